Background: an optimization exercise with open tools, aiming at small area, a short achievable clock period and few clock cycles. Do not read the settings as production practice. RTL that was checked went through simulation tests only; none was proved equivalent to the original. Order is by start time. A run may have started before the one above it ended, and the first run may already hold edits. Not every run is shown, and edits may drop behaviour that the tests do not exercise. For runs 10, 11, 14 to 17, 22 to 24, 27 and 30, only the layout was checked, not whether the RTL still works.

## design.v

```verilog
module cic_xfer (
    input  wire       clk,
    input  wire       rst,
    input  wire       go,         
    input  wire       send,       
    input  wire [2:0] nbits,      
    input  wire [3:0] tx_data,    
    input  wire       pif_clk,
    input  wire       pif_din,
    output reg  [3:0] rx_data,    
    output reg        done,       
    output reg        drive_low,
    output wire       ready       
);
    localparam X_IDLE  = 2'd0;
    localparam X_WLOW  = 2'd1;
    localparam X_WHIGH = 2'd2;
    reg [1:0] xstate;
    reg [3:0] sh;
    reg [2:0] cnt;
    reg       dir_send;
    assign ready = (xstate == X_WLOW) || (xstate == X_WHIGH);
    always @(posedge clk) begin
        if (rst) begin
            xstate    <= X_IDLE;
            drive_low <= 1'b0;
            done      <= 1'b0;
            rx_data   <= 4'd0;
            sh        <= 4'd0;
            cnt       <= 3'd0;
            dir_send  <= 1'b0;
        end else begin
            done <= 1'b0;
            case (xstate)
                X_IDLE: begin
                    if (go) begin
                        dir_send <= send;
                        cnt      <= nbits;
                        sh       <= tx_data << (3'd4 - nbits);
                        xstate   <= X_WLOW;
                    end
                end
                X_WLOW: begin
                    if (!pif_clk) begin
                        if (dir_send)
                            drive_low <= ~sh[3];
                        else
                            sh <= {sh[2:0], pif_din};
                        xstate <= X_WHIGH;
                    end
                end
                X_WHIGH: begin
                    if (pif_clk) begin
                        drive_low <= 1'b0;
                        if (dir_send)
                            sh <= {sh[2:0], 1'b0};
                        cnt <= cnt - 3'd1;
                        if (cnt == 3'd1) begin
                            rx_data <= sh;
                            done    <= 1'b1;
                            xstate  <= X_IDLE;
                        end else begin
                            xstate  <= X_WLOW;
                        end
                    end
                end
                default: xstate <= X_IDLE;
            endcase
        end
    end
endmodule
module cic_core (
    input  wire        clk,
    input  wire        rst,
    input  wire        start,
    input  wire        region_pal,
    input  wire        abort_req,
    input  wire [7:0]  seed,
    input  wire [47:0] checksum,    
    input  wire        pif_clk,
    input  wire        pif_din,
    output wire        drive_low,
    output wire        ready,
    output wire        busy,
    output wire        lockup,
    output reg  [1:0]  outcome
);
    localparam [127:0] TABLE_NTSC = 128'h89E16DC75B8F41B0CED01E31A581A90E;
    localparam [127:0] TABLE_PAL  = 128'hC511891728F321B0A57589171215F40E;
    localparam [1:0] OUT_NONE    = 2'd0;
    localparam [1:0] OUT_ENDED   = 2'd1;
    localparam [1:0] OUT_ABORTED = 2'd2;
    localparam [1:0] OUT_LOCKUP  = 2'd3;
    localparam [4:0] S_IDLE      = 5'd0,
                     S_HELLO     = 5'd1,
                     S_SEED_ENC  = 5'd2,
                     S_SEED_TX   = 5'd3,
                     S_CK_LOAD   = 5'd4,
                     S_CK_ENC    = 5'd5,
                     S_CK_DONE   = 5'd6,
                     S_CK_TX     = 5'd7,
                     S_REGION    = 5'd8,
                     S_INIT_RX   = 5'd9,
                     S_POLL      = 5'd10,
                     S_CMD_RX    = 5'd11,
                     S_CMP_ROUND = 5'd12,
                     S_CMP_PTR   = 5'd13,
                     S_CMP_RX    = 5'd14,
                     S_CMP_TX    = 5'd15,
                     S_V2_HELLO  = 5'd16,
                     S_V2_RX     = 5'd17,
                     S_V2_ROUND  = 5'd18,
                     S_V2_DONE   = 5'd19,
                     S_V2_TX     = 5'd20,
                     S_ACK       = 5'd21,
                     S_DONE      = 5'd22,
                     S_LOCK      = 5'd23;
    reg  [4:0]   state;
    reg  [127:0] pm;
    reg  [119:0] sm;
    reg          rgn;
    reg  [4:0]   idx;      
    reg  [2:0]   rnd;      
    reg  [3:0]   acc;      
    reg  [3:0]   xacc;     
    reg  [3:0]   bcur;     
    reg  [3:0]   cstep;    
    reg          cy;       
    reg  [4:0]   ptr;      
    reg          xf_go;
    reg          xf_send;
    reg  [2:0]   xf_nbits;
    reg  [3:0]   xf_tx;
    reg          xf_wait;  
    wire [3:0]   xf_rx;
    wire         xf_done;
    cic_xfer u_xfer (
        .clk       (clk),
        .rst       (rst),
        .go        (xf_go),
        .send      (xf_send),
        .nbits     (xf_nbits),
        .tx_data   (xf_tx),
        .pif_clk   (pif_clk),
        .pif_din   (pif_din),
        .rx_data   (xf_rx),
        .done      (xf_done),
        .drive_low (drive_low),
        .ready     (ready)
    );
    assign busy   = (state != S_IDLE) && (state != S_DONE);
    assign lockup = (state == S_LOCK);
    wire [3:0] pm_idx  = pm[{idx, 2'b00} +: 4];         
    wire [3:0] pm0     = pm[3:0];                        
    wire [3:0] pm17    = pm[4*23 +: 4];                  
    wire [3:0] pm_ptr  = pm[{ptr, 2'b00} +: 4];          
    wire [3:0] m_b     = pm[{1'b1, bcur, 2'b00} +: 4];   
    wire [3:0] m_15    = pm[4*31 +: 4];                  
    wire [3:0] sm_idx  = sm[{idx, 2'b00} +: 4];          
    wire [3:0] enc_sum = acc + 4'd1 + pm_idx;
    wire [3:0] cr_add1  = acc + m_b + 4'd1;             
    wire [4:0] cr_wide1 = {1'b0, acc} + {1'b0, m_b} + 5'd1;   
    wire [3:0] cr_add0  = acc + m_b;                    
    wire [4:0] cr_wide8 = {1'b0, acc} + 5'd8;
    wire [3:0] cr_step6 = cr_wide8[4] ? cr_wide8[3:0] : (cr_wide8[3:0] + m_b);
    wire [3:0] xacc_dec = xacc - 4'd1;
    wire [4:0] v2_a1 = {1'b0, acc} + (sm_idx[0] ? 5'd0 : 5'd8);
    wire [4:0] v2_a2 = v2_a1 + (v2_a1[1] ? 5'd0 : 5'd4);
    wire [3:0] v2_t  = v2_a2[3:0] + sm_idx;
    wire [3:0] v2_u  = (cy ? v2_t : v2_t + 4'd7) + v2_t;
    wire [4:0] v2_w  = {1'b0, v2_u} + {1'b0, v2_t} + {4'd0, cy};
    wire [3:0] v2_out = ~v2_w[3:0];
    always @(posedge clk) begin
        if (rst) begin
            state    <= S_IDLE;
            pm       <= 128'd0;
            sm       <= 120'd0;
            rgn      <= 1'b0;
            outcome  <= OUT_NONE;
            idx      <= 5'd0;
            rnd      <= 3'd0;
            acc      <= 4'd0;
            xacc     <= 4'd0;
            bcur     <= 4'd0;
            cstep    <= 4'd0;
            cy       <= 1'b0;
            ptr      <= 5'd0;
            xf_go    <= 1'b0;
            xf_send  <= 1'b0;
            xf_nbits <= 3'd0;
            xf_tx    <= 4'd0;
            xf_wait  <= 1'b0;
        end else begin
            xf_go <= 1'b0;
            case (state)
                S_IDLE, S_DONE: begin
                    if (start) begin
                        pm      <= 128'd0;
                        sm      <= 120'd0;
                        rgn     <= region_pal;
                        outcome <= OUT_NONE;
                        state   <= S_HELLO;
                    end
                end
                S_HELLO: begin
                    if (!xf_wait) begin
                        xf_go    <= 1'b1;
                        xf_send  <= 1'b1;
                        xf_nbits <= 3'd4;
                        xf_tx    <= rgn ? 4'h5 : 4'h1;
                        xf_wait  <= 1'b1;
                    end else if (xf_done) begin
                        xf_wait  <= 1'b0;
                        pm[3:0]  <= seed[7:4];
                        pm[7:4]  <= seed[3:0];
                        acc      <= seed[7:4];
                        idx      <= 5'd1;
                        rnd      <= 3'd0;
                        state    <= S_SEED_ENC;
                    end
                end
                S_SEED_ENC: begin
                    pm[{idx, 2'b00} +: 4] <= enc_sum;
                    acc <= enc_sum;
                    if (idx == 5'd15) begin
                        idx <= 5'd1;
                        acc <= pm0;
                        rnd <= rnd + 3'd1;
                        if (rnd == 3'd1) begin
                            idx   <= 5'd0;
                            state <= S_SEED_TX;
                        end
                    end else begin
                        idx <= idx + 5'd1;
                    end
                end
                S_SEED_TX: begin
                    if (!xf_wait) begin
                        xf_go    <= 1'b1;
                        xf_send  <= 1'b1;
                        xf_nbits <= 3'd4;
                        xf_tx    <= pm_idx;
                        xf_wait  <= 1'b1;
                    end else if (xf_done) begin
                        xf_wait <= 1'b0;
                        idx     <= idx + 5'd1;
                        if (idx == 5'd15)
                            state <= S_CK_LOAD;
                    end
                end
                S_CK_LOAD: begin
                    pm[15:0] <= 16'd0;
                    pm[63:16] <= checksum;
                    acc   <= 4'd0;
                    idx   <= 5'd1;
                    rnd   <= 3'd0;
                    state <= S_CK_ENC;
                end
                S_CK_ENC: begin
                    pm[{idx, 2'b00} +: 4] <= enc_sum;
                    acc <= enc_sum;
                    if (idx == 5'd15) begin
                        idx <= 5'd1;
                        acc <= pm0;
                        rnd <= rnd + 3'd1;
                        if (rnd == 3'd3)
                            state <= S_CK_DONE;
                    end else begin
                        idx <= idx + 5'd1;
                    end
                end
                S_CK_DONE: begin
                    if (!xf_wait) begin
                        xf_go    <= 1'b1;
                        xf_send  <= 1'b1;
                        xf_nbits <= 3'd1;
                        xf_tx    <= 4'd0;
                        xf_wait  <= 1'b1;
                    end else if (xf_done) begin
                        xf_wait <= 1'b0;
                        idx     <= 5'd0;
                        state   <= S_CK_TX;
                    end
                end
                S_CK_TX: begin
                    if (!xf_wait) begin
                        xf_go    <= 1'b1;
                        xf_send  <= 1'b1;
                        xf_nbits <= 3'd4;
                        xf_tx    <= pm_idx;
                        xf_wait  <= 1'b1;
                    end else if (xf_done) begin
                        xf_wait <= 1'b0;
                        idx     <= idx + 5'd1;
                        if (idx == 5'd15)
                            state <= S_REGION;
                    end
                end
                S_REGION: begin
                    pm    <= rgn ? TABLE_PAL : TABLE_NTSC;
                    idx   <= 5'd0;
                    state <= S_INIT_RX;
                end
                S_INIT_RX: begin
                    if (!xf_wait) begin
                        xf_go    <= 1'b1;
                        xf_send  <= 1'b0;
                        xf_nbits <= 3'd4;
                        xf_wait  <= 1'b1;
                    end else if (xf_done) begin
                        xf_wait <= 1'b0;
                        if (idx == 5'd0) begin
                            pm[4*1 +: 4] <= xf_rx;       
                            idx <= 5'd1;
                        end else begin
                            pm[4*17 +: 4] <= xf_rx;      
                            state <= S_POLL;
                        end
                    end
                end
                S_POLL: begin
                    if (abort_req) begin
                        outcome <= OUT_ABORTED;
                        state   <= S_DONE;
                    end else begin
                        state   <= S_CMD_RX;
                    end
                end
                S_CMD_RX: begin
                    if (!xf_wait) begin
                        xf_go    <= 1'b1;
                        xf_send  <= 1'b0;
                        xf_nbits <= 3'd2;
                        xf_wait  <= 1'b1;
                    end else if (xf_done) begin
                        xf_wait <= 1'b0;
                        case (xf_rx[1:0])
                            2'b00: begin
                                rnd   <= 3'd0;
                                cstep <= 4'd0;
                                state <= S_CMP_ROUND;
                            end
                            2'b10: begin
                                idx   <= 5'd0;
                                state <= S_V2_HELLO;
                            end
                            2'b11: state <= S_ACK;
                            default: begin
                                outcome <= OUT_LOCKUP;
                                state   <= S_LOCK;
                            end
                        endcase
                    end
                end
                S_CMP_ROUND: begin
                    case (cstep)
                        4'd0: begin                  
                            xacc  <= m_15;
                            acc   <= m_15;
                            bcur  <= 4'd1;
                            cstep <= 4'd1;
                        end
                        4'd1: begin                  
                            pm[{1'b1, bcur, 2'b00} +: 4] <= cr_add1;
                            acc   <= cr_add1;
                            bcur  <= bcur + 4'd1;
                            cstep <= 4'd2;
                        end
                        4'd2: begin                  
                            pm[{1'b1, bcur, 2'b00} +: 4] <= ~cr_add1;
                            acc   <= m_b;
                            bcur  <= bcur + 4'd1;
                            cstep <= 4'd3;
                        end
                        4'd3: begin                  
                            if (!cr_wide1[4]) begin
                                pm[{1'b1, bcur, 2'b00} +: 4] <= cr_wide1[3:0];
                                acc  <= m_b;
                                bcur <= bcur + 4'd1;
                            end else begin
                                acc  <= cr_wide1[3:0];
                            end
                            cstep <= 4'd4;
                        end
                        4'd4: begin                  
                            pm[{1'b1, bcur, 2'b00} +: 4] <= cr_add0;
                            acc   <= cr_add0;
                            bcur  <= bcur + 4'd1;
                            cstep <= 4'd5;
                        end
                        4'd5: begin                  
                            pm[{1'b1, bcur, 2'b00} +: 4] <= cr_add0;
                            acc   <= m_b;
                            bcur  <= bcur + 4'd1;
                            cstep <= 4'd6;
                        end
                        4'd6: begin                  
                            pm[{1'b1, bcur, 2'b00} +: 4] <= cr_step6;
                            acc   <= m_b;
                            bcur  <= bcur + 4'd1;
                            cstep <= 4'd7;
                        end
                        4'd7: begin                  
                            pm[{1'b1, bcur, 2'b00} +: 4] <= cr_add1;
                            acc   <= cr_add1;
                            bcur  <= bcur + 4'd1;
                            if (bcur == 4'd15)
                                cstep <= 4'd8;
                        end
                        default: begin               
                            xacc  <= xacc_dec;
                            acc   <= xacc_dec;
                            bcur  <= 4'd1;
                            cstep <= 4'd1;
                            if (xacc_dec == 4'd15) begin
                                cstep <= 4'd0;
                                rnd   <= rnd + 3'd1;
                                if (rnd == 3'd2)
                                    state <= S_CMP_PTR;
                            end
                        end
                    endcase
                end
                S_CMP_PTR: begin
                    ptr   <= {1'b1, (pm17 == 4'd0) ? 4'd1 : pm17};
                    state <= S_CMP_RX;
                end
                S_CMP_RX: begin                      
                    if (!xf_wait) begin
                        xf_go    <= 1'b1;
                        xf_send  <= 1'b0;
                        xf_nbits <= 3'd1;
                        xf_wait  <= 1'b1;
                    end else if (xf_done) begin
                        xf_wait <= 1'b0;
                        state   <= S_CMP_TX;
                    end
                end
                S_CMP_TX: begin
                    if (!xf_wait) begin
                        xf_go    <= 1'b1;
                        xf_send  <= 1'b1;
                        xf_nbits <= 3'd1;
                        xf_tx    <= {3'd0, pm_ptr[0]};
                        xf_wait  <= 1'b1;
                    end else if (xf_done) begin
                        xf_wait <= 1'b0;
                        if (rgn) begin
                            ptr <= ptr - 5'd1;
                            state <= (ptr[3:0] == 4'd1) ? S_POLL : S_CMP_RX;
                        end else begin
                            ptr <= ptr + 5'd1;
                            state <= (ptr[3:0] == 4'd15) ? S_POLL : S_CMP_RX;
                        end
                    end
                end
                S_V2_HELLO: begin
                    if (!xf_wait) begin
                        xf_go    <= 1'b1;
                        xf_send  <= 1'b1;
                        xf_nbits <= 3'd4;
                        xf_tx    <= 4'hA;
                        xf_wait  <= 1'b1;
                    end else if (xf_done) begin
                        xf_wait <= 1'b0;
                        idx     <= idx + 5'd1;
                        if (idx == 5'd1) begin
                            idx   <= 5'd0;
                            state <= S_V2_RX;
                        end
                    end
                end
                S_V2_RX: begin
                    if (!xf_wait) begin
                        xf_go    <= 1'b1;
                        xf_send  <= 1'b0;
                        xf_nbits <= 3'd4;
                        xf_wait  <= 1'b1;
                    end else if (xf_done) begin
                        xf_wait <= 1'b0;
                        sm[{idx, 2'b00} +: 4] <= xf_rx;
                        idx <= idx + 5'd1;
                        if (idx == 5'd29) begin
                            idx   <= 5'd0;
                            acc   <= 4'd5;
                            cy    <= 1'b1;
                            state <= S_V2_ROUND;
                        end
                    end
                end
                S_V2_ROUND: begin
                    sm[{idx, 2'b00} +: 4] <= v2_out;
                    acc <= v2_out;
                    cy  <= v2_w[4];
                    idx <= idx + 5'd1;
                    if (idx == 5'd29)
                        state <= S_V2_DONE;
                end
                S_V2_DONE: begin
                    if (!xf_wait) begin
                        xf_go    <= 1'b1;
                        xf_send  <= 1'b1;
                        xf_nbits <= 3'd1;
                        xf_tx    <= 4'd0;
                        xf_wait  <= 1'b1;
                    end else if (xf_done) begin
                        xf_wait <= 1'b0;
                        idx     <= 5'd0;
                        state   <= S_V2_TX;
                    end
                end
                S_V2_TX: begin
                    if (!xf_wait) begin
                        xf_go    <= 1'b1;
                        xf_send  <= 1'b1;
                        xf_nbits <= 3'd4;
                        xf_tx    <= sm_idx;
                        xf_wait  <= 1'b1;
                    end else if (xf_done) begin
                        xf_wait <= 1'b0;
                        idx     <= idx + 5'd1;
                        if (idx == 5'd29)
                            state <= S_POLL;
                    end
                end
                S_ACK: begin
                    if (!xf_wait) begin
                        xf_go    <= 1'b1;
                        xf_send  <= 1'b1;
                        xf_nbits <= 3'd1;
                        xf_tx    <= 4'd0;
                        xf_wait  <= 1'b1;
                    end else if (xf_done) begin
                        xf_wait <= 1'b0;
                        outcome <= OUT_ENDED;
                        state   <= S_DONE;
                    end
                end
                S_LOCK: begin
                end
                default: state <= S_IDLE;
            endcase
        end
    end
endmodule
```

## run.sh

```bash
#!/bin/bash
# synth_recipe.tcl (not shown) runs the flow's synth.tcl, then flattens the netlist and writes it again
# the make line also repeats each setting of config.mk as NAME=value (left out here)
make -C /OpenROAD-flow-scripts/flow DESIGN_CONFIG=/design/flow/config.mk WORK_HOME=/design/flow/orfs CLKGATE_MAP_FILE= SYNTH_SCRIPT=/design/flow/synth_recipe.tcl finish
```

## config.mk

```make
export PLATFORM = sky130hd
export DESIGN_NAME = cic_core
export DESIGN_NICKNAME = cic_core
export VERILOG_FILES = /design/flow/design.v
export SDC_FILE = /design/flow/constraint.sdc
export NUM_CORES = 4
export LEC_CHECK = 0
export CAP_MARGIN = 20
export CORE_MARGIN = 2
export CORE_UTILIZATION = 30
export PLACE_DENSITY = 0.5
export SLEW_MARGIN = 20
```

## constraint.sdc

```tcl
create_clock -name core_clock -period 7.0 [get_ports {clk}]
set_input_delay 1.4000 -clock core_clock [delete_from_list [all_inputs] [get_ports {clk}]]
set_output_delay 1.4000 -clock core_clock [all_outputs]
set_load 0.01 [all_outputs]
```

==> metrics.csv, run 1 <==
stage;metric;value;unit
status;status;complete, no violations;
critical_path;crit_type;flip-flop to flip-flop;
synth;yosys_warnings;2;
critical_path;cp-end-kind;flip-flop;
global_route;grt_start_max_net_pins;96;
route;wl;92.0;mm
timing;rsz0062_at_grt;no;
run;maxCapViolations;0;
global_route;grt_remaining_overflow;0;
floorplanning;pin_count;69;
floorplanning;die_width;265;microns
floorplanning;dieArea;70300;sq um
timing;relSlewSlack;24.1;%
synth;synth.distinct_cells;94;
synth;synth-async-reset-ratio;0;%
timing;min_period;6.06;ns
clock_tree;cts_tree;done;
critical_path;cp_max_fo;36;
route;wl_per_cell;27.8;microns
timing;finalCritPeriodShare;86.6;%
critical_path;critPathSlowestCell;dfxtp_4;
critical_path;timing.critical_path.buf_inv;1;
clock_tree;cts-resized-gates;0;
clock_tree;cts_inserted_buffers;39;
clock_tree;clock-root-buffer;clkbuf_16;
timing;fmax;165;MHz
final_layout;area_growth;14.1;%
route;dr_total_vias;21200;
timing;finalHoldViolCount;0;
floorplanning;die_y;265;microns
route;drc;0;
place;portBuffers;68;
critical_path;required;7.51;ns
critical_path;crit_path_frequent_cell;ha_1;
route;dr.pass1.iters;6;
final_layout;multiInputGateArea;13200;sq um
critical_path;cp.arrival;6.57;ns
place;dp_hpwl;67.1;mm
synth;yosysTopAreaCell;dfxtp_1;
clock_tree;clk_latency;0.59;ns
timing;slew_violations;0;
synth;syn_nets;2537;
clock_tree;cts_sinks;312;
floorplanning;core;67400;sq um
synth;yosysSeqAreaShare;30.5;%
critical_path;cp_slowest_stage_delay;0.79;ns
clock_tree;ctsLongestPathBuffers;3;
route;postRouteAntennaNets;0;
final_layout;fillCellCount;6909;
timing;worst_pin_slew;1.13;ns
clock_tree;htree_num_levels;2;
final_layout;layout_commonest_cell;dfxtp_1;
route;drt_iter0_drc;2698;
synth;synth_ff_type;dfxtp_1;
route;vias_per_cell;6.40;
clock_tree;ctsHoldBuffers;0;
synth;avgSynthCellArea;8.46;sq um
final_layout;fin_nets;2520;
timing;setup_tns;0;ns
final_layout;final_cell_mix;309 x dfxtp_1, 302 x nor2_1, 179 x nand2_1, 166 x a22oi_1, 148 x a21oi_1;
global_route;grt_pass1_wl;136;mm
final_layout;seq_area;6250;sq um
synth;netlist_instances;2419;
synth;synth_edf_count;0;
synth;syn-cell-area;20500;sq um
critical_path;cp_cell_sequence;mux4_2 -> mux4_2 -> mux2_2 -> ha_1 -> ha_1 -> inv_1 -> ha_1 -> o21ai_0 -> ha_1 -> a21o_1 -> a21oi_1 -> xnor2_1 -> ha_1 -> or3_1 -> a21o_1 -> a211oi_1 -> a32oi_1 -> nor2_1;
global_route;grt_pass1_vias;20300;
floorplanning;initial_utilization;30.4;%
synth;ys_top_cells_by_area;dfxtp_1 31%, mux4_2 9.7%, a22oi_1 6.1%, nor2_1 5.6%, a21oi_1 3.6%;
global_route;antenna_found_initial;5;
floorplanning;std_cell_rows;95;
min_path;hold_path.class;flip-flop to flip-flop;
critical_path;start_kind;flip-flop;
final_layout;drive_above_1_share;11.6;%
timing;setup_viol;0;
place;gp_congestion;1.01;
global_route;track_usage;25.5;%
clock_tree;path_clk_slew;0.06;ns
clock_tree;cts_setup_buffers;0;
critical_path;path_delay_family;compound AO/OA/AOI/OAI gates;
timing;finClkSkew;0.0345;ns
synth;synth_top_area_share;30.5;%
synth;synth-seq-cells;312;
-- metal layers --
metal | GRT usage [%] | wire (microns) | vias up
met3 | 5.80 | 9330 | 260
li1 | - | - | 9183
met4 | 13.3 | 5180 | 8
met2 | 37.6 | 38600 | 1246
met5 | 0 | 51 | -
met1 | 34.6 | 38800 | 10500
-- sequential cells by signal, indices dropped and copies added, names as in the netlist, 2 cells and up --
name / count
ptr: 5
state: 5
sm: 120
xf_tx: 4
idx: 5
u_xfer.xstate: 2
u_xfer.sh: 4
u_xfer.rx_data: 4
u_xfer.cnt: 3
outcome: 2
xf_nbits: 3
acc: 4
cstep: 4
pm: 128
rnd: 3
xacc: 4
bcur: 4
-- cells in the mapped netlist, types with 11 or more instances --
library cell	instances
a211oi_1	35
a21o_1	29
a21oi_1	149
a221oi_1	42
a22o_1	19
a22oi_1	166
a311oi_1	14
a31oi_1	22
a32o_1	11
a32oi_1	15
and2_1	14
and3_1	22
buf_1	16
buf_2	57
buf_4	13
clkbuf_1	109
dfxtp_1	312
ha_1	48
inv_1	63
mux2i_1	49
mux4_2	88
nand2_1	179
nand2b_1	25
nand3_1	55
nor2_1	303
nor2b_1	34
nor3_1	54
nor3b_1	12
nor4_1	11
o211ai_1	18
o21ai_0	131
o221ai_1	49
o22ai_1	25
or3_1	13
xnor2_1	15
xor2_1	12
-- kinds of logic (layout without fill, tap and decap cells) --
family          Yosys count  count (layout)  share of synthesized area (%)
compound gates          827             827                           28.3
flops                   312             312                           30.5
other cells               0               1                              0
buf+inv                 265             279                           5.60
xor+xnor                 28              28                           1.27
mux                     146             146                           12.6
fa+ha+maj                55              55                           3.62
simple gates            786             786                           18.1
-- stage by stage --
stage	util, %	worst slack, ns	instances	area, sq um	hold slack [ns]
finish	34.7	0.936	3307	23400	0.471
global route	34.7	0.485	3306	23400	0.492
CTS	34.6	0.861	3306	23300	0.466
detailed placement	32.6	0.886	3234	22000	0.451
global placement	32.6	1.05	3234	22000	0.434
floorplan	-	1.45	2419	20500	0.420
-- worst paths after layout --
path                        from             endpoint  slack, ns  cells after the start
max          idx[0]$_SDFFE_PP0P_  sm[95]$_SDFFE_PP0P_       0.94                     18
min          pm[26]$_SDFFE_PP0P_  pm[26]$_SDFFE_PP0P_       0.47                      1
max reg2reg  idx[0]$_SDFFE_PP0P_  sm[95]$_SDFFE_PP0P_       0.94                     18
min reg2reg  pm[26]$_SDFFE_PP0P_  pm[26]$_SDFFE_PP0P_       0.47                      1
-- layout make-up --
cell class                 instances  area share [%]
clock buffer                      50            4.44
antenna                            1          0.0107
timing repair buffer             142            5.31
sequential                       312            26.8
clock inverter                    22            1.42
multi-input combinational       1842            56.3
inverter                          65            1.04
tap                              873            4.68
Testbench counts, summed over its fixed seeds: cycles 96,494.
Power of run 1 is not shown: the default activity estimate is doubtful for this run.
==> run 2: changes to the inputs <==
==> design.v (replaced) <==
module cic_xfer (
    input  wire clk,
    input  wire rst,
    input  wire rdy,        
    input  wire pif_clk,
    output wire fall,       
    output wire rise        
);
    reg lvl;                
    wire taken = rdy & (pif_clk ^ lvl);
    assign fall = taken & lvl;
    assign rise = taken & ~lvl;
    always @(posedge clk) begin
        if (rst)
            lvl <= 1'b1;
        else if (taken)
            lvl <= pif_clk;
    end
endmodule
module cic_core (
    input  wire        clk,
    input  wire        rst,
    input  wire        start,
    input  wire        region_pal,
    input  wire        abort_req,
    input  wire [7:0]  seed,
    input  wire [47:0] checksum,    
    input  wire        pif_clk,
    input  wire        pif_din,
    output wire        drive_low,
    output wire        ready,
    output wire        busy,
    output wire        lockup,
    output reg  [1:0]  outcome
);
    localparam [127:0] TABLE_NTSC = 128'h89E16DC75B8F41B0CED01E31A581A90E;
    localparam [127:0] TABLE_PAL  = 128'hC511891728F321B0A57589171215F40E;
    localparam [1:0] OUT_NONE    = 2'd0;
    localparam [1:0] OUT_ENDED   = 2'd1;
    localparam [1:0] OUT_ABORTED = 2'd2;
    localparam [1:0] OUT_LOCKUP  = 2'd3;
    localparam [3:0] G_IDLE = 4'd0,
                     G_HELLO = 4'd1,    
                     G_SEED  = 4'd2,    
                     G_CK0   = 4'd3,    
                     G_CK    = 4'd4,    
                     G_INIT  = 4'd5,    
                     G_CMD   = 4'd6,    
                     G_CMPC  = 4'd7,    
                     G_CMPB  = 4'd8,    
                     G_V2A   = 4'd9,    
                     G_V2R   = 4'd10,   
                     G_V2Z   = 4'd11,   
                     G_V2T   = 4'd12,   
                     G_ACK   = 4'd13,   
                     G_LOCK  = 4'd14;
    reg  [3:0]   seg;
    reg          busy_r;
    reg          lock_r;
    reg          rdy;
    reg          drv;
    reg          rgn;
    reg  [1:0]   bc;        
    reg  [4:0]   nc;        
    reg  [3:0]   rsh;       
    reg  [3:0]   r1, r2, r3, r4;    
    reg  [3:0]   m1, m2, m3, m4, m5, m6, m7, m8,
                 m9, m10, m11, m12, m13, m14, m15;    
    reg  [119:0] sm;        
    reg  [3:0]   va;        
    reg          vcy;       
    reg  [3:0]   ptr;       
    reg  [1:0]   rnd;
    reg          cfirst;    
    reg          act0;      
    reg  [3:0]   cx;        
    reg  [3:0]   p6;        
    reg          v1, v2, v3;    
    wire fall, rise;
    cic_xfer u_xfer (
        .clk     (clk),
        .rst     (rst),
        .rdy     (rdy),
        .pif_clk (pif_clk),
        .fall    (fall),
        .rise    (rise)
    );
    assign ready     = rdy;
    assign drive_low = drv;
    assign busy      = busy_r;
    assign lockup    = lock_r;
    wire [1:0] bsel = ~bc;                  
    reg cmp_bit;
    always @* begin
        case (ptr)
            4'd1:  cmp_bit = m1[0];
            4'd2:  cmp_bit = m2[0];
            4'd3:  cmp_bit = m3[0];
            4'd4:  cmp_bit = m4[0];
            4'd5:  cmp_bit = m5[0];
            4'd6:  cmp_bit = m6[0];
            4'd7:  cmp_bit = m7[0];
            4'd8:  cmp_bit = m8[0];
            4'd9:  cmp_bit = m9[0];
            4'd10: cmp_bit = m10[0];
            4'd11: cmp_bit = m11[0];
            4'd12: cmp_bit = m12[0];
            4'd13: cmp_bit = m13[0];
            4'd14: cmp_bit = m14[0];
            default: cmp_bit = m15[0];
        endcase
    end
    reg ssend;    
    reg sbit;     
    always @* begin
        ssend = 1'b1;
        sbit  = 1'b0;
        case (seg)
            G_HELLO: sbit = bc[0] & (bc[1] | rgn);       
            G_SEED:  sbit = r2[bsel];
            G_CK:    sbit = r4[bsel];
            G_CMPB:  begin ssend = bc[0]; sbit = cmp_bit; end
            G_V2A:   sbit = ~bc[0];                     
            G_V2T:   sbit = sm[bsel];
            G_CK0, G_V2Z, G_ACK: sbit = 1'b0;
            default: ssend = 1'b0;
        endcase
    end
    reg [3:0] ckx;
    always @* begin
        case (nc[3:0])
            4'd3:  ckx = checksum[3:0];
            4'd4:  ckx = checksum[7:4];
            4'd5:  ckx = checksum[11:8];
            4'd6:  ckx = checksum[15:12];
            4'd7:  ckx = checksum[19:16];
            4'd8:  ckx = checksum[23:20];
            4'd9:  ckx = checksum[27:24];
            4'd10: ckx = checksum[31:28];
            4'd11: ckx = checksum[35:32];
            4'd12: ckx = checksum[39:36];
            4'd13: ckx = checksum[43:40];
            4'd14: ckx = checksum[47:44];
            default: ckx = 4'd0;
        endcase
    end
    wire [3:0] encx = (seg == G_SEED) ? ((nc[3:0] == 4'd0) ? seed[3:0] : 4'd0) : ckx;
    wire [3:0] v2_a1 = va ^ {~rsh[0], 3'b000};
    wire [3:0] v2_a2 = v2_a1 + {~v2_a1[1], 2'b00};
    wire [3:0] v2_t  = v2_a2 + rsh;
    wire [3:0] v2_u  = (vcy ? v2_t : v2_t + 4'd7) + v2_t;
    wire [4:0] v2_w  = {1'b0, v2_u} + {1'b0, v2_t} + {4'd0, vcy};
    wire [3:0] v2_out = ~v2_w[3:0];
    wire       g0  = cfirst | act0;
    wire [3:0] xv  = cfirst ? m15 : cx;
    wire [3:0] n1  = xv + m1 + 4'd1;
    wire [3:0] n2  = ~(n1 + m2 + 4'd1);
    wire [4:0] s23 = {1'b0, m2} + {1'b0, m3} + 5'd1;
    wire       cc  = s23[4];                  
    wire [3:0] n4a = m3 + m4;
    wire [3:0] n5a = n4a + m5;
    wire [3:0] n6a = {~m5[3], m5[2:0]} + (m5[3] ? 4'd0 : m6);
    wire [3:0] n3b = s23[3:0] + m3;
    wire [3:0] n4b = n3b + m4;
    wire [3:0] n5b = {~m4[3], m4[2:0]} + (m4[3] ? 4'd0 : m5);
    wire [3:0] n6b = m5 + m6 + 4'd1;
    wire [3:0] n3  = cc ? n3b : s23[3:0];
    wire [3:0] n4  = cc ? n4b : n4a;
    wire [3:0] n5  = cc ? n5b : n5a;
    wire [3:0] n6  = cc ? n6b : n6a;
    wire [3:0] a6  = cc ? n6b : m6;
    wire [3:0] n7  = p6  + m7  + 4'd1;
    wire [3:0] n8  = n7  + m8  + 4'd1;
    wire [3:0] n9  = n8  + m9  + 4'd1;
    wire [3:0] n10 = m9  + m10 + 4'd1;
    wire [3:0] n11 = n10 + m11 + 4'd1;
    wire [3:0] n12 = n11 + m12 + 4'd1;
    wire [3:0] n13 = m12 + m13 + 4'd1;
    wire [3:0] n14 = n13 + m14 + 4'd1;
    wire [3:0] n15 = n14 + m15 + 4'd1;
    wire       rnd_end = v3 & ~v2;            
    wire [3:0] ptr_next = rgn ? ptr - 4'd1 : ptr + 4'd1;
    wire       nib_end  = rise & (bc == 2'd3);
    wire       sm_shift = nib_end & ((seg == G_V2R) | (seg == G_V2T));
    always @(posedge clk) begin
        if (sm_shift) begin
            sm  <= {v2_out, sm[119:4]};
            va  <= v2_out;
            vcy <= v2_w[4];
        end else if (seg == G_V2A) begin
            va  <= 4'd5;
            vcy <= 1'b1;
        end
        if (fall)
            rsh <= {rsh[2:0], pif_din};
        if (seg == G_HELLO) begin
            r1 <= seed[7:4];
            r2 <= seed[7:4];
        end else if (seg == G_CK0) begin
            r1 <= 4'd0;
            r2 <= 4'd0;
            r3 <= 4'd0;
            r4 <= 4'd0;
        end else if (rise && (seg == G_SEED || seg == G_CK)) begin
            case (bc)
                2'd0: r1 <= r1 + 4'd1 + encx;
                2'd1: if (seg == G_CK) r2 <= r2 + 4'd1 + r1;
                2'd2: r3 <= r3 + 4'd1 + r2;
                default: begin
                    if (seg == G_SEED) r2 <= r2 + 4'd1 + r1;
                    r4 <= r4 + 4'd1 + r3;
                end
            endcase
        end
        if (nib_end && seg == G_CK && nc[3:0] == 4'd15) begin
            m1  <= rgn ? TABLE_PAL[4*17 +: 4] : TABLE_NTSC[4*17 +: 4];
            m2  <= rgn ? TABLE_PAL[4*18 +: 4] : TABLE_NTSC[4*18 +: 4];
            m3  <= rgn ? TABLE_PAL[4*19 +: 4] : TABLE_NTSC[4*19 +: 4];
            m4  <= rgn ? TABLE_PAL[4*20 +: 4] : TABLE_NTSC[4*20 +: 4];
            m5  <= rgn ? TABLE_PAL[4*21 +: 4] : TABLE_NTSC[4*21 +: 4];
            m6  <= rgn ? TABLE_PAL[4*22 +: 4] : TABLE_NTSC[4*22 +: 4];
            m7  <= rgn ? TABLE_PAL[4*23 +: 4] : TABLE_NTSC[4*23 +: 4];
            m8  <= rgn ? TABLE_PAL[4*24 +: 4] : TABLE_NTSC[4*24 +: 4];
            m9  <= rgn ? TABLE_PAL[4*25 +: 4] : TABLE_NTSC[4*25 +: 4];
            m10 <= rgn ? TABLE_PAL[4*26 +: 4] : TABLE_NTSC[4*26 +: 4];
            m11 <= rgn ? TABLE_PAL[4*27 +: 4] : TABLE_NTSC[4*27 +: 4];
            m12 <= rgn ? TABLE_PAL[4*28 +: 4] : TABLE_NTSC[4*28 +: 4];
            m13 <= rgn ? TABLE_PAL[4*29 +: 4] : TABLE_NTSC[4*29 +: 4];
            m14 <= rgn ? TABLE_PAL[4*30 +: 4] : TABLE_NTSC[4*30 +: 4];
            m15 <= rgn ? TABLE_PAL[4*31 +: 4] : TABLE_NTSC[4*31 +: 4];
        end else if (nib_end && seg == G_INIT && nc[0]) begin
            m1 <= rsh;                           
        end else if (seg == G_CMPC) begin
            if (g0) begin
                m1 <= n1;  m2 <= n2;  m3 <= n3;
                m4 <= n4;  m5 <= n5;  m6 <= n6;
            end
            if (v1) begin m7  <= n7;  m8  <= n8;  m9  <= n9;  end
            if (v2) begin m10 <= n10; m11 <= n11; m12 <= n12; end
            if (v3) begin m13 <= n13; m14 <= n14; m15 <= n15; end
        end
        if (seg == G_CMPC) begin
            if (g0) begin
                p6 <= a6;
                cx <= xv - 4'd1;
            end
            if (rnd_end)
                ptr <= (m7 == 4'd0) ? 4'd1 : m7;
        end else if (rise && seg == G_CMPB && bc[0]) begin
            ptr <= ptr_next;
        end
    end
    always @(posedge clk) begin
        if (rst) begin
            seg     <= G_IDLE;
            busy_r  <= 1'b0;
            lock_r  <= 1'b0;
            rdy     <= 1'b0;
            drv     <= 1'b0;
            outcome <= OUT_NONE;
            cfirst  <= 1'b0;
            act0    <= 1'b0;
            v1      <= 1'b0;
            v2      <= 1'b0;
            v3      <= 1'b0;
        end else begin
            if (seg == G_CMPC) begin
                cfirst <= 1'b0;
                if (g0)
                    act0 <= (xv != 4'd0);
                v1 <= g0;
                v2 <= v1;
                v3 <= v2;
                if (rnd_end) begin
                    rnd <= rnd + 2'd1;
                    if (rnd == 2'd2) begin
                        seg <= G_CMPB;
                        bc  <= 2'd0;
                        rdy <= 1'b1;
                    end else begin
                        cfirst <= 1'b1;
                    end
                end
            end
            if (fall)
                drv <= ssend & ~sbit;
            if (seg == G_IDLE) begin
                if (start) begin
                    seg     <= G_HELLO;
                    busy_r  <= 1'b1;
                    rdy     <= 1'b1;
                    rgn     <= region_pal;
                    outcome <= OUT_NONE;
                    bc      <= 2'd0;
                    nc      <= 5'd0;
                end
            end else if (rise) begin
                drv <= 1'b0;
                bc  <= bc + 2'd1;
                case (seg)
                    G_HELLO: if (bc == 2'd3) seg <= G_SEED;
                    G_SEED: if (bc == 2'd3) begin
                        nc <= nc + 5'd1;
                        if (nc[3:0] == 4'd15) begin
                            seg <= G_CK0;
                            nc  <= 5'd0;
                        end
                    end
                    G_CK0: begin
                        seg <= G_CK;
                        bc  <= 2'd0;
                    end
                    G_CK: if (bc == 2'd3) begin
                        nc <= nc + 5'd1;
                        if (nc[3:0] == 4'd15) begin
                            seg <= G_INIT;
                            nc  <= 5'd0;
                        end
                    end
                    G_INIT: if (bc == 2'd3) begin
                        nc <= nc + 5'd1;
                        if (nc[0]) begin
                            if (abort_req) begin
                                seg     <= G_IDLE;
                                busy_r  <= 1'b0;
                                rdy     <= 1'b0;
                                outcome <= OUT_ABORTED;
                            end else begin
                                seg <= G_CMD;
                            end
                        end
                    end
                    G_CMD: if (bc[0]) begin
                        bc <= 2'd0;
                        nc <= 5'd0;
                        case (rsh[1:0])
                            2'b00: begin
                                seg    <= G_CMPC;
                                rdy    <= 1'b0;
                                rnd    <= 2'd0;
                                cfirst <= 1'b1;
                            end
                            2'b10: seg <= G_V2A;
                            2'b11: seg <= G_ACK;
                            default: begin
                                seg     <= G_LOCK;
                                lock_r  <= 1'b1;
                                rdy     <= 1'b0;
                                outcome <= OUT_LOCKUP;
                            end
                        endcase
                    end
                    G_CMPB: if (bc[0] && ptr_next == 4'd0) begin
                        bc <= 2'd0;
                        if (abort_req) begin
                            seg     <= G_IDLE;
                            busy_r  <= 1'b0;
                            rdy     <= 1'b0;
                            outcome <= OUT_ABORTED;
                        end else begin
                            seg <= G_CMD;
                        end
                    end
                    G_V2A: if (bc == 2'd3) begin
                        nc <= nc + 5'd1;
                        if (nc[0]) begin
                            seg <= G_V2R;
                            nc  <= 5'd0;
                        end
                    end
                    G_V2R: if (bc == 2'd3) begin
                        nc <= nc + 5'd1;
                        if (nc == 5'd29) begin
                            seg <= G_V2Z;
                            nc  <= 5'd0;
                        end
                    end
                    G_V2Z: begin
                        seg <= G_V2T;
                        bc  <= 2'd0;
                    end
                    G_V2T: if (bc == 2'd3) begin
                        nc <= nc + 5'd1;
                        if (nc == 5'd29) begin
                            if (abort_req) begin
                                seg     <= G_IDLE;
                                busy_r  <= 1'b0;
                                rdy     <= 1'b0;
                                outcome <= OUT_ABORTED;
                            end else begin
                                seg <= G_CMD;
                            end
                        end
                    end
                    G_ACK: begin
                        seg     <= G_IDLE;
                        busy_r  <= 1'b0;
                        rdy     <= 1'b0;
                        outcome <= OUT_ENDED;
                    end
                    default: ;
                endcase
            end
        end
    end
endmodule
==> run 2 against run 1 <==
Clock-buffer cell count shrank 11. Utilization grew 0.65 points. Non-clock buffer count shrank 64. Global-route usage shrank 12 points.
==> metrics.csv, run 2 <==
stage;metric;value;unit;change
floorplanning;dieArea;46400;sq um;was 70,300 sq um
final_layout;fin_cells;1841;;was 3,307
global_route;antenna_found_initial;0;;was 5
route;vias_per_cell;4.87;;was 6.40
timing;finalHoldViolCount;0;;unchanged
clock_tree;ctsLongestPathBuffers;3;;unchanged
place;gp_congestion;0.873;;was 1.01
place;dp_cells;1791;;was 3,234
timing;rsz0062_at_grt;no;;unchanged
timing;setup_tns;0;ns;unchanged
timing;fin_ws;2.97;ns;was 0.936 ns
global_route;grt_use_met3;2.18;%;was 5.80%
floorplanning;std_cell_rows;77;;was 95
place;portBuffers;68;;unchanged
synth;synth_most_common_cell;edfxtp_1;;was dfxtp_1
route;dr_total_vias;8974;;was 21,200
critical_path;critPathSlowestCell;inv_4;;was dfxtp_4
timing;slew_violations;0;;unchanged
critical_path;cp_max_fo;89;;was 36
synth;yosysTopAreaCell;edfxtp_1;;was dfxtp_1
floorplanning;initial_utilization;30.3;%;was 30.4%
critical_path;start_kind;input port;;was flip-flop
synth;syn-cell-area;13400;sq um;was 20,500 sq um
route;drt_iter0_drc;647;;was 2,698
synth;netlist_instances;1170;;was 2,419
run;maxCapViolations;0;;unchanged
clock_tree;clk_latency;0.56;ns;was 0.59 ns
global_route;busiest_layer;met2;;unchanged
final_layout;fillCellCount;4326;;was 6,909
critical_path;cp_slowest_stage_delay;0.81;ns;was 0.79 ns
final_layout;largest_register_ffs;120;;was 128
critical_path;required;7.22;ns;was 7.51 ns
route;drc;0;;unchanged
clock_tree;cts_tree;done;;unchanged
clock_tree;cts_sinks;243;;was 312
route;postRouteAntennaNets;0;;unchanged
synth;ys_top_cells_by_area;edfxtp_1 47%, ha_1 9.4%, dfxtp_1 4.8%, fa_1 3.9%, xnor2_1 3.6%;;was dfxtp_1 31%, mux4_2 9.7%, a22oi_1 6.1%, nor2_1 5.6%, a21oi_1 3.6%
synth;synth_ff_type;edfxtp_1;;was dfxtp_1
timing;setup_viol;0;;unchanged
timing;worst_pin_slew;1.02;ns;was 1.13 ns
global_route;grt_pass1_vias;9170;;was 20,300
global_route;grtUsageMet1;19.0;%;was 34.6%
synth;avgSynthCellArea;11.5;sq um;was 8.46 sq um
floorplanning;core;44200;sq um;was 67,400 sq um
synth;yosysSeqAreaShare;52.0;%;was 30.5%
route;dr.pass1.iters;5;;was 6
floorplanning;die_width;215;microns;was 265 microns
final_layout;multiInputGateArea;5920;sq um;was 13,200 sq um
place;dpl_worst_slack;2.31;ns;was 0.886 ns
timing;finalCritPeriodShare;57.6;%;was 86.6%
route;wl_per_cell;16.5;microns;was 27.8 microns
clock_tree;path_clk_slew;0.06;ns;about the same
floorplanning;die_y;215;microns;was 265 microns
status;status;complete, no violations;;unchanged
final_layout;top_regs;sm x120, nc x5;;was pm x128, sm x120
synth;syn_nets;1360;;was 2,537
synth;synth_top_area_share;47.2;%;was 30.5%
final_layout;seq_area;6980;sq um;was 6250 sq um
timing;fmax;248;MHz;was 165 MHz
route;wl;30.4;mm;was 92.0 mm
critical_path;cp-end-kind;flip-flop;;unchanged
synth;synth-seq-cells;243;;was 312
final_layout;fin_nets;1418;;was 2,520
clock_tree;cts-resized-gates;0;;unchanged
clock_tree;ctsHoldBuffers;0;;unchanged
synth;synth_edf_count;211;;was 0
global_route;met2_usage;20.7;%;was 37.6%
timing;relSlewSlack;31.9;%;was 24.1%
place;placed_area;14700;sq um;was 22,000 sq um
global_route;grt_pass1_wl;50.1;mm;was 136 mm
synth;netlist_top_cells_count;211 x edfxtp_1, 101 x ha_1, 96 x nand2_1;;was 312 x dfxtp_1, 303 x nor2_1, 179 x nand2_1
final_layout;antenna_cells;0;;was 1
clock_tree;cts_setup_buffers;0;;unchanged
synth;yosys_warnings;2;;unchanged
synth;synth-async-reset-ratio;0;%;unchanged
min_path;hold_path.class;flip-flop to flip-flop;;unchanged
final_layout;layout_commonest_cell;edfxtp_1;;was dfxtp_1
global_route;track_usage;13.3;%;was 25.5%
final_layout;final_cell_mix;211 x edfxtp_1, 101 x ha_1, 96 x nand2_1, 87 x inv_1, 85 x nor2_1;;was 309 x dfxtp_1, 302 x nor2_1, 179 x nand2_1, 166 x a22oi_1, 148 x a21oi_1
final_layout;postLayoutCellArea;15600;sq um;was 23,400 sq um
global_route;grt_remaining_overflow;0;;unchanged
final_layout;area_growth;16.4;%;was 14.1%
critical_path;cp_cell_sequence;clkdlybuf4s50_1 -> nand3b_1 -> a21oi_1 -> nand3_1 -> inv_4 -> buf_4;;was mux4_2 -> mux4_2 -> mux2_2 -> ha_1 -> ha_1 -> inv_1 -> ha_1 -> o21ai_0 -> ha_1 -> a21o_1 -> a21oi_1 -> xnor2_1 -> ha_1 -> or3_1 -> a21o_1 -> a211oi_1 -> a32oi_1 -> nor2_1
critical_path;cp.arrival;4.25;ns;was 6.57 ns
final_layout;regMostFlops;sm;;was pm
timing;min_period;4.03;ns;was 6.06 ns
floorplanning;pin_count;69;;unchanged
place;dp_hpwl;21.1;mm;was 67.1 mm
timing;finClkSkew;0.0239;ns;was 0.0345 ns
clock_tree;htree_num_levels;1;;was 2
final_layout;drive_above_1_share;5.44;%;was 11.6%
critical_path;crit_type;input port to flip-flop;;was flip-flop to flip-flop
synth;synth.distinct_cells;75;;was 94
global_route;grt_start_max_net_pins;90;;was 96
clock_tree;cts_inserted_buffers;27;;was 39
clock_tree;clock-root-buffer;clkbuf_16;;unchanged
run 2: cells by family after synthesis:
logic type | share of synthesized area (%)
simple gates | 10.4
mux | 1.96
flops | 52.0
fa+ha+maj | 13.3
compound gates | 12.7
buf+inv | 3.95
xor+xnor | 5.70
run 2: worst paths after layout:
path	from	end	slack, ns	depth (start not counted)
hold / removal	sm[69]$_DFFE_PP_	sm[65]$_DFFE_PP_	0.41	0
hold reg to reg	sm[69]$_DFFE_PP_	sm[65]$_DFFE_PP_	0.41	0
setup / recovery	pif_clk	sm[51]$_DFFE_PP_	2.97	6
setup reg to reg	bc[0]$_DFFE_PN_	m5[3]$_SDFFCE_PP1P_	3.25	5
run 2: layout make-up:
cell class / count / share of cell area (%)
Sequential cell: 243 / 44.7
Multi-Input combinational cell: 788 / 37.9
Clock buffer: 39 / 4.87
Timing Repair Buffer: 78 / 4.84
Tap cell: 592 / 4.74
Inverter: 90 / 2.18
Clock inverter: 11 / 0.793
run 2: metrics by stage:
step | util (%) | hold slack, ns
floorplan | - | 0.400
global placement | 33.3 | 0.404
detailed placement | 33.3 | 0.405
CTS | 35.3 | 0.415
global route | 35.3 | 0.423
finish | 35.3 | 0.412
run 2: critical path: cells and delay by family:
kind | cells | cell delay [ns]
compound gates | 1 | 0.30
buf+inv | 3 | 1.85
simple gates | 2 | 0.63
run 2: layer usage:
layer | up-vias | part of all wire, % | wire length (microns)
li1 | 4379 | - | -
met1 | 4324 | 48 | 14700
met2 | 233 | 44 | 13400
met3 | 38 | 5.3 | 1610
met4 | 0 | 2.2 | 667
met5 | - | 0 | 0
Testbench counts for the RTL of run 2, summed over its fixed seeds: cycles 46,608.
Power of run 2 is not shown: the default activity estimate is doubtful for this run.
==> run 3: changes to the inputs <==
--- a/design.v
+++ b/design.v
@@ -76,6 +76,7 @@
     reg  [3:0]   cx;        
     reg  [3:0]   p6;        
     reg          v1, v2, v3;    
+    reg          fall_q;    
     wire fall, rise;
     cic_xfer u_xfer (
         .clk     (clk),
@@ -180,8 +181,7 @@
     wire [3:0] n15 = n14 + m15 + 4'd1;
     wire       rnd_end = v3 & ~v2;            
     wire [3:0] ptr_next = rgn ? ptr - 4'd1 : ptr + 4'd1;
-    wire       nib_end  = rise & (bc == 2'd3);
-    wire       sm_shift = nib_end & ((seg == G_V2R) | (seg == G_V2T));
+    wire       sm_shift = fall_q & (bc == 2'd3) & ((seg == G_V2R) | (seg == G_V2T));
     always @(posedge clk) begin
         if (sm_shift) begin
             sm  <= {v2_out, sm[119:4]};
@@ -193,6 +193,7 @@
         end
         if (fall)
             rsh <= {rsh[2:0], pif_din};
+        fall_q <= fall;
         if (seg == G_HELLO) begin
             r1 <= seed[7:4];
             r2 <= seed[7:4];
@@ -201,7 +202,7 @@
             r2 <= 4'd0;
             r3 <= 4'd0;
             r4 <= 4'd0;
-        end else if (rise && (seg == G_SEED || seg == G_CK)) begin
+        end else if (fall_q && (seg == G_SEED || seg == G_CK)) begin
             case (bc)
                 2'd0: r1 <= r1 + 4'd1 + encx;
                 2'd1: if (seg == G_CK) r2 <= r2 + 4'd1 + r1;
@@ -212,7 +213,7 @@
                 end
             endcase
         end
-        if (nib_end && seg == G_CK && nc[3:0] == 4'd15) begin
+        if (seg == G_INIT && !nc[0]) begin
             m1  <= rgn ? TABLE_PAL[4*17 +: 4] : TABLE_NTSC[4*17 +: 4];
             m2  <= rgn ? TABLE_PAL[4*18 +: 4] : TABLE_NTSC[4*18 +: 4];
             m3  <= rgn ? TABLE_PAL[4*19 +: 4] : TABLE_NTSC[4*19 +: 4];
@@ -228,7 +229,7 @@
             m13 <= rgn ? TABLE_PAL[4*29 +: 4] : TABLE_NTSC[4*29 +: 4];
             m14 <= rgn ? TABLE_PAL[4*30 +: 4] : TABLE_NTSC[4*30 +: 4];
             m15 <= rgn ? TABLE_PAL[4*31 +: 4] : TABLE_NTSC[4*31 +: 4];
-        end else if (nib_end && seg == G_INIT && nc[0]) begin
+        end else if (fall_q && seg == G_INIT && nc[0] && bc == 2'd3) begin
             m1 <= rsh;                           
         end else if (seg == G_CMPC) begin
             if (g0) begin
==> run 3 against run 2 <==
Global-route usage about the same. Flip-flop and latch count up 1. Die area down 0.29%. Register-to-register slack worse by 0.04 ns. Via count grew 0.82%. Sequential share of layout area increased by 0.096 points. Final cell count stayed put. Area after synthesis decreased by 0.30%.
==> metrics.csv, run 3 <==
stage;metric;value;unit;change
status;status;complete, no violations;;unchanged
clock_tree;cts_inserted_buffers;27;;unchanged
route;wl;30.6;mm;was 30.4 mm
synth;synth_most_common_cell;edfxtp_1;;unchanged
synth;synth-seq-cells;244;;was 243
synth;syn_nets;1357;;was 1,360
critical_path;required;7.28;ns;was 7.22 ns
floorplanning;die_width;215;microns;about the same
floorplanning;dieArea;46300;sq um;was 46,400 sq um
synth;synth-async-reset-ratio;0;%;unchanged
global_route;grt_pass1_vias;8989;;was 9,170
clock_tree;cts_sinks;244;;was 243
final_layout;area_growth;16.8;%;was 16.4%
synth;syn-cell-area;13400;sq um;about the same
timing;setup_viol;0;;unchanged
timing;setup_tns;0;ns;unchanged
synth;synth_edf_count;211;;unchanged
clock_tree;clk_latency;0.56;ns;about the same
synth;synth_top_area_share;47.4;%;was 47.2%
floorplanning;pin_count;69;;unchanged
synth;yosys_warnings;2;;unchanged
final_layout;multiInputGateArea;5850;sq um;was 5920 sq um
final_layout;fin_nets;1417;;was 1,418
synth;ys_top_cells_by_area;edfxtp_1 47%, ha_1 9.3%, dfxtp_1 4.9%, fa_1 3.9%, xnor2_1 3.5%;;was edfxtp_1 47%, ha_1 9.4%, dfxtp_1 4.8%, fa_1 3.9%, xnor2_1 3.6%
timing;worst_pin_slew;1.00;ns;was 1.02 ns
timing;finClkSkew;0.00814;ns;was 0.0239 ns
final_layout;drive_above_1_share;5.20;%;was 5.44%
clock_tree;cts-resized-gates;0;;unchanged
synth;netlist_instances;1169;;was 1,170
place;portBuffers;68;;unchanged
global_route;grt_pass1_wl;50.1;mm;about the same
final_layout;top_regs;sm x120, nc x5;;unchanged
route;dr_total_vias;9048;;was 8,974
synth;yosysSeqAreaShare;52.3;%;was 52.0%
timing;finalCritPeriodShare;54.1;%;was 57.6%
synth;synth.distinct_cells;72;;was 75
route;dr_wl_met2;13.6;mm;was 13.4 mm
final_layout;seq_area;7000;sq um;was 6980 sq um
min_path;hold_path.class;flip-flop to flip-flop;;unchanged
route;wl_met3;1.79;mm;was 1.61 mm
clock_tree;path_clk_slew;0.06;ns;about the same
timing;fmax;264;MHz;was 248 MHz
critical_path;cp-end-kind;flip-flop;;unchanged
critical_path;cp.arrival;4.07;ns;was 4.25 ns
place;gp_congestion;0.877;;was 0.873
route;drc;0;;unchanged
clock_tree;htree_num_levels;1;;unchanged
route;vias_per_cell;4.91;;was 4.87
timing;rsz0062_at_grt;no;;unchanged
synth;yosysTopAreaCell;edfxtp_1;;unchanged
final_layout;final_cell_mix;211 x edfxtp_1, 107 x nand2_1, 99 x ha_1, 91 x inv_1, 77 x a21oi_1;;was 211 x edfxtp_1, 101 x ha_1, 96 x nand2_1, 87 x inv_1, 85 x nor2_1
place;dp_hpwl;20.9;mm;was 21.1 mm
clock_tree;ctsLongestPathBuffers;3;;unchanged
route;wl_per_cell;16.6;microns;was 16.5 microns
route;drt_iter0_drc;642;;was 647
global_route;track_usage;13.3;%;about the same
final_layout;layout_commonest_cell;edfxtp_1;;unchanged
clock_tree;cts_setup_buffers;0;;unchanged
synth;avgSynthCellArea;11.4;sq um;was 11.5 sq um
global_route;grt_remaining_overflow;0;;unchanged
final_layout;fillCellCount;4363;;was 4,326
global_route;grt_start_max_net_pins;76;;was 90
global_route;antenna_found_initial;0;;unchanged
floorplanning;die_y;215;microns;about the same
clock_tree;cts_tree;done;;unchanged
synth;synth_ff_type;edfxtp_1;;unchanged
final_layout;antenna_cells;0;;unchanged
route;top_layer_used;met4;;unchanged
final_layout;largest_register_ffs;120;;unchanged
timing;slew_violations;0;;unchanged
route;dr.pass1.iters;5;;unchanged
route;postRouteAntennaNets;0;;unchanged
route;met1_length;14.6;mm;was 14.7 mm
run;maxCapViolations;0;;unchanged
timing;relSlewSlack;32.6;%;was 31.9%
floorplanning;initial_utilization;30.3;%;about the same
clock_tree;ctsHoldBuffers;0;;unchanged
synth;netlist_top_cells_count;211 x edfxtp_1, 107 x nand2_1, 99 x ha_1;;was 211 x edfxtp_1, 101 x ha_1, 96 x nand2_1
critical_path;crit_type;flip-flop to flip-flop;;was input port to flip-flop
floorplanning;std_cell_rows;77;;unchanged
critical_path;start_kind;flip-flop;;was input port
timing;min_period;3.79;ns;was 4.03 ns
timing;finalHoldViolCount;0;;unchanged
final_layout;regMostFlops;sm;;unchanged
critical_path;cp_max_fo;12;;was 89
floorplanning;core;44100;sq um;was 44,200 sq um
clock_tree;clock-root-buffer;clkbuf_16;;unchanged
## run 3: cell type report
class                   count  area share, %
multi-input cells         783           37.4
inverters                  93           2.25
clock buffers              35           4.58
repair buffers             80           4.93
clock inverters            14           1.31
flip-flops and latches    244           44.8
well taps                 592           4.74
## run 3: routing by layer
| metal | GRT usage (%) | up-vias |
|---|---|---|
| li1 | - | 4365 |
| met1 | 18.5 | 4384 |
| met2 | 21.0 | 254 |
| met3 | 2.31 | 45 |
| met4 | 4.28 | 0 |
| met5 | 0 | - |
## run 3: final timing paths
kind / endpoint / cells after the start / slack, ns / startpoint
setup reg to reg: r1[3]$_DFFE_PP_ / 11 / 3.21 / nc[0]$_SDFFCE_PP0P_
setup / recovery: r1[3]$_DFFE_PP_ / 11 / 3.21 / nc[0]$_SDFFCE_PP0P_
hold / removal: sm[104]$_DFFE_PP_ / 0 / 0.42 / sm[108]$_DFFE_PP_
hold reg to reg: sm[104]$_DFFE_PP_ / 0 / 0.42 / sm[108]$_DFFE_PP_
## run 3: logic make-up after synthesis
logic type,after synthesis,synth area share [%]
adder cells (fa/ha/maj),125,13.2
AO/OA/AOI/OAI,266,12.9
buffers and inverters,142,4.07
flip-flops,244,52.3
AND/OR/NAND/NOR,293,10.4
XOR/XNOR,82,5.78
multiplexers,17,1.39
## run 3: worst max-delay path, stage by stage, from the launching register on
cell and delay (ns):
edfxtp_1 0.58, inv_1 0.28, ha_1 0.53, a222oi_1 0.24
mux4_2 0.52, o21ai_0 0.34, ha_1 0.30, a21o_1 0.17
a21oi_1 0.18, xnor2_1 0.15, xnor2_1 0.13, o21ai_0 0.08
## run 3: stage by stage
step / hold WS (ns) / utilization (%) / cells / cell area [sq um] / worst slack (ns)
after global placement: 0.403 / 33.3 / 1792 / 14700 / 2.72
after floorplan: 0.400 / - / 1169 / 13400 / 2.72
after CTS: 0.415 / 35.4 / 1841 / 15600 / 3.16
final: 0.415 / 35.4 / 1841 / 15600 / 3.21
after global routing: 0.423 / 35.4 / 1841 / 15600 / 2.87
after detailed placement: 0.405 / 33.3 / 1792 / 14700 / 2.70
Testbench counts for the RTL of run 3, summed over its fixed seeds: cycles 46,608.
Power of run 3 is not shown: the default activity estimate is doubtful for this run.
==> run 4: changes to the inputs <==
--- a/config.mk
+++ b/config.mk
@@ -5,8 +5,10 @@
 export SDC_FILE = /design/flow/constraint.sdc
 export NUM_CORES = 4
 export LEC_CHECK = 0
+export ABC_CLOCK_PERIOD_IN_PS = 2500
 export CAP_MARGIN = 20
 export CORE_MARGIN = 2
 export CORE_UTILIZATION = 30
 export PLACE_DENSITY = 0.5
+export SETUP_SLACK_MARGIN = 4
 export SLEW_MARGIN = 20
==> run 4 against run 3 <==
Maximum frequency is 21% higher. Still clean on timing, DRC and antenna. Highest routed layer unchanged. Final cell count is 2.9% higher. Via count is 1.9% higher. Global-route usage is 0.13 points higher. Register-to-register slack better by 0.67 ns.
==> metrics.csv, run 4 <==
stage;metric;value;unit;change
synth;yosysTopAreaCell;edfxtp_1;;unchanged
clock_tree;cts_tree;done;;unchanged
critical_path;cp.arrival;3.42;ns;was 4.07 ns
clock_tree;htree_num_levels;1;;unchanged
floorplanning;initial_utilization;30.3;%;unchanged
synth;synth-seq-cells;244;;unchanged
timing;setup_tns;0;ns;unchanged
route;vias_per_cell;4.87;;was 4.91
synth;avgSynthCellArea;11.4;sq um;unchanged
global_route;antenna_found_initial;0;;unchanged
final_layout;regMostFlops;sm;;unchanged
run;maxCapViolations;0;;unchanged
global_route;grt_start_max_net_pins;56;;was 76
final_layout;largest_register_ffs;120;;unchanged
clock_tree;path_clk_slew;0.06;ns;about the same
synth;synth_most_common_cell;edfxtp_1;;unchanged
final_layout;fillCellCount;4342;;was 4,363
synth;synth_ff_type;edfxtp_1;;unchanged
synth;netlist_instances;1169;;unchanged
timing;slew_violations;0;;unchanged
route;dr.pass1.iters;5;;unchanged
synth;yosys_warnings;2;;unchanged
global_route;track_usage;13.4;%;was 13.3%
final_layout;layout_commonest_cell;edfxtp_1;;unchanged
timing;relSlewSlack;29.0;%;was 32.6%
global_route;grt_remaining_overflow;0;;unchanged
global_route;grt_pass1_wl;50.4;mm;was 50.1 mm
synth;syn_nets;1357;;unchanged
synth;yosysSeqAreaShare;52.3;%;unchanged
synth;synth_edf_count;211;;unchanged
critical_path;cp_slowest_stage_delay;0.55;ns;was 0.58 ns
critical_path;cp_cell_sequence;inv_2 -> ha_4 -> fa_2 -> fa_1 -> inv_2 -> ha_4 -> a21o_1 -> a21oi_2 -> xor2_1 -> xnor2_1 -> nand4_1 -> nor3b_2;;was inv_1 -> ha_1 -> a222oi_1 -> mux4_2 -> o21ai_0 -> ha_1 -> a21o_1 -> a21oi_1 -> xnor2_1 -> xnor2_1 -> o21ai_0
global_route;grt_use_met3;2.34;%;was 2.31%
critical_path;rr_worst_depth;12;;was 11
final_layout;multiInputGateArea;6370;sq um;was 5850 sq um
place;gp_congestion;0.874;;was 0.877
timing;finClkSkew;0.0210;ns;was 0.00814 ns
global_route;busiest_layer;met2;;unchanged
final_layout;top_regs;sm x120, nc x5;;unchanged
route;postRouteAntennaNets;0;;unchanged
place;dp_hpwl;21.5;mm;was 20.9 mm
final_layout;seq_area;7000;sq um;about the same
final_layout;fin_nets;1468;;was 1,417
route;drc;0;;unchanged
critical_path;start_kind;flip-flop;;unchanged
status;status;complete, no violations;;unchanged
timing;worst_pin_slew;1.05;ns;was 1.00 ns
floorplanning;die_width;215;microns;unchanged
route;dr_total_vias;9220;;was 9,048
final_layout;drive_above_1_share;16.6;%;was 5.20%
clock_tree;cts_sinks;244;;unchanged
floorplanning;std_cell_rows;77;;unchanged
min_path;hold_path.class;flip-flop to flip-flop;;unchanged
critical_path;cp_max_fo;2;;was 12
floorplanning;dieArea;46300;sq um;unchanged
timing;rsz0062_at_grt;yes;;was no
synth;synth.distinct_cells;72;;unchanged
timing;fmax;321;MHz;was 264 MHz
route;wl_per_cell;16.9;microns;was 16.6 microns
global_route;grtUsageMet1;18.8;%;was 18.5%
floorplanning;pin_count;69;;unchanged
timing;finalCritPeriodShare;44.6;%;was 54.1%
route;drt_iter0_drc;649;;was 642
critical_path;reg2reg_from;m3[0]$_SDFFCE_PP0P_;;was nc[0]$_SDFFCE_PP0P_
global_route;met2_usage;20.9;%;was 21.0%
critical_path;crit_type;flip-flop to flip-flop;;unchanged
global_route;grt_pass1_vias;9115;;was 8,989
synth;syn-cell-area;13400;sq um;unchanged
final_layout;area_growth;24.1;%;was 16.8%
place;portBuffers;68;;unchanged
clock_tree;ctsLongestPathBuffers;3;;unchanged
clock_tree;cts_inserted_buffers;28;;was 27
synth;ys_top_cells_by_area;edfxtp_1 47%, ha_1 9.3%, dfxtp_1 4.9%, fa_1 3.9%, xnor2_1 3.5%;;unchanged
clock_tree;clock-root-buffer;clkbuf_16;;unchanged
critical_path;reg2reg_slack;3.88;ns;was 3.21 ns
synth;netlist_top_cells_count;211 x edfxtp_1, 107 x nand2_1, 99 x ha_1;;unchanged
floorplanning;die_y;215;microns;unchanged
synth;synth_top_area_share;47.4;%;unchanged
critical_path;required;7.30;ns;was 7.28 ns
critical_path;cp-end-kind;flip-flop;;unchanged
timing;finalHoldViolCount;0;;unchanged
critical_path;critPathSlowestCell;fa_1;;was edfxtp_1
timing;min_period;3.12;ns;was 3.79 ns
critical_path;cp-endpoint;m4[3]$_DFFE_PP_;;was r1[3]$_DFFE_PP_
floorplanning;core;44100;sq um;unchanged
critical_path;critPathLaunch;m3[0]$_SDFFCE_PP0P_;;was nc[0]$_SDFFCE_PP0P_
route;wl;32.0;mm;was 30.6 mm
critical_path;worst_r2r_endpoint;m4[3]$_DFFE_PP_;;was r1[3]$_DFFE_PP_
clock_tree;clk_latency;0.57;ns;was 0.56 ns
timing;setup_viol;0;;unchanged
synth;synth-async-reset-ratio;0;%;unchanged
final_layout;final_cell_mix;211 x edfxtp_1, 106 x nand2_1, 78 x inv_1, 77 x ha_1, 72 x nor2_1;;was 211 x edfxtp_1, 107 x nand2_1, 99 x ha_1, 91 x inv_1, 77 x a21oi_1
final_layout;antenna_cells;0;;unchanged
-- run 4: how the worst min path moves through the flow --
stage / slack [ns] / from / endpoint / cells after the start
2_1_floorplan: 0.40 / sm[4]$_DFFE_PP_ / sm[0]$_DFFE_PP_ / 0
3_3_place_gp: 0.40 / sm[85]$_DFFE_PP_ / sm[81]$_DFFE_PP_ / 0
3_5_place_dp: 0.40 / sm[104]$_DFFE_PP_ / sm[100]$_DFFE_PP_ / 0
4_1_cts: 0.42 / sm[61]$_DFFE_PP_ / sm[57]$_DFFE_PP_ / 0
5_1_grt: 0.42 / sm[30]$_DFFE_PP_ / sm[26]$_DFFE_PP_ / 0
6_report: 0.41 / sm[93]$_DFFE_PP_ / sm[89]$_DFFE_PP_ / 0
-- run 4: per-layer routing --
layer  routed length, microns  up-vias
met1                    15100     4455
met3                     1610       48
met4                      827        0
met5                        0        -
li1                         -     4471
met2                    14500      246
-- run 4: what timing repair did --
| item | in CTS | in global routing |
|---|---|---|
| setup buffers | 20 | 29 |
| hold buffers | 0 | 0 |
| setup endpoints to repair | 134 | 47 |
| gates resized for setup | 54 | 97 |
| pin swaps | 37 | 58 |
-- run 4: cell type report --
type | count | share of cell area, %
clock buffer | 34 | 4.67
multi-input combinational | 783 | 38.4
tap | 592 | 4.46
inverter | 93 | 2.16
sequential | 244 | 42.2
timing repair buffer | 130 | 7.00
clock inverter | 18 | 1.11
-- run 4: kinds of logic after synthesis --
family	synth area share, %
AND/OR/NAND/NOR	10.4
AO/OA/AOI/OAI	12.9
flip-flops	52.3
buffers and inverters	4.07
adder cells (fa/ha/maj)	13.2
XOR/XNOR	5.78
multiplexers	1.39
-- run 4: per-stage QoR --
stage | instances | hold WS, ns | utilization, % | setup slack, ns | instance area, sq um
2_1_floorplan | 1169 | 0.400 | - | 3.62 | 13500
3_3_place_gp | 1793 | 0.400 | 33.5 | 2.96 | 14800
3_5_place_dp | 1793 | 0.405 | 33.5 | 2.96 | 14800
4_1_cts | 1865 | 0.417 | 36.3 | 3.91 | 16000
5_1_grt | 1894 | 0.419 | 37.6 | 3.74 | 16600
6_report | 1894 | 0.415 | 37.6 | 3.88 | 16600
-- run 4: worst max-delay path: cells and delay by family (launching register included) --
kind            cells  cell delay, ns
compound gates      2            0.30
simple gates        2            0.29
fa+ha+maj           4            1.36
flops               1            0.41
xor+xnor            2            0.36
buf+inv             2            0.15
Power of run 4 is not shown: the default activity estimate is doubtful for this run.
==> run 5: changes to the inputs <==
--- a/config.mk
+++ b/config.mk
@@ -5,10 +5,10 @@
 export SDC_FILE = /design/flow/constraint.sdc
 export NUM_CORES = 4
 export LEC_CHECK = 0
-export ABC_CLOCK_PERIOD_IN_PS = 2500
+export ABC_CLOCK_PERIOD_IN_PS = 2000
 export CAP_MARGIN = 20
 export CORE_MARGIN = 2
 export CORE_UTILIZATION = 30
 export PLACE_DENSITY = 0.5
-export SETUP_SLACK_MARGIN = 4
+export SETUP_SLACK_MARGIN = 5
 export SLEW_MARGIN = 20
==> run 5 against run 4 <==
Flip-flop and latch count did not move. Final cell count grew 8.0%. Critical path depth is the same. Largest cell class is now multi-input combinational cells. Still clean on timing, DRC and antenna. Synthesized cell count stayed put. Routed wire length grew 15%.
==> metrics.csv, run 5 <==
stage;metric;value;unit;change
place;dpl_worst_slack;3.09;ns;was 2.96 ns
route;drt_iter0_drc;717;;was 649
timing;finClkSkew;0.0312;ns;was 0.0210 ns
floorplanning;initial_utilization;30.3;%;unchanged
critical_path;required;7.31;ns;was 7.30 ns
clock_tree;cts_sinks;244;;unchanged
synth;synthAdderAreaFrac;13.2;%;unchanged
critical_path;critPathSlowestCell;fa_2;;was fa_1
floorplanning;die_width;215;microns;unchanged
synth;synth-simple-area-share;10.4;%;unchanged
clock_tree;path_clk_slew;0.07;ns;was 0.06 ns
clock_tree;cts_inserted_buffers;30;;was 28
critical_path;worst_r2r_endpoint;m4[3]$_DFFE_PP_;;unchanged
place;gp_congestion;0.848;;was 0.874
timing;worst_pin_slew;0.681;ns;was 1.05 ns
timing;fin_ws;3.82;ns;was 3.88 ns
synth;synth_edf_count;211;;unchanged
timing;relSlewSlack;54.4;%;was 29.0%
synth;synth-async-reset-ratio;0;%;unchanged
synth;avgSynthCellArea;11.4;sq um;unchanged
route;dr_total_vias;10100;;was 9,220
global_route;antenna_found_initial;0;;unchanged
run;maxCapViolations;0;;unchanged
timing;finalHoldViolCount;0;;unchanged
critical_path;cp_slowest_stage_delay;0.56;ns;was 0.55 ns
clock_tree;clock-root-buffer;clkbuf_16;;unchanged
final_layout;layout_commonest_cell;edfxtp_1;;unchanged
floorplanning;core;44100;sq um;unchanged
final_layout;regMostFlops;sm;;unchanged
synth;yosysSeqAreaShare;52.3;%;unchanged
final_layout;area_growth;41.4;%;was 24.1%
final_layout;fin_nets;1618;;was 1,468
min_path;hold_path.class;flip-flop to flip-flop;;unchanged
critical_path;start_kind;flip-flop;;unchanged
synth;synth.distinct_cells;72;;unchanged
synth;synth-seq-cells;244;;unchanged
clock_tree;htree_num_levels;1;;unchanged
synth;netlist_instances;1169;;unchanged
place;portBuffers;68;;unchanged
critical_path;reg2reg_slack;3.82;ns;was 3.88 ns
route;drc;0;;unchanged
floorplanning;die_y;215;microns;unchanged
synth;ys_top_cells_by_area;edfxtp_1 47%, ha_1 9.3%, dfxtp_1 4.9%, fa_1 3.9%, xnor2_1 3.5%;;unchanged
synth;syn_nets;1357;;unchanged
min_path;holdPathEnd;sm[2]$_DFFE_PP_;;was sm[89]$_DFFE_PP_
route;wl_per_cell;18.0;microns;was 16.9 microns
global_route;grt_remaining_overflow;0;;unchanged
route;postRouteAntennaNets;0;;unchanged
clock_tree;clk_latency;0.59;ns;was 0.57 ns
global_route;grt_start_max_net_pins;56;;unchanged
route;dr.pass1.iters;5;;unchanged
synth;synthXorXnorAreaFrac;5.78;%;unchanged
timing;whs;0.403;ns;was 0.415 ns
timing;setup_tns;0;ns;unchanged
route;wl;36.7;mm;was 32.0 mm
synth;synth_ff_type;edfxtp_1;;unchanged
route;vias_per_cell;4.93;;was 4.87
global_route;grt_pass1_vias;9834;;was 9,115
critical_path;cp_cell_sequence;inv_2 -> ha_4 -> fa_2 -> fa_2 -> inv_4 -> ha_4 -> a21o_1 -> a21oi_2 -> xor2_2 -> xnor2_2 -> nand4_1 -> nor3b_2;;was inv_2 -> ha_4 -> fa_2 -> fa_1 -> inv_2 -> ha_4 -> a21o_1 -> a21oi_2 -> xor2_1 -> xnor2_1 -> nand4_1 -> nor3b_2
place;dp_hpwl;21.8;mm;was 21.5 mm
timing;slew_violations;0;;unchanged
floorplanning;pin_count;69;;unchanged
critical_path;cp.arrival;3.49;ns;was 3.42 ns
synth;yosysTopAreaCell;edfxtp_1;;unchanged
final_layout;final_cell_mix;211 x edfxtp_1, 141 x buf_4, 94 x nand2_1, 71 x ha_1, 67 x inv_1;;was 211 x edfxtp_1, 106 x nand2_1, 78 x inv_1, 77 x ha_1, 72 x nor2_1
synth;synth_top_area_share;47.4;%;unchanged
global_route;track_usage;14.6;%;was 13.4%
synth;synth_most_common_cell;edfxtp_1;;unchanged
critical_path;crit_type;flip-flop to flip-flop;;unchanged
final_layout;antenna_cells;0;;unchanged
min_path;hp-start;sm[6]$_DFFE_PP_;;was sm[93]$_DFFE_PP_
clock_tree;cts_tree;done;;unchanged
status;status;complete, no violations;;unchanged
critical_path;reg2reg_from;m3[0]$_SDFFCE_PP0P_;;unchanged
timing;fmax;315;MHz;was 321 MHz
synth;synth.area.mux_share;1.39;%;unchanged
critical_path;rr_worst_depth;12;;unchanged
floorplanning;dieArea;46300;sq um;unchanged
floorplanning;std_cell_rows;77;;unchanged
timing;rsz0062_at_grt;yes;;unchanged
final_layout;largest_register_ffs;120;;unchanged
critical_path;cp_max_fo;2;;unchanged
synth;yosys_warnings;2;;unchanged
synth;netlist_top_cells_count;211 x edfxtp_1, 107 x nand2_1, 99 x ha_1;;unchanged
final_layout;drive_above_1_share;35.2;%;was 16.6%
final_layout;top_regs;sm x120, nc x5;;unchanged
final_layout;fillCellCount;4192;;was 4,342
global_route;grt_pass1_wl;54.4;mm;was 50.4 mm
timing;finalCritPeriodShare;45.4;%;was 44.6%
synth;synth_compound_gate_area_share;12.9;%;unchanged
min_path;min_path_cells;0;;unchanged
timing;setup_viol;0;;unchanged
clock_tree;ctsLongestPathBuffers;3;;unchanged
synth;syn-cell-area;13400;sq um;unchanged
critical_path;cp-end-kind;flip-flop;;unchanged
synth;synth_comb_area_leader;adder cells;;unchanged
timing;min_period;3.18;ns;was 3.12 ns
==> run 5: cell counts after synthesis <==
No cell type changed its count.
==> run 5: layout make-up <==
cell class / instances / area, sq um / share of cell area [%]
multi-input cells: 785 / 7140 / 37.8
flip-flops and latches: 244 / 7040 / 37.2
repair buffers: 274 / 2650 / 14.0
clock buffers: 32 / 758 / 4.01
well taps: 592 / 741 / 3.92
inverters: 93 / 374 / 1.98
clock inverters: 23 / 193 / 1.02
repair inverters: 2 / 15.0 / 0.0794
==> run 5: critical path, delay by kind of cell (launching register included) <==
kind,cells,cell delay (ns)
fa+ha+maj,4,1.35
flops,1,0.45
buf+inv,2,0.16
compound gates,2,0.32
simple gates,2,0.27
xor+xnor,2,0.38
==> run 5: what timing repair did <==
item | CTS | global route
setup endpoints to repair | 315 | 262
gates cloned | 3 | 16
hold buffers | 0 | 0
setup buffers | 91 | 87
resized for setup | 279 | 140
pin swaps | 102 | 91
==> run 5: cells by family (layout without fill, tap and decap cells) <==
logic type | after synthesis | count (layout)
AO/OA/AOI/OAI | 266 | 266
buffers and inverters | 142 | 424
flip-flops | 244 | 244
XOR/XNOR | 82 | 82
adder cells (fa/ha/maj) | 125 | 125
AND/OR/NAND/NOR | 293 | 295
multiplexers | 17 | 17
==> run 5: per-stage QoR <==
stage / area, sq um / util [%] / cells
finish: 18900 / 42.9 / 2045
floorplan: 13800 / - / 1169
detailed placement: 15000 / 34.1 / 1793
global route: 18900 / 42.9 / 2045
global placement: 15000 / 34.1 / 1792
CTS: 17400 / 39.5 / 1942
==> run 5: layer usage <==
layer / vias to the layer above / routed length (microns) / GRT usage [%]
met5: - / 0 / 0
met4: 0 / 1120 / 5.06
met3: 80 / 1620 / 2.19
met2: 274 / 16800 / 22.8
met1: 4952 / 17200 / 20.8
li1: 4778 / - / -
==> run 5: worst max path at each step <==
stage / from / to / slack (ns)
finish: m3[0]$_SDFFCE_PP0P_ / m4[3]$_DFFE_PP_ / 3.82
global route: m3[0]$_SDFFCE_PP0P_ / m4[3]$_DFFE_PP_ / 3.72
CTS: m3[0]$_SDFFCE_PP0P_ / m4[3]$_DFFE_PP_ / 3.87
detailed placement: checksum[25] / r1[3]$_DFFE_PP_ / 3.09
global placement: checksum[25] / r1[3]$_DFFE_PP_ / 3.04
floorplan: bc[0]$_DFFE_PN_ / va[3]$_SDFFCE_PN0P_ / 3.62
Power of run 5 is not shown: the default activity estimate is doubtful for this run.
==> run 6: changes to the inputs <==
--- a/design.v
+++ b/design.v
@@ -77,6 +77,7 @@
     reg  [3:0]   p6;        
     reg          v1, v2, v3;    
     reg          fall_q;    
+    reg          v2s2;      
     wire fall, rise;
     cic_xfer u_xfer (
         .clk     (clk),
@@ -118,8 +119,7 @@
         sbit  = 1'b0;
         case (seg)
             G_HELLO: sbit = bc[0] & (bc[1] | rgn);       
-            G_SEED:  sbit = r2[bsel];
-            G_CK:    sbit = r4[bsel];
+            G_SEED, G_CK: sbit = r4[bsel];
             G_CMPB:  begin ssend = bc[0]; sbit = cmp_bit; end
             G_V2A:   sbit = ~bc[0];                     
             G_V2T:   sbit = sm[bsel];
@@ -130,27 +130,25 @@
     reg [3:0] ckx;
     always @* begin
         case (nc[3:0])
-            4'd3:  ckx = checksum[3:0];
-            4'd4:  ckx = checksum[7:4];
-            4'd5:  ckx = checksum[11:8];
-            4'd6:  ckx = checksum[15:12];
-            4'd7:  ckx = checksum[19:16];
-            4'd8:  ckx = checksum[23:20];
-            4'd9:  ckx = checksum[27:24];
-            4'd10: ckx = checksum[31:28];
-            4'd11: ckx = checksum[35:32];
-            4'd12: ckx = checksum[39:36];
-            4'd13: ckx = checksum[43:40];
-            4'd14: ckx = checksum[47:44];
-            default: ckx = 4'd0;
+            4'd0:  ckx = checksum[3:0];
+            4'd1:  ckx = checksum[7:4];
+            4'd2:  ckx = checksum[11:8];
+            4'd3:  ckx = checksum[15:12];
+            4'd4:  ckx = checksum[19:16];
+            4'd5:  ckx = checksum[23:20];
+            4'd6:  ckx = checksum[27:24];
+            4'd7:  ckx = checksum[31:28];
+            4'd8:  ckx = checksum[35:32];
+            4'd9:  ckx = checksum[39:36];
+            4'd10: ckx = checksum[43:40];
+            default: ckx = checksum[47:44];
         endcase
     end
-    wire [3:0] encx = (seg == G_SEED) ? ((nc[3:0] == 4'd0) ? seed[3:0] : 4'd0) : ckx;
     wire [3:0] v2_a1 = va ^ {~rsh[0], 3'b000};
     wire [3:0] v2_a2 = v2_a1 + {~v2_a1[1], 2'b00};
     wire [3:0] v2_t  = v2_a2 + rsh;
-    wire [3:0] v2_u  = (vcy ? v2_t : v2_t + 4'd7) + v2_t;
-    wire [4:0] v2_w  = {1'b0, v2_u} + {1'b0, v2_t} + {4'd0, vcy};
+    wire [3:0] v2_u  = (vcy ? r1 : r1 + 4'd7) + r1;
+    wire [4:0] v2_w  = {1'b0, v2_u} + {1'b0, r1} + {4'd0, vcy};
     wire [3:0] v2_out = ~v2_w[3:0];
     wire       g0  = cfirst | act0;
     wire [3:0] xv  = cfirst ? m15 : cx;
@@ -181,37 +179,43 @@
     wire [3:0] n15 = n14 + m15 + 4'd1;
     wire       rnd_end = v3 & ~v2;            
     wire [3:0] ptr_next = rgn ? ptr - 4'd1 : ptr + 4'd1;
-    wire       sm_shift = fall_q & (bc == 2'd3) & ((seg == G_V2R) | (seg == G_V2T));
+    wire       v2s1     = fall_q & (bc == 2'd3) & (seg == G_V2R);
+    wire       sm_shift = (fall_q & (bc == 2'd3) & (seg == G_V2T)) | v2s2;
     always @(posedge clk) begin
-        if (sm_shift) begin
-            sm  <= {v2_out, sm[119:4]};
+        v2s2 <= v2s1;
+        if (sm_shift)
+            sm <= {v2_out, sm[119:4]};
+        if (v2s2) begin
             va  <= v2_out;
             vcy <= v2_w[4];
         end else if (seg == G_V2A) begin
             va  <= 4'd5;
             vcy <= 1'b1;
+        end else if (seg == G_SEED) begin
+            va  <= 4'd15;                    
+        end else if (seg == G_CK) begin
+            va  <= ckx;
         end
         if (fall)
             rsh <= {rsh[2:0], pif_din};
         fall_q <= fall;
         if (seg == G_HELLO) begin
-            r1 <= seed[7:4];
-            r2 <= seed[7:4];
-        end else if (seg == G_CK0) begin
-            r1 <= 4'd0;
+            r1 <= 4'd15;
             r2 <= 4'd0;
-            r3 <= 4'd0;
+            r3 <= seed[7:4] + seed[3:0] + 4'd1;    
+            r4 <= seed[7:4];                       
+        end else if (seg == G_CK0) begin
+            r1 <= 4'd3;
+            r2 <= 4'd5;
+            r3 <= 4'd3;
             r4 <= 4'd0;
-        end else if (fall_q && (seg == G_SEED || seg == G_CK)) begin
-            case (bc)
-                2'd0: r1 <= r1 + 4'd1 + encx;
-                2'd1: if (seg == G_CK) r2 <= r2 + 4'd1 + r1;
-                2'd2: r3 <= r3 + 4'd1 + r2;
-                default: begin
-                    if (seg == G_SEED) r2 <= r2 + 4'd1 + r1;
-                    r4 <= r4 + 4'd1 + r3;
-                end
-            endcase
+        end else if (fall_q && bc == 2'd3 && (seg == G_SEED || seg == G_CK)) begin
+            r1 <= r1 + 4'd1 + va;
+            r2 <= r2 + 4'd1 + r1;
+            r3 <= r3 + 4'd1 + r2;
+            r4 <= r4 + 4'd1 + r3;
+        end else if (v2s1) begin
+            r1 <= v2_t;
         end
         if (seg == G_INIT && !nc[0]) begin
             m1  <= rgn ? TABLE_PAL[4*17 +: 4] : TABLE_NTSC[4*17 +: 4];
--- a/config.mk
+++ b/config.mk
@@ -5,10 +5,10 @@
 export SDC_FILE = /design/flow/constraint.sdc
 export NUM_CORES = 4
 export LEC_CHECK = 0
-export ABC_CLOCK_PERIOD_IN_PS = 2000
+export ABC_CLOCK_PERIOD_IN_PS = 2500
 export CAP_MARGIN = 20
 export CORE_MARGIN = 2
 export CORE_UTILIZATION = 30
 export PLACE_DENSITY = 0.5
-export SETUP_SLACK_MARGIN = 5
+export SETUP_SLACK_MARGIN = 4
 export SLEW_MARGIN = 20
==> run 6 against run 5 <==
Clock-buffer cell count increased by 6. Critical path depth unchanged. Flip-flop and latch count increased by 1. Critical path type unchanged. Still clean. Register-to-register slack improved by 0.15 ns. Sequential share of layout area increased by 6.2 points. Global-route usage decreased by 1.3 points. Cell area decreased by 15%. Via count decreased by 8.7%. Area after synthesis increased by 0.59%. Clock skew decreased by 0.015 ns. Setup slack improved by 0.15 ns.
==> metrics.csv, run 6 <==
stage;metric;value;unit;change
timing;slew_violations;0;;unchanged
synth;synth_most_common_cell;edfxtp_1;;unchanged
clock_tree;ctsLongestPathBuffers;3;;unchanged
global_route;grt_pass1_vias;9098;;was 9,834
route;dr.pass1.iters;5;;unchanged
critical_path;crit_type;flip-flop to flip-flop;;unchanged
global_route;track_usage;13.3;%;was 14.6%
global_route;grt_start_max_net_pins;53;;was 56
critical_path;start_kind;flip-flop;;unchanged
timing;finalCritPeriodShare;43.3;%;was 45.4%
run;maxCapViolations;0;;unchanged
critical_path;cp_cell_sequence;inv_2 -> ha_4 -> fa_2 -> fa_2 -> inv_2 -> ha_4 -> a21o_1 -> a21oi_2 -> xnor2_1 -> xnor2_1 -> mux2i_1 -> nor3_1;;was inv_2 -> ha_4 -> fa_2 -> fa_2 -> inv_4 -> ha_4 -> a21o_1 -> a21oi_2 -> xor2_2 -> xnor2_2 -> nand4_1 -> nor3b_2
timing;finClkSkew;0.0163;ns;was 0.0312 ns
timing;min_period;3.03;ns;was 3.18 ns
final_layout;layout_commonest_cell;edfxtp_1;;unchanged
clock_tree;cts_tree;done;;unchanged
timing;fmax;330;MHz;was 315 MHz
critical_path;critPathSlowestCell;fa_2;;unchanged
synth;synth.distinct_cells;80;;was 72
final_layout;fin_nets;1451;;was 1,618
route;vias_per_cell;4.91;;was 4.93
synth;netlist_instances;1184;;was 1,169
route;wl_per_cell;16.7;microns;was 18.0 microns
synth;netlist_top_cells_count;203 x edfxtp_1, 111 x nand2_1, 100 x ha_1;;was 211 x edfxtp_1, 107 x nand2_1, 99 x ha_1
timing;setup_tns;0;ns;unchanged
floorplanning;initial_utilization;30.4;%;was 30.3%
timing;rsz0062_at_grt;yes;;unchanged
synth;synth-seq-cells;245;;was 244
critical_path;rr_worst_depth;12;;unchanged
final_layout;largest_register_ffs;120;;unchanged
route;dr_total_vias;9205;;was 10,100
synth;ys_top_cells_by_area;edfxtp_1 45%, ha_1 9.3%, dfxtp_1 6.3%, fa_1 4.0%, xnor2_1 3.3%;;was edfxtp_1 47%, ha_1 9.3%, dfxtp_1 4.9%, fa_1 3.9%, xnor2_1 3.5%
timing;relSlewSlack;35.4;%;was 54.4%
clock_tree;clk_latency;0.55;ns;was 0.59 ns
global_route;grt_pass1_wl;50.0;mm;was 54.4 mm
floorplanning;std_cell_rows;77;;unchanged
global_route;grt_remaining_overflow;0;;unchanged
min_path;hp-start;sm[105]$_DFFE_PP_;;was sm[6]$_DFFE_PP_
critical_path;reg2reg_slack;3.97;ns;was 3.82 ns
synth;synth_top_area_share;45.3;%;was 47.4%
floorplanning;die_width;216;microns;was 215 microns
route;drc;0;;unchanged
min_path;hold_path.class;flip-flop to flip-flop;;unchanged
synth;synth-async-reset-ratio;0;%;unchanged
critical_path;required;7.29;ns;was 7.31 ns
synth;avgSynthCellArea;11.4;sq um;about the same
critical_path;cp-end-kind;flip-flop;;unchanged
synth;yosysSeqAreaShare;51.6;%;was 52.3%
min_path;holdPathEnd;sm[101]$_DFFE_PP_;;was sm[2]$_DFFE_PP_
route;drt_iter0_drc;594;;was 717
critical_path;cp_slowest_stage_delay;0.59;ns;was 0.56 ns
global_route;antenna_found_initial;0;;unchanged
min_path;min_path_cells;0;;unchanged
final_layout;antenna_cells;0;;unchanged
synth;yosysTopAreaCell;edfxtp_1;;unchanged
timing;worst_pin_slew;0.967;ns;was 0.681 ns
final_layout;area_growth;19.0;%;was 41.4%
synth;synth_ff_type;edfxtp_1;;unchanged
floorplanning;pin_count;69;;unchanged
synth;syn-cell-area;13500;sq um;was 13,400 sq um
synth;syn_nets;1374;;was 1,357
synth;synth_edf_count;203;;was 211
floorplanning;core;44200;sq um;was 44,100 sq um
clock_tree;clock-root-buffer;clkbuf_16;;unchanged
final_layout;fillCellCount;4363;;was 4,192
critical_path;path_delay_family;adder cells;;unchanged
final_layout;final_cell_mix;203 x edfxtp_1, 109 x nand2_1, 92 x ha_1, 85 x inv_1, 81 x a21oi_1;;was 211 x edfxtp_1, 141 x buf_4, 94 x nand2_1, 71 x ha_1, 67 x inv_1
floorplanning;dieArea;46600;sq um;was 46,300 sq um
final_layout;drive_above_1_share;9.67;%;was 35.2%
clock_tree;cts_sinks;245;;was 244
status;status;complete, no violations;;unchanged
critical_path;worst_r2r_endpoint;m4[3]$_DFFE_PP_;;unchanged
route;postRouteAntennaNets;0;;unchanged
critical_path;cp.arrival;3.32;ns;was 3.49 ns
route;wl;31.3;mm;was 36.7 mm
timing;setup_viol;0;;unchanged
final_layout;top_regs;sm x120, nc x5;;unchanged
critical_path;timing.critical_path.buf_inv;2;;unchanged
timing;finalHoldViolCount;0;;unchanged
place;dp_hpwl;21.9;mm;was 21.8 mm
clock_tree;cts_inserted_buffers;28;;was 30
place;gp_congestion;0.902;;was 0.848
clock_tree;htree_num_levels;1;;unchanged
critical_path;cp_max_fo;2;;unchanged
clock_tree;path_clk_slew;0.06;ns;was 0.07 ns
floorplanning;die_y;216;microns;was 215 microns
synth;yosys_warnings;2;;unchanged
critical_path;critPathLaunch;m3[0]$_SDFFCE_PP0P_;;unchanged
final_layout;regMostFlops;sm;;unchanged
place;portBuffers;68;;unchanged
critical_path;reg2reg_from;m3[0]$_SDFFCE_PP0P_;;unchanged
[run 6: changes by cell type in the layout (fill, tap and decap cells not counted), sizes merged, moves of 9 or more]
| cell | change |
|---|---|
| o21ai | +10 |
| clkbuf | -13 |
| clkdlybuf4s50 | +42 |
| buf | -184 |
| nor3 | +18 |
| dlygate4sd2 | -13 |
| dfxtp | +9 |
[run 6: worst max path at each step]
stage / end / cells past startpoint / slack [ns]
after floorplan: sm[0]$_DFFE_PP_ / 4 / 3.71
after global placement: seg[2]$_SDFF_PP0_ / 4 / 3.73
after detailed placement: nc[3]$_SDFFCE_PP0P_ / 7 / 3.72
after CTS: m4[3]$_DFFE_PP_ / 12 / 3.99
after global routing: m4[3]$_DFFE_PP_ / 12 / 3.85
final: m4[3]$_DFFE_PP_ / 12 / 3.97
[run 6: logic make-up (layout without fill, tap and decap cells)]
kind of cell | after synthesis | count (layout) | share of synthesized area (%)
fa+ha+maj | 127 | 127 | 13.3
flops | 245 | 245 | 51.6
buf+inv | 138 | 236 | 4.12
xor+xnor | 80 | 80 | 5.62
compound gates | 278 | 278 | 13.3
simple gates | 298 | 298 | 10.6
mux | 18 | 18 | 1.56
[run 6: layout make-up]
cell class                      instances  area, sq um  area share [%]
Sequential cell                       245         6950            43.4
Clock buffer                           38          779            4.87
Multi-Input combinational cell        801         6140            38.3
Clock inverter                         13          194            1.21
Inverter                               94          353            2.20
Tap cell                              592          741            4.63
Timing Repair Buffer                   91          861            5.38
[run 6: stage by stage]
stage                     setup slack, ns  hold slack (ns)  area [sq um]  utilization [%]  std cells
after floorplan                      3.71            0.400         13500                -       1184
after global placement               3.73            0.402         14800             33.5       1810
after detailed placement             3.72            0.405         14800             33.5       1810
after CTS                            3.99            0.415         15900             35.9       1867
after global routing                 3.85            0.421         16000             36.2       1874
final                                3.97            0.412         16000             36.2       1874
[run 6: timing repair]
item	4_1_cts	5_1_grt
pin swaps	8	17
resized for setup	14	24
endpoints found under the setup margin	7	127
setup buffers	6	7
hold buffers	0	0
[run 6: worst register-to-register path, delay by kind of cell, from the launching register on]
kind	cells	cell delay, ns
DFF	1	0.38
and+or+nand+nor	1	0.06
adders and majority gates	4	1.40
AOI/OAI and AO/OA	2	0.29
muxes	1	0.20
buffers and inverters	2	0.15
xor gates and xnor gates	2	0.31
[run 6: metal layers]
layer  up-vias  global-route usage [%]  share of wire (%)
met1      4440                    19.8                 49
met2       260                    20.2                 43
met3        39                    2.03                6.1
met5         -                       0                  0
met4         0                    3.36                1.8
li1       4466                       -                  -
Testbench counts for the RTL of run 6, summed over its fixed seeds: cycles 46,608.
Power of run 6 is not shown: the default activity estimate is doubtful for this run.
==> run 7: changes to the inputs <==
--- a/design.v
+++ b/design.v
@@ -71,11 +71,13 @@
     reg          vcy;       
     reg  [3:0]   ptr;       
     reg  [1:0]   rnd;
-    reg          cfirst;    
-    reg          act0;      
+    reg          act;       
     reg  [3:0]   cx;        
-    reg  [3:0]   p6;        
-    reg          v1, v2, v3;    
+    reg  [3:0]   qa2;       
+    reg  [3:0]   qa4;       
+    reg          qcc;       
+    reg  [3:0]   qa6;       
+    reg          vb, vc, vd, ve, vf, vg, vh;    
     reg          fall_q;    
     reg          v2s2;      
     wire fall, rise;
@@ -150,34 +152,26 @@
     wire [3:0] v2_u  = (vcy ? r1 : r1 + 4'd7) + r1;
     wire [4:0] v2_w  = {1'b0, v2_u} + {1'b0, r1} + {4'd0, vcy};
     wire [3:0] v2_out = ~v2_w[3:0];
-    wire       g0  = cfirst | act0;
-    wire [3:0] xv  = cfirst ? m15 : cx;
-    wire [3:0] n1  = xv + m1 + 4'd1;
+    wire [3:0] n1  = cx + m1 + 4'd1;
     wire [3:0] n2  = ~(n1 + m2 + 4'd1);
-    wire [4:0] s23 = {1'b0, m2} + {1'b0, m3} + 5'd1;
-    wire       cc  = s23[4];                  
-    wire [3:0] n4a = m3 + m4;
-    wire [3:0] n5a = n4a + m5;
-    wire [3:0] n6a = {~m5[3], m5[2:0]} + (m5[3] ? 4'd0 : m6);
-    wire [3:0] n3b = s23[3:0] + m3;
-    wire [3:0] n4b = n3b + m4;
-    wire [3:0] n5b = {~m4[3], m4[2:0]} + (m4[3] ? 4'd0 : m5);
-    wire [3:0] n6b = m5 + m6 + 4'd1;
-    wire [3:0] n3  = cc ? n3b : s23[3:0];
-    wire [3:0] n4  = cc ? n4b : n4a;
-    wire [3:0] n5  = cc ? n5b : n5a;
-    wire [3:0] n6  = cc ? n6b : n6a;
-    wire [3:0] a6  = cc ? n6b : m6;
-    wire [3:0] n7  = p6  + m7  + 4'd1;
+    wire [4:0] s23 = {1'b0, qa2} + {1'b0, m3} + 5'd1;
+    wire       cc  = s23[4];
+    wire [3:0] n3  = cc ? (qa2 + {m3[2:0], 1'b1}) : s23[3:0];
+    wire [3:0] n4  = cc ? (qa2 + {m3[2:0], 1'b1} + m4) : (m3 + m4);
+    wire [3:0] a4  = cc ? m4 : n4;
+    wire [3:0] n5  = (qcc ? {~qa4[3], qa4[2:0]} : qa4) + ((qcc & qa4[3]) ? 4'd0 : m5);
+    wire [3:0] n6  = (qcc ? m5 : {~m5[3], m5[2:0]}) + ((~qcc & m5[3]) ? 4'd0 : m6) + {3'd0, qcc};
+    wire [3:0] a6  = qcc ? n6 : m6;
+    wire [3:0] n7  = qa6 + m7  + 4'd1;
     wire [3:0] n8  = n7  + m8  + 4'd1;
-    wire [3:0] n9  = n8  + m9  + 4'd1;
-    wire [3:0] n10 = m9  + m10 + 4'd1;
-    wire [3:0] n11 = n10 + m11 + 4'd1;
+    wire [3:0] n9  = m8  + m9  + 4'd1;
+    wire [3:0] n10 = n9  + m10 + 4'd1;
+    wire [3:0] n11 = m10 + m11 + 4'd1;
     wire [3:0] n12 = n11 + m12 + 4'd1;
     wire [3:0] n13 = m12 + m13 + 4'd1;
     wire [3:0] n14 = n13 + m14 + 4'd1;
-    wire [3:0] n15 = n14 + m15 + 4'd1;
-    wire       rnd_end = v3 & ~v2;            
+    wire [3:0] n15 = m14 + m15 + 4'd1;
+    wire       rnd_end = vh & ~vg;            
     wire [3:0] ptr_next = rgn ? ptr - 4'd1 : ptr + 4'd1;
     wire       v2s1     = fall_q & (bc == 2'd3) & (seg == G_V2R);
     wire       sm_shift = (fall_q & (bc == 2'd3) & (seg == G_V2T)) | v2s2;
@@ -236,23 +230,34 @@
         end else if (fall_q && seg == G_INIT && nc[0] && bc == 2'd3) begin
             m1 <= rsh;                           
         end else if (seg == G_CMPC) begin
-            if (g0) begin
-                m1 <= n1;  m2 <= n2;  m3 <= n3;
-                m4 <= n4;  m5 <= n5;  m6 <= n6;
-            end
-            if (v1) begin m7  <= n7;  m8  <= n8;  m9  <= n9;  end
-            if (v2) begin m10 <= n10; m11 <= n11; m12 <= n12; end
-            if (v3) begin m13 <= n13; m14 <= n14; m15 <= n15; end
+            if (act) begin m1  <= n1;  m2  <= n2;  end
+            if (vb)  begin m3  <= n3;  m4  <= n4;  end
+            if (vc)  begin m5  <= n5;  m6  <= n6;  end
+            if (vd)  begin m7  <= n7;  m8  <= n8;  end
+            if (ve)  begin m9  <= n9;  m10 <= n10; end
+            if (vf)  begin m11 <= n11; m12 <= n12; end
+            if (vg)  begin m13 <= n13; m14 <= n14; end
+            if (vh)  m15 <= n15;
         end
         if (seg == G_CMPC) begin
-            if (g0) begin
-                p6 <= a6;
-                cx <= xv - 4'd1;
+            if (act) begin
+                qa2 <= m2;
+                cx  <= cx - 4'd1;
+            end else if (rnd_end) begin
+                cx  <= n15;                      
+            end
+            if (vb) begin
+                qa4 <= a4;
+                qcc <= cc;
             end
+            if (vc)
+                qa6 <= a6;
             if (rnd_end)
                 ptr <= (m7 == 4'd0) ? 4'd1 : m7;
         end else if (rise && seg == G_CMPB && bc[0]) begin
             ptr <= ptr_next;
+        end else begin
+            cx  <= m15;                          
         end
     end
     always @(posedge clk) begin
@@ -263,19 +268,25 @@
             rdy     <= 1'b0;
             drv     <= 1'b0;
             outcome <= OUT_NONE;
-            cfirst  <= 1'b0;
-            act0    <= 1'b0;
-            v1      <= 1'b0;
-            v2      <= 1'b0;
-            v3      <= 1'b0;
+            act     <= 1'b0;
+            vb      <= 1'b0;
+            vc      <= 1'b0;
+            vd      <= 1'b0;
+            ve      <= 1'b0;
+            vf      <= 1'b0;
+            vg      <= 1'b0;
+            vh      <= 1'b0;
         end else begin
             if (seg == G_CMPC) begin
-                cfirst <= 1'b0;
-                if (g0)
-                    act0 <= (xv != 4'd0);
-                v1 <= g0;
-                v2 <= v1;
-                v3 <= v2;
+                if (act)
+                    act <= (cx != 4'd0);
+                vb <= act;
+                vc <= vb;
+                vd <= vc;
+                ve <= vd;
+                vf <= ve;
+                vg <= vf;
+                vh <= vg;
                 if (rnd_end) begin
                     rnd <= rnd + 2'd1;
                     if (rnd == 2'd2) begin
@@ -283,7 +294,7 @@
                         bc  <= 2'd0;
                         rdy <= 1'b1;
                     end else begin
-                        cfirst <= 1'b1;
+                        act <= 1'b1;
                     end
                 end
             end
@@ -343,7 +354,7 @@
                                 seg    <= G_CMPC;
                                 rdy    <= 1'b0;
                                 rnd    <= 2'd0;
-                                cfirst <= 1'b1;
+                                act    <= 1'b1;
                             end
                             2'b10: seg <= G_V2A;
                             2'b11: seg <= G_ACK;
==> run 7 against run 6 <==
Utilization decreased by 0.20 points. Non-clock buffer count is 2 lower. Critical path depth is the same. Still clean.
==> metrics.csv, run 7 <==
stage;metric;value;unit;change
status;status;complete, no violations;;unchanged
timing;finalHoldViolCount;0;;unchanged
synth;yosysTopAreaCell;edfxtp_1;;unchanged
synth;yosys_warnings;2;;unchanged
critical_path;crit_path_frequent_cell;inv_2;;
route;wl;31.5;mm;was 31.3 mm
final_layout;final_cell_mix;212 x edfxtp_1, 121 x nand2_1, 91 x a21oi_1, 85 x ha_1, 82 x inv_1;;was 203 x edfxtp_1, 109 x nand2_1, 92 x ha_1, 85 x inv_1, 81 x a21oi_1
synth;avgSynthCellArea;11.5;sq um;was 11.4 sq um
global_route;track_usage;13.5;%;was 13.3%
global_route;antenna_found_initial;0;;unchanged
clock_tree;path_clk_slew;0.06;ns;about the same
synth;syn_nets;1352;;was 1,374
synth;synth_ff_type;edfxtp_1;;unchanged
route;wl_per_cell;16.9;microns;was 16.7 microns
min_path;hold_path.class;flip-flop to flip-flop;;unchanged
floorplanning;dieArea;46900;sq um;was 46,600 sq um
floorplanning;pin_count;69;;unchanged
place;gp_congestion;0.847;;was 0.902
critical_path;cp.arrival;3.30;ns;was 3.32 ns
synth;ys_top_cells_by_area;edfxtp_1 47%, ha_1 8.3%, dfxtp_1 6.6%, fa_1 3.7%, a21oi_1 3.5%;;was edfxtp_1 45%, ha_1 9.3%, dfxtp_1 6.3%, fa_1 4.0%, xnor2_1 3.3%
critical_path;cp-end-kind;flip-flop;;unchanged
synth;synth-async-reset-ratio;0;%;unchanged
critical_path;cp_cell_sequence;inv_2 -> ha_4 -> inv_2 -> fa_2 -> a21o_1 -> a21oi_4 -> buf_6 -> nor2_1 -> a21oi_1 -> ha_2 -> fa_1 -> mux2_4;;was inv_2 -> ha_4 -> fa_2 -> fa_2 -> inv_2 -> ha_4 -> a21o_1 -> a21oi_2 -> xnor2_1 -> xnor2_1 -> mux2i_1 -> nor3_1
route;dr_total_vias;9121;;was 9,205
clock_tree;clock-root-buffer;clkbuf_16;;unchanged
timing;fmax;335;MHz;was 330 MHz
timing;rsz0062_at_grt;yes;;unchanged
global_route;grt_pass1_vias;9248;;was 9,098
place;dp_hpwl;21.3;mm;was 21.9 mm
final_layout;regMostFlops;sm;;unchanged
clock_tree;clk_latency;0.57;ns;was 0.55 ns
floorplanning;die_width;217;microns;was 216 microns
synth;synth_most_common_cell;edfxtp_1;;unchanged
global_route;grt_pass1_wl;50.9;mm;was 50.0 mm
timing;relSlewSlack;43.9;%;was 35.4%
critical_path;reg2reg_from;qa2[0]$_DFFE_PP_;;was m3[0]$_SDFFCE_PP0P_
floorplanning;initial_utilization;30.5;%;was 30.4%
critical_path;crit_type;flip-flop to flip-flop;;unchanged
clock_tree;htree_num_levels;1;;unchanged
critical_path;critPathLaunch;qa2[0]$_DFFE_PP_;;was m3[0]$_SDFFCE_PP0P_
timing;slew_violations;0;;unchanged
run;maxCapViolations;0;;unchanged
final_layout;area_growth;18.0;%;was 19.0%
final_layout;drive_above_1_share;9.54;%;was 9.67%
final_layout;layout_commonest_cell;edfxtp_1;;unchanged
place;portBuffers;68;;unchanged
critical_path;reg2reg_slack;4.01;ns;was 3.97 ns
timing;finClkSkew;0.0144;ns;was 0.0163 ns
global_route;grt_start_max_net_pins;71;;was 53
route;vias_per_cell;4.90;;was 4.91
critical_path;cp-endpoint;qa4[1]$_DFFE_PP_;;was m4[3]$_DFFE_PP_
floorplanning;core;44400;sq um;was 44,200 sq um
clock_tree;ctsHoldBuffers;0;;unchanged
final_layout;fin_nets;1423;;was 1,451
place;dp_cells;1796;;was 1,810
route;postRouteAntennaNets;0;;unchanged
timing;setup_tns;0;ns;unchanged
floorplanning;die_y;217;microns;was 216 microns
synth;synth_top_area_share;47.0;%;was 45.3%
route;drc;0;;unchanged
clock_tree;cts_tree;done;;unchanged
timing;min_period;2.99;ns;was 3.03 ns
place;dpl_worst_slack;3.15;ns;was 3.72 ns
final_layout;top_regs;sm x120, nc x5;;unchanged
critical_path;rr_worst_depth;12;;unchanged
critical_path;critPathSlowestCell;fa_1;;was fa_2
route;drt_iter0_drc;716;;was 594
timing;finalCritPeriodShare;42.7;%;was 43.3%
critical_path;start_kind;flip-flop;;unchanged
final_layout;largest_register_ffs;120;;unchanged
synth;netlist_top_cells_count;212 x edfxtp_1, 123 x nand2_1, 94 x a21oi_1;;was 203 x edfxtp_1, 111 x nand2_1, 100 x ha_1
critical_path;worst_r2r_endpoint;qa4[1]$_DFFE_PP_;;was m4[3]$_DFFE_PP_
route;dr.pass1.iters;5;;unchanged
critical_path;required;7.31;ns;was 7.29 ns
floorplanning;std_cell_rows;77;;unchanged
timing;fin_ws;4.01;ns;was 3.97 ns
timing;worst_pin_slew;0.839;ns;was 0.967 ns
global_route;grt_remaining_overflow;0;;unchanged
final_layout;fin_cells;1861;;was 1,874
synth;synth_edf_count;212;;was 203
synth;synth.distinct_cells;78;;was 80
synth;netlist_instances;1174;;was 1,184
clock_tree;cts_inserted_buffers;29;;was 28
critical_path;cp_max_fo;7;;was 2
synth;yosysSeqAreaShare;53.6;%;was 51.6%
timing;setup_viol;0;;unchanged
critical_path;cp_slowest_stage_delay;0.43;ns;was 0.59 ns
synth;synth-seq-cells;257;;was 245
synth;syn-cell-area;13600;sq um;was 13,500 sq um
clock_tree;cts_sinks;257;;was 245
clock_tree;ctsLongestPathBuffers;3;;unchanged
## run 7: worst min-delay path by stage
stage | from | endpoint | slack [ns] | depth (start not counted)
after floorplan | sm[4]$_DFFE_PP_ | sm[0]$_DFFE_PP_ | 0.40 | 0
after global placement | sm[89]$_DFFE_PP_ | sm[85]$_DFFE_PP_ | 0.40 | 0
after detailed placement | sm[34]$_DFFE_PP_ | sm[30]$_DFFE_PP_ | 0.40 | 0
after CTS | sm[65]$_DFFE_PP_ | sm[61]$_DFFE_PP_ | 0.41 | 0
after global routing | sm[65]$_DFFE_PP_ | sm[61]$_DFFE_PP_ | 0.42 | 0
final | sm[41]$_DFFE_PP_ | sm[37]$_DFFE_PP_ | 0.41 | 0
## run 7: cell families after synthesis
| group | after synthesis | synth area share [%] |
|---|---|---|
| and+or+nand+nor | 301 | 10.7 |
| AOI/OAI and AO/OA | 269 | 12.8 |
| DFF | 257 | 53.6 |
| buffers and inverters | 137 | 4.02 |
| adders and majority gates | 115 | 12.0 |
| xor gates and xnor gates | 75 | 5.15 |
| muxes | 20 | 1.73 |
## run 7: area by class of cell
type | instances | area (sq um)
multi-input cells | 781 | 5880
repair buffers | 89 | 853
well taps | 592 | 741
clock inverters | 15 | 93.8
inverters | 87 | 332
fillers | 4333 | 28400
flip-flops and latches | 257 | 7280
clock buffers | 39 | 815
diodes | 1 | 2.50
## run 7: metal layers
| layer | track usage [%] | part of all wire (%) |
|---|---|---|
| met1 | 18.8 | 47 |
| met2 | 21.3 | 45 |
| met3 | 2.29 | 5.0 |
| met4 | 4.20 | 2.4 |
| met5 | 0 | 0 |
## run 7: through the flow
stage          instance area, sq um  utilization, %  hold slack, ns
3_3_place_gp                  14900            33.5           0.401
3_5_place_dp                  14900            33.5           0.405
2_1_floorplan                 13600               -           0.400
5_1_grt                       16000            36.0           0.418
4_1_cts                       15900            35.8           0.414
6_report                      16000            36.0           0.414
## run 7: worst max-delay path, delay by kind of cell, from the launching register on
kind	cells	cell delay, ns
muxes	1	0.26
AOI/OAI and AO/OA	3	0.51
adders and majority gates	4	1.17
buffers and inverters	3	0.31
and+or+nand+nor	1	0.05
DFF	1	0.41
## run 7: repair_timing
action                     in CTS  in global routing
gates resized for setup        16                 19
gates cloned                    1                  0
setup buffers                   7                  2
setup endpoints to repair      94                 83
pin swaps                       4                 15
Testbench counts for the RTL of run 7, summed over its fixed seeds: cycles 47,364.
Power of run 7 is not shown: the default activity estimate is doubtful for this run.
==> run 8: changes to the inputs <==
--- a/config.mk
+++ b/config.mk
@@ -8,7 +8,8 @@
 export ABC_CLOCK_PERIOD_IN_PS = 2500
 export CAP_MARGIN = 20
 export CORE_MARGIN = 2
-export CORE_UTILIZATION = 30
-export PLACE_DENSITY = 0.5
+export CORE_UTILIZATION = 50
+export CTS_BUF_LIST = sky130_fd_sc_hd__clkbuf_4 sky130_fd_sc_hd__clkbuf_8
+export PLACE_DENSITY = 0.6
 export SETUP_SLACK_MARGIN = 4
 export SLEW_MARGIN = 20
==> run 8 against run 7 <==
Still clean. Register-to-register slack worse by 0.03 ns. Maximum frequency fell by 0.92%. Flip-flop and latch count unchanged. Area after synthesis unchanged. First-iteration DRC count increased by 25%. Clock skew about the same. Via count increased by 1.5%. Die area is 39% lower. Non-clock buffer count is 1 higher.
==> metrics.csv, run 8 <==
stage;metric;value;unit;change
status;status;complete, no violations;;unchanged
floorplanning;std_cell_rows;60;;was 77
clock_tree;cts_inserted_buffers;45;;was 29
final_layout;final_cell_mix;212 x edfxtp_1, 120 x nand2_1, 92 x a21oi_1, 85 x ha_1, 82 x inv_1;;was 212 x edfxtp_1, 121 x nand2_1, 91 x a21oi_1, 85 x ha_1, 82 x inv_1
synth;synth_edf_count;212;;unchanged
clock_tree;htree_num_levels;2;;was 1
synth;synth_ff_type;edfxtp_1;;unchanged
final_layout;largest_register_ffs;120;;unchanged
synth;syn_nets;1352;;unchanged
synth;ys_top_cells_by_area;edfxtp_1 47%, ha_1 8.3%, dfxtp_1 6.6%, fa_1 3.7%, a21oi_1 3.5%;;unchanged
run;maxCapViolations;0;;unchanged
global_route;track_usage;21.6;%;was 13.5%
min_path;hold_path.class;flip-flop to flip-flop;;unchanged
timing;min_period;3.01;ns;was 2.99 ns
floorplanning;initial_utilization;50.6;%;was 30.5%
global_route;grt_start_max_net_pins;68;;was 71
synth;netlist_instances;1174;;unchanged
floorplanning;pin_count;69;;unchanged
clock_tree;path_clk_slew;0.06;ns;about the same
route;dr.pass1.iters;6;;was 5
timing;setup_tns;0;ns;unchanged
final_layout;antenna_cells;0;;was 1
timing;relSlewSlack;42.2;%;was 43.9%
clock_tree;cts_tree;done;;unchanged
clock_tree;ctsLongestPathBuffers;3;;unchanged
synth;netlist_top_cells_count;212 x edfxtp_1, 123 x nand2_1, 94 x a21oi_1;;unchanged
global_route;antenna_found_initial;0;;unchanged
synth;syn-cell-area;13600;sq um;unchanged
final_layout;fin_nets;1440;;was 1,423
route;vias_per_cell;5.64;;was 4.90
synth;synth-seq-cells;257;;unchanged
critical_path;start_kind;flip-flop;;unchanged
final_layout;fillCellCount;2237;;was 4,333
global_route;grt_pass1_vias;9212;;was 9,248
final_layout;area_growth;16.2;%;was 18.0%
timing;finalCritPeriodShare;43.1;%;was 42.7%
floorplanning;die_width;169;microns;was 217 microns
synth;yosysSeqAreaShare;53.6;%;unchanged
timing;slew_violations;0;;unchanged
timing;worst_pin_slew;0.861;ns;was 0.839 ns
route;postRouteAntennaNets;0;;unchanged
timing;finClkSkew;0.0139;ns;was 0.0144 ns
timing;fmax;332;MHz;was 335 MHz
synth;synth_top_area_share;47.0;%;unchanged
synth;yosys_warnings;2;;unchanged
final_layout;regMostFlops;sm;;unchanged
final_layout;top_regs;sm x120, nc x5;;unchanged
place;gp_congestion;0.906;;was 0.847
timing;finalHoldViolCount;0;;unchanged
critical_path;cp.arrival;3.32;ns;was 3.30 ns
synth;synth.distinct_cells;78;;unchanged
route;wl;30.5;mm;was 31.5 mm
clock_tree;clk_latency;0.57;ns;about the same
timing;setup_viol;0;;unchanged
floorplanning;dieArea;28400;sq um;was 46,900 sq um
critical_path;crit_type;flip-flop to flip-flop;;unchanged
place;dp_hpwl;20.8;mm;was 21.3 mm
clock_tree;ctsHoldBuffers;0;;unchanged
critical_path;cp_max_fo;7;;unchanged
critical_path;cp-end-kind;flip-flop;;unchanged
floorplanning;core;26800;sq um;was 44,400 sq um
synth;yosysTopAreaCell;edfxtp_1;;unchanged
timing;rsz0062_at_grt;yes;;unchanged
final_layout;layout_commonest_cell;edfxtp_1;;unchanged
route;drt_iter0_drc;897;;was 716
synth;synth-async-reset-ratio;0;%;unchanged
global_route;grt_remaining_overflow;0;;unchanged
synth;avgSynthCellArea;11.5;sq um;unchanged
route;wl_per_cell;18.6;microns;was 16.9 microns
final_layout;drive_above_1_share;12.0;%;was 9.54%
global_route;grt_pass1_wl;48.5;mm;was 50.9 mm
route;drc;0;;unchanged
route;dr_total_vias;9254;;was 9,121
place;portBuffers;68;;unchanged
synth;synth_most_common_cell;edfxtp_1;;unchanged
critical_path;required;7.31;ns;about the same
clock_tree;clock-root-buffer;clkbuf_8;;was clkbuf_16
floorplanning;die_y;169;microns;was 217 microns
clock_tree;cts_sinks;257;;unchanged
## run 8: cell counts after synthesis
Identical to the previous run, type by type.
## run 8: layout make-up
class                           instances  area, sq um  area share (%)
Clock inverter                         16          150           0.953
Timing Repair Buffer                   90          860            5.45
Tap cell                              341          427            2.71
Sequential cell                       257         7280            46.2
Inverter                               87          332            2.10
Clock buffer                           68          836            5.30
Multi-Input combinational cell        781         5880            37.3
## run 8: what timing repair did
action                                  in CTS  in global routing
endpoints found under the setup margin      76                 69
setup buffers                                6                  4
gates resized for setup                     11                 22
cloned                                       1                  0
pin swaps                                    2                 10
## run 8: metal layers
layer | vias to the layer above | global-route usage [%] | share of wire (%)
met5 | - | 0 | 0
met1 | 4465 | 29.2 | 46
met4 | 0 | 7.95 | 2.8
li1 | 4457 | - | -
met2 | 267 | 35.0 | 46
met3 | 65 | 4.16 | 5.5
## run 8: final timing paths
check,to,depth (start not counted),from,slack (ns)
max,m4[1]$_SDFFCE_PP1P_,12,m3[0]$_SDFFCE_PP0P_,3.99
min,sm[1]$_DFFE_PP_,0,sm[5]$_DFFE_PP_,0.41
min reg2reg,sm[1]$_DFFE_PP_,0,sm[5]$_DFFE_PP_,0.41
max reg2reg,m4[1]$_SDFFCE_PP1P_,12,m3[0]$_SDFFCE_PP0P_,3.99
## run 8: critical path: stages (launching register included)
cell and delay, ns:
edfxtp_1 0.40, inv_2 0.11, ha_4 0.13, inv_2 0.04, fa_2 0.39, a21o_1 0.22
a21oi_4 0.19, buf_6 0.16, nor2_1 0.06, a21oi_1 0.13, ha_2 0.21, fa_1 0.42
or2_2 0.30
## run 8: cell families (layout without fill, tap and decap cells)
family                   Yosys count  count (layout)  share of synthesized area, %
buffers and inverters            137             261                          4.02
flip-flops                       257             257                          53.6
AND/OR/NAND/NOR                  301             302                          10.7
AO/OA/AOI/OAI                    269             269                          12.8
adder cells (fa/ha/maj)          115             115                          12.0
XOR/XNOR                          75              75                          5.15
multiplexers                      20              20                          1.73
## run 8: per-stage QoR
| stage | setup WS, ns | hold WS [ns] | area, sq um | instances | utilization [%] |
|---|---|---|---|---|---|
| floorplan | 3.88 | 0.400 | 13600 | 1174 | - |
| global placement | 3.35 | 0.401 | 14600 | 1545 | 54.4 |
| detailed placement | 3.34 | 0.405 | 14600 | 1545 | 54.4 |
| CTS | 4.01 | 0.411 | 15700 | 1636 | 58.4 |
| global route | 3.85 | 0.419 | 15800 | 1640 | 58.8 |
| finish | 3.99 | 0.408 | 15800 | 1640 | 58.8 |
Power of run 8 is not shown: the default activity estimate is doubtful for this run.
==> run 9: changes to the inputs <==
--- a/config.mk
+++ b/config.mk
@@ -8,8 +8,7 @@
 export ABC_CLOCK_PERIOD_IN_PS = 2500
 export CAP_MARGIN = 20
 export CORE_MARGIN = 2
-export CORE_UTILIZATION = 50
-export CTS_BUF_LIST = sky130_fd_sc_hd__clkbuf_4 sky130_fd_sc_hd__clkbuf_8
-export PLACE_DENSITY = 0.6
-export SETUP_SLACK_MARGIN = 4
+export CORE_UTILIZATION = 30
+export PLACE_DENSITY = 0.5
+export SETUP_SLACK_MARGIN = 4.5
 export SLEW_MARGIN = 20
==> run 9 against run 8 <==
Critical path depth up 2. Final cell count increased by 17%. Routed wire length increased by 7.9%. Die area up 65%. Setup slack improved by 0.20 ns. Hold slack improved by 0.0096 ns. Largest cell class unchanged. Synthesized cell count is the same. First-iteration DRC count fell by 30%. Clock skew down 0.0036 ns.
==> metrics.csv, run 9 <==
stage;metric;value;unit;change
status;status;complete, no violations;;unchanged
floorplanning;std_cell_rows;77;;was 60
synth;yosysTopAreaCell;edfxtp_1;;unchanged
synth;synthXorXnorAreaFrac;5.15;%;unchanged
global_route;grt_pass1_vias;9423;;was 9,212
clock_tree;clk_latency;0.57;ns;about the same
timing;relSlewSlack;50.5;%;was 42.2%
synth;syn-cell-area;13600;sq um;unchanged
timing;whs;0.417;ns;was 0.408 ns
timing;fmax;356;MHz;was 332 MHz
route;vias_per_cell;4.93;;was 5.64
timing;slew_violations;0;;unchanged
route;dr_total_vias;9481;;was 9,254
critical_path;cp-end-kind;flip-flop;;unchanged
place;gp_congestion;0.848;;was 0.906
final_layout;antenna_cells;0;;unchanged
final_layout;drive_above_1_share;19.9;%;was 12.0%
min_path;hp-start;sm[44]$_DFFE_PP_;;was sm[5]$_DFFE_PP_
floorplanning;initial_utilization;30.5;%;was 50.6%
min_path;holdPathEnd;sm[40]$_DFFE_PP_;;was sm[1]$_DFFE_PP_
clock_tree;ctsLongestPathBuffers;3;;unchanged
route;met1_length;15.0;mm;was 13.9 mm
place;portBuffers;68;;unchanged
synth;synth.distinct_cells;78;;unchanged
route;drt_iter0_drc;625;;was 897
synth;synth.area.mux_share;1.73;%;unchanged
route;dr_wl_met2;15.2;mm;was 14.1 mm
critical_path;reg2reg_from;qa2[0]$_DFFE_PP_;;was m3[0]$_SDFFCE_PP0P_
critical_path;reg2reg_slack;4.19;ns;was 3.99 ns
clock_tree;cts_sinks;257;;unchanged
synth;synth_comb_area_leader;compound AO/OA/AOI/OAI gates;;unchanged
final_layout;area_growth;25.6;%;was 16.2%
floorplanning;pin_count;69;;unchanged
timing;finClkSkew;0.0103;ns;was 0.0139 ns
timing;rsz0062_at_grt;yes;;unchanged
route;drc;0;;unchanged
synth;synth_compound_gate_area_share;12.8;%;unchanged
place;dp_hpwl;21.5;mm;was 20.8 mm
synth;synth_edf_count;212;;unchanged
global_route;antenna_found_initial;1;;was 0
final_layout;fin_nets;1487;;was 1,440
final_layout;largest_register_ffs;120;;unchanged
floorplanning;dieArea;46900;sq um;was 28,400 sq um
min_path;min_path_cells;0;;unchanged
synth;synthAdderAreaFrac;12.0;%;unchanged
clock_tree;cts_tree;done;;unchanged
critical_path;worst_r2r_endpoint;m4[3]$_DFFE_PP_;;was m4[1]$_SDFFCE_PP1P_
synth;yosysSeqAreaShare;53.6;%;unchanged
clock_tree;path_clk_slew;0.06;ns;about the same
synth;synth-async-reset-ratio;0;%;unchanged
timing;finalCritPeriodShare;40.2;%;was 43.1%
clock_tree;htree_num_levels;1;;was 2
synth;yosys_warnings;2;;unchanged
min_path;hold_path.class;flip-flop to flip-flop;;unchanged
synth;synth_most_common_cell;edfxtp_1;;unchanged
route;top_layer_used;met4;;unchanged
timing;setup_viol;0;;unchanged
timing;min_period;2.81;ns;was 3.01 ns
synth;netlist_top_cells_count;212 x edfxtp_1, 123 x nand2_1, 94 x a21oi_1;;unchanged
critical_path;start_kind;flip-flop;;unchanged
route;dr.pass1.iters;5;;was 6
synth;ys_top_cells_by_area;edfxtp_1 47%, ha_1 8.3%, dfxtp_1 6.6%, fa_1 3.7%, a21oi_1 3.5%;;unchanged
synth;synth_top_area_share;47.0;%;unchanged
global_route;track_usage;13.9;%;was 21.6%
route;wl_met3;1.91;mm;was 1.68 mm
route;wl;32.9;mm;was 30.5 mm
synth;synth-seq-cells;257;;unchanged
synth;netlist_instances;1174;;unchanged
synth;synth_ff_type;edfxtp_1;;unchanged
clock_tree;cts_inserted_buffers;29;;was 45
synth;avgSynthCellArea;11.5;sq um;unchanged
final_layout;layout_commonest_cell;edfxtp_1;;unchanged
critical_path;cp.arrival;3.12;ns;was 3.32 ns
global_route;grt_start_max_net_pins;89;;was 68
route;wl_per_cell;17.1;microns;was 18.6 microns
clock_tree;clock-root-buffer;clkbuf_16;;was clkbuf_8
timing;setup_tns;0;ns;unchanged
floorplanning;die_width;217;microns;was 169 microns
critical_path;critPathLaunch;qa2[0]$_DFFE_PP_;;was m3[0]$_SDFFCE_PP0P_
clock_tree;ctsHoldBuffers;0;;unchanged
timing;worst_pin_slew;0.736;ns;was 0.861 ns
critical_path;required;7.31;ns;about the same
final_layout;final_cell_mix;212 x edfxtp_1, 118 x nand2_1, 81 x a21oi_1, 74 x buf_4, 72 x ha_1;;was 212 x edfxtp_1, 120 x nand2_1, 92 x a21oi_1, 85 x ha_1, 82 x inv_1
critical_path;cp_max_fo;6;;was 7
critical_path;crit_type;flip-flop to flip-flop;;unchanged
timing;finalHoldViolCount;0;;unchanged
route;postRouteAntennaNets;0;;unchanged
floorplanning;core;44400;sq um;was 26,800 sq um
final_layout;top_regs;sm x120, nc x5;;unchanged
run;maxCapViolations;0;;unchanged
floorplanning;die_y;217;microns;was 169 microns
global_route;grt_remaining_overflow;0;;unchanged
final_layout;regMostFlops;sm;;unchanged
synth;synth-simple-area-share;10.7;%;unchanged
global_route;grt_pass1_wl;51.8;mm;was 48.5 mm
synth;syn_nets;1352;;unchanged
critical_path;rr_worst_depth;14;;was 12
[run 9: changes by cell type in the layout (fill, tap and decap cells not counted), moves of 10 or more]
| cell | before | now |
|---|---|---|
| ha_1 | 85 | 72 |
| clkdlybuf4s50_1 | 68 | 54 |
| inv_1 | 82 | 70 |
| a21oi_1 | 92 | 81 |
| a21oi_2 | 2 | 12 |
| dfxtp_1 | 42 | 31 |
| buf_6 | 2 | 13 |
| clkbuf_16 | 0 | 33 |
| clkbuf_4 | 16 | 0 |
| clkbuf_8 | 53 | 3 |
| buf_4 | 19 | 74 |
[run 9: timing repair]
item                       4_1_cts  5_1_grt
setup endpoints to repair      204      180
pin swaps                       32       46
gates resized for setup         90       63
setup buffers                   43       31
gates cloned                     1        0
[run 9: layout make-up]
type	count	area, sq um
Fill cell	4289	27400
Sequential cell	257	7300
Multi-Input combinational cell	781	6250
Timing Repair Buffer	153	1390
Clock buffer	40	882
Tap cell	592	741
Inverter	87	344
Clock inverter	14	115
[run 9: cells by family (layout without fill, tap and decap cells)]
| family | count (synthesis) | count (layout) |
|---|---|---|
| compound gates | 269 | 269 |
| mux | 20 | 20 |
| xor+xnor | 75 | 75 |
| buf+inv | 137 | 294 |
| flops | 257 | 257 |
| simple gates | 301 | 302 |
| fa+ha+maj | 115 | 115 |
[run 9: worst max-delay path: stages, from the launching register on]
cell and delay (ns):
edfxtp_1 0.40, inv_2 0.10, ha_4 0.13, inv_2 0.04
fa_2 0.33, a21o_1 0.19, a21oi_4 0.15, buf_6 0.16
buf_6 0.10, a21oi_2 0.05, ha_1 0.32, a21oi_2 0.19
xnor2_2 0.15, xor2_1 0.16, a21oi_1 0.08
[run 9: how the worst max path moves through the flow]
stage | to | cells after the start
floorplan | sm[0]$_DFFE_PP_ | 3
global placement | m4[3]$_DFFE_PP_ | 15
detailed placement | m4[3]$_DFFE_PP_ | 15
CTS | m4[3]$_DFFE_PP_ | 15
global route | m4[3]$_DFFE_PP_ | 15
finish | m4[3]$_DFFE_PP_ | 14
[run 9: metrics by stage]
stage	setup WS (ns)	cells	utilization (%)	area (sq um)
after floorplan	3.88	1174	-	13700
after global placement	3.47	1795	33.8	15000
after detailed placement	3.40	1795	33.8	15000
after CTS	4.05	1893	37.2	16500
after global routing	4.07	1924	38.3	17000
final	4.19	1924	38.3	17000
[run 9: layer usage]
layer | vias up | GRT usage (%)
met1 | 4634 | 18.6
li1 | 4541 | -
met2 | 263 | 22.6
met3 | 43 | 2.54
met5 | - | 0
met4 | 0 | 4.61
Power of run 9 is not shown: the default activity estimate is doubtful for this run.
==> run 10: changes to the inputs <==
--- a/design.v
+++ b/design.v
@@ -74,12 +74,13 @@
     reg          act;       
     reg  [3:0]   cx;        
     reg  [3:0]   qa2;       
-    reg  [3:0]   qa4;       
+    reg  [3:0]   qa3;       
     reg          qcc;       
     reg  [3:0]   qa6;       
     reg          vb, vc, vd, ve, vf, vg, vh;    
     reg          fall_q;    
     reg          v2s2;      
+    reg          sm_shift;  
     wire fall, rise;
     cic_xfer u_xfer (
         .clk     (clk),
@@ -157,9 +158,11 @@
     wire [4:0] s23 = {1'b0, qa2} + {1'b0, m3} + 5'd1;
     wire       cc  = s23[4];
     wire [3:0] n3  = cc ? (qa2 + {m3[2:0], 1'b1}) : s23[3:0];
-    wire [3:0] n4  = cc ? (qa2 + {m3[2:0], 1'b1} + m4) : (m3 + m4);
-    wire [3:0] a4  = cc ? m4 : n4;
-    wire [3:0] n5  = (qcc ? {~qa4[3], qa4[2:0]} : qa4) + ((qcc & qa4[3]) ? 4'd0 : m5);
+    wire [3:0] a3  = cc ? n3 : m3;
+    wire [3:0] n4  = qa3 + m4;
+    wire [3:0] n5a = qa3 + m4 + m5;
+    wire [3:0] n5b = {~m4[3], m4[2:0]} + (m4[3] ? 4'd0 : m5);
+    wire [3:0] n5  = qcc ? n5b : n5a;
     wire [3:0] n6  = (qcc ? m5 : {~m5[3], m5[2:0]}) + ((~qcc & m5[3]) ? 4'd0 : m6) + {3'd0, qcc};
     wire [3:0] a6  = qcc ? n6 : m6;
     wire [3:0] n7  = qa6 + m7  + 4'd1;
@@ -174,9 +177,9 @@
     wire       rnd_end = vh & ~vg;            
     wire [3:0] ptr_next = rgn ? ptr - 4'd1 : ptr + 4'd1;
     wire       v2s1     = fall_q & (bc == 2'd3) & (seg == G_V2R);
-    wire       sm_shift = (fall_q & (bc == 2'd3) & (seg == G_V2T)) | v2s2;
     always @(posedge clk) begin
         v2s2 <= v2s1;
+        sm_shift <= (fall & (bc == 2'd3) & (seg == G_V2T)) | v2s1;
         if (sm_shift)
             sm <= {v2_out, sm[119:4]};
         if (v2s2) begin
@@ -231,8 +234,8 @@
             m1 <= rsh;                           
         end else if (seg == G_CMPC) begin
             if (act) begin m1  <= n1;  m2  <= n2;  end
-            if (vb)  begin m3  <= n3;  m4  <= n4;  end
-            if (vc)  begin m5  <= n5;  m6  <= n6;  end
+            if (vb)  m3 <= n3;
+            if (vc)  begin m4  <= n4;  m5  <= n5;  m6  <= n6;  end
             if (vd)  begin m7  <= n7;  m8  <= n8;  end
             if (ve)  begin m9  <= n9;  m10 <= n10; end
             if (vf)  begin m11 <= n11; m12 <= n12; end
@@ -247,7 +250,7 @@
                 cx  <= n15;                      
             end
             if (vb) begin
-                qa4 <= a4;
+                qa3 <= a3;
                 qcc <= cc;
             end
             if (vc)
==> flow/run.sh (new file) <==
#!/bin/bash
# The standard layout, with the port buffers made of buf_2 cells (which
# the resizer may size up) instead of the default delay-buffer cell.
set -euo pipefail
export BUFFER_PORTS_ARGS="-buffer_cell sky130_fd_sc_hd__buf_2"
bash standard.sh > standard_flow.log 2>&1
==> standard.sh (new file) <==
#!/bin/bash
# synth_recipe.tcl (not shown) runs the flow's synth.tcl, then flattens the netlist and writes it again
# the make line also repeats each setting of config.mk as NAME=value (left out here)
make -C /OpenROAD-flow-scripts/flow DESIGN_CONFIG=/design/flow/config.mk WORK_HOME=/design/flow/orfs CLKGATE_MAP_FILE= SYNTH_SCRIPT=/design/flow/synth_recipe.tcl "${@:-finish}"
--- a/config.mk
+++ b/config.mk
@@ -8,7 +8,7 @@
 export ABC_CLOCK_PERIOD_IN_PS = 2500
 export CAP_MARGIN = 20
 export CORE_MARGIN = 2
-export CORE_UTILIZATION = 30
-export PLACE_DENSITY = 0.5
+export CORE_UTILIZATION = 50
+export PLACE_DENSITY = 0.6
 export SETUP_SLACK_MARGIN = 4.5
 export SLEW_MARGIN = 20
removed: run.sh
==> run 10 against run 9 <==
Utilization up 20 points. Global-route usage up 6.5 points. Non-clock buffer count down 46. Maximum frequency up 13%. Clock-buffer cell count down 6. Cell area down 8.7%. Register-to-register slack better by 0.32 ns. Die area down 39%. Critical path depth down 5. First-iteration DRC count up 3.2%. Hold slack worse by 0.0048 ns. Critical endpoint is now m14[3]$_DFFE_PP_.
==> metrics.csv, run 10 <==
stage;metric;value;unit;change
status;status;complete, no violations;;unchanged
synth;syn_nets;1349;;was 1,352
critical_path;reg2reg_slack;4.51;ns;was 4.19 ns
floorplanning;dieArea;28400;sq um;was 46,900 sq um
floorplanning;pin_count;69;;unchanged
critical_path;cp_max_fo;4;;was 6
place;dp_hpwl;19.6;mm;was 21.5 mm
floorplanning;die_width;169;microns;was 217 microns
place;placed_area;14200;sq um;was 15,000 sq um
floorplanning;std_cell_rows;60;;was 77
clock_tree;ctsLongestPathBuffers;3;;unchanged
timing;whs;0.413;ns;was 0.417 ns
timing;setup_viol;0;;unchanged
route;vias_per_cell;5.62;;was 4.93
min_path;hp-start;sm[61]$_DFFE_PP_;;was sm[44]$_DFFE_PP_
global_route;grt_use_met3;2.69;%;was 2.54%
route;dr.pass1.iters;5;;unchanged
timing;fmax;402;MHz;was 356 MHz
clock_tree;ctsHoldBuffers;0;;unchanged
route;drt_iter0_drc;645;;was 625
clock_tree;htree_num_levels;1;;unchanged
global_route;antenna_found_initial;0;;was 1
synth;yosys_warnings;2;;unchanged
global_route;grt_pass1_vias;8985;;was 9,423
timing;worst_pin_slew;0.804;ns;was 0.736 ns
timing;min_period;2.49;ns;was 2.81 ns
clock_tree;clock-root-buffer;clkbuf_16;;unchanged
global_route;busiest_layer;met2;;unchanged
timing;slew_violations;0;;unchanged
route;dr_total_vias;9132;;was 9,481
timing;finalCritPeriodShare;35.6;%;was 40.2%
critical_path;cp.arrival;2.75;ns;was 3.12 ns
clock_tree;cts_sinks;258;;was 257
clock_tree;cts_inserted_buffers;29;;unchanged
timing;rsz0062_at_grt;yes;;unchanged
timing;relSlewSlack;46.2;%;was 50.5%
critical_path;cp-end-kind;flip-flop;;unchanged
synth;yosysSeqAreaShare;53.8;%;was 53.6%
synth;netlist_top_cells_count;212 x edfxtp_1, 117 x nand2_1, 93 x inv_1;;was 212 x edfxtp_1, 123 x nand2_1, 94 x a21oi_1
synth;synth_ff_type;edfxtp_1;;unchanged
synth;avgSynthCellArea;11.6;sq um;was 11.5 sq um
synth;synth_top_area_share;47.0;%;about the same
synth;synth.distinct_cells;74;;was 78
synth;synth-async-reset-ratio;0;%;unchanged
critical_path;reg2reg_from;m12[1]$_SDFFE_PP0P_;;was qa2[0]$_DFFE_PP_
synth;yosysTopAreaCell;edfxtp_1;;unchanged
synth;synth_most_common_cell;edfxtp_1;;unchanged
route;postRouteAntennaNets;0;;unchanged
final_layout;layout_commonest_cell;edfxtp_1;;unchanged
critical_path;start_kind;flip-flop;;unchanged
route;wl_per_cell;17.8;microns;was 17.1 microns
global_route;grt_remaining_overflow;0;;unchanged
critical_path;critPathLaunch;m12[1]$_SDFFE_PP0P_;;was qa2[0]$_DFFE_PP_
final_layout;largest_register_ffs;120;;unchanged
route;wl;28.9;mm;was 32.9 mm
route;drc;0;;unchanged
global_route;track_usage;20.3;%;was 13.9%
synth;synth-seq-cells;258;;was 257
final_layout;area_growth;14.8;%;was 25.6%
final_layout;fin_util;58.0;%;was 38.3%
synth;synth_edf_count;212;;unchanged
min_path;hold_path.class;flip-flop to flip-flop;;unchanged
critical_path;crit_type;flip-flop to flip-flop;;unchanged
final_layout;regMostFlops;sm;;unchanged
final_layout;final_cell_mix;212 x edfxtp_1, 115 x nand2_1, 84 x inv_1, 82 x a21oi_1, 82 x ha_1;;was 212 x edfxtp_1, 118 x nand2_1, 81 x a21oi_1, 74 x buf_4, 72 x ha_1
synth;netlist_instances;1169;;was 1,174
place;gp_congestion;0.904;;was 0.848
synth;syn-cell-area;13500;sq um;was 13,600 sq um
global_route;grtUsageMet1;28.0;%;was 18.6%
floorplanning;initial_utilization;50.5;%;was 30.5%
final_layout;antenna_cells;0;;unchanged
final_layout;fin_nets;1442;;was 1,487
timing;finalHoldViolCount;0;;unchanged
timing;finClkSkew;0.0134;ns;was 0.0103 ns
global_route;met2_usage;33.8;%;was 22.6%
run;maxCapViolations;0;;unchanged
final_layout;top_regs;sm x120, nc x5;;unchanged
floorplanning;die_y;169;microns;was 217 microns
clock_tree;clk_latency;0.56;ns;was 0.57 ns
floorplanning;core;26800;sq um;was 44,400 sq um
global_route;grt_start_max_net_pins;64;;was 89
final_layout;fillCellCount;2231;;was 4,289
critical_path;required;7.26;ns;was 7.31 ns
final_layout;drive_above_1_share;17.4;%;was 19.9%
clock_tree;path_clk_slew;0.06;ns;about the same
final_layout;postLayoutCellArea;15500;sq um;was 17,000 sq um
place;portBuffers;68;;unchanged
global_route;grt_pass1_wl;46.5;mm;was 51.8 mm
clock_tree;cts_tree;done;;unchanged
synth;ys_top_cells_by_area;edfxtp_1 47%, ha_1 8.5%, dfxtp_1 6.8%, fa_1 3.7%, a21oi_1 3.3%;;was edfxtp_1 47%, ha_1 8.3%, dfxtp_1 6.6%, fa_1 3.7%, a21oi_1 3.5%
timing;setup_tns;0;ns;unchanged
run 10: cell count changes in the layout (fill, tap and decap cells not counted), moves of 5 or more:
cell / delta
buf_2: +66
clkdlybuf4s50_1: -54
buf_4: -35
inv_1: +14
buf_6: -13
ha_1: +10
nor2_1: +10
a22oi_1: +9
dlymetal6s2s_1: -7
a21oi_2: -6
dfxtp_1: +5
nand3b_1: -5
run 10: logic make-up after synthesis:
family | synth area share [%]
compound gates | 12.6
xor+xnor | 5.22
fa+ha+maj | 12.2
buf+inv | 4.14
flops | 53.8
mux | 1.70
simple gates | 10.3
run 10: worst paths after layout:
check	end	depth (start not counted)
max	m14[3]$_DFFE_PP_	9
min	sm[57]$_DFFE_PP_	0
min reg2reg	sm[57]$_DFFE_PP_	0
max reg2reg	m14[3]$_DFFE_PP_	9
run 10: layout make-up:
type	count	area (sq um)	area share [%]
Tap cell	341	427	2.74
Clock inverter	19	146	0.942
Sequential cell	258	7310	47.1
Multi-Input combinational cell	772	5890	37.9
Inverter	94	355	2.29
Timing Repair Buffer	107	633	4.07
Clock buffer	34	785	5.05
run 10: metrics by stage:
step / cells / worst slack (ns)
floorplan: 1169 / 4.40
global route: 1625 / 4.39
global placement: 1538 / 4.12
detailed placement: 1538 / 4.11
finish: 1625 / 4.51
CTS: 1607 / 4.51
run 10: timing repair:
| action | in CTS | in global routing |
|---|---|---|
| pin swaps | 9 | 23 |
| setup endpoints to repair | 90 | 61 |
| gates resized for setup | 22 | 40 |
| setup buffers | 15 | 18 |
| gates cloned | 1 | 0 |
run 10: critical path: stages (launching register included):
cell and delay, ns:
dfxtp_1 0.44, inv_1 0.14, fa_2 0.60, inv_1 0.05
ha_1 0.26, a21o_1 0.19, a21oi_2 0.16, xnor2_1 0.15
xnor2_1 0.14, o21ai_0 0.09
run 10: layer usage:
metal | vias up | share of wire, %
met5 | - | 0
met4 | 0 | 3.0
met3 | 59 | 4.7
met2 | 265 | 47
met1 | 4383 | 45
li1 | 4425 | -
Power of run 10 is not shown: the default activity estimate is doubtful for this run.
==> run 11: changes to the inputs <==
--- a/config.mk
+++ b/config.mk
@@ -10,5 +10,5 @@
 export CORE_MARGIN = 2
 export CORE_UTILIZATION = 50
 export PLACE_DENSITY = 0.6
-export SETUP_SLACK_MARGIN = 4.5
+export SETUP_SLACK_MARGIN = 4.2
 export SLEW_MARGIN = 20
==> run 11 against run 10 <==
Still clean. Non-clock buffer count down 24. Global-route usage fell by 0.27 points. Final cell count shrank 1.6%. Critical path type unchanged. Highest routed layer unchanged.
==> metrics.csv, run 11 <==
stage;metric;value;unit;change
status;status;complete, no violations;;unchanged
route;postRouteAntennaNets;0;;unchanged
clock_tree;cts_inserted_buffers;28;;was 29
clock_tree;clock-root-buffer;clkbuf_16;;unchanged
place;dp_hpwl;19.5;mm;was 19.6 mm
synth;synth_top_area_share;47.0;%;unchanged
route;wl;28.1;mm;was 28.9 mm
critical_path;crit_type;flip-flop to flip-flop;;unchanged
timing;min_period;2.66;ns;was 2.49 ns
route;dr_total_vias;8959;;was 9,132
synth;synth_edf_count;212;;unchanged
floorplanning;initial_utilization;50.5;%;unchanged
route;drt_iter0_drc;797;;was 645
synth;yosysSeqAreaShare;53.8;%;unchanged
final_layout;top_regs;sm x120, nc x5;;unchanged
synth;synth-async-reset-ratio;0;%;unchanged
timing;setup_tns;0;ns;unchanged
synth;syn-cell-area;13500;sq um;unchanged
floorplanning;die_y;169;microns;unchanged
timing;fmax;376;MHz;was 402 MHz
final_layout;antenna_cells;0;;unchanged
critical_path;path_delay_family;simple AND/OR/NAND/NOR gates;;was adder cells
floorplanning;dieArea;28400;sq um;unchanged
final_layout;drive_above_1_share;12.2;%;was 17.4%
clock_tree;cts_tree;done;;unchanged
clock_tree;path_clk_slew;0.06;ns;about the same
critical_path;timing.critical_path.buf_inv;2;;unchanged
critical_path;rr_worst_depth;6;;was 9
final_layout;layout_commonest_cell;edfxtp_1;;unchanged
timing;setup_viol;0;;unchanged
critical_path;cp.depth;6;;was 9
timing;finalHoldViolCount;0;;unchanged
critical_path;cp.arrival;2.87;ns;was 2.75 ns
critical_path;cp_slowest_stage_delay;0.69;ns;was 0.60 ns
timing;whs;0.414;ns;was 0.413 ns
route;dr.pass1.iters;5;;unchanged
global_route;antenna_found_initial;0;;unchanged
synth;syn_nets;1349;;unchanged
timing;finClkSkew;0.0182;ns;was 0.0134 ns
global_route;grt_pass1_wl;45.9;mm;was 46.5 mm
synth;netlist_instances;1169;;unchanged
place;gp_congestion;0.865;;was 0.904
clock_tree;htree_num_levels;1;;unchanged
route;drc;0;;unchanged
synth;avgSynthCellArea;11.6;sq um;unchanged
clock_tree;ctsLongestPathBuffers;3;;unchanged
final_layout;regMostFlops;sm;;unchanged
final_layout;final_cell_mix;212 x edfxtp_1, 116 x nand2_1, 93 x inv_1, 92 x ha_1, 87 x a21oi_1;;was 212 x edfxtp_1, 115 x nand2_1, 84 x inv_1, 82 x a21oi_1, 82 x ha_1
clock_tree;cts_sinks;258;;unchanged
timing;rsz0062_at_grt;yes;;unchanged
timing;finalCritPeriodShare;38.0;%;was 35.6%
final_layout;area_growth;12.7;%;was 14.8%
global_route;grt_remaining_overflow;0;;unchanged
final_layout;largest_register_ffs;120;;unchanged
synth;synth.distinct_cells;74;;unchanged
critical_path;cp_max_fo;40;;was 4
global_route;track_usage;20.1;%;was 20.3%
synth;synth_most_common_cell;edfxtp_1;;unchanged
timing;slew_violations;0;;unchanged
floorplanning;std_cell_rows;60;;unchanged
final_layout;fin_nets;1417;;was 1,442
synth;ys_top_cells_by_area;edfxtp_1 47%, ha_1 8.5%, dfxtp_1 6.8%, fa_1 3.7%, a21oi_1 3.3%;;unchanged
final_layout;fillCellCount;2309;;was 2,231
floorplanning;core;26800;sq um;unchanged
global_route;grt_pass1_vias;8743;;was 8,985
synth;yosys_warnings;2;;unchanged
synth;yosysTopAreaCell;edfxtp_1;;unchanged
floorplanning;die_width;169;microns;unchanged
synth;synth_ff_type;edfxtp_1;;unchanged
critical_path;cp-end-kind;flip-flop;;unchanged
min_path;hold_path.class;flip-flop to flip-flop;;unchanged
clock_tree;ctsHoldBuffers;0;;unchanged
critical_path;critPathSlowestCell;dfxtp_1;;was fa_2
critical_path;required;7.21;ns;was 7.26 ns
synth;synth-seq-cells;258;;unchanged
synth;netlist_top_cells_count;212 x edfxtp_1, 117 x nand2_1, 93 x inv_1;;unchanged
floorplanning;pin_count;69;;unchanged
global_route;grt_start_max_net_pins;93;;was 64
min_path;min_path_cells;0;;unchanged
clock_tree;clk_latency;0.55;ns;was 0.56 ns
place;portBuffers;68;;unchanged
route;wl_per_cell;17.6;microns;was 17.8 microns
critical_path;start_kind;flip-flop;;unchanged
timing;worst_pin_slew;0.825;ns;was 0.804 ns
route;vias_per_cell;5.60;;was 5.62
critical_path;cp_cell_sequence;buf_4 -> nand2b_1 -> nor2_1 -> nand2_1 -> buf_4 -> nand2_1;;was inv_1 -> fa_2 -> inv_1 -> ha_1 -> a21o_1 -> a21oi_2 -> xnor2_1 -> xnor2_1 -> o21ai_0
run;maxCapViolations;0;;unchanged
timing;relSlewSlack;44.8;%;was 46.2%
-- run 11: cell counts after synthesis --
Identical to the previous run, type by type.
-- run 11: layout make-up --
cell class                 instances  area, sq um  share of cell area (%)
sequential                       258         7290                    47.8
timing repair buffer              83          457                    2.99
inverter                          94          353                    2.31
clock buffer                      34          743                    4.87
multi-input combinational        772         5740                    37.6
clock inverter                    17          256                    1.68
tap                              341          427                    2.79
-- run 11: per-layer routing --
layer  GRT usage [%]  up-vias  share of wire, %
li1                -     4382                 -
met1            28.2     4261                45
met2            32.5      254                46
met3            3.23       62               5.7
met4            5.77        0               2.6
met5               0        -                 0
-- run 11: repair_timing --
| action | in CTS | in global routing |
|---|---|---|
| setup endpoints to repair | 13 | 45 |
| gates resized for setup | 1 | 9 |
| setup buffers | 0 | 8 |
| cloned | 1 | 0 |
-- run 11: metrics by stage --
step	area [sq um]	setup slack, ns	cells	utilization [%]
6_report	15300	4.34	1599	57.0
2_1_floorplan	13500	4.24	1169	-
4_1_cts	15200	4.23	1591	56.6
3_3_place_gp	14200	3.92	1539	52.9
5_1_grt	15300	4.20	1599	57.0
3_5_place_dp	14200	3.83	1539	52.9
-- run 11: cell families (layout without fill, tap and decap cells) --
logic type / Yosys count / after routing / synth area share (%)
flops: 258 / 258 / 53.8
mux: 18 / 18 / 1.70
simple gates: 294 / 295 / 10.3
compound gates: 266 / 266 / 12.6
fa+ha+maj: 117 / 117 / 12.2
xor+xnor: 76 / 76 / 5.22
buf+inv: 140 / 228 / 4.14
-- run 11: path summary, 6_finish.rpt --
kind | from | end | slack, ns
max | seg[0]$_SDFF_PP0_ | m14[2]$_DFFE_PP_ | 4.34
min | sm[93]$_DFFE_PP_ | sm[89]$_DFFE_PP_ | 0.41
max reg2reg | seg[0]$_SDFF_PP0_ | m14[2]$_DFFE_PP_ | 4.34
min reg2reg | sm[93]$_DFFE_PP_ | sm[89]$_DFFE_PP_ | 0.41
Power of run 11 is not shown: the default activity estimate is doubtful for this run.
==> run 12: changes to the inputs <==
--- a/design.v
+++ b/design.v
@@ -63,24 +63,28 @@
     reg  [1:0]   bc;        
     reg  [4:0]   nc;        
     reg  [3:0]   rsh;       
-    reg  [3:0]   r1, r2, r3, r4;    
     reg  [3:0]   m1, m2, m3, m4, m5, m6, m7, m8,
                  m9, m10, m11, m12, m13, m14, m15;    
     reg  [119:0] sm;        
-    reg  [3:0]   va;        
+    reg  [3:0]   vt;        
     reg          vcy;       
-    reg  [3:0]   ptr;       
     reg  [1:0]   rnd;
     reg          act;       
     reg  [3:0]   cx;        
-    reg  [3:0]   qa2;       
-    reg  [3:0]   qa3;       
-    reg          qcc;       
-    reg  [3:0]   qa6;       
     reg          vb, vc, vd, ve, vf, vg, vh;    
     reg          fall_q;    
     reg          v2s2;      
     reg          sm_shift;  
+    wire [3:0] r4  = sm[3:0];      
+    wire [3:0] r3  = sm[7:4];      
+    wire [3:0] r2  = sm[11:8];     
+    wire [3:0] r1  = sm[15:12];    
+    wire [3:0] qa2 = sm[19:16];    
+    wire [3:0] qa3 = sm[23:20];    
+    wire [3:0] qa6 = sm[27:24];    
+    wire [3:0] ptr = sm[31:28];    
+    wire       qcc = sm[32];       
+    wire [3:0] va  = sm[119:116];  
     wire fall, rise;
     cic_xfer u_xfer (
         .clk     (clk),
@@ -122,7 +126,7 @@
         sbit  = 1'b0;
         case (seg)
             G_HELLO: sbit = bc[0] & (bc[1] | rgn);       
-            G_SEED, G_CK: sbit = r4[bsel];
+            G_SEED, G_CK: sbit = sm[bsel];
             G_CMPB:  begin ssend = bc[0]; sbit = cmp_bit; end
             G_V2A:   sbit = ~bc[0];                     
             G_V2T:   sbit = sm[bsel];
@@ -150,8 +154,8 @@
     wire [3:0] v2_a1 = va ^ {~rsh[0], 3'b000};
     wire [3:0] v2_a2 = v2_a1 + {~v2_a1[1], 2'b00};
     wire [3:0] v2_t  = v2_a2 + rsh;
-    wire [3:0] v2_u  = (vcy ? r1 : r1 + 4'd7) + r1;
-    wire [4:0] v2_w  = {1'b0, v2_u} + {1'b0, r1} + {4'd0, vcy};
+    wire [3:0] v2_u  = (vcy ? vt : vt + 4'd7) + vt;
+    wire [4:0] v2_w  = {1'b0, v2_u} + {1'b0, vt} + {4'd0, vcy};
     wire [3:0] v2_out = ~v2_w[3:0];
     wire [3:0] n1  = cx + m1 + 4'd1;
     wire [3:0] n2  = ~(n1 + m2 + 4'd1);
@@ -180,40 +184,53 @@
     always @(posedge clk) begin
         v2s2 <= v2s1;
         sm_shift <= (fall & (bc == 2'd3) & (seg == G_V2T)) | v2s1;
-        if (sm_shift)
+        if (sm_shift) begin
             sm <= {v2_out, sm[119:4]};
-        if (v2s2) begin
-            va  <= v2_out;
+        end else begin
+            if (seg == G_HELLO) begin
+                sm[15:12] <= 4'd15;                         
+                sm[11:8]  <= 4'd0;
+                sm[7:4]   <= seed[7:4] + seed[3:0] + 4'd1;   
+                sm[3:0]   <= seed[7:4];                      
+            end else if (seg == G_CK0) begin
+                sm[15:12] <= 4'd3;
+                sm[11:8]  <= 4'd5;
+                sm[7:4]   <= 4'd3;
+                sm[3:0]   <= 4'd0;
+            end else if (fall_q && bc == 2'd3 && (seg == G_SEED || seg == G_CK)) begin
+                sm[15:12] <= r1 + 4'd1 + vt;
+                sm[11:8]  <= r2 + 4'd1 + r1;
+                sm[7:4]   <= r3 + 4'd1 + r2;
+                sm[3:0]   <= r4 + 4'd1 + r3;
+            end
+            if (act)
+                sm[19:16] <= m2;
+            if (vb) begin
+                sm[23:20] <= a3;
+                sm[32]    <= cc;
+            end
+            if (vc)
+                sm[27:24] <= a6;
+            if (rnd_end)
+                sm[31:28] <= (m7 == 4'd0) ? 4'd1 : m7;
+            else if (rise && seg == G_CMPB && bc[0])
+                sm[31:28] <= ptr_next;
+            if (seg == G_V2A)
+                sm[119:116] <= 4'd5;
+        end
+        if (v2s2)
             vcy <= v2_w[4];
-        end else if (seg == G_V2A) begin
-            va  <= 4'd5;
+        else if (seg == G_V2A)
             vcy <= 1'b1;
-        end else if (seg == G_SEED) begin
-            va  <= 4'd15;                    
-        end else if (seg == G_CK) begin
-            va  <= ckx;
-        end
+        if (v2s1)
+            vt <= v2_t;
+        else if (seg == G_SEED)
+            vt <= 4'd15;
+        else if (seg == G_CK)
+            vt <= ckx;
         if (fall)
             rsh <= {rsh[2:0], pif_din};
         fall_q <= fall;
-        if (seg == G_HELLO) begin
-            r1 <= 4'd15;
-            r2 <= 4'd0;
-            r3 <= seed[7:4] + seed[3:0] + 4'd1;    
-            r4 <= seed[7:4];                       
-        end else if (seg == G_CK0) begin
-            r1 <= 4'd3;
-            r2 <= 4'd5;
-            r3 <= 4'd3;
-            r4 <= 4'd0;
-        end else if (fall_q && bc == 2'd3 && (seg == G_SEED || seg == G_CK)) begin
-            r1 <= r1 + 4'd1 + va;
-            r2 <= r2 + 4'd1 + r1;
-            r3 <= r3 + 4'd1 + r2;
-            r4 <= r4 + 4'd1 + r3;
-        end else if (v2s1) begin
-            r1 <= v2_t;
-        end
         if (seg == G_INIT && !nc[0]) begin
             m1  <= rgn ? TABLE_PAL[4*17 +: 4] : TABLE_NTSC[4*17 +: 4];
             m2  <= rgn ? TABLE_PAL[4*18 +: 4] : TABLE_NTSC[4*18 +: 4];
@@ -242,26 +259,12 @@
             if (vg)  begin m13 <= n13; m14 <= n14; end
             if (vh)  m15 <= n15;
         end
-        if (seg == G_CMPC) begin
-            if (act) begin
-                qa2 <= m2;
-                cx  <= cx - 4'd1;
-            end else if (rnd_end) begin
-                cx  <= n15;                      
-            end
-            if (vb) begin
-                qa3 <= a3;
-                qcc <= cc;
-            end
-            if (vc)
-                qa6 <= a6;
-            if (rnd_end)
-                ptr <= (m7 == 4'd0) ? 4'd1 : m7;
-        end else if (rise && seg == G_CMPB && bc[0]) begin
-            ptr <= ptr_next;
-        end else begin
-            cx  <= m15;                          
-        end
+        if (act)
+            cx <= cx - 4'd1;
+        else if (rnd_end)
+            cx <= n15;                           
+        else if (seg != G_CMPC)
+            cx <= m15;                           
     end
     always @(posedge clk) begin
         if (rst) begin
--- a/config.mk
+++ b/config.mk
@@ -10,5 +10,5 @@
 export CORE_MARGIN = 2
 export CORE_UTILIZATION = 50
 export PLACE_DENSITY = 0.6
-export SETUP_SLACK_MARGIN = 4.2
+export SETUP_SLACK_MARGIN = 4.7
 export SLEW_MARGIN = 20
==> run 12 against run 11 <==
Utilization is 5.1 points higher. Maximum frequency is 7.7% higher. Via count is 5.9% higher. Synthesized cell count is 1.5% higher. Largest cell class is now multi-input combinational cells. Critical endpoint is now m10[3]$_SDFFCE_PP1P_. Critical path depth is 4 higher. Non-clock buffer count is 66 higher. Clock skew is 0.00085 ns higher. First-iteration DRC count is 2.6% lower. Final cell count is 3.7% higher. Critical path type unchanged.
==> metrics.csv, run 12 <==
stage;metric;value;unit;change
clock_tree;ctsHoldBuffers;0;;unchanged
final_layout;drive_above_1_share;26.2;%;was 12.2%
final_layout;layout_commonest_cell;edfxtp_1;;unchanged
route;dr.pass1.iters;6;;was 5
floorplanning;die_width;165;microns;was 169 microns
clock_tree;ctsLongestPathBuffers;3;;unchanged
clock_tree;cts_sinks;225;;was 258
timing;fmax;405;MHz;was 376 MHz
clock_tree;clk_latency;0.53;ns;was 0.55 ns
synth;yosysSeqAreaShare;49.2;%;was 53.8%
route;wl_per_cell;18.6;microns;was 17.6 microns
final_layout;regMostFlops;sm;;unchanged
route;postRouteAntennaNets;0;;unchanged
clock_tree;clock-root-buffer;clkbuf_16;;unchanged
synth;avgSynthCellArea;10.9;sq um;was 11.6 sq um
final_layout;fillCellCount;2115;;was 2,309
critical_path;cp-end-kind;flip-flop;;unchanged
timing;min_period;2.47;ns;was 2.66 ns
critical_path;crit_type;flip-flop to flip-flop;;unchanged
global_route;track_usage;22.9;%;was 20.1%
clock_tree;cts_inserted_buffers;26;;was 28
clock_tree;path_clk_slew;0.06;ns;about the same
run;maxCapViolations;0;;unchanged
timing;setup_tns;0;ns;unchanged
min_path;hold_path.class;flip-flop to flip-flop;;unchanged
final_layout;multiInputGateArea;6600;sq um;was 5740 sq um
timing;setup_viol;0;;unchanged
global_route;grt_start_max_net_pins;94;;was 93
synth;yosysTopAreaCell;edfxtp_1;;unchanged
final_layout;area_growth;21.3;%;was 12.7%
route;wl;30.9;mm;was 28.1 mm
timing;fin_ws;4.53;ns;was 4.34 ns
floorplanning;initial_utilization;51.1;%;was 50.5%
final_layout;final_cell_mix;187 x edfxtp_1, 99 x nand2_1, 89 x a21oi_1, 73 x buf_4, 72 x nor2_1;;was 212 x edfxtp_1, 116 x nand2_1, 93 x inv_1, 92 x ha_1, 87 x a21oi_1
synth;syn-cell-area;12900;sq um;was 13,500 sq um
global_route;grt_remaining_overflow;0;;unchanged
synth;synth_edf_count;187;;was 212
route;dr_total_vias;9485;;was 8,959
critical_path;required;7.27;ns;was 7.21 ns
synth;synth_most_common_cell;edfxtp_1;;unchanged
clock_tree;cts_tree;done;;unchanged
synth;yosys_warnings;2;;unchanged
timing;finalHoldViolCount;0;;unchanged
synth;syn_nets;1368;;was 1,349
route;drc;0;;unchanged
floorplanning;pin_count;69;;unchanged
timing;rsz0062_at_grt;yes;;unchanged
clock_tree;htree_num_levels;1;;unchanged
min_path;min_path_cells;0;;unchanged
route;drt_iter0_drc;776;;was 797
synth;synth.distinct_cells;77;;was 74
synth;synth-async-reset-ratio;0;%;unchanged
final_layout;antenna_cells;0;;unchanged
final_layout;fin_nets;1489;;was 1,417
final_layout;fin_util;62.0;%;was 57.0%
route;vias_per_cell;5.72;;was 5.60
status;status;complete, no violations;;unchanged
global_route;antenna_found_initial;0;;unchanged
floorplanning;std_cell_rows;58;;was 60
place;dpl_worst_slack;3.97;ns;was 3.83 ns
place;portBuffers;68;;unchanged
final_layout;seq_area;6400;sq um;was 7290 sq um
synth;synth_top_area_share;43.4;%;was 47.0%
floorplanning;die_y;165;microns;was 169 microns
timing;finalCritPeriodShare;35.3;%;was 38.0%
floorplanning;core;25300;sq um;was 26,800 sq um
final_layout;top_regs;sm x120, nc x5;;unchanged
global_route;grt_pass1_vias;9293;;was 8,743
synth;netlist_top_cells_count;187 x edfxtp_1, 105 x nand2_1, 99 x a21oi_1;;was 212 x edfxtp_1, 117 x nand2_1, 93 x inv_1
critical_path;cp.arrival;2.74;ns;was 2.87 ns
timing;finClkSkew;0.0191;ns;was 0.0182 ns
synth;synth_ff_type;edfxtp_1;;unchanged
global_route;grt_pass1_wl;48.9;mm;was 45.9 mm
synth;synth-seq-cells;225;;was 258
timing;worst_pin_slew;0.905;ns;was 0.825 ns
critical_path;rr_worst_depth;10;;was 6
timing;relSlewSlack;39.5;%;was 44.8%
floorplanning;dieArea;27200;sq um;was 28,400 sq um
synth;netlist_instances;1187;;was 1,169
final_layout;largest_register_ffs;120;;unchanged
critical_path;cp_max_fo;3;;was 40
synth;ys_top_cells_by_area;edfxtp_1 43%, ha_1 8.9%, dfxtp_1 5.9%, fa_1 4.0%, a21oi_1 3.8%;;was edfxtp_1 47%, ha_1 8.5%, dfxtp_1 6.8%, fa_1 3.7%, a21oi_1 3.3%
place;dp_hpwl;20.9;mm;was 19.5 mm
timing;slew_violations;0;;unchanged
place;gp_congestion;0.877;;was 0.865
critical_path;start_kind;flip-flop;;unchanged
-- run 12: cell type report --
type | count | area share, %
clock inverters | 18 | 1.26
repair buffers | 149 | 6.64
inverters | 90 | 2.28
clock buffers | 30 | 4.44
flip-flops and latches | 225 | 40.7
well taps | 330 | 2.63
multi-input cells | 816 | 42.0
-- run 12: cells by family after synthesis --
kind of cell / share of synthesized area, %
multiplexers: 1.43
AND/OR/NAND/NOR: 11.5
AO/OA/AOI/OAI: 14.9
buffers and inverters: 4.58
flip-flops: 49.2
adder cells (fa/ha/maj): 12.9
XOR/XNOR: 5.39
-- run 12: final timing paths --
| kind | to | startpoint | slack [ns] |
|---|---|---|---|
| setup / recovery | m10[3]$_SDFFCE_PP1P_ | m9[0]$_DFFE_PP_ | 4.53 |
| hold / removal | sm[83]$_DFFE_PP_ | sm[87]$_DFFE_PP_ | 0.42 |
| setup reg to reg | m10[3]$_SDFFCE_PP1P_ | m9[0]$_DFFE_PP_ | 4.53 |
| hold reg to reg | sm[83]$_DFFE_PP_ | sm[87]$_DFFE_PP_ | 0.42 |
-- run 12: timing repair --
action | in CTS | in global routing
pin swaps | 38 | 51
cloned | 0 | 0
setup buffers | 44 | 28
setup endpoints to repair | 183 | 138
hold endpoints to repair | 0 | 0
gates resized for setup | 84 | 65
-- run 12: metrics by stage --
stage	area (sq um)	instances	hold slack (ns)
floorplan	13100	1187	0.400
global placement	13600	1538	0.401
detailed placement	13600	1538	0.405
CTS	15200	1630	0.407
global route	15700	1658	0.421
finish	15700	1658	0.417
-- run 12: critical path, stage by stage, from the launching register on --
cell and delay (ns):
edfxtp_1 0.35, inv_1 0.05, ha_2 0.20, fa_2 0.59
inv_2 0.05, ha_4 0.20, a21o_1 0.16, a21oi_2 0.17
xnor2_2 0.14, xnor2_1 0.09, or2_4 0.23
-- run 12: layer usage --
layer / wire, microns / up-vias / part of all wire, % / global-route usage [%]
met4: 572 / 0 / 1.9 / 5.69
met2: 15200 / 277 / 49 / 38.7
met5: 0 / - / 0 / 0
met3: 1610 / 40 / 5.2 / 3.92
li1: - / 4570 / - / -
met1: 13500 / 4598 / 44 / 30.7
Testbench counts for the RTL of run 12, summed over its fixed seeds: cycles 47,364.
Power of run 12 is not shown: the default activity estimate is doubtful for this run.
==> run 13: changes to the inputs <==
--- a/config.mk
+++ b/config.mk
@@ -10,5 +10,5 @@
 export CORE_MARGIN = 2
 export CORE_UTILIZATION = 50
 export PLACE_DENSITY = 0.6
-export SETUP_SLACK_MARGIN = 4.7
+export SETUP_SLACK_MARGIN = 4.5
 export SLEW_MARGIN = 20
==> run 13 against run 12 <==
Register-to-register slack is essentially flat. Non-clock buffer count shrank 38. Via count shrank 2.9%. Critical path depth is the same. Flip-flop and latch count is the same. Critical endpoint is now sm[119]$_SDFFCE_PN0P_. Largest cell class is now sequential cells.
==> metrics.csv, run 13 <==
stage;metric;value;unit;change
floorplanning;initial_utilization;51.1;%;unchanged
clock_tree;cts_tree;done;;unchanged
timing;finClkSkew;0.0160;ns;was 0.0191 ns
synth;synth.distinct_cells;77;;unchanged
min_path;hp-start;sm[83]$_DFFE_PP_;;was sm[87]$_DFFE_PP_
route;drt_iter0_drc;733;;was 776
critical_path;reg2reg_slack;4.54;ns;was 4.53 ns
critical_path;crit_type;flip-flop to flip-flop;;unchanged
floorplanning;die_width;165;microns;unchanged
timing;setup_tns;0;ns;unchanged
synth;yosysTopAreaCell;edfxtp_1;;unchanged
critical_path;cp_max_fo;2;;was 3
timing;worst_pin_slew;0.794;ns;was 0.905 ns
place;dp_hpwl;20.5;mm;was 20.9 mm
place;gp_congestion;0.862;;was 0.877
min_path;min_path_cells;0;;unchanged
global_route;track_usage;22.0;%;was 22.9%
synth;synthXorXnorAreaFrac;5.39;%;unchanged
synth;synth-simple-area-share;11.5;%;unchanged
route;wl_per_cell;18.3;microns;was 18.6 microns
route;dr_total_vias;9208;;was 9,485
min_path;hold_path.class;flip-flop to flip-flop;;unchanged
synth;synth_edf_count;187;;unchanged
timing;rsz0062_at_grt;yes;;unchanged
status;status;complete, no violations;;unchanged
synth;synth_top_area_share;43.4;%;unchanged
clock_tree;clock-root-buffer;clkbuf_16;;unchanged
critical_path;reg2reg_from;vt[0]$_DFFE_PP_;;was m9[0]$_DFFE_PP_
critical_path;rr_worst_depth;10;;unchanged
synth;syn_nets;1368;;unchanged
final_layout;layout_commonest_cell;edfxtp_1;;unchanged
place;portBuffers;68;;unchanged
final_layout;drive_above_1_share;19.0;%;was 26.2%
floorplanning;die_y;165;microns;unchanged
global_route;grt_pass1_wl;47.1;mm;was 48.9 mm
synth;synth_comb_area_leader;compound AO/OA/AOI/OAI gates;;unchanged
route;postRouteAntennaNets;0;;unchanged
clock_tree;clk_latency;0.54;ns;was 0.53 ns
global_route;antenna_found_initial;0;;unchanged
final_layout;postLayoutCellArea;14900;sq um;was 15,700 sq um
final_layout;top_regs;sm x120, nc x5;;unchanged
final_layout;final_cell_mix;187 x edfxtp_1, 102 x nand2_1, 90 x a21oi_1, 75 x nor2_1, 75 x ha_1;;was 187 x edfxtp_1, 99 x nand2_1, 89 x a21oi_1, 73 x buf_4, 72 x nor2_1
synth;netlist_instances;1187;;unchanged
critical_path;required;7.29;ns;was 7.27 ns
final_layout;fin_util;58.7;%;was 62.0%
min_path;holdPathEnd;sm[79]$_DFFE_PP_;;was sm[83]$_DFFE_PP_
floorplanning;pin_count;69;;unchanged
timing;fmax;407;MHz;was 405 MHz
floorplanning;dieArea;27200;sq um;unchanged
timing;whs;0.415;ns;was 0.417 ns
synth;netlist_top_cells_count;187 x edfxtp_1, 105 x nand2_1, 99 x a21oi_1;;unchanged
synth;synth-async-reset-ratio;0;%;unchanged
clock_tree;path_clk_slew;0.06;ns;about the same
final_layout;antenna_cells;0;;unchanged
route;wl;29.6;mm;was 30.9 mm
place;placed_area;13600;sq um;about the same
global_route;grt_remaining_overflow;0;;unchanged
clock_tree;ctsHoldBuffers;0;;unchanged
clock_tree;ctsLongestPathBuffers;3;;unchanged
final_layout;area_growth;14.9;%;was 21.3%
clock_tree;cts_inserted_buffers;25;;was 26
route;dr.pass1.iters;5;;was 6
route;drc;0;;unchanged
synth;synth-seq-cells;225;;unchanged
final_layout;regMostFlops;sm;;unchanged
timing;setup_viol;0;;unchanged
synth;synth_ff_type;edfxtp_1;;unchanged
synth;ys_top_cells_by_area;edfxtp_1 43%, ha_1 8.9%, dfxtp_1 5.9%, fa_1 4.0%, a21oi_1 3.8%;;unchanged
timing;slew_violations;0;;unchanged
synth;synth_compound_gate_area_share;14.9;%;unchanged
critical_path;cp.arrival;2.75;ns;was 2.74 ns
global_route;grt_pass1_vias;9020;;was 9,293
run;maxCapViolations;0;;unchanged
synth;synth.area.mux_share;1.43;%;unchanged
route;vias_per_cell;5.70;;was 5.72
final_layout;largest_register_ffs;120;;unchanged
critical_path;critPathLaunch;vt[0]$_DFFE_PP_;;was m9[0]$_DFFE_PP_
critical_path;worst_r2r_endpoint;sm[119]$_SDFFCE_PN0P_;;was m10[3]$_SDFFCE_PP1P_
clock_tree;cts_sinks;225;;unchanged
critical_path;cp-end-kind;flip-flop;;unchanged
timing;relSlewSlack;46.9;%;was 39.5%
final_layout;fillCellCount;2170;;was 2,115
floorplanning;core;25300;sq um;unchanged
timing;min_period;2.46;ns;was 2.47 ns
synth;yosys_warnings;2;;unchanged
timing;finalCritPeriodShare;35.1;%;was 35.3%
clock_tree;htree_num_levels;1;;unchanged
synth;yosysSeqAreaShare;49.2;%;unchanged
critical_path;start_kind;flip-flop;;unchanged
synth;avgSynthCellArea;10.9;sq um;unchanged
synth;synth_most_common_cell;edfxtp_1;;unchanged
global_route;grt_start_max_net_pins;95;;was 94
final_layout;fin_nets;1450;;was 1,489
floorplanning;std_cell_rows;58;;unchanged
timing;finalHoldViolCount;0;;unchanged
synth;syn-cell-area;12900;sq um;unchanged
synth;synthAdderAreaFrac;12.9;%;unchanged
## run 13: cell counts after synthesis
Identical to the previous run, type by type.
## run 13: final cells by class
class                           instances  area [sq um]  area share [%]
Clock buffer                           32           672            4.52
Sequential cell                       225          6390            42.9
Tap cell                              330           413            2.78
Timing Repair Buffer                  111           671            4.51
Inverter                               90           359            2.41
Multi-Input combinational cell        816          6270            42.2
Clock inverter                         11           100           0.673
## run 13: critical path: stages (launching register included)
cell and delay, ns:
edfxtp_1 0.45, inv_2 0.12, ha_4 0.20, mux2i_4 0.15
fa_2 0.49, ha_4 0.29, o21ai_2 0.06, nand2b_1 0.10
a21oi_2 0.07, xor2_1 0.15, and2_1 0.15
## run 13: cells by family (layout without fill, tap and decap cells)
kind of cell / after synthesis / count (layout)
buffers and inverters: 146 / 244
AOI/OAI and AO/OA: 300 / 300
xor gates and xnor gates: 75 / 75
muxes: 18 / 18
and+or+nand+nor: 305 / 305
DFF: 225 / 225
adders and majority gates: 118 / 118
## run 13: repair_timing
item / in CTS / in global routing
endpoints found under the setup margin: 83 / 106
gates resized for setup: 30 / 50
setup buffers: 13 / 21
pin swaps: 15 / 30
## run 13: metal layers
metal | vias up | wire length [microns] | track usage (%)
li1 | 4478 | - | -
met1 | 4495 | 13500 | 30.5
met2 | 207 | 14500 | 37.3
met3 | 28 | 1310 | 2.86
met4 | 0 | 346 | 4.15
met5 | - | 0 | 0
## run 13: per-stage QoR
step | std cells | setup slack [ns]
2_1_floorplan | 1187 | 4.38
3_3_place_gp | 1538 | 4.14
3_5_place_dp | 1538 | 4.03
4_1_cts | 1594 | 4.43
5_1_grt | 1615 | 4.39
6_report | 1615 | 4.54
## run 13: how the worst max path moves through the flow
stage / to / slack [ns]
after global placement: seg[2]$_SDFF_PP0_ / 4.14
final: sm[119]$_SDFFCE_PN0P_ / 4.54
after detailed placement: outcome[0]$_SDFFE_PP0P_ / 4.03
after floorplan: sm[6]$_DFFE_PP_ / 4.38
after CTS: outcome[0]$_SDFFE_PP0P_ / 4.43
after global routing: sm[119]$_SDFFCE_PN0P_ / 4.39
Power of run 13 is not shown: the default activity estimate is doubtful for this run.
==> run 14: changes to the inputs <==
--- a/design.v
+++ b/design.v
@@ -71,7 +71,7 @@
     reg  [1:0]   rnd;
     reg          act;       
     reg  [3:0]   cx;        
-    reg          vb, vc, vd, ve, vf, vg, vh;    
+    reg          vc, vd, ve, vf, vg;    
     reg          fall_q;    
     reg          v2s2;      
     reg          sm_shift;  
@@ -79,9 +79,7 @@
     wire [3:0] r3  = sm[7:4];      
     wire [3:0] r2  = sm[11:8];     
     wire [3:0] r1  = sm[15:12];    
-    wire [3:0] qa2 = sm[19:16];    
     wire [3:0] qa3 = sm[23:20];    
-    wire [3:0] qa6 = sm[27:24];    
     wire [3:0] ptr = sm[31:28];    
     wire       qcc = sm[32];       
     wire [3:0] va  = sm[119:116];  
@@ -159,26 +157,27 @@
     wire [3:0] v2_out = ~v2_w[3:0];
     wire [3:0] n1  = cx + m1 + 4'd1;
     wire [3:0] n2  = ~(n1 + m2 + 4'd1);
-    wire [4:0] s23 = {1'b0, qa2} + {1'b0, m3} + 5'd1;
+    wire [4:0] s23 = {1'b0, m2} + {1'b0, m3} + 5'd1;
     wire       cc  = s23[4];
-    wire [3:0] n3  = cc ? (qa2 + {m3[2:0], 1'b1}) : s23[3:0];
+    wire [3:0] n3  = cc ? (m2 + {m3[2:0], 1'b1}) : s23[3:0];
     wire [3:0] a3  = cc ? n3 : m3;
     wire [3:0] n4  = qa3 + m4;
     wire [3:0] n5a = qa3 + m4 + m5;
     wire [3:0] n5b = {~m4[3], m4[2:0]} + (m4[3] ? 4'd0 : m5);
     wire [3:0] n5  = qcc ? n5b : n5a;
     wire [3:0] n6  = (qcc ? m5 : {~m5[3], m5[2:0]}) + ((~qcc & m5[3]) ? 4'd0 : m6) + {3'd0, qcc};
-    wire [3:0] a6  = qcc ? n6 : m6;
-    wire [3:0] n7  = qa6 + m7  + 4'd1;
-    wire [3:0] n8  = n7  + m8  + 4'd1;
-    wire [3:0] n9  = m8  + m9  + 4'd1;
-    wire [3:0] n10 = n9  + m10 + 4'd1;
-    wire [3:0] n11 = m10 + m11 + 4'd1;
-    wire [3:0] n12 = n11 + m12 + 4'd1;
-    wire [3:0] n13 = m12 + m13 + 4'd1;
-    wire [3:0] n14 = n13 + m14 + 4'd1;
-    wire [3:0] n15 = m14 + m15 + 4'd1;
-    wire       rnd_end = vh & ~vg;            
+    wire [3:0] n7a = m6 + m7 + 4'd1;
+    wire [3:0] n7b = n6 + m7 + 4'd1;
+    wire [3:0] n7  = qcc ? n7b : n7a;
+    wire [3:0] n8  = m7  + m8  + 4'd1;
+    wire [3:0] n9  = n8  + m9  + 4'd1;
+    wire [3:0] n10 = m9  + m10 + 4'd1;
+    wire [3:0] n11 = n10 + m11 + 4'd1;
+    wire [3:0] n12 = m11 + m12 + 4'd1;
+    wire [3:0] n13 = n12 + m13 + 4'd1;
+    wire [3:0] n14 = m13 + m14 + 4'd1;
+    wire [3:0] n15 = n14 + m15 + 4'd1;
+    wire       rnd_end = vg & ~vf;            
     wire [3:0] ptr_next = rgn ? ptr - 4'd1 : ptr + 4'd1;
     wire       v2s1     = fall_q & (bc == 2'd3) & (seg == G_V2R);
     always @(posedge clk) begin
@@ -203,14 +202,10 @@
                 sm[7:4]   <= r3 + 4'd1 + r2;
                 sm[3:0]   <= r4 + 4'd1 + r3;
             end
-            if (act)
-                sm[19:16] <= m2;
-            if (vb) begin
+            if (act) begin
                 sm[23:20] <= a3;
                 sm[32]    <= cc;
             end
-            if (vc)
-                sm[27:24] <= a6;
             if (rnd_end)
                 sm[31:28] <= (m7 == 4'd0) ? 4'd1 : m7;
             else if (rise && seg == G_CMPB && bc[0])
@@ -250,14 +245,12 @@
         end else if (fall_q && seg == G_INIT && nc[0] && bc == 2'd3) begin
             m1 <= rsh;                           
         end else if (seg == G_CMPC) begin
-            if (act) begin m1  <= n1;  m2  <= n2;  end
-            if (vb)  m3 <= n3;
-            if (vc)  begin m4  <= n4;  m5  <= n5;  m6  <= n6;  end
-            if (vd)  begin m7  <= n7;  m8  <= n8;  end
-            if (ve)  begin m9  <= n9;  m10 <= n10; end
-            if (vf)  begin m11 <= n11; m12 <= n12; end
-            if (vg)  begin m13 <= n13; m14 <= n14; end
-            if (vh)  m15 <= n15;
+            if (act) begin m1  <= n1;  m2  <= n2;  m3  <= n3;  end
+            if (vc)  begin m4  <= n4;  m5  <= n5;  m6  <= n6;  m7 <= n7; end
+            if (vd)  begin m8  <= n8;  m9  <= n9;  end
+            if (ve)  begin m10 <= n10; m11 <= n11; end
+            if (vf)  begin m12 <= n12; m13 <= n13; end
+            if (vg)  begin m14 <= n14; m15 <= n15; end
         end
         if (act)
             cx <= cx - 4'd1;
@@ -275,24 +268,20 @@
             drv     <= 1'b0;
             outcome <= OUT_NONE;
             act     <= 1'b0;
-            vb      <= 1'b0;
             vc      <= 1'b0;
             vd      <= 1'b0;
             ve      <= 1'b0;
             vf      <= 1'b0;
             vg      <= 1'b0;
-            vh      <= 1'b0;
         end else begin
             if (seg == G_CMPC) begin
                 if (act)
                     act <= (cx != 4'd0);
-                vb <= act;
-                vc <= vb;
+                vc <= act;
                 vd <= vc;
                 ve <= vd;
                 vf <= ve;
                 vg <= vf;
-                vh <= vg;
                 if (rnd_end) begin
                     rnd <= rnd + 2'd1;
                     if (rnd == 2'd2) begin
--- a/config.mk
+++ b/config.mk
@@ -9,6 +9,8 @@
 export CAP_MARGIN = 20
 export CORE_MARGIN = 2
 export CORE_UTILIZATION = 50
+export CTS_CLUSTER_DIAMETER = 70
+export CTS_CLUSTER_SIZE = 24
 export PLACE_DENSITY = 0.6
 export SETUP_SLACK_MARGIN = 4.5
 export SLEW_MARGIN = 20
==> run 14 against run 13 <==
Setup slack worse by 0.33 ns. Area after synthesis down 0.39%. Maximum frequency shrank 12%. Still clean. Flip-flop and latch count is 2 lower. Register-to-register slack got worse by 0.33 ns.
==> metrics.csv, run 14 <==
stage;metric;value;unit;change
status;status;complete, no violations;;unchanged
floorplanning;initial_utilization;51.1;%;about the same
global_route;grt_start_max_net_pins;79;;was 95
final_layout;drive_above_1_share;21.1;%;was 19.0%
min_path;min_path_cells;0;;unchanged
timing;setup_tns;0;ns;unchanged
min_path;holdPathEnd;sm[84]$_DFFE_PP_;;was sm[79]$_DFFE_PP_
clock_tree;clock-root-buffer;clkbuf_16;;unchanged
route;wl;31.4;mm;was 29.6 mm
floorplanning;dieArea;27100;sq um;was 27,200 sq um
route;dr.pass1.iters;5;;unchanged
critical_path;cp_cell_sequence;clkinv_4 -> ha_4 -> nor2_4 -> fa_2 -> inv_2 -> fa_1 -> inv_1 -> ha_1 -> a21o_1 -> a21oi_2 -> xnor2_1 -> a211o_1 -> a21oi_1;;was inv_2 -> ha_4 -> mux2i_4 -> fa_2 -> ha_4 -> o21ai_2 -> nand2b_1 -> a21oi_2 -> xor2_1 -> and2_1
timing;slew_violations;0;;unchanged
synth;synth.distinct_cells;76;;was 77
synth;syn_nets;1367;;was 1,368
route;vias_per_cell;5.74;;was 5.70
timing;fmax;358;MHz;was 407 MHz
synth;yosysTopAreaCell;edfxtp_1;;unchanged
critical_path;start_kind;flip-flop;;unchanged
route;dr_total_vias;9342;;was 9,208
timing;setup_viol;0;;unchanged
synth;avgSynthCellArea;10.9;sq um;about the same
synth;synth_edf_count;187;;unchanged
route;postRouteAntennaNets;0;;unchanged
final_layout;fin_nets;1470;;was 1,450
place;gp_congestion;0.929;;was 0.862
final_layout;final_cell_mix;187 x edfxtp_1, 89 x nand2_1, 89 x a21oi_1, 79 x inv_1, 75 x nor2_1;;was 187 x edfxtp_1, 102 x nand2_1, 90 x a21oi_1, 75 x nor2_1, 75 x ha_1
final_layout;area_growth;16.3;%;was 14.9%
global_route;grt_remaining_overflow;0;;unchanged
final_layout;layout_commonest_cell;edfxtp_1;;unchanged
critical_path;required;7.37;ns;was 7.29 ns
floorplanning;std_cell_rows;58;;unchanged
critical_path;crit_type;flip-flop to flip-flop;;unchanged
final_layout;top_regs;sm x120, nc x5;;unchanged
timing;rsz0062_at_grt;yes;;unchanged
place;dp_hpwl;21.6;mm;was 20.5 mm
clock_tree;cts_tree;done;;unchanged
final_layout;regMostFlops;sm;;unchanged
synth;ys_top_cells_by_area;edfxtp_1 44%, ha_1 9.1%, dfxtp_1 5.6%, fa_1 4.2%, a21oi_1 3.9%;;was edfxtp_1 43%, ha_1 8.9%, dfxtp_1 5.9%, fa_1 4.0%, a21oi_1 3.8%
floorplanning;die_width;165;microns;about the same
global_route;grt_pass1_vias;9122;;was 9,020
synth;synth_most_common_cell;edfxtp_1;;unchanged
critical_path;cp_max_fo;3;;was 2
critical_path;cp_slowest_stage_delay;0.45;ns;was 0.49 ns
synth;netlist_top_cells_count;187 x edfxtp_1, 101 x a21oi_1, 94 x ha_1;;was 187 x edfxtp_1, 105 x nand2_1, 99 x a21oi_1
synth;yosysSeqAreaShare;49.1;%;was 49.2%
critical_path;reg2reg_slack;4.21;ns;was 4.54 ns
clock_tree;cts_sinks;223;;was 225
global_route;grt_pass1_wl;50.0;mm;was 47.1 mm
critical_path;cp.arrival;3.16;ns;was 2.75 ns
critical_path;reg2reg_from;sm[32]$_DFFE_PP_;;was vt[0]$_DFFE_PP_
synth;synth-async-reset-ratio;0;%;unchanged
global_route;track_usage;23.5;%;was 22.0%
clock_tree;cts_inserted_buffers;19;;was 25
synth;netlist_instances;1183;;was 1,187
clock_tree;htree_num_levels;1;;unchanged
min_path;hp-start;sm[88]$_DFFE_PP_;;was sm[83]$_DFFE_PP_
timing;min_period;2.79;ns;was 2.46 ns
route;wl_per_cell;19.3;microns;was 18.3 microns
min_path;hold_path.class;flip-flop to flip-flop;;unchanged
final_layout;fillCellCount;2194;;was 2,170
floorplanning;die_y;165;microns;about the same
critical_path;cp-end-kind;flip-flop;;unchanged
clock_tree;ctsHoldBuffers;0;;unchanged
global_route;antenna_found_initial;1;;was 0
timing;finalCritPeriodShare;39.9;%;was 35.1%
floorplanning;core;25300;sq um;about the same
run;maxCapViolations;0;;unchanged
route;drt_iter0_drc;829;;was 733
synth;syn-cell-area;12900;sq um;about the same
synth;synth_ff_type;edfxtp_1;;unchanged
critical_path;timing.critical_path.buf_inv;3;;was 1
timing;relSlewSlack;31.7;%;was 46.9%
clock_tree;ctsLongestPathBuffers;3;;unchanged
floorplanning;pin_count;69;;unchanged
route;drc;0;;unchanged
critical_path;path_delay_family;adder cells;;unchanged
synth;synth-seq-cells;223;;was 225
timing;finClkSkew;0.0185;ns;was 0.0160 ns
critical_path;rr_worst_depth;13;;was 10
synth;yosys_warnings;2;;unchanged
synth;synth_top_area_share;43.5;%;was 43.4%
place;portBuffers;68;;unchanged
timing;finalHoldViolCount;0;;unchanged
timing;worst_pin_slew;1.01;ns;was 0.794 ns
final_layout;largest_register_ffs;120;;unchanged
clock_tree;clk_latency;0.51;ns;was 0.54 ns
clock_tree;path_clk_slew;0.09;ns;was 0.06 ns
critical_path;critPathSlowestCell;edfxtp_1;;was fa_2
critical_path;worst_r2r_endpoint;m7[3]$_SDFFCE_PP0P_;;was sm[119]$_SDFFCE_PN0P_
## run 14: cell count changes after synthesis, sizes merged, moves of 5 or more
cell,change
o22ai,-5
nor2,+5
a31oi,+8
a211oi,-7
nand2,-13
nor2b,-7
nor4,+5
a21boi,-6
xnor2,+7
nand3,+5
o21ai,+9
## run 14: cell type report
class	count	area (sq um)	area share [%]
Multi-Input combinational cell	815	6390	42.6
Sequential cell	223	6340	42.3
Timing Repair Buffer	135	863	5.75
Clock buffer	20	479	3.19
Tap cell	330	413	2.75
Inverter	92	368	2.45
Clock inverter	12	149	0.992
Antenna cell	1	2.50	0.0167
## run 14: worst register-to-register path, cell delays in order (launching register included)
cell and delay, ns:
edfxtp_1 0.45, clkinv_4 0.09, ha_4 0.15, nor2_4 0.03, fa_2 0.34, inv_2 0.06
fa_1 0.42, inv_1 0.07, ha_1 0.22, a21o_1 0.17, a21oi_2 0.14, xnor2_1 0.09
a211o_1 0.26, a21oi_1 0.14
## run 14: how the worst max path moves through the flow
| stage | start | endpoint | slack (ns) | depth (start not counted) |
|---|---|---|---|---|
| floorplan | sm[32]$_DFFE_PP_ | m7[3]$_SDFFCE_PP0P_ | 4.19 | 13 |
| global placement | sm[32]$_DFFE_PP_ | m7[3]$_SDFFCE_PP0P_ | 3.73 | 13 |
| detailed placement | sm[32]$_DFFE_PP_ | m7[3]$_SDFFCE_PP0P_ | 3.67 | 13 |
| CTS | sm[32]$_DFFE_PP_ | m7[3]$_SDFFCE_PP0P_ | 4.23 | 13 |
| global route | sm[32]$_DFFE_PP_ | m7[3]$_SDFFCE_PP0P_ | 4.07 | 13 |
| finish | sm[32]$_DFFE_PP_ | m7[3]$_SDFFCE_PP0P_ | 4.21 | 13 |
## run 14: per-layer routing
metal | vias to the layer above | wire [microns] | track usage (%)
li1 | 4515 | - | -
met1 | 4527 | 14900 | 34.8
met2 | 251 | 14200 | 37.3
met3 | 49 | 1640 | 2.94
met4 | 0 | 660 | 5.06
met5 | - | 0 | 0
## run 14: cells by family after synthesis
kind of cell	share of synthesized area, %
compound gates	15.3
simple gates	10.9
flops	49.1
buf+inv	4.40
fa+ha+maj	13.3
xor+xnor	5.32
mux	1.63
## run 14: metrics by stage
stage / area (sq um) / util [%] / setup WS, ns / cells / hold WS, ns
2_1_floorplan: 13000 / - / 4.19 / 1183 / 0.400
3_3_place_gp: 13600 / 53.9 / 3.73 / 1538 / 0.402
3_5_place_dp: 13600 / 53.9 / 3.67 / 1538 / 0.405
4_1_cts: 14600 / 57.8 / 4.23 / 1600 / 0.408
5_1_grt: 15000 / 59.4 / 4.07 / 1627 / 0.411
6_report: 15000 / 59.4 / 4.21 / 1628 / 0.412
## run 14: repair_timing
action | CTS | global route
pin swaps | 19 | 36
setup endpoints to repair | 114 | 65
resized for setup | 34 | 46
setup buffers | 30 | 27
Power of run 14 is not shown: the default activity estimate is doubtful for this run.
==> run 15: changes to the inputs <==
--- a/config.mk
+++ b/config.mk
@@ -8,9 +8,9 @@
 export ABC_CLOCK_PERIOD_IN_PS = 2500
 export CAP_MARGIN = 20
 export CORE_MARGIN = 2
-export CORE_UTILIZATION = 50
-export CTS_CLUSTER_DIAMETER = 70
-export CTS_CLUSTER_SIZE = 24
-export PLACE_DENSITY = 0.6
+export CORE_UTILIZATION = 60
+export CTS_CLUSTER_DIAMETER = 80
+export CTS_CLUSTER_SIZE = 32
+export PLACE_DENSITY = 0.7
 export SETUP_SLACK_MARGIN = 4.5
 export SLEW_MARGIN = 20
==> run 15 against run 14 <==
Still clean on timing, DRC and antenna. Maximum frequency is 3.0% lower. Sequential share of layout area is 0.60 points higher. Clock-buffer cell count is 5 lower. Non-clock buffer count is 3 lower. Critical path depth stayed put. Via count is 0.98% higher. Area after synthesis stayed put. Clock skew is 0.014 ns higher. Critical path type unchanged. Critical endpoint unchanged. Largest cell class unchanged.
==> metrics.csv, run 15 <==
stage;metric;value;unit;change
status;status;complete, no violations;;unchanged
critical_path;required;7.24;ns;was 7.37 ns
global_route;grt_pass1_wl;48.4;mm;was 50.0 mm
synth;synth_most_common_cell;edfxtp_1;;unchanged
final_layout;drive_above_1_share;21.5;%;was 21.1%
timing;min_period;2.88;ns;was 2.79 ns
critical_path;critPathSlowestCell;edfxtp_1;;unchanged
run;maxCapViolations;0;;unchanged
route;dr_wl_met2;14.6;mm;was 14.2 mm
timing;worst_pin_slew;0.963;ns;was 1.01 ns
route;postRouteAntennaNets;0;;unchanged
place;dp_hpwl;21.3;mm;was 21.6 mm
synth;avgSynthCellArea;10.9;sq um;unchanged
floorplanning;core;21100;sq um;was 25,300 sq um
clock_tree;path_clk_slew;0.11;ns;was 0.09 ns
critical_path;cp_cell_sequence;clkinv_4 -> ha_4 -> nor2_4 -> fa_2 -> inv_2 -> fa_2 -> inv_2 -> ha_4 -> a21o_1 -> a21oi_2 -> xnor2_2 -> o211ai_1 -> a21oi_1;;was clkinv_4 -> ha_4 -> nor2_4 -> fa_2 -> inv_2 -> fa_1 -> inv_1 -> ha_1 -> a21o_1 -> a21oi_2 -> xnor2_1 -> a211o_1 -> a21oi_1
final_layout;final_cell_mix;187 x edfxtp_1, 90 x nand2_1, 89 x a21oi_1, 78 x nor2_1;;was 187 x edfxtp_1, 89 x nand2_1, 89 x a21oi_1, 79 x inv_1, 75 x nor2_1
critical_path;cp-end-kind;flip-flop;;unchanged
final_layout;seq_area;6350;sq um;was 6340 sq um
place;gp_congestion;0.979;;was 0.929
synth;synth.distinct_cells;76;;unchanged
global_route;track_usage;27.2;%;was 23.5%
clock_tree;cts_tree;done;;unchanged
route;dr.pass1.iters;5;;unchanged
clock_tree;clk_latency;0.50;ns;was 0.51 ns
route;drc;0;;unchanged
final_layout;fillCellCount;1632;;was 2,194
synth;syn_nets;1367;;unchanged
floorplanning;initial_utilization;61.2;%;was 51.1%
timing;fmax;348;MHz;was 358 MHz
route;wl;31.1;mm;was 31.4 mm
clock_tree;clock-root-buffer;clkbuf_16;;unchanged
route;drt_iter0_drc;833;;was 829
floorplanning;std_cell_rows;53;;was 58
critical_path;cp_slowest_stage_delay;0.47;ns;was 0.45 ns
critical_path;cp_max_fo;3;;unchanged
timing;finClkSkew;0.0327;ns;was 0.0185 ns
floorplanning;dieArea;22700;sq um;was 27,100 sq um
timing;finalCritPeriodShare;41.1;%;was 39.9%
timing;finalHoldViolCount;0;;unchanged
final_layout;fin_nets;1462;;was 1,470
route;dr_total_vias;9434;;was 9,342
global_route;grt_start_max_net_pins;86;;was 79
global_route;grt_remaining_overflow;0;;unchanged
synth;yosys_warnings;2;;unchanged
timing;rsz0062_at_grt;yes;;unchanged
synth;synth-seq-cells;223;;unchanged
clock_tree;htree_num_levels;1;;unchanged
route;wl_per_cell;19.9;microns;was 19.3 microns
synth;synth_ff_type;edfxtp_1;;unchanged
timing;relSlewSlack;35.8;%;was 31.7%
route;wl_met3;1.89;mm;was 1.64 mm
final_layout;largest_register_ffs;120;;unchanged
critical_path;crit_type;flip-flop to flip-flop;;unchanged
synth;netlist_top_cells_count;187 x edfxtp_1, 101 x a21oi_1, 94 x ha_1;;unchanged
floorplanning;die_width;151;microns;was 165 microns
final_layout;antenna_cells;0;;was 1
route;top_layer_used;met4;;unchanged
timing;setup_viol;0;;unchanged
final_layout;layout_commonest_cell;edfxtp_1;;unchanged
synth;syn-cell-area;12900;sq um;unchanged
floorplanning;pin_count;69;;unchanged
synth;synth-async-reset-ratio;0;%;unchanged
synth;ys_top_cells_by_area;edfxtp_1 44%, ha_1 9.1%, dfxtp_1 5.6%, fa_1 4.2%, a21oi_1 3.9%;;unchanged
clock_tree;cts_inserted_buffers;14;;was 19
timing;slew_violations;0;;unchanged
synth;synth_top_area_share;43.5;%;unchanged
timing;setup_tns;0;ns;unchanged
global_route;grt_pass1_vias;9049;;was 9,122
clock_tree;ctsLongestPathBuffers;3;;unchanged
route;met1_length;14.1;mm;was 14.9 mm
final_layout;regMostFlops;sm;;unchanged
synth;yosysSeqAreaShare;49.1;%;unchanged
final_layout;area_growth;14.8;%;was 16.3%
floorplanning;die_y;151;microns;was 165 microns
final_layout;top_regs;sm x120, nc x5;;unchanged
critical_path;start_kind;flip-flop;;unchanged
final_layout;multiInputGateArea;6460;sq um;was 6390 sq um
synth;synth_edf_count;187;;unchanged
min_path;hold_path.class;flip-flop to flip-flop;;unchanged
route;vias_per_cell;6.05;;was 5.74
clock_tree;cts_sinks;223;;unchanged
synth;yosysTopAreaCell;edfxtp_1;;unchanged
place;portBuffers;68;;unchanged
global_route;antenna_found_initial;0;;was 1
synth;netlist_instances;1183;;unchanged
critical_path;cp.arrival;3.11;ns;was 3.16 ns
-- run 15: per-layer routing --
layer,vias to the layer above,track usage [%]
met4,0,5.19
met1,4555,40.4
li1,4483,-
met2,349,43.7
met3,47,3.00
met5,-,0
-- run 15: final timing paths --
path / start / end / slack, ns / cells past startpoint
hold reg to reg: sm[102]$_DFFE_PP_ / sm[98]$_DFFE_PP_ / 0.43 / 0
setup reg to reg: sm[32]$_DFFE_PP_ / m7[3]$_SDFFCE_PP0P_ / 4.12 / 13
hold / removal: sm[102]$_DFFE_PP_ / sm[98]$_DFFE_PP_ / 0.43 / 0
setup / recovery: sm[32]$_DFFE_PP_ / m7[3]$_SDFFCE_PP0P_ / 4.12 / 13
-- run 15: kinds of logic after synthesis --
logic type | share of synthesized area [%]
AO/OA/AOI/OAI | 15.3
multiplexers | 1.63
adder cells (fa/ha/maj) | 13.3
AND/OR/NAND/NOR | 10.9
XOR/XNOR | 5.32
buffers and inverters | 4.40
flip-flops | 49.1
-- run 15: stage by stage --
stage | std cells | hold WS [ns] | util [%] | cell area [sq um] | setup slack [ns]
after CTS | 1530 | 0.429 | 67.9 | 14300 | 4.18
after global routing | 1560 | 0.437 | 70.2 | 14800 | 4.06
after floorplan | 1183 | 0.400 | - | 13000 | 4.19
after global placement | 1481 | 0.402 | 64.2 | 13500 | 3.75
final | 1560 | 0.427 | 70.2 | 14800 | 4.12
after detailed placement | 1481 | 0.405 | 64.2 | 13500 | 3.61
-- run 15: timing repair --
action | 4_1_cts | 5_1_grt
endpoints found under the setup margin | 130 | 65
setup buffers | 26 | 30
pin swaps | 28 | 45
resized for setup | 40 | 53
endpoints found under the hold margin | 0 | 0
hold buffers | 0 | 0
-- run 15: worst max-delay path: cells and delay by family, from the launching register on --
family,cells,cell delay [ns]
compound gates,4,0.62
xor+xnor,1,0.09
fa+ha+maj,4,1.14
buf+inv,3,0.25
flops,1,0.47
simple gates,1,0.04
-- run 15: area by class of cell --
type	count	share of cell area [%]
tap	275	2.32
clock inverter	8	0.566
sequential	223	42.9
inverter	92	2.47
clock buffer	15	2.54
timing repair buffer	132	5.57
multi-input combinational	815	43.7
Power of run 15 is not shown: the default activity estimate is doubtful for this run.
==> run 16: changes to the inputs <==
--- a/design.v
+++ b/design.v
@@ -152,9 +152,26 @@
     wire [3:0] v2_a1 = va ^ {~rsh[0], 3'b000};
     wire [3:0] v2_a2 = v2_a1 + {~v2_a1[1], 2'b00};
     wire [3:0] v2_t  = v2_a2 + rsh;
-    wire [3:0] v2_u  = (vcy ? vt : vt + 4'd7) + vt;
-    wire [4:0] v2_w  = {1'b0, v2_u} + {1'b0, vt} + {4'd0, vcy};
-    wire [3:0] v2_out = ~v2_w[3:0];
+    function [4:0] v2_step2;
+        input       cy;
+        input [3:0] t;
+        reg   [3:0] u;
+        reg   [4:0] w;
+        begin
+            u = (cy ? t : t + 4'd7) + t;
+            w = {1'b0, u} + {1'b0, t} + {4'd0, cy};
+            v2_step2 = {w[4], ~w[3:0]};
+        end
+    endfunction
+    wire [4:0] v2_tab [0:31];
+    genvar gi;
+    generate
+        for (gi = 0; gi < 32; gi = gi + 1) begin : g_v2
+            assign v2_tab[gi] = v2_step2(gi / 16, gi % 16);
+        end
+    endgenerate
+    wire [4:0] v2_f   = v2_tab[{vcy, vt}];
+    wire [3:0] v2_out = v2_f[3:0];
     wire [3:0] n1  = cx + m1 + 4'd1;
     wire [3:0] n2  = ~(n1 + m2 + 4'd1);
     wire [4:0] s23 = {1'b0, m2} + {1'b0, m3} + 5'd1;
@@ -167,7 +184,7 @@
     wire [3:0] n5  = qcc ? n5b : n5a;
     wire [3:0] n6  = (qcc ? m5 : {~m5[3], m5[2:0]}) + ((~qcc & m5[3]) ? 4'd0 : m6) + {3'd0, qcc};
     wire [3:0] n7a = m6 + m7 + 4'd1;
-    wire [3:0] n7b = n6 + m7 + 4'd1;
+    wire [3:0] n7b = m5 + m6 + m7 + 4'd2;     
     wire [3:0] n7  = qcc ? n7b : n7a;
     wire [3:0] n8  = m7  + m8  + 4'd1;
     wire [3:0] n9  = n8  + m9  + 4'd1;
@@ -214,7 +231,7 @@
                 sm[119:116] <= 4'd5;
         end
         if (v2s2)
-            vcy <= v2_w[4];
+            vcy <= v2_f[4];
         else if (seg == G_V2A)
             vcy <= 1'b1;
         if (v2s1)
--- a/config.mk
+++ b/config.mk
@@ -8,9 +8,9 @@
 export ABC_CLOCK_PERIOD_IN_PS = 2500
 export CAP_MARGIN = 20
 export CORE_MARGIN = 2
-export CORE_UTILIZATION = 60
-export CTS_CLUSTER_DIAMETER = 80
-export CTS_CLUSTER_SIZE = 32
-export PLACE_DENSITY = 0.7
+export CORE_UTILIZATION = 50
+export CTS_CLUSTER_DIAMETER = 70
+export CTS_CLUSTER_SIZE = 24
+export PLACE_DENSITY = 0.6
 export SETUP_SLACK_MARGIN = 4.5
 export SLEW_MARGIN = 20
==> run 16 against run 15 <==
Routed wire length down 1.6%. Sequential share of layout area rose by 0.60 points. Cell area fell by 1.3%. Via count is 2.4% lower. Register-to-register slack gained 0.31 ns. Synthesized cell count down 1.1%. Critical path type unchanged.
==> metrics.csv, run 16 <==
stage;metric;value;unit;change
floorplanning;initial_utilization;51.1;%;was 61.2%
synth;synth_edf_count;187;;unchanged
synth;syn_nets;1349;;was 1,367
global_route;grt_pass1_wl;48.1;mm;was 48.4 mm
floorplanning;die_y;165;microns;was 151 microns
timing;finClkSkew;0.0254;ns;was 0.0327 ns
route;wl_per_cell;19.3;microns;was 19.9 microns
place;gp_congestion;0.891;;was 0.979
timing;setup_tns;0;ns;unchanged
timing;setup_viol;0;;unchanged
timing;rsz0062_at_grt;yes;;unchanged
timing;relSlewSlack;31.0;%;was 35.8%
clock_tree;cts_tree;done;;unchanged
clock_tree;clock-root-buffer;clkbuf_16;;unchanged
global_route;grt_pass1_vias;8781;;was 9,049
clock_tree;ctsLongestPathBuffers;3;;unchanged
critical_path;start_kind;flip-flop;;unchanged
final_layout;drive_above_1_share;18.5;%;was 21.5%
critical_path;worst_r2r_endpoint;m7[3]$_SDFFCE_PP0P_;;unchanged
clock_tree;cts_sinks;223;;unchanged
critical_path;reg2reg_from;m5[0]$_DFFE_PP_;;was sm[32]$_DFFE_PP_
global_route;track_usage;22.9;%;was 27.2%
min_path;hp-start;sm[79]$_DFFE_PP_;;was sm[102]$_DFFE_PP_
critical_path;critPathLaunch;m5[0]$_DFFE_PP_;;was sm[32]$_DFFE_PP_
final_layout;largest_register_ffs;120;;unchanged
final_layout;fillCellCount;2152;;was 1,632
critical_path;reg2reg_slack;4.44;ns;was 4.12 ns
final_layout;final_cell_mix;187 x edfxtp_1, 88 x nand2_1, 82 x inv_1, 80 x nor2_1, 79 x a21oi_1;;was 187 x edfxtp_1, 90 x nand2_1, 89 x a21oi_1, 78 x nor2_1
timing;finalHoldViolCount;0;;unchanged
route;drt_iter0_drc;601;;was 833
final_layout;top_regs;sm x120, nc x5;;unchanged
final_layout;multiInputGateArea;6240;sq um;was 6460 sq um
synth;yosys_warnings;2;;unchanged
min_path;hold_path.class;flip-flop to flip-flop;;unchanged
final_layout;layout_commonest_cell;edfxtp_1;;unchanged
final_layout;fin_nets;1425;;was 1,462
synth;synth_ff_type;edfxtp_1;;unchanged
place;dp_hpwl;21.1;mm;was 21.3 mm
place;dpl_worst_slack;4.02;ns;was 3.61 ns
synth;synth-seq-cells;223;;unchanged
route;dr_total_vias;9212;;was 9,434
synth;synth-async-reset-ratio;0;%;unchanged
critical_path;required;7.27;ns;was 7.24 ns
critical_path;cp-endpoint;m7[3]$_SDFFCE_PP0P_;;unchanged
timing;finalCritPeriodShare;36.6;%;was 41.1%
clock_tree;path_clk_slew;0.09;ns;was 0.11 ns
critical_path;cp.arrival;2.83;ns;was 3.11 ns
route;vias_per_cell;5.81;;was 6.05
synth;yosysSeqAreaShare;49.1;%;unchanged
final_layout;seq_area;6350;sq um;about the same
timing;slew_violations;0;;unchanged
route;postRouteAntennaNets;0;;unchanged
global_route;grt_start_max_net_pins;92;;was 86
clock_tree;cts_inserted_buffers;18;;was 14
synth;syn-cell-area;12900;sq um;unchanged
floorplanning;pin_count;69;;unchanged
synth;synth_top_area_share;43.5;%;unchanged
clock_tree;clk_latency;0.51;ns;was 0.50 ns
route;drc;0;;unchanged
timing;min_period;2.56;ns;was 2.88 ns
run;maxCapViolations;0;;unchanged
final_layout;antenna_cells;0;;unchanged
synth;avgSynthCellArea;11.0;sq um;was 10.9 sq um
critical_path;cp_max_fo;2;;was 3
synth;yosysTopAreaCell;edfxtp_1;;unchanged
synth;netlist_instances;1170;;was 1,183
synth;netlist_top_cells_count;187 x edfxtp_1, 94 x inv_1, 93 x nand2_1;;was 187 x edfxtp_1, 101 x a21oi_1, 94 x ha_1
critical_path;cp-end-kind;flip-flop;;unchanged
final_layout;area_growth;13.2;%;was 14.8%
synth;ys_top_cells_by_area;edfxtp_1 44%, ha_1 8.5%, dfxtp_1 5.6%, fa_1 4.3%, a21oi_1 3.3%;;was edfxtp_1 44%, ha_1 9.1%, dfxtp_1 5.6%, fa_1 4.2%, a21oi_1 3.9%
floorplanning;dieArea;27100;sq um;was 22,700 sq um
status;status;complete, no violations;;unchanged
global_route;grt_remaining_overflow;0;;unchanged
timing;worst_pin_slew;1.03;ns;was 0.963 ns
floorplanning;die_width;165;microns;was 151 microns
route;dr.pass1.iters;5;;unchanged
floorplanning;std_cell_rows;58;;was 53
critical_path;crit_type;flip-flop to flip-flop;;unchanged
route;wl;30.6;mm;was 31.1 mm
clock_tree;htree_num_levels;1;;unchanged
timing;fmax;390;MHz;was 348 MHz
floorplanning;core;25300;sq um;was 21,100 sq um
global_route;antenna_found_initial;0;;unchanged
timing;fin_ws;4.44;ns;was 4.12 ns
place;portBuffers;68;;unchanged
final_layout;regMostFlops;sm;;unchanged
critical_path;rr_worst_depth;9;;was 13
synth;synth.distinct_cells;77;;was 76
synth;synth_most_common_cell;edfxtp_1;;unchanged
final_layout;fin_util;57.8;%;was 70.2%
-- run 16: worst min path at each step --
stage                              endpoint  slack [ns]  cells past startpoint
after floorplan           sm[100]$_DFFE_PP_        0.40                      0
after global placement     sm[60]$_DFFE_PP_        0.40                      0
after detailed placement  sm[104]$_DFFE_PP_        0.40                      0
after CTS                  sm[55]$_DFFE_PP_        0.42                      0
after global routing       sm[37]$_DFFE_PP_        0.42                      0
final                      sm[75]$_DFFE_PP_        0.41                      0
-- run 16: logic make-up (layout without fill, tap and decap cells) --
family                   Yosys count  after routing  share of synthesized area, %
flip-flops                       223            223                          49.1
AND/OR/NAND/NOR                  295            296                          11.0
AO/OA/AOI/OAI                    292            292                          15.0
buffers and inverters            147            231                          4.75
multiplexers                      20             20                          1.81
XOR/XNOR                          77             77                          5.39
adder cells (fa/ha/maj)          116            116                          12.9
-- run 16: final cells by class --
class                      instances  area share [%]
timing repair buffer             108            4.47
multi-input combinational        801            42.7
sequential                       223            43.5
tap                              330            2.83
clock buffer                      21            3.44
inverter                          94            2.52
clock inverter                     8           0.574
-- run 16: what timing repair did --
action / CTS / global route
endpoints found under the setup margin: 129 / 63
hold buffers: 0 / 0
pin swaps: 12 / 29
setup buffers: 24 / 12
gates cloned: 1 / 0
gates resized for setup: 26 / 46
-- run 16: critical path, cell delays in order, from the launching register on --
cell and delay, ns:
edfxtp_1 0.44, fa_1 0.58, inv_1 0.05, ha_1 0.17, o21a_1 0.19, o21a_1 0.17
or3_1 0.36, a31oi_2 0.17, xnor2_1 0.14, nor2_1 0.06
-- run 16: layer usage --
metal	GRT usage [%]	vias up	routed length, microns
met5	0	-	0
met4	5.49	0	637
met3	2.71	50	1410
met2	36.7	245	14200
met1	33.4	4511	14400
li1	-	4406	-
-- run 16: stage by stage --
step | std cells | area, sq um | hold WS [ns]
after floorplan | 1170 | 13000 | 0.400
after global routing | 1585 | 14600 | 0.417
after detailed placement | 1519 | 13500 | 0.405
final | 1585 | 14600 | 0.414
after CTS | 1573 | 14300 | 0.416
after global placement | 1519 | 13500 | 0.402
Power of run 16 is not shown: the default activity estimate is doubtful for this run.
==> run 17: changes to the inputs <==
--- a/config.mk
+++ b/config.mk
@@ -8,9 +8,9 @@
 export ABC_CLOCK_PERIOD_IN_PS = 2500
 export CAP_MARGIN = 20
 export CORE_MARGIN = 2
-export CORE_UTILIZATION = 50
+export CORE_UTILIZATION = 60
 export CTS_CLUSTER_DIAMETER = 70
 export CTS_CLUSTER_SIZE = 24
-export PLACE_DENSITY = 0.6
+export PLACE_DENSITY = 0.7
 export SETUP_SLACK_MARGIN = 4.5
 export SLEW_MARGIN = 20
==> run 17 against run 16 <==
Via count increased by 0.30%. Setup slack got worse by 0.036 ns. First-iteration DRC count increased by 43%. Clock-buffer cell count decreased by 6. Final cell count decreased by 3.4%. Routed wire length decreased by 4.1%. Die area decreased by 16%. Area after synthesis unchanged. Hold slack improved by 0.011 ns. Still clean. Largest cell class unchanged. Non-clock buffer count increased by 7.
==> metrics.csv, run 17 <==
stage;metric;value;unit;change
synth;synth.distinct_cells;77;;unchanged
route;drc;0;;unchanged
synth;netlist_top_cells_count;187 x edfxtp_1, 94 x inv_1, 93 x nand2_1;;unchanged
final_layout;antenna_cells;0;;unchanged
synth;synthAdderAreaFrac;12.9;%;unchanged
critical_path;cp.depth;9;;unchanged
clock_tree;path_clk_slew;0.09;ns;about the same
timing;min_period;2.60;ns;was 2.56 ns
critical_path;cp_max_fo;2;;unchanged
global_route;track_usage;26.2;%;was 22.9%
floorplanning;core;21100;sq um;was 25,300 sq um
clock_tree;htree_num_levels;1;;unchanged
timing;setup_tns;0;ns;unchanged
critical_path;rr_worst_depth;9;;unchanged
critical_path;cp-end-kind;flip-flop;;unchanged
timing;slew_violations;0;;unchanged
critical_path;timing.critical_path.buf_inv;1;;unchanged
synth;syn_nets;1349;;unchanged
synth;synth_edf_count;187;;unchanged
final_layout;top_regs;sm x120, nc x5;;unchanged
route;wl_per_cell;19.2;microns;was 19.3 microns
clock_tree;clock-root-buffer;clkbuf_16;;unchanged
route;postRouteAntennaNets;0;;unchanged
critical_path;reg2reg_from;m5[0]$_DFFE_PP_;;unchanged
min_path;hold_path.class;flip-flop to flip-flop;;unchanged
synth;syn-cell-area;12900;sq um;unchanged
critical_path;crit_type;flip-flop to flip-flop;;unchanged
timing;worst_pin_slew;0.746;ns;was 1.03 ns
synth;synth_compound_gate_area_share;15.0;%;unchanged
timing;finalHoldViolCount;0;;unchanged
synth;synth_most_common_cell;edfxtp_1;;unchanged
final_layout;area_growth;11.7;%;was 13.2%
timing;rsz0062_at_grt;yes;;unchanged
critical_path;required;7.24;ns;was 7.27 ns
floorplanning;die_width;151;microns;was 165 microns
run;maxCapViolations;0;;unchanged
global_route;grt_pass1_vias;8741;;was 8,781
final_layout;fin_nets;1428;;was 1,425
timing;relSlewSlack;50.3;%;was 31.0%
global_route;grt_remaining_overflow;0;;unchanged
critical_path;reg2reg_slack;4.40;ns;was 4.44 ns
place;gp_congestion;0.893;;was 0.891
critical_path;cp_cell_sequence;fa_1 -> inv_1 -> ha_2 -> o21a_1 -> o21a_1 -> or3_1 -> a31oi_1 -> xnor2_1 -> nor2_1;;was fa_1 -> inv_1 -> ha_1 -> o21a_1 -> o21a_1 -> or3_1 -> a31oi_2 -> xnor2_1 -> nor2_1
synth;netlist_instances;1170;;unchanged
floorplanning;dieArea;22700;sq um;was 27,100 sq um
synth;synth-simple-area-share;11.0;%;unchanged
synth;synthXorXnorAreaFrac;5.39;%;unchanged
final_layout;layout_commonest_cell;edfxtp_1;;unchanged
place;dp_cells;1466;;was 1,519
timing;fmax;385;MHz;was 390 MHz
global_route;grt_pass1_wl;46.7;mm;was 48.1 mm
place;portBuffers;68;;unchanged
final_layout;largest_register_ffs;120;;unchanged
final_layout;fin_cells;1531;;was 1,585
route;vias_per_cell;6.04;;was 5.81
floorplanning;die_y;151;microns;was 165 microns
final_layout;multiInputGateArea;6190;sq um;was 6240 sq um
min_path;hp-start;sm[42]$_DFFE_PP_;;was sm[79]$_DFFE_PP_
critical_path;critPathLaunch;m5[0]$_DFFE_PP_;;unchanged
synth;synth_top_area_share;43.5;%;unchanged
synth;synth.area.mux_share;1.81;%;unchanged
route;wl;29.4;mm;was 30.6 mm
clock_tree;clk_latency;0.49;ns;was 0.51 ns
synth;synth_ff_type;edfxtp_1;;unchanged
final_layout;drive_above_1_share;17.5;%;was 18.5%
clock_tree;cts_sinks;223;;unchanged
critical_path;cp.arrival;2.84;ns;was 2.83 ns
synth;ys_top_cells_by_area;edfxtp_1 44%, ha_1 8.5%, dfxtp_1 5.6%, fa_1 4.3%, a21oi_1 3.3%;;unchanged
timing;setup_viol;0;;unchanged
critical_path;crit_path_frequent_cell;o21a_1;;unchanged
min_path;min_path_cells;0;;unchanged
clock_tree;ctsHoldBuffers;0;;unchanged
timing;finalCritPeriodShare;37.1;%;was 36.6%
place;dp_hpwl;20.2;mm;was 21.1 mm
critical_path;critPathSlowestCell;fa_1;;unchanged
synth;synth_comb_area_leader;compound AO/OA/AOI/OAI gates;;unchanged
clock_tree;ctsLongestPathBuffers;3;;unchanged
status;status;complete, no violations;;unchanged
floorplanning;initial_utilization;61.2;%;was 51.1%
route;drt_iter0_drc;858;;was 601
floorplanning;pin_count;69;;unchanged
final_layout;regMostFlops;sm;;unchanged
clock_tree;cts_tree;done;;unchanged
critical_path;start_kind;flip-flop;;unchanged
final_layout;final_cell_mix;187 x edfxtp_1, 92 x nand2_1, 87 x inv_1, 81 x nor2_1, 80 x a21oi_1;;was 187 x edfxtp_1, 88 x nand2_1, 82 x inv_1, 80 x nor2_1, 79 x a21oi_1
final_layout;seq_area;6350;sq um;about the same
synth;synth-async-reset-ratio;0;%;unchanged
final_layout;fin_util;68.3;%;was 57.8%
global_route;grt_start_max_net_pins;82;;was 92
floorplanning;std_cell_rows;53;;was 58
final_layout;fillCellCount;1618;;was 2,152
critical_path;cp_slowest_stage_delay;0.59;ns;was 0.58 ns
synth;yosysSeqAreaShare;49.1;%;unchanged
global_route;antenna_found_initial;0;;unchanged
timing;finClkSkew;0.0158;ns;was 0.0254 ns
clock_tree;cts_inserted_buffers;15;;was 18
synth;yosys_warnings;2;;unchanged
route;dr.pass1.iters;6;;was 5
route;dr_total_vias;9240;;was 9,212
synth;yosysTopAreaCell;edfxtp_1;;unchanged
synth;synth-seq-cells;223;;unchanged
synth;avgSynthCellArea;11.0;sq um;unchanged
critical_path;path_delay_family;adder cells;;unchanged
run 17: cell counts after synthesis:
No cell type changed its count.
run 17: metrics by stage:
stage / area, sq um / hold slack (ns) / setup WS [ns]
final: 14400 / 0.425 / 4.40
after global routing: 14400 / 0.429 / 4.33
after detailed placement: 13400 / 0.405 / 4.08
after floorplan: 13000 / 0.400 / 4.40
after CTS: 14100 / 0.422 / 4.38
after global placement: 13400 / 0.401 / 4.14
run 17: kinds of logic after synthesis:
logic type / Yosys count
and+or+nand+nor: 295
AOI/OAI and AO/OA: 292
DFF: 223
buffers and inverters: 147
adders and majority gates: 116
xor gates and xnor gates: 77
muxes: 20
run 17: worst reg2reg max path, stage by stage, from the launching register on:
cell and delay, ns:
edfxtp_1 0.45, fa_1 0.59, inv_1 0.05, ha_2 0.15
o21a_1 0.18, o21a_1 0.17, or3_1 0.35, a31oi_1 0.19
xnor2_1 0.15, nor2_1 0.06
run 17: path summary, 6_finish.rpt:
check | end
worst max-delay path | m7[3]$_SDFFCE_PP0P_
worst min register to register | sm[38]$_DFFE_PP_
worst min-delay path | sm[38]$_DFFE_PP_
worst max register to register | m7[3]$_SDFFCE_PP0P_
run 17: layer usage:
layer / routed length, microns / GRT usage, %
met2: 13700 / 40.2
met1: 13600 / 39.9
met5: 0 / 0
met3: 1550 / 3.42
met4: 559 / 6.03
run 17: final cells by class:
| cell class | count | share of cell area (%) |
|---|---|---|
| clock buffer | 15 | 2.61 |
| tap | 275 | 2.39 |
| clock inverter | 9 | 0.539 |
| multi-input combinational | 800 | 43.0 |
| sequential | 223 | 44.1 |
| inverter | 94 | 2.55 |
| timing repair buffer | 115 | 4.86 |
run 17: what timing repair did:
item	in CTS	in global routing
pin swaps	13	24
setup buffers	19	22
gates resized for setup	19	38
hold endpoints to repair	0	0
setup endpoints to repair	69	58
Power of run 17 is not shown: the default activity estimate is doubtful for this run.
==> run 18: changes to the inputs <==
--- a/design.v
+++ b/design.v
@@ -71,7 +71,7 @@
     reg  [1:0]   rnd;
     reg          act;       
     reg  [3:0]   cx;        
-    reg          vc, vd, ve, vf, vg;    
+    reg          vc, vd, ve, vf, vg, vh;    
     reg          fall_q;    
     reg          v2s2;      
     reg          sm_shift;  
@@ -80,6 +80,7 @@
     wire [3:0] r2  = sm[11:8];     
     wire [3:0] r1  = sm[15:12];    
     wire [3:0] qa3 = sm[23:20];    
+    wire [3:0] qa6 = sm[27:24];    
     wire [3:0] ptr = sm[31:28];    
     wire       qcc = sm[32];       
     wire [3:0] va  = sm[119:116];  
@@ -183,18 +184,17 @@
     wire [3:0] n5b = {~m4[3], m4[2:0]} + (m4[3] ? 4'd0 : m5);
     wire [3:0] n5  = qcc ? n5b : n5a;
     wire [3:0] n6  = (qcc ? m5 : {~m5[3], m5[2:0]}) + ((~qcc & m5[3]) ? 4'd0 : m6) + {3'd0, qcc};
-    wire [3:0] n7a = m6 + m7 + 4'd1;
-    wire [3:0] n7b = m5 + m6 + m7 + 4'd2;     
-    wire [3:0] n7  = qcc ? n7b : n7a;
-    wire [3:0] n8  = m7  + m8  + 4'd1;
-    wire [3:0] n9  = n8  + m9  + 4'd1;
-    wire [3:0] n10 = m9  + m10 + 4'd1;
-    wire [3:0] n11 = n10 + m11 + 4'd1;
-    wire [3:0] n12 = m11 + m12 + 4'd1;
-    wire [3:0] n13 = n12 + m13 + 4'd1;
-    wire [3:0] n14 = m13 + m14 + 4'd1;
-    wire [3:0] n15 = n14 + m15 + 4'd1;
-    wire       rnd_end = vg & ~vf;            
+    wire [3:0] a6  = qcc ? n6 : m6;
+    wire [3:0] n7  = qa6 + m7  + 4'd1;
+    wire [3:0] n8  = n7  + m8  + 4'd1;
+    wire [3:0] n9  = m8  + m9  + 4'd1;
+    wire [3:0] n10 = n9  + m10 + 4'd1;
+    wire [3:0] n11 = m10 + m11 + 4'd1;
+    wire [3:0] n12 = n11 + m12 + 4'd1;
+    wire [3:0] n13 = m12 + m13 + 4'd1;
+    wire [3:0] n14 = n13 + m14 + 4'd1;
+    wire [3:0] n15 = m14 + m15 + 4'd1;
+    wire       rnd_end = vh & ~vg;            
     wire [3:0] ptr_next = rgn ? ptr - 4'd1 : ptr + 4'd1;
     wire       v2s1     = fall_q & (bc == 2'd3) & (seg == G_V2R);
     always @(posedge clk) begin
@@ -223,6 +223,8 @@
                 sm[23:20] <= a3;
                 sm[32]    <= cc;
             end
+            if (vc)
+                sm[27:24] <= a6;
             if (rnd_end)
                 sm[31:28] <= (m7 == 4'd0) ? 4'd1 : m7;
             else if (rise && seg == G_CMPB && bc[0])
@@ -263,11 +265,12 @@
             m1 <= rsh;                           
         end else if (seg == G_CMPC) begin
             if (act) begin m1  <= n1;  m2  <= n2;  m3  <= n3;  end
-            if (vc)  begin m4  <= n4;  m5  <= n5;  m6  <= n6;  m7 <= n7; end
-            if (vd)  begin m8  <= n8;  m9  <= n9;  end
-            if (ve)  begin m10 <= n10; m11 <= n11; end
-            if (vf)  begin m12 <= n12; m13 <= n13; end
-            if (vg)  begin m14 <= n14; m15 <= n15; end
+            if (vc)  begin m4  <= n4;  m5  <= n5;  m6  <= n6;  end
+            if (vd)  begin m7  <= n7;  m8  <= n8;  end
+            if (ve)  begin m9  <= n9;  m10 <= n10; end
+            if (vf)  begin m11 <= n11; m12 <= n12; end
+            if (vg)  begin m13 <= n13; m14 <= n14; end
+            if (vh)  m15 <= n15;
         end
         if (act)
             cx <= cx - 4'd1;
@@ -290,6 +293,7 @@
             ve      <= 1'b0;
             vf      <= 1'b0;
             vg      <= 1'b0;
+            vh      <= 1'b0;
         end else begin
             if (seg == G_CMPC) begin
                 if (act)
@@ -299,6 +303,7 @@
                 ve <= vd;
                 vf <= ve;
                 vg <= vf;
+                vh <= vg;
                 if (rnd_end) begin
                     rnd <= rnd + 2'd1;
                     if (rnd == 2'd2) begin
==> run 18 against run 17 <==
Global-route usage rose by 0.39 points. Clock-buffer cell count rose by 4. Critical path type unchanged. Critical path depth down 2. Flip-flop and latch count rose by 1. Area after synthesis is 1.3% lower. Register-to-register slack improved by 0.11 ns. Die area down 1.3%. Utilization increased by 0.95 points. Critical endpoint is now seg[2]$_SDFF_PP0_.
==> metrics.csv, run 18 <==
stage;metric;value;unit;change
synth;syn-cell-area;12700;sq um;was 12,900 sq um
clock_tree;clk_latency;0.50;ns;was 0.49 ns
synth;synth_top_area_share;44.1;%;was 43.5%
run;maxCapViolations;0;;unchanged
synth;avgSynthCellArea;10.9;sq um;was 11.0 sq um
floorplanning;initial_utilization;60.8;%;was 61.2%
floorplanning;core;21000;sq um;was 21,100 sq um
synth;synth-async-reset-ratio;0;%;unchanged
route;drt_iter0_drc;614;;was 858
critical_path;worst_r2r_endpoint;seg[2]$_SDFF_PP0_;;was m7[3]$_SDFFCE_PP0P_
final_layout;fin_util;69.3;%;was 68.3%
global_route;grt_start_max_net_pins;82;;unchanged
timing;finClkSkew;0.0210;ns;was 0.0158 ns
floorplanning;die_width;150;microns;was 151 microns
route;vias_per_cell;6.00;;was 6.04
critical_path;rr_worst_depth;7;;was 9
timing;setup_viol;0;;unchanged
final_layout;antenna_cells;0;;unchanged
synth;synth_edf_count;187;;unchanged
critical_path;crit_type;flip-flop to flip-flop;;unchanged
critical_path;required;7.43;ns;was 7.24 ns
critical_path;cp_cell_sequence;buf_6 -> or4b_4 -> nand3_4 -> nand2_2 -> or4_4 -> a2111oi_4 -> a41o_1;;was fa_1 -> inv_1 -> ha_2 -> o21a_1 -> o21a_1 -> or3_1 -> a31oi_1 -> xnor2_1 -> nor2_1
clock_tree;ctsLongestPathBuffers;3;;unchanged
synth;syn_nets;1338;;was 1,349
critical_path;reg2reg_slack;4.51;ns;was 4.40 ns
min_path;min_path_cells;0;;unchanged
synth;yosys_warnings;2;;unchanged
final_layout;fillCellCount;1613;;was 1,618
final_layout;layout_commonest_cell;edfxtp_1;;unchanged
place;portBuffers;68;;unchanged
final_layout;fin_nets;1416;;was 1,428
clock_tree;ctsHoldBuffers;0;;unchanged
floorplanning;dieArea;22400;sq um;was 22,700 sq um
synth;synth_most_common_cell;edfxtp_1;;unchanged
critical_path;cp.arrival;2.92;ns;was 2.84 ns
synth;yosysSeqAreaShare;49.9;%;was 49.1%
timing;slew_violations;0;;unchanged
route;dr_total_vias;9180;;was 9,240
timing;fmax;401;MHz;was 385 MHz
floorplanning;std_cell_rows;53;;unchanged
clock_tree;htree_num_levels;1;;unchanged
final_layout;regMostFlops;sm;;unchanged
timing;setup_tns;0;ns;unchanged
synth;netlist_top_cells_count;187 x edfxtp_1, 111 x nand2_1, 101 x a21oi_1;;was 187 x edfxtp_1, 94 x inv_1, 93 x nand2_1
route;wl;29.7;mm;was 29.4 mm
synth;synth.distinct_cells;83;;was 77
global_route;grt_remaining_overflow;0;;unchanged
global_route;antenna_found_initial;1;;was 0
clock_tree;cts_sinks;224;;was 223
final_layout;drive_above_1_share;18.9;%;was 17.5%
final_layout;largest_register_ffs;120;;unchanged
final_layout;final_cell_mix;187 x edfxtp_1, 108 x nand2_1, 93 x a21oi_1, 78 x inv_1, 73 x nor2_1;;was 187 x edfxtp_1, 92 x nand2_1, 87 x inv_1, 81 x nor2_1, 80 x a21oi_1
global_route;grt_pass1_vias;8900;;was 8,741
floorplanning;pin_count;69;;unchanged
clock_tree;cts_tree;done;;unchanged
floorplanning;die_y;150;microns;was 151 microns
route;postRouteAntennaNets;0;;unchanged
timing;finalCritPeriodShare;35.6;%;was 37.1%
synth;synth_ff_type;edfxtp_1;;unchanged
route;dr.pass1.iters;5;;was 6
place;dpl_worst_slack;4.06;ns;was 4.08 ns
min_path;holdPathEnd;sm[98]$_DFFE_PP_;;was sm[38]$_DFFE_PP_
route;drc;0;;unchanged
clock_tree;cts_inserted_buffers;16;;was 15
critical_path;start_kind;flip-flop;;unchanged
clock_tree;path_clk_slew;0.10;ns;was 0.09 ns
critical_path;critPathSlowestCell;or4b_4;;was fa_1
route;wl_per_cell;19.5;microns;was 19.2 microns
critical_path;cp_max_fo;5;;was 2
global_route;grt_pass1_wl;46.9;mm;was 46.7 mm
clock_tree;clock-root-buffer;clkbuf_16;;unchanged
timing;fin_ws;4.51;ns;was 4.40 ns
min_path;hp-start;sm[102]$_DFFE_PP_;;was sm[42]$_DFFE_PP_
critical_path;reg2reg_from;sm[29]$_DFFE_PP_;;was m5[0]$_DFFE_PP_
synth;synth-seq-cells;224;;was 223
timing;finalHoldViolCount;0;;unchanged
synth;ys_top_cells_by_area;edfxtp_1 44%, ha_1 8.3%, dfxtp_1 5.8%, a21oi_1 4.0%, fa_1 3.9%;;was edfxtp_1 44%, ha_1 8.5%, dfxtp_1 5.6%, fa_1 4.3%, a21oi_1 3.3%
timing;rsz0062_at_grt;yes;;unchanged
timing;worst_pin_slew;0.938;ns;was 0.746 ns
place;dp_hpwl;20.6;mm;was 20.2 mm
final_layout;area_growth;14.0;%;was 11.7%
synth;yosysTopAreaCell;edfxtp_1;;unchanged
critical_path;cp_slowest_stage_delay;0.55;ns;was 0.59 ns
place;gp_congestion;0.937;;was 0.893
min_path;hold_path.class;flip-flop to flip-flop;;unchanged
final_layout;top_regs;sm x120, nc x5;;unchanged
synth;netlist_instances;1166;;was 1,170
timing;min_period;2.49;ns;was 2.60 ns
status;status;complete, no violations;;unchanged
critical_path;cp-end-kind;flip-flop;;unchanged
global_route;track_usage;26.6;%;was 26.2%
timing;relSlewSlack;37.2;%;was 50.3%
[run 18: cell types whose count changed after synthesis, sizes merged, moves of 7 or more]
| cell | before | now |
|---|---|---|
| clkbuf | 35 | 44 |
| xnor2 | 49 | 42 |
| nand2 | 93 | 112 |
| a21oi | 86 | 101 |
| nand3 | 18 | 11 |
| inv | 94 | 87 |
| nor2 | 85 | 77 |
[run 18: critical path: cells and delay by family, from the launching register on]
family                 cells  cell delay [ns]
buffers and inverters      1             0.17
AND/OR/NAND/NOR            4             1.28
flip-flops                 1             0.51
AO/OA/AOI/OAI              2             0.46
[run 18: how the worst max path moves through the flow]
stage	start	end	cells past startpoint
2_1_floorplan	seed[4]	sm[6]$_DFFE_PP_	7
3_3_place_gp	seed[4]	sm[6]$_DFFE_PP_	8
3_5_place_dp	pif_clk	nc[4]$_SDFFCE_PP0P_	5
4_1_cts	cx[0]$_DFFE_PP_	m2[3]$_SDFFE_PP0P_	10
5_1_grt	m7[0]$_DFFE_PP_	m8[3]$_SDFFE_PP0P_	10
6_report	sm[29]$_DFFE_PP_	seg[2]$_SDFF_PP0_	7
[run 18: layer usage]
layer,vias to the layer above,track usage [%],wire (microns)
met5,-,0,13
met4,2,6.89,831
met3,63,4.02,1840
met2,319,43.1,13900
met1,4426,37.9,13200
li1,4370,-,-
[run 18: metrics by stage]
stage / area (sq um) / std cells / hold slack [ns]
CTS: 14100 / 1508 / 0.421
global route: 14500 / 1529 / 0.426
finish: 14500 / 1529 / 0.415
floorplan: 12900 / 1166 / 0.400
detailed placement: 13400 / 1463 / 0.405
global placement: 13400 / 1463 / 0.401
[run 18: final cells by class]
| cell class | instances | area (sq um) | area share (%) |
|---|---|---|---|
| inverters | 87 | 344 | 2.37 |
| clock buffers | 19 | 433 | 2.98 |
| repair buffers | 116 | 721 | 4.97 |
| well taps | 275 | 344 | 2.37 |
| clock inverters | 9 | 131 | 0.905 |
| multi-input cells | 799 | 6170 | 42.5 |
| flip-flops and latches | 224 | 6370 | 43.9 |
[run 18: what timing repair did]
item	CTS	global route
setup endpoints to repair	54	81
pin swaps	3	26
hold endpoints to repair	0	0
resized for setup	18	53
setup buffers	17	21
[run 18: cell families (layout without fill, tap and decap cells)]
family	count (synthesis)	after routing	share of synthesized area, %
and+or+nand+nor	303	303	11.4
buffers and inverters	143	231	4.42
DFF	224	224	49.9
muxes	17	17	1.50
xor gates and xnor gates	69	69	5.07
adders and majority gates	109	109	12.2
AOI/OAI and AO/OA	301	301	15.5
Testbench counts for the RTL of run 18, summed over its fixed seeds: cycles 47,175.
Power of run 18 is not shown: the default activity estimate is doubtful for this run.
==> run 19: changes to the inputs <==
--- a/config.mk
+++ b/config.mk
@@ -8,9 +8,9 @@
 export ABC_CLOCK_PERIOD_IN_PS = 2500
 export CAP_MARGIN = 20
 export CORE_MARGIN = 2
-export CORE_UTILIZATION = 60
+export CORE_UTILIZATION = 50
 export CTS_CLUSTER_DIAMETER = 70
 export CTS_CLUSTER_SIZE = 24
-export PLACE_DENSITY = 0.7
+export PLACE_DENSITY = 0.6
 export SETUP_SLACK_MARGIN = 4.5
 export SLEW_MARGIN = 20
==> run 19 against run 18 <==
Still clean. Via count is 1.7% lower. Setup slack lost 0.0010 ns. Die area grew 19%. Synthesized cell count did not move. Register-to-register slack barely moved. Area after synthesis did not move. Clock-buffer cell count rose by 2. Clock skew is 0.0040 ns higher. Flip-flop and latch count unchanged. Critical path depth unchanged. Final cell count grew 3.9%. Critical path type unchanged. Critical endpoint unchanged. Highest routed layer is now met4.
==> metrics.csv, run 19 <==
stage;metric;value;unit;change
timing;setup_viol;0;;unchanged
final_layout;area_growth;14.7;%;was 14.0%
timing;setup_tns;0;ns;unchanged
timing;worst_pin_slew;0.981;ns;was 0.938 ns
critical_path;crit_type;flip-flop to flip-flop;;unchanged
timing;finClkSkew;0.0250;ns;was 0.0210 ns
timing;rsz0062_at_grt;yes;;unchanged
timing;fmax;401;MHz;about the same
clock_tree;ctsHoldBuffers;0;;unchanged
synth;synth-async-reset-ratio;0;%;unchanged
floorplanning;initial_utilization;50.7;%;was 60.8%
final_layout;drive_above_1_share;19.1;%;was 18.9%
place;dp_hpwl;20.9;mm;was 20.6 mm
floorplanning;dieArea;26800;sq um;was 22,400 sq um
timing;relSlewSlack;34.4;%;was 37.2%
clock_tree;clock-root-buffer;clkbuf_16;;unchanged
final_layout;largest_register_ffs;120;;unchanged
floorplanning;die_y;164;microns;was 150 microns
critical_path;cp-end-kind;flip-flop;;unchanged
synth;netlist_top_cells_count;187 x edfxtp_1, 111 x nand2_1, 101 x a21oi_1;;unchanged
synth;ys_top_cells_by_area;edfxtp_1 44%, ha_1 8.3%, dfxtp_1 5.8%, a21oi_1 4.0%, fa_1 3.9%;;unchanged
clock_tree;cts_sinks;224;;unchanged
min_path;hold_path.class;flip-flop to flip-flop;;unchanged
run;maxCapViolations;0;;unchanged
synth;syn-cell-area;12700;sq um;unchanged
route;drt_iter0_drc;678;;was 614
route;dr.pass1.iters;5;;unchanged
synth;synth_top_area_share;44.1;%;unchanged
synth;syn_nets;1338;;unchanged
critical_path;cp.depth;7;;unchanged
route;postRouteAntennaNets;0;;unchanged
synth;synth-seq-cells;224;;unchanged
final_layout;fin_nets;1418;;was 1,416
clock_tree;cts_tree;done;;unchanged
timing;finalHoldViolCount;0;;unchanged
global_route;grt_remaining_overflow;0;;unchanged
critical_path;cp_cell_sequence;buf_6 -> or4b_4 -> nand3_4 -> nand2_4 -> or4_4 -> a2111oi_4 -> a41o_1;;was buf_6 -> or4b_4 -> nand3_4 -> nand2_2 -> or4_4 -> a2111oi_4 -> a41o_1
critical_path;start_kind;flip-flop;;unchanged
synth;yosysTopAreaCell;edfxtp_1;;unchanged
floorplanning;die_width;164;microns;was 150 microns
clock_tree;ctsLongestPathBuffers;3;;unchanged
critical_path;rr_worst_depth;7;;unchanged
clock_tree;htree_num_levels;1;;unchanged
synth;netlist_instances;1166;;unchanged
place;gp_congestion;0.872;;was 0.937
critical_path;reg2reg_from;sm[29]$_DFFE_PP_;;unchanged
synth;synth.distinct_cells;83;;unchanged
critical_path;critPathSlowestCell;or4b_4;;unchanged
critical_path;cp.arrival;2.92;ns;about the same
critical_path;cp-endpoint;seg[2]$_SDFF_PP0_;;unchanged
synth;yosys_warnings;2;;unchanged
final_layout;final_cell_mix;187 x edfxtp_1, 108 x nand2_1, 93 x a21oi_1, 78 x inv_1, 73 x nor2_1;;unchanged
route;wl;29.6;mm;was 29.7 mm
floorplanning;pin_count;69;;unchanged
final_layout;top_regs;sm x120, nc x5;;unchanged
synth;synth_edf_count;187;;unchanged
synth;yosysSeqAreaShare;49.9;%;unchanged
status;status;complete, no violations;;unchanged
floorplanning;std_cell_rows;58;;was 53
global_route;track_usage;22.5;%;was 26.6%
final_layout;layout_commonest_cell;edfxtp_1;;unchanged
clock_tree;path_clk_slew;0.09;ns;was 0.10 ns
route;dr_total_vias;9025;;was 9,180
global_route;antenna_found_initial;1;;unchanged
critical_path;path_delay_family;simple AND/OR/NAND/NOR gates;;unchanged
route;vias_per_cell;5.68;;was 6.00
critical_path;cp_max_fo;4;;was 5
critical_path;worst_r2r_endpoint;seg[2]$_SDFF_PP0_;;unchanged
clock_tree;clk_latency;0.51;ns;was 0.50 ns
final_layout;regMostFlops;sm;;unchanged
synth;avgSynthCellArea;10.9;sq um;unchanged
clock_tree;cts_inserted_buffers;18;;was 16
timing;slew_violations;0;;unchanged
floorplanning;core;25100;sq um;was 21,000 sq um
global_route;grt_pass1_vias;8688;;was 8,900
route;drc;0;;unchanged
final_layout;fillCellCount;2181;;was 1,613
timing;finalCritPeriodShare;35.6;%;about the same
route;wl_per_cell;18.6;microns;was 19.5 microns
critical_path;critPathLaunch;sm[29]$_DFFE_PP_;;unchanged
place;portBuffers;68;;unchanged
critical_path;required;7.43;ns;about the same
global_route;grt_start_max_net_pins;88;;was 82
synth;synth_ff_type;edfxtp_1;;unchanged
global_route;grt_pass1_wl;47.7;mm;was 46.9 mm
critical_path;cp_slowest_stage_delay;0.53;ns;was 0.55 ns
timing;min_period;2.49;ns;about the same
critical_path;timing.critical_path.buf_inv;1;;unchanged
synth;synth_most_common_cell;edfxtp_1;;unchanged
critical_path;reg2reg_slack;4.51;ns;about the same
## run 19: cell counts after synthesis
Identical to the previous run, type by type.
## run 19: cell families (layout without fill, tap and decap cells)
kind of cell	count (synthesis)	after routing	synth area share, %
muxes	17	17	1.50
adders and majority gates	109	109	12.2
AOI/OAI and AO/OA	301	301	15.5
buffers and inverters	143	234	4.42
other	0	1	0
and+or+nand+nor	303	303	11.4
DFF	224	224	49.9
xor gates and xnor gates	69	69	5.07
## run 19: worst min path at each step
stage | start | end | slack, ns | cells past startpoint
finish | sm[107]$_DFFE_PP_ | sm[103]$_DFFE_PP_ | 0.41 | 0
global route | sm[107]$_DFFE_PP_ | sm[103]$_DFFE_PP_ | 0.42 | 0
floorplan | sm[104]$_DFFE_PP_ | sm[100]$_DFFE_PP_ | 0.40 | 0
global placement | sm[104]$_DFFE_PP_ | sm[100]$_DFFE_PP_ | 0.40 | 0
detailed placement | sm[61]$_DFFE_PP_ | sm[57]$_DFFE_PP_ | 0.40 | 0
CTS | sm[107]$_DFFE_PP_ | sm[103]$_DFFE_PP_ | 0.41 | 0
## run 19: what timing repair did
item	CTS	global route
setup endpoints to repair	66	74
setup buffers	21	18
pin swaps	6	24
resized for setup	30	44
## run 19: metrics by stage
step	util [%]	hold WS [ns]	area [sq um]	cells	setup WS [ns]
after floorplan	-	0.400	12900	1166	4.38
after global placement	53.5	0.401	13400	1517	4.07
after detailed placement	53.5	0.405	13400	1517	4.05
after CTS	56.9	0.414	14300	1569	4.48
after global routing	58.2	0.422	14600	1587	4.43
final	58.2	0.408	14600	1588	4.51
## run 19: layout make-up
cell class              instances  area (sq um)  area share, %
diodes                          1          2.50         0.0171
clock inverters                10           108          0.737
well taps                     330           413           2.83
flip-flops and latches        224          6370           43.6
clock buffers                  21           483           3.31
repair buffers                116           711           4.86
multi-input cells             799          6180           42.3
inverters                      87           344           2.36
## run 19: worst register-to-register path, cell delays in order (launching register included)
cell,delay (ns)
edfxtp_1,0.52
buf_6,0.17
or4b_4,0.53
nand3_4,0.13
nand2_4,0.07
or4_4,0.51
a2111oi_4,0.35
a41o_1,0.14
## run 19: routing by layer
layer	global-route usage [%]	wire length (microns)
met5	0	0
met4	5.10	669
met3	2.64	1420
met2	36.1	13700
met1	33.0	13800
Power of run 19 is not shown: the default activity estimate is doubtful for this run.
==> run 20: changes to the inputs <==
==> flow/run.sh (replaced) <==
#!/bin/bash
# The standard layout, with the port buffers made of buf_1 cells (which
# the resizer may size up) instead of the default delay-buffer cell.
set -euo pipefail
export BUFFER_PORTS_ARGS="-buffer_cell sky130_fd_sc_hd__buf_1"
bash standard.sh > standard_flow.log 2>&1
==> run 20 against run 19 <==
Non-clock buffer count increased by 6. Die area unchanged. Clock skew decreased by 0.00066 ns. Register-to-register slack about the same. Sequential share of layout area increased by 0.25 points. Flip-flop and latch count unchanged. Cell area decreased by 0.51%. Synthesized cell count unchanged. Area after synthesis unchanged. First-iteration DRC count decreased by 18%. Setup slack improved by 0.0012 ns.
==> metrics.csv, run 20 <==
stage;metric;value;unit;change
critical_path;critPathLaunch;sm[29]$_DFFE_PP_;;unchanged
clock_tree;cts_tree;done;;unchanged
route;wl_per_cell;18.8;microns;was 18.6 microns
route;drc;0;;unchanged
route;postRouteAntennaNets;0;;unchanged
global_route;grt_pass1_vias;8823;;was 8,688
clock_tree;ctsHoldBuffers;0;;unchanged
synth;synthAdderAreaFrac;12.2;%;unchanged
synth;synth_edf_count;187;;unchanged
critical_path;reg2reg_from;sm[29]$_DFFE_PP_;;unchanged
timing;slew_violations;0;;unchanged
critical_path;cp.arrival;2.80;ns;was 2.92 ns
floorplanning;pin_count;69;;unchanged
synth;yosys_warnings;2;;unchanged
final_layout;largest_register_ffs;120;;unchanged
synth;synth.distinct_cells;83;;unchanged
clock_tree;clock-root-buffer;clkbuf_16;;unchanged
synth;synth_ff_type;edfxtp_1;;unchanged
synth;avgSynthCellArea;10.9;sq um;unchanged
synth;synth_comb_area_leader;compound AO/OA/AOI/OAI gates;;unchanged
timing;rsz0062_at_grt;yes;;unchanged
route;wl;29.9;mm;was 29.6 mm
clock_tree;cts_sinks;224;;unchanged
run;maxCapViolations;0;;unchanged
synth;synth.area.mux_share;1.50;%;unchanged
critical_path;critPathSlowestCell;or4b_4;;unchanged
route;dr.pass1.iters;5;;unchanged
synth;synthXorXnorAreaFrac;5.07;%;unchanged
critical_path;worst_r2r_endpoint;bc[1]$_DFFE_PN_;;was seg[2]$_SDFF_PP0_
floorplanning;initial_utilization;50.7;%;unchanged
synth;syn_nets;1338;;unchanged
global_route;grt_remaining_overflow;0;;unchanged
critical_path;cp_max_fo;4;;unchanged
clock_tree;ctsLongestPathBuffers;3;;unchanged
place;gp_congestion;0.905;;was 0.872
critical_path;cp-end-kind;flip-flop;;unchanged
clock_tree;cts_inserted_buffers;17;;was 18
global_route;grt_start_max_net_pins;93;;was 88
final_layout;area_growth;14.1;%;was 14.7%
clock_tree;htree_num_levels;1;;unchanged
timing;worst_pin_slew;0.921;ns;was 0.981 ns
final_layout;fillCellCount;2188;;was 2,181
global_route;track_usage;22.7;%;was 22.5%
final_layout;top_regs;sm x120, nc x5;;unchanged
route;drt_iter0_drc;558;;was 678
floorplanning;std_cell_rows;58;;unchanged
route;vias_per_cell;5.72;;was 5.68
critical_path;required;7.31;ns;was 7.43 ns
critical_path;cp-endpoint;bc[1]$_DFFE_PN_;;was seg[2]$_SDFF_PP0_
clock_tree;clk_latency;0.50;ns;was 0.51 ns
synth;synth-simple-area-share;11.4;%;unchanged
critical_path;start_kind;flip-flop;;unchanged
timing;setup_tns;0;ns;unchanged
critical_path;cp_slowest_stage_delay;0.55;ns;was 0.53 ns
place;dp_hpwl;21.0;mm;was 20.9 mm
final_layout;layout_commonest_cell;edfxtp_1;;unchanged
final_layout;multiInputGateArea;6190;sq um;was 6180 sq um
synth;yosysTopAreaCell;edfxtp_1;;unchanged
status;status;complete, no violations;;unchanged
final_layout;fin_nets;1423;;was 1,418
global_route;antenna_found_initial;1;;unchanged
clock_tree;path_clk_slew;0.09;ns;about the same
synth;synth-seq-cells;224;;unchanged
synth;yosysSeqAreaShare;49.9;%;unchanged
timing;relSlewSlack;38.4;%;was 34.4%
synth;synth_top_area_share;44.1;%;unchanged
final_layout;final_cell_mix;187 x edfxtp_1, 108 x nand2_1, 93 x a21oi_1, 75 x inv_1, 73 x nor2_1;;was 187 x edfxtp_1, 108 x nand2_1, 93 x a21oi_1, 78 x inv_1, 73 x nor2_1
synth;synth-async-reset-ratio;0;%;unchanged
synth;synth_compound_gate_area_share;15.5;%;unchanged
timing;fmax;401;MHz;about the same
floorplanning;dieArea;26800;sq um;unchanged
final_layout;fin_util;57.9;%;was 58.2%
timing;finClkSkew;0.0244;ns;was 0.0250 ns
synth;ys_top_cells_by_area;edfxtp_1 44%, ha_1 8.3%, dfxtp_1 5.8%, a21oi_1 4.0%, fa_1 3.9%;;unchanged
timing;min_period;2.49;ns;about the same
global_route;grt_pass1_wl;47.9;mm;was 47.7 mm
min_path;hold_path.class;flip-flop to flip-flop;;unchanged
synth;syn-cell-area;12700;sq um;unchanged
floorplanning;die_y;164;microns;unchanged
timing;setup_viol;0;;unchanged
synth;netlist_top_cells_count;187 x edfxtp_1, 111 x nand2_1, 101 x a21oi_1;;unchanged
critical_path;reg2reg_slack;4.51;ns;about the same
timing;finalCritPeriodShare;35.6;%;about the same
critical_path;rr_worst_depth;7;;unchanged
floorplanning;core;25100;sq um;unchanged
final_layout;drive_above_1_share;14.9;%;was 19.1%
synth;synth_most_common_cell;edfxtp_1;;unchanged
critical_path;cp_cell_sequence;buf_6 -> or4b_4 -> a21o_2 -> a41oi_4 -> buf_4 -> nor2_1 -> o41ai_1;;was buf_6 -> or4b_4 -> nand3_4 -> nand2_4 -> or4_4 -> a2111oi_4 -> a41o_1
final_layout;regMostFlops;sm;;unchanged
floorplanning;die_width;164;microns;unchanged
critical_path;crit_type;flip-flop to flip-flop;;unchanged
final_layout;seq_area;6370;sq um;about the same
timing;finalHoldViolCount;0;;unchanged
place;portBuffers;68;;unchanged
synth;netlist_instances;1166;;unchanged
route;dr_total_vias;9106;;was 9,025
[run 20: cell counts after synthesis]
Identical to the previous run, type by type.
[run 20: kinds of logic (layout without fill, tap and decap cells)]
family                     Yosys count  in the layout
muxes                               17             17
AOI/OAI and AO/OA                  301            301
and+or+nand+nor                    303            303
other                                0              1
buffers and inverters              143            238
xor gates and xnor gates            69             69
DFF                                224            224
adders and majority gates          109            109
[run 20: stage by stage]
| step | hold slack [ns] | cells | setup WS (ns) | cell area [sq um] |
|---|---|---|---|---|
| floorplan | 0.400 | 1166 | 4.38 | 12900 |
| global placement | 0.400 | 1518 | 3.99 | 13400 |
| detailed placement | 0.405 | 1518 | 3.93 | 13400 |
| CTS | 0.400 | 1566 | 4.48 | 14100 |
| global route | 0.408 | 1591 | 4.41 | 14500 |
| finish | 0.404 | 1592 | 4.51 | 14500 |
[run 20: worst min-delay path by stage]
stage                           start                end  slack (ns)  cells past startpoint
finish              sm[113]$_DFFE_PP_  sm[109]$_DFFE_PP_        0.40                      0
floorplan           sm[104]$_DFFE_PP_  sm[100]$_DFFE_PP_        0.40                      0
CTS                 sm[113]$_DFFE_PP_  sm[109]$_DFFE_PP_        0.40                      0
global route        sm[114]$_DFFE_PP_  sm[110]$_DFFE_PP_        0.41                      0
detailed placement  sm[115]$_DFFE_PP_  sm[111]$_DFFE_PP_        0.40                      0
global placement     sm[96]$_DFFE_PP_   sm[92]$_DFFE_PP_        0.40                      0
[run 20: worst max-delay path, delay by kind of cell, from the launching register on]
kind	cells	cell delay [ns]
AO/OA/AOI/OAI	3	0.85
AND/OR/NAND/NOR	2	0.59
flip-flops	1	0.51
buffers and inverters	2	0.34
[run 20: final cells by class]
type | instances | area share [%]
clock buffers | 18 | 2.95
well taps | 330 | 2.84
inverters | 87 | 2.37
diodes | 1 | 0.0172
repair buffers | 122 | 4.62
multi-input cells | 799 | 42.6
flip-flops and latches | 224 | 43.8
clock inverters | 11 | 0.766
[run 20: repair_timing]
item | in CTS | in global routing
endpoints found under the setup margin | 95 | 71
setup buffers | 19 | 25
resized for setup | 27 | 54
pin swaps | 10 | 32
[run 20: per-layer routing]
| layer | global-route usage (%) | wire (microns) | vias to the layer above |
|---|---|---|---|
| met4 | 5.02 | 686 | 0 |
| li1 | - | - | 4401 |
| met2 | 37.1 | 14000 | 269 |
| met5 | 0 | 0 | - |
| met1 | 32.2 | 13700 | 4390 |
| met3 | 3.25 | 1520 | 46 |
Power of run 20 is not shown: the default activity estimate is doubtful for this run.
==> run 21: changes to the inputs <==
==> flow/run.sh (replaced) <==
#!/bin/bash
# The standard layout, with the port buffers made of buf_2 cells (which
# the resizer may size up) instead of the default delay-buffer cell.
set -euo pipefail
export BUFFER_PORTS_ARGS="-buffer_cell sky130_fd_sc_hd__buf_2"
bash standard.sh > standard_flow.log 2>&1
--- a/config.mk
+++ b/config.mk
@@ -9,8 +9,9 @@
 export CAP_MARGIN = 20
 export CORE_MARGIN = 2
 export CORE_UTILIZATION = 50
-export CTS_CLUSTER_DIAMETER = 70
-export CTS_CLUSTER_SIZE = 24
+export CTS_BUF_LIST = sky130_fd_sc_hd__clkbuf_8
+export CTS_CLUSTER_DIAMETER = 50
+export CTS_CLUSTER_SIZE = 16
 export PLACE_DENSITY = 0.6
 export SETUP_SLACK_MARGIN = 4.5
 export SLEW_MARGIN = 20
==> run 21 against run 20 <==
Flip-flop and latch count stayed put. Clock-buffer cell count rose by 13. Via count fell by 0.31%.
==> metrics.csv, run 21 <==
stage;metric;value;unit;change
synth;netlist_instances;1166;;unchanged
synth;yosysSeqAreaShare;49.9;%;unchanged
critical_path;start_kind;flip-flop;;unchanged
critical_path;required;5.60;ns;was 7.31 ns
clock_tree;cts_sinks;224;;unchanged
critical_path;rr_worst_depth;7;;unchanged
route;dr.pass1.iters;5;;unchanged
final_layout;fin_nets;1435;;was 1,423
global_route;track_usage;22.6;%;was 22.7%
timing;whs;0.414;ns;was 0.404 ns
critical_path;cp_cell_sequence;buf_2;;was buf_6 -> or4b_4 -> a21o_2 -> a41oi_4 -> buf_4 -> nor2_1 -> o41ai_1
final_layout;drive_above_1_share;21.4;%;was 14.9%
min_path;min_path_cells;0;;unchanged
clock_tree;clock-root-buffer;clkbuf_8;;was clkbuf_16
timing;min_period;2.51;ns;was 2.49 ns
critical_path;worst_r2r_endpoint;seg[3]$_SDFF_PP0_;;was bc[1]$_DFFE_PN_
floorplanning;die_y;164;microns;unchanged
critical_path;critPathSlowestCell;dfxtp_4;;was or4b_4
clock_tree;clk_latency;0.58;ns;was 0.50 ns
global_route;grt_pass1_wl;47.9;mm;about the same
critical_path;path_delay_family;flip-flops;;was compound AO/OA/AOI/OAI gates
clock_tree;ctsHoldBuffers;0;;unchanged
global_route;grt_remaining_overflow;0;;unchanged
timing;finalHoldViolCount;0;;unchanged
status;status;complete, no violations;;unchanged
synth;synth_top_area_share;44.1;%;unchanged
floorplanning;std_cell_rows;58;;unchanged
clock_tree;cts_tree;done;;unchanged
timing;worst_pin_slew;0.977;ns;was 0.921 ns
timing;slew_violations;0;;unchanged
final_layout;top_regs;sm x120, nc x5;;unchanged
place;gp_congestion;0.872;;was 0.905
clock_tree;path_clk_slew;0.09;ns;about the same
final_layout;fin_cells;1618;;was 1,592
timing;finClkSkew;0.0151;ns;was 0.0244 ns
floorplanning;core;25100;sq um;unchanged
place;portBuffers;68;;unchanged
final_layout;largest_register_ffs;120;;unchanged
floorplanning;initial_utilization;50.7;%;unchanged
min_path;holdPathEnd;sm[103]$_DFFE_PP_;;was sm[109]$_DFFE_PP_
floorplanning;pin_count;69;;unchanged
route;drc;0;;unchanged
synth;synth_ff_type;edfxtp_1;;unchanged
critical_path;reg2reg_slack;4.50;ns;was 4.51 ns
synth;yosys_warnings;2;;unchanged
floorplanning;dieArea;26800;sq um;unchanged
global_route;grt_start_max_net_pins;88;;was 93
synth;syn_nets;1338;;unchanged
clock_tree;ctsLongestPathBuffers;3;;unchanged
critical_path;crit_type;flip-flop to primary output;;was flip-flop to flip-flop
synth;synth-async-reset-ratio;0;%;unchanged
run;maxCapViolations;0;;unchanged
timing;fmax;398;MHz;was 401 MHz
synth;netlist_top_cells_count;187 x edfxtp_1, 111 x nand2_1, 101 x a21oi_1;;unchanged
critical_path;cp.arrival;1.11;ns;was 2.80 ns
synth;syn-cell-area;12700;sq um;unchanged
synth;synth_edf_count;187;;unchanged
critical_path;cp-end-kind;primary output;;was flip-flop
route;drt_iter0_drc;641;;was 558
timing;relSlewSlack;34.6;%;was 38.4%
min_path;hp-start;sm[107]$_DFFE_PP_;;was sm[113]$_DFFE_PP_
final_layout;regMostFlops;sm;;unchanged
timing;setup_tns;0;ns;unchanged
place;placed_area;13400;sq um;about the same
global_route;antenna_found_initial;1;;unchanged
critical_path;cp_slowest_stage_delay;0.40;ns;was 0.55 ns
synth;ys_top_cells_by_area;edfxtp_1 44%, ha_1 8.3%, dfxtp_1 5.8%, a21oi_1 4.0%, fa_1 3.9%;;unchanged
final_layout;area_growth;15.5;%;was 14.1%
place;dp_hpwl;20.9;mm;was 21.0 mm
clock_tree;htree_num_levels;1;;unchanged
route;vias_per_cell;5.61;;was 5.72
synth;yosysTopAreaCell;edfxtp_1;;unchanged
route;dr_total_vias;9078;;was 9,106
route;wl;30.0;mm;was 29.9 mm
final_layout;final_cell_mix;187 x edfxtp_1, 108 x nand2_1, 93 x a21oi_1, 76 x inv_1, 73 x nor2_1;;was 187 x edfxtp_1, 108 x nand2_1, 93 x a21oi_1, 75 x inv_1, 73 x nor2_1
timing;rsz0062_at_grt;yes;;unchanged
synth;synth.distinct_cells;83;;unchanged
route;wl_per_cell;18.5;microns;was 18.8 microns
final_layout;layout_commonest_cell;edfxtp_1;;unchanged
floorplanning;die_width;164;microns;unchanged
clock_tree;cts_inserted_buffers;30;;was 17
synth;synth-seq-cells;224;;unchanged
min_path;hold_path.class;flip-flop to flip-flop;;unchanged
route;postRouteAntennaNets;0;;unchanged
final_layout;fillCellCount;2175;;was 2,188
timing;setup_viol;0;;unchanged
timing;finalCritPeriodShare;35.9;%;was 35.6%
critical_path;reg2reg_from;sm[29]$_DFFE_PP_;;unchanged
critical_path;cp_max_fo;5;;was 4
final_layout;postLayoutCellArea;14700;sq um;was 14,500 sq um
critical_path;timing.critical_path.buf_inv;1;;was 2
synth;synth_most_common_cell;edfxtp_1;;unchanged
global_route;grt_pass1_vias;8819;;was 8,823
place;dp_cells;1517;;was 1,518
synth;avgSynthCellArea;10.9;sq um;unchanged
==> run 21: cell counts after synthesis <==
No cell type changed its count.
==> run 21: how the worst max path moves through the flow <==
stage               cells after the start        startpoint                  end  slack (ns)
floorplan                               7           seed[4]      sm[6]$_DFFE_PP_        4.38
global placement                        8  sm[28]$_DFFE_PP_       rdy$_SDFF_PP0_        4.07
detailed placement                      5           pif_clk  nc[4]$_SDFFCE_PP0P_        4.05
CTS                                     1    rdy$_SDFF_PP0_                ready        4.29
global route                            7  sm[29]$_DFFE_PP_    seg[3]$_SDFF_PP0_        4.42
finish                                  1    rdy$_SDFF_PP0_                ready        4.49
==> run 21: layout make-up <==
| cell class | count | area (sq um) | area share, % |
|---|---|---|---|
| antenna | 1 | 2.50 | 0.0170 |
| clock buffer | 31 | 427 | 2.90 |
| clock inverter | 25 | 201 | 1.37 |
| inverter | 87 | 344 | 2.34 |
| multi-input combinational | 799 | 6200 | 42.1 |
| sequential | 224 | 6370 | 43.3 |
| tap | 330 | 413 | 2.81 |
| timing repair buffer | 121 | 749 | 5.10 |
==> run 21: layer usage <==
layer	vias to the layer above	routed length (microns)	track usage, %
li1	4423	-	-
met4	0	692	5.18
met1	4343	14000	32.7
met5	-	0	0
met3	52	1460	3.05
met2	260	13800	36.3
==> run 21: cell families (layout without fill, tap and decap cells) <==
family                     after synthesis  count (layout)  share of synthesized area (%)
other                                    0               1                              0
buffers and inverters                  143             264                           4.42
adders and majority gates              109             109                           12.2
xor gates and xnor gates                69              69                           5.07
muxes                                   17              17                           1.50
AOI/OAI and AO/OA                      301             301                           15.5
DFF                                    224             224                           49.9
and+or+nand+nor                        303             303                           11.4
==> run 21: timing repair <==
action,in CTS,in global routing
pin swaps,5,26
hold endpoints to repair,0,0
gates resized for setup,28,53
gates cloned,0,0
setup buffers,20,24
endpoints found under the setup margin,63,60
==> run 21: stage by stage <==
step,setup slack (ns),util [%]
3_5_place_dp,4.05,53.5
6_report,4.49,58.6
3_3_place_gp,4.07,53.5
4_1_cts,4.29,57.0
2_1_floorplan,4.38,-
5_1_grt,4.42,58.6
Power of run 21 is not shown: the default activity estimate is doubtful for this run.
==> run 22: changes to the inputs <==
--- a/design.v
+++ b/design.v
@@ -196,6 +196,7 @@
     wire [3:0] n15 = m14 + m15 + 4'd1;
     wire       rnd_end = vh & ~vg;            
     wire [3:0] ptr_next = rgn ? ptr - 4'd1 : ptr + 4'd1;
+    wire       ptr_last = rgn ? (ptr == 4'd1) : (ptr == 4'd15);    
     wire       v2s1     = fall_q & (bc == 2'd3) & (seg == G_V2R);
     always @(posedge clk) begin
         v2s2 <= v2s1;
@@ -383,7 +384,7 @@
                             end
                         endcase
                     end
-                    G_CMPB: if (bc[0] && ptr_next == 4'd0) begin
+                    G_CMPB: if (bc[0] && ptr_last) begin
                         bc <= 2'd0;
                         if (abort_req) begin
                             seg     <= G_IDLE;
==> flow/run.sh (replaced) <==
#!/bin/bash
# The standard layout, with the port buffers made of buf_1 cells (which
# the resizer may size up) instead of the default delay-buffer cell.
set -euo pipefail
export BUFFER_PORTS_ARGS="-buffer_cell sky130_fd_sc_hd__buf_1"
bash standard.sh > standard_flow.log 2>&1
--- a/config.mk
+++ b/config.mk
@@ -9,9 +9,8 @@
 export CAP_MARGIN = 20
 export CORE_MARGIN = 2
 export CORE_UTILIZATION = 50
-export CTS_BUF_LIST = sky130_fd_sc_hd__clkbuf_8
-export CTS_CLUSTER_DIAMETER = 50
-export CTS_CLUSTER_SIZE = 16
+export CTS_CLUSTER_DIAMETER = 70
+export CTS_CLUSTER_SIZE = 24
 export PLACE_DENSITY = 0.6
 export SETUP_SLACK_MARGIN = 4.5
 export SLEW_MARGIN = 20
==> run 22 against run 21 <==
Still clean on timing, DRC and antenna. Routed wire length shrank 0.66%. Register-to-register slack lost 0.05 ns. Non-clock buffer count shrank 22. Synthesized cell count grew 3.6%. Clock skew grew 0.011 ns. Highest routed layer unchanged.
==> metrics.csv, run 22 <==
stage;metric;value;unit;change
route;drc;0;;unchanged
final_layout;final_cell_mix;187 x edfxtp_1, 104 x nand2_1, 94 x a21oi_1, 76 x inv_1, 70 x nor2_1;;was 187 x edfxtp_1, 108 x nand2_1, 93 x a21oi_1, 76 x inv_1, 73 x nor2_1
clock_tree;ctsLongestPathBuffers;3;;unchanged
critical_path;start_kind;flip-flop;;unchanged
route;wl_per_cell;18.5;microns;about the same
synth;synth-async-reset-ratio;0;%;unchanged
critical_path;cp.arrival;2.98;ns;was 1.11 ns
synth;yosysSeqAreaShare;48.7;%;was 49.9%
synth;synth_ff_type;edfxtp_1;;unchanged
final_layout;top_regs;sm x120, nc x5;;unchanged
synth;yosysTopAreaCell;edfxtp_1;;unchanged
place;portBuffers;68;;unchanged
timing;finalCritPeriodShare;36.4;%;was 35.9%
critical_path;reg2reg_slack;4.45;ns;was 4.50 ns
timing;fin_ws;4.45;ns;was 4.49 ns
clock_tree;cts_tree;done;;unchanged
floorplanning;initial_utilization;50.5;%;was 50.7%
final_layout;regMostFlops;sm;;unchanged
route;drt_iter0_drc;743;;was 641
status;status;complete, no violations;;unchanged
global_route;grt_remaining_overflow;0;;unchanged
synth;yosys_warnings;2;;unchanged
min_path;hold_path.class;flip-flop to flip-flop;;unchanged
global_route;track_usage;21.8;%;was 22.6%
synth;synth-seq-cells;224;;unchanged
final_layout;fin_nets;1440;;was 1,435
synth;netlist_top_cells_count;187 x edfxtp_1, 106 x nand2_1, 96 x a21oi_1;;was 187 x edfxtp_1, 111 x nand2_1, 101 x a21oi_1
final_layout;layout_commonest_cell;edfxtp_1;;unchanged
floorplanning;core;25800;sq um;was 25,100 sq um
synth;syn_nets;1380;;was 1,338
synth;syn-cell-area;13000;sq um;was 12,700 sq um
clock_tree;clk_latency;0.52;ns;was 0.58 ns
final_layout;largest_register_ffs;120;;unchanged
global_route;antenna_found_initial;0;;was 1
timing;fmax;392;MHz;was 398 MHz
place;dpl_worst_slack;3.96;ns;was 4.05 ns
synth;synth_most_common_cell;edfxtp_1;;unchanged
floorplanning;std_cell_rows;59;;was 58
route;dr_total_vias;9421;;was 9,078
critical_path;crit_type;flip-flop to flip-flop;;was flip-flop to primary output
critical_path;critPathSlowestCell;fa_1;;was dfxtp_4
critical_path;cp_cell_sequence;inv_2 -> ha_4 -> fa_1 -> inv_1 -> ha_1 -> nor2b_1 -> o21a_1 -> or3_1 -> mux2i_2 -> mux2i_1;;was buf_2
floorplanning;dieArea;27400;sq um;was 26,800 sq um
synth;avgSynthCellArea;10.8;sq um;was 10.9 sq um
critical_path;cp-end-kind;flip-flop;;was primary output
route;wl;29.8;mm;was 30.0 mm
clock_tree;htree_num_levels;1;;unchanged
timing;relSlewSlack;44.8;%;was 34.6%
route;dr.pass1.iters;5;;unchanged
synth;ys_top_cells_by_area;edfxtp_1 43%, ha_1 8.1%, dfxtp_1 5.7%, fa_1 3.8%, a21oi_1 3.7%;;was edfxtp_1 44%, ha_1 8.3%, dfxtp_1 5.8%, a21oi_1 4.0%, fa_1 3.9%
final_layout;antenna_cells;0;;was 1
timing;min_period;2.55;ns;was 2.51 ns
timing;setup_tns;0;ns;unchanged
synth;synth_top_area_share;43.1;%;was 44.1%
clock_tree;cts_inserted_buffers;18;;was 30
clock_tree;cts_sinks;224;;unchanged
timing;worst_pin_slew;0.826;ns;was 0.977 ns
critical_path;required;7.43;ns;was 5.60 ns
global_route;grt_pass1_vias;8811;;was 8,819
global_route;grt_start_max_net_pins;88;;unchanged
synth;synth_edf_count;187;;unchanged
floorplanning;die_y;165;microns;was 164 microns
synth;synth.distinct_cells;84;;was 83
final_layout;drive_above_1_share;12.3;%;was 21.4%
timing;setup_viol;0;;unchanged
timing;finClkSkew;0.0261;ns;was 0.0151 ns
run;maxCapViolations;0;;unchanged
clock_tree;path_clk_slew;0.09;ns;about the same
clock_tree;clock-root-buffer;clkbuf_16;;was clkbuf_8
timing;rsz0062_at_grt;yes;;unchanged
timing;finalHoldViolCount;0;;unchanged
critical_path;cp_slowest_stage_delay;0.50;ns;was 0.40 ns
final_layout;fillCellCount;2247;;was 2,175
final_layout;area_growth;12.4;%;was 15.5%
route;postRouteAntennaNets;0;;unchanged
critical_path;cp_max_fo;3;;was 5
floorplanning;die_width;165;microns;was 164 microns
route;vias_per_cell;5.84;;was 5.61
timing;slew_violations;0;;unchanged
synth;netlist_instances;1208;;was 1,166
global_route;grt_pass1_wl;47.2;mm;was 47.9 mm
floorplanning;pin_count;69;;unchanged
place;dp_hpwl;20.6;mm;was 20.9 mm
place;gp_congestion;0.883;;was 0.872
run 22: area by class of cell:
class | count | area [sq um] | share of cell area, %
Clock buffer | 19 | 475 | 3.24
Clock inverter | 12 | 175 | 1.20
Inverter | 88 | 350 | 2.39
Multi-Input combinational cell | 837 | 6370 | 43.5
Sequential cell | 224 | 6370 | 43.5
Tap cell | 335 | 419 | 2.86
Timing Repair Buffer | 99 | 498 | 3.40
run 22: routing by layer:
metal  part of all wire, %  GRT usage (%)  up-vias
li1                      -              -     4556
met5                     0              0        -
met1                    48           32.5     4609
met4                   2.0           5.05        0
met2                    46           33.9      220
met3                   4.1           2.70       36
run 22: worst max-delay path, delay by kind of cell (launching register included):
family	cells	cell delay, ns
compound gates	1	0.17
fa+ha+maj	3	0.93
buf+inv	2	0.13
flops	1	0.40
mux	2	0.40
simple gates	2	0.45
run 22: cell families after synthesis:
group | count (synthesis) | synth area share, %
AOI/OAI and AO/OA | 318 | 16.1
xor gates and xnor gates | 57 | 3.83
adders and majority gates | 109 | 11.9
buffers and inverters | 147 | 4.58
DFF | 224 | 48.7
muxes | 23 | 1.86
and+or+nand+nor | 330 | 13.0
run 22: path summary, 6_finish.rpt:
path / start / endpoint / cells past startpoint
max reg2reg: cx[0]$_DFFE_PP_ / m2[3]$_SDFFE_PP0P_ / 10
max: cx[0]$_DFFE_PP_ / m2[3]$_SDFFE_PP0P_ / 10
min reg2reg: sm[108]$_DFFE_PP_ / sm[104]$_DFFE_PP_ / 0
min: sm[108]$_DFFE_PP_ / sm[104]$_DFFE_PP_ / 0
run 22: timing repair:
action,in CTS,in global routing
pin swaps,4,25
gates resized for setup,29,48
endpoints found under the hold margin,0,0
setup buffers,12,12
endpoints found under the setup margin,79,79
hold buffers,0,0
run 22: per-stage QoR:
stage / util, % / cells / hold WS, ns / cell area, sq um
6_report: 56.7 / 1614 / 0.417 / 14700
5_1_grt: 56.7 / 1614 / 0.421 / 14700
4_1_cts: 55.7 / 1602 / 0.417 / 14400
3_5_place_dp: 52.5 / 1559 / 0.405 / 13600
3_3_place_gp: 52.5 / 1559 / 0.402 / 13600
2_1_floorplan: - / 1208 / 0.400 / 13100
Power of run 22 is not shown: the default activity estimate is doubtful for this run.
==> run 23: changes to the inputs <==
--- a/config.mk
+++ b/config.mk
@@ -12,5 +12,5 @@
 export CTS_CLUSTER_DIAMETER = 70
 export CTS_CLUSTER_SIZE = 24
 export PLACE_DENSITY = 0.6
-export SETUP_SLACK_MARGIN = 4.5
+export SETUP_SLACK_MARGIN = 4.6
 export SLEW_MARGIN = 20
==> run 23 against run 22 <==
Maximum frequency grew 1.7%. Hold slack better by 0.0093 ns. Clock skew shrank 0.0072 ns. Critical path depth unchanged. Flip-flop and latch count unchanged. Die area unchanged. First-iteration DRC count grew 2.4%. Critical endpoint unchanged. Still clean. Register-to-register slack improved by 0.04 ns. Critical path type unchanged. Utilization is 1.0 points higher.
==> metrics.csv, run 23 <==
stage;metric;value;unit;change
status;status;complete, no violations;;unchanged
final_layout;antenna_cells;0;;unchanged
final_layout;top_regs;sm x120, nc x5;;unchanged
timing;fin_ws;4.49;ns;was 4.45 ns
place;portBuffers;68;;unchanged
final_layout;drive_above_1_share;15.9;%;was 12.3%
synth;yosys_warnings;2;;unchanged
final_layout;area_growth;14.4;%;was 12.4%
timing;slew_violations;0;;unchanged
final_layout;fin_nets;1460;;was 1,440
global_route;grtUsageMet1;33.2;%;was 32.5%
synth;yosysSeqAreaShare;48.7;%;unchanged
floorplanning;dieArea;27400;sq um;unchanged
synth;synth.distinct_cells;84;;unchanged
global_route;grt_start_max_net_pins;67;;was 88
global_route;met2_usage;34.9;%;was 33.9%
global_route;track_usage;22.2;%;was 21.8%
global_route;busiest_layer;met2;;unchanged
synth;synth_most_common_cell;edfxtp_1;;unchanged
route;drc;0;;unchanged
synth;netlist_instances;1208;;unchanged
min_path;hold_path.class;flip-flop to flip-flop;;unchanged
final_layout;largest_register_ffs;120;;unchanged
synth;synth_ff_type;edfxtp_1;;unchanged
place;dpl_worst_slack;3.98;ns;was 3.96 ns
route;dr.pass1.iters;5;;unchanged
timing;finalCritPeriodShare;35.8;%;was 36.4%
route;wl;30.8;mm;was 29.8 mm
place;dp_hpwl;20.7;mm;was 20.6 mm
run;maxCapViolations;0;;unchanged
route;drt_iter0_drc;761;;was 743
floorplanning;die_y;165;microns;unchanged
critical_path;cp_max_fo;2;;was 3
clock_tree;cts_inserted_buffers;16;;was 18
timing;setup_tns;0;ns;unchanged
clock_tree;htree_num_levels;1;;unchanged
clock_tree;clk_latency;0.49;ns;was 0.52 ns
place;gp_congestion;0.863;;was 0.883
timing;fmax;399;MHz;was 392 MHz
timing;finClkSkew;0.0190;ns;was 0.0261 ns
timing;finalHoldViolCount;0;;unchanged
floorplanning;std_cell_rows;59;;unchanged
final_layout;regMostFlops;sm;;unchanged
global_route;grt_use_met3;2.42;%;was 2.70%
critical_path;reg2reg_slack;4.49;ns;was 4.45 ns
critical_path;required;7.43;ns;about the same
final_layout;fin_util;57.7;%;was 56.7%
final_layout;layout_commonest_cell;edfxtp_1;;unchanged
synth;synth-seq-cells;224;;unchanged
clock_tree;ctsHoldBuffers;0;;unchanged
floorplanning;die_width;165;microns;unchanged
floorplanning;pin_count;69;;unchanged
timing;rsz0062_at_grt;yes;;unchanged
floorplanning;initial_utilization;50.5;%;unchanged
clock_tree;path_clk_slew;0.09;ns;about the same
synth;synth_top_area_share;43.1;%;unchanged
global_route;grt_remaining_overflow;0;;unchanged
route;postRouteAntennaNets;0;;unchanged
global_route;grt_pass1_wl;47.8;mm;was 47.2 mm
timing;relSlewSlack;43.4;%;was 44.8%
timing;worst_pin_slew;0.846;ns;was 0.826 ns
synth;synth-async-reset-ratio;0;%;unchanged
synth;ys_top_cells_by_area;edfxtp_1 43%, ha_1 8.1%, dfxtp_1 5.7%, fa_1 3.8%, a21oi_1 3.7%;;unchanged
floorplanning;core;25800;sq um;unchanged
synth;syn_nets;1380;;unchanged
critical_path;crit_type;flip-flop to flip-flop;;unchanged
route;vias_per_cell;5.88;;was 5.84
clock_tree;clock-root-buffer;clkbuf_16;;unchanged
global_route;antenna_found_initial;0;;unchanged
final_layout;final_cell_mix;187 x edfxtp_1, 104 x nand2_1, 92 x a21oi_1, 72 x inv_1, 70 x nor2_1;;was 187 x edfxtp_1, 104 x nand2_1, 94 x a21oi_1, 76 x inv_1, 70 x nor2_1
critical_path;cp-end-kind;flip-flop;;unchanged
critical_path;start_kind;flip-flop;;unchanged
timing;setup_viol;0;;unchanged
route;wl_per_cell;18.8;microns;was 18.5 microns
clock_tree;ctsLongestPathBuffers;3;;unchanged
timing;min_period;2.51;ns;was 2.55 ns
final_layout;fillCellCount;2217;;was 2,247
synth;avgSynthCellArea;10.8;sq um;unchanged
clock_tree;cts_sinks;224;;unchanged
synth;syn-cell-area;13000;sq um;unchanged
route;dr_total_vias;9610;;was 9,421
synth;netlist_top_cells_count;187 x edfxtp_1, 106 x nand2_1, 96 x a21oi_1;;unchanged
synth;yosysTopAreaCell;edfxtp_1;;unchanged
global_route;grt_pass1_vias;8980;;was 8,811
timing;whs;0.426;ns;was 0.417 ns
synth;synth_edf_count;187;;unchanged
critical_path;cp.arrival;2.93;ns;was 2.98 ns
clock_tree;cts_tree;done;;unchanged
## run 23: path summary, 6_finish.rpt
check | endpoint | from | cells past startpoint
min | sm[78]$_DFFE_PP_ | sm[82]$_DFFE_PP_ | 0
min reg2reg | sm[78]$_DFFE_PP_ | sm[82]$_DFFE_PP_ | 0
max | m2[3]$_SDFFE_PP0P_ | cx[0]$_DFFE_PP_ | 10
max reg2reg | m2[3]$_SDFFE_PP0P_ | cx[0]$_DFFE_PP_ | 10
## run 23: through the flow
stage / instance area [sq um] / cells
after CTS: 14500 / 1610
after floorplan: 13100 / 1208
after global routing: 14900 / 1633
after detailed placement: 13600 / 1559
final: 14900 / 1633
after global placement: 13600 / 1559
## run 23: kinds of logic (layout without fill, tap and decap cells)
kind of cell	count (synthesis)	count (layout)	share of synthesized area [%]
fa+ha+maj	109	109	11.9
flops	224	224	48.7
xor+xnor	57	57	3.83
mux	23	23	1.86
compound gates	318	319	16.1
simple gates	330	330	13.0
buf+inv	147	236	4.58
## run 23: final cells by class
cell class                      count  area, sq um  area share [%]
Clock buffer                       20          437            2.93
Clock inverter                      8          114           0.763
Inverter                           88          350            2.35
Multi-Input combinational cell    838         6530            43.8
Sequential cell                   224         6380            42.7
Tap cell                          335          419            2.81
Timing Repair Buffer              120          693            4.65
## run 23: critical path, stage by stage (launching register included)
cell      delay (ns)
edfxtp_1        0.37
inv_2           0.06
ha_4            0.16
fa_2            0.54
inv_2           0.05
ha_4            0.20
nor2b_4         0.11
o21a_1          0.18
or3_1           0.38
mux2i_2         0.19
mux2i_1         0.20
## run 23: repair_timing
item	in CTS	in global routing
setup endpoints to repair	116	51
pin swaps	15	28
setup buffers	23	22
gates cloned	0	1
resized for setup	59	58
## run 23: routing by layer
layer | wire length [microns] | up-vias | part of all wire [%]
li1 | - | 4597 | -
met1 | 14300 | 4696 | 46
met2 | 14300 | 266 | 46
met3 | 1530 | 51 | 5.0
met4 | 648 | 0 | 2.1
met5 | 0 | - | 0
Power of run 23 is not shown: the default activity estimate is doubtful for this run.
==> run 24: changes to the inputs <==
--- a/design.v
+++ b/design.v
@@ -174,7 +174,7 @@
     wire [4:0] v2_f   = v2_tab[{vcy, vt}];
     wire [3:0] v2_out = v2_f[3:0];
     wire [3:0] n1  = cx + m1 + 4'd1;
-    wire [3:0] n2  = ~(n1 + m2 + 4'd1);
+    wire [3:0] n2  = ~(cx + m1 + m2 + 4'd2);   
     wire [4:0] s23 = {1'b0, m2} + {1'b0, m3} + 5'd1;
     wire       cc  = s23[4];
     wire [3:0] n3  = cc ? (m2 + {m3[2:0], 1'b1}) : s23[3:0];
--- a/config.mk
+++ b/config.mk
@@ -12,5 +12,5 @@
 export CTS_CLUSTER_DIAMETER = 70
 export CTS_CLUSTER_SIZE = 24
 export PLACE_DENSITY = 0.6
-export SETUP_SLACK_MARGIN = 4.6
+export SETUP_SLACK_MARGIN = 4.5
 export SLEW_MARGIN = 20
==> run 24 against run 23 <==
Via count decreased by 6.3%. Critical path type unchanged. Still clean on timing, DRC and antenna. Clock-buffer cell count unchanged. Area after synthesis decreased by 1.8%.
==> metrics.csv, run 24 <==
stage;metric;value;unit;change
synth;avgSynthCellArea;11.0;sq um;was 10.8 sq um
global_route;grt_pass1_vias;8551;;was 8,980
timing;finClkSkew;0.0222;ns;was 0.0190 ns
floorplanning;die_width;164;microns;was 165 microns
place;portBuffers;68;;unchanged
timing;fmax;383;MHz;was 399 MHz
critical_path;required;7.39;ns;was 7.43 ns
clock_tree;ctsLongestPathBuffers;3;;unchanged
final_layout;fin_nets;1410;;was 1,460
critical_path;reg2reg_from;cx[0]$_DFFE_PP_;;unchanged
route;wl_per_cell;18.7;microns;was 18.8 microns
timing;worst_pin_slew;0.984;ns;was 0.846 ns
clock_tree;clk_latency;0.51;ns;was 0.49 ns
timing;rsz0062_at_grt;yes;;unchanged
route;dr.pass1.iters;5;;unchanged
synth;synth-simple-area-share;11.5;%;was 13.0%
synth;synth_compound_gate_area_share;15.2;%;was 16.1%
critical_path;worst_r2r_endpoint;m2[3]$_SDFFE_PP0P_;;unchanged
clock_tree;cts_inserted_buffers;18;;was 16
synth;yosys_warnings;2;;unchanged
global_route;antenna_found_initial;0;;unchanged
critical_path;reg2reg_slack;4.39;ns;was 4.49 ns
timing;slew_violations;0;;unchanged
route;drt_iter0_drc;663;;was 761
critical_path;cp_max_fo;2;;unchanged
clock_tree;ctsHoldBuffers;0;;unchanged
synth;synth_most_common_cell;edfxtp_1;;unchanged
critical_path;critPathLaunch;cx[0]$_DFFE_PP_;;unchanged
critical_path;crit_type;flip-flop to flip-flop;;unchanged
clock_tree;htree_num_levels;1;;unchanged
synth;synth.distinct_cells;82;;was 84
route;wl;29.5;mm;was 30.8 mm
synth;synth.area.mux_share;1.62;%;was 1.86%
floorplanning;dieArea;26900;sq um;was 27,400 sq um
critical_path;cp.arrival;3.01;ns;was 2.93 ns
clock_tree;cts_sinks;224;;unchanged
synth;synthAdderAreaFrac;12.3;%;was 11.9%
synth;syn-cell-area;12800;sq um;was 13,000 sq um
route;drc;0;;unchanged
synth;yosysTopAreaCell;edfxtp_1;;unchanged
critical_path;cp_slowest_stage_delay;0.42;ns;was 0.54 ns
synth;netlist_top_cells_count;187 x edfxtp_1, 92 x a21oi_1, 89 x nand2_1;;was 187 x edfxtp_1, 106 x nand2_1, 96 x a21oi_1
place;dp_hpwl;20.2;mm;was 20.7 mm
place;dp_cells;1512;;was 1,559
final_layout;antenna_cells;0;;unchanged
global_route;busiest_layer;met1;;was met2
synth;synth_top_area_share;43.9;%;was 43.1%
status;status;complete, no violations;;unchanged
route;vias_per_cell;5.71;;was 5.88
route;postRouteAntennaNets;0;;unchanged
critical_path;cp-end-kind;flip-flop;;unchanged
timing;setup_viol;0;;unchanged
synth;synth-seq-cells;224;;unchanged
synth;syn_nets;1339;;was 1,380
final_layout;final_cell_mix;187 x edfxtp_1, 88 x nand2_1, 84 x a21oi_1, 80 x nor2_1, 76 x inv_1;;was 187 x edfxtp_1, 104 x nand2_1, 92 x a21oi_1, 72 x inv_1, 70 x nor2_1
critical_path;start_kind;flip-flop;;unchanged
timing;min_period;2.61;ns;was 2.51 ns
global_route;grtUsageMet1;34.3;%;was 33.2%
floorplanning;pin_count;69;;unchanged
synth;synth_ff_type;edfxtp_1;;unchanged
floorplanning;die_y;164;microns;was 165 microns
final_layout;fin_cells;1577;;was 1,633
final_layout;largest_register_ffs;120;;unchanged
final_layout;layout_commonest_cell;edfxtp_1;;unchanged
min_path;hp-start;sm[109]$_DFFE_PP_;;was sm[82]$_DFFE_PP_
critical_path;cp_cell_sequence;ha_2 -> inv_2 -> fa_1 -> ha_1 -> inv_1 -> ha_2 -> fa_2 -> xnor2_2 -> xnor2_2 -> o211ai_1 -> o31ai_1;;was inv_2 -> ha_4 -> fa_2 -> inv_2 -> ha_4 -> nor2b_4 -> o21a_1 -> or3_1 -> mux2i_2 -> mux2i_1
timing;finalHoldViolCount;0;;unchanged
clock_tree;path_clk_slew;0.09;ns;about the same
global_route;track_usage;22.2;%;about the same
global_route;grt_remaining_overflow;0;;unchanged
global_route;grt_start_max_net_pins;79;;was 67
synth;netlist_instances;1165;;was 1,208
clock_tree;clock-root-buffer;clkbuf_16;;unchanged
floorplanning;std_cell_rows;58;;was 59
min_path;hold_path.class;flip-flop to flip-flop;;unchanged
critical_path;critPathSlowestCell;edfxtp_1;;was fa_2
synth;yosysSeqAreaShare;49.7;%;was 48.7%
timing;setup_tns;0;ns;unchanged
floorplanning;core;25200;sq um;was 25,800 sq um
synth;synth_comb_area_leader;compound AO/OA/AOI/OAI gates;;unchanged
synth;synthXorXnorAreaFrac;5.14;%;was 3.83%
place;gp_congestion;0.900;;was 0.863
final_layout;regMostFlops;sm;;unchanged
clock_tree;cts_tree;done;;unchanged
synth;ys_top_cells_by_area;edfxtp_1 44%, ha_1 8.4%, dfxtp_1 5.8%, fa_1 3.9%, a21oi_1 3.6%;;was edfxtp_1 43%, ha_1 8.1%, dfxtp_1 5.7%, fa_1 3.8%, a21oi_1 3.7%
min_path;min_path_cells;0;;unchanged
timing;finalCritPeriodShare;37.3;%;was 35.8%
timing;relSlewSlack;34.4;%;was 43.4%
route;dr_total_vias;9006;;was 9,610
synth;synth-async-reset-ratio;0;%;unchanged
final_layout;fin_util;57.5;%;was 57.7%
global_route;met2_usage;33.9;%;was 34.9%
final_layout;area_growth;13.0;%;was 14.4%
floorplanning;initial_utilization;50.8;%;was 50.5%
run;maxCapViolations;0;;unchanged
global_route;grt_use_met3;2.70;%;was 2.42%
final_layout;drive_above_1_share;14.1;%;was 15.9%
synth;synth_edf_count;187;;unchanged
final_layout;top_regs;sm x120, nc x5;;unchanged
min_path;holdPathEnd;sm[105]$_DFFE_PP_;;was sm[78]$_DFFE_PP_
global_route;grt_pass1_wl;47.0;mm;was 47.8 mm
critical_path;rr_worst_depth;11;;was 10
==> run 24: cell types whose count changed after synthesis, sizes merged, moves of 9 or more <==
cell | before | now
nor2b | 33 | 19
xnor2 | 34 | 43
nand2b | 15 | 25
nor2 | 71 | 82
nand2 | 106 | 90
==> run 24: logic make-up after synthesis <==
| logic type | after synthesis |
|---|---|
| AO/OA/AOI/OAI | 298 |
| AND/OR/NAND/NOR | 295 |
| flip-flops | 224 |
| buffers and inverters | 147 |
| adder cells (fa/ha/maj) | 111 |
| XOR/XNOR | 72 |
| multiplexers | 18 |
==> run 24: per-layer routing <==
| metal | part of all wire (%) | vias up |
|---|---|---|
| met5 | 0 | - |
| met4 | 1.9 | 0 |
| met3 | 4.4 | 35 |
| met2 | 45 | 230 |
| met1 | 49 | 4379 |
| li1 | - | 4362 |
==> run 24: per-stage QoR <==
stage	cell area [sq um]	setup WS, ns	hold slack (ns)
3_3_place_gp	13300	4.05	0.401
4_1_cts	14100	4.33	0.400
5_1_grt	14500	4.27	0.418
3_5_place_dp	13300	4.01	0.405
6_report	14500	4.39	0.406
2_1_floorplan	12900	4.32	0.400
==> run 24: worst max path at each step <==
stage / cells past startpoint / slack, ns / to
5_1_grt: 11 / 4.27 / m2[3]$_SDFFE_PP0P_
3_3_place_gp: 8 / 4.05 / sm[6]$_DFFE_PP_
3_5_place_dp: 8 / 4.01 / sm[6]$_DFFE_PP_
2_1_floorplan: 6 / 4.32 / seg[0]$_SDFF_PP0_
6_report: 11 / 4.39 / m2[3]$_SDFFE_PP0P_
4_1_cts: 11 / 4.33 / m2[3]$_SDFFE_PP0P_
==> run 24: area by class of cell <==
type,count,area [sq um]
inverter,88,345
sequential,224,6370
clock inverter,11,131
fill,2170,10700
clock buffer,20,479
tap,330,413
multi-input combinational,794,6150
timing repair buffer,110,578
==> run 24: repair_timing <==
| action | CTS | global route |
|---|---|---|
| endpoints found under the hold margin | 0 | 0 |
| gates cloned | 0 | 0 |
| gates resized for setup | 21 | 47 |
| pin swaps | 5 | 31 |
| endpoints found under the setup margin | 63 | 78 |
| setup buffers | 10 | 24 |
==> run 24: critical path, delay by kind of cell (launching register included) <==
family,cells,cell delay (ns)
AO/OA/AOI/OAI,2,0.26
XOR/XNOR,2,0.30
adder cells (fa/ha/maj),5,1.45
buffers and inverters,2,0.09
flip-flops,1,0.42
Power of run 24 is not shown: the default activity estimate is doubtful for this run.
==> run 25: changes to the inputs <==
==> design.v: back to that of run 12 <==
==> run 25 against run 24 <==
Still clean on timing, DRC and antenna. Clock-buffer cell count is 1 lower. Non-clock buffer count is 13 higher. Critical path depth is 1 lower. Hold slack better by 0.0029 ns. Sequential share of layout area is 0.94 points lower. Routed wire length hardly changed. Setup slack better by 0.15 ns. Area after synthesis is 1.2% higher. Flip-flop and latch count is 1 higher. Die area is 1.1% higher. Largest cell class unchanged.
==> metrics.csv, run 25 <==
stage;metric;value;unit;change
floorplanning;initial_utilization;51.1;%;was 50.8%
floorplanning;core;25300;sq um;was 25,200 sq um
final_layout;top_regs;sm x120, nc x5;;unchanged
global_route;grt_remaining_overflow;0;;unchanged
timing;slew_violations;0;;unchanged
floorplanning;pin_count;69;;unchanged
timing;setup_viol;0;;unchanged
final_layout;drive_above_1_share;15.1;%;was 14.1%
synth;netlist_top_cells_count;187 x edfxtp_1, 105 x nand2_1, 99 x a21oi_1;;was 187 x edfxtp_1, 92 x a21oi_1, 89 x nand2_1
final_layout;fin_nets;1457;;was 1,410
global_route;grt_pass1_wl;47.2;mm;was 47.0 mm
timing;finalHoldViolCount;0;;unchanged
critical_path;crit_type;flip-flop to flip-flop;;unchanged
final_layout;layout_commonest_cell;edfxtp_1;;unchanged
global_route;grt_pass1_vias;8887;;was 8,551
synth;synth_most_common_cell;edfxtp_1;;unchanged
critical_path;worst_r2r_endpoint;sm[119]$_SDFFCE_PN0P_;;was m2[3]$_SDFFE_PP0P_
place;dpl_worst_slack;3.87;ns;was 4.01 ns
route;drc;0;;unchanged
synth;synth_edf_count;187;;unchanged
critical_path;cp-end-kind;flip-flop;;unchanged
global_route;grt_start_max_net_pins;93;;was 79
critical_path;cp_max_fo;2;;unchanged
route;dr.pass1.iters;5;;unchanged
global_route;track_usage;22.0;%;was 22.2%
synth;synth_top_area_share;43.4;%;was 43.9%
timing;rsz0062_at_grt;yes;;unchanged
floorplanning;die_width;165;microns;was 164 microns
clock_tree;cts_tree;done;;unchanged
synth;netlist_instances;1187;;was 1,165
timing;fmax;406;MHz;was 383 MHz
clock_tree;htree_num_levels;1;;unchanged
min_path;hp-start;sm[77]$_DFFE_PP_;;was sm[109]$_DFFE_PP_
clock_tree;path_clk_slew;0.09;ns;about the same
critical_path;cp_cell_sequence;inv_2 -> ha_4 -> mux2i_4 -> ha_1 -> a21o_1 -> a21oi_2 -> xnor2_1 -> ha_1 -> xor2_1 -> and2_1;;was ha_2 -> inv_2 -> fa_1 -> ha_1 -> inv_1 -> ha_2 -> fa_2 -> xnor2_2 -> xnor2_2 -> o211ai_1 -> o31ai_1
critical_path;reg2reg_slack;4.54;ns;was 4.39 ns
timing;setup_tns;0;ns;unchanged
synth;yosys_warnings;2;;unchanged
critical_path;cp-endpoint;sm[119]$_SDFFCE_PN0P_;;was m2[3]$_SDFFE_PP0P_
clock_tree;cts_sinks;225;;was 224
timing;relSlewSlack;44.9;%;was 34.4%
synth;yosysTopAreaCell;edfxtp_1;;unchanged
critical_path;rr_worst_depth;10;;was 11
final_layout;antenna_cells;0;;unchanged
final_layout;largest_register_ffs;120;;unchanged
synth;synth-seq-cells;225;;was 224
route;wl;29.5;mm;about the same
timing;min_period;2.46;ns;was 2.61 ns
clock_tree;clk_latency;0.52;ns;was 0.51 ns
floorplanning;die_y;165;microns;was 164 microns
run;maxCapViolations;0;;unchanged
clock_tree;clock-root-buffer;clkbuf_16;;unchanged
synth;synth-async-reset-ratio;0;%;unchanged
synth;synth_ff_type;edfxtp_1;;unchanged
clock_tree;ctsHoldBuffers;0;;unchanged
synth;synth.distinct_cells;77;;was 82
critical_path;cp.depth;10;;was 11
floorplanning;std_cell_rows;58;;unchanged
critical_path;cp.arrival;2.74;ns;was 3.01 ns
synth;syn-cell-area;12900;sq um;was 12,800 sq um
route;wl_per_cell;18.2;microns;was 18.7 microns
critical_path;critPathLaunch;vt[0]$_DFFE_PP_;;was cx[0]$_DFFE_PP_
synth;ys_top_cells_by_area;edfxtp_1 43%, ha_1 8.9%, dfxtp_1 5.9%, fa_1 4.0%, a21oi_1 3.8%;;was edfxtp_1 44%, ha_1 8.4%, dfxtp_1 5.8%, fa_1 3.9%, a21oi_1 3.6%
critical_path;required;7.27;ns;was 7.39 ns
global_route;antenna_found_initial;0;;unchanged
timing;worst_pin_slew;0.824;ns;was 0.984 ns
clock_tree;cts_inserted_buffers;19;;was 18
place;dp_hpwl;20.6;mm;was 20.2 mm
min_path;hold_path.class;flip-flop to flip-flop;;unchanged
synth;syn_nets;1368;;was 1,339
critical_path;reg2reg_from;vt[0]$_DFFE_PP_;;was cx[0]$_DFFE_PP_
synth;avgSynthCellArea;10.9;sq um;was 11.0 sq um
final_layout;final_cell_mix;187 x edfxtp_1, 102 x nand2_1, 90 x a21oi_1, 75 x nor2_1, 73 x ha_1;;was 187 x edfxtp_1, 88 x nand2_1, 84 x a21oi_1, 80 x nor2_1, 76 x inv_1
route;drt_iter0_drc;804;;was 663
critical_path;path_delay_family;adder cells;;unchanged
place;portBuffers;68;;unchanged
synth;yosysSeqAreaShare;49.2;%;was 49.7%
timing;finClkSkew;0.0271;ns;was 0.0222 ns
timing;fin_ws;4.54;ns;was 4.39 ns
critical_path;critPathSlowestCell;edfxtp_1;;unchanged
final_layout;area_growth;14.5;%;was 13.0%
timing;finalCritPeriodShare;35.2;%;was 37.3%
final_layout;regMostFlops;sm;;unchanged
critical_path;crit_path_frequent_cell;ha_1;;
status;status;complete, no violations;;unchanged
place;gp_congestion;0.871;;was 0.900
route;postRouteAntennaNets;0;;unchanged
route;dr_total_vias;9188;;was 9,006
route;vias_per_cell;5.68;;was 5.71
floorplanning;dieArea;27200;sq um;was 26,900 sq um
clock_tree;ctsLongestPathBuffers;3;;unchanged
critical_path;timing.critical_path.buf_inv;1;;was 2
critical_path;cp_slowest_stage_delay;0.47;ns;was 0.42 ns
critical_path;start_kind;flip-flop;;unchanged
[run 25: cell count changes in the layout (fill, tap and decap cells not counted), moves of 5 or more]
cell | previous run | this run
nand2_1 | 88 | 102
inv_2 | 10 | 15
a211oi_1 | 15 | 23
nand2b_1 | 22 | 12
buf_4 | 40 | 53
a22o_1 | 9 | 3
ha_1 | 67 | 73
a21oi_1 | 84 | 90
nor2_1 | 80 | 75
[run 25: through the flow]
step	cell area [sq um]	std cells	utilization, %	hold WS, ns
after detailed placement	13500	1539	53.3	0.405
after CTS	14400	1587	56.8	0.410
final	14800	1617	58.5	0.409
after global routing	14800	1617	58.5	0.422
after floorplan	13000	1187	-	0.400
after global placement	13500	1539	53.3	0.401
[run 25: routing by layer]
metal	part of all wire [%]	global-route usage (%)	wire, microns
met1	45	30.4	13400
met2	48	36.6	14000
met3	4.6	2.84	1350
met4	2.6	6.52	757
met5	0	0	0
[run 25: cell families (layout without fill, tap and decap cells)]
logic type               Yosys count  in the layout  synth area share (%)
AND/OR/NAND/NOR                  305            305                  11.5
AO/OA/AOI/OAI                    300            301                  14.9
flip-flops                       225            225                  49.2
buffers and inverters            146            245                  4.58
adder cells (fa/ha/maj)          118            118                  12.9
XOR/XNOR                          75             75                  5.39
multiplexers                      18             18                  1.43
[run 25: layout make-up]
| class | count | area [sq um] |
|---|---|---|
| clock buffers | 19 | 475 |
| flip-flops and latches | 225 | 6390 |
| well taps | 330 | 413 |
| repair buffers | 123 | 684 |
| inverters | 90 | 359 |
| fillers | 2156 | 10500 |
| multi-input cells | 817 | 6310 |
| clock inverters | 13 | 190 |
[run 25: repair_timing]
item / in CTS / in global routing
pin swaps: 16 / 38
setup buffers: 16 / 29
gates cloned: 0 / 1
resized for setup: 32 / 57
endpoints found under the setup margin: 84 / 63
[run 25: worst reg2reg max path, cell delays in order (launching register included)]
cell and delay (ns):
edfxtp_1 0.47, inv_2 0.12, ha_4 0.20, mux2i_4 0.17, ha_1 0.26, a21o_1 0.17, a21oi_2 0.15, xnor2_1 0.14
ha_1 0.28, xor2_1 0.15, and2_1 0.15
[run 25: worst min path at each step]
stage	slack [ns]	to	cells past startpoint
3_3_place_gp	0.40	sm[97]$_DFFE_PP_	0
6_report	0.41	sm[73]$_DFFE_PP_	0
4_1_cts	0.41	sm[73]$_DFFE_PP_	0
5_1_grt	0.42	sm[42]$_DFFE_PP_	0
2_1_floorplan	0.40	sm[100]$_DFFE_PP_	0
3_5_place_dp	0.40	sm[100]$_DFFE_PP_	0
Testbench counts for the RTL of run 25, summed over its fixed seeds: cycles 47,364.
Power of run 25 is not shown: the default activity estimate is doubtful for this run.
==> run 26: changes to the inputs <==
==> flow/run.sh (replaced) <==
#!/bin/bash
# The standard layout, with the port buffers made of buf_2 cells (which
# the resizer may size up) instead of the default delay-buffer cell.
set -euo pipefail
export BUFFER_PORTS_ARGS="-buffer_cell sky130_fd_sc_hd__buf_2"
bash standard.sh > standard_flow.log 2>&1
==> run 26 against run 25 <==
Still clean. Clock-buffer cell count increased by 2. Die area unchanged. Clock skew decreased by 0.0085 ns. Synthesized cell count unchanged. Global-route usage decreased by 0.38 points. Critical path type unchanged. Highest routed layer unchanged.
==> metrics.csv, run 26 <==
stage;metric;value;unit;change
synth;syn_nets;1368;;unchanged
global_route;grt_remaining_overflow;0;;unchanged
synth;yosysTopAreaCell;edfxtp_1;;unchanged
timing;relSlewSlack;46.6;%;was 44.9%
global_route;grt_start_max_net_pins;95;;was 93
floorplanning;initial_utilization;51.1;%;unchanged
clock_tree;cts_tree;done;;unchanged
timing;slew_violations;0;;unchanged
final_layout;largest_register_ffs;120;;unchanged
final_layout;seq_area;6390;sq um;unchanged
clock_tree;cts_sinks;225;;unchanged
critical_path;timing.critical_path.buf_inv;1;;unchanged
final_layout;layout_commonest_cell;edfxtp_1;;unchanged
route;drc;0;;unchanged
run;maxCapViolations;0;;unchanged
synth;ys_top_cells_by_area;edfxtp_1 43%, ha_1 8.9%, dfxtp_1 5.9%, fa_1 4.0%, a21oi_1 3.8%;;unchanged
place;gp_congestion;0.862;;was 0.871
synth;netlist_instances;1187;;unchanged
floorplanning;core;25300;sq um;unchanged
clock_tree;cts_inserted_buffers;17;;was 19
timing;finalCritPeriodShare;34.7;%;was 35.2%
global_route;grt_pass1_wl;46.7;mm;was 47.2 mm
synth;synth_edf_count;187;;unchanged
timing;rsz0062_at_grt;yes;;unchanged
critical_path;cp_max_fo;4;;was 2
route;dr_total_vias;9118;;was 9,188
clock_tree;clock-root-buffer;clkbuf_16;;unchanged
floorplanning;die_width;165;microns;unchanged
synth;synth_ff_type;edfxtp_1;;unchanged
synth;synth_top_area_share;43.4;%;unchanged
min_path;min_path_cells;0;;unchanged
synth;synth_most_common_cell;edfxtp_1;;unchanged
route;vias_per_cell;5.69;;was 5.68
route;drt_iter0_drc;704;;was 804
route;met1_length;13.5;mm;was 13.4 mm
timing;finClkSkew;0.0186;ns;was 0.0271 ns
floorplanning;die_y;165;microns;unchanged
clock_tree;ctsLongestPathBuffers;3;;unchanged
route;dr_wl_met2;14.2;mm;was 14.0 mm
critical_path;cp-end-kind;flip-flop;;unchanged
timing;finalHoldViolCount;0;;unchanged
status;status;complete, no violations;;unchanged
final_layout;fillCellCount;2199;;was 2,156
route;wl;29.3;mm;was 29.5 mm
final_layout;multiInputGateArea;6300;sq um;was 6310 sq um
synth;synth-async-reset-ratio;0;%;unchanged
critical_path;required;7.26;ns;was 7.27 ns
critical_path;crit_type;flip-flop to flip-flop;;unchanged
critical_path;rr_worst_depth;9;;was 10
timing;min_period;2.43;ns;was 2.46 ns
clock_tree;clk_latency;0.49;ns;was 0.52 ns
critical_path;cp.depth;9;;was 10
route;dr.pass1.iters;7;;was 5
route;postRouteAntennaNets;0;;unchanged
critical_path;cp_slowest_stage_delay;0.48;ns;was 0.47 ns
synth;synth.distinct_cells;77;;unchanged
place;dp_hpwl;20.5;mm;was 20.6 mm
critical_path;path_delay_family;adder cells;;unchanged
min_path;hold_path.class;flip-flop to flip-flop;;unchanged
synth;syn-cell-area;12900;sq um;unchanged
critical_path;critPathSlowestCell;fa_2;;was edfxtp_1
final_layout;final_cell_mix;187 x edfxtp_1, 103 x nand2_1, 90 x a21oi_1, 75 x inv_1, 74 x ha_1;;was 187 x edfxtp_1, 102 x nand2_1, 90 x a21oi_1, 75 x nor2_1, 73 x ha_1
timing;setup_viol;0;;unchanged
timing;setup_tns;0;ns;unchanged
route;wl_met3;1.24;mm;was 1.35 mm
final_layout;drive_above_1_share;18.7;%;was 15.1%
timing;whs;0.421;ns;was 0.409 ns
final_layout;area_growth;13.1;%;was 14.5%
final_layout;regMostFlops;sm;;unchanged
critical_path;cp.arrival;2.69;ns;was 2.74 ns
critical_path;cp_cell_sequence;inv_1 -> mux2i_4 -> fa_2 -> ha_4 -> o21ai_2 -> nand2b_1 -> a21oi_2 -> xor2_1 -> and2_1;;was inv_2 -> ha_4 -> mux2i_4 -> ha_1 -> a21o_1 -> a21oi_2 -> xnor2_1 -> ha_1 -> xor2_1 -> and2_1
floorplanning;dieArea;27200;sq um;unchanged
synth;avgSynthCellArea;10.9;sq um;unchanged
clock_tree;ctsHoldBuffers;0;;unchanged
synth;netlist_top_cells_count;187 x edfxtp_1, 105 x nand2_1, 99 x a21oi_1;;unchanged
final_layout;top_regs;sm x120, nc x5;;unchanged
global_route;track_usage;21.7;%;was 22.0%
timing;fmax;411;MHz;was 406 MHz
clock_tree;path_clk_slew;0.09;ns;about the same
place;portBuffers;68;;unchanged
clock_tree;htree_num_levels;1;;unchanged
final_layout;fin_nets;1444;;was 1,457
critical_path;start_kind;flip-flop;;unchanged
global_route;antenna_found_initial;0;;unchanged
route;wl_per_cell;18.3;microns;was 18.2 microns
timing;worst_pin_slew;0.797;ns;was 0.824 ns
synth;yosys_warnings;2;;unchanged
floorplanning;std_cell_rows;58;;unchanged
route;top_layer_used;met4;;unchanged
floorplanning;pin_count;69;;unchanged
synth;synth-seq-cells;225;;unchanged
synth;yosysSeqAreaShare;49.2;%;unchanged
final_layout;antenna_cells;0;;unchanged
global_route;grt_pass1_vias;8899;;was 8,887
critical_path;reg2reg_slack;4.57;ns;was 4.54 ns
run 26: cell types whose count changed in the layout (fill, tap and decap cells not counted), moves of 3 or more:
cell	previous run	this run
buf_2	0	68
buf_1	66	0
buf_4	53	43
clkinv_8	4	0
clkbuf_1	0	3
clkinv_2	0	3
inv_1	72	75
inv_2	15	12
run 26: worst paths after layout:
kind,startpoint,to
worst max-delay path,vcy$_SDFFCE_PN1P_,sm[119]$_SDFFCE_PN0P_
worst min-delay path,sm[73]$_DFFE_PP_,sm[69]$_DFFE_PP_
worst max register to register,vcy$_SDFFCE_PN1P_,sm[119]$_SDFFCE_PN0P_
worst min register to register,sm[73]$_DFFE_PP_,sm[69]$_DFFE_PP_
run 26: per-stage QoR:
stage / util [%] / cell area [sq um] / setup WS, ns / instances
global route: 57.9 / 14700 / 4.43 / 1603
detailed placement: 53.6 / 13600 / 4.03 / 1538
floorplan: - / 13000 / 4.38 / 1187
CTS: 56.3 / 14300 / 4.44 / 1580
finish: 57.9 / 14700 / 4.57 / 1603
global placement: 53.6 / 13600 / 4.14 / 1538
run 26: what timing repair did:
item                       CTS  global route
setup buffers               13            23
setup endpoints to repair   83           105
resized for setup           28            54
pin swaps                   16            32
run 26: cells by family after synthesis:
kind of cell | count (synthesis) | synth area share (%)
xor+xnor | 75 | 5.39
fa+ha+maj | 118 | 12.9
buf+inv | 146 | 4.58
mux | 18 | 1.43
flops | 225 | 49.2
simple gates | 305 | 11.5
compound gates | 300 | 14.9
run 26: routing by layer:
metal | vias to the layer above | global-route usage [%]
met3 | 36 | 2.59
met1 | 4389 | 30.6
met5 | - | 0
met4 | 0 | 3.56
li1 | 4459 | -
met2 | 234 | 36.6
run 26: area by class of cell:
cell class | instances | area share, %
multi-input combinational | 816 | 43.0
timing repair buffer | 113 | 4.68
clock buffer | 21 | 3.07
clock inverter | 8 | 0.410
inverter | 90 | 2.45
sequential | 225 | 43.6
tap | 330 | 2.82
Power of run 26 is not shown: the default activity estimate is doubtful for this run.
==> run 27: changes to the inputs <==
--- a/design.v
+++ b/design.v
@@ -71,7 +71,7 @@
     reg  [1:0]   rnd;
     reg          act;       
     reg  [3:0]   cx;        
-    reg          vb, vc, vd, ve, vf, vg, vh;    
+    reg          vc, vd, ve, vf, vg, vh;    
     reg          fall_q;    
     reg          v2s2;      
     reg          sm_shift;  
@@ -79,7 +79,6 @@
     wire [3:0] r3  = sm[7:4];      
     wire [3:0] r2  = sm[11:8];     
     wire [3:0] r1  = sm[15:12];    
-    wire [3:0] qa2 = sm[19:16];    
     wire [3:0] qa3 = sm[23:20];    
     wire [3:0] qa6 = sm[27:24];    
     wire [3:0] ptr = sm[31:28];    
@@ -154,14 +153,31 @@
     wire [3:0] v2_a1 = va ^ {~rsh[0], 3'b000};
     wire [3:0] v2_a2 = v2_a1 + {~v2_a1[1], 2'b00};
     wire [3:0] v2_t  = v2_a2 + rsh;
-    wire [3:0] v2_u  = (vcy ? vt : vt + 4'd7) + vt;
-    wire [4:0] v2_w  = {1'b0, v2_u} + {1'b0, vt} + {4'd0, vcy};
-    wire [3:0] v2_out = ~v2_w[3:0];
-    wire [3:0] n1  = cx + m1 + 4'd1;
+    function [4:0] v2_step2;
+        input       cy;
+        input [3:0] t;
+        reg   [3:0] u;
+        reg   [4:0] w;
+        begin
+            u = (cy ? t : t + 4'd7) + t;
+            w = {1'b0, u} + {1'b0, t} + {4'd0, cy};
+            v2_step2 = {w[4], ~w[3:0]};
+        end
+    endfunction
+    wire [4:0] v2_tab [0:31];
+    genvar gi;
+    generate
+        for (gi = 0; gi < 32; gi = gi + 1) begin : g_v2
+            assign v2_tab[gi] = v2_step2(gi / 16, gi % 16);
+        end
+    endgenerate
+    wire [4:0] v2_f   = v2_tab[{vcy, vt}];
+    wire [3:0] v2_out = v2_f[3:0];
+    wire [3:0] n1  = cx + m1;
     wire [3:0] n2  = ~(n1 + m2 + 4'd1);
-    wire [4:0] s23 = {1'b0, qa2} + {1'b0, m3} + 5'd1;
+    wire [4:0] s23 = {1'b0, m2} + {1'b0, m3} + 5'd1;
     wire       cc  = s23[4];
-    wire [3:0] n3  = cc ? (qa2 + {m3[2:0], 1'b1}) : s23[3:0];
+    wire [3:0] n3  = cc ? (m2 + {m3[2:0], 1'b1}) : s23[3:0];
     wire [3:0] a3  = cc ? n3 : m3;
     wire [3:0] n4  = qa3 + m4;
     wire [3:0] n5a = qa3 + m4 + m5;
@@ -178,8 +194,10 @@
     wire [3:0] n13 = m12 + m13 + 4'd1;
     wire [3:0] n14 = n13 + m14 + 4'd1;
     wire [3:0] n15 = m14 + m15 + 4'd1;
+    wire [3:0] x15 = m14 + m15 + 4'd2;        
     wire       rnd_end = vh & ~vg;            
     wire [3:0] ptr_next = rgn ? ptr - 4'd1 : ptr + 4'd1;
+    wire       ptr_last = rgn ? (ptr == 4'd1) : (ptr == 4'd15);    
     wire       v2s1     = fall_q & (bc == 2'd3) & (seg == G_V2R);
     always @(posedge clk) begin
         v2s2 <= v2s1;
@@ -203,9 +221,7 @@
                 sm[7:4]   <= r3 + 4'd1 + r2;
                 sm[3:0]   <= r4 + 4'd1 + r3;
             end
-            if (act)
-                sm[19:16] <= m2;
-            if (vb) begin
+            if (act) begin
                 sm[23:20] <= a3;
                 sm[32]    <= cc;
             end
@@ -219,7 +235,7 @@
                 sm[119:116] <= 4'd5;
         end
         if (v2s2)
-            vcy <= v2_w[4];
+            vcy <= v2_f[4];
         else if (seg == G_V2A)
             vcy <= 1'b1;
         if (v2s1)
@@ -250,8 +266,7 @@
         end else if (fall_q && seg == G_INIT && nc[0] && bc == 2'd3) begin
             m1 <= rsh;                           
         end else if (seg == G_CMPC) begin
-            if (act) begin m1  <= n1;  m2  <= n2;  end
-            if (vb)  m3 <= n3;
+            if (act) begin m1  <= n1;  m2  <= n2;  m3  <= n3;  end
             if (vc)  begin m4  <= n4;  m5  <= n5;  m6  <= n6;  end
             if (vd)  begin m7  <= n7;  m8  <= n8;  end
             if (ve)  begin m9  <= n9;  m10 <= n10; end
@@ -262,9 +277,9 @@
         if (act)
             cx <= cx - 4'd1;
         else if (rnd_end)
-            cx <= n15;                           
+            cx <= x15;                           
         else if (seg != G_CMPC)
-            cx <= m15;                           
+            cx <= m15 + 4'd1;                    
     end
     always @(posedge clk) begin
         if (rst) begin
@@ -275,7 +290,6 @@
             drv     <= 1'b0;
             outcome <= OUT_NONE;
             act     <= 1'b0;
-            vb      <= 1'b0;
             vc      <= 1'b0;
             vd      <= 1'b0;
             ve      <= 1'b0;
@@ -285,9 +299,8 @@
         end else begin
             if (seg == G_CMPC) begin
                 if (act)
-                    act <= (cx != 4'd0);
-                vb <= act;
-                vc <= vb;
+                    act <= (cx != 4'd1);         
+                vc <= act;
                 vd <= vc;
                 ve <= vd;
                 vf <= ve;
@@ -372,7 +385,7 @@
                             end
                         endcase
                     end
-                    G_CMPB: if (bc[0] && ptr_next == 4'd0) begin
+                    G_CMPB: if (bc[0] && ptr_last) begin
                         bc <= 2'd0;
                         if (abort_req) begin
                             seg     <= G_IDLE;
==> flow/run.sh (replaced) <==
#!/bin/bash
# The standard layout, with the port buffers made of buf_1 cells (which
# the resizer may size up) instead of the default delay-buffer cell.
set -euo pipefail
export BUFFER_PORTS_ARGS="-buffer_cell sky130_fd_sc_hd__buf_1"
bash standard.sh > standard_flow.log 2>&1
==> run 27 against run 26 <==
Synthesized cell count grew 1.4%. Hold slack lost 0.0041 ns. Still clean. Non-clock buffer count is the same. Clock-buffer cell count shrank 2. Final cell count grew 1.5%. Critical path type unchanged. Largest cell class unchanged. Critical endpoint is now m14[3]$_DFFE_PP_. Register-to-register slack lost 0.04 ns. Routed wire length grew 3.1%. Critical path depth grew 1. Area after synthesis grew 0.53%. Setup slack lost 0.037 ns. Sequential share of layout area shrank 0.44 points.
==> metrics.csv, run 27 <==
stage;metric;value;unit;change
status;status;complete, no violations;;unchanged
timing;relSlewSlack;47.8;%;was 46.6%
clock_tree;cts_inserted_buffers;19;;was 17
synth;netlist_top_cells_count;187 x edfxtp_1, 111 x nand2_1, 90 x a21oi_1;;was 187 x edfxtp_1, 105 x nand2_1, 99 x a21oi_1
place;dpl_worst_slack;3.92;ns;was 4.03 ns
final_layout;drive_above_1_share;12.9;%;was 18.7%
final_layout;final_cell_mix;187 x edfxtp_1, 109 x nand2_1, 88 x a21oi_1, 79 x inv_1, 78 x nor2_1;;was 187 x edfxtp_1, 103 x nand2_1, 90 x a21oi_1, 75 x inv_1, 74 x ha_1
floorplanning;dieArea;27300;sq um;was 27,200 sq um
synth;synth_top_area_share;43.1;%;was 43.4%
final_layout;multiInputGateArea;6350;sq um;was 6300 sq um
global_route;grt_remaining_overflow;0;;unchanged
synth;yosysSeqAreaShare;48.8;%;was 49.2%
final_layout;largest_register_ffs;120;;unchanged
final_layout;fin_nets;1456;;was 1,444
critical_path;worst_r2r_endpoint;m14[3]$_DFFE_PP_;;was sm[119]$_SDFFCE_PN0P_
final_layout;seq_area;6370;sq um;was 6390 sq um
timing;finalHoldViolCount;0;;unchanged
synth;synth-async-reset-ratio;0;%;unchanged
place;portBuffers;68;;unchanged
clock_tree;cts_sinks;224;;was 225
synth;synth.area.mux_share;1.62;%;was 1.43%
place;dp_hpwl;21.1;mm;was 20.5 mm
synth;synthAdderAreaFrac;12.4;%;was 12.9%
route;dr.pass1.iters;6;;was 7
critical_path;start_kind;flip-flop;;unchanged
critical_path;cp.arrival;2.72;ns;was 2.69 ns
synth;avgSynthCellArea;10.8;sq um;was 10.9 sq um
synth;synth_compound_gate_area_share;14.7;%;was 14.9%
timing;slew_violations;0;;unchanged
floorplanning;die_y;165;microns;about the same
global_route;grt_pass1_vias;8997;;was 8,899
final_layout;area_growth;13.4;%;was 13.1%
clock_tree;ctsLongestPathBuffers;3;;unchanged
place;gp_congestion;0.907;;was 0.862
critical_path;required;7.25;ns;was 7.26 ns
synth;synth_most_common_cell;edfxtp_1;;unchanged
route;wl_per_cell;18.5;microns;was 18.3 microns
min_path;holdPathEnd;sm[110]$_DFFE_PP_;;was sm[69]$_DFFE_PP_
global_route;antenna_found_initial;0;;unchanged
min_path;hp-start;sm[114]$_DFFE_PP_;;was sm[73]$_DFFE_PP_
final_layout;layout_commonest_cell;edfxtp_1;;unchanged
global_route;track_usage;22.4;%;was 21.7%
min_path;min_path_cells;0;;unchanged
floorplanning;initial_utilization;50.4;%;was 51.1%
critical_path;reg2reg_from;m12[0]$_SDFFE_PP1P_;;was vcy$_SDFFCE_PN1P_
floorplanning;die_width;165;microns;about the same
global_route;grt_pass1_wl;48.0;mm;was 46.7 mm
floorplanning;std_cell_rows;59;;was 58
synth;yosys_warnings;2;;unchanged
route;drc;0;;unchanged
critical_path;cp_max_fo;3;;was 4
critical_path;cp-end-kind;flip-flop;;unchanged
final_layout;fillCellCount;2291;;was 2,199
timing;finalCritPeriodShare;35.3;%;was 34.7%
final_layout;antenna_cells;0;;unchanged
timing;fmax;405;MHz;was 411 MHz
global_route;grt_start_max_net_pins;65;;was 95
critical_path;rr_worst_depth;10;;was 9
timing;worst_pin_slew;0.784;ns;was 0.797 ns
route;postRouteAntennaNets;0;;unchanged
timing;fin_ws;4.53;ns;was 4.57 ns
synth;syn_nets;1380;;was 1,368
synth;yosysTopAreaCell;edfxtp_1;;unchanged
floorplanning;pin_count;69;;unchanged
place;dp_cells;1561;;was 1,538
clock_tree;clk_latency;0.51;ns;was 0.49 ns
clock_tree;cts_tree;done;;unchanged
route;drt_iter0_drc;657;;was 704
timing;setup_viol;0;;unchanged
synth;synth-simple-area-share;13.5;%;was 11.5%
synth;synth.distinct_cells;90;;was 77
timing;finClkSkew;0.0197;ns;was 0.0186 ns
synth;synth-seq-cells;224;;was 225
timing;setup_tns;0;ns;unchanged
floorplanning;core;25800;sq um;was 25,300 sq um
synth;synth_edf_count;187;;unchanged
run;maxCapViolations;0;;unchanged
synth;synth_ff_type;edfxtp_1;;unchanged
critical_path;critPathLaunch;m12[0]$_SDFFE_PP1P_;;was vcy$_SDFFCE_PN1P_
clock_tree;clock-root-buffer;clkbuf_16;;unchanged
route;wl;30.2;mm;was 29.3 mm
final_layout;fin_cells;1627;;was 1,603
synth;synthXorXnorAreaFrac;4.41;%;was 5.39%
clock_tree;ctsHoldBuffers;0;;unchanged
synth;syn-cell-area;13000;sq um;was 12,900 sq um
min_path;hold_path.class;flip-flop to flip-flop;;unchanged
final_layout;regMostFlops;sm;;unchanged
synth;ys_top_cells_by_area;edfxtp_1 43%, ha_1 8.5%, dfxtp_1 5.7%, fa_1 3.8%, a21oi_1 3.5%;;was edfxtp_1 43%, ha_1 8.9%, dfxtp_1 5.9%, fa_1 4.0%, a21oi_1 3.8%
clock_tree;htree_num_levels;1;;unchanged
clock_tree;path_clk_slew;0.09;ns;about the same
synth;netlist_instances;1204;;was 1,187
timing;min_period;2.47;ns;was 2.43 ns
critical_path;crit_type;flip-flop to flip-flop;;unchanged
route;vias_per_cell;5.72;;was 5.69
route;dr_total_vias;9306;;was 9,118
final_layout;top_regs;sm x120, nc x5;;unchanged
timing;rsz0062_at_grt;yes;;unchanged
synth;synth_comb_area_leader;compound AO/OA/AOI/OAI gates;;unchanged
critical_path;reg2reg_slack;4.53;ns;was 4.57 ns
-- run 27: changes by cell type in the layout (fill, tap and decap cells not counted), moves of 7 or more --
cell      change
a21oi_2       -7
nand2b_1      +8
buf_1        +64
a21o_1        -9
buf_2        -65
-- run 27: cells by family (layout without fill, tap and decap cells) --
kind of cell    Yosys count  count (layout)
compound gates          293             293
xor+xnor                 64              64
fa+ha+maj               114             114
buf+inv                 145             233
flops                   224             224
mux                      18              18
simple gates            346             346
-- run 27: metal layers --
layer  vias to the layer above  global-route usage [%]  wire, microns
met2                       232                    36.6          14200
li1                       4539                       -              -
met4                         0                    4.08            627
met1                      4496                    32.7          14100
met5                         -                       0              0
met3                        39                    2.42           1290
-- run 27: cell type report --
| cell class | count | area share (%) |
|---|---|---|
| tap | 335 | 2.84 |
| multi-input combinational | 835 | 43.0 |
| sequential | 224 | 43.1 |
| timing repair buffer | 113 | 4.13 |
| clock inverter | 14 | 1.30 |
| clock buffer | 19 | 3.22 |
| inverter | 87 | 2.33 |
-- run 27: worst max path at each step --
| stage | endpoint | cells after the start |
|---|---|---|
| final | m14[3]$_DFFE_PP_ | 10 |
| after global routing | m14[3]$_DFFE_PP_ | 10 |
| after CTS | sm[21]$_DFFE_PP_ | 9 |
| after detailed placement | sm[7]$_DFFE_PP_ | 8 |
| after global placement | sm[7]$_DFFE_PP_ | 8 |
| after floorplan | sm[7]$_DFFE_PP_ | 6 |
-- run 27: worst max-delay path: stages (launching register included) --
cell      delay, ns
dfxtp_2        0.34
inv_1          0.06
ha_2           0.20
fa_2           0.40
xnor2_4        0.22
ha_4           0.24
nor2b_1        0.14
a221oi_2       0.25
xnor2_1        0.16
xnor2_1        0.13
o21ai_0        0.08
-- run 27: what timing repair did --
action	CTS	global route
pin swaps	2	24
hold endpoints to repair	0	0
setup buffers	7	26
gates resized for setup	27	44
endpoints found under the setup margin	73	69
-- run 27: per-stage QoR --
stage               utilization (%)  area (sq um)  hold slack [ns]
CTS                            55.8         14400            0.413
global route                   57.1         14800            0.414
floorplan                         -         13100            0.400
finish                         57.1         14800            0.417
detailed placement             52.6         13600            0.405
global placement               52.6         13600            0.400
Power of run 27 is not shown: the default activity estimate is doubtful for this run.
==> run 28: changes to the inputs <==
==> design.v: back to that of run 12 <==
==> flow/run.sh (replaced) <==
#!/bin/bash
# The standard layout, with the port buffers made of buf_2 cells (which
# the resizer may size up) instead of the default delay-buffer cell.
set -euo pipefail
export BUFFER_PORTS_ARGS="-buffer_cell sky130_fd_sc_hd__buf_2"
bash standard.sh > standard_flow.log 2>&1
--- a/config.mk
+++ b/config.mk
@@ -9,8 +9,8 @@
 export CAP_MARGIN = 20
 export CORE_MARGIN = 2
 export CORE_UTILIZATION = 50
-export CTS_CLUSTER_DIAMETER = 70
-export CTS_CLUSTER_SIZE = 24
+export CTS_CLUSTER_DIAMETER = 60
+export CTS_CLUSTER_SIZE = 20
 export PLACE_DENSITY = 0.6
 export SETUP_SLACK_MARGIN = 4.5
 export SLEW_MARGIN = 20
==> run 28 against run 27 <==
Still clean. Synthesized cell count is 1.4% lower. Non-clock buffer count is 3 higher. Via count is 0.87% lower. Sequential share of layout area is 0.33 points lower. Global-route usage is 0.46 points lower. Clock skew is 0.0041 ns lower. First-iteration DRC count is 22% higher. Critical endpoint is now ready. Highest routed layer unchanged.
==> metrics.csv, run 28 <==
stage;metric;value;unit;change
status;status;complete, no violations;;unchanged
floorplanning;die_y;165;microns;about the same
critical_path;reg2reg_slack;4.56;ns;was 4.53 ns
global_route;grt_pass1_vias;8992;;was 8,997
route;drc;0;;unchanged
final_layout;final_cell_mix;187 x edfxtp_1, 102 x nand2_1, 90 x a21oi_1, 78 x inv_1, 74 x ha_1;;was 187 x edfxtp_1, 109 x nand2_1, 88 x a21oi_1, 79 x inv_1, 78 x nor2_1
synth;synth_most_common_cell;edfxtp_1;;unchanged
floorplanning;core;25300;sq um;was 25,800 sq um
synth;netlist_top_cells_count;187 x edfxtp_1, 105 x nand2_1, 99 x a21oi_1;;was 187 x edfxtp_1, 111 x nand2_1, 90 x a21oi_1
timing;fmax;409;MHz;was 405 MHz
critical_path;cp_max_fo;5;;was 3
route;postRouteAntennaNets;0;;unchanged
final_layout;area_growth;15.3;%;was 13.4%
timing;finalCritPeriodShare;34.9;%;was 35.3%
timing;rsz0062_at_grt;yes;;unchanged
clock_tree;cts_tree;done;;unchanged
floorplanning;dieArea;27200;sq um;was 27,300 sq um
floorplanning;initial_utilization;51.1;%;was 50.4%
critical_path;critPathLaunch;rdy$_SDFF_PP0_;;was m12[0]$_SDFFE_PP1P_
critical_path;cp.arrival;1.04;ns;was 2.72 ns
synth;syn-cell-area;12900;sq um;was 13,000 sq um
timing;min_period;2.44;ns;was 2.47 ns
timing;slew_violations;0;;unchanged
synth;yosysSeqAreaShare;49.2;%;was 48.8%
route;wl_per_cell;18.3;microns;was 18.5 microns
global_route;grtUsageMet1;30.8;%;was 32.7%
synth;synth_edf_count;187;;unchanged
critical_path;worst_r2r_endpoint;sm[119]$_SDFFCE_PN0P_;;was m14[3]$_DFFE_PP_
critical_path;rr_worst_depth;10;;unchanged
synth;synth-seq-cells;225;;was 224
floorplanning;std_cell_rows;58;;was 59
global_route;grt_pass1_wl;47.2;mm;was 48.0 mm
final_layout;antenna_cells;0;;unchanged
clock_tree;cts_inserted_buffers;22;;was 19
route;vias_per_cell;5.71;;was 5.72
critical_path;required;5.60;ns;was 7.25 ns
place;dpl_worst_slack;4.03;ns;was 3.92 ns
final_layout;top_regs;sm x120, nc x5;;unchanged
route;wl;29.5;mm;was 30.2 mm
clock_tree;htree_num_levels;1;;unchanged
synth;synth_ff_type;edfxtp_1;;unchanged
route;dr.pass1.iters;5;;was 6
place;gp_congestion;0.862;;was 0.907
final_layout;drive_above_1_share;19.5;%;was 12.9%
final_layout;fin_util;58.9;%;was 57.1%
global_route;met2_usage;36.8;%;was 36.6%
critical_path;crit_type;flip-flop to primary output;;was flip-flop to flip-flop
floorplanning;die_width;165;microns;about the same
critical_path;cp_cell_sequence;buf_2;;was inv_1 -> ha_2 -> fa_2 -> xnor2_4 -> ha_4 -> nor2b_1 -> a221oi_2 -> xnor2_1 -> xnor2_1 -> o21ai_0
clock_tree;clk_latency;0.53;ns;was 0.51 ns
final_layout;fin_nets;1452;;was 1,456
synth;yosys_warnings;2;;unchanged
final_layout;largest_register_ffs;120;;unchanged
run;maxCapViolations;0;;unchanged
floorplanning;pin_count;69;;unchanged
timing;finalHoldViolCount;0;;unchanged
synth;yosysTopAreaCell;edfxtp_1;;unchanged
final_layout;fin_cells;1616;;was 1,627
timing;fin_ws;4.56;ns;was 4.53 ns
critical_path;start_kind;flip-flop;;unchanged
global_route;busiest_layer;met2;;unchanged
critical_path;timing.critical_path.buf_inv;1;;unchanged
synth;synth-async-reset-ratio;0;%;unchanged
clock_tree;clock-root-buffer;clkbuf_16;;unchanged
critical_path;cp-end-kind;primary output;;was flip-flop
synth;synth_top_area_share;43.4;%;was 43.1%
min_path;hp-start;sm[50]$_DFFE_PP_;;was sm[114]$_DFFE_PP_
clock_tree;ctsHoldBuffers;0;;unchanged
synth;avgSynthCellArea;10.9;sq um;was 10.8 sq um
clock_tree;ctsLongestPathBuffers;3;;unchanged
critical_path;path_delay_family;flip-flops;;was adder cells
clock_tree;cts_sinks;225;;was 224
global_route;grt_remaining_overflow;0;;unchanged
global_route;grt_use_met3;2.61;%;was 2.42%
route;drt_iter0_drc;799;;was 657
synth;syn_nets;1368;;was 1,380
min_path;hold_path.class;flip-flop to flip-flop;;unchanged
synth;ys_top_cells_by_area;edfxtp_1 43%, ha_1 8.9%, dfxtp_1 5.9%, fa_1 4.0%, a21oi_1 3.8%;;was edfxtp_1 43%, ha_1 8.5%, dfxtp_1 5.7%, fa_1 3.8%, a21oi_1 3.5%
place;portBuffers;68;;unchanged
min_path;min_path_cells;0;;unchanged
critical_path;reg2reg_from;vt[0]$_DFFE_PP_;;was m12[0]$_SDFFE_PP1P_
synth;netlist_instances;1187;;was 1,204
timing;setup_tns;0;ns;unchanged
final_layout;regMostFlops;sm;;unchanged
min_path;holdPathEnd;sm[46]$_DFFE_PP_;;was sm[110]$_DFFE_PP_
critical_path;critPathSlowestCell;dfxtp_2;;was fa_2
synth;synth.distinct_cells;77;;was 90
timing;relSlewSlack;50.7;%;was 47.8%
global_route;track_usage;21.9;%;was 22.4%
route;dr_total_vias;9225;;was 9,306
timing;setup_viol;0;;unchanged
timing;worst_pin_slew;0.740;ns;was 0.784 ns
place;dp_hpwl;20.5;mm;was 21.1 mm
global_route;grt_start_max_net_pins;95;;was 65
clock_tree;path_clk_slew;0.08;ns;was 0.09 ns
timing;finClkSkew;0.0155;ns;was 0.0197 ns
place;dp_cells;1538;;was 1,561
final_layout;layout_commonest_cell;edfxtp_1;;unchanged
global_route;antenna_found_initial;0;;unchanged
critical_path;cp_slowest_stage_delay;0.38;ns;was 0.40 ns
==> run 28: cell types whose count changed after synthesis, moves of 6 or more <==
cell      delta
buf_2        -9
nand2_1      -6
a21o_1       +9
nand2b_1     -6
a21oi_1      +9
==> run 28: what timing repair did <==
item	CTS	global route
cloned	0	0
pin swaps	15	36
setup endpoints to repair	83	82
setup buffers	16	23
gates resized for setup	33	45
==> run 28: logic make-up (layout without fill, tap and decap cells) <==
| kind of cell | after synthesis | count (layout) | synth area share, % |
|---|---|---|---|
| AOI/OAI and AO/OA | 300 | 300 | 14.9 |
| xor gates and xnor gates | 75 | 75 | 5.39 |
| adders and majority gates | 118 | 118 | 12.9 |
| buffers and inverters | 146 | 245 | 4.58 |
| DFF | 225 | 225 | 49.2 |
| muxes | 18 | 18 | 1.43 |
| and+or+nand+nor | 305 | 305 | 11.5 |
==> run 28: how the worst max path moves through the flow <==
stage	end	depth (start not counted)	slack [ns]
floorplan	sm[6]$_DFFE_PP_	7	4.38
global placement	seg[2]$_SDFF_PP0_	7	4.14
detailed placement	outcome[0]$_SDFFE_PP0P_	7	4.03
CTS	nc[1]$_SDFFCE_PP0P_	7	4.50
global route	sm[119]$_SDFFCE_PN0P_	10	4.42
finish	ready	1	4.56
==> run 28: stage by stage <==
stage,hold slack [ns],instance area [sq um]
after floorplan,0.400,13000
after global placement,0.401,13600
after detailed placement,0.405,13600
after CTS,0.422,14600
after global routing,0.428,14900
final,0.417,14900
==> run 28: routing by layer <==
layer	wire length, microns	share of wire, %	vias to the layer above
li1	-	-	4486
met1	13500	46	4459
met2	14100	48	239
met3	1350	4.6	41
met4	553	1.9	0
met5	0	0	-
==> run 28: final cells by class <==
class	instances	area, sq um
tap	330	413
clock buffer	23	576
timing repair buffer	116	712
multi-input combinational	816	6290
sequential	225	6390
inverter	90	359
clock inverter	16	190
fill	2139	10400
Testbench counts for the RTL of run 28, summed over its fixed seeds: cycles 47,364.
Power of run 28 is not shown: the default activity estimate is doubtful for this run.
==> run 29: changes to the inputs <==
--- a/config.mk
+++ b/config.mk
@@ -8,9 +8,9 @@
 export ABC_CLOCK_PERIOD_IN_PS = 2500
 export CAP_MARGIN = 20
 export CORE_MARGIN = 2
-export CORE_UTILIZATION = 50
-export CTS_CLUSTER_DIAMETER = 60
-export CTS_CLUSTER_SIZE = 20
-export PLACE_DENSITY = 0.6
+export CORE_UTILIZATION = 55
+export CTS_CLUSTER_DIAMETER = 70
+export CTS_CLUSTER_SIZE = 24
+export PLACE_DENSITY = 0.65
 export SETUP_SLACK_MARGIN = 4.5
 export SLEW_MARGIN = 20
==> run 29 against run 28 <==
Flip-flop and latch count stayed put. Critical path type is now flip-flop to flip-flop. Global-route usage is 1.6 points higher. Still clean on timing, DRC and antenna. Final cell count is 1.7% lower.
==> metrics.csv, run 29 <==
stage;metric;value;unit;change
status;status;complete, no violations;;unchanged
clock_tree;ctsLongestPathBuffers;3;;unchanged
timing;relSlewSlack;49.9;%;was 50.7%
synth;yosysSeqAreaShare;49.2;%;unchanged
run;maxCapViolations;0;;unchanged
synth;netlist_top_cells_count;187 x edfxtp_1, 105 x nand2_1, 99 x a21oi_1;;unchanged
synth;synth_ff_type;edfxtp_1;;unchanged
timing;finalCritPeriodShare;36.0;%;was 34.9%
synth;yosysTopAreaCell;edfxtp_1;;unchanged
floorplanning;dieArea;24800;sq um;was 27,200 sq um
final_layout;antenna_cells;0;;unchanged
critical_path;rr_worst_depth;10;;unchanged
floorplanning;initial_utilization;55.7;%;was 51.1%
synth;synth_comb_area_leader;compound AO/OA/AOI/OAI gates;;unchanged
critical_path;cp-end-kind;flip-flop;;was primary output
final_layout;largest_register_ffs;120;;unchanged
final_layout;regMostFlops;sm;;unchanged
synth;yosys_warnings;2;;unchanged
clock_tree;path_clk_slew;0.09;ns;was 0.08 ns
critical_path;cp.arrival;2.79;ns;was 1.04 ns
route;drc;0;;unchanged
route;vias_per_cell;5.78;;was 5.71
final_layout;top_regs;sm x120, nc x5;;unchanged
clock_tree;htree_num_levels;1;;unchanged
critical_path;worst_r2r_endpoint;sm[119]$_SDFFCE_PN0P_;;unchanged
place;portBuffers;68;;unchanged
global_route;grt_pass1_wl;46.5;mm;was 47.2 mm
synth;avgSynthCellArea;10.9;sq um;unchanged
final_layout;fin_nets;1440;;was 1,452
synth;syn_nets;1368;;unchanged
critical_path;crit_type;flip-flop to flip-flop;;was flip-flop to primary output
timing;finClkSkew;0.0397;ns;was 0.0155 ns
floorplanning;pin_count;69;;unchanged
floorplanning;die_width;157;microns;was 165 microns
clock_tree;clk_latency;0.51;ns;was 0.53 ns
min_path;hold_path.class;flip-flop to flip-flop;;unchanged
synth;synth-seq-cells;225;;unchanged
global_route;antenna_found_initial;0;;unchanged
route;postRouteAntennaNets;0;;unchanged
min_path;holdPathEnd;sm[109]$_DFFE_PP_;;was sm[46]$_DFFE_PP_
synth;syn-cell-area;12900;sq um;unchanged
synth;synth-async-reset-ratio;0;%;unchanged
synth;synth.distinct_cells;77;;unchanged
synth;synth_most_common_cell;edfxtp_1;;unchanged
timing;rsz0062_at_grt;yes;;unchanged
timing;slew_violations;0;;unchanged
place;dp_hpwl;20.3;mm;was 20.5 mm
route;drt_iter0_drc;558;;was 799
synth;netlist_instances;1187;;unchanged
synth;ys_top_cells_by_area;edfxtp_1 43%, ha_1 8.9%, dfxtp_1 5.9%, fa_1 4.0%, a21oi_1 3.8%;;unchanged
floorplanning;die_y;157;microns;was 165 microns
final_layout;area_growth;12.9;%;was 15.3%
global_route;grt_remaining_overflow;0;;unchanged
min_path;min_path_cells;0;;unchanged
global_route;grt_pass1_vias;8907;;was 8,992
global_route;track_usage;23.5;%;was 21.9%
critical_path;start_kind;flip-flop;;unchanged
clock_tree;cts_sinks;225;;unchanged
timing;setup_tns;0;ns;unchanged
route;wl;29.0;mm;was 29.5 mm
critical_path;required;7.27;ns;was 5.60 ns
timing;worst_pin_slew;0.751;ns;was 0.740 ns
synth;synth.area.mux_share;1.43;%;unchanged
floorplanning;core;23300;sq um;was 25,300 sq um
critical_path;reg2reg_from;vt[0]$_DFFE_PP_;;unchanged
route;dr_total_vias;9181;;was 9,225
final_layout;drive_above_1_share;18.3;%;was 19.5%
synth;synth_compound_gate_area_share;14.9;%;unchanged
synth;synthAdderAreaFrac;12.9;%;unchanged
synth;synth_top_area_share;43.4;%;unchanged
min_path;hp-start;sm[113]$_DFFE_PP_;;was sm[50]$_DFFE_PP_
final_layout;layout_commonest_cell;edfxtp_1;;unchanged
timing;min_period;2.52;ns;was 2.44 ns
timing;fmax;397;MHz;was 409 MHz
global_route;grt_start_max_net_pins;92;;was 95
clock_tree;ctsHoldBuffers;0;;unchanged
final_layout;final_cell_mix;187 x edfxtp_1, 102 x nand2_1, 90 x a21oi_1, 77 x inv_1, 76 x ha_1;;was 187 x edfxtp_1, 102 x nand2_1, 90 x a21oi_1, 78 x inv_1, 74 x ha_1
critical_path;cp_max_fo;2;;was 5
clock_tree;cts_tree;done;;unchanged
synth;synth-simple-area-share;11.5;%;unchanged
floorplanning;std_cell_rows;56;;was 58
timing;finalHoldViolCount;0;;unchanged
synth;synthXorXnorAreaFrac;5.39;%;unchanged
route;wl_per_cell;18.2;microns;was 18.3 microns
timing;setup_viol;0;;unchanged
synth;synth_edf_count;187;;unchanged
clock_tree;clock-root-buffer;clkbuf_16;;unchanged
clock_tree;cts_inserted_buffers;17;;was 22
critical_path;reg2reg_slack;4.48;ns;was 4.56 ns
place;gp_congestion;0.874;;was 0.862
route;dr.pass1.iters;5;;unchanged
## run 29: cell counts after synthesis
Identical to the previous run, type by type.
## run 29: layout make-up
class / count / area, sq um
timing repair buffer: 108 / 648
sequential: 225 / 6390
fill: 1949 / 8640
inverter: 90 / 355
clock inverter: 10 / 120
multi-input combinational: 817 / 6280
tap: 319 / 399
clock buffer: 20 / 437
## run 29: metrics by stage
step | setup slack (ns) | std cells | util (%) | cell area (sq um) | hold WS [ns]
final | 4.48 | 1589 | 62.9 | 14600 | 0.419
after global routing | 4.41 | 1589 | 62.9 | 14600 | 0.433
after CTS | 4.49 | 1570 | 61.6 | 14300 | 0.418
after detailed placement | 4.09 | 1527 | 58.3 | 13600 | 0.405
after global placement | 4.10 | 1527 | 58.3 | 13600 | 0.401
after floorplan | 4.38 | 1187 | - | 13000 | 0.400
## run 29: cell families (layout without fill, tap and decap cells)
| family | after synthesis | in the layout |
|---|---|---|
| AO/OA/AOI/OAI | 300 | 301 |
| buffers and inverters | 146 | 228 |
| AND/OR/NAND/NOR | 305 | 305 |
| multiplexers | 18 | 18 |
| flip-flops | 225 | 225 |
| adder cells (fa/ha/maj) | 118 | 118 |
| XOR/XNOR | 75 | 75 |
## run 29: how the worst max path moves through the flow
| stage | slack [ns] | endpoint | from | cells after the start |
|---|---|---|---|---|
| after floorplan | 4.38 | sm[6]$_DFFE_PP_ | seed[4] | 7 |
| after global placement | 4.10 | m1[3]$_SDFFE_PP1P_ | seg[2]$_SDFF_PP0_ | 7 |
| after detailed placement | 4.09 | outcome[0]$_SDFFE_PP0P_ | pif_clk | 7 |
| after CTS | 4.49 | nc[1]$_SDFFCE_PP0P_ | nc[0]$_SDFFCE_PP0P_ | 7 |
| after global routing | 4.41 | sm[119]$_SDFFCE_PN0P_ | vt[0]$_DFFE_PP_ | 10 |
| final | 4.48 | sm[119]$_SDFFCE_PN0P_ | vt[0]$_DFFE_PP_ | 10 |
## run 29: worst max-delay path: stages, from the launching register on
cell and delay [ns]:
edfxtp_1 0.48, inv_2 0.12, ha_4 0.20, mux2i_4 0.17
fa_2 0.48, ha_4 0.28, o21ai_2 0.06, nand2b_1 0.10
a21oi_2 0.06, xor2_1 0.15, and2_1 0.15
## run 29: timing repair
item,CTS,global route
gates resized for setup,37,40
pin swaps,15,24
setup buffers,13,18
setup endpoints to repair,113,103
cloned,0,1
## run 29: layer usage
layer | vias up | wire [microns] | part of all wire (%) | global-route usage [%]
li1 | 4452 | - | - | -
met1 | 4446 | 13200 | 45 | 32.6
met2 | 247 | 14000 | 48 | 39.9
met3 | 36 | 1420 | 4.9 | 2.89
met4 | 0 | 410 | 1.4 | 4.94
met5 | - | 0 | 0 | 0
Power of run 29 is not shown: the default activity estimate is doubtful for this run.
==> run 30: changes to the inputs <==
--- a/design.v
+++ b/design.v
@@ -62,7 +62,6 @@
     reg          rgn;
     reg  [1:0]   bc;        
     reg  [4:0]   nc;        
-    reg  [3:0]   rsh;       
     reg  [3:0]   m1, m2, m3, m4, m5, m6, m7, m8,
                  m9, m10, m11, m12, m13, m14, m15;    
     reg  [119:0] sm;        
@@ -151,12 +150,29 @@
             default: ckx = checksum[47:44];
         endcase
     end
-    wire [3:0] v2_a1 = va ^ {~rsh[0], 3'b000};
+    wire [3:0] v2_a1 = va ^ {~vt[0], 3'b000};
     wire [3:0] v2_a2 = v2_a1 + {~v2_a1[1], 2'b00};
-    wire [3:0] v2_t  = v2_a2 + rsh;
-    wire [3:0] v2_u  = (vcy ? vt : vt + 4'd7) + vt;
-    wire [4:0] v2_w  = {1'b0, v2_u} + {1'b0, vt} + {4'd0, vcy};
-    wire [3:0] v2_out = ~v2_w[3:0];
+    wire [3:0] v2_t  = v2_a2 + vt;
+    function [4:0] v2_step2;
+        input       cy;
+        input [3:0] t;
+        reg   [3:0] u;
+        reg   [4:0] w;
+        begin
+            u = (cy ? t : t + 4'd7) + t;
+            w = {1'b0, u} + {1'b0, t} + {4'd0, cy};
+            v2_step2 = {w[4], ~w[3:0]};
+        end
+    endfunction
+    wire [4:0] v2_tab [0:31];
+    genvar gi;
+    generate
+        for (gi = 0; gi < 32; gi = gi + 1) begin : g_v2
+            assign v2_tab[gi] = v2_step2(gi / 16, gi % 16);
+        end
+    endgenerate
+    wire [4:0] v2_f   = v2_tab[{vcy, vt}];
+    wire [3:0] v2_out = v2_f[3:0];
     wire [3:0] n1  = cx + m1 + 4'd1;
     wire [3:0] n2  = ~(n1 + m2 + 4'd1);
     wire [4:0] s23 = {1'b0, qa2} + {1'b0, m3} + 5'd1;
@@ -219,17 +235,17 @@
                 sm[119:116] <= 4'd5;
         end
         if (v2s2)
-            vcy <= v2_w[4];
+            vcy <= v2_f[4];
         else if (seg == G_V2A)
             vcy <= 1'b1;
-        if (v2s1)
-            vt <= v2_t;
-        else if (seg == G_SEED)
+        if (seg == G_SEED)
             vt <= 4'd15;
         else if (seg == G_CK)
             vt <= ckx;
-        if (fall)
-            rsh <= {rsh[2:0], pif_din};
+        else if (fall)
+            vt <= {vt[2:0], pif_din};
+        else if (v2s1)
+            vt <= v2_t;
         fall_q <= fall;
         if (seg == G_INIT && !nc[0]) begin
             m1  <= rgn ? TABLE_PAL[4*17 +: 4] : TABLE_NTSC[4*17 +: 4];
@@ -248,7 +264,7 @@
             m14 <= rgn ? TABLE_PAL[4*30 +: 4] : TABLE_NTSC[4*30 +: 4];
             m15 <= rgn ? TABLE_PAL[4*31 +: 4] : TABLE_NTSC[4*31 +: 4];
         end else if (fall_q && seg == G_INIT && nc[0] && bc == 2'd3) begin
-            m1 <= rsh;                           
+            m1 <= vt;                            
         end else if (seg == G_CMPC) begin
             if (act) begin m1  <= n1;  m2  <= n2;  end
             if (vb)  m3 <= n3;
@@ -355,7 +371,7 @@
                     G_CMD: if (bc[0]) begin
                         bc <= 2'd0;
                         nc <= 5'd0;
-                        case (rsh[1:0])
+                        case (vt[1:0])
                             2'b00: begin
                                 seg    <= G_CMPC;
                                 rdy    <= 1'b0;
--- a/config.mk
+++ b/config.mk
@@ -8,9 +8,9 @@
 export ABC_CLOCK_PERIOD_IN_PS = 2500
 export CAP_MARGIN = 20
 export CORE_MARGIN = 2
-export CORE_UTILIZATION = 55
+export CORE_UTILIZATION = 50
 export CTS_CLUSTER_DIAMETER = 70
 export CTS_CLUSTER_SIZE = 24
-export PLACE_DENSITY = 0.65
+export PLACE_DENSITY = 0.6
 export SETUP_SLACK_MARGIN = 4.5
 export SLEW_MARGIN = 20
==> run 30 against run 29 <==
Still clean. Die area up 7.6%. Setup slack worse by 0.087 ns. Via count down 0.17%. Clock-buffer cell count down 3. Non-clock buffer count unchanged. Register-to-register slack worse by 0.09 ns. Flip-flop and latch count down 4. Cell area down 2.0%. Utilization down 5.6 points. Final cell count up 0.19%. Global-route usage down 1.5 points. Critical path depth unchanged.
==> metrics.csv, run 30 <==
stage;metric;value;unit;change
status;status;complete, no violations;;unchanged
clock_tree;cts_inserted_buffers;17;;unchanged
clock_tree;cts_tree;done;;unchanged
synth;avgSynthCellArea;10.7;sq um;was 10.9 sq um
global_route;track_usage;22.1;%;was 23.5%
floorplanning;std_cell_rows;58;;was 56
critical_path;cp-end-kind;flip-flop;;unchanged
global_route;grt_pass1_wl;46.8;mm;was 46.5 mm
final_layout;drive_above_1_share;17.7;%;was 18.3%
timing;relSlewSlack;45.6;%;was 49.9%
timing;fmax;384;MHz;was 397 MHz
critical_path;required;7.41;ns;was 7.27 ns
floorplanning;dieArea;26700;sq um;was 24,800 sq um
final_layout;area_growth;12.9;%;about the same
floorplanning;die_y;163;microns;was 157 microns
floorplanning;core;25000;sq um;was 23,300 sq um
critical_path;start_kind;flip-flop;;unchanged
synth;ys_top_cells_by_area;edfxtp_1 42%, ha_1 8.3%, dfxtp_1 6.6%, a21oi_1 4.3%, fa_1 3.9%;;was edfxtp_1 43%, ha_1 8.9%, dfxtp_1 5.9%, fa_1 4.0%, a21oi_1 3.8%
final_layout;antenna_cells;0;;unchanged
synth;synth-async-reset-ratio;0;%;unchanged
timing;finClkSkew;0.0321;ns;was 0.0397 ns
final_layout;fillCellCount;2192;;was 1,949
clock_tree;htree_num_levels;1;;unchanged
final_layout;final_cell_mix;179 x edfxtp_1, 118 x nand2_1, 99 x a21oi_1, 79 x inv_1, 73 x nor2_1;;was 187 x edfxtp_1, 102 x nand2_1, 90 x a21oi_1, 77 x inv_1, 76 x ha_1
place;portBuffers;68;;unchanged
floorplanning;initial_utilization;50.7;%;was 55.7%
floorplanning;pin_count;69;;unchanged
synth;synth_edf_count;179;;was 187
run;maxCapViolations;0;;unchanged
timing;rsz0062_at_grt;yes;;unchanged
route;drc;0;;unchanged
synth;netlist_top_cells_count;179 x edfxtp_1, 118 x nand2_1, 108 x a21oi_1;;was 187 x edfxtp_1, 105 x nand2_1, 99 x a21oi_1
synth;netlist_instances;1188;;was 1,187
global_route;grt_pass1_vias;8889;;was 8,907
synth;syn_nets;1360;;was 1,368
timing;finalCritPeriodShare;37.2;%;was 36.0%
timing;setup_tns;0;ns;unchanged
synth;yosys_warnings;2;;unchanged
route;drt_iter0_drc;726;;was 558
synth;yosysTopAreaCell;edfxtp_1;;unchanged
final_layout;top_regs;sm x120, nc x5;;unchanged
synth;synth.distinct_cells;76;;was 77
final_layout;layout_commonest_cell;edfxtp_1;;unchanged
synth;yosysSeqAreaShare;49.0;%;was 49.2%
route;dr.pass1.iters;7;;was 5
final_layout;fin_util;57.2;%;was 62.9%
final_layout;fin_nets;1426;;was 1,440
route;wl;29.6;mm;was 29.0 mm
route;vias_per_cell;5.76;;was 5.78
critical_path;crit_type;flip-flop to flip-flop;;unchanged
critical_path;cp_max_fo;2;;unchanged
critical_path;reg2reg_slack;4.39;ns;was 4.48 ns
place;dp_hpwl;20.4;mm;was 20.3 mm
synth;synth-seq-cells;221;;was 225
timing;setup_viol;0;;unchanged
critical_path;cp.arrival;3.02;ns;was 2.79 ns
global_route;grt_remaining_overflow;0;;unchanged
synth;syn-cell-area;12700;sq um;was 12,900 sq um
clock_tree;cts_sinks;221;;was 225
timing;min_period;2.61;ns;was 2.52 ns
clock_tree;clk_latency;0.50;ns;was 0.51 ns
final_layout;regMostFlops;sm;;unchanged
final_layout;largest_register_ffs;120;;unchanged
clock_tree;path_clk_slew;0.09;ns;about the same
timing;finalHoldViolCount;0;;unchanged
global_route;grt_start_max_net_pins;92;;unchanged
synth;synth_most_common_cell;edfxtp_1;;unchanged
timing;worst_pin_slew;0.815;ns;was 0.751 ns
clock_tree;ctsHoldBuffers;0;;unchanged
global_route;antenna_found_initial;0;;unchanged
timing;slew_violations;0;;unchanged
route;wl_per_cell;18.6;microns;was 18.2 microns
route;dr_total_vias;9165;;was 9,181
route;postRouteAntennaNets;0;;unchanged
min_path;hold_path.class;flip-flop to flip-flop;;unchanged
place;gp_congestion;0.945;;was 0.874
floorplanning;die_width;163;microns;was 157 microns
synth;synth_ff_type;edfxtp_1;;unchanged
clock_tree;ctsLongestPathBuffers;3;;unchanged
clock_tree;clock-root-buffer;clkbuf_16;;unchanged
synth;synth_top_area_share;42.4;%;was 43.4%
[run 30: cell count changes in the layout (fill, tap and decap cells not counted), sizes merged, moves of 6 or more]
| cell | change |
|---|---|
| o21ai | -7 |
| mux2 | +6 |
| a21oi | +8 |
| o211ai | +6 |
| ha | -8 |
| edfxtp | -8 |
| nand2 | +13 |
[run 30: timing repair]
item,CTS,global route
setup endpoints to repair,124,69
pin swaps,12,18
setup buffers,17,14
resized for setup,26,35
[run 30: path summary, 6_finish.rpt]
| path | from | end | depth (start not counted) |
|---|---|---|---|
| max | m11[0]$_SDFFCE_PP0P_ | m12[3]$_SDFFE_PP0P_ | 10 |
| min | sm[98]$_DFFE_PP_ | sm[94]$_DFFE_PP_ | 0 |
| max reg2reg | m11[0]$_SDFFCE_PP0P_ | m12[3]$_SDFFE_PP0P_ | 10 |
| min reg2reg | sm[98]$_DFFE_PP_ | sm[94]$_DFFE_PP_ | 0 |
[run 30: area by class of cell]
cell class / instances / area, sq um / area share, %
clock inverters: 10 / 97.6 / 0.681
clock buffers: 17 / 425 / 2.97
multi-input cells: 818 / 6150 / 42.9
inverters: 88 / 348 / 2.43
well taps: 330 / 413 / 2.88
flip-flops and latches: 221 / 6230 / 43.5
repair buffers: 108 / 664 / 4.64
[run 30: cell families (layout without fill, tap and decap cells)]
group	Yosys count	count (layout)	synth area share [%]
adder cells (fa/ha/maj)	110	110	12.3
multiplexers	23	23	1.91
AND/OR/NAND/NOR	315	315	11.9
AO/OA/AOI/OAI	298	298	15.1
XOR/XNOR	72	72	5.30
flip-flops	221	221	49.0
buffers and inverters	149	223	4.53
[run 30: stage by stage]
step	std cells	hold slack (ns)	worst slack [ns]	instance area, sq um
after floorplan	1188	0.400	4.38	12800
after global placement	1534	0.402	3.91	13400
after detailed placement	1534	0.405	3.90	13400
after CTS	1578	0.421	4.45	14100
after global routing	1592	0.423	4.33	14300
final	1592	0.416	4.39	14300
[run 30: critical path, stage by stage, from the launching register on]
cell,delay [ns]
edfxtp_1,0.35
inv_1,0.07
ha_4,0.16
fa_2,0.54
inv_2,0.05
ha_4,0.22
a21o_1,0.18
a21oi_2,0.12
xnor3_1,0.27
or3_4,0.42
a21oi_2,0.16
[run 30: routing by layer]
layer / wire length (microns) / share of wire, % / global-route usage, %
met5: 0 / 0 / 0
met4: 565 / 1.9 / 4.75
met3: 1490 / 5.0 / 2.56
met2: 14300 / 48 / 37.4
met1: 13300 / 45 / 30.6
Power of run 30 is not shown: the default activity estimate is doubtful for this run.
==> run 31: changes to the inputs <==
--- a/design.v
+++ b/design.v
@@ -70,7 +70,7 @@
     reg  [1:0]   rnd;
     reg          act;       
     reg  [3:0]   cx;        
-    reg          vb, vc, vd, ve, vf, vg, vh;    
+    reg          vc, vd, ve, vf, vg, vh;    
     reg          fall_q;    
     reg          v2s2;      
     reg          sm_shift;  
@@ -78,7 +78,6 @@
     wire [3:0] r3  = sm[7:4];      
     wire [3:0] r2  = sm[11:8];     
     wire [3:0] r1  = sm[15:12];    
-    wire [3:0] qa2 = sm[19:16];    
     wire [3:0] qa3 = sm[23:20];    
     wire [3:0] qa6 = sm[27:24];    
     wire [3:0] ptr = sm[31:28];    
@@ -175,9 +174,9 @@
     wire [3:0] v2_out = v2_f[3:0];
     wire [3:0] n1  = cx + m1 + 4'd1;
     wire [3:0] n2  = ~(n1 + m2 + 4'd1);
-    wire [4:0] s23 = {1'b0, qa2} + {1'b0, m3} + 5'd1;
+    wire [4:0] s23 = {1'b0, m2} + {1'b0, m3} + 5'd1;
     wire       cc  = s23[4];
-    wire [3:0] n3  = cc ? (qa2 + {m3[2:0], 1'b1}) : s23[3:0];
+    wire [3:0] n3  = cc ? (m2 + {m3[2:0], 1'b1}) : s23[3:0];
     wire [3:0] a3  = cc ? n3 : m3;
     wire [3:0] n4  = qa3 + m4;
     wire [3:0] n5a = qa3 + m4 + m5;
@@ -219,9 +218,7 @@
                 sm[7:4]   <= r3 + 4'd1 + r2;
                 sm[3:0]   <= r4 + 4'd1 + r3;
             end
-            if (act)
-                sm[19:16] <= m2;
-            if (vb) begin
+            if (act) begin
                 sm[23:20] <= a3;
                 sm[32]    <= cc;
             end
@@ -266,8 +263,7 @@
         end else if (fall_q && seg == G_INIT && nc[0] && bc == 2'd3) begin
             m1 <= vt;                            
         end else if (seg == G_CMPC) begin
-            if (act) begin m1  <= n1;  m2  <= n2;  end
-            if (vb)  m3 <= n3;
+            if (act) begin m1  <= n1;  m2  <= n2;  m3  <= n3;  end
             if (vc)  begin m4  <= n4;  m5  <= n5;  m6  <= n6;  end
             if (vd)  begin m7  <= n7;  m8  <= n8;  end
             if (ve)  begin m9  <= n9;  m10 <= n10; end
@@ -291,7 +287,6 @@
             drv     <= 1'b0;
             outcome <= OUT_NONE;
             act     <= 1'b0;
-            vb      <= 1'b0;
             vc      <= 1'b0;
             vd      <= 1'b0;
             ve      <= 1'b0;
@@ -302,8 +297,7 @@
             if (seg == G_CMPC) begin
                 if (act)
                     act <= (cx != 4'd0);
-                vb <= act;
-                vc <= vb;
+                vc <= act;
                 vd <= vc;
                 ve <= vd;
                 vf <= ve;
==> run 31 against run 30 <==
Clock-buffer cell count grew 1. Cell area shrank 0.45%. Sequential share of layout area is essentially flat. Global-route usage is essentially flat. Maximum frequency grew 5.9%. Still clean on timing, DRC and antenna. Setup slack gained 0.14 ns. Final cell count shrank 1.2%. Non-clock buffer count grew 9. Utilization grew 1.1 points. Synthesized cell count shrank 2.5%. Die area shrank 1.2%. Critical path type unchanged. Critical endpoint is now seg[3]$_SDFF_PP0_. Hold slack gained 0.0073 ns.
==> metrics.csv, run 31 <==
stage;metric;value;unit;change
final_layout;fin_cells;1573;;was 1,592
clock_tree;cts_inserted_buffers;17;;unchanged
synth;syn_nets;1330;;was 1,360
critical_path;reg2reg_slack;4.54;ns;was 4.39 ns
timing;finalHoldViolCount;0;;unchanged
final_layout;seq_area;6210;sq um;was 6230 sq um
final_layout;multiInputGateArea;6030;sq um;was 6150 sq um
final_layout;layout_commonest_cell;edfxtp_1;;unchanged
min_path;hold_path.class;flip-flop to flip-flop;;unchanged
final_layout;final_cell_mix;179 x edfxtp_1, 112 x nand2_1, 84 x a21oi_1, 74 x inv_1, 72 x ha_1;;was 179 x edfxtp_1, 118 x nand2_1, 99 x a21oi_1, 79 x inv_1, 73 x nor2_1
timing;setup_viol;0;;unchanged
synth;synth_edf_count;179;;unchanged
final_layout;drive_above_1_share;18.7;%;was 17.7%
critical_path;crit_type;flip-flop to flip-flop;;unchanged
floorplanning;die_y;162;microns;was 163 microns
synth;synth-seq-cells;220;;was 221
place;portBuffers;68;;unchanged
clock_tree;cts_tree;done;;unchanged
place;dp_cells;1506;;was 1,534
synth;synth_ff_type;edfxtp_1;;unchanged
critical_path;critPathLaunch;sm[28]$_DFFE_PP_;;was m11[0]$_SDFFCE_PP0P_
floorplanning;die_width;162;microns;was 163 microns
final_layout;largest_register_ffs;120;;unchanged
floorplanning;std_cell_rows;57;;was 58
timing;finalCritPeriodShare;35.2;%;was 37.2%
route;postRouteAntennaNets;0;;unchanged
timing;relSlewSlack;35.7;%;was 45.6%
timing;finClkSkew;0.0234;ns;was 0.0321 ns
synth;synth_most_common_cell;edfxtp_1;;unchanged
final_layout;fin_nets;1413;;was 1,426
status;status;complete, no violations;;unchanged
route;wl_per_cell;18.4;microns;was 18.6 microns
synth;yosysTopAreaCell;edfxtp_1;;unchanged
clock_tree;ctsLongestPathBuffers;3;;unchanged
final_layout;top_regs;sm x120, nc x5;;unchanged
critical_path;cp_cell_sequence;buf_4 -> or4b_4 -> a21o_1 -> a41oi_2 -> nor2_2 -> a22o_1 -> a211oi_2;;was inv_1 -> ha_4 -> fa_2 -> inv_2 -> ha_4 -> a21o_1 -> a21oi_2 -> xnor3_1 -> or3_4 -> a21oi_2
min_path;hp-start;sm[65]$_DFFE_PP_;;was sm[98]$_DFFE_PP_
critical_path;worst_r2r_endpoint;seg[3]$_SDFF_PP0_;;was m12[3]$_SDFFE_PP0P_
synth;netlist_instances;1158;;was 1,188
final_layout;area_growth;13.9;%;was 12.9%
floorplanning;initial_utilization;51.2;%;was 50.7%
clock_tree;clock-root-buffer;clkbuf_16;;unchanged
synth;synth-async-reset-ratio;0;%;unchanged
timing;fin_ws;4.54;ns;was 4.39 ns
global_route;grt_remaining_overflow;0;;unchanged
timing;worst_pin_slew;0.957;ns;was 0.815 ns
synth;synth_top_area_share;42.9;%;was 42.4%
final_layout;regMostFlops;sm;;unchanged
synth;synth.distinct_cells;73;;was 76
route;dr.pass1.iters;5;;was 7
floorplanning;pin_count;69;;unchanged
timing;min_period;2.46;ns;was 2.61 ns
critical_path;timing.critical_path.buf_inv;1;;was 2
global_route;grt_pass1_wl;46.4;mm;was 46.8 mm
global_route;track_usage;22.1;%;about the same
critical_path;cp.depth;7;;was 10
synth;yosys_warnings;2;;unchanged
synth;netlist_top_cells_count;179 x edfxtp_1, 112 x nand2_1, 92 x a21oi_1;;was 179 x edfxtp_1, 118 x nand2_1, 108 x a21oi_1
clock_tree;path_clk_slew;0.09;ns;about the same
critical_path;start_kind;flip-flop;;unchanged
synth;syn-cell-area;12500;sq um;was 12,700 sq um
global_route;antenna_found_initial;0;;unchanged
critical_path;cp-endpoint;seg[3]$_SDFF_PP0_;;was m12[3]$_SDFFE_PP0P_
synth;yosysSeqAreaShare;49.5;%;was 49.0%
place;dp_hpwl;20.1;mm;was 20.4 mm
critical_path;rr_worst_depth;7;;was 10
critical_path;required;7.40;ns;was 7.41 ns
final_layout;fillCellCount;2087;;was 2,192
critical_path;cp.arrival;2.86;ns;was 3.02 ns
global_route;grt_pass1_vias;8695;;was 8,889
timing;slew_violations;0;;unchanged
synth;avgSynthCellArea;10.8;sq um;was 10.7 sq um
critical_path;cp_max_fo;5;;was 2
critical_path;path_delay_family;compound AO/OA/AOI/OAI gates;;was adder cells
clock_tree;clk_latency;0.49;ns;was 0.50 ns
critical_path;cp_slowest_stage_delay;0.52;ns;was 0.54 ns
global_route;grt_start_max_net_pins;72;;was 92
timing;setup_tns;0;ns;unchanged
clock_tree;htree_num_levels;1;;unchanged
route;drt_iter0_drc;730;;was 726
critical_path;critPathSlowestCell;or4b_4;;was fa_2
place;gp_congestion;0.873;;was 0.945
synth;ys_top_cells_by_area;edfxtp_1 43%, ha_1 8.4%, dfxtp_1 6.6%, fa_1 4.0%, a21oi_1 3.7%;;was edfxtp_1 42%, ha_1 8.3%, dfxtp_1 6.6%, a21oi_1 4.3%, fa_1 3.9%
critical_path;reg2reg_from;sm[28]$_DFFE_PP_;;was m11[0]$_SDFFCE_PP0P_
place;dpl_worst_slack;4.02;ns;was 3.90 ns
route;wl;29.0;mm;was 29.6 mm
final_layout;antenna_cells;0;;unchanged
run;maxCapViolations;0;;unchanged
route;dr_total_vias;8935;;was 9,165
route;vias_per_cell;5.68;;was 5.76
timing;fmax;406;MHz;was 384 MHz
critical_path;cp-end-kind;flip-flop;;unchanged
floorplanning;dieArea;26300;sq um;was 26,700 sq um
route;drc;0;;unchanged
clock_tree;cts_sinks;220;;was 221
floorplanning;core;24500;sq um;was 25,000 sq um
timing;rsz0062_at_grt;yes;;unchanged
## run 31: changes by cell type after synthesis, moves of 7 or more
cell / previous run / this run
a21oi_1: 108 / 92
o21ai_0: 49 / 58
a22oi_1: 8 / 16
a211oi_1: 21 / 14
## run 31: worst min path at each step
stage	cells after the start	slack, ns	to
after floorplan	0	0.40	sm[100]$_DFFE_PP_
after global placement	0	0.40	sm[111]$_DFFE_PP_
after detailed placement	0	0.40	sm[41]$_DFFE_PP_
after CTS	0	0.43	sm[61]$_DFFE_PP_
after global routing	0	0.43	sm[98]$_DFFE_PP_
final	0	0.42	sm[61]$_DFFE_PP_
## run 31: repair_timing
action	4_1_cts	5_1_grt
hold buffers	0	0
hold endpoints to repair	0	0
endpoints found under the setup margin	67	52
resized for setup	21	45
pin swaps	6	32
setup buffers	15	25
## run 31: layout make-up
type | instances | share of cell area, %
Clock buffer | 18 | 3.01
Multi-Input combinational cell | 795 | 42.3
Inverter | 90 | 2.50
Tap cell | 324 | 2.84
Timing Repair Buffer | 117 | 5.08
Clock inverter | 9 | 0.728
Sequential cell | 220 | 43.5
## run 31: worst reg2reg max path, cell delays in order, from the launching register on
cell and delay [ns]:
edfxtp_1 0.47, buf_4 0.19, or4b_4 0.52, a21o_1 0.21, a41oi_2 0.47, nor2_2 0.10
a22o_1 0.22, a211oi_2 0.20
## run 31: cells by family after synthesis
| family | after synthesis | share of synthesized area, % |
|---|---|---|
| compound gates | 303 | 15.6 |
| simple gates | 288 | 10.8 |
| flops | 220 | 49.5 |
| buf+inv | 143 | 4.41 |
| fa+ha+maj | 110 | 12.5 |
| xor+xnor | 71 | 5.29 |
| mux | 23 | 1.93 |
## run 31: routing by layer
layer / vias up / GRT usage, % / part of all wire (%)
met5: - / 0 / 0
met4: 0 / 5.47 / 2.0
met3: 37 / 3.32 / 4.7
met2: 193 / 34.1 / 45
met1: 4353 / 32.9 / 48
li1: 4352 / - / -
## run 31: through the flow
| step | cell area, sq um | util, % | hold WS, ns |
|---|---|---|---|
| after floorplan | 12600 | - | 0.400 |
| after global placement | 13200 | 54.0 | 0.402 |
| after detailed placement | 13200 | 54.0 | 0.405 |
| after CTS | 13900 | 57.0 | 0.426 |
| after global routing | 14300 | 58.3 | 0.428 |
| final | 14300 | 58.3 | 0.423 |
Testbench counts for the RTL of run 31, summed over its fixed seeds: cycles 47,175.
Power of run 31 is not shown: the default activity estimate is doubtful for this run.
==> run 32: changes to the inputs <==
--- a/config.mk
+++ b/config.mk
@@ -12,5 +12,5 @@
 export CTS_CLUSTER_DIAMETER = 70
 export CTS_CLUSTER_SIZE = 24
 export PLACE_DENSITY = 0.6
-export SETUP_SLACK_MARGIN = 4.5
+export SETUP_SLACK_MARGIN = 4.45
 export SLEW_MARGIN = 20
==> run 32 against run 31 <==
Still clean on timing, DRC and antenna. Hold slack worse by 0.0043 ns. Maximum frequency down 0.69%. Clock-buffer cell count up 1. First-iteration DRC count down 1.2%. Via count down 0.72%. Non-clock buffer count down 11. Global-route usage up 0.11 points. Setup slack worse by 0.017 ns. Area after synthesis unchanged. Critical path type unchanged.
==> metrics.csv, run 32 <==
stage;metric;value;unit;change
status;status;complete, no violations;;unchanged
critical_path;cp_max_fo;11;;was 5
place;dp_hpwl;20.1;mm;about the same
floorplanning;pin_count;69;;unchanged
critical_path;cp-endpoint;bc[1]$_DFFE_PN_;;was seg[3]$_SDFF_PP0_
timing;finClkSkew;0.0197;ns;was 0.0234 ns
clock_tree;ctsLongestPathBuffers;3;;unchanged
final_layout;final_cell_mix;179 x edfxtp_1, 112 x nand2_1, 85 x a21oi_1, 84 x inv_1, 76 x ha_1;;was 179 x edfxtp_1, 112 x nand2_1, 84 x a21oi_1, 74 x inv_1, 72 x ha_1
route;dr.pass1.iters;5;;unchanged
timing;fmax;404;MHz;was 406 MHz
final_layout;regMostFlops;sm;;unchanged
clock_tree;path_clk_slew;0.09;ns;about the same
final_layout;fin_util;58.2;%;was 58.3%
floorplanning;initial_utilization;51.2;%;unchanged
route;drc;0;;unchanged
run;maxCapViolations;0;;unchanged
route;postRouteAntennaNets;0;;unchanged
timing;finalCritPeriodShare;35.4;%;was 35.2%
place;gp_congestion;0.881;;was 0.873
synth;synth_most_common_cell;edfxtp_1;;unchanged
critical_path;cp_cell_sequence;or4b_4 -> nand3_2 -> nand2_1 -> or3_4 -> a41o_1 -> a32o_1;;was buf_4 -> or4b_4 -> a21o_1 -> a41oi_2 -> nor2_2 -> a22o_1 -> a211oi_2
final_layout;layout_commonest_cell;edfxtp_1;;unchanged
final_layout;area_growth;13.6;%;was 13.9%
route;wl;29.0;mm;about the same
min_path;hold_path.class;flip-flop to flip-flop;;unchanged
synth;synth-seq-cells;220;;unchanged
critical_path;cp.arrival;2.73;ns;was 2.86 ns
floorplanning;core;24500;sq um;unchanged
synth;netlist_top_cells_count;179 x edfxtp_1, 112 x nand2_1, 92 x a21oi_1;;unchanged
clock_tree;cts_inserted_buffers;18;;was 17
synth;yosysTopAreaCell;edfxtp_1;;unchanged
final_layout;drive_above_1_share;16.8;%;was 18.7%
timing;relSlewSlack;31.6;%;was 35.7%
synth;yosys_warnings;2;;unchanged
timing;rsz0062_at_grt;yes;;unchanged
route;wl_per_cell;18.5;microns;was 18.4 microns
synth;ys_top_cells_by_area;edfxtp_1 43%, ha_1 8.4%, dfxtp_1 6.6%, fa_1 4.0%, a21oi_1 3.7%;;unchanged
clock_tree;htree_num_levels;1;;unchanged
floorplanning;die_width;162;microns;unchanged
critical_path;crit_type;flip-flop to flip-flop;;unchanged
synth;synth_edf_count;179;;unchanged
final_layout;top_regs;sm x120, nc x5;;unchanged
final_layout;antenna_cells;0;;unchanged
synth;netlist_instances;1158;;unchanged
critical_path;worst_r2r_endpoint;bc[1]$_DFFE_PN_;;was seg[3]$_SDFF_PP0_
place;portBuffers;68;;unchanged
final_layout;largest_register_ffs;120;;unchanged
global_route;antenna_found_initial;0;;unchanged
floorplanning;std_cell_rows;57;;unchanged
timing;min_period;2.48;ns;was 2.46 ns
timing;setup_viol;0;;unchanged
route;drt_iter0_drc;721;;was 730
global_route;grt_remaining_overflow;0;;unchanged
timing;setup_tns;0;ns;unchanged
floorplanning;dieArea;26300;sq um;unchanged
global_route;grt_pass1_wl;46.5;mm;was 46.4 mm
clock_tree;ctsHoldBuffers;0;;unchanged
final_layout;fin_nets;1403;;was 1,413
timing;worst_pin_slew;1.02;ns;was 0.957 ns
synth;synth_top_area_share;42.9;%;unchanged
global_route;grt_start_max_net_pins;73;;was 72
synth;synth-async-reset-ratio;0;%;unchanged
synth;yosysSeqAreaShare;49.5;%;unchanged
critical_path;required;7.26;ns;was 7.40 ns
synth;syn_nets;1330;;unchanged
critical_path;cp_slowest_stage_delay;0.56;ns;was 0.52 ns
critical_path;reg2reg_slack;4.52;ns;was 4.54 ns
critical_path;cp-end-kind;flip-flop;;unchanged
clock_tree;cts_sinks;220;;unchanged
timing;slew_violations;0;;unchanged
synth;avgSynthCellArea;10.8;sq um;unchanged
floorplanning;die_y;162;microns;unchanged
synth;synth.distinct_cells;73;;unchanged
global_route;track_usage;22.2;%;was 22.1%
synth;syn-cell-area;12500;sq um;unchanged
route;vias_per_cell;5.66;;was 5.68
critical_path;start_kind;flip-flop;;unchanged
critical_path;critPathLaunch;sm[30]$_DFFE_PP_;;was sm[28]$_DFFE_PP_
clock_tree;cts_tree;done;;unchanged
timing;finalHoldViolCount;0;;unchanged
critical_path;critPathSlowestCell;edfxtp_1;;was or4b_4
route;dr_total_vias;8871;;was 8,935
clock_tree;clock-root-buffer;clkbuf_16;;unchanged
critical_path;rr_worst_depth;6;;was 7
global_route;grt_pass1_vias;8645;;was 8,695
critical_path;reg2reg_from;sm[30]$_DFFE_PP_;;was sm[28]$_DFFE_PP_
synth;synth_ff_type;edfxtp_1;;unchanged
clock_tree;clk_latency;0.51;ns;was 0.49 ns
run 32: changes by cell type in the layout (fill, tap and decap cells not counted), moves of 3 or more:
cell	delta
inv_1	+10
inv_2	-10
buf_4	-9
ha_1	+4
clkinv_8	+3
run 32: kinds of logic (layout without fill, tap and decap cells):
group | Yosys count | after routing | share of synthesized area, %
AO/OA/AOI/OAI | 303 | 303 | 15.6
XOR/XNOR | 71 | 71 | 5.29
adder cells (fa/ha/maj) | 110 | 110 | 12.5
buffers and inverters | 143 | 227 | 4.41
flip-flops | 220 | 220 | 49.5
multiplexers | 23 | 23 | 1.93
AND/OR/NAND/NOR | 288 | 288 | 10.8
run 32: area by class of cell:
class | count | area [sq um]
fill | 2109 | 10200
sequential | 220 | 6210
multi-input combinational | 795 | 5980
timing repair buffer | 106 | 626
clock buffer | 19 | 475
tap | 324 | 405
inverter | 90 | 354
clock inverter | 12 | 185
run 32: per-stage QoR:
stage	instances	hold WS (ns)	instance area (sq um)	setup WS, ns
floorplan	1158	0.400	12600	4.38
global placement	1506	0.402	13200	4.00
detailed placement	1506	0.405	13200	3.92
CTS	1547	0.424	14000	4.46
global route	1566	0.429	14200	4.43
finish	1566	0.419	14200	4.52
run 32: metal layers:
metal  track usage, %  vias up  part of all wire [%]
li1                 -     4341                     -
met1             33.6     4280                    49
met2             34.6      220                    45
met3             2.83       30                   4.4
met4             4.38        0                   1.7
met5                0        -                     0
run 32: worst min-delay path by stage:
stage / startpoint / endpoint / slack (ns) / depth (start not counted)
2_1_floorplan: sm[104]$_DFFE_PP_ / sm[100]$_DFFE_PP_ / 0.40 / 0
3_3_place_gp: sm[114]$_DFFE_PP_ / sm[110]$_DFFE_PP_ / 0.40 / 0
3_5_place_dp: sm[112]$_DFFE_PP_ / sm[108]$_DFFE_PP_ / 0.40 / 0
4_1_cts: sm[44]$_DFFE_PP_ / sm[40]$_DFFE_PP_ / 0.42 / 0
5_1_grt: sm[44]$_DFFE_PP_ / sm[40]$_DFFE_PP_ / 0.43 / 0
6_report: sm[106]$_DFFE_PP_ / sm[102]$_DFFE_PP_ / 0.42 / 0
run 32: critical path: cells and delay by family (launching register included):
family | cells | cell delay [ns]
flip-flops | 1 | 0.56
AO/OA/AOI/OAI | 2 | 0.49
AND/OR/NAND/NOR | 4 | 1.19
run 32: repair_timing:
action,CTS,global route
setup buffers,10,19
resized for setup,16,24
pin swaps,2,16
setup endpoints to repair,61,29
Power of run 32 is not shown: the default activity estimate is doubtful for this run.
==> run 33: changes to the inputs <==
--- a/config.mk
+++ b/config.mk
@@ -12,5 +12,5 @@
 export CTS_CLUSTER_DIAMETER = 70
 export CTS_CLUSTER_SIZE = 24
 export PLACE_DENSITY = 0.6
-export SETUP_SLACK_MARGIN = 4.45
+export SETUP_SLACK_MARGIN = 4.3
 export SLEW_MARGIN = 20
==> run 33 against run 32 <==
First-iteration DRC count grew 0.97%. Flip-flop and latch count did not move. Utilization down 1.7 points. Clock skew rose by 0.0053 ns. Global-route usage grew 0.057 points. Critical path depth grew 4. Final cell count is 1.5% lower. Die area did not move. Area after synthesis is the same. Via count fell by 0.36%. Setup slack got worse by 0.12 ns. Clock-buffer cell count is the same.
==> metrics.csv, run 33 <==
stage;metric;value;unit;change
synth;synth.distinct_cells;73;;unchanged
timing;fmax;385;MHz;was 404 MHz
clock_tree;clock-root-buffer;clkbuf_16;;unchanged
min_path;hold_path.class;flip-flop to flip-flop;;unchanged
place;gp_congestion;0.900;;was 0.881
critical_path;cp_max_fo;3;;was 11
floorplanning;std_cell_rows;57;;unchanged
synth;synth_top_area_share;42.9;%;unchanged
clock_tree;ctsLongestPathBuffers;3;;unchanged
clock_tree;cts_tree;done;;unchanged
final_layout;seq_area;6200;sq um;was 6210 sq um
synth;synth_ff_type;edfxtp_1;;unchanged
timing;setup_viol;0;;unchanged
critical_path;cp_cell_sequence;inv_1 -> ha_2 -> fa_2 -> inv_1 -> ha_1 -> a21o_1 -> a21oi_2 -> xnor2_1 -> xnor2_1 -> or2_2;;was or4b_4 -> nand3_2 -> nand2_1 -> or3_4 -> a41o_1 -> a32o_1
floorplanning;initial_utilization;51.2;%;unchanged
synth;netlist_instances;1158;;unchanged
final_layout;top_regs;sm x120, nc x5;;unchanged
final_layout;multiInputGateArea;5880;sq um;was 5980 sq um
floorplanning;die_y;162;microns;unchanged
final_layout;fin_nets;1380;;was 1,403
synth;netlist_top_cells_count;179 x edfxtp_1, 112 x nand2_1, 92 x a21oi_1;;unchanged
route;drt_iter0_drc;728;;was 721
synth;synth-simple-area-share;10.8;%;unchanged
route;wl;28.9;mm;was 29.0 mm
route;postRouteAntennaNets;0;;unchanged
place;portBuffers;68;;unchanged
critical_path;cp_slowest_stage_delay;0.58;ns;was 0.56 ns
synth;syn_nets;1330;;unchanged
place;dp_hpwl;20.0;mm;was 20.1 mm
final_layout;fillCellCount;2131;;was 2,109
global_route;grt_pass1_wl;46.5;mm;about the same
route;drc;0;;unchanged
critical_path;critPathSlowestCell;fa_2;;was edfxtp_1
route;dr_total_vias;8839;;was 8,871
timing;rsz0062_at_grt;yes;;unchanged
synth;synth_compound_gate_area_share;15.6;%;unchanged
final_layout;regMostFlops;sm;;unchanged
place;placed_area;13200;sq um;about the same
route;dr.pass1.iters;5;;unchanged
synth;synth-async-reset-ratio;0;%;unchanged
clock_tree;cts_sinks;220;;unchanged
critical_path;crit_type;flip-flop to flip-flop;;unchanged
final_layout;antenna_cells;0;;unchanged
final_layout;drive_above_1_share;13.1;%;was 16.8%
floorplanning;core;24500;sq um;unchanged
synth;synth.area.mux_share;1.93;%;unchanged
status;status;complete, no violations;;unchanged
clock_tree;clk_latency;0.50;ns;was 0.51 ns
global_route;grt_remaining_overflow;0;;unchanged
synth;yosys_warnings;2;;unchanged
route;vias_per_cell;5.73;;was 5.66
timing;relSlewSlack;30.8;%;was 31.6%
timing;finClkSkew;0.0250;ns;was 0.0197 ns
critical_path;path_delay_family;adder cells;;was simple AND/OR/NAND/NOR gates
timing;min_period;2.60;ns;was 2.48 ns
global_route;track_usage;22.3;%;was 22.2%
critical_path;start_kind;flip-flop;;unchanged
route;wl_per_cell;18.7;microns;was 18.5 microns
timing;finalHoldViolCount;0;;unchanged
final_layout;layout_commonest_cell;edfxtp_1;;unchanged
place;dpl_worst_slack;3.86;ns;was 3.92 ns
timing;setup_tns;0;ns;unchanged
final_layout;area_growth;10.3;%;was 13.6%
synth;synth_most_common_cell;edfxtp_1;;unchanged
floorplanning;pin_count;69;;unchanged
clock_tree;path_clk_slew;0.09;ns;about the same
synth;synth_comb_area_leader;compound AO/OA/AOI/OAI gates;;unchanged
final_layout;final_cell_mix;179 x edfxtp_1, 112 x nand2_1, 90 x a21oi_1, 87 x inv_1, 83 x ha_1;;was 179 x edfxtp_1, 112 x nand2_1, 85 x a21oi_1, 84 x inv_1, 76 x ha_1
synth;synth_edf_count;179;;unchanged
synth;synthXorXnorAreaFrac;5.29;%;unchanged
synth;synthAdderAreaFrac;12.5;%;unchanged
synth;ys_top_cells_by_area;edfxtp_1 43%, ha_1 8.4%, dfxtp_1 6.6%, fa_1 4.0%, a21oi_1 3.7%;;unchanged
clock_tree;cts_inserted_buffers;17;;was 18
global_route;grt_start_max_net_pins;72;;was 73
critical_path;cp.arrival;2.85;ns;was 2.73 ns
global_route;grt_pass1_vias;8656;;was 8,645
synth;yosysSeqAreaShare;49.5;%;unchanged
critical_path;required;7.25;ns;was 7.26 ns
timing;fin_ws;4.40;ns;was 4.52 ns
synth;synth-seq-cells;220;;unchanged
synth;avgSynthCellArea;10.8;sq um;unchanged
synth;syn-cell-area;12500;sq um;unchanged
floorplanning;dieArea;26300;sq um;unchanged
clock_tree;htree_num_levels;1;;unchanged
floorplanning;die_width;162;microns;unchanged
critical_path;timing.critical_path.buf_inv;2;;was 0
global_route;antenna_found_initial;0;;unchanged
timing;whs;0.426;ns;was 0.419 ns
timing;finalCritPeriodShare;37.1;%;was 35.4%
timing;worst_pin_slew;1.03;ns;was 1.02 ns
final_layout;postLayoutCellArea;13800;sq um;was 14,200 sq um
clock_tree;ctsHoldBuffers;0;;unchanged
critical_path;cp-end-kind;flip-flop;;unchanged
synth;yosysTopAreaCell;edfxtp_1;;unchanged
timing;slew_violations;0;;unchanged
run;maxCapViolations;0;;unchanged
final_layout;largest_register_ffs;120;;unchanged
[run 33: cell counts after synthesis]
No cell type changed its count.
[run 33: cells by family (layout without fill, tap and decap cells)]
| family | after synthesis | after routing |
|---|---|---|
| simple gates | 288 | 288 |
| fa+ha+maj | 110 | 110 |
| buf+inv | 143 | 203 |
| compound gates | 303 | 303 |
| mux | 23 | 23 |
| flops | 220 | 220 |
| xor+xnor | 71 | 71 |
[run 33: path summary, 6_finish.rpt]
check,cells after the start,slack (ns),endpoint,startpoint
worst min-delay path,0,0.43,sm[66]$_DFFE_PP_,sm[70]$_DFFE_PP_
worst min register to register,0,0.43,sm[66]$_DFFE_PP_,sm[70]$_DFFE_PP_
worst max register to register,10,4.40,m10[3]$_SDFFCE_PP1P_,m8[0]$_SDFFE_PP1P_
worst max-delay path,10,4.40,m10[3]$_SDFFCE_PP1P_,m8[0]$_SDFFE_PP1P_
[run 33: area by class of cell]
cell class,instances,share of cell area (%)
timing repair buffer,84,3.33
multi-input combinational,795,42.5
tap,324,2.93
inverter,90,2.45
clock buffer,19,3.13
sequential,220,44.9
clock inverter,10,0.724
[run 33: repair_timing]
item	in CTS	in global routing
resized for setup	5	14
pin swaps	0	2
setup endpoints to repair	24	31
setup buffers	3	4
[run 33: per-stage QoR]
step,instances,util [%]
2_1_floorplan,1158,-
3_3_place_gp,1506,53.8
3_5_place_dp,1506,53.8
4_1_cts,1538,56.1
5_1_grt,1542,56.5
6_report,1542,56.5
[run 33: metal layers]
layer	GRT usage, %	up-vias	share of wire (%)
met5	0	-	0
met3	2.45	43	4.1
li1	-	4301	-
met1	33.5	4292	49
met2	34.7	203	45
met4	5.43	0	2.2
Power of run 33 is not shown: the default activity estimate is doubtful for this run.
==> run 34: changes to the inputs <==
--- a/config.mk
+++ b/config.mk
@@ -11,6 +11,7 @@
 export CORE_UTILIZATION = 50
 export CTS_CLUSTER_DIAMETER = 70
 export CTS_CLUSTER_SIZE = 24
+export GPL_ROUTABILITY_DRIVEN = 0
 export PLACE_DENSITY = 0.6
-export SETUP_SLACK_MARGIN = 4.3
+export SETUP_SLACK_MARGIN = 4.4
 export SLEW_MARGIN = 20
==> run 34 against run 33 <==
Synthesized cell count stayed put. Clock-buffer cell count decreased by 2. Final cell count up 0.39%. Area after synthesis is the same. Register-to-register slack worse by 0.03 ns. Critical path depth down 4. Maximum frequency shrank 0.99%. Global-route usage shrank 0.45 points. Setup slack got worse by 0.026 ns. Cell area grew 0.76%. Routed wire length is 1.4% lower. Critical endpoint is now bc[1]$_DFFE_PN_.
==> metrics.csv, run 34 <==
stage;metric;value;unit;change
timing;worst_pin_slew;1.09;ns;was 1.03 ns
final_layout;multiInputGateArea;5920;sq um;was 5880 sq um
synth;synthXorXnorAreaFrac;5.29;%;unchanged
clock_tree;cts_tree;done;;unchanged
clock_tree;path_clk_slew;0.08;ns;was 0.09 ns
final_layout;final_cell_mix;179 x edfxtp_1, 111 x nand2_1, 88 x a21oi_1, 82 x inv_1, 80 x ha_1;;was 179 x edfxtp_1, 112 x nand2_1, 90 x a21oi_1, 87 x inv_1, 83 x ha_1
clock_tree;ctsHoldBuffers;0;;unchanged
critical_path;reg2reg_from;rgn$_DFFE_PP_;;was m8[0]$_SDFFE_PP1P_
synth;synth_comb_area_leader;compound AO/OA/AOI/OAI gates;;unchanged
synth;synth-simple-area-share;10.8;%;unchanged
synth;synth_edf_count;179;;unchanged
floorplanning;die_y;162;microns;unchanged
final_layout;fin_nets;1387;;was 1,380
final_layout;layout_commonest_cell;edfxtp_1;;unchanged
place;dp_hpwl;20.1;mm;was 20.0 mm
final_layout;regMostFlops;sm;;unchanged
global_route;grt_start_max_net_pins;83;;was 72
timing;finClkSkew;0.0170;ns;was 0.0250 ns
route;wl_per_cell;18.4;microns;was 18.7 microns
timing;rsz0062_at_grt;yes;;unchanged
floorplanning;core;24500;sq um;unchanged
critical_path;worst_r2r_endpoint;bc[1]$_DFFE_PN_;;was m10[3]$_SDFFCE_PP1P_
clock_tree;cts_sinks;220;;unchanged
synth;synth_most_common_cell;edfxtp_1;;unchanged
critical_path;reg2reg_slack;4.38;ns;was 4.40 ns
clock_tree;cts_inserted_buffers;16;;was 17
floorplanning;initial_utilization;51.2;%;unchanged
route;wl;28.5;mm;was 28.9 mm
timing;slew_violations;0;;unchanged
route;drc;0;;unchanged
global_route;grt_pass1_vias;8436;;was 8,656
critical_path;critPathLaunch;rgn$_DFFE_PP_;;was m8[0]$_SDFFE_PP1P_
synth;synth_ff_type;edfxtp_1;;unchanged
global_route;track_usage;21.8;%;was 22.3%
synth;synth_compound_gate_area_share;15.6;%;unchanged
final_layout;largest_register_ffs;120;;unchanged
synth;synth_top_area_share;42.9;%;unchanged
critical_path;cp.arrival;2.88;ns;was 2.85 ns
final_layout;top_regs;sm x120, nc x5;;unchanged
min_path;hp-start;sm[62]$_DFFE_PP_;;was sm[70]$_DFFE_PP_
route;vias_per_cell;5.66;;was 5.73
route;drt_iter0_drc;677;;was 728
synth;synth-seq-cells;220;;unchanged
synth;ys_top_cells_by_area;edfxtp_1 43%, ha_1 8.4%, dfxtp_1 6.6%, fa_1 4.0%, a21oi_1 3.7%;;unchanged
synth;yosysTopAreaCell;edfxtp_1;;unchanged
route;dr.pass1.iters;6;;was 5
synth;netlist_instances;1158;;unchanged
min_path;hold_path.class;flip-flop to flip-flop;;unchanged
route;postRouteAntennaNets;0;;unchanged
global_route;grt_pass1_wl;46.0;mm;was 46.5 mm
final_layout;seq_area;6210;sq um;was 6200 sq um
synth;yosysSeqAreaShare;49.5;%;unchanged
critical_path;start_kind;flip-flop;;unchanged
synth;netlist_top_cells_count;179 x edfxtp_1, 112 x nand2_1, 92 x a21oi_1;;unchanged
synth;yosys_warnings;2;;unchanged
timing;finalHoldViolCount;0;;unchanged
final_layout;drive_above_1_share;14.8;%;was 13.1%
min_path;holdPathEnd;sm[58]$_DFFE_PP_;;was sm[66]$_DFFE_PP_
critical_path;cp-end-kind;flip-flop;;unchanged
floorplanning;pin_count;69;;unchanged
place;portBuffers;68;;unchanged
synth;synth.area.mux_share;1.93;%;unchanged
synth;synthAdderAreaFrac;12.5;%;unchanged
critical_path;required;7.25;ns;about the same
run;maxCapViolations;0;;unchanged
critical_path;crit_type;flip-flop to flip-flop;;unchanged
floorplanning;dieArea;26300;sq um;unchanged
timing;setup_tns;0;ns;unchanged
synth;avgSynthCellArea;10.8;sq um;unchanged
final_layout;fillCellCount;2137;;was 2,131
final_layout;antenna_cells;0;;unchanged
timing;setup_viol;0;;unchanged
timing;relSlewSlack;26.9;%;was 30.8%
global_route;grt_remaining_overflow;0;;unchanged
critical_path;cp_max_fo;9;;was 3
clock_tree;ctsLongestPathBuffers;3;;unchanged
floorplanning;std_cell_rows;57;;unchanged
clock_tree;clk_latency;0.49;ns;was 0.50 ns
clock_tree;htree_num_levels;1;;unchanged
min_path;min_path_cells;0;;unchanged
status;status;complete, no violations;;unchanged
floorplanning;die_width;162;microns;unchanged
synth;synth-async-reset-ratio;0;%;unchanged
global_route;antenna_found_initial;0;;unchanged
final_layout;area_growth;11.2;%;was 10.3%
route;dr_total_vias;8766;;was 8,839
synth;syn_nets;1330;;unchanged
synth;synth.distinct_cells;73;;unchanged
timing;min_period;2.62;ns;was 2.60 ns
timing;finalCritPeriodShare;37.5;%;was 37.1%
critical_path;rr_worst_depth;6;;was 10
timing;fmax;381;MHz;was 385 MHz
synth;syn-cell-area;12500;sq um;unchanged
clock_tree;clock-root-buffer;clkbuf_16;;unchanged
[run 34: what timing repair did]
| action | 4_1_cts | 5_1_grt |
|---|---|---|
| setup endpoints to repair | 26 | 60 |
| setup buffers | 6 | 8 |
| gates resized for setup | 7 | 21 |
| endpoints found under the hold margin | 0 | 0 |
| pin swaps | 2 | 7 |
[run 34: through the flow]
stage / instance area [sq um] / utilization, % / setup WS, ns / hold slack, ns / cells
detailed placement: 13200 / 54.0 / 3.99 / 0.405 / 1507
finish: 13900 / 56.9 / 4.38 / 0.424 / 1548
global route: 13900 / 56.9 / 4.28 / 0.427 / 1548
floorplan: 12600 / - / 4.38 / 0.400 / 1158
global placement: 13200 / 54.0 / 3.98 / 0.403 / 1507
CTS: 13800 / 56.4 / 4.41 / 0.425 / 1540
[run 34: per-layer routing]
layer	vias to the layer above	track usage [%]	routed length [microns]
met5	-	0	0
met4	0	4.34	553
met3	36	2.35	1400
met2	204	33.9	12700
met1	4224	33.3	13900
li1	4302	-	-
[run 34: worst max-delay path: stages, from the launching register on]
cell and delay (ns):
edfxtp_1 0.69, or4b_4 0.54, nand3_2 0.10, nand2_1 0.09, or3_1 0.45, a41o_1 0.27, a32o_1 0.24
[run 34: worst max path at each step]
stage / end / slack (ns)
detailed placement: sm[28]$_DFFE_PP_ / 3.99
finish: bc[1]$_DFFE_PN_ / 4.38
global placement: sm[28]$_DFFE_PP_ / 3.98
CTS: bc[1]$_DFFE_PN_ / 4.41
global route: m14[3]$_DFFE_PP_ / 4.28
floorplan: sm[6]$_DFFE_PP_ / 4.38
[run 34: area by class of cell]
class	count	area share, %
Clock buffer	17	3.06
Clock inverter	10	0.638
Inverter	90	2.54
Multi-Input combinational cell	795	42.5
Sequential cell	220	44.6
Tap cell	324	2.91
Timing Repair Buffer	92	3.74
[run 34: kinds of logic after synthesis]
group,count (synthesis)
AO/OA/AOI/OAI,303
XOR/XNOR,71
adder cells (fa/ha/maj),110
buffers and inverters,143
flip-flops,220
multiplexers,23
AND/OR/NAND/NOR,288
Power of run 34 is not shown: the default activity estimate is doubtful for this run.
==> run 35: changes to the inputs <==
--- a/config.mk
+++ b/config.mk
@@ -11,7 +11,6 @@
 export CORE_UTILIZATION = 50
 export CTS_CLUSTER_DIAMETER = 70
 export CTS_CLUSTER_SIZE = 24
-export GPL_ROUTABILITY_DRIVEN = 0
-export PLACE_DENSITY = 0.6
+export PLACE_DENSITY = 0.7
 export SETUP_SLACK_MARGIN = 4.4
 export SLEW_MARGIN = 20
==> run 35 against run 34 <==
Critical path depth unchanged. Non-clock buffer count increased by 4. Setup slack improved by 0.056 ns. Global-route usage decreased by 0.30 points. Hold slack got worse by 0.0062 ns. Cell area increased by 0.55%. Register-to-register slack improved by 0.06 ns. Critical path type unchanged. Largest cell class unchanged. Highest routed layer unchanged.
==> metrics.csv, run 35 <==
stage;metric;value;unit;change
status;status;complete, no violations;;unchanged
synth;synth-seq-cells;220;;unchanged
critical_path;start_kind;flip-flop;;unchanged
synth;avgSynthCellArea;10.8;sq um;unchanged
critical_path;cp.arrival;2.81;ns;was 2.88 ns
route;drc;0;;unchanged
critical_path;timing.critical_path.buf_inv;0;;unchanged
global_route;grt_remaining_overflow;0;;unchanged
floorplanning;std_cell_rows;57;;unchanged
synth;yosys_warnings;2;;unchanged
synth;synth_ff_type;edfxtp_1;;unchanged
final_layout;drive_above_1_share;15.5;%;was 14.8%
min_path;hold_path.class;flip-flop to flip-flop;;unchanged
floorplanning;die_width;162;microns;unchanged
critical_path;cp-end-kind;flip-flop;;unchanged
synth;synth_edf_count;179;;unchanged
timing;fmax;389;MHz;was 381 MHz
global_route;grt_pass1_wl;45.5;mm;was 46.0 mm
synth;netlist_top_cells_count;179 x edfxtp_1, 112 x nand2_1, 92 x a21oi_1;;unchanged
final_layout;postLayoutCellArea;14000;sq um;was 13,900 sq um
timing;finClkSkew;0.0194;ns;was 0.0170 ns
timing;finalCritPeriodShare;36.7;%;was 37.5%
timing;min_period;2.57;ns;was 2.62 ns
route;vias_per_cell;5.75;;was 5.66
final_layout;area_growth;11.8;%;was 11.2%
route;drt_iter0_drc;763;;was 677
final_layout;top_regs;sm x120, nc x5;;unchanged
route;dr.pass1.iters;5;;was 6
critical_path;path_delay_family;simple AND/OR/NAND/NOR gates;;unchanged
critical_path;cp_cell_sequence;or4b_4 -> nand3_2 -> nand2_1 -> or3_1 -> a41o_1 -> a32o_1;;unchanged
floorplanning;die_y;162;microns;unchanged
clock_tree;path_clk_slew;0.09;ns;was 0.08 ns
timing;rsz0062_at_grt;yes;;unchanged
clock_tree;htree_num_levels;1;;unchanged
place;portBuffers;68;;unchanged
global_route;track_usage;21.5;%;was 21.8%
timing;worst_pin_slew;0.945;ns;was 1.09 ns
floorplanning;initial_utilization;51.2;%;unchanged
route;wl;28.2;mm;was 28.5 mm
synth;yosysTopAreaCell;edfxtp_1;;unchanged
place;placed_area;13200;sq um;about the same
place;dp_hpwl;19.8;mm;was 20.1 mm
synth;synth_top_area_share;42.9;%;unchanged
timing;relSlewSlack;36.2;%;was 26.9%
synth;yosysSeqAreaShare;49.5;%;unchanged
final_layout;fin_nets;1391;;was 1,387
floorplanning;pin_count;69;;unchanged
clock_tree;cts_inserted_buffers;16;;unchanged
final_layout;layout_commonest_cell;edfxtp_1;;unchanged
synth;synth.distinct_cells;73;;unchanged
run;maxCapViolations;0;;unchanged
timing;slew_violations;0;;unchanged
synth;netlist_instances;1158;;unchanged
timing;setup_viol;0;;unchanged
synth;synth_most_common_cell;edfxtp_1;;unchanged
global_route;grt_pass1_vias;8672;;was 8,436
critical_path;required;7.24;ns;was 7.25 ns
synth;syn_nets;1330;;unchanged
critical_path;critPathSlowestCell;edfxtp_1;;unchanged
global_route;grt_start_max_net_pins;76;;was 83
final_layout;final_cell_mix;179 x edfxtp_1, 112 x nand2_1, 85 x a21oi_1, 83 x inv_1, 78 x ha_1;;was 179 x edfxtp_1, 111 x nand2_1, 88 x a21oi_1, 82 x inv_1, 80 x ha_1
global_route;antenna_found_initial;0;;unchanged
critical_path;cp_max_fo;9;;unchanged
clock_tree;clock-root-buffer;clkbuf_16;;unchanged
critical_path;cp_slowest_stage_delay;0.63;ns;was 0.69 ns
timing;whs;0.418;ns;was 0.424 ns
synth;synth-async-reset-ratio;0;%;unchanged
route;wl_per_cell;18.1;microns;was 18.4 microns
final_layout;regMostFlops;sm;;unchanged
place;gp_congestion;0.956;;
final_layout;antenna_cells;0;;unchanged
synth;ys_top_cells_by_area;edfxtp_1 43%, ha_1 8.4%, dfxtp_1 6.6%, fa_1 4.0%, a21oi_1 3.7%;;unchanged
route;postRouteAntennaNets;0;;unchanged
timing;finalHoldViolCount;0;;unchanged
clock_tree;clk_latency;0.49;ns;about the same
clock_tree;ctsHoldBuffers;0;;unchanged
final_layout;largest_register_ffs;120;;unchanged
critical_path;crit_type;flip-flop to flip-flop;;unchanged
clock_tree;cts_tree;done;;unchanged
clock_tree;ctsLongestPathBuffers;3;;unchanged
clock_tree;cts_sinks;220;;unchanged
floorplanning;dieArea;26300;sq um;unchanged
floorplanning;core;24500;sq um;unchanged
timing;setup_tns;0;ns;unchanged
route;dr_total_vias;8936;;was 8,766
synth;syn-cell-area;12500;sq um;unchanged
-- run 35: cell families after synthesis --
| group | share of synthesized area, % |
|---|---|
| compound gates | 15.6 |
| xor+xnor | 5.29 |
| fa+ha+maj | 12.5 |
| buf+inv | 4.41 |
| flops | 49.5 |
| mux | 1.93 |
| simple gates | 10.8 |
-- run 35: path summary, 6_finish.rpt --
check / from / end / slack [ns] / cells past startpoint
hold / removal: sm[99]$_DFFE_PP_ / sm[95]$_DFFE_PP_ / 0.42 / 0
setup / recovery: rgn$_DFFE_PP_ / bc[1]$_DFFE_PN_ / 4.43 / 6
hold reg to reg: sm[99]$_DFFE_PP_ / sm[95]$_DFFE_PP_ / 0.42 / 0
setup reg to reg: rgn$_DFFE_PP_ / bc[1]$_DFFE_PN_ / 4.43 / 6
-- run 35: worst register-to-register path, cell delays in order (launching register included) --
cell and delay, ns:
edfxtp_1 0.63, or4b_4 0.54, nand3_2 0.10, nand2_1 0.08, or3_1 0.46, a41o_1 0.27, a32o_1 0.25
-- run 35: what timing repair did --
item,in CTS,in global routing
setup buffers,7,13
setup endpoints to repair,91,29
gates cloned,0,0
pin swaps,2,13
resized for setup,8,26
-- run 35: per-stage QoR --
step                      cells  util [%]  setup WS [ns]
after CTS                  1540      56.4           4.40
final                      1553      57.2           4.43
after global placement     1505      54.0           4.11
after floorplan            1158         -           4.38
after detailed placement   1505      54.0           4.08
after global routing       1553      57.2           4.29
-- run 35: routing by layer --
layer / vias up / GRT usage (%) / share of wire (%)
met5: - / 0 / 0
met4: 0 / 4.71 / 2.1
met3: 52 / 3.19 / 6.0
met2: 315 / 34.8 / 46
met1: 4257 / 30.9 / 46
li1: 4312 / - / -
-- run 35: area by class of cell --
| cell class | instances | area (sq um) |
|---|---|---|
| flip-flops and latches | 220 | 6210 |
| multi-input cells | 795 | 5950 |
| clock buffers | 20 | 437 |
| repair buffers | 96 | 551 |
| clock inverters | 8 | 98.8 |
| inverters | 90 | 354 |
| well taps | 324 | 405 |
| fillers | 2047 | 10500 |
Power of run 35 is not shown: the default activity estimate is doubtful for this run.
==> run 36: changes to the inputs <==
--- a/config.mk
+++ b/config.mk
@@ -9,8 +9,8 @@
 export CAP_MARGIN = 20
 export CORE_MARGIN = 2
 export CORE_UTILIZATION = 50
-export CTS_CLUSTER_DIAMETER = 70
-export CTS_CLUSTER_SIZE = 24
-export PLACE_DENSITY = 0.7
+export CTS_CLUSTER_DIAMETER = 80
+export CTS_CLUSTER_SIZE = 30
+export PLACE_DENSITY = 0.6
 export SETUP_SLACK_MARGIN = 4.4
 export SLEW_MARGIN = 20
==> run 36 against run 35 <==
Still clean on timing, DRC and antenna. Clock-buffer cell count down 5. Largest cell class unchanged. First-iteration DRC count down 10%. Critical path type unchanged. Via count down 1.6%.
==> metrics.csv, run 36 <==
stage;metric;value;unit;change
final_layout;fillCellCount;2084;;was 2,047
floorplanning;initial_utilization;51.2;%;unchanged
timing;fmax;398;MHz;was 389 MHz
final_layout;top_regs;sm x120, nc x5;;unchanged
timing;whs;0.418;ns;about the same
clock_tree;htree_num_levels;1;;unchanged
final_layout;regMostFlops;sm;;unchanged
synth;synth_most_common_cell;edfxtp_1;;unchanged
timing;min_period;2.51;ns;was 2.57 ns
synth;ys_top_cells_by_area;edfxtp_1 43%, ha_1 8.4%, dfxtp_1 6.6%, fa_1 4.0%, a21oi_1 3.7%;;unchanged
critical_path;timing.critical_path.buf_inv;2;;was 0
timing;finalHoldViolCount;0;;unchanged
synth;synth_ff_type;edfxtp_1;;unchanged
route;wl_per_cell;18.5;microns;was 18.1 microns
status;status;complete, no violations;;unchanged
critical_path;cp.arrival;2.75;ns;was 2.81 ns
final_layout;fin_nets;1385;;was 1,391
route;dr_total_vias;8795;;was 8,936
timing;setup_tns;0;ns;unchanged
global_route;grt_start_max_net_pins;73;;was 76
final_layout;postLayoutCellArea;13900;sq um;was 14,000 sq um
floorplanning;die_y;162;microns;unchanged
timing;finClkSkew;0.0366;ns;was 0.0194 ns
run;maxCapViolations;0;;unchanged
synth;synth-async-reset-ratio;0;%;unchanged
floorplanning;pin_count;69;;unchanged
critical_path;cp_slowest_stage_delay;0.54;ns;was 0.63 ns
critical_path;crit_type;flip-flop to flip-flop;;unchanged
place;dp_hpwl;20.2;mm;was 19.8 mm
synth;netlist_top_cells_count;179 x edfxtp_1, 112 x nand2_1, 92 x a21oi_1;;unchanged
synth;avgSynthCellArea;10.8;sq um;unchanged
final_layout;largest_register_ffs;120;;unchanged
timing;finalCritPeriodShare;35.9;%;was 36.7%
place;portBuffers;68;;unchanged
clock_tree;clock-root-buffer;clkbuf_16;;unchanged
synth;yosysSeqAreaShare;49.5;%;unchanged
floorplanning;core;24500;sq um;unchanged
place;placed_area;13200;sq um;about the same
synth;syn_nets;1330;;unchanged
global_route;grt_pass1_vias;8646;;was 8,672
floorplanning;die_width;162;microns;unchanged
critical_path;start_kind;flip-flop;;unchanged
synth;synth_top_area_share;42.9;%;unchanged
synth;synth.distinct_cells;73;;unchanged
critical_path;cp_cell_sequence;inv_1 -> ha_2 -> fa_2 -> inv_1 -> ha_1 -> a21o_1 -> a21oi_2 -> xnor2_1 -> xnor2_1 -> or2_2;;was or4b_4 -> nand3_2 -> nand2_1 -> or3_1 -> a41o_1 -> a32o_1
critical_path;cp-end-kind;flip-flop;;unchanged
timing;relSlewSlack;23.6;%;was 36.2%
route;dr.pass1.iters;5;;unchanged
timing;setup_viol;0;;unchanged
synth;yosys_warnings;2;;unchanged
route;drc;0;;unchanged
timing;worst_pin_slew;1.14;ns;was 0.945 ns
critical_path;critPathSlowestCell;fa_2;;was edfxtp_1
min_path;hold_path.class;flip-flop to flip-flop;;unchanged
global_route;grt_remaining_overflow;0;;unchanged
synth;netlist_instances;1158;;unchanged
global_route;antenna_found_initial;0;;unchanged
clock_tree;path_clk_slew;0.10;ns;was 0.09 ns
final_layout;drive_above_1_share;14.7;%;was 15.5%
place;gp_congestion;0.894;;was 0.956
clock_tree;cts_inserted_buffers;15;;was 16
final_layout;final_cell_mix;179 x edfxtp_1, 112 x nand2_1, 86 x a21oi_1, 85 x inv_1, 79 x ha_1;;was 179 x edfxtp_1, 112 x nand2_1, 85 x a21oi_1, 83 x inv_1, 78 x ha_1
final_layout;fin_cells;1544;;was 1,553
timing;slew_violations;0;;unchanged
clock_tree;cts_sinks;220;;unchanged
synth;synth_edf_count;179;;unchanged
floorplanning;std_cell_rows;57;;unchanged
floorplanning;dieArea;26300;sq um;unchanged
global_route;track_usage;22.3;%;was 21.5%
clock_tree;cts_tree;done;;unchanged
critical_path;path_delay_family;adder cells;;was simple AND/OR/NAND/NOR gates
critical_path;cp_max_fo;2;;was 9
route;postRouteAntennaNets;0;;unchanged
route;drt_iter0_drc;685;;was 763
synth;syn-cell-area;12500;sq um;unchanged
final_layout;area_growth;11.1;%;was 11.8%
timing;rsz0062_at_grt;yes;;unchanged
place;dp_cells;1506;;was 1,505
route;wl;28.6;mm;was 28.2 mm
route;vias_per_cell;5.70;;was 5.75
final_layout;antenna_cells;0;;unchanged
clock_tree;clk_latency;0.50;ns;was 0.49 ns
synth;synth-seq-cells;220;;unchanged
synth;yosysTopAreaCell;edfxtp_1;;unchanged
clock_tree;ctsLongestPathBuffers;3;;unchanged
global_route;grt_pass1_wl;46.7;mm;was 45.5 mm
critical_path;required;7.24;ns;about the same
final_layout;layout_commonest_cell;edfxtp_1;;unchanged
==> run 36: logic make-up (layout without fill, tap and decap cells) <==
kind of cell	after synthesis	after routing	share of synthesized area [%]
AO/OA/AOI/OAI	303	303	15.6
AND/OR/NAND/NOR	288	288	10.8
flip-flops	220	220	49.5
buffers and inverters	143	205	4.41
adder cells (fa/ha/maj)	110	110	12.5
XOR/XNOR	71	71	5.29
multiplexers	23	23	1.93
==> run 36: repair_timing <==
| action | in CTS | in global routing |
|---|---|---|
| setup buffers | 5 | 9 |
| pin swaps | 1 | 9 |
| hold buffers | 0 | 0 |
| setup endpoints to repair | 34 | 42 |
| resized for setup | 10 | 22 |
==> run 36: area by class of cell <==
type	count	area (sq um)	area share, %
multi-input combinational	795	5920	42.5
inverter	90	354	2.55
clock buffer	15	375	2.70
timing repair buffer	91	513	3.69
clock inverter	9	133	0.953
sequential	220	6210	44.7
tap	324	405	2.91
==> run 36: through the flow <==
step                      utilization (%)  setup WS, ns
final                                56.9          4.49
after floorplan                         -          4.38
after global routing                 56.9          4.34
after global placement               54.0          3.97
after CTS                            56.3          4.42
after detailed placement             54.0          3.78
==> run 36: path summary, 6_finish.rpt <==
kind,startpoint,end,slack [ns],cells past startpoint
max,m8[0]$_SDFFE_PP1P_,m10[3]$_SDFFCE_PP1P_,4.49,10
min reg2reg,sm[115]$_DFFE_PP_,sm[111]$_DFFE_PP_,0.42,0
min,sm[115]$_DFFE_PP_,sm[111]$_DFFE_PP_,0.42,0
max reg2reg,m8[0]$_SDFFE_PP1P_,m10[3]$_SDFFCE_PP1P_,4.49,10
==> run 36: routing by layer <==
layer / vias up / wire [microns] / global-route usage, % / part of all wire (%)
met5: - / 0 / 0 / 0
met4: 0 / 384 / 4.75 / 1.3
met3: 24 / 1410 / 2.45 / 4.9
met2: 217 / 13000 / 34.8 / 46
met1: 4261 / 13800 / 33.7 / 48
li1: 4293 / - / - / -
Power of run 36 is not shown: the default activity estimate is doubtful for this run.
==> run 37: changes to the inputs <==
--- a/config.mk
+++ b/config.mk
@@ -9,8 +9,8 @@
 export CAP_MARGIN = 20
 export CORE_MARGIN = 2
 export CORE_UTILIZATION = 50
-export CTS_CLUSTER_DIAMETER = 80
-export CTS_CLUSTER_SIZE = 30
+export CTS_CLUSTER_DIAMETER = 70
+export CTS_CLUSTER_SIZE = 24
 export PLACE_DENSITY = 0.6
 export SETUP_SLACK_MARGIN = 4.4
 export SLEW_MARGIN = 20
==> run 37 against run 36 <==
Via count is 0.36% higher. Die area unchanged. Routed wire length increased by 0.92%. Critical path type unchanged. Critical endpoint unchanged. Highest routed layer unchanged.
==> metrics.csv, run 37 <==
stage;metric;value;unit;change
timing;fmax;399;MHz;was 398 MHz
place;portBuffers;68;;unchanged
timing;finalCritPeriodShare;35.8;%;was 35.9%
final_layout;largest_register_ffs;120;;unchanged
place;gp_congestion;0.894;;unchanged
final_layout;regMostFlops;sm;;unchanged
min_path;hold_path.class;flip-flop to flip-flop;;unchanged
floorplanning;die_y;162;microns;unchanged
critical_path;crit_type;flip-flop to flip-flop;;unchanged
synth;synth-seq-cells;220;;unchanged
synth;yosysTopAreaCell;edfxtp_1;;unchanged
route;drt_iter0_drc;679;;was 685
synth;synth_edf_count;179;;unchanged
synth;netlist_top_cells_count;179 x edfxtp_1, 112 x nand2_1, 92 x a21oi_1;;unchanged
clock_tree;cts_inserted_buffers;17;;was 15
timing;setup_tns;0;ns;unchanged
synth;yosys_warnings;2;;unchanged
final_layout;fin_util;57.1;%;was 56.9%
critical_path;start_kind;flip-flop;;unchanged
status;status;complete, no violations;;unchanged
floorplanning;std_cell_rows;57;;unchanged
place;dpl_worst_slack;3.78;ns;unchanged
final_layout;area_growth;11.4;%;was 11.1%
route;vias_per_cell;5.70;;about the same
timing;worst_pin_slew;1.01;ns;was 1.14 ns
timing;finClkSkew;0.0138;ns;was 0.0366 ns
critical_path;cp_max_fo;2;;unchanged
timing;finalHoldViolCount;0;;unchanged
timing;fin_ws;4.50;ns;was 4.49 ns
timing;slew_violations;0;;unchanged
route;drc;0;;unchanged
clock_tree;ctsLongestPathBuffers;3;;unchanged
synth;synth_ff_type;edfxtp_1;;unchanged
clock_tree;htree_num_levels;1;;unchanged
synth;ys_top_cells_by_area;edfxtp_1 43%, ha_1 8.4%, dfxtp_1 6.6%, fa_1 4.0%, a21oi_1 3.7%;;unchanged
final_layout;layout_commonest_cell;edfxtp_1;;unchanged
place;dp_hpwl;20.2;mm;unchanged
final_layout;final_cell_mix;179 x edfxtp_1, 112 x nand2_1, 86 x a21oi_1, 85 x inv_1, 79 x ha_1;;unchanged
run;maxCapViolations;0;;unchanged
synth;synth-async-reset-ratio;0;%;unchanged
synth;syn_nets;1330;;unchanged
clock_tree;clock-root-buffer;clkbuf_16;;unchanged
synth;synth.distinct_cells;73;;unchanged
floorplanning;dieArea;26300;sq um;unchanged
synth;syn-cell-area;12500;sq um;unchanged
global_route;grt_pass1_vias;8691;;was 8,646
clock_tree;cts_sinks;220;;unchanged
synth;yosysSeqAreaShare;49.5;%;unchanged
route;dr_total_vias;8827;;was 8,795
synth;netlist_instances;1158;;unchanged
clock_tree;clk_latency;0.49;ns;was 0.50 ns
timing;relSlewSlack;32.0;%;was 23.6%
floorplanning;die_width;162;microns;unchanged
final_layout;top_regs;sm x120, nc x5;;unchanged
floorplanning;pin_count;69;;unchanged
critical_path;cp-end-kind;flip-flop;;unchanged
floorplanning;initial_utilization;51.2;%;unchanged
final_layout;fin_nets;1388;;was 1,385
synth;synth_top_area_share;42.9;%;unchanged
critical_path;cp.arrival;2.75;ns;about the same
route;dr.pass1.iters;5;;unchanged
final_layout;postLayoutCellArea;14000;sq um;was 13,900 sq um
clock_tree;cts_tree;done;;unchanged
route;postRouteAntennaNets;0;;unchanged
timing;rsz0062_at_grt;yes;;unchanged
global_route;grt_pass1_wl;46.9;mm;was 46.7 mm
global_route;antenna_found_initial;0;;unchanged
synth;synth_most_common_cell;edfxtp_1;;unchanged
floorplanning;core;24500;sq um;unchanged
critical_path;required;7.25;ns;was 7.24 ns
timing;min_period;2.50;ns;was 2.51 ns
final_layout;drive_above_1_share;15.1;%;was 14.7%
route;wl;28.9;mm;was 28.6 mm
timing;setup_viol;0;;unchanged
global_route;grt_remaining_overflow;0;;unchanged
place;placed_area;13200;sq um;unchanged
global_route;grt_start_max_net_pins;73;;unchanged
global_route;track_usage;22.4;%;was 22.3%
clock_tree;path_clk_slew;0.09;ns;was 0.10 ns
route;wl_per_cell;18.6;microns;was 18.5 microns
synth;avgSynthCellArea;10.8;sq um;unchanged
final_layout;antenna_cells;0;;unchanged
[run 37: worst paths after layout]
| path | depth (start not counted) | slack, ns | start | end |
|---|---|---|---|---|
| worst max-delay path | 10 | 4.50 | m9[0]$_DFFE_PP_ | m10[3]$_SDFFCE_PP1P_ |
| worst min-delay path | 0 | 0.42 | sm[74]$_DFFE_PP_ | sm[70]$_DFFE_PP_ |
| worst max register to register | 10 | 4.50 | m9[0]$_DFFE_PP_ | m10[3]$_SDFFCE_PP1P_ |
| worst min register to register | 0 | 0.42 | sm[74]$_DFFE_PP_ | sm[70]$_DFFE_PP_ |
[run 37: logic make-up after synthesis]
| family | Yosys count | share of synthesized area [%] |
|---|---|---|
| AOI/OAI and AO/OA | 303 | 15.6 |
| and+or+nand+nor | 288 | 10.8 |
| DFF | 220 | 49.5 |
| buffers and inverters | 143 | 4.41 |
| adders and majority gates | 110 | 12.5 |
| xor gates and xnor gates | 71 | 5.29 |
| muxes | 23 | 1.93 |
[run 37: per-layer routing]
metal | up-vias | track usage (%) | share of wire (%)
met4 | 0 | 5.19 | 1.8
met1 | 4284 | 33.3 | 48
li1 | 4310 | - | -
met3 | 35 | 2.78 | 4.6
met5 | - | 0 | 0
met2 | 198 | 35.3 | 45
[run 37: critical path: stages (launching register included)]
cell      delay, ns
edfxtp_1       0.35
inv_1          0.05
ha_2           0.19
fa_2           0.54
inv_1          0.05
ha_1           0.26
a21o_1         0.17
a21oi_2        0.13
xnor2_1        0.14
xnor2_1        0.10
or2_2          0.28
[run 37: cell type report]
cell class,instances,area [sq um]
multi-input cells,795,5920
well taps,324,405
repair buffers,92,520
clock buffers,18,429
flip-flops and latches,220,6210
clock inverters,10,116
fillers,2080,10500
inverters,90,354
[run 37: stage by stage]
step,instances,hold slack (ns)
2_1_floorplan,1158,0.400
3_3_place_gp,1506,0.402
5_1_grt,1549,0.427
6_report,1549,0.423
4_1_cts,1538,0.422
3_5_place_dp,1506,0.405
[run 37: repair_timing]
action / CTS / global route
gates resized for setup: 11 / 22
setup buffers: 4 / 11
setup endpoints to repair: 33 / 24
hold buffers: 0 / 0
pin swaps: 1 / 11
Power of run 37 is not shown: the default activity estimate is doubtful for this run.
==> run 38: changes to the inputs <==
--- a/config.mk
+++ b/config.mk
@@ -5,7 +5,7 @@
 export SDC_FILE = /design/flow/constraint.sdc
 export NUM_CORES = 4
 export LEC_CHECK = 0
-export ABC_CLOCK_PERIOD_IN_PS = 2500
+export ABC_CLOCK_PERIOD_IN_PS = 3500
 export CAP_MARGIN = 20
 export CORE_MARGIN = 2
 export CORE_UTILIZATION = 50
==> run 38 against run 37 <==
Still clean. Utilization unchanged. Die area unchanged. Clock-buffer cell count unchanged. Synthesized cell count did not move. Critical endpoint unchanged.
==> metrics.csv, run 38 <==
stage;metric;value;unit;change
global_route;grt_start_max_net_pins;73;;unchanged
synth;netlist_instances;1158;;unchanged
route;drt_iter0_drc;679;;unchanged
min_path;hp-start;sm[74]$_DFFE_PP_;;unchanged
timing;relSlewSlack;32.0;%;unchanged
timing;rsz0062_at_grt;yes;;unchanged
place;portBuffers;68;;unchanged
final_layout;largest_register_ffs;120;;unchanged
critical_path;cp_cell_sequence;inv_1 -> ha_2 -> fa_2 -> inv_1 -> ha_1 -> a21o_1 -> a21oi_2 -> xnor2_1 -> xnor2_1 -> or2_2;;unchanged
critical_path;cp.arrival;2.75;ns;about the same
timing;finalCritPeriodShare;35.8;%;unchanged
synth;synth_ff_type;edfxtp_1;;unchanged
clock_tree;ctsLongestPathBuffers;3;;unchanged
global_route;antenna_found_initial;0;;unchanged
synth;avgSynthCellArea;10.8;sq um;unchanged
timing;setup_viol;0;;unchanged
critical_path;timing.critical_path.buf_inv;2;;unchanged
run;maxCapViolations;0;;unchanged
route;wl;28.9;mm;unchanged
timing;slew_violations;0;;unchanged
final_layout;fin_nets;1388;;unchanged
clock_tree;path_clk_slew;0.09;ns;about the same
min_path;holdPathEnd;sm[70]$_DFFE_PP_;;unchanged
clock_tree;clk_latency;0.49;ns;about the same
route;top_layer_used;met4;;unchanged
critical_path;path_delay_family;adder cells;;unchanged
route;vias_per_cell;5.70;;unchanged
route;dr_wl_met2;13.1;mm;unchanged
critical_path;required;7.25;ns;about the same
route;met1_length;14.0;mm;unchanged
route;dr.pass1.iters;5;;unchanged
route;wl_met3;1.32;mm;unchanged
synth;synth.distinct_cells;73;;unchanged
synth;yosysTopAreaCell;edfxtp_1;;unchanged
floorplanning;die_width;162;microns;unchanged
synth;netlist_top_cells_count;179 x edfxtp_1, 112 x nand2_1, 92 x a21oi_1;;unchanged
floorplanning;die_y;162;microns;unchanged
global_route;grt_pass1_wl;46.9;mm;unchanged
final_layout;top_regs;sm x120, nc x5;;unchanged
critical_path;critPathLaunch;m9[0]$_DFFE_PP_;;unchanged
global_route;grt_pass1_vias;8691;;unchanged
synth;synth_most_common_cell;edfxtp_1;;unchanged
clock_tree;cts_inserted_buffers;17;;unchanged
clock_tree;htree_num_levels;1;;unchanged
synth;yosysSeqAreaShare;49.5;%;unchanged
route;wl_per_cell;18.6;microns;unchanged
synth;synth_edf_count;179;;unchanged
status;status;complete, no violations;;unchanged
final_layout;antenna_cells;0;;unchanged
final_layout;regMostFlops;sm;;unchanged
critical_path;reg2reg_from;m9[0]$_DFFE_PP_;;unchanged
critical_path;worst_r2r_endpoint;m10[3]$_SDFFCE_PP1P_;;unchanged
timing;finClkSkew;0.0138;ns;unchanged
critical_path;cp_slowest_stage_delay;0.54;ns;about the same
synth;yosys_warnings;2;;unchanged
floorplanning;dieArea;26300;sq um;unchanged
critical_path;cp-end-kind;flip-flop;;unchanged
critical_path;cp_max_fo;2;;unchanged
global_route;track_usage;22.4;%;unchanged
place;dp_hpwl;20.2;mm;unchanged
synth;synth_top_area_share;42.9;%;unchanged
route;postRouteAntennaNets;0;;unchanged
synth;synth-seq-cells;220;;unchanged
route;dr_total_vias;8827;;unchanged
min_path;min_path_cells;0;;unchanged
clock_tree;clock-root-buffer;clkbuf_16;;unchanged
timing;finalHoldViolCount;0;;unchanged
critical_path;cp.depth;10;;unchanged
min_path;hold_path.class;flip-flop to flip-flop;;unchanged
timing;setup_tns;0;ns;unchanged
synth;synth-async-reset-ratio;0;%;unchanged
place;gp_congestion;0.894;;unchanged
clock_tree;cts_tree;done;;unchanged
route;drc;0;;unchanged
floorplanning;std_cell_rows;57;;unchanged
final_layout;drive_above_1_share;15.1;%;unchanged
critical_path;critPathSlowestCell;fa_2;;unchanged
synth;ys_top_cells_by_area;edfxtp_1 43%, ha_1 8.4%, dfxtp_1 6.6%, fa_1 4.0%, a21oi_1 3.7%;;unchanged
global_route;grt_remaining_overflow;0;;unchanged
final_layout;layout_commonest_cell;edfxtp_1;;unchanged
synth;syn_nets;1330;;unchanged
final_layout;final_cell_mix;179 x edfxtp_1, 112 x nand2_1, 86 x a21oi_1, 85 x inv_1, 79 x ha_1;;unchanged
critical_path;rr_worst_depth;10;;unchanged
synth;syn-cell-area;12500;sq um;unchanged
critical_path;reg2reg_slack;4.50;ns;about the same
floorplanning;initial_utilization;51.2;%;unchanged
critical_path;crit_type;flip-flop to flip-flop;;unchanged
timing;worst_pin_slew;1.01;ns;unchanged
clock_tree;cts_sinks;220;;unchanged
timing;fmax;399;MHz;unchanged
final_layout;area_growth;11.4;%;unchanged
critical_path;start_kind;flip-flop;;unchanged
floorplanning;core;24500;sq um;unchanged
floorplanning;pin_count;69;;unchanged
timing;min_period;2.50;ns;unchanged
run 38: cell counts after synthesis:
Identical to the previous run, type by type.
run 38: how the worst max path moves through the flow:
stage,endpoint,slack (ns)
3_5_place_dp,sm[28]$_DFFE_PP_,3.78
6_report,m10[3]$_SDFFCE_PP1P_,4.50
4_1_cts,vt[3]$_SDFFE_PP1P_,4.41
5_1_grt,m10[3]$_SDFFCE_PP1P_,4.35
2_1_floorplan,sm[6]$_DFFE_PP_,4.38
3_3_place_gp,sm[28]$_DFFE_PP_,3.97
run 38: timing repair:
item,CTS,global route
resized for setup,11,22
endpoints found under the hold margin,0,0
pin swaps,1,11
setup endpoints to repair,33,24
hold buffers,0,0
setup buffers,4,11
run 38: cell families (layout without fill, tap and decap cells):
kind of cell,count (synthesis),in the layout,synth area share [%]
simple gates,288,288,10.8
fa+ha+maj,110,110,12.5
mux,23,23,1.93
compound gates,303,303,15.6
flops,220,220,49.5
xor+xnor,71,71,5.29
buf+inv,143,210,4.41
run 38: final cells by class:
cell class,instances,area [sq um]
Clock buffer,18,429
Clock inverter,10,116
Fill cell,2080,10500
Inverter,90,354
Multi-Input combinational cell,795,5920
Sequential cell,220,6210
Tap cell,324,405
Timing Repair Buffer,92,520
run 38: stage by stage:
stage          instances  hold WS, ns  setup slack, ns  utilization (%)  instance area (sq um)
5_1_grt             1549        0.427             4.35             57.1                  14000
3_5_place_dp        1506        0.405             3.78             54.0                  13200
6_report            1549        0.423             4.50             57.1                  14000
2_1_floorplan       1158        0.400             4.38                -                  12600
3_3_place_gp        1506        0.402             3.97             54.0                  13200
4_1_cts             1538        0.422             4.41             56.5                  13800
run 38: per-layer routing:
layer	GRT usage (%)	vias up
met5	0	-
met4	5.19	0
met3	2.78	35
met2	35.3	198
met1	33.3	4284
li1	-	4310
Power of run 38 is not shown: the default activity estimate is doubtful for this run.
==> run 39: changes to the inputs <==
==> flow/run.sh (replaced) <==
#!/bin/bash
# The standard layout, with the port buffers made of buf_1 cells (which
# the resizer may size up) instead of the default delay-buffer cell.
set -euo pipefail
export BUFFER_PORTS_ARGS="-buffer_cell sky130_fd_sc_hd__buf_1"
bash standard.sh > standard_flow.log 2>&1
--- a/config.mk
+++ b/config.mk
@@ -5,7 +5,7 @@
 export SDC_FILE = /design/flow/constraint.sdc
 export NUM_CORES = 4
 export LEC_CHECK = 0
-export ABC_CLOCK_PERIOD_IN_PS = 3500
+export ABC_CLOCK_PERIOD_IN_PS = 2500
 export CAP_MARGIN = 20
 export CORE_MARGIN = 2
 export CORE_UTILIZATION = 50
==> run 39 against run 38 <==
Clock-buffer cell count unchanged. Final cell count about the same. Synthesized cell count unchanged. Critical path type unchanged. Die area unchanged. Critical path depth down 3. Routed wire length down 2.1%. Utilization down 0.28 points. Area after synthesis unchanged.
==> metrics.csv, run 39 <==
stage;metric;value;unit;change
synth;synth_edf_count;179;;unchanged
final_layout;fillCellCount;2113;;was 2,080
timing;finClkSkew;0.0163;ns;was 0.0138 ns
final_layout;drive_above_1_share;10.0;%;was 15.1%
global_route;grt_pass1_vias;8481;;was 8,691
synth;syn_nets;1330;;unchanged
global_route;busiest_layer;met2;;unchanged
floorplanning;std_cell_rows;57;;unchanged
synth;yosys_warnings;2;;unchanged
floorplanning;core;24500;sq um;unchanged
synth;yosysTopAreaCell;edfxtp_1;;unchanged
critical_path;rr_worst_depth;7;;was 10
critical_path;required;7.25;ns;about the same
route;vias_per_cell;5.65;;was 5.70
synth;synth-seq-cells;220;;unchanged
global_route;grt_pass1_wl;45.5;mm;was 46.9 mm
floorplanning;dieArea;26300;sq um;unchanged
clock_tree;cts_tree;done;;unchanged
synth;yosysSeqAreaShare;49.5;%;unchanged
critical_path;worst_r2r_endpoint;bc[1]$_DFFE_PN_;;was m10[3]$_SDFFCE_PP1P_
floorplanning;die_y;162;microns;unchanged
final_layout;layout_commonest_cell;edfxtp_1;;unchanged
place;gp_congestion;0.884;;was 0.894
min_path;holdPathEnd;sm[95]$_DFFE_PP_;;was sm[70]$_DFFE_PP_
synth;avgSynthCellArea;10.8;sq um;unchanged
timing;setup_viol;0;;unchanged
timing;finalHoldViolCount;0;;unchanged
synth;synth-async-reset-ratio;0;%;unchanged
place;dp_hpwl;19.8;mm;was 20.2 mm
global_route;antenna_found_initial;0;;unchanged
final_layout;final_cell_mix;179 x edfxtp_1, 111 x nand2_1, 88 x a21oi_1, 81 x inv_1, 78 x ha_1;;was 179 x edfxtp_1, 112 x nand2_1, 86 x a21oi_1, 85 x inv_1, 79 x ha_1
timing;slew_violations;0;;unchanged
place;portBuffers;68;;unchanged
run;maxCapViolations;0;;unchanged
global_route;track_usage;21.6;%;was 22.4%
timing;relSlewSlack;29.7;%;was 32.0%
synth;syn-cell-area;12500;sq um;unchanged
clock_tree;cts_inserted_buffers;16;;was 17
status;status;complete, no violations;;unchanged
critical_path;reg2reg_from;sm[29]$_DFFE_PP_;;was m9[0]$_DFFE_PP_
timing;min_period;2.55;ns;was 2.50 ns
floorplanning;initial_utilization;51.2;%;unchanged
global_route;met2_usage;33.6;%;was 35.3%
route;wl_per_cell;18.2;microns;was 18.6 microns
final_layout;seq_area;6210;sq um;about the same
final_layout;largest_register_ffs;120;;unchanged
synth;synth_top_area_share;42.9;%;unchanged
synth;netlist_instances;1158;;unchanged
route;drt_iter0_drc;662;;was 679
global_route;grt_remaining_overflow;0;;unchanged
floorplanning;pin_count;69;;unchanged
synth;netlist_top_cells_count;179 x edfxtp_1, 112 x nand2_1, 92 x a21oi_1;;unchanged
final_layout;antenna_cells;0;;unchanged
timing;setup_tns;0;ns;unchanged
clock_tree;ctsHoldBuffers;0;;unchanged
clock_tree;clock-root-buffer;clkbuf_16;;unchanged
critical_path;crit_type;flip-flop to flip-flop;;unchanged
synth;ys_top_cells_by_area;edfxtp_1 43%, ha_1 8.4%, dfxtp_1 6.6%, fa_1 4.0%, a21oi_1 3.7%;;unchanged
final_layout;fin_nets;1389;;was 1,388
floorplanning;die_width;162;microns;unchanged
final_layout;top_regs;sm x120, nc x5;;unchanged
final_layout;area_growth;10.9;%;was 11.4%
route;drc;0;;unchanged
timing;finalCritPeriodShare;36.4;%;was 35.8%
critical_path;start_kind;flip-flop;;unchanged
critical_path;cp-end-kind;flip-flop;;unchanged
route;postRouteAntennaNets;0;;unchanged
critical_path;cp_max_fo;6;;was 2
clock_tree;clk_latency;0.49;ns;about the same
critical_path;cp.arrival;2.80;ns;was 2.75 ns
route;dr_total_vias;8759;;was 8,827
timing;fmax;392;MHz;was 399 MHz
min_path;hold_path.class;flip-flop to flip-flop;;unchanged
synth;synth_most_common_cell;edfxtp_1;;unchanged
min_path;hp-start;sm[99]$_DFFE_PP_;;was sm[74]$_DFFE_PP_
synth;synth_ff_type;edfxtp_1;;unchanged
final_layout;multiInputGateArea;5960;sq um;was 5920 sq um
synth;synth.distinct_cells;73;;unchanged
route;dr.pass1.iters;5;;unchanged
clock_tree;cts_sinks;220;;unchanged
global_route;grtUsageMet1;32.6;%;was 33.3%
min_path;min_path_cells;0;;unchanged
final_layout;regMostFlops;sm;;unchanged
route;wl;28.3;mm;was 28.9 mm
clock_tree;ctsLongestPathBuffers;3;;unchanged
global_route;grt_use_met3;2.66;%;was 2.78%
timing;worst_pin_slew;1.05;ns;was 1.01 ns
critical_path;reg2reg_slack;4.45;ns;was 4.50 ns
global_route;grt_start_max_net_pins;84;;was 73
clock_tree;htree_num_levels;1;;unchanged
timing;rsz0062_at_grt;yes;;unchanged
clock_tree;path_clk_slew;0.09;ns;about the same
-- run 39: changes by cell type in the layout (fill, tap and decap cells not counted), moves of 4 or more --
| cell | change |
|---|---|
| buf_1 | +68 |
| buf_2 | -68 |
| inv_1 | -4 |
| inv_2 | +4 |
-- run 39: worst max path at each step --
stage                                   start             endpoint  slack (ns)  cells past startpoint
final                        sm[29]$_DFFE_PP_      bc[1]$_DFFE_PN_        4.45                      7
after global routing        seg[1]$_SDFF_PP0_  nc[4]$_SDFFCE_PP0P_        4.32                      5
after CTS                 m12[0]$_SDFFE_PP1P_     m14[3]$_DFFE_PP_        4.40                     10
after detailed placement              pif_clk     sm[30]$_DFFE_PP_        3.92                      3
after global placement                pif_clk     sm[28]$_DFFE_PP_        3.99                      3
after floorplan                       seed[4]      sm[6]$_DFFE_PP_        4.38                      7
-- run 39: worst max-delay path: stages, from the launching register on --
cell	delay [ns]
edfxtp_1	0.50
buf_4	0.18
or4b_4	0.53
nand3_2	0.10
nand2_1	0.10
or3_4	0.41
a41o_1	0.24
a32o_1	0.24
-- run 39: final cells by class --
type,count,share of cell area [%]
Timing Repair Buffer,94,3.24
Inverter,90,2.55
Clock buffer,18,3.09
Sequential cell,220,44.7
Clock inverter,9,0.621
Multi-Input combinational cell,795,42.9
Tap cell,324,2.92
-- run 39: routing by layer --
metal  wire, microns  share of wire, %
met1           14000                49
met2           12500                44
met3            1170               4.1
met4             601               2.1
met5               0                 0
-- run 39: logic make-up (layout without fill, tap and decap cells) --
| family | count (synthesis) | after routing | synth area share [%] |
|---|---|---|---|
| buffers and inverters | 143 | 211 | 4.41 |
| adder cells (fa/ha/maj) | 110 | 110 | 12.5 |
| multiplexers | 23 | 23 | 1.93 |
| AO/OA/AOI/OAI | 303 | 303 | 15.6 |
| flip-flops | 220 | 220 | 49.5 |
| XOR/XNOR | 71 | 71 | 5.29 |
| AND/OR/NAND/NOR | 288 | 288 | 10.8 |
-- run 39: metrics by stage --
stage | hold WS (ns) | instance area, sq um | util [%] | cells | setup WS (ns)
after global placement | 0.401 | 13100 | 53.6 | 1506 | 3.99
after CTS | 0.426 | 13700 | 56.0 | 1537 | 4.40
after floorplan | 0.400 | 12600 | - | 1158 | 4.38
after detailed placement | 0.405 | 13100 | 53.6 | 1506 | 3.92
after global routing | 0.430 | 13900 | 56.8 | 1550 | 4.32
final | 0.424 | 13900 | 56.8 | 1550 | 4.45
-- run 39: repair_timing --
item,CTS,global route
setup buffers,4,13
setup endpoints to repair,107,76
pin swaps,1,10
resized for setup,11,28
Power of run 39 is not shown: the default activity estimate is doubtful for this run.
==> run 40: changes to the inputs <==
--- a/config.mk
+++ b/config.mk
@@ -9,8 +9,8 @@
 export CAP_MARGIN = 20
 export CORE_MARGIN = 2
 export CORE_UTILIZATION = 50
-export CTS_CLUSTER_DIAMETER = 70
-export CTS_CLUSTER_SIZE = 24
+export CTS_CLUSTER_DIAMETER = 80
+export CTS_CLUSTER_SIZE = 30
 export PLACE_DENSITY = 0.6
 export SETUP_SLACK_MARGIN = 4.4
 export SLEW_MARGIN = 20
==> run 40 against run 39 <==
Synthesized cell count unchanged. Still clean on timing, DRC and antenna. Largest cell class unchanged. Flip-flop and latch count stayed put. Clock-buffer cell count decreased by 1.
==> metrics.csv, run 40 <==
stage;metric;value;unit;change
status;status;complete, no violations;;unchanged
synth;synthAdderAreaFrac;12.5;%;unchanged
route;drt_iter0_drc;674;;was 662
critical_path;critPathSlowestCell;or4b_4;;unchanged
global_route;track_usage;21.7;%;was 21.6%
min_path;hold_path.class;flip-flop to flip-flop;;unchanged
floorplanning;pin_count;69;;unchanged
synth;synth-simple-area-share;10.8;%;unchanged
final_layout;area_growth;11.0;%;was 10.9%
synth;netlist_top_cells_count;179 x edfxtp_1, 112 x nand2_1, 92 x a21oi_1;;unchanged
synth;synth_ff_type;edfxtp_1;;unchanged
synth;syn_nets;1330;;unchanged
timing;fin_ws;4.46;ns;was 4.45 ns
floorplanning;dieArea;26300;sq um;unchanged
clock_tree;cts_sinks;220;;unchanged
synth;synth.area.mux_share;1.93;%;unchanged
critical_path;cp.arrival;2.79;ns;was 2.80 ns
synth;netlist_instances;1158;;unchanged
synth;yosys_warnings;2;;unchanged
final_layout;regMostFlops;sm;;unchanged
timing;fmax;393;MHz;was 392 MHz
clock_tree;ctsHoldBuffers;0;;unchanged
place;dpl_worst_slack;3.92;ns;unchanged
timing;worst_pin_slew;1.05;ns;about the same
critical_path;cp-end-kind;flip-flop;;unchanged
timing;slew_violations;0;;unchanged
clock_tree;clk_latency;0.49;ns;about the same
synth;synth_edf_count;179;;unchanged
final_layout;final_cell_mix;179 x edfxtp_1, 111 x nand2_1, 88 x a21oi_1, 81 x inv_1, 79 x ha_1;;was 179 x edfxtp_1, 111 x nand2_1, 88 x a21oi_1, 81 x inv_1, 78 x ha_1
route;dr.pass1.iters;6;;was 5
critical_path;worst_r2r_endpoint;bc[1]$_DFFE_PN_;;unchanged
critical_path;path_delay_family;simple AND/OR/NAND/NOR gates;;unchanged
min_path;min_path_cells;0;;unchanged
critical_path;crit_type;flip-flop to flip-flop;;unchanged
synth;avgSynthCellArea;10.8;sq um;unchanged
route;wl;28.4;mm;was 28.3 mm
timing;rsz0062_at_grt;yes;;unchanged
synth;synth_compound_gate_area_share;15.6;%;unchanged
critical_path;start_kind;flip-flop;;unchanged
timing;min_period;2.54;ns;was 2.55 ns
route;postRouteAntennaNets;0;;unchanged
critical_path;reg2reg_slack;4.46;ns;was 4.45 ns
global_route;grt_remaining_overflow;0;;unchanged
timing;setup_tns;0;ns;unchanged
synth;yosysSeqAreaShare;49.5;%;unchanged
final_layout;top_regs;sm x120, nc x5;;unchanged
floorplanning;core;24500;sq um;unchanged
route;drc;0;;unchanged
timing;finalCritPeriodShare;36.3;%;was 36.4%
synth;synth-async-reset-ratio;0;%;unchanged
min_path;holdPathEnd;sm[43]$_DFFE_PP_;;was sm[95]$_DFFE_PP_
critical_path;required;7.25;ns;about the same
floorplanning;initial_utilization;51.2;%;unchanged
floorplanning;std_cell_rows;57;;unchanged
clock_tree;ctsLongestPathBuffers;3;;unchanged
critical_path;cp_cell_sequence;buf_4 -> or4b_4 -> nand3_2 -> nand2_1 -> or3_4 -> a41o_1 -> a32o_1;;unchanged
clock_tree;clock-root-buffer;clkbuf_16;;unchanged
min_path;hp-start;sm[47]$_DFFE_PP_;;was sm[99]$_DFFE_PP_
critical_path;rr_worst_depth;7;;unchanged
final_layout;largest_register_ffs;120;;unchanged
critical_path;cp_slowest_stage_delay;0.53;ns;about the same
timing;setup_viol;0;;unchanged
critical_path;reg2reg_from;sm[29]$_DFFE_PP_;;unchanged
global_route;grt_start_max_net_pins;84;;unchanged
final_layout;layout_commonest_cell;edfxtp_1;;unchanged
final_layout;antenna_cells;0;;unchanged
route;dr_total_vias;8807;;was 8,759
synth;synth-seq-cells;220;;unchanged
synth;ys_top_cells_by_area;edfxtp_1 43%, ha_1 8.4%, dfxtp_1 6.6%, fa_1 4.0%, a21oi_1 3.7%;;unchanged
run;maxCapViolations;0;;unchanged
synth;synthXorXnorAreaFrac;5.29;%;unchanged
critical_path;cp_max_fo;6;;unchanged
place;portBuffers;68;;unchanged
timing;finClkSkew;0.0234;ns;was 0.0163 ns
final_layout;fin_nets;1390;;was 1,389
place;dp_hpwl;19.8;mm;unchanged
clock_tree;path_clk_slew;0.11;ns;was 0.09 ns
route;vias_per_cell;5.69;;was 5.65
floorplanning;die_width;162;microns;unchanged
final_layout;drive_above_1_share;9.80;%;was 10.0%
clock_tree;cts_inserted_buffers;15;;was 16
synth;syn-cell-area;12500;sq um;unchanged
timing;finalHoldViolCount;0;;unchanged
synth;synth_comb_area_leader;compound AO/OA/AOI/OAI gates;;unchanged
place;gp_congestion;0.884;;unchanged
synth;synth_most_common_cell;edfxtp_1;;unchanged
synth;synth.distinct_cells;73;;unchanged
clock_tree;cts_tree;done;;unchanged
clock_tree;htree_num_levels;1;;unchanged
synth;synth_top_area_share;42.9;%;unchanged
synth;yosysTopAreaCell;edfxtp_1;;unchanged
global_route;grt_pass1_vias;8501;;was 8,481
critical_path;timing.critical_path.buf_inv;1;;unchanged
floorplanning;die_y;162;microns;unchanged
final_layout;fillCellCount;2102;;was 2,113
global_route;grt_pass1_wl;45.6;mm;was 45.5 mm
global_route;antenna_found_initial;0;;unchanged
timing;relSlewSlack;29.5;%;was 29.7%
route;wl_per_cell;18.3;microns;was 18.2 microns
run 40: final cells by class:
cell class | instances | area (sq um) | area share (%)
Clock buffer | 17 | 404 | 2.91
Tap cell | 324 | 405 | 2.92
Sequential cell | 220 | 6210 | 44.7
Timing Repair Buffer | 96 | 465 | 3.35
Clock inverter | 7 | 104 | 0.747
Multi-Input combinational cell | 795 | 5950 | 42.8
Inverter | 90 | 357 | 2.57
run 40: what timing repair did:
| action | CTS | global route |
|---|---|---|
| setup buffers | 4 | 15 |
| pin swaps | 1 | 11 |
| setup endpoints to repair | 108 | 46 |
| resized for setup | 14 | 24 |
run 40: stage by stage:
| step | area [sq um] | cells | hold WS [ns] | utilization (%) |
|---|---|---|---|---|
| after CTS | 13700 | 1534 | 0.415 | 56.0 |
| after global placement | 13100 | 1506 | 0.401 | 53.6 |
| after detailed placement | 13100 | 1506 | 0.405 | 53.6 |
| after global routing | 13900 | 1549 | 0.429 | 56.8 |
| final | 13900 | 1549 | 0.411 | 56.8 |
| after floorplan | 12600 | 1158 | 0.400 | - |
run 40: worst max path at each step:
| stage | depth (start not counted) | end | from | slack [ns] |
|---|---|---|---|---|
| 6_report | 7 | bc[1]$_DFFE_PN_ | sm[29]$_DFFE_PP_ | 4.46 |
| 5_1_grt | 10 | sm[26]$_DFFE_PP_ | sm[32]$_DFFE_PP_ | 4.32 |
| 4_1_cts | 8 | m5[3]$_SDFFCE_PP1P_ | m4[0]$_SDFFCE_PP1P_ | 4.40 |
| 3_5_place_dp | 3 | sm[30]$_DFFE_PP_ | pif_clk | 3.92 |
| 3_3_place_gp | 3 | sm[28]$_DFFE_PP_ | pif_clk | 3.99 |
| 2_1_floorplan | 7 | sm[6]$_DFFE_PP_ | seed[4] | 4.38 |
run 40: logic make-up (layout without fill, tap and decap cells):
family,Yosys count,in the layout
muxes,23,23
buffers and inverters,143,210
xor gates and xnor gates,71,71
and+or+nand+nor,288,288
DFF,220,220
adders and majority gates,110,110
AOI/OAI and AO/OA,303,303
run 40: per-layer routing:
metal  GRT usage (%)  share of wire (%)  vias up
met1            32.6                 49     4234
met3            2.99                4.7       39
met2            33.9                 45      215
met4            4.34                1.8        0
li1                -                  -     4319
met5               0                  0        -
Power of run 40 is not shown: the default activity estimate is doubtful for this run.
==> run 41: changes to the inputs <==
==> flow/run.sh (replaced) <==
#!/bin/bash
# The standard layout, with the port buffers made of buf_2 cells (which
# the resizer may size up) instead of the default delay-buffer cell.
set -euo pipefail
export BUFFER_PORTS_ARGS="-buffer_cell sky130_fd_sc_hd__buf_2"
bash standard.sh > standard_flow.log 2>&1
--- a/config.mk
+++ b/config.mk
@@ -9,8 +9,8 @@
 export CAP_MARGIN = 20
 export CORE_MARGIN = 2
 export CORE_UTILIZATION = 50
-export CTS_CLUSTER_DIAMETER = 80
-export CTS_CLUSTER_SIZE = 30
+export CTS_CLUSTER_DIAMETER = 70
+export CTS_CLUSTER_SIZE = 24
 export PLACE_DENSITY = 0.6
-export SETUP_SLACK_MARGIN = 4.4
+export SETUP_SLACK_MARGIN = 4.35
 export SLEW_MARGIN = 20
==> run 41 against run 40 <==
Still clean on timing, DRC and antenna. Synthesized cell count did not move. Flip-flop and latch count did not move. Die area did not move. First-iteration DRC count rose by 10%. Non-clock buffer count fell by 10. Cell area fell by 0.54%. Via count fell by 0.15%. Utilization fell by 0.31 points. Maximum frequency fell by 2.2%. Setup slack got worse by 0.058 ns. Hold slack improved by 0.014 ns. Highest routed layer unchanged.
==> metrics.csv, run 41 <==
stage;metric;value;unit;change
final_layout;fin_nets;1381;;was 1,390
route;wl;28.4;mm;about the same
critical_path;cp_slowest_stage_delay;0.68;ns;was 0.53 ns
synth;avgSynthCellArea;10.8;sq um;unchanged
route;dr_total_vias;8794;;was 8,807
critical_path;cp_max_fo;9;;was 6
timing;fin_ws;4.40;ns;was 4.46 ns
floorplanning;std_cell_rows;57;;unchanged
clock_tree;cts_sinks;220;;unchanged
synth;synth_top_area_share;42.9;%;unchanged
synth;syn_nets;1330;;unchanged
timing;fmax;385;MHz;was 393 MHz
status;status;complete, no violations;;unchanged
synth;yosysTopAreaCell;edfxtp_1;;unchanged
clock_tree;htree_num_levels;1;;unchanged
min_path;min_path_cells;0;;unchanged
route;drc;0;;unchanged
min_path;holdPathEnd;sm[33]$_DFFE_PP_;;was sm[43]$_DFFE_PP_
clock_tree;ctsLongestPathBuffers;3;;unchanged
clock_tree;path_clk_slew;0.08;ns;was 0.11 ns
global_route;grt_pass1_vias;8473;;was 8,501
timing;finalHoldViolCount;0;;unchanged
final_layout;largest_register_ffs;120;;unchanged
global_route;grt_start_max_net_pins;77;;was 84
synth;syn-cell-area;12500;sq um;unchanged
critical_path;cp-end-kind;flip-flop;;unchanged
clock_tree;cts_inserted_buffers;16;;was 15
route;vias_per_cell;5.71;;was 5.69
timing;setup_tns;0;ns;unchanged
critical_path;cp.arrival;2.85;ns;was 2.79 ns
global_route;grt_remaining_overflow;0;;unchanged
min_path;hold_path.class;flip-flop to flip-flop;;unchanged
clock_tree;cts_tree;done;;unchanged
critical_path;start_kind;flip-flop;;unchanged
critical_path;cp_cell_sequence;or4b_4 -> nand3_2 -> nand2_1 -> or3_4 -> a41o_1 -> a32o_1;;was buf_4 -> or4b_4 -> nand3_2 -> nand2_1 -> or3_4 -> a41o_1 -> a32o_1
global_route;track_usage;21.7;%;about the same
route;postRouteAntennaNets;0;;unchanged
route;dr.pass1.iters;8;;was 6
final_layout;regMostFlops;sm;;unchanged
critical_path;reg2reg_slack;4.40;ns;was 4.46 ns
place;portBuffers;68;;unchanged
route;wl_per_cell;18.5;microns;was 18.3 microns
global_route;grt_pass1_wl;45.5;mm;was 45.6 mm
floorplanning;pin_count;69;;unchanged
synth;netlist_instances;1158;;unchanged
critical_path;critPathSlowestCell;edfxtp_1;;was or4b_4
floorplanning;core;24500;sq um;unchanged
critical_path;reg2reg_from;rgn$_DFFE_PP_;;was sm[29]$_DFFE_PP_
synth;synth_ff_type;edfxtp_1;;unchanged
critical_path;crit_type;flip-flop to flip-flop;;unchanged
synth;yosys_warnings;2;;unchanged
synth;netlist_top_cells_count;179 x edfxtp_1, 112 x nand2_1, 92 x a21oi_1;;unchanged
synth;synth_edf_count;179;;unchanged
place;gp_congestion;0.908;;was 0.884
final_layout;antenna_cells;0;;unchanged
final_layout;area_growth;10.4;%;was 11.0%
floorplanning;die_y;162;microns;unchanged
floorplanning;dieArea;26300;sq um;unchanged
final_layout;final_cell_mix;179 x edfxtp_1, 112 x nand2_1, 89 x a21oi_1, 85 x inv_1, 81 x ha_1;;was 179 x edfxtp_1, 111 x nand2_1, 88 x a21oi_1, 81 x inv_1, 79 x ha_1
synth;synth_most_common_cell;edfxtp_1;;unchanged
timing;relSlewSlack;31.5;%;was 29.5%
timing;finalCritPeriodShare;37.1;%;was 36.3%
clock_tree;ctsHoldBuffers;0;;unchanged
synth;ys_top_cells_by_area;edfxtp_1 43%, ha_1 8.4%, dfxtp_1 6.6%, fa_1 4.0%, a21oi_1 3.7%;;unchanged
critical_path;required;7.25;ns;about the same
critical_path;path_delay_family;simple AND/OR/NAND/NOR gates;;unchanged
synth;synth-async-reset-ratio;0;%;unchanged
critical_path;timing.critical_path.buf_inv;0;;was 1
critical_path;worst_r2r_endpoint;bc[1]$_DFFE_PN_;;unchanged
timing;slew_violations;0;;unchanged
place;dpl_worst_slack;3.94;ns;was 3.92 ns
min_path;hp-start;sm[37]$_DFFE_PP_;;was sm[47]$_DFFE_PP_
final_layout;drive_above_1_share;13.8;%;was 9.80%
route;drt_iter0_drc;742;;was 674
clock_tree;clock-root-buffer;clkbuf_16;;unchanged
timing;setup_viol;0;;unchanged
final_layout;top_regs;sm x120, nc x5;;unchanged
timing;min_period;2.60;ns;was 2.54 ns
floorplanning;die_width;162;microns;unchanged
synth;yosysSeqAreaShare;49.5;%;unchanged
global_route;antenna_found_initial;0;;unchanged
critical_path;rr_worst_depth;6;;was 7
synth;synth-seq-cells;220;;unchanged
floorplanning;initial_utilization;51.2;%;unchanged
timing;finClkSkew;0.0180;ns;was 0.0234 ns
synth;synth.distinct_cells;73;;unchanged
final_layout;layout_commonest_cell;edfxtp_1;;unchanged
clock_tree;clk_latency;0.49;ns;about the same
place;dp_hpwl;20.1;mm;was 19.8 mm
timing;worst_pin_slew;1.01;ns;was 1.05 ns
run;maxCapViolations;0;;unchanged
timing;rsz0062_at_grt;yes;;unchanged
run 41: cell types whose count changed in the layout (fill, tap and decap cells not counted), moves of 3 or more:
cell	delta
inv_1	+4
inv_2	-3
buf_4	-10
buf_2	+68
buf_1	-68
run 41: layer usage:
metal	vias to the layer above	global-route usage, %	routed length, microns
met4	0	4.18	463
li1	4294	-	-
met3	33	2.83	1420
met5	-	0	0
met2	204	34.4	12900
met1	4263	32.4	13600
run 41: per-stage QoR:
step	area [sq um]	hold WS [ns]	instances	util (%)
finish	13800	0.425	1541	56.5
global route	13800	0.427	1541	56.5
CTS	13700	0.425	1534	56.0
detailed placement	13200	0.405	1505	53.8
global placement	13200	0.401	1505	53.8
floorplan	12600	0.400	1158	-
run 41: logic make-up after synthesis:
family,Yosys count,share of synthesized area [%]
simple gates,288,10.8
fa+ha+maj,110,12.5
mux,23,1.93
xor+xnor,71,5.29
flops,220,49.5
buf+inv,143,4.41
compound gates,303,15.6
run 41: worst reg2reg max path, stage by stage, from the launching register on:
cell and delay, ns:
edfxtp_1 0.68, or4b_4 0.54, nand3_2 0.10, nand2_1 0.11, or3_4 0.41, a41o_1 0.26, a32o_1 0.26
run 41: area by class of cell:
class	count	area, sq um
Inverter	90	342
Sequential cell	220	6210
Clock inverter	6	55.1
Tap cell	324	405
Multi-Input combinational cell	795	5890
Fill cell	2139	10600
Timing Repair Buffer	86	475
Clock buffer	20	447
run 41: what timing repair did:
item                       CTS  global route
setup endpoints to repair   89            59
gates resized for setup      4            19
pin swaps                    0             3
setup buffers                3             7
run 41: worst max path at each step:
stage	from	endpoint	slack, ns	depth (start not counted)
detailed placement	pif_clk	nc[1]$_SDFFCE_PP0P_	3.94	5
global placement	pif_clk	nc[0]$_SDFFCE_PP0P_	3.98	5
finish	rgn$_DFFE_PP_	bc[1]$_DFFE_PN_	4.40	6
global route	bc[0]$_DFFE_PN_	m1[3]$_SDFFE_PP1P_	4.25	6
floorplan	seed[4]	sm[6]$_DFFE_PP_	4.36	7
CTS	seg[3]$_SDFF_PP0_	m1[3]$_SDFFE_PP1P_	4.34	6
Power of run 41 is not shown: the default activity estimate is doubtful for this run.
==> run 42: changes to the inputs <==
--- a/config.mk
+++ b/config.mk
@@ -9,8 +9,8 @@
 export CAP_MARGIN = 20
 export CORE_MARGIN = 2
 export CORE_UTILIZATION = 50
-export CTS_CLUSTER_DIAMETER = 70
-export CTS_CLUSTER_SIZE = 24
+export CTS_CLUSTER_DIAMETER = 75
+export CTS_CLUSTER_SIZE = 28
 export PLACE_DENSITY = 0.6
-export SETUP_SLACK_MARGIN = 4.35
+export SETUP_SLACK_MARGIN = 4.4
 export SLEW_MARGIN = 20
==> run 42 against run 41 <==
Critical endpoint is now m14[3]$_DFFE_PP_. Utilization grew 0.16 points. Critical path depth grew 4. Highest routed layer unchanged. Setup slack gained 0.042 ns. Area after synthesis is the same. First-iteration DRC count grew 1.6%. Largest cell class unchanged.
==> metrics.csv, run 42 <==
stage;metric;value;unit;change
status;status;complete, no violations;;unchanged
timing;slew_violations;0;;unchanged
place;dp_hpwl;20.2;mm;was 20.1 mm
synth;ys_top_cells_by_area;edfxtp_1 43%, ha_1 8.4%, dfxtp_1 6.6%, fa_1 4.0%, a21oi_1 3.7%;;unchanged
floorplanning;die_width;162;microns;unchanged
critical_path;cp_cell_sequence;inv_1 -> ha_1 -> fa_2 -> inv_1 -> ha_1 -> a21o_1 -> a21oi_2 -> xnor2_1 -> xnor2_1 -> o21ai_0;;was or4b_4 -> nand3_2 -> nand2_1 -> or3_4 -> a41o_1 -> a32o_1
timing;relSlewSlack;32.6;%;was 31.5%
critical_path;cp.arrival;2.75;ns;was 2.85 ns
synth;yosysTopAreaCell;edfxtp_1;;unchanged
final_layout;final_cell_mix;179 x edfxtp_1, 112 x nand2_1, 86 x a21oi_1, 85 x inv_1, 79 x ha_1;;was 179 x edfxtp_1, 112 x nand2_1, 89 x a21oi_1, 85 x inv_1, 81 x ha_1
floorplanning;die_y;162;microns;unchanged
route;vias_per_cell;5.73;;was 5.71
timing;finalHoldViolCount;0;;unchanged
critical_path;cp-end-kind;flip-flop;;unchanged
global_route;grt_remaining_overflow;0;;unchanged
synth;netlist_top_cells_count;179 x edfxtp_1, 112 x nand2_1, 92 x a21oi_1;;unchanged
route;wl_per_cell;18.6;microns;was 18.5 microns
timing;setup_tns;0;ns;unchanged
place;gp_congestion;0.894;;was 0.908
synth;synth-seq-cells;220;;unchanged
critical_path;timing.critical_path.buf_inv;2;;was 0
route;drc;0;;unchanged
global_route;antenna_found_initial;0;;unchanged
place;portBuffers;68;;unchanged
synth;netlist_instances;1158;;unchanged
clock_tree;cts_inserted_buffers;15;;was 16
final_layout;postLayoutCellArea;13900;sq um;was 13,800 sq um
synth;synth_ff_type;edfxtp_1;;unchanged
global_route;grt_pass1_wl;46.8;mm;was 45.5 mm
critical_path;start_kind;flip-flop;;unchanged
final_layout;area_growth;10.7;%;was 10.4%
synth;yosys_warnings;2;;unchanged
clock_tree;path_clk_slew;0.10;ns;was 0.08 ns
final_layout;regMostFlops;sm;;unchanged
clock_tree;cts_tree;done;;unchanged
critical_path;cp_max_fo;3;;was 9
final_layout;largest_register_ffs;120;;unchanged
floorplanning;core;24500;sq um;unchanged
timing;fmax;391;MHz;was 385 MHz
synth;syn_nets;1330;;unchanged
synth;synth_most_common_cell;edfxtp_1;;unchanged
final_layout;layout_commonest_cell;edfxtp_1;;unchanged
synth;synth_edf_count;179;;unchanged
synth;synth-async-reset-ratio;0;%;unchanged
route;postRouteAntennaNets;0;;unchanged
route;dr.pass1.iters;5;;was 8
critical_path;critPathSlowestCell;fa_2;;was edfxtp_1
floorplanning;pin_count;69;;unchanged
synth;synth_top_area_share;42.9;%;unchanged
critical_path;cp_slowest_stage_delay;0.59;ns;was 0.68 ns
final_layout;top_regs;sm x120, nc x5;;unchanged
timing;min_period;2.56;ns;was 2.60 ns
critical_path;path_delay_family;adder cells;;was simple AND/OR/NAND/NOR gates
timing;finClkSkew;0.0202;ns;was 0.0180 ns
critical_path;required;7.19;ns;was 7.25 ns
route;drt_iter0_drc;754;;was 742
synth;synth.distinct_cells;73;;unchanged
route;dr_total_vias;8847;;was 8,794
global_route;grt_pass1_vias;8647;;was 8,473
timing;finalCritPeriodShare;36.5;%;was 37.1%
final_layout;antenna_cells;0;;unchanged
timing;worst_pin_slew;1.00;ns;was 1.01 ns
run;maxCapViolations;0;;unchanged
clock_tree;clock-root-buffer;clkbuf_16;;unchanged
synth;avgSynthCellArea;10.8;sq um;unchanged
clock_tree;ctsLongestPathBuffers;3;;unchanged
place;placed_area;13200;sq um;about the same
clock_tree;cts_sinks;220;;unchanged
clock_tree;clk_latency;0.49;ns;about the same
final_layout;drive_above_1_share;14.8;%;was 13.8%
floorplanning;initial_utilization;51.2;%;unchanged
clock_tree;htree_num_levels;1;;unchanged
timing;rsz0062_at_grt;yes;;unchanged
floorplanning;std_cell_rows;57;;unchanged
route;wl;28.8;mm;was 28.4 mm
global_route;grt_start_max_net_pins;73;;was 77
floorplanning;dieArea;26300;sq um;unchanged
global_route;track_usage;22.3;%;was 21.7%
critical_path;crit_type;flip-flop to flip-flop;;unchanged
timing;setup_viol;0;;unchanged
final_layout;fin_nets;1386;;was 1,381
synth;yosysSeqAreaShare;49.5;%;unchanged
min_path;hold_path.class;flip-flop to flip-flop;;unchanged
synth;syn-cell-area;12500;sq um;unchanged
[run 42: cell counts after synthesis]
Identical to the previous run, type by type.
[run 42: worst paths after layout]
kind                        to           startpoint  cells after the start  slack (ns)
min reg2reg  sm[111]$_DFFE_PP_    sm[115]$_DFFE_PP_                      0        0.42
min          sm[111]$_DFFE_PP_    sm[115]$_DFFE_PP_                      0        0.42
max reg2reg   m14[3]$_DFFE_PP_  m12[0]$_SDFFE_PP1P_                     10        4.44
max           m14[3]$_DFFE_PP_  m12[0]$_SDFFE_PP1P_                     10        4.44
[run 42: timing repair]
action,4_1_cts,5_1_grt
pin swaps,1,11
setup endpoints to repair,34,44
setup buffers,4,11
gates resized for setup,10,21
hold buffers,0,0
[run 42: cell families after synthesis]
group	count (synthesis)	synth area share [%]
fa+ha+maj	110	12.5
xor+xnor	71	5.29
mux	23	1.93
compound gates	303	15.6
simple gates	288	10.8
buf+inv	143	4.41
flops	220	49.5
[run 42: final cells by class]
class | count | area, sq um
Clock inverter | 9 | 80.1
Multi-Input combinational cell | 795 | 5920
Timing Repair Buffer | 92 | 520
Tap cell | 324 | 405
Fill cell | 2098 | 10600
Clock buffer | 15 | 375
Sequential cell | 220 | 6210
Inverter | 90 | 354
[run 42: per-stage QoR]
step	util (%)	setup slack [ns]	instances	hold slack [ns]
finish	56.7	4.44	1545	0.417
CTS	56.1	4.41	1534	0.409
detailed placement	54.0	3.78	1506	0.405
global route	56.7	4.34	1545	0.437
global placement	54.0	3.97	1506	0.402
floorplan	-	4.38	1158	0.400
[run 42: routing by layer]
layer | track usage, % | up-vias | part of all wire [%]
met5 | 0 | - | 0
met4 | 5.35 | 0 | 2.0
li1 | - | 4301 | -
met2 | 35.1 | 199 | 45
met3 | 2.27 | 33 | 4.6
met1 | 33.5 | 4314 | 48
Power of run 42 is not shown: the default activity estimate is doubtful for this run.
==> run 43: changes to the inputs <==
--- a/config.mk
+++ b/config.mk
@@ -8,9 +8,9 @@
 export ABC_CLOCK_PERIOD_IN_PS = 2500
 export CAP_MARGIN = 20
 export CORE_MARGIN = 2
-export CORE_UTILIZATION = 50
-export CTS_CLUSTER_DIAMETER = 75
-export CTS_CLUSTER_SIZE = 28
-export PLACE_DENSITY = 0.6
+export CORE_UTILIZATION = 45
+export CTS_CLUSTER_DIAMETER = 70
+export CTS_CLUSTER_SIZE = 24
+export PLACE_DENSITY = 0.55
 export SETUP_SLACK_MARGIN = 4.4
 export SLEW_MARGIN = 20
==> run 43 against run 42 <==
Largest cell class unchanged. Sequential share of layout area fell by 1.1 points. Utilization fell by 5.2 points. Clock-buffer cell count rose by 4.
==> metrics.csv, run 43 <==
stage;metric;value;unit;change
status;status;complete, no violations;;unchanged
route;top_layer_used;met4;;unchanged
synth;synth-seq-cells;220;;unchanged
final_layout;antenna_cells;0;;unchanged
critical_path;worst_r2r_endpoint;bc[1]$_DFFE_PN_;;was m14[3]$_DFFE_PP_
timing;slew_violations;0;;unchanged
place;dp_hpwl;20.5;mm;was 20.2 mm
timing;setup_viol;0;;unchanged
synth;synth_edf_count;179;;unchanged
synth;synth-async-reset-ratio;0;%;unchanged
final_layout;final_cell_mix;179 x edfxtp_1, 112 x nand2_1, 85 x a21oi_1, 83 x inv_1, 78 x ha_1;;was 179 x edfxtp_1, 112 x nand2_1, 86 x a21oi_1, 85 x inv_1, 79 x ha_1
route;dr.pass1.iters;5;;unchanged
critical_path;reg2reg_slack;4.37;ns;was 4.44 ns
route;drc;0;;unchanged
final_layout;fillCellCount;2557;;was 2,098
critical_path;cp_max_fo;9;;was 3
floorplanning;core;27600;sq um;was 24,500 sq um
timing;worst_pin_slew;0.994;ns;was 1.00 ns
timing;relSlewSlack;33.2;%;was 32.6%
clock_tree;htree_num_levels;1;;unchanged
critical_path;cp_slowest_stage_delay;0.65;ns;was 0.59 ns
synth;synth_ff_type;edfxtp_1;;unchanged
synth;netlist_top_cells_count;179 x edfxtp_1, 112 x nand2_1, 92 x a21oi_1;;unchanged
min_path;hold_path.class;flip-flop to flip-flop;;unchanged
floorplanning;std_cell_rows;61;;was 57
clock_tree;ctsHoldBuffers;0;;unchanged
clock_tree;cts_sinks;220;;unchanged
critical_path;required;7.25;ns;was 7.19 ns
place;portBuffers;68;;unchanged
final_layout;fin_nets;1394;;was 1,386
final_layout;multiInputGateArea;5960;sq um;was 5920 sq um
synth;avgSynthCellArea;10.8;sq um;unchanged
synth;yosysTopAreaCell;edfxtp_1;;unchanged
final_layout;drive_above_1_share;15.9;%;was 14.8%
synth;netlist_instances;1158;;unchanged
route;wl;29.3;mm;was 28.8 mm
floorplanning;pin_count;69;;unchanged
run;maxCapViolations;0;;unchanged
timing;setup_tns;0;ns;unchanged
timing;finClkSkew;0.0225;ns;was 0.0202 ns
synth;synth_most_common_cell;edfxtp_1;;unchanged
timing;whs;0.421;ns;was 0.417 ns
place;gp_congestion;0.888;;was 0.894
floorplanning;die_y;171;microns;was 162 microns
timing;fmax;381;MHz;was 391 MHz
route;wl_per_cell;18.2;microns;was 18.6 microns
final_layout;largest_register_ffs;120;;unchanged
critical_path;cp-endpoint;bc[1]$_DFFE_PN_;;was m14[3]$_DFFE_PP_
clock_tree;clock-root-buffer;clkbuf_16;;unchanged
critical_path;critPathLaunch;rgn$_DFFE_PP_;;was m12[0]$_SDFFE_PP1P_
timing;min_period;2.63;ns;was 2.56 ns
clock_tree;cts_tree;done;;unchanged
clock_tree;ctsLongestPathBuffers;3;;unchanged
synth;syn-cell-area;12500;sq um;unchanged
clock_tree;path_clk_slew;0.09;ns;was 0.10 ns
route;drt_iter0_drc;660;;was 754
synth;synth.distinct_cells;73;;unchanged
global_route;antenna_found_initial;0;;unchanged
clock_tree;cts_inserted_buffers;19;;was 15
critical_path;rr_worst_depth;6;;was 10
final_layout;area_growth;13.5;%;was 10.7%
synth;syn_nets;1330;;unchanged
critical_path;cp-end-kind;flip-flop;;unchanged
timing;rsz0062_at_grt;yes;;unchanged
route;wl_met3;1.22;mm;was 1.33 mm
critical_path;cp.arrival;2.88;ns;was 2.75 ns
critical_path;reg2reg_from;rgn$_DFFE_PP_;;was m12[0]$_SDFFE_PP1P_
route;dr_wl_met2;13.2;mm;was 13.1 mm
timing;finalCritPeriodShare;37.5;%;was 36.5%
global_route;track_usage;20.2;%;was 22.3%
final_layout;seq_area;6210;sq um;about the same
route;postRouteAntennaNets;0;;unchanged
global_route;grt_start_max_net_pins;90;;was 73
critical_path;start_kind;flip-flop;;unchanged
synth;yosys_warnings;2;;unchanged
floorplanning;initial_utilization;45.3;%;was 51.2%
global_route;grt_pass1_wl;46.3;mm;was 46.8 mm
global_route;grt_pass1_vias;8340;;was 8,647
final_layout;layout_commonest_cell;edfxtp_1;;unchanged
synth;ys_top_cells_by_area;edfxtp_1 43%, ha_1 8.4%, dfxtp_1 6.6%, fa_1 4.0%, a21oi_1 3.7%;;unchanged
clock_tree;clk_latency;0.51;ns;was 0.49 ns
timing;finalHoldViolCount;0;;unchanged
critical_path;crit_type;flip-flop to flip-flop;;unchanged
floorplanning;dieArea;29200;sq um;was 26,300 sq um
synth;yosysSeqAreaShare;49.5;%;unchanged
route;dr_total_vias;8773;;was 8,847
critical_path;critPathSlowestCell;edfxtp_1;;was fa_2
route;met1_length;14.5;mm;was 13.8 mm
final_layout;top_regs;sm x120, nc x5;;unchanged
critical_path;cp_cell_sequence;or4b_4 -> nand3_2 -> nand2_1 -> or3_1 -> a41o_1 -> a32o_1;;was inv_1 -> ha_1 -> fa_2 -> inv_1 -> ha_1 -> a21o_1 -> a21oi_2 -> xnor2_1 -> xnor2_1 -> o21ai_0
global_route;grt_remaining_overflow;0;;unchanged
route;vias_per_cell;5.45;;was 5.73
floorplanning;die_width;171;microns;was 162 microns
synth;synth_top_area_share;42.9;%;unchanged
final_layout;regMostFlops;sm;;unchanged
## run 43: cell count changes in the layout (fill, tap and decap cells not counted), moves of 3 or more
cell and delta:
clkinv_8 +5, buf_4 +4, clkbuf_16 +4, clkinv_2 -3
## run 43: how the worst min path moves through the flow
stage                                  from                end  slack, ns  cells after the start
after floorplan           sm[104]$_DFFE_PP_  sm[100]$_DFFE_PP_       0.40                      0
after global placement    sm[115]$_DFFE_PP_  sm[111]$_DFFE_PP_       0.40                      0
after detailed placement  sm[109]$_DFFE_PP_  sm[105]$_DFFE_PP_       0.40                      0
after CTS                 sm[115]$_DFFE_PP_  sm[111]$_DFFE_PP_       0.42                      0
after global routing      sm[101]$_DFFE_PP_   sm[97]$_DFFE_PP_       0.43                      0
final                     sm[115]$_DFFE_PP_  sm[111]$_DFFE_PP_       0.42                      0
## run 43: metrics by stage
stage	setup slack [ns]	area, sq um	std cells	util [%]
finish	4.37	14200	1610	51.5
global route	4.29	14200	1610	51.5
CTS	4.41	14000	1597	50.7
detailed placement	3.99	13300	1560	48.0
global placement	4.09	13300	1560	48.0
floorplan	4.38	12600	1158	-
## run 43: repair_timing
item                       in CTS  in global routing
gates resized for setup         7                 30
pin swaps                       1                 10
setup endpoints to repair      46                 32
hold endpoints to repair        0                  0
setup buffers                   6                 13
## run 43: logic make-up after synthesis
logic type / count (synthesis) / synth area share, %
AO/OA/AOI/OAI: 303 / 15.6
AND/OR/NAND/NOR: 288 / 10.8
flip-flops: 220 / 49.5
buffers and inverters: 143 / 4.41
adder cells (fa/ha/maj): 110 / 12.5
XOR/XNOR: 71 / 5.29
multiplexers: 23 / 1.93
## run 43: worst max-delay path: cells and delay by family, from the launching register on
family          cells  cell delay, ns
simple gates        4            1.19
flops               1            0.65
compound gates      2            0.53
## run 43: final cells by class
type	count	area share, %
Inverter	90	2.51
Sequential cell	220	43.7
Multi-Input combinational cell	795	41.9
Clock buffer	19	3.34
Timing Repair Buffer	96	3.87
Tap cell	378	3.33
Clock inverter	12	1.39
## run 43: per-layer routing
metal | up-vias | track usage, %
li1 | 4322 | -
met1 | 4235 | 29.7
met2 | 185 | 32.2
met3 | 31 | 2.64
met4 | 0 | 3.61
met5 | - | 0
Power of run 43 is not shown: the default activity estimate is doubtful for this run.

==> port drivers added, routing unchanged <==
The results above use ideal ports. As a check the final layouts listed here were re-extracted and re-timed, cells and wires unchanged. Step 1, drivers: a clkbuf_16 drives clk and a buf_2 each remaining input, both assumed. Step 2 adds t to the input delays and takes it off the output delays; t is the mean of the earliest and latest rising clock arrival at the registers after step 1. Input paths then give back, and output paths get back, about the clock's delay inside the block. Slacks: ideal / step 1 / step 2; pairs: ideal / step 1.
run | t, ns | setup slack, ns | worst register clock-pin slew, ns | pins driven straight from the clock port
run 1 | 0.635 | 0.936 / 0.936 / 0.936 | 0.07 / 0.07 | 1
run 2 | 0.607 | 2.968 / 2.998 / 2.392 | 0.06 / 0.06 | 1
run 3 | 0.606 | 3.214 / 3.214 / 2.754 | 0.06 / 0.06 | 1
run 4 | 0.613 | 3.880 / 3.880 / 3.444 | 0.06 / 0.06 | 1
run 5 | 0.625 | 3.824 / 3.824 / 3.501 | 0.07 / 0.07 | 1
run 6 | 0.593 | 3.971 / 3.971 / 3.657 | 0.06 / 0.06 | 1
run 7 | 0.615 | 4.014 / 4.007 / 3.494 | 0.07 / 0.07 | 1
run 8 | 0.605 | 3.986 / 3.986 / 3.591 | 0.07 / 0.07 | 1
run 9 | 0.618 | 4.189 / 4.189 / 3.983 | 0.07 / 0.07 | 1
run 10 | 0.595 | 4.510 / 4.492 / 4.117 | 0.06 / 0.06 | 1
run 11 | 0.597 | 4.338 / 4.338 / 4.001 | 0.06 / 0.06 | 1
run 12 | 0.569 | 4.528 / 4.528 / 4.156 | 0.06 / 0.06 | 1
run 13 | 0.575 | 4.540 / 4.508 / 4.106 | 0.06 / 0.06 | 1
run 14 | 0.540 | 4.210 / 4.210 / 4.053 | 0.09 / 0.09 | 1
run 15 | 0.520 | 4.124 / 4.124 / 4.039 | 0.11 / 0.11 | 1
run 16 | 0.543 | 4.436 / 4.436 / 4.105 | 0.09 / 0.09 | 1
run 17 | 0.526 | 4.401 / 4.401 / 4.079 | 0.09 / 0.09 | 1
run 18 | 0.528 | 4.507 / 4.507 / 4.072 | 0.10 / 0.10 | 1
run 19 | 0.534 | 4.506 / 4.506 / 4.054 | 0.09 / 0.09 | 1
run 20 | 0.530 | 4.507 / 4.507 / 4.062 | 0.09 / 0.09 | 1
run 21 | 0.609 | 4.488 / 4.452 / 4.050 | 0.09 / 0.09 | 1
run 22 | 0.553 | 4.450 / 4.450 / 4.072 | 0.09 / 0.09 | 1
run 23 | 0.532 | 4.493 / 4.493 / 4.102 | 0.09 / 0.09 | 1
run 24 | 0.545 | 4.386 / 4.386 / 4.048 | 0.09 / 0.09 | 1
run 25 | 0.549 | 4.536 / 4.520 / 4.073 | 0.09 / 0.09 | 1
run 26 | 0.530 | 4.568 / 4.555 / 4.087 | 0.09 / 0.09 | 1
run 27 | 0.540 | 4.530 / 4.511 / 4.029 | 0.09 / 0.09 | 1
run 28 | 0.562 | 4.556 / 4.511 / 4.113 | 0.08 / 0.08 | 1
run 29 | 0.540 | 4.481 / 4.481 / 4.036 | 0.09 / 0.09 | 1
run 30 | 0.532 | 4.394 / 4.394 / 4.133 | 0.10 / 0.10 | 1
run 31 | 0.534 | 4.539 / 4.539 / 4.119 | 0.09 / 0.09 | 1
run 32 | 0.548 | 4.522 / 4.476 / 4.084 | 0.09 / 0.09 | 1
run 33 | 0.541 | 4.402 / 4.402 / 3.924 | 0.09 / 0.09 | 1
run 34 | 0.533 | 4.376 / 4.376 / 4.012 | 0.09 / 0.09 | 1
run 35 | 0.527 | 4.432 / 4.432 / 4.058 | 0.09 / 0.09 | 1
run 36 | 0.528 | 4.487 / 4.462 / 4.052 | 0.10 / 0.10 | 1
run 37 | 0.534 | 4.497 / 4.478 / 4.037 | 0.09 / 0.09 | 1
run 38 | 0.534 | 4.497 / 4.478 / 4.037 | 0.09 / 0.09 | 1
run 39 | 0.537 | 4.449 / 4.449 / 4.000 | 0.09 / 0.09 | 1
run 40 | 0.532 | 4.458 / 4.458 / 3.996 | 0.11 / 0.11 | 1
run 41 | 0.534 | 4.401 / 4.401 / 3.926 | 0.09 / 0.09 | 1
run 42 | 0.530 | 4.443 / 4.443 / 4.051 | 0.10 / 0.10 | 1
run 43 | 0.544 | 4.375 / 4.375 / 4.016 | 0.09 / 0.09 | 1
After both steps every run listed still meets setup and hold. The setup slack of run 2, which loses most, moves by +0.030 ns with the drivers and by -0.576 ns with both steps.
